From an optimization exercise on the open Yosys and OpenROAD flow, aimed at small area, a short achievable clock period and few clock cycles per item; shortcuts taken in it are not production practice. Where RTL was checked, it was by simulation tests only, not by an equivalence proof against the original. Runs are listed by start time; runs that overlapped did not see each other's results, and the first one shown may already differ from the original design. Not every run is shown, and edits may drop behaviour that the tests do not exercise. For runs 2 to 10, 12 to 15, 19, 24 and 26, only the layout was checked, not whether the RTL still works. Power and IR drop assume default switching activity.

### design/flow/run.sh
#!/bin/bash
# synth_recipe.tcl (not shown) runs the flow's synth.tcl, then flattens the netlist and writes it again
# the make line also repeats each setting of config.mk as NAME=value (left out here)
make -C /OpenROAD-flow-scripts/flow DESIGN_CONFIG=/design/flow/config.mk WORK_HOME=/design/flow/orfs CLKGATE_MAP_FILE= SYNTH_SCRIPT=/design/flow/synth_recipe.tcl finish
### design/flow/config.mk
export PLATFORM = sky130hd
export DESIGN_NAME = nova16_alu
export DESIGN_NICKNAME = nova16_alu
export VERILOG_FILES = /design/flow/design.v
export SDC_FILE = /design/flow/constraint.sdc
export NUM_CORES = 4
export LEC_CHECK = 0
export CAP_MARGIN = 20
export CORE_MARGIN = 2
export CORE_UTILIZATION = 40
export SLEW_MARGIN = 20
### design/flow/constraint.sdc
create_clock -name core_clock -period 13.0 [get_ports {clk}]
set_input_delay 2.6000 -clock core_clock [delete_from_list [all_inputs] [get_ports {clk}]]
set_output_delay 2.6000 -clock core_clock [all_outputs]
set_load 0.01 [all_outputs]
### design/flow/design.v
`timescale 1ns/1ps
module nova16_alu (
    input  wire        clk,
    input  wire        rst,         
    input  wire        in_valid,
    output wire        in_ready,
    input  wire [7:0]  op,          
    input  wire        w16,         
    input  wire [15:0] a,           
    input  wire [15:0] b,           
    input  wire [11:0] flags_in,
    output reg         out_valid,
    output reg  [15:0] result,
    output reg         wr,          
    output reg         div_fault,   
    output reg  [11:0] flags_out
);
    localparam [7:0] OP_ADD = 8'h11, OP_SUB = 8'h12, OP_MUL = 8'h13, OP_DIV = 8'h14,
                     OP_INC = 8'h15, OP_DEC = 8'h16, OP_CMP = 8'h17, OP_AND = 8'h18,
                     OP_OR  = 8'h19, OP_XOR = 8'h1A, OP_NOT = 8'h1B, OP_SHL = 8'h1C,
                     OP_SHR = 8'h1D, OP_ROL = 8'h1E, OP_ROR = 8'h1F, OP_BTST = 8'h20,
                     OP_BSET = 8'h21, OP_BCLR = 8'h22, OP_BFLIP = 8'h23;
    localparam FS = 1, FV = 2, FC = 6, FZ = 7, FP = 8;
    wire [15:0] mask = w16 ? 16'hFFFF : 16'h00FF;
    wire [15:0] am   = a & mask;
    wire [15:0] bm   = b & mask;
    wire [3:0]  k    = w16 ? b[3:0] : {1'b0, b[2:0]};    
    wire        sa   = w16 ? am[15] : am[7];
    wire        sb   = w16 ? bm[15] : bm[7];
    function automatic msb(input [15:0] x, input wide);
        msb = wide ? x[15] : x[7];
    endfunction
    wire [15:0] addend = (op == OP_INC || op == OP_DEC) ? 16'd1 : bm;
    wire        sadd   = msb(addend, w16);
    wire [16:0] sum    = {1'b0, am} + {1'b0, addend};
    wire [16:0] diff   = {1'b0, am} - {1'b0, addend};
    wire [15:0] sum_r  = sum[15:0] & mask;
    wire [15:0] diff_r = diff[15:0] & mask;
    wire        sum_c  = w16 ? sum[16] : sum[8];
    wire        diff_c = am < addend;
    wire        sum_v  = (sa == sadd) && (msb(sum_r, w16) != sa);
    wire        diff_v = (sa != sadd) && (msb(diff_r, w16) != sa);
    wire [31:0] prod    = am * bm;
    wire [15:0] mul_lo  = prod[15:0] & mask;
    wire [15:0] mul_hi  = w16 ? prod[31:16] : {8'h00, prod[15:8]};
    wire [15:0] mul_shi = (mul_hi - (sa ? bm : 16'd0) - (sb ? am : 16'd0)) & mask;
    wire        mul_c   = mul_hi != 16'd0;
    wire        mul_v   = mul_shi != (msb(mul_lo, w16) ? mask : 16'd0);
    wire [16:0] shl_t = {1'b0, am} << k;            
    wire [16:0] shr_t = {am, 1'b0} >> k;            
    wire [31:0] rol16 = {am, am} << k;
    wire [15:0] rol8  = {am[7:0], am[7:0]} << k;
    wire [31:0] ror16 = {am, am} >> k;
    wire [15:0] ror8  = {am[7:0], am[7:0]} >> k;
    wire [15:0] shl_r = shl_t[15:0] & mask;
    wire        shl_c = w16 ? shl_t[16] : shl_t[8];
    wire [15:0] shr_r = shr_t[16:1];
    wire        shr_c = shr_t[0];
    wire [15:0] rol_r = w16 ? rol16[31:16] : {8'h00, rol8[15:8]};
    wire [15:0] ror_r = w16 ? ror16[15:0]  : {8'h00, ror8[7:0]};
    wire [15:0] bit_m   = 16'd1 << k;
    wire        bit_old = (am & bit_m) != 16'd0;
    reg  [15:0] r;
    reg         r_wr, r_fault, set_zsp, set_c, set_v, set_z;
    reg         c_val, v_val, z_val;
    always @* begin
        r       = am;
        r_wr    = 1'b0;
        r_fault = 1'b0;
        set_zsp = 1'b0;
        set_c   = 1'b0;
        set_v   = 1'b0;
        set_z   = 1'b0;
        c_val   = 1'b0;
        v_val   = 1'b0;
        z_val   = 1'b0;
        case (op)
            OP_ADD, OP_INC: begin
                r = sum_r; r_wr = 1'b1; set_zsp = 1'b1;
                set_c = 1'b1; c_val = sum_c; set_v = 1'b1; v_val = sum_v;
            end
            OP_SUB, OP_DEC, OP_CMP: begin
                r = diff_r; r_wr = (op != OP_CMP); set_zsp = 1'b1;
                set_c = 1'b1; c_val = diff_c; set_v = 1'b1; v_val = diff_v;
            end
            OP_MUL: begin
                r = mul_lo; r_wr = 1'b1; set_zsp = 1'b1;
                set_c = 1'b1; c_val = mul_c; set_v = 1'b1; v_val = mul_v;
            end
            OP_DIV: begin
                r_fault = 1'b1;
            end
            OP_AND, OP_OR, OP_XOR, OP_NOT: begin
                case (op)
                    OP_AND:  r = am & bm;
                    OP_OR:   r = am | bm;
                    OP_XOR:  r = am ^ bm;
                    default: r = ~am & mask;
                endcase
                r_wr = 1'b1; set_zsp = 1'b1;
                set_c = 1'b1; c_val = 1'b0; set_v = 1'b1; v_val = 1'b0;
            end
            OP_SHL, OP_SHR, OP_ROL, OP_ROR: begin
                if (k != 4'd0) begin
                    case (op)
                        OP_SHL:  begin r = shl_r; c_val = shl_c; end
                        OP_SHR:  begin r = shr_r; c_val = shr_c; end
                        OP_ROL:  begin r = rol_r; c_val = rol_r[0]; end
                        default: begin r = ror_r; c_val = msb(ror_r, w16); end
                    endcase
                    r_wr = 1'b1; set_zsp = 1'b1; set_c = 1'b1;
                end
            end
            OP_BTST: begin
                set_z = 1'b1; z_val = !bit_old;
            end
            OP_BSET: begin
                r = am | bit_m; r_wr = 1'b1; set_z = 1'b1; z_val = 1'b0;
            end
            OP_BCLR: begin
                r = am & ~bit_m; r_wr = 1'b1; set_z = 1'b1; z_val = 1'b1;
            end
            OP_BFLIP: begin
                r = am ^ bit_m; r_wr = 1'b1; set_z = 1'b1; z_val = bit_old;
            end
            default: ;
        endcase
    end
    reg [11:0] f;
    always @* begin
        f = flags_in;
        if (set_zsp) begin
            f[FZ] = (r == 16'd0);
            f[FS] = msb(r, w16);
            f[FP] = ~^r[7:0];
        end
        if (set_z) f[FZ] = z_val;
        if (set_c) f[FC] = c_val;
        if (set_v) f[FV] = v_val;
    end
    reg        busy;
    reg [3:0]  cnt;
    reg [15:0] d_rem, d_quo, d_div;
    reg        d_w16;
    reg [11:0] d_flags;
    wire [16:0] d_trial   = {d_rem, d_quo[15]} - {1'b0, d_div};
    wire        d_take    = !d_trial[16];
    wire [15:0] d_rem_nxt = d_take ? d_trial[15:0] : {d_rem[14:0], d_quo[15]};
    wire [15:0] d_quo_nxt = {d_quo[14:0], d_take};
    reg [11:0] d_f;
    always @* begin
        d_f     = d_flags;
        d_f[FZ] = (d_quo_nxt == 16'd0);
        d_f[FS] = msb(d_quo_nxt, d_w16);
        d_f[FP] = ~^d_quo_nxt[7:0];
        d_f[FC] = 1'b0;
        d_f[FV] = 1'b0;
    end
    wire accept    = in_valid && in_ready;
    wire start_div = accept && (op == OP_DIV) && (bm != 16'd0);
    assign in_ready = !busy;
    always @(posedge clk) begin
        if (rst) begin
            busy      <= 1'b0;
            out_valid <= 1'b0;
        end else begin
            out_valid <= 1'b0;
            if (busy) begin
                d_rem <= d_rem_nxt;
                d_quo <= d_quo_nxt;
                cnt   <= cnt + 4'd1;
                if (cnt == 4'd15) begin
                    busy      <= 1'b0;
                    out_valid <= 1'b1;
                    result    <= d_quo_nxt;
                    wr        <= 1'b1;
                    div_fault <= 1'b0;
                    flags_out <= d_f;
                end
            end else if (start_div) begin
                busy    <= 1'b1;
                cnt     <= 4'd0;
                d_rem   <= 16'd0;
                d_quo   <= am;
                d_div   <= bm;
                d_w16   <= w16;
                d_flags <= flags_in;
            end else if (accept) begin
                out_valid <= 1'b1;
                result    <= r;
                wr        <= r_wr;
                div_fault <= r_fault;
                flags_out <= f;
            end
        end
    end
endmodule
==> metrics.yaml, run 1 <==
crit_fanout: 7
drt_wl_total_mm: 90.71
synth_most_common_cell: "inv_1"
diodes: 0
synth_area_per_cell_um2: 8.174
drc: 0
post_cts_buffers: 0
finalMaxSlewViolations: 0
viasPerCell: 6.154
area_delta_synth_final_pct: 10.32
grt_pass1_vias: 21340
power_density_mw_per_mm2: 172.0
hold_viol_final: 0
clkTransAtPathRegs_ns: 0.08
grt_pass1_wl_mm: 136.3
period_needed_ns: 12.60
synth-async-reset-ratio_pct: 0
power.leakage_uw: 0.01082
track_usage_pct: 32.42
cpMaxStageDelayCell: "fa_1"
coreArea_mm2: 0.05381
synth-edff-count: 90
setup_viol: 0
nets: 3234
cts_buffers: 9
ys_ff_latch: 92
insertion_delay_ns: 0.39
yosys.area.top_type: "fa_1"
clock_skew_ns: 0.01395
dp.cells: 3394
dp_hpwl_mm: 70.81
status: "complete, no violations"
start_util_pct: 40.43
drt-initial-drc-count: 2132
drive_above_1_share_pct: 7.627
maxCapViolCount: 0
fin_cells: 3410
routed-via-count: 20990
worstHoldStart: "d_flags[10]"
crit_top_cell: "fa_1"
finalCritPeriodShare_pct: 96.91
path_buf_inv: 6
rr_startpoint: "d_quo[15]"
synth_area_mm2: 0.02176
worstSetupEndpointType: "flip-flop"
synthFlopType: "edfxtp_1"
die_h_um: 237.2
synthTopCellsByArea: "fa_1 (20%), ha_1 (15%), edfxtp_1 (12%)"
hold_class: "reg2reg"
syn_inst: 2662
rsz0062_at_grt: "false"
cts.sinks: 92
cts_hold_buffers: 0
synth_top_area_share_pct: 19.51
irDropWorstVdd_v: 0.0002950
ys_seq_area_share_pct: 12.60
holdWs_ns: 0.5553
cts_tree: "done"
dr.pass1.iters: 5
antenna_found_initial: 8
grt_max_degree: 64
synth_cell_types: 96
root_buffer: "clkbuf_16"
fin_util_pct: 44.60
setup.worst_path.start_class: "primary input"
rows: 85
worstMarginPinSlew_ns: 1.199
cts_resized: 0
gp_congestion: 1.019
dieWidth_um: 237.2
cpPeakStageDelay_ns: 0.59
crit_type: "in2reg"
setup_tns_ns: 0
fmax_ghz: 0.07937
wl_per_cell_um: 26.60
ioPinCount: 88
final_antenna_net_count: 0
h-tree-depth: 3
synthTopCellsByCount: "inv_1 (360), nand2_1 (267), nor2_1 (261)"
worstSetupStartpoint: "b[3]"
cpLargestDelayFamily: "adder cells"
overflow: 0
maxSlewHeadroom_pct: 19.22
worst-endpoint-required_ns: 13.10
portBuffers: 87
synth_warnings: 1
fp.dieArea_mm2: 0.05628
clk_path_buf_depth: 2
arrival_ns: 12.70
## registers in the layout, summed over array words and instances, names as in the netlist, 4 cells and up
register	count
d_div	16
cnt	4
result	16
d_rem	16
flags_out	12
d_flags	7
d_quo	16
## power breakdown
| group | total [uW] | internal [uW] | leakage, uW | switching (uW) |
|---|---|---|---|---|
| Clock | 277 | 137 | 0.000145 | 140 |
| Sequential | 332 | 330 | 0.000848 | 1.85 |
| Combinational | 3520 | 1370 | 0.00983 | 2150 |
## metrics by stage
step                setup WS, ns  total power (uW)  area [um^2]
floorplan                0.03687              2805        21760
global placement          0.2900              3719        23690
detailed placement        0.1989              3763        23700
CTS                       0.5889              4072        24000
global route            0.002844              4494        24000
finish                    0.4011              4129        24000
## layout make-up
cell class / count / area [um^2]
multi-input combinational: 2039 / 17000
clock buffer: 9 / 225.2
inverter: 369 / 1385
sequential: 92 / 2744
clock inverter: 7 / 75.07
tap: 696 / 870.8
fill: 5383 / 29810
timing repair buffer: 198 / 1699
## layout by cell type (no fill, tap or decap), types with 32 or more instances in the layout
| master | n |
|---|---|
| buf_4 | 111 |
| and3_1 | 60 |
| and2_1 | 35 |
| edfxtp_1 | 90 |
| o21ai_0 | 129 |
| a21oi_1 | 137 |
| ha_1 | 257 |
| a211oi_1 | 32 |
| clkdlybuf4s50_1 | 83 |
| xnor2_1 | 46 |
| nor3_1 | 35 |
| nand3_1 | 44 |
| inv_1 | 360 |
| nand2_1 | 267 |
| fa_1 | 212 |
| mux2i_1 | 61 |
| nor2_1 | 260 |
## routing by layer
metal | share of wire [%] | vias to the layer above | GRT usage, %
li1 | - | 9216 | -
met1 | 40 | 10320 | 42.22
met2 | 45 | 1161 | 51.53
met3 | 9.5 | 285 | 5.772
met4 | 6.1 | 6 | 16.92
met5 | 0.037 | - | 0
## worst paths after layout
kind | endpoint | slack [ns] | cells past startpoint
worst max-delay path | flags_out[2] | 0.40 | 35
worst min-delay path | flags_out[10] | 0.56 | 1
worst max register to register | flags_out[8] | 8.62 | 18
worst min register to register | flags_out[10] | 0.56 | 1
## kinds of logic after synthesis
family                   Yosys count  share of synthesized area [%]
adder cells (fa/ha/maj)          469                          34.28
multiplexers                     104                          6.170
flip-flops                        92                          12.60
AO/OA/AOI/OAI                    575                          17.37
XOR/XNOR                          63                          2.570
AND/OR/NAND/NOR                  828                          17.63
buffers and inverters            531                          9.373
Testbench counts, summed over its fixed seeds: cycles 12,792, ops 8,000.
==> run 2: changes to the inputs <==
==> design/flow/design.v (replaced) <==
`timescale 1ns/1ps
module nova16_alu (
    input  wire        clk,
    input  wire        rst,         
    input  wire        in_valid,
    output wire        in_ready,
    input  wire [7:0]  op,          
    input  wire        w16,         
    input  wire [15:0] a,           
    input  wire [15:0] b,           
    input  wire [11:0] flags_in,
    output reg         out_valid,
    output reg  [15:0] result,
    output reg         wr,          
    output reg         div_fault,   
    output reg  [11:0] flags_out
);
    localparam FS = 1, FV = 2, FC = 6, FZ = 7, FP = 8;
    function automatic [4:0] lzc16(input [15:0] x);
        integer i;
        begin
            lzc16 = 5'd16;
            for (i = 0; i < 16; i = i + 1)
                if (x[i]) lzc16 = 5'd15 - i[4:0];
        end
    endfunction
    reg        v1, w, lng;
    reg        c_as, c_sub, c_one, c_lg, c_sh, c_bt, c_mul, c_div;
    reg [1:0]  o;               
    reg [15:0] A, B;
    reg [11:0] F;
    wire [15:0] in_mask = w16 ? 16'hFFFF : 16'h00FF;
    wire [15:0] b_in    = b & in_mask;
    wire        i_bt    = op[5];
    wire [3:0]  i_c     = op[3:0];
    reg        p2, it, finz, fin;   
    reg        neg1, mreg, cpre, nn;
    reg [3:0]  cnt;
    reg [15:0] R;                   
    assign in_ready = !v1 || !lng || fin;
    wire p1 = v1 && lng && !p2 && !it && !finz;
    wire [15:0] mW = w ? 16'hFFFF : 16'h00FF;
    wire sa = w ? A[15] : A[7];
    wire sb = w ? B[15] : B[7];
    wire [3:0] k = w ? B[3:0] : {1'b0, B[2:0]};
    wire [4:0] lzA = lzc16(A ^ ({16{c_mul & sa}} & mW));
    wire [4:0] lzB = lzc16(B ^ ({16{c_mul & sb}} & mW));
    wire [4:0] nA  = 5'd16 - lzA + {4'd0, sa};
    wire [4:0] nB  = 5'd16 - lzB + {4'd0, sb};
    wire       swp = nA < nB;                       
    wire [4:0] nm  = swp ? nA : nB;
    wire [4:0] nd  = lzB - lzA + 5'd1;
    wire [4:0] n   = c_mul ? nm : nd;
    wire       zq  = c_mul ? (nm == 5'd0) : (lzA > lzB);
    wire [15:0] Xs = swp ? B : A;
    wire [3:0]  amt = p2 ? ~cnt : ((c_sh && !o[0]) ? k : (4'd0 - k));
    wire [15:0] rin = (w || p2) ? A : {A[7:0], A[7:0]};
    wire [31:0] rr  = {rin, rin} << amt;
    wire [15:0] rot = rr[31:16];
    wire [15:0] lm  = ~(16'hFFFF << amt);           
    wire        imul  = it && c_mul;
    wire        idiv  = it && c_div;
    wire        msub  = mreg & neg1;
    wire [15:0] Y     = c_one ? 16'd1 : ((imul && !mreg) ? 16'd0 : B);
    wire        sub   = it ? (c_div | msub) : c_sub;
    wire [16:0] op1   = it ? {idiv & R[15], R[14:0], idiv & A[15]} : {1'b0, A};
    wire [16:0] op2   = sub ? ~{1'b0, Y} : {1'b0, Y};
    wire [16:0] S     = op1 + op2 + {16'd0, sub};
    wire [15:0] zx  = op1[15:0] ^ op2[15:0];
    wire [15:0] zo  = op1[15:0] | op2[15:0];
    wire [15:0] zv  = ~(zx ^ {zo[14:0], sub});
    wire        zS  = (&zv[7:0]) && (!w || (&zv[15:8]));
    wire        c16   = S[16] ^ msub;
    wire        fill  = mreg && (neg1 ? !B[15] : B[15]);
    wire [15:0] hsh   = {result[14:0], R[15]};
    wire [15:0] hinc  = hsh + 16'd1;
    wire [15:0] hdec  = hsh - 16'd1;
    wire        h_up  = c16 & !fill;
    wire        h_dn  = !c16 & fill;
    wire [15:0] Hn    = h_up ? hinc : (h_dn ? hdec : hsh);
    wire        hz0   = hsh == 16'h0000, hff = hsh == 16'hFFFF;
    wire        h01   = hsh == 16'h0001, hfe = hsh == 16'hFFFE;
    wire        Hn0   = h_up ? hff : (h_dn ? h01 : hz0);
    wire        Hn1   = h_up ? hfe : (h_dn ? hz0 : hff);
    wire        mhi0  = w ? Hn0 : (S[15:8] == 8'h00);
    wire        mul_c = cpre | (nn & !mhi0);
    wire        mul_v = w ? (S[15] ? !Hn1 : !Hn0) : (S[15:8] != {8{S[7]}});
    wire        take  = !S[16];
    wire [15:0] qn    = {A[14:0], take};
    wire [15:0] bm  = 16'd1 << k;
    wire        l_and = c_bt ? (o == 2'd2) : (o == 2'd0);
    wire        l_or  = (o == 2'd1);
    wire [15:0] Y2  = c_bt ? ((o == 2'd2) ? ~bm : bm) : ((o == 2'd3) ? 16'hFFFF : B);
    wire [15:0] L   = l_and ? (A & Y2) : (l_or ? (A | Y2) : (A ^ Y2));
    wire [15:0] shm = o[1] ? 16'hFFFF : (!o[0] ? (16'hFFFF << k) : (mW >> k));
    wire last_mul = fin && it && c_mul;
    wire last_div = fin && it && c_div;
    reg [15:0] r;
    always @* begin
        if (finz)                    r = 16'd0;
        else if (last_div)           r = qn;
        else if (c_as || last_mul)   r = S[15:0];
        else if (c_sh)               r = rot & shm;
        else                         r = L;
        r = r & mW;
    end
    wire sy     = w ? Y[15] : Y[7];
    wire ssum   = w ? S[15] : S[7];
    wire add_v  = c_sub ? ((sa != sy) && (ssum != sa)) : ((sa == sy) && (ssum != sa));
    wire add_c  = w ? S[16] : S[8];
    wire kz     = (k == 4'd0);
    wire sh_c   = !o[0] ? rot[0] : (w ? rot[15] : rot[7]);
    reg        o_wr, o_fault;
    reg [11:0] f;
    always @* begin
        f       = F;
        o_wr    = 1'b0;
        o_fault = 1'b0;
        if (finz) begin
            o_wr = 1'b1;
            f[FZ] = 1'b1; f[FS] = 1'b0; f[FP] = 1'b1; f[FC] = 1'b0; f[FV] = 1'b0;
        end else if (last_div) begin
            o_wr  = 1'b1;
            f[FZ] = (A[14:0] == 15'd0) && !take;
            f[FS] = w ? A[14] : A[6];
            f[FP] = ~^qn[7:0];
            f[FC] = 1'b0;
            f[FV] = 1'b0;
        end else if (c_as || last_mul) begin
            o_wr  = !(c_as && o == 2'd3);           
            f[FZ] = zS;
            f[FS] = ssum;
            f[FP] = ~^S[7:0];
            f[FC] = c_as ? add_c : mul_c;
            f[FV] = c_as ? add_v : mul_v;
        end else if (c_lg) begin
            o_wr  = 1'b1;
            f[FZ] = (r == 16'd0);
            f[FS] = w ? r[15] : r[7];
            f[FP] = ~^r[7:0];
            f[FC] = 1'b0;
            f[FV] = 1'b0;
        end else if (c_sh) begin
            o_wr = !kz;
            if (!kz) begin
                f[FZ] = (r == 16'd0);
                f[FS] = w ? r[15] : r[7];
                f[FP] = ~^r[7:0];
                f[FC] = sh_c;
            end
        end else if (c_bt) begin
            o_wr  = (o != 2'd0);
            f[FZ] = (o == 2'd0) ? !rot[0] : (o == 2'd1 ? 1'b0 : (o == 2'd2 ? 1'b1 : rot[0]));
        end else begin
            o_fault = 1'b1;                         
        end
    end
    wire done = v1 && (!lng || fin);
    always @(posedge clk) begin
        out_valid <= !rst && done;
        if (imul && !fin)          result <= Hn;
        else if (p1)               result <= 16'd0;
        else                       result <= r;
        wr        <= o_wr;
        div_fault <= o_fault;
        flags_out <= f;
        if (rst) begin
            v1   <= 1'b0;
            p2   <= 1'b0;
            it   <= 1'b0;
            finz <= 1'b0;
            fin  <= 1'b0;
        end else if (in_ready) begin
            v1   <= in_valid;
            p2   <= 1'b0;
            it   <= 1'b0;
            finz <= 1'b0;
            fin  <= 1'b0;
        end else if (p1) begin
            finz <= zq;
            p2   <= !zq && c_div;
            it   <= !zq && c_mul;
            fin  <= zq || (c_mul && n == 5'd1);
        end else if (p2) begin
            p2   <= 1'b0;
            it   <= 1'b1;
            fin  <= (cnt == 4'd0);
        end else if (it) begin
            fin  <= (cnt == 4'd1);
        end
        if (in_ready) begin
            w     <= w16;
            lng   <= !i_bt && (i_c == 4'h3 || (i_c == 4'h4 && b_in != 16'd0));
            c_as  <= !i_bt && (i_c == 4'h1 || i_c == 4'h2 || i_c == 4'h5 || i_c == 4'h6 || i_c == 4'h7);
            c_sub <= !i_bt && (i_c == 4'h2 || i_c == 4'h6 || i_c == 4'h7);
            c_one <= !i_bt && (i_c == 4'h5 || i_c == 4'h6);
            c_lg  <= !i_bt && i_c[3:2] == 2'b10;
            c_sh  <= !i_bt && i_c[3:2] == 2'b11;
            c_bt  <= i_bt;
            c_mul <= !i_bt && i_c == 4'h3;
            c_div <= !i_bt && i_c == 4'h4;
            o     <= op[1:0];
            A     <= a & in_mask;
            B     <= b_in;
            F     <= flags_in;
        end else if (p1) begin
            cnt  <= n[3:0] - 4'd1;
            if (c_mul) begin
                A <= swp ? A : B;                   
                B <= w ? Xs : {{8{Xs[7]}}, Xs[7:0]};    
            end
            R    <= 16'd0;
            mreg <= 1'b1;
            neg1 <= swp ? sa : sb;
            cpre <= (sa && B[15:1] != 15'd0) || (sb && A[15:1] != 15'd0);
            nn   <= !sa && !sb;
        end else if (p2) begin
            A <= rot & ~lm;
            R <= rot & lm;
        end else if (it) begin
            cnt  <= cnt - 4'd1;
            neg1 <= 1'b0;
            if (c_mul) begin
                R    <= S[15:0];
                mreg <= A[cnt - 4'd1];
            end else begin
                R <= take ? S[15:0] : {R[14:0], A[15]};
                A <= qn;
            end
        end
    end
endmodule
==> run 2 against run 1 <==
  * Still clean on timing, DRC and antenna
  * Synthesized cell count fell by 35%
  * Fmax increased by 110%
  * Global-route usage down 1.9 points
  * Sequential share of layout area grew 9.1 points
  * Non-clock buffer count decreased by 75
  * Core utilization rose by 1.1 points
  * Routed wire length decreased by 40%
  * Critical path type is now reg2reg
  * Largest power group unchanged
==> metrics.yaml, run 2 <==
area_delta_synth_final_pct: 13.25
insertion_delay_ns: 0.45  # +0.06 ns
switching_share_pct: 43.18  # -12 points
synthFlopType: "edfxtp_1"
synth-edff-count: 80  # -11%
setup.worst_path.start_class: "flip-flop"
cpLargestDelayFamily: "compound AO/OA/AOI/OAI gates"
dr.pass1.iters: 6  # +1
grt_max_degree: 71  # +11%
p_int_uw: 1086  # -41%
cts.sinks: 116  # +26%
synth-async-reset-ratio_pct: 0  # unchanged
syn_inst: 1732  # -35%
portBuffers: 84  # -3.4%
finalCritPeriodShare_pct: 47.17  # -50 points
maxCapViolCount: 0  # unchanged
final_antenna_net_count: 0  # unchanged
power.leakage_uw: 0.006107  # -44%
dp.cells: 2172  # -36%
routed-via-count: 13790  # -34%
r2r_slack_ns: 6.87  # -1.75 ns
post_cts_buffers: 0  # unchanged
arrival_ns: 6.32  # -6.38 ns
cts_tree: "done"
cpMaxStageDelayCell: "edfxtp_1"
drive_above_1_share_pct: 7.973  # +0.35 points
grt_pass1_vias: 12680  # -41%
viasPerCell: 6.244  # +1.5%
fp.dieArea_mm2: 0.03507  # -38%
final_cell_mix: "nand2_1 (193), o21ai_0 (125), nor2_1 (119)"
setup_viol: 0  # unchanged
die_h_um: 187.3  # -21%
path_buf_inv: 1  # -5
cts_buffers: 17  # +8
n_fill_cell: 3354  # -38%
finalMaxSlewViolations: 0  # unchanged
drt_wl_total_mm: 54.73  # -40%
hold_viol_final: 0  # unchanged
clock_skew_ns: 0.01244  # -0.001516 ns
synth_cell_types: 92  # -4.2%
ys_ff_latch: 116  # +26%
power_density_mw_per_mm2: 125.6  # -27%
start_util_pct: 40.37  # -0.066 points
ys_seq_area_share_pct: 23.25  # +11 points
hold_class: "reg2reg"
path_cells: "mux2_2, nand2_1, a211o_1, a211oi_1, nor2_1, a21oi_1, o21ai_0, nand2_1, o221ai_1, and3_1, ha_1, inv_1, ha_1, xor2_1, ha_1, nor2b_1, o211ai_1, nand2_1, mux2_2, mux2i_1, o2111ai_1, xor2_1, a21oi_1"
worst-endpoint-required_ns: 13.18  # +0.08 ns
ioPinCount: 88  # unchanged
pwr-share-seq_pct: 25.5  # +18 points
synth_warnings: 1  # unchanged
root_buffer: "clkbuf_16"
irDropWorstVdd_v: 0.0001058  # -64%
coreArea_mm2: 0.03328  # -38%
yosys.area.top_type: "edfxtp_1"
crit_fanout: 20  # +13
crit_type: "reg2reg"
maxSlewHeadroom_pct: 28.67  # +9.5 points
track_usage_pct: 30.48  # -1.9 points
worstSetupEndpointType: "flip-flop"
rsz0062_at_grt: "false"
synth_most_common_cell: "nand2_1"
wl_per_cell_um: 24.78  # -6.8%
synth_top_area_share_pct: 17.88  # -1.6 points
layout_commonest_cell: "nand2_1"
rows: 67  # -21%
nets: 1904  # -41%
clk_path_buf_depth: 2  # unchanged
drt-initial-drc-count: 1794  # -16%
h-tree-depth: 4  # +1
grt_pass1_wl_mm: 80.30  # -41%
worstMarginPinSlew_ns: 1.070  # -0.1291 ns
power_frac_clock_pct: 25.2  # +19 points
synthTopCellsByArea: "edfxtp_1 (18%), ha_1 (9.5%), mux2i_1 (6.0%)"
clkTransAtPathRegs_ns: 0.06  # -0.02 ns
synth_area_mm2: 0.01343  # -38%
cpPeakStageDelay_ns: 0.80  # +0.21 ns
cts_resized: 0  # unchanged
dp_hpwl_mm: 40.47  # -43%
status: "complete, no violations"
synth_area_per_cell_um2: 7.756  # -5.1%
cts_hold_buffers: 0  # unchanged
drc: 0  # unchanged
fmax_ghz: 0.1631  # +110%
period_needed_ns: 6.132  # -6.467 ns
fin_cells: 2208  # -35%
gp_congestion: 0.9906  # -2.8%
dieWidth_um: 187.3  # -21%
setup_tns_ns: 0  # unchanged
p_switching_uw: 825.3  # -64%
synthTopCellsByCount: "nand2_1 (194), o21ai_0 (125), nor2_1 (119)"
combPwrFrac_pct: 49.3  # -36 points
antenna_found_initial: 1  # -7
overflow: 0  # unchanged
run 2: worst register-to-register path: stages (launching register included):
cell,delay (ns)
edfxtp_1,0.80
mux2_2,0.46
nand2_1,0.16
a211o_1,0.32
a211oi_1,0.24
nor2_1,0.08
a21oi_1,0.13
o21ai_0,0.11
nand2_1,0.11
o221ai_1,0.13
and3_1,0.22
ha_1,0.22
inv_1,0.06
ha_1,0.25
xor2_1,0.21
ha_1,0.25
nor2b_1,0.13
o211ai_1,0.22
nand2_1,0.51
mux2_2,0.46
mux2i_1,0.24
o2111ai_1,0.17
xor2_1,0.26
a21oi_1,0.10
run 2: logic make-up (layout without fill, tap and decap cells):
kind of cell | Yosys count | after routing | share of synthesized area (%)
xor gates and xnor gates | 102 | 102 | 6.650
and+or+nand+nor | 585 | 585 | 20.85
AOI/OAI and AO/OA | 475 | 475 | 23.23
other | 0 | 4 | 0
buffers and inverters | 239 | 263 | 7.060
DFF | 116 | 116 | 23.25
muxes | 110 | 110 | 9.016
adders and majority gates | 105 | 105 | 9.947
run 2: power by group through the flow:
stage                     logic, uW  clock network, uW  registers [uW]
after floorplan                 628                  0             470
after global placement          910                  0             492
after detailed placement        921                  0             492
after CTS                       926                487             485
after global routing           1010                502             490
final                           943                482             487
run 2: final cells by class:
type,instances,area [um^2],area share [%]
Multi-Input combinational cell,1377,9398,61.77
Sequential cell,116,3123,20.53
Timing Repair Buffer,123,1134,7.451
Tap cell,448,560.5,3.684
Clock buffer,17,425.4,2.796
Inverter,108,405.4,2.664
Clock inverter,15,158.9,1.044
Antenna cell,4,10.01,0.06579
run 2: final timing paths:
check,startpoint,endpoint,cells after the start
worst max-delay path,A[7],cnt[3],23
worst min-delay path,F[4],flags_out[4],0
worst max register to register,A[7],cnt[3],23
worst min register to register,F[4],flags_out[4],0
run 2: per-layer routing:
metal	global-route usage (%)	vias to the layer above	wire length, um
met3	4.859	123	4772
li1	-	6322	-
met2	47.27	729	24010
met1	41.51	6613	23440
met4	14.13	0	2509
met5	0	-	0
run 2: stage by stage:
stage	instance area, um^2	total power (uW)	util, %	hold slack (ns)	setup WS, ns
4_1_cts	15200	1898	45.68	0.3435	6.815
3_5_place_dp	14620	1413	43.92	0.3269	6.847
3_3_place_gp	14620	1402	43.92	0.3242	6.897
5_1_grt	15200	2006	45.69	0.3528	6.311
2_1_floorplan	13430	1097	-	0.3233	7.781
6_report	15210	1911	45.72	0.3428	6.868
==> run 3: changes to the inputs <==
--- a/design/flow/design.v
+++ b/design/flow/design.v
@@ -18,12 +18,20 @@
     localparam FS = 1, FV = 2, FC = 6, FZ = 7, FP = 8;
-    function automatic [4:0] lzc16(input [15:0] x);
-        integer i;
+    function automatic [15:0] smear(input [15:0] x);
+        reg [15:0] t;
         begin
-            lzc16 = 5'd16;
-            for (i = 0; i < 16; i = i + 1)
-                if (x[i]) lzc16 = 5'd15 - i[4:0];
+            t = x | (x >> 1);
+            t = t | (t >> 2);
+            t = t | (t >> 4);
+            smear = t | (t >> 8);
         end
     endfunction
-    reg        v1, w, lng;
-    reg        c_as, c_sub, c_one, c_lg, c_sh, c_bt, c_mul, c_div;
+    function automatic [3:0] topbit(input [15:0] t);
+        reg [15:0] h;
+        begin
+            h = t & ~(t >> 1);
+            topbit = {|(h & 16'hFF00), |(h & 16'hF0F0), |(h & 16'hCCCC), |(h & 16'hAAAA)};
+        end
+    endfunction
+    reg        v1, w;
+    reg        c_as, c_sub, c_one, c_lg, c_sh, c_bt, c_mul, c_div, c_lng;
     reg [1:0]  o;               
@@ -32,3 +40,2 @@
     wire [15:0] in_mask = w16 ? 16'hFFFF : 16'h00FF;
-    wire [15:0] b_in    = b & in_mask;
     wire        i_bt    = op[5];
@@ -39,4 +46,4 @@
     reg [15:0] R;                   
-    assign in_ready = !v1 || !lng || fin;
-    wire p1 = v1 && lng && !p2 && !it && !finz;
+    assign in_ready = !v1 || !c_lng || fin;
+    wire p1 = v1 && c_lng && !p2 && !it && !finz;
     wire [15:0] mW = w ? 16'hFFFF : 16'h00FF;
@@ -44,18 +51,21 @@
     wire sb = w ? B[15] : B[7];
-    wire [3:0] k = w ? B[3:0] : {1'b0, B[2:0]};
-    wire [4:0] lzA = lzc16(A ^ ({16{c_mul & sa}} & mW));
-    wire [4:0] lzB = lzc16(B ^ ({16{c_mul & sb}} & mW));
-    wire [4:0] nA  = 5'd16 - lzA + {4'd0, sa};
-    wire [4:0] nB  = 5'd16 - lzB + {4'd0, sb};
-    wire       swp = nA < nB;                       
-    wire [4:0] nm  = swp ? nA : nB;
-    wire [4:0] nd  = lzB - lzA + 5'd1;
-    wire [4:0] n   = c_mul ? nm : nd;
-    wire       zq  = c_mul ? (nm == 5'd0) : (lzA > lzB);
-    wire [15:0] Xs = swp ? B : A;
-    wire [3:0]  amt = p2 ? ~cnt : ((c_sh && !o[0]) ? k : (4'd0 - k));
-    wire [15:0] rin = (w || p2) ? A : {A[7:0], A[7:0]};
+    wire [3:0] k = {w & B[3], B[2:0]};
+    wire [15:0] vA = (c_mul & sa) ? {~A[14:0] & mW[14:0], 1'b1} : A;
+    wire [15:0] vB = (c_mul & sb) ? {~B[14:0] & mW[14:0], 1'b1} : B;
+    wire [15:0] tA = smear(vA);
+    wire [15:0] tB = smear(vB);
+    wire        lt = |(tB & ~tA);               
+    wire [3:0]  hA = topbit(tA);
+    wire [3:0]  hB = topbit(tB);
+    wire [3:0]  cnt1 = c_mul ? (lt ? hA : hB) : (hA - hB);
+    wire        bz   = !tB[0];                  
+    wire        zq   = c_mul ? !(tA[0] & tB[0]) : (lt | bz);
+    wire [15:0] Xs   = lt ? B : A;
+    wire        rgt = (c_sh && o[0]) || c_bt;
+    wire [3:0]  amt = p2 ? ~cnt : (rgt ? ~k : k);
+    wire [15:0] rx  = (w || p2) ? A : {A[7:0], A[7:0]};
+    wire [15:0] rin = (rgt && !p2) ? {rx[14:0], rx[15]} : rx;
     wire [31:0] rr  = {rin, rin} << amt;
     wire [15:0] rot = rr[31:16];
-    wire [15:0] lm  = ~(16'hFFFF << amt);           
+    wire [15:0] lm  = ~(16'hFFFF << amt);       
     wire        imul  = it && c_mul;
@@ -97,11 +107,8 @@
     wire last_div = fin && it && c_div;
-    reg [15:0] r;
-    always @* begin
-        if (finz)                    r = 16'd0;
-        else if (last_div)           r = qn;
-        else if (c_as || last_mul)   r = S[15:0];
-        else if (c_sh)               r = rot & shm;
-        else                         r = L;
-        r = r & mW;
-    end
+    wire s_add    = c_as || last_mul;
+    wire fault    = finz && c_div && (B == 16'd0);
+    wire [15:0] r = mW & (({16{last_div}} & qn) |
+                          ({16{s_add}}    & S[15:0]) |
+                          ({16{c_sh}}     & rot & shm) |
+                          ({16{c_lg | c_bt}} & L));
     wire sy     = w ? Y[15] : Y[7];
@@ -112,48 +119,29 @@
     wire sh_c   = !o[0] ? rot[0] : (w ? rot[15] : rot[7]);
-    reg        o_wr, o_fault;
+    wire rz     = (r == 16'd0);
+    wire rs     = w ? r[15] : r[7];
+    wire rp     = ~^r[7:0];
+    wire zsp_r  = c_lg || (c_sh && !kz);        
+    wire keep_f = (c_sh && kz) || fault;        
+    wire bt_z   = (o == 2'd0) ? !rot[0] : (o == 2'd1 ? 1'b0 : (o == 2'd2 ? 1'b1 : rot[0]));
+    wire z_new = (zsp_r & rz) | (s_add & zS) | (last_div & (A[14:0] == 15'd0) & !take) |
+                 (c_bt & bt_z) | (finz & !fault);
+    wire s_new = (zsp_r & rs) | (s_add & ssum) | (last_div & (w ? A[14] : A[6]));
+    wire p_new = (zsp_r & rp) | (s_add & ~^S[7:0]) | (last_div & ~^qn[7:0]) | (finz & !fault);
+    wire c_new = (c_as & add_c) | (last_mul & mul_c) | (c_sh & sh_c);
+    wire v_new = (c_as & add_v) | (last_mul & mul_v);
+    wire set_zsp = !keep_f && !c_bt;
+    wire set_cv  = !keep_f && !c_bt && !c_sh;
     reg [11:0] f;
     always @* begin
-        f       = F;
-        o_wr    = 1'b0;
-        o_fault = 1'b0;
-        if (finz) begin
-            o_wr = 1'b1;
-            f[FZ] = 1'b1; f[FS] = 1'b0; f[FP] = 1'b1; f[FC] = 1'b0; f[FV] = 1'b0;
-        end else if (last_div) begin
-            o_wr  = 1'b1;
-            f[FZ] = (A[14:0] == 15'd0) && !take;
-            f[FS] = w ? A[14] : A[6];
-            f[FP] = ~^qn[7:0];
-            f[FC] = 1'b0;
-            f[FV] = 1'b0;
-        end else if (c_as || last_mul) begin
-            o_wr  = !(c_as && o == 2'd3);           
-            f[FZ] = zS;
-            f[FS] = ssum;
-            f[FP] = ~^S[7:0];
-            f[FC] = c_as ? add_c : mul_c;
-            f[FV] = c_as ? add_v : mul_v;
-        end else if (c_lg) begin
-            o_wr  = 1'b1;
-            f[FZ] = (r == 16'd0);
-            f[FS] = w ? r[15] : r[7];
-            f[FP] = ~^r[7:0];
-            f[FC] = 1'b0;
-            f[FV] = 1'b0;
-        end else if (c_sh) begin
-            o_wr = !kz;
-            if (!kz) begin
-                f[FZ] = (r == 16'd0);
-                f[FS] = w ? r[15] : r[7];
-                f[FP] = ~^r[7:0];
-                f[FC] = sh_c;
-            end
-        end else if (c_bt) begin
-            o_wr  = (o != 2'd0);
-            f[FZ] = (o == 2'd0) ? !rot[0] : (o == 2'd1 ? 1'b0 : (o == 2'd2 ? 1'b1 : rot[0]));
-        end else begin
-            o_fault = 1'b1;                         
-        end
+        f = F;
+        if (!keep_f) f[FZ] = z_new;
+        if (set_zsp) begin
+            f[FS] = s_new;
+            f[FP] = p_new;
+        end
+        if (set_zsp) f[FC] = c_new;
+        if (set_cv)  f[FV] = v_new;
     end
-    wire done = v1 && (!lng || fin);
+    wire o_wr = !keep_f && !(c_as && o == 2'd3) && !(c_bt && o == 2'd0);
+    wire done = v1 && (!c_lng || fin);
     always @(posedge clk) begin
@@ -164,3 +152,3 @@
         wr        <= o_wr;
-        div_fault <= o_fault;
+        div_fault <= fault;
         flags_out <= f;
@@ -182,3 +170,3 @@
             it   <= !zq && c_mul;
-            fin  <= zq || (c_mul && n == 5'd1);
+            fin  <= zq || (c_mul && cnt1 == 4'd0);
         end else if (p2) begin
@@ -192,3 +180,2 @@
             w     <= w16;
-            lng   <= !i_bt && (i_c == 4'h3 || (i_c == 4'h4 && b_in != 16'd0));
             c_as  <= !i_bt && (i_c == 4'h1 || i_c == 4'h2 || i_c == 4'h5 || i_c == 4'h6 || i_c == 4'h7);
@@ -201,10 +188,11 @@
             c_div <= !i_bt && i_c == 4'h4;
+            c_lng <= !i_bt && (i_c == 4'h3 || i_c == 4'h4);
             o     <= op[1:0];
             A     <= a & in_mask;
-            B     <= b_in;
+            B     <= b & in_mask;
             F     <= flags_in;
         end else if (p1) begin
-            cnt  <= n[3:0] - 4'd1;
+            cnt  <= cnt1;
             if (c_mul) begin
-                A <= swp ? A : B;                   
+                A <= lt ? A : B;                        
                 B <= w ? Xs : {{8{Xs[7]}}, Xs[7:0]};    
@@ -213,3 +201,3 @@
             mreg <= 1'b1;
-            neg1 <= swp ? sa : sb;
+            neg1 <= lt ? sa : sb;
             cpre <= (sa && B[15:1] != 15'd0) || (sb && A[15:1] != 15'd0);
==> run 3 against run 2 <==
  * Worst setup slack worse by 0.31 ns
  * Sequential power down 0.8%
  * First-iteration DRC count down 9.1%
  * Fmax down 4.8%
  * Synthesized area down 3.9%
  * Count of clock-buffer cells in the layout up 5
  * Synthesized cell count down 4.7%
  * Routed wire length up 2.8%
  * Cell count down 5.7%
  * Flip-flop and latch count unchanged
  * Critical path type unchanged
  * Largest cell class unchanged
==> metrics.yaml, run 3 <==
wl_per_cell_um: 27.00  # +8.9%
drt_wl_total_mm: 56.24  # +2.8%
synthFlopType: "edfxtp_1"
power_density_mw_per_mm2: 120.4  # -4.1%
die_h_um: 183.7  # -1.9%
post_cts_buffers: 0  # unchanged
grt_pass1_wl_mm: 82.70  # +3.0%
setup.worst_path.start_class: "flip-flop"
rsz0062_at_grt: "false"
fmax_ghz: 0.1553  # -4.8%
hold-path-cell-count: 0  # unchanged
ioPinCount: 88  # unchanged
dr.pass1.iters: 8  # +2
setup_tns_ns: 0  # unchanged
root_buffer: "clkbuf_16"
nets: 1804  # -5.3%
dp.cells: 2050  # -5.6%
area_delta_synth_final_pct: 13.59
setup_viol: 0  # unchanged
synth_area_mm2: 0.01291  # -3.9%
setup_ws_ns: 6.560  # -0.3079 ns
reg2reg_to: "flags_out[8]"
synthTopCellsByCount: "nand2_1 (159), nor2_1 (147), o21ai_0 (129)"
layout_commonest_cell: "nand2_1"
grt_pass1_vias: 12590  # -0.72%
portBuffers: 84  # unchanged
min_to: "flags_out[11]"
worstMarginPinSlew_ns: 1.096  # +0.02631 ns
ys_ff_latch: 116  # unchanged
antenna_found_initial: 2  # +1
insertion_delay_ns: 0.44  # about the same
fp.dieArea_mm2: 0.03373  # -3.8%
synth_warnings: 1  # unchanged
period_needed_ns: 6.440  # +0.3079 ns
status: "complete, no violations"
maxSlewHeadroom_pct: 26.35  # -2.3 points
finalMaxSlewViolations: 0  # unchanged
hold_viol_final: 0  # unchanged
cts_tree: "done"
drc: 0  # unchanged
clock_skew_ns: 0.01821  # +0.005776 ns
worstHoldStart: "F[11]"
overflow: 0  # unchanged
worst-endpoint-required_ns: 13.33  # +0.15 ns
final_cell_mix: "nand2_1 (159), nor2_1 (147), o21ai_0 (129)"
cts_resized: 0  # unchanged
cts_buffers: 17  # unchanged
synth_cell_types: 84  # -8.7%
crit_fanout: 18  # -10%
crit_type: "reg2reg"
dieWidth_um: 183.7  # -1.9%
maxCapViolCount: 0  # unchanged
dp_hpwl_mm: 41.06  # +1.5%
finalCritPeriodShare_pct: 49.54  # +2.4 points
r2r_slack_ns: 6.56  # -0.31 ns
pre_cts_ws_ns: 6.726  # -0.1216 ns
hold_class: "reg2reg"
viasPerCell: 6.602  # +5.7%
yosys.area.top_type: "edfxtp_1"
cts_hold_buffers: 0  # unchanged
ff2ff_path_depth: 19  # -17%
final_antenna_net_count: 0  # unchanged
irDropWorstVdd_v: 0.00008488  # -20%
synthTopCellsByArea: "edfxtp_1 (19%), ha_1 (7.7%), dfxtp_1 (5.6%)"
drt-initial-drc-count: 1630  # -9.1%
power.leakage_uw: 0.005677  # -7.0%
start_util_pct: 40.81  # +0.45 points
fin_cells: 2083  # -5.7%
gp_congestion: 0.9915  # about the same
track_usage_pct: 33.22  # +2.7 points
clkTransAtPathRegs_ns: 0.06  # about the same
coreArea_mm2: 0.03164  # -4.9%
synth_top_area_share_pct: 18.60  # +0.72 points
ys_seq_area_share_pct: 24.19  # +0.94 points
worstSetupEndpointType: "flip-flop"
syn_inst: 1651  # -4.7%
rows: 65  # -3.0%
synth_most_common_cell: "nand2_1"
rr_startpoint: "c_div"
cts.sinks: 116  # unchanged
synth-async-reset-ratio_pct: 0  # unchanged
synth_area_per_cell_um2: 7.821  # +0.83%
arrival_ns: 6.77  # +0.45 ns
grt_max_degree: 51  # -28%
clk_path_buf_depth: 2  # unchanged
routed-via-count: 13750  # -0.25%
drive_above_1_share_pct: 7.381  # -0.59 points
synth-edff-count: 80  # unchanged
h-tree-depth: 4  # unchanged
[run 3: layout make-up]
cell class | instances | area, um^2
Antenna cell | 1 | 2.502
Inverter | 91 | 341.6
Multi-Input combinational cell | 1320 | 8966
Tap cell | 402 | 503.0
Fill cell | 3107 | 16970
Sequential cell | 116 | 3123
Timing Repair Buffer | 121 | 1119
Clock buffer | 22 | 454.2
Clock inverter | 10 | 157.7
[run 3: per-layer routing]
metal / track usage, % / routed length (um) / part of all wire (%) / vias up
met3: 8.281 / 6233 / 11 / 182
met1: 45.24 / 23220 / 41 / 6573
met5: 0 / 11 / 0.020 / -
met4: 15.87 / 2825 / 5.0 / 2
met2: 49.09 / 23950 / 43 / 876
li1: - / - / - / 6119
[run 3: logic make-up after synthesis]
| group | Yosys count | synth area share [%] |
|---|---|---|
| AOI/OAI and AO/OA | 491 | 25.56 |
| buffers and inverters | 215 | 6.570 |
| muxes | 96 | 8.227 |
| and+or+nand+nor | 555 | 20.91 |
| DFF | 116 | 24.19 |
| xor gates and xnor gates | 97 | 6.579 |
| adders and majority gates | 81 | 7.965 |
[run 3: stage by stage]
step | hold slack (ns) | total power, uW | cell area [um^2] | util, %
finish | 0.3381 | 1766 | 14670 | 46.36
global route | 0.3463 | 1837 | 14660 | 46.35
detailed placement | 0.3285 | 1232 | 14050 | 44.42
CTS | 0.3396 | 1739 | 14660 | 46.35
floorplan | 0.3233 | 961.7 | 12910 | -
global placement | 0.3243 | 1227 | 14050 | 44.41
[run 3: worst max path at each step]
stage                              end   from  slack, ns
after floorplan           flags_out[8]  c_mul       7.96
after global placement       result[7]  c_div       6.72
after detailed placement  flags_out[8]  c_div       6.73
after CTS                 flags_out[8]  c_div       6.72
after global routing      flags_out[8]  c_div       6.27
final                     flags_out[8]  c_div       6.56
[run 3: power by group]
part | internal [uW] | switching, uW
clock | 324 | 180
combinational | 297 | 482
sequential | 428 | 54.8
[run 3: worst max-delay path: stages (launching register included)]
cell	delay, ns
edfxtp_1	0.59
a21oi_1	0.25
a21o_1	0.71
mux2_2	0.36
inv_1	0.09
fa_1	0.46
a21o_1	0.19
a221oi_2	0.38
a21oi_1	0.25
o311ai_2	0.47
nand2_1	0.60
nand2_1	0.21
o221ai_1	0.14
a31oi_1	0.34
ha_1	0.30
xor2_1	0.17
xnor2_1	0.13
a221oi_1	0.28
o211ai_1	0.20
o21a_1	0.17
==> run 4: changes to the inputs <==
--- a/design/flow/config.mk
+++ b/design/flow/config.mk
@@ -7,5 +7,5 @@
 export LEC_CHECK = 0
-export CAP_MARGIN = 20
+export CAP_MARGIN = 60
 export CORE_MARGIN = 2
 export CORE_UTILIZATION = 40
-export SLEW_MARGIN = 20
+export SLEW_MARGIN = 80
==> run 4 against run 3 <==
  * Still clean
  * Clock skew shrank 0.0054 ns
  * Flip-flop and latch count unchanged
  * Synthesized area unchanged
  * Register-to-register slack better by 0.72 ns
  * Largest power group unchanged
==> metrics.yaml, run 4 <==
status: "complete, no violations"
clk_path_buf_depth: 2  # unchanged
final_cell_mix: "nand2_1 (150), nor2_1 (130), clkdlybuf4s50_1 (125)"
root_buffer: "clkbuf_16"
cts_resized: 0  # unchanged
fp.dieArea_mm2: 0.03373  # unchanged
p_switching_uw: 812.2  # +13%
ys_ff_latch: 116  # unchanged
clock_skew_ns: 0.01283  # -0.005378 ns
cpPeakStageDelay_ns: 0.53  # -0.18 ns
fmax_ghz: 0.1748  # +13%
holdWs_ns: 0.3419  # +0.003802 ns
start_util_pct: 40.81  # unchanged
routed-via-count: 14730  # +7.1%
finalCritPeriodShare_pct: 44.01  # -5.5 points
cts_buffers: 17  # unchanged
synth-edff-count: 80  # unchanged
area_delta_synth_final_pct: 40.46
path_buf_inv: 6  # +5
synth-async-reset-ratio_pct: 0  # unchanged
grt_pass1_wl_mm: 87.02  # +5.2%
final_antenna_net_count: 0  # unchanged
fin_util_pct: 57.33  # +11 points
drc: 0  # unchanged
arrival_ns: 6.06  # -0.71 ns
cts_hold_buffers: 0  # unchanged
worstSetupEndpointType: "flip-flop"
synth_area_per_cell_um2: 7.821  # unchanged
grt_max_degree: 47  # -7.8%
overflow: 0  # unchanged
drt-initial-drc-count: 1882  # +15%
nets: 2015  # +12%
viasPerCell: 6.422  # -2.7%
power.leakage_uw: 0.006842  # +21%
pre_cts_ws_ns: 7.353  # +0.6268 ns
clkTransAtPathRegs_ns: 0.06  # about the same
combPwrFrac_pct: 51.5  # +7.4 points
h-tree-depth: 4  # unchanged
power_frac_clock_pct: 25.7  # -2.9 points
worst-endpoint-required_ns: 13.34  # about the same
setup_tns_ns: 0  # unchanged
layout_commonest_cell: "nand2_1"
synthFlopType: "edfxtp_1"
setup_ws_ns: 7.279  # +0.7189 ns
drive_above_1_share_pct: 25.75  # +18 points
power_density_mw_per_mm2: 111.0  # -7.8%
switching_share_pct: 40.34  # -0.24 points
wl_per_cell_um: 25.78  # -4.5%
worstMarginPinSlew_ns: 0.3823  # -0.7140 ns
crit_type: "reg2reg"
cpMaxStageDelayCell: "edfxtp_1"
cpLargestDelayFamily: "buffers and inverters"
maxCapViolCount: 0  # unchanged
synthTopCellsByArea: "edfxtp_1 (19%), ha_1 (7.7%), dfxtp_1 (5.6%)"
post_cts_buffers: 0  # unchanged
rows: 65  # unchanged
synth_area_mm2: 0.01291  # unchanged
dr.pass1.iters: 9  # +1
p_int_uw: 1201  # +14%
pwr-share-seq_pct: 22.9  # -4.4 points
finalMaxSlewViolations: 0  # unchanged
cts_tree: "done"
multi_input_area_mm2: 0.01058  # +18%
period_needed_ns: 5.721  # -0.7189 ns
grt_pass1_vias: 13730  # +9.1%
syn_inst: 1651  # unchanged
synthTopCellsByCount: "nand2_1 (159), nor2_1 (147), o21ai_0 (129)"
drt_wl_total_mm: 59.11  # +5.1%
gp_congestion: 0.9915  # unchanged
crit_top_cell: "clkdlybuf4s50_1"
cts.sinks: 116  # unchanged
irDropWorstVdd_v: 0.0001319  # +55%
n_fill_cell: 2795  # -10%
synth_warnings: 1  # unchanged
synth_top_area_share_pct: 18.60  # unchanged
rsz0062_at_grt: "false"
dp_hpwl_mm: 45.28  # +10%
maxSlewHeadroom_pct: 74.51  # +48 points
setup.worst_path.start_class: "flip-flop"
synth_cell_types: 84  # unchanged
synth_most_common_cell: "nand2_1"
hold_viol_final: 0  # unchanged
setup_viol: 0  # unchanged
coreArea_mm2: 0.03164  # unchanged
die_h_um: 183.7  # unchanged
diodes: 0  # -1
yosys.area.top_type: "edfxtp_1"
total_power_uw: 2013  # +14%
dieWidth_um: 183.7  # unchanged
insertion_delay_ns: 0.45  # about the same
regArea_mm2: 0.003131  # +0.24%
crit_fanout: 18  # unchanged
track_usage_pct: 34.79  # +1.6 points
antenna_found_initial: 0  # -2
ys_seq_area_share_pct: 24.19  # unchanged
path_cells: "buf_6, or2_2, o21ai_4, buf_2, a222oi_1, clkdlybuf4s50_1, clkdlybuf4s50_1, clkdlybuf4s50_1, mux2i_2, mux2i_4, buf_2, mux2i_4, a211oi_2, a211oi_4, ha_1, xor2_1, xnor2_1, a221oi_1, o211ai_1, o21a_1"
portBuffers: 84  # unchanged
ioPinCount: 88  # unchanged
hold_class: "reg2reg"
## run 4: cell types whose count changed in the layout (fill, tap and decap cells not counted), moves of 20 or more
cell / before / now
buf_1: 0 / 30
buf_2: 0 / 72
clkdlybuf4s18_2: 0 / 22
clkdlybuf4s50_1: 84 / 125
mux2i_1: 66 / 36
mux2i_4: 1 / 21
o21ai_0: 129 / 90
o21ai_1: 7 / 27
## run 4: worst register-to-register path, cell delays in order (launching register included)
cell and delay, ns:
edfxtp_1 0.53, buf_6 0.26, or2_2 0.38, o21ai_4 0.22, buf_2 0.25, a222oi_1 0.12
clkdlybuf4s50_1 0.48, clkdlybuf4s50_1 0.46, clkdlybuf4s50_1 0.47, mux2i_2 0.26, mux2i_4 0.13, buf_2 0.18
mux2i_4 0.26, a211oi_2 0.09, a211oi_4 0.30, ha_1 0.29, xor2_1 0.15, xnor2_1 0.13
a221oi_1 0.30, o211ai_1 0.21, o21a_1 0.15
## run 4: per-layer routing
| layer | GRT usage, % | part of all wire, % | vias up |
|---|---|---|---|
| met4 | 16.32 | 5.2 | 0 |
| met1 | 46.41 | 41 | 7065 |
| li1 | - | - | 6554 |
| met3 | 8.815 | 11 | 181 |
| met2 | 52.68 | 43 | 926 |
| met5 | 0 | 0 | - |
## run 4: cell type report
cell class,count,share of cell area [%]
Inverter,91,2.056
Multi-Input combinational cell,1320,58.32
Tap cell,402,2.773
Clock buffer,23,2.635
Clock inverter,9,0.8348
Timing Repair Buffer,332,16.12
Sequential cell,116,17.26
## run 4: power groups by stage
stage,combinational (uW),sequential (uW),clock (uW)
2_1_floorplan,500,462,0
5_1_grt,1090,464,534
3_5_place_dp,964,466,0
3_3_place_gp,740,487,0
6_report,1040,461,517
4_1_cts,971,459,519
## run 4: logic make-up after synthesis
| group | count (synthesis) | share of synthesized area, % |
|---|---|---|
| AND/OR/NAND/NOR | 555 | 20.91 |
| AO/OA/AOI/OAI | 491 | 25.56 |
| buffers and inverters | 215 | 6.570 |
| flip-flops | 116 | 24.19 |
| XOR/XNOR | 97 | 6.579 |
| multiplexers | 96 | 8.227 |
| adder cells (fa/ha/maj) | 81 | 7.965 |
## run 4: final timing paths
check / from / to / slack (ns) / depth (start not counted)
setup / recovery: B[0] / flags_out[8] / 7.28 / 20
hold / removal: F[5] / flags_out[5] / 0.34 / 0
setup reg to reg: B[0] / flags_out[8] / 7.28 / 20
hold reg to reg: F[5] / flags_out[5] / 0.34 / 0
## run 4: through the flow
stage               area (um^2)  std cells
CTS                       17570       2274
finish                    18140       2293
floorplan                 12910       1651
detailed placement        16950       2242
global placement          14050       2050
global route              18140       2293
==> run 5: changes to the inputs <==
--- a/design/flow/design.v
+++ b/design/flow/design.v
@@ -34,2 +34,24 @@
     endfunction
+    function automatic [16:0] ksadd(input [16:0] x, input [16:0] y, input ci);
+        reg [16:0] g, p, gg, pp, g2, p2;
+        integer i, d;
+        begin
+            g = x & y;
+            p = x ^ y;
+            gg = g;
+            pp = p;
+            gg[0] = g[0] | (p[0] & ci);
+            for (d = 1; d < 17; d = d * 2) begin
+                g2 = gg;
+                p2 = pp;
+                for (i = d; i < 17; i = i + 1) begin
+                    g2[i] = gg[i] | (pp[i] & gg[i-d]);
+                    p2[i] = pp[i] & pp[i-d];
+                end
+                gg = g2;
+                pp = p2;
+            end
+            ksadd = p ^ {gg[15:0], ci};
+        end
+    endfunction
     reg        v1, w;
@@ -43,6 +65,9 @@
     reg        p2, it, finz, fin;   
-    reg        neg1, mreg, cpre, nn;
+    reg        neg1, cpre, nn;
+    reg        sub, yb;             
     reg [3:0]  cnt;
     reg [15:0] R;                   
-    assign in_ready = !v1 || !c_lng || fin;
+    reg  rdy;
+    wire ready = !v1 || !c_lng || fin;
+    assign in_ready = rdy;
     wire p1 = v1 && c_lng && !p2 && !it && !finz;
@@ -72,8 +97,6 @@
     wire        idiv  = it && c_div;
-    wire        msub  = mreg & neg1;
-    wire [15:0] Y     = c_one ? 16'd1 : ((imul && !mreg) ? 16'd0 : B);
-    wire        sub   = it ? (c_div | msub) : c_sub;
+    wire [15:0] Y     = {{15{yb}} & B[15:1], c_one | (yb & B[0])};
     wire [16:0] op1   = it ? {idiv & R[15], R[14:0], idiv & A[15]} : {1'b0, A};
-    wire [16:0] op2   = sub ? ~{1'b0, Y} : {1'b0, Y};
-    wire [16:0] S     = op1 + op2 + {16'd0, sub};
+    wire [16:0] op2   = {17{sub}} ^ {1'b0, Y};
+    wire [16:0] S     = ksadd(op1, op2, sub);
     wire [15:0] zx  = op1[15:0] ^ op2[15:0];
@@ -82,4 +105,4 @@
     wire        zS  = (&zv[7:0]) && (!w || (&zv[15:8]));
-    wire        c16   = S[16] ^ msub;
-    wire        fill  = mreg && (neg1 ? !B[15] : B[15]);
+    wire        c16   = S[16] ^ sub;
+    wire        fill  = yb && (neg1 ? !B[15] : B[15]);
     wire [15:0] hsh   = {result[14:0], R[15]};
@@ -109,6 +132,4 @@
     wire fault    = finz && c_div && (B == 16'd0);
-    wire [15:0] r = mW & (({16{last_div}} & qn) |
-                          ({16{s_add}}    & S[15:0]) |
-                          ({16{c_sh}}     & rot & shm) |
-                          ({16{c_lg | c_bt}} & L));
+    wire [15:0] rl = mW & (({16{c_sh}} & rot & shm) | ({16{c_lg | c_bt}} & L));
+    wire [15:0] r  = rl | (mW & (({16{last_div}} & qn) | ({16{s_add}} & S[15:0])));
     wire sy     = w ? Y[15] : Y[7];
@@ -119,5 +140,5 @@
     wire sh_c   = !o[0] ? rot[0] : (w ? rot[15] : rot[7]);
-    wire rz     = (r == 16'd0);
-    wire rs     = w ? r[15] : r[7];
-    wire rp     = ~^r[7:0];
+    wire rz     = (rl == 16'd0);
+    wire rs     = w ? rl[15] : rl[7];
+    wire rp     = ~^rl[7:0];
     wire zsp_r  = c_lg || (c_sh && !kz);        
@@ -146,2 +167,5 @@
     wire done = v1 && (!c_lng || fin);
+    wire fin_nx = p1 ? (zq || (c_mul && cnt1 == 4'd0)) :
+                  p2 ? (cnt == 4'd0) : (cnt == 4'd1);
+    wire i_lng  = !i_bt && (i_c == 4'h3 || i_c == 4'h4);
     always @(posedge clk) begin
@@ -160,3 +184,3 @@
             fin  <= 1'b0;
-        end else if (in_ready) begin
+        end else if (ready) begin
             v1   <= in_valid;
@@ -170,3 +194,3 @@
             it   <= !zq && c_mul;
-            fin  <= zq || (c_mul && cnt1 == 4'd0);
+            fin  <= fin_nx;
         end else if (p2) begin
@@ -174,7 +198,8 @@
             it   <= 1'b1;
-            fin  <= (cnt == 4'd0);
+            fin  <= fin_nx;
         end else if (it) begin
-            fin  <= (cnt == 4'd1);
-        end
-        if (in_ready) begin
+            fin  <= fin_nx;
+        end
+        rdy <= rst || (ready ? (!in_valid || !i_lng) : fin_nx);
+        if (ready) begin
             w     <= w16;
@@ -183,2 +208,4 @@
             c_one <= !i_bt && (i_c == 4'h5 || i_c == 4'h6);
+            sub   <= !i_bt && (i_c == 4'h2 || i_c == 4'h6 || i_c == 4'h7);
+            yb    <= !(!i_bt && (i_c == 4'h5 || i_c == 4'h6));
             c_lg  <= !i_bt && i_c[3:2] == 2'b10;
@@ -188,3 +215,3 @@
             c_div <= !i_bt && i_c == 4'h4;
-            c_lng <= !i_bt && (i_c == 4'h3 || i_c == 4'h4);
+            c_lng <= i_lng;
             o     <= op[1:0];
@@ -200,3 +227,4 @@
             R    <= 16'd0;
-            mreg <= 1'b1;
+            yb   <= 1'b1;
+            sub  <= c_div | (lt ? sa : sb);
             neg1 <= lt ? sa : sb;
@@ -205,2 +233,3 @@
         end else if (p2) begin
+            sub <= 1'b1;
             A <= rot & ~lm;
@@ -210,5 +239,6 @@
             neg1 <= 1'b0;
+            sub  <= c_div;
             if (c_mul) begin
                 R    <= S[15:0];
-                mreg <= A[cnt - 4'd1];
+                yb   <= A[cnt - 4'd1];
             end else begin
==> design/flow/flow/run.sh (new file) <==
#!/bin/bash
# The standard layout (standard.sh: ORFS synthesis to finish, same
# settings and constraints), with repair_timing asked to leave extra setup
# slack so that it also works on paths that already meet the 13 ns clock.
set -euo pipefail
bash standard.sh SETUP_SLACK_MARGIN=9.5 finish > standard.log 2>&1
==> design/flow/standard.sh (new file) <==
#!/bin/bash
# synth_recipe.tcl (not shown) runs the flow's synth.tcl, then flattens the netlist and writes it again
# the make line also repeats each setting of config.mk as NAME=value (left out here)
make -C /OpenROAD-flow-scripts/flow DESIGN_CONFIG=/design/flow/config.mk WORK_HOME=/design/flow/orfs CLKGATE_MAP_FILE= SYNTH_SCRIPT=/design/flow/synth_recipe.tcl "${@:-finish}"
--- a/design/flow/config.mk
+++ b/design/flow/config.mk
@@ -7,5 +7,5 @@
 export LEC_CHECK = 0
-export CAP_MARGIN = 60
+export CAP_MARGIN = 20
 export CORE_MARGIN = 2
 export CORE_UTILIZATION = 40
-export SLEW_MARGIN = 80
+export SLEW_MARGIN = 20
removed: design/flow/run.sh
==> run 5 against run 4 <==
  * Still clean
  * Final area grew 8.0%
  * Cell count grew 2.5%
  * Non-clock buffer count grew 52
  * Synthesized area shrank 0.89%
  * Flip-flop and latch count grew 2
  * Register-to-register slack gained 1.4 ns
  * Global-route usage grew 1.3 points
  * Fmax grew 32%
  * Core utilization grew 4.8 points
  * Combinational power grew 25%
  * Hold slack lost 0.0027 ns
  * Worst setup slack gained 1.4 ns
  * Critical path type unchanged
  * Critical endpoint unchanged
  * Largest power group unchanged
  * Highest routed layer unchanged
==> metrics.yaml, run 5 <==
hold_viol_final: 0  # unchanged
track_usage_pct: 36.06  # +1.3 points
ff2ff_path_depth: 20  # unchanged
synthTopCellsByCount: "nand2_1 (179), nor2_1 (136), o21ai_0 (123)"
syn_inst: 1654  # +0.18%
cts_tree: "done"
design_area_mm2: 0.01960  # +8.0%
nets: 2070  # +2.7%
worstHoldStart: "F[9]"
setup_tns_ns: 0  # unchanged
synth_warnings: 1  # unchanged
power.leakage_uw: 0.007666  # +12%
period_needed_ns: 4.323  # -1.399 ns
dp_hpwl_mm: 39.28  # -13%
gp_congestion: 1.045  # +5.4%
routed-via-count: 16010  # +8.7%
hold_class: "reg2reg"
finalMaxSlewViolations: 0  # unchanged
maxSlewHeadroom_pct: 35.93  # -39 points
clkTransAtPathRegs_ns: 0.06  # about the same
min_to: "flags_out[9]"
grt_pass1_vias: 14140  # +2.9%
cts_buffers: 17  # unchanged
drc: 0  # unchanged
worstMarginPinSlew_ns: 0.9611  # +0.5788 ns
r2r_slack_ns: 8.68  # +1.40 ns
layout_commonest_cell: "buf_4"
grt_max_degree: 64  # +36%
rows: 65  # unchanged
h-tree-depth: 4  # unchanged
synthTopCellsByArea: "edfxtp_1 (19%), ha_1 (7.7%), xnor2_1 (5.8%)"
synth_top_area_share_pct: 19.01  # +0.40 points
die_h_um: 182.9  # -0.44%
final_cell_mix: "buf_4 (209), nand2_1 (161), nor2_1 (112)"
n_fill_cell: 2531  # -9.4%
area_delta_synth_final_pct: 53.12
cts.sinks: 118  # +1.7%
drt-initial-drc-count: 2764  # +47%
viasPerCell: 6.810  # +6.0%
fmax_ghz: 0.2313  # +32%
crit_type: "reg2reg"
portBuffers: 84  # unchanged
setup.worst_path.start_class: "flip-flop"
setup_viol: 0  # unchanged
fp.dieArea_mm2: 0.03344  # -0.87%
drive_above_1_share_pct: 35.66  # +9.9 points
placed_area_mm2: 0.01409  # -17%
final_antenna_net_count: 0  # unchanged
synth_area_mm2: 0.01280  # -0.89%
status: "complete, no violations"
antenna_found_initial: 0  # unchanged
reg2reg_to: "flags_out[8]"
synthFlopType: "edfxtp_1"
drt_wl_total_mm: 64.66  # +9.4%
grt_pass1_wl_mm: 89.58  # +2.9%
rr_startpoint: "w"
synth-async-reset-ratio_pct: 0  # unchanged
clk_path_buf_depth: 2  # unchanged
synth_area_per_cell_um2: 7.737  # -1.1%
insertion_delay_ns: 0.45  # about the same
crit_fanout: 8  # -10
ys_seq_area_share_pct: 24.79  # +0.61 points
hold-path-cell-count: 0  # unchanged
ioPinCount: 88  # unchanged
cts_hold_buffers: 0  # unchanged
root_buffer: "clkbuf_16"
worst-endpoint-required_ns: 13.30  # -0.04 ns
synth_most_common_cell: "nand2_1"
clock_skew_ns: 0.009301  # -0.003532 ns
synth_cell_types: 83  # -1.2%
wl_per_cell_um: 27.50  # +6.7%
dr.pass1.iters: 7  # -2
yosys.area.top_type: "edfxtp_1"
start_util_pct: 40.56  # -0.26 points
synth-edff-count: 81  # +1.3%
dieWidth_um: 182.9  # -0.44%
rsz0062_at_grt: "true"
fin_cells: 2351  # +2.5%
finalCritPeriodShare_pct: 33.25  # -11 points
arrival_ns: 4.62  # -1.44 ns
coreArea_mm2: 0.03156  # -0.26%
maxCapViolCount: 0  # unchanged
dp.cells: 2040  # -9.0%
ys_ff_latch: 118  # +1.7%
overflow: 0  # unchanged
power_density_mw_per_mm2: 118.9  # +7.1%
irDropWorstVdd_v: 0.00009741  # -26%
worstSetupEndpointType: "flip-flop"
run 5: report_power, final:
part | total [uW] | internal (uW) | switching, uW
registers | 467 | 439 | 28.1
logic | 1300 | 588 | 711
clock network | 562 | 377 | 185
total | 2330 | 1400 | 924
run 5: cell type report:
cell class	instances	area, um^2	share of cell area, %
well taps	402	503.0	2.567
flip-flops and latches	118	3228	16.47
clock buffers	22	444.2	2.267
repair buffers	384	3857	19.69
clock inverters	10	226.5	1.156
diodes	3	7.507	0.03831
inverters	97	396.6	2.024
multi-input cells	1315	10930	55.79
run 5: worst max path at each step:
stage / start / to / slack (ns) / cells past startpoint
6_report: w / flags_out[8] / 8.68 / 20
5_1_grt: w / rdy / 8.55 / 20
4_1_cts: w / rdy / 8.85 / 18
3_5_place_dp: A[6] / flags_out[8] / 7.21 / 14
3_3_place_gp: A[6] / flags_out[8] / 7.31 / 14
2_1_floorplan: w / rdy / 9.11 / 19
run 5: what timing repair did:
item | in CTS | in global routing
setup endpoints to repair | 144 | 140
resized for setup | 467 | 200
pin swaps | 91 | 119
cloned | 14 | 3
setup buffers | 165 | 94
run 5: per-layer routing:
layer / routed length, um / track usage (%) / vias to the layer above
met5: 0 / 0 / -
met4: 5394 / 24.38 / 0
met3: 8750 / 9.690 / 393
met2: 26980 / 53.17 / 1405
met1: 23530 / 46.14 / 7549
li1: - / - / 6663
run 5: metrics by stage:
step / hold slack, ns / worst slack [ns] / total power (uW) / util [%]
after floorplan: 0.3233 / 9.112 / 1013 / -
after global placement: 0.3249 / 7.308 / 1255 / 44.65
after detailed placement: 0.3278 / 7.210 / 1264 / 44.65
after CTS: 0.3407 / 8.850 / 2068 / 56.25
after global routing: 0.3441 / 8.549 / 2388 / 62.07
final: 0.3392 / 8.677 / 2329 / 62.10
run 5: worst max-delay path: stages (launching register included):
cell and delay, ns:
edfxtp_1 0.41, buf_12 0.17, buf_12 0.12, buf_12 0.12
nor2_4 0.09, buf_12 0.17, mux2i_4 0.09, a222oi_1 0.34
buf_4 0.18, buf_6 0.09, nand2_2 0.04, and3_4 0.21
a21oi_4 0.19, mux2i_1 0.13, o32a_1 0.46, ha_4 0.27
xor2_4 0.19, xnor2_2 0.25, nor2_2 0.09, a2111oi_4 0.42
o21ai_1 0.10
run 5: logic make-up (layout without fill, tap and decap cells):
family,Yosys count,in the layout,synth area share [%]
muxes,68,68,6.453
and+or+nand+nor,559,560,20.98
AOI/OAI and AO/OA,501,503,25.82
xor gates and xnor gates,103,103,7.049
adders and majority gates,81,81,8.037
DFF,118,118,24.79
other,0,3,0
buffers and inverters,224,513,6.863
==> run 6: changes to the inputs <==
==> design/flow/run.sh (new file) <==
#!/bin/bash
# synth_recipe.tcl (not shown) runs the flow's synth.tcl, then flattens the netlist and writes it again
# the make line also repeats each setting of config.mk as NAME=value (left out here)
make -C /OpenROAD-flow-scripts/flow DESIGN_CONFIG=/design/flow/config.mk WORK_HOME=/design/flow/orfs CLKGATE_MAP_FILE= SYNTH_SCRIPT=/design/flow/synth_recipe.tcl finish
removed: design/flow/flow/run.sh
removed: design/flow/standard.sh
==> run 6 against run 5 <==
  * Count of clock-buffer cells in the layout down 5
  * Non-clock buffer count down 269
  * Synthesized cell count is the same
  * Via count is 14% lower
  * Synthesized area is the same
  * Highest routed layer is now met5
  * Flip-flop and latch count did not move
  * Combinational power decreased by about 40%
  * Largest cell class unchanged
  * Total power fell by 24%
  * Register-to-register slack lost 2.0 ns
  * Routed wire length down 16%
==> metrics.yaml, run 6 <==
arrival_ns: 6.58  # +1.96 ns
pwr-share-seq_pct: 27.6  # +7.5 points
grt_pass1_wl_mm: 79.76  # -11%
cts.sinks: 118  # unchanged
worstHoldStart: "F[5]"
gp_congestion: 1.041  # -0.41%
clock_skew_ns: 0.01619  # +0.006885 ns
cts_tree: "done"
root_buffer: "clkbuf_16"
synth_most_common_cell: "nand2_1"
routed-via-count: 13770  # -14%
syn_inst: 1654  # unchanged
power_density_mw_per_mm2: 122.6  # +3.1%
reg2reg_to: "flags_out[8]"
synth-edff-count: 81  # unchanged
track_usage_pct: 32.02  # -4.0 points
ys_ff_latch: 118  # unchanged
synthTopCellsByArea: "edfxtp_1 (19%), ha_1 (7.7%), xnor2_1 (5.8%)"
hold-path-cell-count: 0  # unchanged
power_frac_clock_pct: 28.4  # +4.3 points
layout_commonest_cell: "nand2_1"
placed_area_mm2: 0.01387  # -1.6%
cts_resized: 0  # -100%
dieWidth_um: 182.9  # unchanged
min_to: "flags_out[5]"
period_needed_ns: 6.308  # +1.985 ns
clkTransAtPathRegs_ns: 0.06  # about the same
cts_buffers: 17  # unchanged
synth-async-reset-ratio_pct: 0  # unchanged
status: "complete, no violations"
fmax_ghz: 0.1585  # -31%
wl_per_cell_um: 26.20  # -4.7%
ioPinCount: 88  # unchanged
drive_above_1_share_pct: 6.452  # -29 points
power.leakage_uw: 0.005589  # -27%
finalMaxSlewViolations: 0  # unchanged
synth_area_per_cell_um2: 7.737  # unchanged
portBuffers: 84  # unchanged
clk_path_buf_depth: 2  # unchanged
finalCritPeriodShare_pct: 48.52  # +15 points
synth_cell_types: 83  # unchanged
drt_wl_total_mm: 54.41  # -16%
synth_area_mm2: 0.01280  # unchanged
yosys.area.top_type: "edfxtp_1"
setup_ws_ns: 6.692  # -1.985 ns
area_delta_synth_final_pct: 13.12
nets: 1798  # -13%
ys_seq_area_share_pct: 24.79  # unchanged
synthFlopType: "edfxtp_1"
synthTopCellsByCount: "nand2_1 (179), nor2_1 (136), o21ai_0 (123)"
ff2ff_path_depth: 15  # -25%
setup_tns_ns: 0  # unchanged
switching_share_pct: 41.19  # +1.5 points
maxCapViolCount: 0  # unchanged
hold_class: "reg2reg"
drc: 0  # unchanged
worst-endpoint-required_ns: 13.27  # -0.03 ns
final_cell_mix: "nand2_1 (179), nor2_1 (135), o21ai_0 (123)"
cts_hold_buffers: 0  # unchanged
synth_top_area_share_pct: 19.01  # unchanged
crit_type: "reg2reg"
grt_max_degree: 54  # -16%
setup_viol: 0  # unchanged
combPwrFrac_pct: 43.9  # -12 points
rr_startpoint: "A[2]"
maxSlewHeadroom_pct: 23.27  # -13 points
crit_fanout: 18  # +10
fin_util_pct: 45.88  # -16 points
irDropWorstVdd_v: 0.00008444  # -13%
p_switching_uw: 730.9  # -21%
worstMarginPinSlew_ns: 1.147  # +0.1856 ns
holdWs_ns: 0.3370  # -0.002223 ns
die_h_um: 182.9  # unchanged
hold_viol_final: 0  # unchanged
dr.pass1.iters: 8  # +1
rsz0062_at_grt: "false"
start_util_pct: 40.56  # unchanged
setup.worst_path.start_class: "flip-flop"
design_area_mm2: 0.01448  # -26%
insertion_delay_ns: 0.44  # about the same
worstSetupEndpointType: "flip-flop"
p_int_uw: 1044  # -26%
grt_pass1_vias: 12400  # -12%
h-tree-depth: 4  # unchanged
coreArea_mm2: 0.03156  # unchanged
pre_cts_ws_ns: 7.091  # -0.1194 ns
drt-initial-drc-count: 2025  # -27%
viasPerCell: 6.629  # -2.7%
antenna_found_initial: 1  # +1
dp_hpwl_mm: 39.08  # -0.51%
r2r_slack_ns: 6.69  # -1.99 ns
synth_warnings: 1  # unchanged
rows: 65  # unchanged
overflow: 0  # unchanged
fp.dieArea_mm2: 0.03344  # unchanged
final_antenna_net_count: 0  # unchanged
post_cts_buffers: 0  # -100%
## run 6: worst max-delay path, cell delays in order (launching register included)
cell and delay, ns:
edfxtp_1 0.73, clkinv_1 0.70, o21ai_0 0.58, ha_1 0.35, a21o_1 0.12, a21oi_1 0.12
o21ai_0 0.43, nand4_1 0.23, o21ai_0 0.36, xor2_1 0.18, buf_4 0.25, xor2_1 0.72
xnor2_1 0.19, nor2_1 0.05, a2111oi_0 0.95, o21ai_0 0.17
## run 6: logic make-up (layout without fill, tap and decap cells)
group,count (synthesis),count (layout),synth area share (%)
AND/OR/NAND/NOR,559,559,20.98
buffers and inverters,224,244,6.863
adder cells (fa/ha/maj),81,81,8.037
XOR/XNOR,103,103,7.049
other,0,1,0
AO/OA/AOI/OAI,501,501,25.82
flip-flops,118,118,24.79
multiplexers,68,68,6.453
## run 6: how the worst max path moves through the flow
stage               depth (start not counted)  startpoint           end  slack [ns]
finish                                     15        A[2]  flags_out[8]        6.69
global route                               15        A[2]  flags_out[8]        6.64
CTS                                        15        A[2]  flags_out[8]        7.04
detailed placement                         15        A[2]  flags_out[8]        7.09
global placement                           15        A[2]  flags_out[8]        7.14
floorplan                                  17        B[2]         R[12]        8.03
## run 6: layout make-up
| cell class | count | area (um^2) |
|---|---|---|
| Fill cell | 3165 | 17080 |
| Clock buffer | 17 | 425.4 |
| Sequential cell | 118 | 3173 |
| Antenna cell | 1 | 2.502 |
| Timing Repair Buffer | 115 | 1074 |
| Multi-Input combinational cell | 1312 | 8753 |
| Clock inverter | 15 | 181.4 |
| Inverter | 97 | 364.1 |
| Tap cell | 402 | 503.0 |
## run 6: stage by stage
stage	cells	power [uW]
detailed placement	2044	1245
CTS	2076	1748
global route	2076	1846
finish	2077	1774
floorplan	1654	989.2
global placement	2044	1240
## run 6: power by group through the flow
stage / registers [uW] / clock network [uW] / logic (uW)
after floorplan: 471 / 0 / 519
after global placement: 493 / 0 / 746
after detailed placement: 494 / 0 / 751
after CTS: 486 / 506 / 756
after global routing: 491 / 523 / 832
final: 490 / 505 / 780
## run 6: metal layers
layer / GRT usage (%) / vias to the layer above / wire length, um
met5: 0 / - / 23
met4: 17.79 / 4 / 3481
met3: 6.970 / 231 / 6284
met2: 47.12 / 953 / 22670
met1: 43.55 / 6489 / 21950
li1: - / 6092 / -
==> run 7: changes to the inputs <==
--- a/design/flow/design.v
+++ b/design/flow/design.v
@@ -18,4 +18,4 @@
     localparam FS = 1, FV = 2, FC = 6, FZ = 7, FP = 8;
-    function automatic [15:0] smear(input [15:0] x);
-        reg [15:0] t;
+    function automatic [16:0] smear(input [16:0] x);
+        reg [16:0] t;
         begin
@@ -24,10 +24,12 @@
             t = t | (t >> 4);
-            smear = t | (t >> 8);
-        end
-    endfunction
-    function automatic [3:0] topbit(input [15:0] t);
-        reg [15:0] h;
+            t = t | (t >> 8);
+            smear = t | (t >> 16);
+        end
+    endfunction
+    function automatic [4:0] topbit(input [16:0] t);
+        reg [16:0] h;
         begin
             h = t & ~(t >> 1);
-            topbit = {|(h & 16'hFF00), |(h & 16'hF0F0), |(h & 16'hCCCC), |(h & 16'hAAAA)};
+            topbit = {h[16], |(h[15:0] & 16'hFF00), |(h[15:0] & 16'hF0F0),
+                      |(h[15:0] & 16'hCCCC), |(h[15:0] & 16'hAAAA)};
         end
@@ -65,4 +67,6 @@
     reg        p2, it, finz, fin;   
-    reg        neg1, cpre, nn;
-    reg        sub, yb;             
+    reg        cpre, nn;
+    reg        sub, yb, y2;         
+    reg        imul, idiv;          
+    reg        xa, xb;              
     reg [3:0]  cnt;
@@ -77,13 +81,26 @@
     wire [3:0] k = {w & B[3], B[2:0]};
-    wire [15:0] vA = (c_mul & sa) ? {~A[14:0] & mW[14:0], 1'b1} : A;
-    wire [15:0] vB = (c_mul & sb) ? {~B[14:0] & mW[14:0], 1'b1} : B;
-    wire [15:0] tA = smear(vA);
-    wire [15:0] tB = smear(vB);
+    function automatic [2:0] booth(input [2:0] d);
+        begin
+            booth = {d[2] & ~(d[1] & d[0]), d[1] ^ d[0], (d == 3'b011) || (d == 3'b100)};
+        end
+    endfunction
+    wire [16:0] vA = {A ^ ({16{xa}} & mW), 1'b1};
+    wire [16:0] vB = {B ^ ({16{xb}} & mW), 1'b1};
+    wire [16:0] tA = smear(vA);
+    wire [16:0] tB = smear(vB);
     wire        lt = |(tB & ~tA);               
-    wire [3:0]  hA = topbit(tA);
-    wire [3:0]  hB = topbit(tB);
-    wire [3:0]  cnt1 = c_mul ? (lt ? hA : hB) : (hA - hB);
-    wire        bz   = !tB[0];                  
-    wire        zq   = c_mul ? !(tA[0] & tB[0]) : (lt | bz);
+    wire [4:0]  hA = topbit(tA);
+    wire [4:0]  hB = topbit(tB);
+    wire [4:0]  hM = lt ? hA : hB;
+    wire [4:0]  hd = hA - hB;
+    wire [3:0]  cnt1 = c_mul ? {1'b0, hM[3:1]} : hd[3:0];
+    wire        az   = (A == 16'd0);
+    wire        bz   = (B == 16'd0);
+    wire        zq   = c_mul ? (az | bz) : (lt | bz);
     wire [15:0] Xs   = lt ? B : A;
+    wire [15:0] Ms   = lt ? A : B;
+    wire [16:0] Msh  = {Ms, 1'b0};
+    wire [2:0]  dig1 = Msh[{cnt1[2:0], 1'b0} +: 3];       
+    wire [18:0] Mq   = {A, 3'b000};
+    wire [2:0]  dign = Mq[{cnt[2:0], 1'b0} +: 3];         
     wire        rgt = (c_sh && o[0]) || c_bt;
@@ -95,6 +112,4 @@
     wire [15:0] lm  = ~(16'hFFFF << amt);       
-    wire        imul  = it && c_mul;
-    wire        idiv  = it && c_div;
-    wire [15:0] Y     = {{15{yb}} & B[15:1], c_one | (yb & B[0])};
-    wire [16:0] op1   = it ? {idiv & R[15], R[14:0], idiv & A[15]} : {1'b0, A};
+    wire [15:0] Y     = ({16{yb}} & B) | ({16{y2}} & {B[14:0], 1'b0}) | {15'd0, c_one};
+    wire [16:0] op1   = idiv ? {R, A[15]} : (imul ? {1'b0, R[13:0], 2'b00} : {1'b0, A});
     wire [16:0] op2   = {17{sub}} ^ {1'b0, Y};
@@ -106,4 +121,4 @@
     wire        c16   = S[16] ^ sub;
-    wire        fill  = yb && (neg1 ? !B[15] : B[15]);
-    wire [15:0] hsh   = {result[14:0], R[15]};
+    wire        fill  = (yb | y2) && (sub ? !B[15] : B[15]);
+    wire [15:0] hsh   = {result[13:0], R[15:14]};
     wire [15:0] hinc  = hsh + 16'd1;
@@ -203,4 +218,14 @@
         rdy <= rst || (ready ? (!in_valid || !i_lng) : fin_nx);
+        if (rst || ready) begin
+            imul <= 1'b0;
+            idiv <= 1'b0;
+        end else if (p1) begin
+            imul <= !zq && c_mul;
+        end else if (p2) begin
+            idiv <= 1'b1;
+        end
         if (ready) begin
             w     <= w16;
+            xa    <= !i_bt && i_c == 4'h3 && (w16 ? a[15] : a[7]);
+            xb    <= !i_bt && i_c == 4'h3 && (w16 ? b[15] : b[7]);
             c_as  <= !i_bt && (i_c == 4'h1 || i_c == 4'h2 || i_c == 4'h5 || i_c == 4'h6 || i_c == 4'h7);
@@ -210,2 +235,3 @@
             yb    <= !(!i_bt && (i_c == 4'h5 || i_c == 4'h6));
+            y2    <= 1'b0;
             c_lg  <= !i_bt && i_c[3:2] == 2'b10;
@@ -227,5 +253,6 @@
             R    <= 16'd0;
-            yb   <= 1'b1;
-            sub  <= c_div | (lt ? sa : sb);
-            neg1 <= lt ? sa : sb;
+            if (c_mul)
+                {sub, yb, y2} <= booth(dig1);
+            else
+                {sub, yb, y2} <= 3'b110;
             cpre <= (sa && B[15:1] != 15'd0) || (sb && A[15:1] != 15'd0);
@@ -233,3 +260,2 @@
         end else if (p2) begin
-            sub <= 1'b1;
             A <= rot & ~lm;
@@ -238,7 +264,5 @@
             cnt  <= cnt - 4'd1;
-            neg1 <= 1'b0;
-            sub  <= c_div;
             if (c_mul) begin
                 R    <= S[15:0];
-                yb   <= A[cnt - 4'd1];
+                {sub, yb, y2} <= booth(dign);
             end else begin
==> design/flow/flow/run.sh (new file) <==
#!/bin/bash
# The standard layout (standard.sh: ORFS synthesis to finish, same
# settings and constraints), with repair_timing asked to leave extra setup
# slack so that it also works on paths that already meet the 13 ns clock.
set -euo pipefail
bash standard.sh SETUP_SLACK_MARGIN=8.5 finish > standard.log 2>&1
==> design/flow/standard.sh (new file) <==
#!/bin/bash
# synth_recipe.tcl (not shown) runs the flow's synth.tcl, then flattens the netlist and writes it again
# the make line also repeats each setting of config.mk as NAME=value (left out here)
make -C /OpenROAD-flow-scripts/flow DESIGN_CONFIG=/design/flow/config.mk WORK_HOME=/design/flow/orfs CLKGATE_MAP_FILE= SYNTH_SCRIPT=/design/flow/synth_recipe.tcl "${@:-finish}"
removed: design/flow/run.sh
==> run 7 against run 6 <==
  * Clock skew grew 0.011 ns
  * Register-to-register slack gained 1.6 ns
  * Core utilization grew 4.0 points
  * Final area grew 19%
  * Combinational power grew 29%
  * Cell count grew 15%
  * Count of clock-buffer cells in the layout grew 3
  * Via count grew 11%
  * Critical endpoint is now yb
  * Largest cell class unchanged
  * Highest routed layer unchanged
==> metrics.yaml, run 7 <==
status: "complete, no violations"
combPwrFrac_pct: 51.5  # +7.6 points
hold_viol_final: 0  # unchanged
rsz0062_at_grt: "true"
maxCapViolCount: 0  # unchanged
synth_cell_types: 102  # +23%
final_cell_mix: "nand2_1 (166), nor2_1 (152), buf_4 (131)"
h-tree-depth: 4  # unchanged
dr.pass1.iters: 8  # unchanged
final_antenna_net_count: 0  # unchanged
synth-edff-count: 82  # +1.2%
antenna_found_initial: 2  # +1
worst-endpoint-required_ns: 13.17  # -0.10 ns
die_h_um: 191.7  # +4.8%
period_needed_ns: 4.709  # -1.599 ns
synthFlopType: "edfxtp_1"
synthTopCellsByCount: "nand2_1 (167), nor2_1 (153), a21oi_1 (119)"
worstSetupEndpointType: "flip-flop"
drt-initial-drc-count: 1854  # -8.4%
ioPinCount: 88  # unchanged
synthTopCellsByArea: "edfxtp_1 (17%), mux2i_1 (7.5%), ha_1 (7.4%)"
finalMaxSlewViolations: 0  # unchanged
insertion_delay_ns: 0.47  # +0.03 ns
coreArea_mm2: 0.03463  # +9.7%
synth_warnings: 1  # unchanged
maxSlewHeadroom_pct: 28.11  # +4.8 points
clk_path_buf_depth: 2  # unchanged
setup_viol: 0  # unchanged
nets: 2053  # +14%
layout_commonest_cell: "nand2_1"
worstHoldStart: "F[11]"
synth_top_area_share_pct: 17.48  # -1.5 points
drt_wl_total_mm: 61.55  # +13%
track_usage_pct: 32.94  # +0.92 points
synth_most_common_cell: "nand2_1"
fmax_ghz: 0.2124  # +34%
drive_above_1_share_pct: 17.56  # +11 points
worstMarginPinSlew_ns: 1.074  # -0.07237 ns
rr_startpoint: "A[14]"
root_buffer: "clkbuf_16"
viasPerCell: 6.447  # -2.7%
power_frac_clock_pct: 24.3  # -4.1 points
cts.sinks: 122  # +3.4%
wl_per_cell_um: 25.86  # -1.3%
total_power_uw: 1960  # +10%
cts_buffers: 17  # unchanged
syn_inst: 1800  # +8.8%
crit_fanout: 15  # -3
switching_share_pct: 41.61  # +0.42 points
overflow: 0  # unchanged
synth-async-reset-ratio_pct: 0  # unchanged
synth_area_per_cell_um2: 7.827  # +1.2%
rows: 68  # +4.6%
arrival_ns: 4.88  # -1.70 ns
grt_pass1_vias: 14000  # +13%
diodes: 0  # -1
p_int_uw: 1144  # +9.6%
setup_tns_ns: 0  # unchanged
synth_area_mm2: 0.01409  # +10%
multi_input_area_mm2: 0.01039  # +19%
n_fill_cell: 3337  # +5.4%
finalCritPeriodShare_pct: 36.22  # -12 points
grt_pass1_wl_mm: 88.85  # +11%
crit_type: "reg2reg"
pwr-share-seq_pct: 24.3  # -3.3 points
yosys.area.top_type: "edfxtp_1"
start_util_pct: 40.69  # +0.13 points
area_delta_synth_final_pct: 22.60
dieWidth_um: 191.7  # +4.8%
dp_hpwl_mm: 42.57  # +8.9%
ys_seq_area_share_pct: 23.16  # -1.6 points
ys_ff_latch: 122  # +3.4%
cts_hold_buffers: 0  # unchanged
gp_congestion: 1.024  # -1.7%
portBuffers: 84  # unchanged
power_density_mw_per_mm2: 113.5  # -7.4%
routed-via-count: 15350  # +11%
clkTransAtPathRegs_ns: 0.08  # +0.02 ns
setup.worst_path.start_class: "flip-flop"
fp.dieArea_mm2: 0.03674  # +9.9%
clock_skew_ns: 0.02739  # +0.01120 ns
p_switching_uw: 815.5  # +12%
grt_max_degree: 59  # +9.3%
power.leakage_uw: 0.006858  # +23%
hold_class: "reg2reg"
drc: 0  # unchanged
worstSetupStartpoint: "A[14]"
cts_tree: "done"
regArea_mm2: 0.003268  # +3.0%
irDropWorstVdd_v: 0.00009651  # +14%
## run 7: cell types whose count changed in the layout (fill, tap and decap cells not counted), sizes merged, moves of 12 or more
| cell | delta |
|---|---|
| nor2 | +19 |
| buf | +116 |
| a22oi | +24 |
| a21o | +12 |
| nand3 | +15 |
| mux2i | +62 |
| o31ai | +12 |
## run 7: cell families (layout without fill, tap and decap cells)
| family | after synthesis | after routing | share of synthesized area, % |
|---|---|---|---|
| compound gates | 531 | 531 | 25.12 |
| mux | 131 | 131 | 9.893 |
| fa+ha+maj | 85 | 85 | 7.655 |
| buf+inv | 228 | 353 | 6.607 |
| xor+xnor | 109 | 109 | 6.776 |
| simple gates | 594 | 594 | 20.78 |
| flops | 122 | 122 | 23.16 |
## run 7: power by group through the flow
stage | Clock [uW] | Sequential [uW] | Combinational [uW]
floorplan | 0 | 480 | 595
global placement | 0 | 496 | 834
detailed placement | 0 | 496 | 841
CTS | 483 | 477 | 915
global route | 494 | 478 | 1070
finish | 475 | 476 | 1010
## run 7: metrics by stage
stage / hold WS, ns / cell area (um^2) / std cells / setup slack [ns] / util (%)
finish: 0.3419 / 17270 / 2380 / 8.291 / 49.88
detailed placement: 0.3291 / 15230 / 2242 / 7.585 / 43.99
global placement: 0.3253 / 15230 / 2242 / 7.560 / 43.99
CTS: 0.3450 / 16590 / 2342 / 8.487 / 47.92
global route: 0.3475 / 17270 / 2380 / 8.253 / 49.88
floorplan: 0.3233 / 14090 / 1800 / 8.546 / -
## run 7: critical path: stages, from the launching register on
cell        delay (ns)
edfxtp_1          0.33
buf_4             0.33
clkinvlp_4        0.37
nor2_1            0.33
nand3_1           0.17
o21ai_0           0.40
a221oi_2          0.14
ha_2              0.19
inv_2             0.07
fa_1              0.42
nor2b_4           0.14
a311o_2           0.46
mux2_4            0.34
mux2i_1           0.17
ha_1              0.27
o21ai_2           0.15
o211ai_1          0.11
## run 7: final timing paths
path | to | slack, ns | depth (start not counted)
max | yb | 8.29 | 16
min reg2reg | flags_out[11] | 0.34 | 0
max reg2reg | yb | 8.29 | 16
min | flags_out[11] | 0.34 | 0
## run 7: metal layers
layer  vias to the layer above  GRT usage [%]  part of all wire [%]
met5                         -          1.511                  0.11
met4                         2          18.88                   6.2
met3                       246          7.875                    11
met2                       999          48.92                    42
met1                      7265          43.42                    40
li1                       6833              -                     -
## run 7: repair_timing
action / CTS / global route
pin swaps: 10 / 22
hold endpoints to repair: 0 / 0
setup endpoints to repair: 57 / 35
gates resized for setup: 55 / 80
gates cloned: 1 / 1
setup buffers: 67 / 37
## run 7: area by class of cell
cell class	instances	share of cell area, %
multi-input combinational	1450	60.12
sequential	122	18.92
timing repair buffer	233	12.31
tap	455	3.296
clock buffer	20	2.651
inverter	88	2.064
clock inverter	12	0.6302
==> run 8: changes to the inputs <==
==> design/flow/flow/run.sh (replaced) <==
#!/bin/bash
# The standard layout (standard.sh: ORFS synthesis to finish, same
# settings and constraints), with repair_timing asked to leave extra setup
# slack so that it also works on paths that already meet the 13 ns clock,
# and with the synthesis buffers replaced by the placer's.
set -euo pipefail
bash standard.sh SETUP_SLACK_MARGIN=9.5 REMOVE_ABC_BUFFERS=1 finish > standard.log 2>&1
==> run 8 against run 7 <==
  * Worst setup slack gained 0.32 ns
  * Still clean
  * Critical endpoint is now sub
  * Sequential power fell by 1%
  * Critical path depth up 2
  * Synthesized cell count unchanged
  * Cell count rose by 7.1%
==> metrics.yaml, run 8 <==
p_int_uw: 1369  # +20%
status: "complete, no violations"
combPwrFrac_pct: 57.4  # +5.9 points
synth_most_common_cell: "nand2_1"
fp.dieArea_mm2: 0.03674  # unchanged
synth_top_area_share_pct: 17.48  # unchanged
finalMaxSlewViolations: 0  # unchanged
portBuffers: 84  # unchanged
fin_util_pct: 59.62  # +9.7 points
start_util_pct: 40.69  # unchanged
cts_buffers: 17  # unchanged
synthFlopType: "edfxtp_1"
drt_wl_total_mm: 69.40  # +13%
synth_warnings: 1  # unchanged
insertion_delay_ns: 0.44  # -0.03 ns
drc: 0  # unchanged
finalCritPeriodShare_pct: 33.73  # -2.5 points
holdWs_ns: 0.3418  # -0.0001220 ns
layout_commonest_cell: "buf_4"
rows: 68  # unchanged
arrival_ns: 4.57  # -0.31 ns
grt_pass1_wl_mm: 98.90  # +11%
hold_class: "reg2reg"
worstMarginPinSlew_ns: 1.223  # +0.1484 ns
drive_above_1_share_pct: 34.83  # +17 points
setup_tns_ns: 0  # unchanged
root_buffer: "clkbuf_16"
worstSetupEndpointType: "flip-flop"
pwr-share-seq_pct: 20.2  # -4.1 points
period_needed_ns: 4.385  # -0.3238 ns
power_density_mw_per_mm2: 113.0  # -0.37%
dieWidth_um: 191.7  # unchanged
worstHoldStart: "F[9]"
worst-endpoint-required_ns: 13.19  # +0.02 ns
gp_congestion: 0.9803  # -4.2%
h-tree-depth: 4  # unchanged
ys_seq_area_share_pct: 23.16  # unchanged
fmax_ghz: 0.2280  # +7.4%
dr.pass1.iters: 6  # -2
maxSlewHeadroom_pct: 18.49  # -9.6 points
power_frac_clock_pct: 22.4  # -1.9 points
hold_viol_final: 0  # unchanged
hold-path-cell-count: 0  # unchanged
wl_per_cell_um: 27.22  # +5.2%
dp_hpwl_mm: 43.12  # +1.3%
ff2ff_path_depth: 18  # +2
ys_ff_latch: 122  # unchanged
crit_type: "reg2reg"
grt_pass1_vias: 15490  # +11%
coreArea_mm2: 0.03463  # unchanged
nets: 2221  # +8.2%
rsz0062_at_grt: "true"
routed-via-count: 16590  # +8.1%
cts_hold_buffers: 0  # unchanged
maxCapViolCount: 0  # unchanged
setup.worst_path.start_class: "flip-flop"
p_switching_uw: 964.7  # +18%
synth-async-reset-ratio_pct: 0  # unchanged
worstSetupStartpoint: "A[3]"
synth_area_per_cell_um2: 7.827  # unchanged
synthTopCellsByArea: "edfxtp_1 (17%), mux2i_1 (7.5%), ha_1 (7.4%)"
synth_area_mm2: 0.01409  # unchanged
viasPerCell: 6.504  # +0.88%
cts.sinks: 122  # unchanged
cts_tree: "done"
overflow: 0  # unchanged
min_to: "flags_out[9]"
clk_path_buf_depth: 2  # unchanged
r2r_slack_ns: 8.61  # +0.32 ns
clkTransAtPathRegs_ns: 0.06  # -0.02 ns
synthTopCellsByCount: "nand2_1 (167), nor2_1 (153), a21oi_1 (119)"
rr_startpoint: "A[3]"
synth-edff-count: 82  # unchanged
syn_inst: 1800  # unchanged
switching_share_pct: 41.33  # -0.28 points
reg2reg_to: "sub"
drt-initial-drc-count: 2065  # +11%
yosys.area.top_type: "edfxtp_1"
power.leakage_uw: 0.008312  # +21%
ioPinCount: 88  # unchanged
setup_viol: 0  # unchanged
synth_cell_types: 102  # unchanged
final_cell_mix: "buf_4 (232), nand2_1 (156), nor2_1 (139)"
die_h_um: 191.7  # unchanged
crit_fanout: 7  # -8
final_antenna_net_count: 0  # unchanged
clock_skew_ns: 0.01568  # -0.01170 ns
irDropWorstVdd_v: 0.00007411  # -23%
track_usage_pct: 36.55  # +3.6 points
grt_max_degree: 62  # +5.1%
area_delta_synth_final_pct: 46.54
antenna_found_initial: 4  # +2
## run 8: power groups by stage
stage,clock [uW],combinational (uW),sequential [uW]
2_1_floorplan,0,552,503
4_1_cts,527,1160,470
6_report,522,1340,471
3_3_place_gp,0,858,495
3_5_place_dp,0,860,495
5_1_grt,544,1390,473
## run 8: cell families (layout without fill, tap and decap cells)
family | count (synthesis) | count (layout) | share of synthesized area [%]
flip-flops | 122 | 122 | 23.16
XOR/XNOR | 109 | 109 | 6.776
other | 0 | 2 | 0
buffers and inverters | 228 | 520 | 6.607
AND/OR/NAND/NOR | 594 | 595 | 20.78
multiplexers | 131 | 131 | 9.893
AO/OA/AOI/OAI | 531 | 531 | 25.12
adder cells (fa/ha/maj) | 85 | 85 | 7.655
## run 8: worst max-delay path, cell delays in order (launching register included)
cell and delay [ns]:
edfxtp_1 0.40, buf_12 0.17, clkinvlp_4 0.17, and3_4 0.19, or2_4 0.26, a21oi_4 0.13
nor3_2 0.05, a21o_1 0.18, a221oi_2 0.28, ha_2 0.22, inv_2 0.04, fa_2 0.40
nor2b_4 0.14, buf_4 0.15, a311oi_4 0.43, a31oi_1 0.22, a211o_1 0.39, a31oi_1 0.20
o21ai_1 0.10
## run 8: worst max path at each step
| stage | to |
|---|---|
| finish | sub |
| global route | sub |
| CTS | yb |
| detailed placement | yb |
| global placement | flags_out[8] |
| floorplan | flags_out[8] |
## run 8: cell type report
class	instances	area, um^2
inverters	88	365.4
fillers	2991	13980
clock inverters	13	191.4
diodes	2	5.005
clock buffers	19	432.9
well taps	455	569.3
repair buffers	400	3988
multi-input cells	1451	11770
flip-flops and latches	122	3322
## run 8: per-stage QoR
| step | cell area [um^2] | setup slack [ns] | power [uW] | instances |
|---|---|---|---|---|
| 2_1_floorplan | 13490 | 7.730 | 1055 | 1660 |
| 6_report | 20640 | 8.615 | 2334 | 2550 |
| 4_1_cts | 19260 | 8.707 | 2152 | 2485 |
| 5_1_grt | 20640 | 8.511 | 2403 | 2548 |
| 3_3_place_gp | 15230 | 7.594 | 1352 | 2241 |
| 3_5_place_dp | 15230 | 7.594 | 1355 | 2241 |
## run 8: what timing repair did
action	4_1_cts	5_1_grt
gates cloned	13	2
resized for setup	516	166
endpoints found under the setup margin	133	100
setup buffers	199	61
pin swaps	101	85
## run 8: metal layers
metal	global-route usage (%)	up-vias	wire length [um]	share of wire (%)
met5	0	-	24	0.035
met1	45.15	7871	25740	37
met3	11.44	352	8602	12
met4	24.05	4	5589	8.1
li1	-	7214	-	-
met2	54.67	1144	29440	42
==> run 9: changes to the inputs <==
--- a/design/flow/design.v
+++ b/design/flow/design.v
@@ -73,2 +73,3 @@
     reg [15:0] R;                   
+    reg        hz, hm;              
     reg  rdy;
@@ -122,12 +123,12 @@
     wire        fill  = (yb | y2) && (sub ? !B[15] : B[15]);
-    wire [15:0] hsh   = {result[13:0], R[15:14]};
-    wire [15:0] hinc  = hsh + 16'd1;
-    wire [15:0] hdec  = hsh - 16'd1;
-    wire        h_up  = c16 & !fill;
-    wire        h_dn  = !c16 & fill;
-    wire [15:0] Hn    = h_up ? hinc : (h_dn ? hdec : hsh);
-    wire        hz0   = hsh == 16'h0000, hff = hsh == 16'hFFFF;
-    wire        h01   = hsh == 16'h0001, hfe = hsh == 16'hFFFE;
-    wire        Hn0   = h_up ? hff : (h_dn ? h01 : hz0);
-    wire        Hn1   = h_up ? hfe : (h_dn ? hz0 : hff);
+    wire [1:0]  r2    = R[15:14];
+    wire        e_eq  = (c16 == fill);
+    wire        e_up  = c16 & !fill;
+    wire        e_dn  = !c16 & fill;
+    wire        e0    = (r2 == 2'd0 && e_eq) || (r2 == 2'd1 && e_dn);
+    wire        em1   = (r2 == 2'd0 && e_dn);
+    wire        e4    = (r2 == 2'd3 && e_up);
+    wire        e3    = (r2 == 2'd3 && e_eq) || (r2 == 2'd2 && e_up);
+    wire        Hn0   = (hz & e0) | (hm & e4);
+    wire        Hn1   = (hz & em1) | (hm & e3);
     wire        mhi0  = w ? Hn0 : (S[15:8] == 8'h00);
@@ -187,5 +188,3 @@
         out_valid <= !rst && done;
-        if (imul && !fin)          result <= Hn;
-        else if (p1)               result <= 16'd0;
-        else                       result <= r;
+        result    <= r;
         wr        <= o_wr;
@@ -253,2 +252,4 @@
             R    <= 16'd0;
+            hz   <= 1'b1;
+            hm   <= 1'b0;
             if (c_mul)
@@ -266,2 +267,4 @@
                 R    <= S[15:0];
+                hz   <= Hn0;
+                hm   <= Hn1;
                 {sub, yb, y2} <= booth(dign);
==> design/flow/flow/run.sh (replaced) <==
#!/bin/bash
# The standard layout (standard.sh: ORFS synthesis to finish, same
# settings and constraints), with repair_timing asked to leave extra setup
# slack so that it also works on paths that already meet the 13 ns clock.
set -euo pipefail
bash standard.sh SETUP_SLACK_MARGIN=8.5 finish > standard.log 2>&1
==> run 9 against run 8 <==
  * Die area down 6.1%
  * Routed wire length decreased by 17%
  * First-iteration DRC count increased by 8.1%
  * Sequential power about the same
  * Count of clock-buffer cells in the layout is 2 higher
  * Non-clock buffer count fell by 181
  * Clock skew decreased by 0.0031 ns
  * Core utilization down 9.2 points
  * Global-route usage fell by 3.6 points
  * Sequential share of layout area up 4.2 points
  * Flip-flop and latch count rose by 2
  * Hold slack better by 0.00060 ns
==> metrics.yaml, run 9 <==
synthFlopType: "edfxtp_1"
final_cell_mix: "nand2_1 (147), nor2_1 (142), mux2i_1 (119)"
switching_share_pct: 41.58  # +0.25 points
path_buf_inv: 3  # -1
ioPinCount: 88  # unchanged
cpPeakStageDelay_ns: 0.51  # +0.08 ns
reg2reg_to: "yb"
clock_skew_ns: 0.01262  # -0.003056 ns
coreArea_mm2: 0.03254  # -6.0%
dieWidth_um: 185.7  # -3.1%
final_antenna_net_count: 0  # unchanged
nets: 1911  # -14%
track_usage_pct: 32.97  # -3.6 points
worstHoldStart: "F[4]"
drt_wl_total_mm: 57.37  # -17%
ys_seq_area_share_pct: 25.16  # +2.0 points
p_switching_uw: 850.8  # -12%
drive_above_1_share_pct: 16.13  # -19 points
h-tree-depth: 4  # unchanged
pre_cts_ws_ns: 7.124  # -0.4699 ns
synthTopCellsByCount: "nand2_1 (150), nor2_1 (149), mux2i_1 (140)"
wl_per_cell_um: 25.74  # -5.4%
synth_area_mm2: 0.01321  # -6.3%
power_frac_clock_pct: 24.1  # +1.7 points
clk_path_buf_depth: 2  # unchanged
die_h_um: 185.7  # -3.1%
rr_startpoint: "B[15]"
overflow: 0  # unchanged
hold-path-cell-count: 0  # unchanged
start_util_pct: 40.59  # -0.095 points
ys_ff_latch: 124  # +1.6%
synth_compound_area_share_pct: 23.07  # -2.1 points
path_cells: "buf_4, a21o_1, o32a_1, a211o_1, or2_4, o21ai_2, a31oi_1, o211ai_1, ha_2, inv_2, fa_1, nor2_2, o21bai_4, mux2i_4, buf_12, mux2i_1, mux2i_1, mux2_4, mux2_4, ha_4, o21ai_2, nand3_2"
synth-async-reset-ratio_pct: 0  # unchanged
maxCapViolCount: 0  # unchanged
power_density_mw_per_mm2: 124.7  # +10%
synth-edff-count: 84  # +2.4%
power.leakage_uw: 0.006556  # -21%
grt_pass1_wl_mm: 83.41  # -16%
grt_pass1_vias: 13180  # -15%
root_buffer: "clkbuf_16"
gp_congestion: 1.033  # +5.4%
cts_buffers: 17  # unchanged
synth_area_per_cell_um2: 7.884  # +0.73%
period_needed_ns: 5.246  # +0.8609 ns
worstMarginPinSlew_ns: 0.9268  # -0.2959 ns
setup.worst_path.start_class: "flip-flop"
combPwrFrac_pct: 52.9  # -4.5 points
synth_comb_area_leader: "compound AO/OA/AOI/OAI gates"
setup_tns_ns: 0  # unchanged
dr.pass1.iters: 6  # unchanged
cts_tree: "done"
min_to: "flags_out[4]"
setup_ws_ns: 7.754  # -0.8609 ns
synth_top_area_share_pct: 19.10  # +1.6 points
finalCritPeriodShare_pct: 40.35  # +6.6 points
drt-initial-drc-count: 2233  # +8.1%
routed-via-count: 14250  # -14%
setup_viol: 0  # unchanged
area_delta_synth_final_pct: 24.27
synth_warnings: 1  # unchanged
rsz0062_at_grt: "true"
syn_inst: 1675  # -6.9%
dp_hpwl_mm: 39.50  # -8.4%
cpMaxStageDelayCell: "fa_1"
synth_simple_gate_area_share_pct: 19.03  # -1.7 points
synth-adder-area-share_pct: 7.883  # +0.23 points
r2r_slack_ns: 7.75  # -0.86 ns
arrival_ns: 5.45  # +0.88 ns
synth.area.mux_share_pct: 11.80  # +1.9 points
antenna_found_initial: 1  # -3
fin_cells: 2229  # -13%
rows: 66  # -2.9%
hold_class: "reg2reg"
status: "complete, no violations"
irDropWorstVdd_v: 0.0001185  # +60%
fmax_ghz: 0.1906  # -16%
ff2ff_path_depth: 22  # +4
hold_viol_final: 0  # unchanged
synth_most_common_cell: "nand2_1"
p_int_uw: 1195  # -13%
finalMaxSlewViolations: 0  # unchanged
drc: 0  # unchanged
clkTransAtPathRegs_ns: 0.07  # about the same
fp.dieArea_mm2: 0.03449  # -6.1%
portBuffers: 84  # unchanged
yosys.area.top_type: "edfxtp_1"
crit_type: "reg2reg"
maxSlewHeadroom_pct: 37.92  # +19 points
layout_commonest_cell: "nand2_1"
cpLargestDelayFamily: "compound AO/OA/AOI/OAI gates"
cts.sinks: 124  # +1.6%
worst-endpoint-required_ns: 13.20  # about the same
dp.cells: 2110  # -5.8%
viasPerCell: 6.391  # -1.7%
synth_cell_types: 90  # -12%
worstSetupEndpointType: "flip-flop"
pwr-share-seq_pct: 23.0  # +2.8 points
crit_fanout: 16  # +9
grt_max_degree: 69  # +11%
yosys.area_share.xor_xnor_pct: 6.234  # -0.54 points
synthTopCellsByArea: "edfxtp_1 (19%), mux2i_1 (11%), ha_1 (7.6%)"
insertion_delay_ns: 0.46  # +0.02 ns
crit_cells: 22  # +4
run 9: per-stage QoR:
stage / instance area, um^2 / power, uW / hold WS [ns] / util, %
2_1_floorplan: 13270 / 1102 / 0.3233 / -
3_3_place_gp: 14510 / 1366 / 0.3236 / 44.60
3_5_place_dp: 14520 / 1372 / 0.3269 / 44.62
4_1_cts: 15900 / 1970 / 0.3430 / 48.86
5_1_grt: 16410 / 2130 / 0.3567 / 50.43
6_report: 16410 / 2046 / 0.3424 / 50.44
run 9: timing repair:
action / in CTS / in global routing
pin swaps: 18 / 29
hold buffers: 0 / 0
setup buffers: 48 / 35
cloned: 2 / 1
endpoints found under the setup margin: 29 / 11
endpoints found under the hold margin: 0 / 0
resized for setup: 75 / 49
run 9: logic make-up (layout without fill, tap and decap cells):
| family | after synthesis | after routing |
|---|---|---|
| and+or+nand+nor | 528 | 528 |
| AOI/OAI and AO/OA | 461 | 461 |
| buffers and inverters | 235 | 346 |
| muxes | 151 | 151 |
| DFF | 124 | 124 |
| xor gates and xnor gates | 94 | 94 |
| adders and majority gates | 82 | 82 |
| other | 0 | 1 |
run 9: cell type report:
class	count	area (um^2)
Fill cell	3180	16120
Multi-Input combinational cell	1316	9538
Sequential cell	124	3327
Timing Repair Buffer	219	2032
Tap cell	442	553.0
Clock buffer	21	504.2
Inverter	95	361.6
Clock inverter	11	93.84
Antenna cell	1	2.502
run 9: worst max-delay path by stage:
stage,startpoint,to,slack (ns)
after detailed placement,B[6],yb,7.12
final,B[15],yb,7.75
after global routing,B[15],yb,7.61
after global placement,B[6],yb,7.19
after floorplan,B[7],yb,8.02
after CTS,B[7],yb,7.73
run 9: per-layer routing:
| layer | share of wire [%] | track usage, % |
|---|---|---|
| met1 | 39 | 43.24 |
| met4 | 6.1 | 18.83 |
| met2 | 42 | 49.19 |
| met3 | 13 | 8.237 |
| met5 | 0 | 0 |
run 9: worst reg2reg max path: stages, from the launching register on:
cell	delay, ns
edfxtp_1	0.37
buf_4	0.22
a21o_1	0.22
o32a_1	0.41
a211o_1	0.32
or2_4	0.26
o21ai_2	0.12
a31oi_1	0.11
o211ai_1	0.24
ha_2	0.21
inv_2	0.04
fa_1	0.51
nor2_2	0.05
o21bai_4	0.19
mux2i_4	0.28
buf_12	0.17
mux2i_1	0.20
mux2i_1	0.10
mux2_4	0.29
mux2_4	0.28
ha_4	0.21
o21ai_2	0.11
nand3_2	0.08
run 9: power by group through the flow:
| stage | combinational [uW] | sequential [uW] | clock [uW] |
|---|---|---|---|
| finish | 1080 | 471 | 493 |
| global route | 1140 | 473 | 513 |
| CTS | 999 | 473 | 498 |
| detailed placement | 880 | 492 | 0 |
| global placement | 875 | 491 | 0 |
| floorplan | 620 | 482 | 0 |
==> run 10: changes to the inputs <==
--- a/design/flow/config.mk
+++ b/design/flow/config.mk
@@ -9,3 +9,3 @@
 export CORE_MARGIN = 2
-export CORE_UTILIZATION = 40
+export CORE_UTILIZATION = 65
 export SLEW_MARGIN = 20
==> run 10 against run 9 <==
  * Clock power grew 3%
  * Hold slack improved by 0.0050 ns
  * Routed wire length up 5.1%
  * Sequential power is 1% higher
  * Final area shrank 0.15%
  * Critical path depth did not move
  * Synthesized cell count did not move
==> metrics.yaml, run 10 <==
fmax_ghz: 0.1767  # -7.3%
setup_tns_ns: 0  # unchanged
die_h_um: 146.5  # -21%
cts_tree: "done"
cpPeakStageDelay_ns: 0.56  # +0.05 ns
drc: 0  # unchanged
crit_type: "reg2reg"
status: "complete, no violations"
dp_hpwl_mm: 36.96  # -6.4%
drt_wl_total_mm: 60.30  # +5.1%
hold_viol_final: 0  # unchanged
cts_buffers: 17  # unchanged
finalMaxSlewViolations: 0  # unchanged
h-tree-depth: 4  # unchanged
syn_inst: 1675  # unchanged
gp_congestion: 1.082  # +4.8%
period_needed_ns: 5.659  # +0.4130 ns
final_cell_mix: "nand2_1 (147), nor2_1 (143), buf_4 (121)"
portBuffers: 84  # unchanged
synth_area_mm2: 0.01321  # unchanged
drive_above_1_share_pct: 17.07  # +0.94 points
synthTopCellsByArea: "edfxtp_1 (19%), mux2i_1 (11%), ha_1 (7.6%)"
m1WireLength_mm: 19.43  # -14%
crit_fanout: 11  # -5
wl_met3_mm: 10.66  # +46%
area_delta_synth_final_pct: 24.08
start_util_pct: 65.69  # +25 points
wl_per_cell_um: 29.19  # +13%
routed.top_layer: "met5"
wl_met2_mm: 23.84  # -0.65%
viasPerCell: 7.563  # +18%
irDropWorstVdd_v: 0.0001189  # +0.33%
worstSetupEndpointType: "flip-flop"
overflow: 0  # unchanged
ys_seq_area_share_pct: 25.16  # unchanged
power.leakage_uw: 0.006586  # +0.46%
synth_top_area_share_pct: 19.10  # unchanged
arrival_ns: 5.85  # +0.40 ns
dr.pass1.iters: 11  # +5
fp.dieArea_mm2: 0.02147  # -38%
placed_area_mm2: 0.01421  # -2.1%
ys_ff_latch: 124  # unchanged
setup.worst_path.start_class: "flip-flop"
rows: 52  # -21%
coreArea_mm2: 0.02010  # -38%
cpMaxStageDelayCell: "a221oi_1"
grt_pass1_vias: 14310  # +8.6%
crit_top_cell: "buf_4"
grt_max_degree: 95  # +38%
root_buffer: "clkbuf_16"
grt_pass1_wl_mm: 83.82  # +0.49%
nets: 1918  # +0.37%
insertion_delay_ns: 0.45  # about the same
ioPinCount: 88  # unchanged
regArea_mm2: 0.003327  # unchanged
synth-edff-count: 84  # unchanged
clock_skew_ns: 0.01240  # -0.0002250 ns
synth_most_common_cell: "nand2_1"
setup_viol: 0  # unchanged
routed-via-count: 15630  # +9.7%
synthTopCellsByCount: "nand2_1 (150), nor2_1 (149), mux2i_1 (140)"
dieWidth_um: 146.5  # -21%
synth_area_per_cell_um2: 7.884  # unchanged
worst-endpoint-required_ns: 13.20  # about the same
power_density_mw_per_mm2: 130.1  # +4.4%
synth_cell_types: 90  # unchanged
maxCapViolCount: 0  # unchanged
maxSlewHeadroom_pct: 30.31  # -7.6 points
synth_warnings: 1  # unchanged
design_area_mm2: 0.01639  # -0.15%
final_antenna_net_count: 0  # unchanged
layout_commonest_cell: "nand2_1"
cts.sinks: 124  # unchanged
yosys.area.top_type: "edfxtp_1"
clkTransAtPathRegs_ns: 0.07  # about the same
hold_class: "reg2reg"
n_fill_cell: 1266  # -60%
multi_input_area_mm2: 0.009653  # +1.2%
synthFlopType: "edfxtp_1"
path_cells: "buf_8, buf_4, buf_4, and3_1, o21ai_1, a211o_1, or2_4, o21ai_2, a31oi_2, o211ai_1, ha_2, inv_2, fa_1, nor2_2, o21bai_4, buf_4, nor2_1, a211oi_1, nor2_1, a221oi_1, a21oi_1, a221o_1"
antenna_found_initial: 2  # +1
rsz0062_at_grt: "true"
clk_path_buf_depth: 2  # unchanged
drt-initial-drc-count: 3314  # +48%
worstMarginPinSlew_ns: 1.043  # +0.1159 ns
synth-async-reset-ratio_pct: 0  # unchanged
track_usage_pct: 51.21  # +18 points
finalCritPeriodShare_pct: 43.53  # +3.2 points
[run 10: per-layer routing]
| metal | track usage, % | up-vias |
|---|---|---|
| met5 | 0.9091 | - |
| met4 | 33.64 | 4 |
| met3 | 20.41 | 586 |
| met2 | 74.53 | 1646 |
| met1 | 62.68 | 7037 |
| li1 | - | 6353 |
[run 10: final timing paths]
check	from	slack [ns]	end	cells past startpoint
min reg2reg	F[10]	0.35	flags_out[10]	0
max reg2reg	B[6]	7.34	sub	22
min	F[10]	0.35	flags_out[10]	0
max	B[6]	7.34	sub	22
[run 10: cell families (layout without fill, tap and decap cells)]
logic type               Yosys count  in the layout  share of synthesized area [%]
AO/OA/AOI/OAI                    461            461                          23.07
XOR/XNOR                          94             94                          6.234
adder cells (fa/ha/maj)           82             82                          7.883
buffers and inverters            235            353                          6.812
flip-flops                       124            124                          25.16
multiplexers                     151            151                          11.80
other                              0              3                              0
AND/OR/NAND/NOR                  528            528                          19.03
[run 10: stage by stage]
step | cells | power [uW] | worst slack (ns) | utilization [%] | hold WS, ns
final | 2066 | 2133 | 7.341 | 81.51 | 0.3474
after floorplan | 1675 | 1102 | 8.022 | - | 0.3233
after global placement | 1927 | 1338 | 7.047 | 70.69 | 0.3232
after CTS | 2025 | 1946 | 7.778 | 77.82 | 0.3465
after detailed placement | 1927 | 1361 | 6.937 | 70.69 | 0.3269
after global routing | 2063 | 2177 | 7.380 | 81.47 | 0.3569
[run 10: layout make-up]
class / instances / area share, %
multi-input combinational: 1316 / 58.91
sequential: 124 / 20.30
timing repair buffer: 226 / 12.87
clock buffer: 17 / 2.596
inverter: 95 / 2.176
tap: 270 / 2.062
clock inverter: 15 / 1.046
antenna: 3 / 0.04581
[run 10: critical path: cells and delay by family (launching register included)]
kind                       cells  cell delay, ns
AOI/OAI and AO/OA             10            2.79
adders and majority gates      2            0.67
buffers and inverters          5            0.72
DFF                            1            0.36
and+or+nand+nor                5            0.87
[run 10: what timing repair did]
item                       4_1_cts  5_1_grt
pin swaps                       16       29
setup endpoints to repair       31       10
hold buffers                     0        0
setup buffers                   64       36
resized for setup               60       87
cloned                           2        2
[run 10: power by group]
part           internal [uW]  switching, uW  leakage [uW]
Clock                    275            236      0.000291
Combinational            476            670       0.00508
Sequential               456           20.0       0.00121
Total                   1210            926       0.00659
==> run 11: changes to the inputs <==
--- a/design/flow/design.v
+++ b/design/flow/design.v
@@ -72,3 +72,3 @@
     reg [3:0]  cnt;
-    reg [15:0] R;                   
+    reg [16:0] R;                   
     reg        hz, hm;              
@@ -101,5 +101,8 @@
     wire [15:0] Xs   = lt ? B : A;
-    wire [15:0] Ms   = lt ? A : B;
-    wire [16:0] Msh  = {Ms, 1'b0};
-    wire [2:0]  dig1 = Msh[{cnt1[2:0], 1'b0} +: 3];       
+    wire [16:0] Ash  = {A, 1'b0};
+    wire [16:0] Bsh  = {B, 1'b0};
+    wire [2:0]  dgA  = Ash[{hA[3:1], 1'b0} +: 3];
+    wire [2:0]  dgB  = Bsh[{hB[3:1], 1'b0} +: 3];
+    wire [2:0]  dig1 = lt ? dgA : dgB;                    
+    wire        one1 = lt ? (hA[3:1] == 3'd0) : (hB[3:1] == 3'd0);
     wire [18:0] Mq   = {A, 3'b000};
@@ -114,3 +117,3 @@
     wire [15:0] Y     = ({16{yb}} & B) | ({16{y2}} & {B[14:0], 1'b0}) | {15'd0, c_one};
-    wire [16:0] op1   = idiv ? {R, A[15]} : (imul ? {1'b0, R[13:0], 2'b00} : {1'b0, A});
+    wire [16:0] op1   = idiv ? {R[15:0], A[15]} : (imul ? {1'b0, R[13:0], 2'b00} : {1'b0, A});
     wire [16:0] op2   = {17{sub}} ^ {1'b0, Y};
@@ -124,11 +127,14 @@
     wire [1:0]  r2    = R[15:14];
-    wire        e_eq  = (c16 == fill);
-    wire        e_up  = c16 & !fill;
-    wire        e_dn  = !c16 & fill;
-    wire        e0    = (r2 == 2'd0 && e_eq) || (r2 == 2'd1 && e_dn);
-    wire        em1   = (r2 == 2'd0 && e_dn);
-    wire        e4    = (r2 == 2'd3 && e_up);
-    wire        e3    = (r2 == 2'd3 && e_eq) || (r2 == 2'd2 && e_up);
-    wire        Hn0   = (hz & e0) | (hm & e4);
-    wire        Hn1   = (hz & em1) | (hm & e3);
+    wire        e0_c0 = fill ? (r2 == 2'd1) : (r2 == 2'd0);
+    wire        e0_c1 = fill && (r2 == 2'd0);
+    wire        em_c0 = fill && (r2 == 2'd0);
+    wire        e4_c1 = !fill && (r2 == 2'd3);
+    wire        e3_c0 = !fill && (r2 == 2'd3);
+    wire        e3_c1 = fill ? (r2 == 2'd3) : (r2 == 2'd2);
+    wire        H0_c0 = hz & e0_c0;
+    wire        H0_c1 = (hz & e0_c1) | (hm & e4_c1);
+    wire        H1_c0 = (hz & em_c0) | (hm & e3_c0);
+    wire        H1_c1 = hm & e3_c1;
+    wire        Hn0   = c16 ? H0_c1 : H0_c0;
+    wire        Hn1   = c16 ? H1_c1 : H1_c0;
     wire        mhi0  = w ? Hn0 : (S[15:8] == 8'h00);
@@ -183,3 +189,3 @@
     wire done = v1 && (!c_lng || fin);
-    wire fin_nx = p1 ? (zq || (c_mul && cnt1 == 4'd0)) :
+    wire fin_nx = p1 ? (zq || (c_mul && one1)) :
                   p2 ? (cnt == 4'd0) : (cnt == 4'd1);
@@ -251,3 +257,3 @@
             end
-            R    <= 16'd0;
+            R    <= 17'd0;
             hz   <= 1'b1;
@@ -262,7 +268,7 @@
             A <= rot & ~lm;
-            R <= rot & lm;
+            R <= {1'b0, rot & lm};
         end else if (it) begin
             cnt  <= cnt - 4'd1;
+            R    <= S;
             if (c_mul) begin
-                R    <= S[15:0];
                 hz   <= Hn0;
@@ -271,4 +277,4 @@
             end else begin
-                R <= take ? S[15:0] : {R[14:0], A[15]};
-                A <= qn;
+                sub <= take;
+                A   <= qn;
             end
--- a/design/flow/config.mk
+++ b/design/flow/config.mk
@@ -9,3 +9,3 @@
 export CORE_MARGIN = 2
-export CORE_UTILIZATION = 65
+export CORE_UTILIZATION = 40
 export SLEW_MARGIN = 20
==> run 11 against run 10 <==
  * Still clean
  * Worst setup slack improved by 1.2 ns
  * Final area is 4.9% lower
  * Synthesized area up 4.2%
  * Combinational power is 29% lower
  * Core utilization fell by 35 points
  * Via count is 7.3% lower
  * Largest cell class unchanged
  * Highest routed layer is now met4
==> metrics.yaml, run 11 <==
portBuffers: 84  # unchanged
synth_area_mm2: 0.01376  # +4.2%
cts_buffers: 17  # unchanged
synth_warnings: 1  # unchanged
cts_tree: "done"
synthTopCellsByCount: "nand2_1 (171), nor2_1 (159), o21ai_0 (116)"
area_delta_synth_final_pct: 13.23
gp_congestion: 0.9825  # -9.2%
drc: 0  # unchanged
antenna_found_initial: 1  # -1
holdWs_ns: 0.3374  # -0.01002 ns
setup_tns_ns: 0  # unchanged
routed-via-count: 14490  # -7.3%
overflow: 0  # unchanged
rows: 67  # +29%
crit_type: "reg2reg"
fin_cells: 2228  # +7.8%
yosys.area_share.xor_xnor_pct: 6.093  # -0.14 points
worstSetupStartpoint: "o[0]"
rsz0062_at_grt: "true"
synthTopCellsByArea: "edfxtp_1 (18%), ha_1 (7.1%), dfxtp_1 (5.8%)"
die_h_um: 189.5  # +29%
viasPerCell: 6.505  # -14%
synth-adder-area-share_pct: 7.385  # -0.50 points
synth_area_per_cell_um2: 7.799  # -1.1%
fp.dieArea_mm2: 0.03590  # +67%
hold_class: "reg2reg"
fin_util_pct: 46.23  # -35 points
synthFlopType: "edfxtp_1"
track_usage_pct: 31.31  # -20 points
irDropWorstVdd_v: 0.0001017  # -14%
maxSlewHeadroom_pct: 29.53  # -0.78 points
cts.sinks: 124  # unchanged
setup.worst_path.start_class: "flip-flop"
grt_pass1_vias: 13310  # -7.0%
rr_startpoint: "o[0]"
h-tree-depth: 4  # unchanged
drt-initial-drc-count: 2140  # -35%
syn_inst: 1764  # +5.3%
final_cell_mix: "nand2_1 (169), nor2_1 (157), o21ai_0 (115)"
drt_wl_total_mm: 56.95  # -5.5%
worstMarginPinSlew_ns: 1.057  # +0.01422 ns
synth_top_area_share_pct: 18.33  # -0.77 points
reg2reg_to: "flags_out[7]"
diodes: 0  # -3
hold_viol_final: 0  # unchanged
finalMaxSlewViolations: 0  # unchanged
dieWidth_um: 189.5  # +29%
r2r_slack_ns: 8.56  # +1.22 ns
dp.cells: 2186  # +13%
grt_max_degree: 90  # -5.3%
maxCapViolCount: 0  # unchanged
ys_ff_latch: 124  # unchanged
ioPinCount: 88  # unchanged
synth-async-reset-ratio_pct: 0  # unchanged
worst-endpoint-required_ns: 13.32  # +0.12 ns
critical_path.endpoint: "flags_out[7]"
synth_compound_area_share_pct: 26.66  # +3.6 points
period_needed_ns: 4.443  # -1.216 ns
cts_hold_buffers: 0  # unchanged
status: "complete, no violations"
insertion_delay_ns: 0.46  # about the same
arrival_ns: 4.77  # -1.08 ns
clk_path_buf_depth: 2  # unchanged
dp_hpwl_mm: 41.34  # +12%
wl_per_cell_um: 25.56  # -12%
nets: 1903  # -0.78%
fmax_ghz: 0.2251  # +27%
dr.pass1.iters: 8  # -3
clock_skew_ns: 0.01827  # +0.005870 ns
start_util_pct: 40.83  # -25 points
power_density_mw_per_mm2: 113.4  # -13%
synth_most_common_cell: "nand2_1"
synth_simple_gate_area_share_pct: 20.23  # +1.2 points
synth_comb_area_leader: "compound AO/OA/AOI/OAI gates"
power.leakage_uw: 0.006141  # -6.7%
coreArea_mm2: 0.03370  # +68%
finalCritPeriodShare_pct: 34.18  # -9.4 points
crit_fanout: 28  # +17
ys_seq_area_share_pct: 24.15  # -1.0 points
yosys.area.top_type: "edfxtp_1"
synth-edff-count: 84  # unchanged
synth.area.mux_share_pct: 8.121  # -3.7 points
root_buffer: "clkbuf_16"
grt_pass1_wl_mm: 84.26  # +0.53%
ff2ff_path_depth: 16  # -27%
clkTransAtPathRegs_ns: 0.07  # about the same
worstSetupEndpointType: "flip-flop"
layout_commonest_cell: "nand2_1"
synth_cell_types: 103  # +14%
final_antenna_net_count: 0  # unchanged
setup_viol: 0  # unchanged
drive_above_1_share_pct: 10.06  # -7.0 points
## run 11: changes by cell type in the layout (fill, tap and decap cells not counted), sizes merged, moves of 10 or more
| cell | previous run | this run |
|---|---|---|
| buf | 138 | 55 |
| o22ai | 14 | 26 |
| a211oi | 8 | 30 |
| nand2 | 150 | 173 |
| nor3 | 43 | 57 |
| mux2i | 140 | 77 |
| nor2 | 149 | 163 |
| nor4 | 18 | 7 |
| nand3 | 55 | 40 |
| mux2 | 8 | 23 |
| or2 | 10 | 20 |
## run 11: report_power, final
| part | internal, uW | switching [uW] | leakage [uW] |
|---|---|---|---|
| combinational | 319 | 499 | 0.00466 |
| sequential | 455 | 24.8 | 0.00121 |
| clock | 255 | 214 | 0.000273 |
| total | 1030 | 738 | 0.00614 |
## run 11: worst min-delay path by stage
stage          startpoint            to  cells after the start
4_1_cts              F[5]  flags_out[5]                      0
5_1_grt              F[0]  flags_out[0]                      0
3_5_place_dp         F[5]  flags_out[5]                      0
3_3_place_gp         F[4]  flags_out[4]                      0
2_1_floorplan        F[0]  flags_out[0]                      0
6_report             F[5]  flags_out[5]                      0
## run 11: cell type report
type	instances	area [um^2]
Fill cell	3390	18120
Multi-Input combinational cell	1392	9480
Sequential cell	124	3327
Timing Repair Buffer	140	1304
Tap cell	448	560.5
Clock buffer	18	439.2
Inverter	92	350.3
Clock inverter	14	117.6
## run 11: what timing repair did
item	CTS	global route
pin swaps	0	2
setup buffers	5	5
gates resized for setup	3	22
endpoints found under the setup margin	3	17
endpoints found under the hold margin	0	0
## run 11: cell families (layout without fill, tap and decap cells)
logic type	count (synthesis)	count (layout)
AND/OR/NAND/NOR	583	583
AO/OA/AOI/OAI	535	535
buffers and inverters	248	264
flip-flops	124	124
multiplexers	103	103
XOR/XNOR	91	91
adder cells (fa/ha/maj)	80	80
## run 11: worst max-delay path, stage by stage, from the launching register on
cell,delay (ns)
edfxtp_1,0.33
buf_4,0.33
a21o_1,0.34
o21ai_2,0.18
a222oi_1,0.61
mux2i_1,0.26
a22oi_2,0.47
mux2i_2,0.23
a311oi_1,0.30
a21oi_1,0.10
ha_1,0.20
nand4_1,0.13
or2_2,0.15
a21oi_1,0.07
a311oi_1,0.24
a31oi_1,0.11
a41o_1,0.24
## run 11: per-stage QoR
step	setup slack [ns]	power [uW]	area (um^2)
after floorplan	8.959	1014	13760
after global placement	8.058	1258	14850
after CTS	8.460	1737	15450
after global routing	8.452	1836	15580
after detailed placement	8.052	1265	14850
final	8.557	1766	15580
## run 11: metal layers
metal	vias to the layer above	GRT usage (%)	routed length [um]
li1	6475	-	-
met5	-	0	0
met3	187	6.914	6238
met2	950	47.18	24270
met4	0	15.53	2923
met1	6881	42.19	23520
Testbench counts for the RTL of run 11, summed over its fixed seeds: cycles 10,466, ops 8,000.
==> run 12: changes to the inputs <==
--- a/design/flow/design.v
+++ b/design/flow/design.v
@@ -69,3 +69,3 @@
     reg        sub, yb, y2;         
-    reg        imul, idiv;          
+    reg [16:0] O1, O2;              
     reg        xa, xb;              
@@ -82,2 +82,7 @@
     wire [3:0] k = {w & B[3], B[2:0]};
+    function automatic [16:0] opnd2(input s, input p1x, input p2x, input one, input [15:0] x);
+        begin
+            opnd2 = {17{s}} ^ {1'b0, ({16{p1x}} & x) | ({16{p2x}} & {x[14:0], 1'b0}) | {15'd0, one}};
+        end
+    endfunction
     function automatic [2:0] booth(input [2:0] d);
@@ -116,5 +121,4 @@
     wire [15:0] lm  = ~(16'hFFFF << amt);       
-    wire [15:0] Y     = ({16{yb}} & B) | ({16{y2}} & {B[14:0], 1'b0}) | {15'd0, c_one};
-    wire [16:0] op1   = idiv ? {R[15:0], A[15]} : (imul ? {1'b0, R[13:0], 2'b00} : {1'b0, A});
-    wire [16:0] op2   = {17{sub}} ^ {1'b0, Y};
+    wire [16:0] op1   = O1;
+    wire [16:0] op2   = O2;
     wire [16:0] S     = ksadd(op1, op2, sub);
@@ -156,3 +160,3 @@
     wire [15:0] r  = rl | (mW & (({16{last_div}} & qn) | ({16{s_add}} & S[15:0])));
-    wire sy     = w ? Y[15] : Y[7];
+    wire sy     = (w ? O2[15] : O2[7]) ^ sub;
     wire ssum   = w ? S[15] : S[7];
@@ -192,2 +196,25 @@
     wire i_lng  = !i_bt && (i_c == 4'h3 || i_c == 4'h4);
+    wire i_one  = !i_bt && (i_c == 4'h5 || i_c == 4'h6);
+    wire i_sub  = !i_bt && (i_c == 4'h2 || i_c == 4'h6 || i_c == 4'h7);
+    wire [15:0] Xe = w ? Xs : {{8{Xs[7]}}, Xs[7:0]};    
+    wire [2:0]  bd1 = booth(dig1);
+    wire [2:0]  bdn = booth(dign);
+    always @(posedge clk) begin
+        if (ready) begin
+            O1 <= {1'b0, a & in_mask};
+            O2 <= opnd2(i_sub, !i_one, 1'b0, i_one, b & in_mask);
+        end else if (p1) begin
+            O1 <= 17'd0;
+            O2 <= opnd2(bd1[2], bd1[1], bd1[0], 1'b0, Xe);
+        end else if (p2) begin
+            O1 <= {rot & lm, rot[15]};
+            O2 <= ~{1'b0, B};
+        end else if (c_mul) begin
+            O1 <= {1'b0, S[13:0], 2'b00};
+            O2 <= opnd2(bdn[2], bdn[1], bdn[0], 1'b0, B);
+        end else begin
+            O1 <= {S[15:0], A[14]};
+            O2 <= opnd2(take, 1'b1, 1'b0, 1'b0, B);
+        end
+    end
     always @(posedge clk) begin
@@ -223,10 +250,2 @@
         rdy <= rst || (ready ? (!in_valid || !i_lng) : fin_nx);
-        if (rst || ready) begin
-            imul <= 1'b0;
-            idiv <= 1'b0;
-        end else if (p1) begin
-            imul <= !zq && c_mul;
-        end else if (p2) begin
-            idiv <= 1'b1;
-        end
         if (ready) begin
@@ -237,5 +256,5 @@
             c_sub <= !i_bt && (i_c == 4'h2 || i_c == 4'h6 || i_c == 4'h7);
-            c_one <= !i_bt && (i_c == 4'h5 || i_c == 4'h6);
-            sub   <= !i_bt && (i_c == 4'h2 || i_c == 4'h6 || i_c == 4'h7);
-            yb    <= !(!i_bt && (i_c == 4'h5 || i_c == 4'h6));
+            c_one <= i_one;
+            sub   <= i_sub;
+            yb    <= !i_one;
             y2    <= 1'b0;
@@ -255,3 +274,3 @@
                 A <= lt ? A : B;                        
-                B <= w ? Xs : {{8{Xs[7]}}, Xs[7:0]};    
+                B <= Xe;
             end
@@ -261,3 +280,3 @@
             if (c_mul)
-                {sub, yb, y2} <= booth(dig1);
+                {sub, yb, y2} <= bd1;
             else
@@ -275,3 +294,3 @@
                 hm   <= Hn1;
-                {sub, yb, y2} <= booth(dign);
+                {sub, yb, y2} <= bdn;
             end else begin
==> run 12 against run 11 <==
  * Still clean
  * Routed wire length rose by 26%
  * Global-route usage rose by 3.4 points
  * Highest routed layer unchanged
  * Fmax fell by 1.2%
  * Combinational power rose by 42%
  * Core utilization rose by 2.8 points
  * Die area rose by 10%
==> metrics.yaml, run 12 <==
status: "complete, no violations"
worstSetupEndpointType: "flip-flop"
maxSlewHeadroom_pct: 35.66  # +6.1 points
regArea_mm2: 0.003517  # +5.7%
pre_cts_ws_ns: 7.264  # -0.7871 ns
finalMaxSlewViolations: 0  # unchanged
synthTopCellsByCount: "nor2_1 (186), nand2_1 (176), a21oi_1 (153)"
synth_area_per_cell_um2: 7.634  # -2.1%
synth-async-reset-ratio_pct: 0  # unchanged
setup.worst_path.start_class: "flip-flop"
routed-via-count: 17070  # +18%
setup_viol: 0  # unchanged
min_to: "flags_out[5]"
drc: 0  # unchanged
placed_area_mm2: 0.01631  # +9.9%
power_density_mw_per_mm2: 120.2  # +6.0%
power.leakage_uw: 0.007178  # +17%
cts_buffers: 17  # unchanged
cts_tree: "done"
grt_pass1_wl_mm: 100.4  # +19%
synthTopCellsByArea: "edfxtp_1 (14%), dfxtp_1 (9.5%), ha_1 (6.4%)"
portBuffers: 84  # unchanged
ff2ff_path_depth: 17  # +1
syn_inst: 1995  # +13%
fmax_ghz: 0.2224  # -1.2%
worst-endpoint-required_ns: 13.35  # +0.03 ns
synthFlopType: "dfxtp_1"
path_cells: "buf_12, buf_16, a2111o_1, nor3_4, o22ai_2, or2_4, o211ai_1, buf_4, o21ai_0, o211ai_1, o21a_1, ha_4, clkinvlp_4, a221o_2, nor2_2, a311oi_2, o21ai_2"
dr.pass1.iters: 6  # -2
synth_warnings: 1  # unchanged
track_usage_pct: 34.69  # +3.4 points
synth_cell_types: 105  # +1.9%
rows: 71  # +6.0%
hold_viol_final: 0  # unchanged
root_buffer: "clkbuf_16"
rsz0062_at_grt: "true"
rr_startpoint: "w"
layout_commonest_cell: "nor2_1"
ys_seq_area_share_pct: 23.07  # -1.1 points
cts_hold_buffers: 0  # unchanged
largest_registers: "O1 x17, O2 x17"
period_needed_ns: 4.496  # +0.05221 ns
hold-path-cell-count: 0  # unchanged
diodes: 0  # unchanged
irDropWorstVdd_v: 0.00009127  # -10%
total_power_uw: 2214  # +25%
drt_wl_total_mm: 71.67  # +26%
holdWs_ns: 0.3414  # +0.004070 ns
h-tree-depth: 4  # unchanged
clk_path_buf_depth: 2  # unchanged
worstHoldStart: "F[5]"
cpPeakStageDelay_ns: 0.48  # -0.13 ns
setup_ws_ns: 8.504  # -0.05221 ns
cpMaxStageDelayCell: "a2111o_1"
finalCritPeriodShare_pct: 34.58  # +0.40 points
crit_fanout: 8  # -71%
setup_tns_ns: 0  # unchanged
synth_area_mm2: 0.01523  # +11%
synth_most_common_cell: "nor2_1"
viasPerCell: 6.573  # +1.0%
cts.sinks: 141  # +14%
synth-edff-count: 69  # -18%
r2r_slack_ns: 8.50  # -0.05 ns
crit_type: "reg2reg"
hold_class: "reg2reg"
grt_pass1_vias: 15110  # +14%
reg2reg_to: "O2[6]"
overflow: 0  # unchanged
coreArea_mm2: 0.03758  # +12%
yosys.area.top_type: "edfxtp_1"
dp_hpwl_mm: 48.85  # +18%
area_delta_synth_final_pct: 20.91
antenna_found_initial: 2  # +1
start_util_pct: 40.53  # -0.30 points
synth_top_area_share_pct: 13.60  # -4.7 points
dieWidth_um: 199.1  # +5.1%
multi_input_area_mm2: 0.01113  # +17%
design_area_mm2: 0.01841  # +18%
crit_top_cell: "o211ai_1"
ys_ff_latch: 141  # +14%
clkTransAtPathRegs_ns: 0.06  # about the same
die_h_um: 199.1  # +5.1%
clock_skew_ns: 0.01472  # -0.003548 ns
worstMarginPinSlew_ns: 0.9632  # -0.09383 ns
nets: 2210  # +16%
grt_max_degree: 56  # -38%
drt-initial-drc-count: 2585  # +21%
fp.dieArea_mm2: 0.03965  # +10%
gp_congestion: 1.035  # +5.3%
drive_above_1_share_pct: 16.20  # +6.1 points
wl_per_cell_um: 27.60  # +8.0%
final_cell_mix: "nor2_1 (178), nand2_1 (173), a21oi_1 (145)"
n_fill_cell: 3724  # +9.9%
insertion_delay_ns: 0.46  # about the same
final_antenna_net_count: 0  # unchanged
arrival_ns: 4.84  # +0.07 ns
maxCapViolCount: 0  # unchanged
ioPinCount: 88  # unchanged
## run 12: cell types whose count changed after synthesis, moves of 12 or more
| cell | before | now |
|---|---|---|
| nand3_1 | 40 | 57 |
| nor2_1 | 159 | 186 |
| o21ai_1 | 6 | 19 |
| o21ai_0 | 116 | 132 |
| xnor2_1 | 59 | 93 |
| xor2_1 | 29 | 17 |
| edfxtp_1 | 84 | 69 |
| clkbuf_1 | 102 | 122 |
| a21oi_1 | 106 | 153 |
| dfxtp_1 | 40 | 72 |
## run 12: through the flow
step	utilization, %	cells
floorplan	-	1995
detailed placement	43.42	2465
CTS	46.53	2531
finish	49.00	2597
global placement	43.42	2465
global route	49.00	2597
## run 12: how the worst max path moves through the flow
stage	start	end	slack (ns)	depth (start not counted)
floorplan	w	O2[14]	8.55	19
global placement	w	O2[14]	7.34	19
detailed placement	w	O2[14]	7.26	19
CTS	w	O2[14]	8.51	23
global route	w	O2[14]	8.36	22
finish	w	O2[6]	8.50	17
## run 12: layout make-up
type                       instances  share of cell area (%)
clock buffer                      17                   2.310
clock inverter                    15                   1.006
inverter                         105                   2.263
multi-input combinational       1581                   60.44
sequential                       141                   19.10
tap                              511                   3.472
timing repair buffer             226                   11.37
timing repair inverter             1                 0.04077
## run 12: per-layer routing
metal | track usage (%) | wire (um) | share of wire, %
met1 | 46.67 | 28570 | 40
met2 | 52.02 | 30170 | 42
met3 | 6.903 | 8068 | 11
met4 | 19.02 | 4865 | 6.8
met5 | 0 | 0 | 0
## run 12: cell families (layout without fill, tap and decap cells)
family | count (synthesis) | count (layout) | synth area share [%]
muxes | 96 | 96 | 6.852
adders and majority gates | 81 | 81 | 6.803
xor gates and xnor gates | 113 | 113 | 6.687
and+or+nand+nor | 641 | 641 | 20.15
DFF | 141 | 141 | 23.07
buffers and inverters | 275 | 364 | 7.525
AOI/OAI and AO/OA | 648 | 650 | 28.91
## run 12: report_power, final
part / total [uW] / internal [uW] / switching [uW]
Sequential: 533 / 501 / 31.6
Clock: 520 / 304 / 216
Combinational: 1160 / 464 / 696
## run 12: repair_timing
action,CTS,global route
pin swaps,10,34
endpoints found under the hold margin,0,0
setup buffers,31,59
endpoints found under the setup margin,48,22
cloned,3,7
resized for setup,60,81
## run 12: worst max-delay path, delay by kind of cell (launching register included)
kind / cells / cell delay (ns)
compound gates: 9 / 2.35
buf+inv: 4 / 0.72
simple gates: 3 / 0.70
flops: 1 / 0.43
fa+ha+maj: 1 / 0.17
==> run 13: changes to the inputs <==
--- a/design/flow/design.v
+++ b/design/flow/design.v
@@ -69,3 +69,4 @@
     reg        sub, yb, y2;         
-    reg [16:0] O1, O2;              
+    reg        q_and, q_or, q_ub, q_um, q_inv, q_one;    
+    reg        imul, idiv;          
     reg        xa, xb;              
@@ -82,7 +83,2 @@
     wire [3:0] k = {w & B[3], B[2:0]};
-    function automatic [16:0] opnd2(input s, input p1x, input p2x, input one, input [15:0] x);
-        begin
-            opnd2 = {17{s}} ^ {1'b0, ({16{p1x}} & x) | ({16{p2x}} & {x[14:0], 1'b0}) | {15'd0, one}};
-        end
-    endfunction
     function automatic [2:0] booth(input [2:0] d);
@@ -108,6 +104,14 @@
     wire [16:0] Bsh  = {B, 1'b0};
-    wire [2:0]  dgA  = Ash[{hA[3:1], 1'b0} +: 3];
-    wire [2:0]  dgB  = Bsh[{hB[3:1], 1'b0} +: 3];
+    reg  [2:0]  dgA, dgB;                                 
+    integer     j;
+    always @* begin
+        dgA = 3'd0;
+        dgB = 3'd0;
+        for (j = 0; j < 8; j = j + 1) begin
+            dgA = dgA | ({3{tA[2*j] & ~tA[2*j+2]}} & Ash[2*j +: 3]);
+            dgB = dgB | ({3{tB[2*j] & ~tB[2*j+2]}} & Bsh[2*j +: 3]);
+        end
+    end
     wire [2:0]  dig1 = lt ? dgA : dgB;                    
-    wire        one1 = lt ? (hA[3:1] == 3'd0) : (hB[3:1] == 3'd0);
+    wire        one1 = lt ? !tA[2] : !tB[2];
     wire [18:0] Mq   = {A, 3'b000};
@@ -121,4 +125,5 @@
     wire [15:0] lm  = ~(16'hFFFF << amt);       
-    wire [16:0] op1   = O1;
-    wire [16:0] op2   = O2;
+    wire [15:0] Y     = ({16{yb}} & B) | ({16{y2}} & {B[14:0], 1'b0}) | {15'd0, c_one};
+    wire [16:0] op1   = idiv ? {R[15:0], A[15]} : (imul ? {1'b0, R[13:0], 2'b00} : {1'b0, A});
+    wire [16:0] op2   = {17{sub}} ^ {1'b0, Y};
     wire [16:0] S     = ksadd(op1, op2, sub);
@@ -149,6 +154,4 @@
     wire [15:0] bm  = 16'd1 << k;
-    wire        l_and = c_bt ? (o == 2'd2) : (o == 2'd0);
-    wire        l_or  = (o == 2'd1);
-    wire [15:0] Y2  = c_bt ? ((o == 2'd2) ? ~bm : bm) : ((o == 2'd3) ? 16'hFFFF : B);
-    wire [15:0] L   = l_and ? (A & Y2) : (l_or ? (A | Y2) : (A ^ Y2));
+    wire [15:0] Y2  = ({16{q_ub}} & B) | ({16{q_um}} & (bm ^ {16{q_inv}})) | {16{q_one}};
+    wire [15:0] L   = q_and ? (A & Y2) : (q_or ? (A | Y2) : (A ^ Y2));
     wire [15:0] shm = o[1] ? 16'hFFFF : (!o[0] ? (16'hFFFF << k) : (mW >> k));
@@ -160,3 +163,3 @@
     wire [15:0] r  = rl | (mW & (({16{last_div}} & qn) | ({16{s_add}} & S[15:0])));
-    wire sy     = (w ? O2[15] : O2[7]) ^ sub;
+    wire sy     = w ? Y[15] : Y[7];
     wire ssum   = w ? S[15] : S[7];
@@ -196,25 +199,2 @@
     wire i_lng  = !i_bt && (i_c == 4'h3 || i_c == 4'h4);
-    wire i_one  = !i_bt && (i_c == 4'h5 || i_c == 4'h6);
-    wire i_sub  = !i_bt && (i_c == 4'h2 || i_c == 4'h6 || i_c == 4'h7);
-    wire [15:0] Xe = w ? Xs : {{8{Xs[7]}}, Xs[7:0]};    
-    wire [2:0]  bd1 = booth(dig1);
-    wire [2:0]  bdn = booth(dign);
-    always @(posedge clk) begin
-        if (ready) begin
-            O1 <= {1'b0, a & in_mask};
-            O2 <= opnd2(i_sub, !i_one, 1'b0, i_one, b & in_mask);
-        end else if (p1) begin
-            O1 <= 17'd0;
-            O2 <= opnd2(bd1[2], bd1[1], bd1[0], 1'b0, Xe);
-        end else if (p2) begin
-            O1 <= {rot & lm, rot[15]};
-            O2 <= ~{1'b0, B};
-        end else if (c_mul) begin
-            O1 <= {1'b0, S[13:0], 2'b00};
-            O2 <= opnd2(bdn[2], bdn[1], bdn[0], 1'b0, B);
-        end else begin
-            O1 <= {S[15:0], A[14]};
-            O2 <= opnd2(take, 1'b1, 1'b0, 1'b0, B);
-        end
-    end
     always @(posedge clk) begin
@@ -250,2 +230,16 @@
         rdy <= rst || (ready ? (!in_valid || !i_lng) : fin_nx);
+        q_and <= (!i_bt && i_c == 4'h8) || (i_bt && op[1:0] == 2'd2);
+        q_or  <= (op[1:0] == 2'd1);
+        q_ub  <= !i_bt && op[1:0] != 2'd3;
+        q_um  <= i_bt;
+        q_inv <= i_bt && op[1:0] == 2'd2;
+        q_one <= !i_bt && op[1:0] == 2'd3;
+        if (rst || ready) begin
+            imul <= 1'b0;
+            idiv <= 1'b0;
+        end else if (p1) begin
+            imul <= !zq && c_mul;
+        end else if (p2) begin
+            idiv <= 1'b1;
+        end
         if (ready) begin
@@ -256,5 +250,5 @@
             c_sub <= !i_bt && (i_c == 4'h2 || i_c == 4'h6 || i_c == 4'h7);
-            c_one <= i_one;
-            sub   <= i_sub;
-            yb    <= !i_one;
+            c_one <= !i_bt && (i_c == 4'h5 || i_c == 4'h6);
+            sub   <= !i_bt && (i_c == 4'h2 || i_c == 4'h6 || i_c == 4'h7);
+            yb    <= !(!i_bt && (i_c == 4'h5 || i_c == 4'h6));
             y2    <= 1'b0;
@@ -274,3 +268,3 @@
                 A <= lt ? A : B;                        
-                B <= Xe;
+                B <= w ? Xs : {{8{Xs[7]}}, Xs[7:0]};    
             end
@@ -280,3 +274,3 @@
             if (c_mul)
-                {sub, yb, y2} <= bd1;
+                {sub, yb, y2} <= booth(dig1);
             else
@@ -294,3 +288,3 @@
                 hm   <= Hn1;
-                {sub, yb, y2} <= bdn;
+                {sub, yb, y2} <= booth(dign);
             end else begin
==> run 13 against run 12 <==
  * Highest routed layer is now met5
  * Clock power barely moved
  * Non-clock buffer count decreased by 16
  * Critical endpoint is now flags_out[7]
  * Sequential share of layout area rose by 1.3 points
  * Critical path type unchanged
  * Clock skew shrank 0.0018 ns
  * Count of clock-buffer cells in the layout grew 5
==> metrics.yaml, run 13 <==
status: "complete, no violations"
power_density_mw_per_mm2: 110.3  # -8.2%
track_usage_pct: 33.94  # -0.75 points
finalCritPeriodShare_pct: 35.83  # +1.2 points
ys_ff_latch: 130  # -7.8%
path_buf_inv: 2  # -2
final_antenna_net_count: 0  # unchanged
crit_fanout: 8  # unchanged
synthFlopType: "edfxtp_1"
fmax_ghz: 0.2147  # -3.5%
yosys.area.top_type: "edfxtp_1"
grt_pass1_vias: 13910  # -7.9%
worstSetupEndpointType: "flip-flop"
cpLargestDelayFamily: "compound AO/OA/AOI/OAI gates"
drt_wl_total_mm: 63.26  # -12%
drt-initial-drc-count: 2215  # -14%
setup_ws_ns: 8.342  # -0.1621 ns
maxSlewHeadroom_pct: 26.11  # -9.5 points
cpMaxStageDelayCell: "or4_4"
cts_buffers: 17  # unchanged
antenna_found_initial: 2  # unchanged
setup_tns_ns: 0  # unchanged
routed-via-count: 15440  # -9.5%
path_cells: "buf_4, buf_12, o21a_1, a21oi_1, a211oi_1, a31oi_2, nand2_2, a31oi_4, mux2i_4, a32oi_4, ha_1, nand4_1, nor2_2, a21boi_4, nand3_2, o21ai_2, o21ba_1, or4_4, o41ai_4"
clkTransAtPathRegs_ns: 0.07  # about the same
grt_pass1_wl_mm: 89.78  # -11%
h-tree-depth: 4  # unchanged
wl_per_cell_um: 26.96  # -2.3%
finalMaxSlewViolations: 0  # unchanged
clk_path_buf_depth: 2  # unchanged
layout_commonest_cell: "nand2_1"
overflow: 0  # unchanged
portBuffers: 84  # unchanged
dp_hpwl_mm: 43.81  # -10%
setup.worst_path.start_class: "flip-flop"
hold_class: "reg2reg"
synth_area_per_cell_um2: 7.667  # +0.43%
synth_top_area_share_pct: 18.27  # +4.7 points
cts.sinks: 130  # -7.8%
ff2ff_path_depth: 19  # +2
rows: 68  # -4.2%
cts_tree: "done"
setup_viol: 0  # unchanged
grt_max_degree: 63  # +13%
synth_warnings: 1  # unchanged
dr.pass1.iters: 8  # +2
die_h_um: 189.8  # -4.7%
root_buffer: "clkbuf_16"
hold-path-cell-count: 0  # unchanged
maxCapViolCount: 0  # unchanged
arrival_ns: 4.99  # +0.15 ns
crit_cells: 19  # +2
pre_cts_ws_ns: 6.325  # -0.9396 ns
ioPinCount: 88  # unchanged
drive_above_1_share_pct: 15.62  # -0.59 points
synthTopCellsByArea: "edfxtp_1 (18%), ha_1 (7.1%), dfxtp_1 (6.7%)"
ys_seq_area_share_pct: 24.94  # +1.9 points
hold_viol_final: 0  # unchanged
nets: 2012  # -9.0%
drc: 0  # unchanged
cpPeakStageDelay_ns: 0.44  # -0.04 ns
synth-async-reset-ratio_pct: 0  # unchanged
gp_congestion: 1.020  # -1.4%
worst-endpoint-required_ns: 13.33  # -0.02 ns
synth-edff-count: 84  # +22%
viasPerCell: 6.582  # +0.15%
area_delta_synth_final_pct: 22.70
fp.dieArea_mm2: 0.03602  # -9.2%
insertion_delay_ns: 0.46  # about the same
synth_cell_types: 87  # -17%
dieWidth_um: 189.8  # -4.7%
irDropWorstVdd_v: 0.00009667  # +5.9%
final_cell_mix: "nand2_1 (191), nor2_1 (125), o21ai_0 (119)"
rsz0062_at_grt: "true"
worstMarginPinSlew_ns: 1.107  # +0.1436 ns
synth_area_mm2: 0.01381  # -9.3%
power.leakage_uw: 0.006557  # -8.7%
clock_skew_ns: 0.01290  # -0.001822 ns
start_util_pct: 40.27  # -0.26 points
syn_inst: 1801  # -9.7%
coreArea_mm2: 0.03429  # -8.8%
crit_type: "reg2reg"
synthTopCellsByCount: "nand2_1 (194), nor2_1 (137), o21ai_0 (134)"
period_needed_ns: 4.658  # +0.1621 ns
synth_most_common_cell: "nand2_1"
run 13: changes by cell type in the layout (fill, tap and decap cells not counted), sizes merged, moves of 15 or more:
cell,delta
o21ai,-19
xnor2,-30
buf,-15
a21oi,-27
edfxtp,+15
dfxtp,-26
nor2,-50
nand2,+19
o221ai,-22
run 13: area by class of cell:
class	count	area (um^2)
Timing Repair Buffer	210	1987
Multi-Input combinational cell	1416	9896
Sequential cell	130	3450
Tap cell	455	569.3
Antenna cell	2	5.005
Inverter	101	414.1
Clock inverter	10	103.9
Clock buffer	22	518.0
Fill cell	3319	17350
run 13: logic make-up (layout without fill, tap and decap cells):
logic type	after synthesis	count (layout)	share of synthesized area, %
simple gates	583	586	19.86
compound gates	576	577	28.18
buf+inv	259	343	7.448
flops	130	130	24.94
xor+xnor	93	93	5.999
fa+ha+maj	80	80	7.358
mux	80	80	6.216
other cells	0	2	0
run 13: routing by layer:
metal,wire (um),GRT usage (%),vias to the layer above
met3,6886,7.194,247
met1,24980,44.18,7314
met2,27150,51.68,1082
met4,4169,20.39,2
li1,-,-,6797
met5,76,0,-
run 13: timing repair:
action / in CTS / in global routing
hold buffers: 0 / 0
setup buffers: 45 / 39
pin swaps: 20 / 32
endpoints found under the setup margin: 11 / 25
gates resized for setup: 89 / 70
cloned: 4 / 4
run 13: metrics by stage:
step,hold slack [ns],total power [uW],cell area [um^2],instances,utilization (%)
floorplan,0.3233,979.2,13810,1801,-
global placement,0.3248,1226,14870,2220,43.36
detailed placement,0.3269,1230,14870,2220,43.36
CTS,0.3396,1803,16310,2301,47.56
global route,0.3468,1939,16940,2344,49.40
finish,0.3364,1869,16940,2346,49.41
run 13: path summary, 6_finish.rpt:
check | startpoint | to | slack [ns]
max | w | flags_out[7] | 8.34
min | F[3] | flags_out[3] | 0.34
max reg2reg | w | flags_out[7] | 8.34
min reg2reg | F[3] | flags_out[3] | 0.34
run 13: power breakdown:
group          internal [uW]  switching, uW  leakage, uW  total, uW
Sequential               472           30.1      0.00126        502
Clock                    307            215     0.000311        522
Combinational            336            509      0.00498        845
Total                   1120            754      0.00656       1870
==> run 14: changes to the inputs <==
--- a/design/flow/flow/run.sh
+++ b/design/flow/flow/run.sh
@@ -5,2 +5,2 @@
 set -euo pipefail
-bash standard.sh SETUP_SLACK_MARGIN=8.5 finish > standard.log 2>&1
+bash standard.sh SETUP_SLACK_MARGIN=9.0 finish > standard.log 2>&1
==> run 14 against run 13 <==
  * Still clean on timing, DRC and antenna
  * First-iteration DRC count down 9.6%
  * Global-route usage down 0.38 points
  * Flip-flop and latch count unchanged
  * Hold slack better by 0.010 ns
  * Core utilization up 1.9 points
  * Total power up 2.5%
  * Critical path depth down 3
  * Combinational power up 8.4%
  * Count of clock-buffer cells in the layout down 4
  * Via count up 1.3%
==> metrics.yaml, run 14 <==
status: "complete, no violations"
reg2reg_to: "flags_out[7]"
synth_area_mm2: 0.01381  # unchanged
worstSetupEndpointType: "flip-flop"
drc: 0  # unchanged
synthTopCellsByArea: "edfxtp_1 (18%), ha_1 (7.1%), dfxtp_1 (6.7%)"
h-tree-depth: 4  # unchanged
drive_above_1_share_pct: 18.95  # +3.3 points
wl_met2_mm: 27.41  # +0.98%
clkTransAtPathRegs_ns: 0.07  # about the same
antenna_found_initial: 0  # -2
m1WireLength_mm: 23.93  # -4.2%
overflow: 0  # unchanged
arrival_ns: 5.02  # +0.03 ns
maxSlewHeadroom_pct: 25.55  # -0.56 points
cpLargestDelayFamily: "compound AO/OA/AOI/OAI gates"
synth-edff-count: 84  # unchanged
ys_seq_area_share_pct: 24.94  # unchanged
min_to: "flags_out[3]"
cts_buffers: 17  # unchanged
maxCapViolCount: 0  # unchanged
grt_pass1_vias: 14120  # +1.5%
syn_inst: 1801  # unchanged
nets: 2054  # +2.1%
rr_startpoint: "cnt[1]"
holdWs_ns: 0.3465  # +0.01008 ns
worstMarginPinSlew_ns: 1.116  # +0.008775 ns
period_needed_ns: 4.696  # +0.03864 ns
track_usage_pct: 33.56  # -0.38 points
setup_tns_ns: 0  # unchanged
rows: 68  # unchanged
portBuffers: 84  # unchanged
hold_viol_final: 0  # unchanged
finalMaxSlewViolations: 0  # unchanged
clock_skew_ns: 0.01492  # +0.002017 ns
synth_warnings: 1  # unchanged
ioPinCount: 88  # unchanged
insertion_delay_ns: 0.46  # about the same
root_buffer: "clkbuf_16"
crit_type: "reg2reg"
final_cell_mix: "nand2_1 (188), buf_4 (137), nor2_1 (126)"
synthFlopType: "edfxtp_1"
power_density_mw_per_mm2: 109.0  # -1.2%
ff2ff_path_depth: 16  # -3
power.leakage_uw: 0.006898  # +5.2%
cts_tree: "done"
rsz0062_at_grt: "true"
grt_pass1_wl_mm: 89.61  # -0.19%
synth_most_common_cell: "nand2_1"
synthTopCellsByCount: "nand2_1 (194), nor2_1 (137), o21ai_0 (134)"
routed.top_layer: "met4"
worstHoldStart: "F[3]"
start_util_pct: 40.27  # unchanged
wl_met3_mm: 6.785  # -1.5%
dp.cells: 2220  # unchanged
synth_cell_types: 87  # unchanged
wl_per_cell_um: 26.19  # -2.9%
coreArea_mm2: 0.03429  # unchanged
synth-async-reset-ratio_pct: 0  # unchanged
fin_cells: 2386  # +1.7%
gp_congestion: 0.9872  # -3.3%
grt_max_degree: 58  # -7.9%
synth_area_per_cell_um2: 7.667  # unchanged
layout_commonest_cell: "nand2_1"
die_h_um: 189.8  # unchanged
irDropWorstVdd_v: 0.0001022  # +5.7%
viasPerCell: 6.556  # -0.40%
cpMaxStageDelayCell: "edfxtp_1"
total_power_uw: 1916  # +2.5%
dr.pass1.iters: 6  # -2
ys_ff_latch: 130  # unchanged
hold_class: "reg2reg"
cpPeakStageDelay_ns: 0.76  # +0.32 ns
clk_path_buf_depth: 2  # unchanged
cts.sinks: 130  # unchanged
hold-path-cell-count: 0  # unchanged
setup.worst_path.start_class: "flip-flop"
final_antenna_net_count: 0  # unchanged
drt-initial-drc-count: 2003  # -9.6%
n_fill_cell: 3273  # -1.4%
worst-endpoint-required_ns: 13.33  # about the same
synth_top_area_share_pct: 18.27  # unchanged
yosys.area.top_type: "edfxtp_1"
finalCritPeriodShare_pct: 36.13  # +0.30 points
dp_hpwl_mm: 42.27  # -3.5%
path_cells: "inv_1, o22ai_1, a222oi_1, mux2i_1, mux2_2, mux2i_4, a32oi_2, ha_4, nand4_1, nor2_2, a21boi_4, nand3_2, o21ai_1, o21ba_1, or4_4, o41ai_4"
routed-via-count: 15640  # +1.3%
r2r_slack_ns: 8.30  # -0.04 ns
fmax_ghz: 0.2129  # -0.82%
drt_wl_total_mm: 62.50  # -1.2%
fp.dieArea_mm2: 0.03602  # unchanged
setup_viol: 0  # unchanged
crit_fanout: 13  # +5
area_delta_synth_final_pct: 27.29
diodes: 0  # -2
fin_util_pct: 51.26  # +1.9 points
dieWidth_um: 189.8  # unchanged
path_buf_inv: 1  # -1
==> run 14: worst register-to-register path: cells and delay by family (launching register included) <==
kind / cells / cell delay [ns]
AO/OA/AOI/OAI: 7 / 1.60
adder cells (fa/ha/maj): 1 / 0.19
AND/OR/NAND/NOR: 4 / 0.94
flip-flops: 1 / 0.76
buffers and inverters: 1 / 0.27
multiplexers: 3 / 0.80
==> run 14: cells by family (layout without fill, tap and decap cells) <==
group / count (synthesis) / in the layout / synth area share, %
AO/OA/AOI/OAI: 576 / 577 / 28.18
XOR/XNOR: 93 / 93 / 5.999
adder cells (fa/ha/maj): 80 / 80 / 7.358
buffers and inverters: 259 / 388 / 7.448
flip-flops: 130 / 130 / 24.94
multiplexers: 80 / 80 / 6.216
AND/OR/NAND/NOR: 583 / 583 / 19.86
==> run 14: worst max path at each step <==
stage,end,startpoint,cells past startpoint,slack [ns]
6_report,flags_out[7],cnt[1],16,8.30
5_1_grt,flags_out[7],o[0],18,8.21
4_1_cts,flags_out[7],w,19,8.47
3_5_place_dp,flags_out[8],p2,16,7.26
3_3_place_gp,flags_out[7],p2,19,7.33
2_1_floorplan,flags_out[7],w,21,8.96
==> run 14: power breakdown <==
part / leakage (uW) / internal (uW) / total, uW / switching (uW)
Clock: 0.000298 / 284 / 503 / 219
Sequential: 0.00126 / 473 / 496 / 23.6
Combinational: 0.00534 / 377 / 916 / 539
==> run 14: metal layers <==
layer / track usage (%) / vias up
met5: 0 / -
met2: 53.27 / 1023
met4: 17.77 / 0
met1: 42.94 / 7492
met3: 6.936 / 269
li1: - / 6858
==> run 14: area by class of cell <==
class / count / area [um^2] / area share [%]
Tap cell: 455 / 569.3 / 3.239
Inverter: 101 / 389.1 / 2.214
Sequential cell: 130 / 3447 / 19.61
Clock buffer: 18 / 450.4 / 2.563
Multi-Input combinational cell: 1413 / 10070 / 57.32
Clock inverter: 14 / 157.7 / 0.8969
Timing Repair Buffer: 255 / 2489 / 14.16
==> run 14: per-stage QoR <==
step / setup slack, ns / instance area, um^2
floorplan: 8.961 / 13870
global placement: 7.327 / 14880
detailed placement: 7.261 / 14880
CTS: 8.466 / 16810
global route: 8.214 / 17580
finish: 8.304 / 17580
==> run 14: what timing repair did <==
action                                  4_1_cts  5_1_grt
cloned                                        4        5
pin swaps                                    33       41
resized for setup                           124       73
endpoints found under the setup margin       68       36
hold endpoints to repair                      0        0
hold buffers                                  0        0
setup buffers                                86       39
==> run 15: changes to the inputs <==
--- a/design/flow/design.v
+++ b/design/flow/design.v
@@ -70,2 +70,4 @@
     reg        q_and, q_or, q_ub, q_um, q_inv, q_one;    
+    reg        r_rgt;               
+    reg [3:0]  r_amt;               
     reg        imul, idiv;          
@@ -104,20 +106,11 @@
     wire [16:0] Bsh  = {B, 1'b0};
-    reg  [2:0]  dgA, dgB;                                 
-    integer     j;
-    always @* begin
-        dgA = 3'd0;
-        dgB = 3'd0;
-        for (j = 0; j < 8; j = j + 1) begin
-            dgA = dgA | ({3{tA[2*j] & ~tA[2*j+2]}} & Ash[2*j +: 3]);
-            dgB = dgB | ({3{tB[2*j] & ~tB[2*j+2]}} & Bsh[2*j +: 3]);
-        end
-    end
+    wire [2:0]  dgA  = Ash[{hA[3:1], 1'b0} +: 3];
+    wire [2:0]  dgB  = Bsh[{hB[3:1], 1'b0} +: 3];
     wire [2:0]  dig1 = lt ? dgA : dgB;                    
-    wire        one1 = lt ? !tA[2] : !tB[2];
+    wire        one1 = lt ? (hA[3:1] == 3'd0) : (hB[3:1] == 3'd0);
     wire [18:0] Mq   = {A, 3'b000};
     wire [2:0]  dign = Mq[{cnt[2:0], 1'b0} +: 3];         
-    wire        rgt = (c_sh && o[0]) || c_bt;
-    wire [3:0]  amt = p2 ? ~cnt : (rgt ? ~k : k);
+    wire [3:0]  amt = p2 ? ~cnt : r_amt;
     wire [15:0] rx  = (w || p2) ? A : {A[7:0], A[7:0]};
-    wire [15:0] rin = (rgt && !p2) ? {rx[14:0], rx[15]} : rx;
+    wire [15:0] rin = (r_rgt && !p2) ? {rx[14:0], rx[15]} : rx;
     wire [31:0] rr  = {rin, rin} << amt;
@@ -199,2 +192,4 @@
     wire i_lng  = !i_bt && (i_c == 4'h3 || i_c == 4'h4);
+    wire i_rgt  = i_bt || (i_c[3:2] == 2'b11 && i_c[0]);
+    wire [3:0] i_k = {w16 & b[3], b[2:0]};
     always @(posedge clk) begin
@@ -230,2 +225,4 @@
         rdy <= rst || (ready ? (!in_valid || !i_lng) : fin_nx);
+        r_rgt <= i_rgt;
+        r_amt <= i_rgt ? ~i_k : i_k;
         q_and <= (!i_bt && i_c == 4'h8) || (i_bt && op[1:0] == 2'd2);
--- a/design/flow/flow/run.sh
+++ b/design/flow/flow/run.sh
@@ -5,2 +5,2 @@
 set -euo pipefail
-bash standard.sh SETUP_SLACK_MARGIN=9.0 finish > standard.log 2>&1
+bash standard.sh SETUP_SLACK_MARGIN=8.5 finish > standard.log 2>&1
==> run 15 against run 14 <==
  * Highest routed layer unchanged
  * Hold slack lost 0.0022 ns
  * Synthesized area grew 2.0%
  * Flip-flop and latch count grew 5
  * Largest cell class unchanged
  * Sequential share of layout area grew 2.0 points
  * Die area grew 1.9%
  * Fmax grew 3.5%
  * Sequential power grew 5.0%
  * Final area shrank 6.6%
  * Global-route usage shrank 1.5 points
  * First-iteration DRC count grew 2.3%
==> metrics.yaml, run 15 <==
routed-via-count: 14740  # -5.8%
maxCapViolCount: 0  # unchanged
fp.dieArea_mm2: 0.03671  # +1.9%
synth_top_area_share_pct: 17.92  # -0.35 points
wl_per_cell_um: 26.18  # about the same
drc: 0  # unchanged
dp_hpwl_mm: 42.55  # +0.66%
hold_viol_final: 0  # unchanged
fin_cells: 2274  # -4.7%
hold-path-cell-count: 0  # unchanged
fmax_ghz: 0.2205  # +3.5%
synthFlopType: "edfxtp_1"
synth_area_per_cell_um2: 7.940  # +3.6%
cts.sinks: 135  # +3.8%
viasPerCell: 6.481  # -1.1%
synth_cell_types: 98  # +13%
final_antenna_net_count: 0  # unchanged
maxSlewHeadroom_pct: 27.25  # +1.7 points
drt_wl_total_mm: 59.53  # -4.7%
cpMaxStageDelayCell: "edfxtp_1"
syn_inst: 1773  # -1.6%
finalCritPeriodShare_pct: 34.89  # -1.2 points
arrival_ns: 4.85  # -0.17 ns
cts_tree: "done"
grt_pass1_vias: 13550  # -4.1%
period_needed_ns: 4.535  # -0.1610 ns
worstMarginPinSlew_ns: 1.082  # -0.03356 ns
coreArea_mm2: 0.03463  # +0.99%
overflow: 0  # unchanged
nets: 1942  # -5.5%
clkTransAtPathRegs_ns: 0.07  # about the same
drt-initial-drc-count: 2049  # +2.3%
synth_warnings: 1  # unchanged
dieWidth_um: 191.6  # +0.95%
portBuffers: 84  # unchanged
grt_pass1_wl_mm: 86.70  # -3.2%
synth_most_common_cell: "nand2_1"
clk_path_buf_depth: 2  # unchanged
final_cell_mix: "nand2_1 (181), o21ai_0 (122), nor2_1 (117)"
irDropWorstVdd_v: 0.00006979  # -32%
setup_tns_ns: 0  # unchanged
synthTopCellsByCount: "nand2_1 (183), o21ai_0 (123), nor2_1 (121)"
ys_seq_area_share_pct: 25.17  # +0.23 points
synth-edff-count: 84  # unchanged
setup_viol: 0  # unchanged
ioPinCount: 88  # unchanged
rows: 68  # unchanged
setup.worst_path.start_class: "flip-flop"
crit_type: "reg2reg"
power.leakage_uw: 0.006483  # -6.0%
start_util_pct: 40.66  # +0.38 points
area_delta_synth_final_pct: 16.64
antenna_found_initial: 0  # unchanged
synth-async-reset-ratio_pct: 0  # unchanged
ff2ff_path_depth: 11  # -5
diodes: 0  # unchanged
dr.pass1.iters: 6  # unchanged
crit_fanout: 13  # unchanged
yosys.area.top_type: "edfxtp_1"
cts_hold_buffers: 0  # unchanged
root_buffer: "clkbuf_16"
status: "complete, no violations"
layout_commonest_cell: "nand2_1"
die_h_um: 191.6  # +0.95%
path_cells: "or2_1, o21ai_0, o2111a_1, o221ai_1, o31ai_4, and2b_2, buf_4, mux2i_1, ha_1, o41ai_1, a21o_1"
synth_area_mm2: 0.01408  # +2.0%
drive_above_1_share_pct: 11.98  # -7.0 points
fin_util_pct: 47.42  # -3.8 points
r2r_slack_ns: 8.46  # +0.16 ns
track_usage_pct: 32.08  # -1.5 points
ys_ff_latch: 135  # +3.8%
cpPeakStageDelay_ns: 0.65  # -0.11 ns
h-tree-depth: 4  # unchanged
gp_congestion: 1.011  # +2.4%
worstSetupEndpointType: "flip-flop"
power_density_mw_per_mm2: 113.6  # +4.2%
grt_max_degree: 55  # -5.2%
dp.cells: 2182  # -1.7%
clock_skew_ns: 0.01275  # -0.002162 ns
synthTopCellsByArea: "edfxtp_1 (18%), dfxtp_1 (7.3%), ha_1 (6.9%)"
cts_buffers: 17  # unchanged
hold_class: "reg2reg"
insertion_delay_ns: 0.45  # about the same
worst-endpoint-required_ns: 13.32  # about the same
finalMaxSlewViolations: 0  # unchanged
rsz0062_at_grt: "false"
## run 15: report_power, final
part / switching [uW] / internal, uW / total (uW)
combinational: 515 / 338 / 853
sequential: 30.7 / 490 / 521
clock: 221 / 271 / 492
## run 15: final cells by class
type,instances,area [um^2]
clock buffers,19,475.5
flip-flops and latches,135,3556
fillers,3396,18210
well taps,455,569.3
inverters,99,376.6
repair buffers,176,1664
multi-input cells,1377,9677
clock inverters,13,102.6
## run 15: worst paths after layout
path | startpoint | endpoint
worst max-delay path | B[5] | sub
worst min-delay path | F[5] | flags_out[5]
worst max register to register | B[5] | sub
worst min register to register | F[5] | flags_out[5]
## run 15: metal layers
metal	wire [um]	global-route usage (%)	vias to the layer above
met3	6953	7.144	170
met1	23920	42.84	7016
met2	25780	49.29	959
met5	0	0	-
li1	-	-	6592
met4	2877	14.73	0
## run 15: what timing repair did
| item | 4_1_cts | 5_1_grt |
|---|---|---|
| setup endpoints to repair | 32 | 31 |
| setup buffers | 22 | 38 |
| resized for setup | 20 | 32 |
| pin swaps | 1 | 2 |
## run 15: through the flow
| stage | area (um^2) | power, uW | worst slack, ns | hold WS, ns |
|---|---|---|---|---|
| after floorplan | 14080 | 1044 | 8.984 | 0.3233 |
| final | 16420 | 1866 | 8.465 | 0.3443 |
| after detailed placement | 15070 | 1304 | 7.696 | 0.3306 |
| after global routing | 16420 | 1940 | 8.481 | 0.3587 |
| after global placement | 15070 | 1295 | 7.627 | 0.3247 |
| after CTS | 15910 | 1806 | 8.491 | 0.3468 |
## run 15: cells by family (layout without fill, tap and decap cells)
logic type / after synthesis / in the layout / synth area share (%)
buffers and inverters: 261 / 307 / 7.323
flip-flops: 135 / 135 / 25.17
AND/OR/NAND/NOR: 579 / 579 / 20.07
adder cells (fa/ha/maj): 80 / 80 / 7.217
XOR/XNOR: 96 / 96 / 6.070
multiplexers: 110 / 110 / 9.056
AO/OA/AOI/OAI: 512 / 512 / 25.10
## run 15: critical path, delay by kind of cell, from the launching register on
family | cells | cell delay, ns
AOI/OAI and AO/OA | 6 | 2.38
and+or+nand+nor | 2 | 0.70
DFF | 1 | 0.65
buffers and inverters | 1 | 0.31
adders and majority gates | 1 | 0.24
muxes | 1 | 0.12
==> run 16: changes to the inputs <==
--- a/design/flow/design.v
+++ b/design/flow/design.v
@@ -69,5 +69,2 @@
     reg        sub, yb, y2;         
-    reg        q_and, q_or, q_ub, q_um, q_inv, q_one;    
-    reg        r_rgt;               
-    reg [3:0]  r_amt;               
     reg        imul, idiv;          
@@ -112,5 +109,6 @@
     wire [2:0]  dign = Mq[{cnt[2:0], 1'b0} +: 3];         
-    wire [3:0]  amt = p2 ? ~cnt : r_amt;
+    wire        rgt = (c_sh && o[0]) || c_bt;
+    wire [3:0]  amt = p2 ? ~cnt : (rgt ? ~k : k);
     wire [15:0] rx  = (w || p2) ? A : {A[7:0], A[7:0]};
-    wire [15:0] rin = (r_rgt && !p2) ? {rx[14:0], rx[15]} : rx;
+    wire [15:0] rin = (rgt && !p2) ? {rx[14:0], rx[15]} : rx;
     wire [31:0] rr  = {rin, rin} << amt;
@@ -147,4 +145,6 @@
     wire [15:0] bm  = 16'd1 << k;
-    wire [15:0] Y2  = ({16{q_ub}} & B) | ({16{q_um}} & (bm ^ {16{q_inv}})) | {16{q_one}};
-    wire [15:0] L   = q_and ? (A & Y2) : (q_or ? (A | Y2) : (A ^ Y2));
+    wire        l_and = c_bt ? (o == 2'd2) : (o == 2'd0);
+    wire        l_or  = (o == 2'd1);
+    wire [15:0] Y2  = c_bt ? ((o == 2'd2) ? ~bm : bm) : ((o == 2'd3) ? 16'hFFFF : B);
+    wire [15:0] L   = l_and ? (A & Y2) : (l_or ? (A | Y2) : (A ^ Y2));
     wire [15:0] shm = o[1] ? 16'hFFFF : (!o[0] ? (16'hFFFF << k) : (mW >> k));
@@ -192,4 +192,2 @@
     wire i_lng  = !i_bt && (i_c == 4'h3 || i_c == 4'h4);
-    wire i_rgt  = i_bt || (i_c[3:2] == 2'b11 && i_c[0]);
-    wire [3:0] i_k = {w16 & b[3], b[2:0]};
     always @(posedge clk) begin
@@ -225,10 +223,2 @@
         rdy <= rst || (ready ? (!in_valid || !i_lng) : fin_nx);
-        r_rgt <= i_rgt;
-        r_amt <= i_rgt ? ~i_k : i_k;
-        q_and <= (!i_bt && i_c == 4'h8) || (i_bt && op[1:0] == 2'd2);
-        q_or  <= (op[1:0] == 2'd1);
-        q_ub  <= !i_bt && op[1:0] != 2'd3;
-        q_um  <= i_bt;
-        q_inv <= i_bt && op[1:0] == 2'd2;
-        q_one <= !i_bt && op[1:0] == 2'd3;
         if (rst || ready) begin
--- a/design/flow/flow/run.sh
+++ b/design/flow/flow/run.sh
@@ -5,2 +5,2 @@
 set -euo pipefail
-bash standard.sh SETUP_SLACK_MARGIN=8.5 finish > standard.log 2>&1
+bash standard.sh SETUP_SLACK_MARGIN=8.0 finish > standard.log 2>&1
==> run 16 against run 15 <==
  * Still clean
  * Core utilization is 1.5 points lower
  * Flip-flop and latch count is 11 lower
  * Clock power is 4.9% lower
  * Non-clock buffer count is 37 lower
  * Die area is 2.2% lower
  * Critical endpoint is now flags_out[7]
==> metrics.yaml, run 16 <==
crit_fanout: 46  # +33
synthTopCellsByArea: "edfxtp_1 (18%), ha_1 (7.1%), dfxtp_1 (5.8%)"
cts_buffers: 17  # unchanged
grt_max_degree: 90  # +64%
drt_wl_total_mm: 56.98  # -4.3%
status: "complete, no violations"
path_cells: "buf_4, a21oi_4, buf_4, mux2i_1, nand2_1, o221ai_1, mux2i_1, mux2i_1, a311oi_1, a21oi_1, ha_1, nand4_1, or2_2, nor2_1, nor4b_1, a41o_1"
min_to: "flags_out[5]"
start_util_pct: 40.83  # +0.17 points
synth_area_per_cell_um2: 7.799  # -1.8%
syn_inst: 1764  # -0.51%
cpPeakStageDelay_ns: 0.58  # -0.07 ns
ys_ff_latch: 124  # -8.1%
ioPinCount: 88  # unchanged
dr.pass1.iters: 6  # unchanged
fp.dieArea_mm2: 0.03590  # -2.2%
rows: 67  # -1.5%
setup_viol: 0  # unchanged
irDropWorstVdd_v: 0.0001012  # +45%
clk_path_buf_depth: 2  # unchanged
synth_most_common_cell: "nand2_1"
synth-edff-count: 84  # unchanged
overflow: 0  # unchanged
clkTransAtPathRegs_ns: 0.07  # about the same
synthFlopType: "edfxtp_1"
finalCritPeriodShare_pct: 37.47  # +2.6 points
ff2ff_path_depth: 16  # +5
wl_per_cell_um: 25.58  # -2.3%
routed-via-count: 14430  # -2.1%
cts_hold_buffers: 0  # unchanged
synth_warnings: 1  # unchanged
worstMarginPinSlew_ns: 1.027  # -0.05515 ns
setup.worst_path.start_class: "flip-flop"
synth_top_area_share_pct: 18.33  # +0.42 points
layout_commonest_cell: "nand2_1"
h-tree-depth: 4  # unchanged
synth-async-reset-ratio_pct: 0  # unchanged
arrival_ns: 5.26  # +0.41 ns
grt_pass1_vias: 13280  # -2.0%
clock_skew_ns: 0.01800  # +0.005247 ns
ys_seq_area_share_pct: 24.15  # -1.0 points
cts_tree: "done"
r2r_slack_ns: 8.13  # -0.34 ns
total_power_uw: 1757  # -5.8%
grt_pass1_wl_mm: 84.09  # -3.0%
drt-initial-drc-count: 1998  # -2.5%
power.leakage_uw: 0.006117  # -5.7%
hold-path-cell-count: 0  # unchanged
maxSlewHeadroom_pct: 31.54  # +4.3 points
insertion_delay_ns: 0.46  # about the same
synthTopCellsByCount: "nand2_1 (171), nor2_1 (159), o21ai_0 (116)"
hold_viol_final: 0  # unchanged
area_delta_synth_final_pct: 12.53
rr_startpoint: "c_bt"
rsz0062_at_grt: "false"
final_cell_mix: "nand2_1 (171), nor2_1 (157), o21ai_0 (116)"
track_usage_pct: 31.25  # -0.83 points
worst-endpoint-required_ns: 13.38  # +0.06 ns
synth_cell_types: 103  # +5.1%
viasPerCell: 6.479  # about the same
coreArea_mm2: 0.03370  # -2.7%
dp_hpwl_mm: 41.34  # -2.8%
worstHoldStart: "F[5]"
period_needed_ns: 4.871  # +0.3352 ns
drive_above_1_share_pct: 9.275  # -2.7 points
hold_class: "reg2reg"
maxCapViolCount: 0  # unchanged
gp_congestion: 0.9825  # -2.8%
nets: 1902  # -2.1%
reg2reg_to: "flags_out[7]"
crit_type: "reg2reg"
portBuffers: 84  # unchanged
diodes: 0  # unchanged
worstSetupStartpoint: "c_bt"
die_h_um: 189.5  # -1.1%
path_buf_inv: 2  # +1
setup_tns_ns: 0  # unchanged
final_antenna_net_count: 0  # unchanged
dieWidth_um: 189.5  # -1.1%
cts.sinks: 124  # -8.1%
cpLargestDelayFamily: "simple AND/OR/NAND/NOR gates"
drc: 0  # unchanged
n_fill_cell: 3386  # -0.29%
worstSetupEndpointType: "flip-flop"
synth_area_mm2: 0.01376  # -2.3%
finalMaxSlewViolations: 0  # unchanged
root_buffer: "clkbuf_16"
cpMaxStageDelayCell: "nand2_1"
yosys.area.top_type: "edfxtp_1"
power_density_mw_per_mm2: 113.5  # -0.11%
antenna_found_initial: 0  # unchanged
holdWs_ns: 0.3383  # -0.006035 ns
fmax_ghz: 0.2053  # -6.9%
crit_cells: 16  # +5
crit_top_cell: "mux2i_1"
[run 16: changes by cell type in the layout (fill, tap and decap cells not counted), moves of 14 or more]
cell	previous run	this run
a21oi_1	81	104
a221o_1	18	4
a22oi_1	26	42
buf_4	80	55
nand3_1	67	40
nor2_1	117	157
[run 16: how the worst max path moves through the flow]
stage	endpoint	slack (ns)
finish	flags_out[7]	8.13
CTS	flags_out[7]	8.03
detailed placement	flags_out[7]	8.05
floorplan	flags_out[6]	8.96
global placement	flags_out[7]	8.06
global route	flags_out[7]	8.09
[run 16: cell type report]
class / instances / area [um^2] / area share [%]
clock buffer: 18 / 439.2 / 2.837
multi-input combinational: 1392 / 9440 / 60.97
timing repair buffer: 139 / 1254 / 8.098
clock inverter: 14 / 117.6 / 0.7597
tap: 448 / 560.5 / 3.621
inverter: 92 / 346.6 / 2.239
sequential: 124 / 3324 / 21.47
[run 16: metal layers]
layer	up-vias	GRT usage (%)	part of all wire, %
met1	6905	42.05	42
met3	165	7.340	10
met5	-	0	0
li1	6466	-	-
met2	893	47.08	43
met4	0	14.94	4.9
[run 16: worst register-to-register path, stage by stage (launching register included)]
cell and delay, ns:
edfxtp_1 0.36, buf_4 0.30, a21oi_4 0.23, buf_4 0.24, mux2i_1 0.31, nand2_1 0.58
o221ai_1 0.50, mux2i_1 0.16, mux2i_1 0.53, a311oi_1 0.11, a21oi_1 0.22, ha_1 0.19
nand4_1 0.13, or2_2 0.34, nor2_1 0.08, nor4b_1 0.26, a41o_1 0.26
[run 16: per-stage QoR]
stage	worst slack [ns]	util, %	std cells	cell area [um^2]
4_1_cts	8.030	45.72	2218	15410
5_1_grt	8.090	45.94	2227	15480
3_5_place_dp	8.052	44.07	2186	14850
3_3_place_gp	8.058	44.07	2186	14850
6_report	8.129	45.94	2227	15480
2_1_floorplan	8.959	-	1764	13760
[run 16: logic make-up after synthesis]
family          Yosys count  share of synthesized area (%)
simple gates            583                          20.23
compound gates          535                          26.66
buf+inv                 248                          7.357
flops                   124                          24.15
mux                     103                          8.121
xor+xnor                 91                          6.093
fa+ha+maj                80                          7.385
[run 16: power breakdown]
| group | total [uW] | internal [uW] | switching, uW |
|---|---|---|---|
| sequential | 483 | 455 | 27.8 |
| combinational | 807 | 315 | 492 |
| clock | 468 | 255 | 213 |
| total | 1760 | 1020 | 732 |
[run 16: timing repair]
| item | CTS | global route |
|---|---|---|
| setup buffers | 0 | 9 |
| endpoints found under the setup margin | 0 | 2 |
| resized for setup | 0 | 2 |
Testbench counts for the RTL of run 16, summed over its fixed seeds: cycles 10,466, ops 8,000.
==> run 17: changes to the inputs <==
==> design/flow/flow/run.sh (replaced) <==
#!/bin/bash
# The standard layout (standard.sh: ORFS synthesis to finish, same
# settings and constraints), with repair_timing asked to leave extra setup
# slack so that it also works on paths that already meet the 13 ns clock,
# and with plain buffers (instead of delay cells) on the ports.
set -euo pipefail
bash standard.sh SETUP_SLACK_MARGIN=8.5 "BUFFER_PORTS_ARGS=-buffer_cell sky130_fd_sc_hd__buf_2" finish > standard.log 2>&1
==> run 17 against run 16 <==
  * Synthesized cell count did not move
  * Hold slack improved by 0.0065 ns
  * Fmax rose by 8.0%
  * Core utilization fell by 0.75 points
  * Total power rose by 0.32%
  * Non-clock buffer count rose by 10
  * Register-to-register slack improved by 0.36 ns
  * Flip-flop and latch count did not move
  * Combinational power fell by 2%
  * First-iteration DRC count rose by 2.6%
  * Global-route usage rose by 0.26 points
  * Critical endpoint unchanged
  * Largest cell class unchanged
==> metrics.yaml, run 17 <==
status: "complete, no violations"
setup_tns_ns: 0  # unchanged
routed-via-count: 14570  # +0.96%
irDropWorstVdd_v: 0.0001123  # +11%
h-tree-depth: 4  # unchanged
worstSetupEndpointType: "flip-flop"
crit_top_cell: "a21oi_1"
insertion_delay_ns: 0.44  # -0.02 ns
synth_warnings: 1  # unchanged
synthTopCellsByCount: "nand2_1 (171), nor2_1 (159), o21ai_0 (116)"
maxSlewHeadroom_pct: 28.20  # -3.3 points
hold_class: "reg2reg"
rr_startpoint: "B[0]"
root_buffer: "clkbuf_16"
diodes: 0  # unchanged
crit_type: "reg2reg"
min_to: "flags_out[5]"
cts.sinks: 124  # unchanged
power_frac_clock_pct: 28.0  # +1.4 points
wl_per_cell_um: 25.71  # +0.47%
synth_cell_types: 103  # unchanged
clk_path_buf_depth: 2  # unchanged
synth-adder-area-share_pct: 7.385  # unchanged
grt_pass1_vias: 13620  # +2.6%
setup.worst_path.start_class: "flip-flop"
p_int_uw: 1029  # +0.39%
cts_tree: "done"
synth_area_per_cell_um2: 7.799  # unchanged
nets: 1912  # +0.53%
finalMaxSlewViolations: 0  # unchanged
r2r_slack_ns: 8.49  # +0.36 ns
start_util_pct: 40.83  # unchanged
dp.cells: 2188  # +0.091%
n_fill_cell: 3431  # +1.3%
coreArea_mm2: 0.03370  # unchanged
ioPinCount: 88  # unchanged
synthTopCellsByArea: "edfxtp_1 (18%), ha_1 (7.1%), dfxtp_1 (5.8%)"
final_antenna_net_count: 0  # unchanged
ys_seq_area_share_pct: 24.15  # unchanged
clock_skew_ns: 0.01706  # -0.0009407 ns
fin_cells: 2237  # +0.45%
die_h_um: 189.5  # unchanged
synth_top_area_share_pct: 18.33  # unchanged
power_density_mw_per_mm2: 115.7  # +2.0%
cpMaxStageDelayCell: "nor2_1"
synthFlopType: "edfxtp_1"
worstHoldStart: "F[5]"
syn_inst: 1764  # unchanged
clkTransAtPathRegs_ns: 0.06  # about the same
pwr-share-seq_pct: 27.3  # -0.2 points
synth-edff-count: 84  # unchanged
yosys.area_share.xor_xnor_pct: 6.093  # unchanged
path_cells: "buf_4, nor2_1, o2111ai_1, and3_1, mux2i_1, nand2_1, o21a_1, a21oi_1, o32a_1, ha_1, nand4_1, or2_2, a21oi_1, a311oi_1, a31oi_1, a41o_1"
combPwrFrac_pct: 44.7  # -1.2 points
hold_viol_final: 0  # unchanged
power.leakage_uw: 0.006212  # +1.6%
cpPeakStageDelay_ns: 0.57  # about the same
setup_viol: 0  # unchanged
ff2ff_path_depth: 16  # unchanged
synth_simple_gate_area_share_pct: 20.23  # unchanged
viasPerCell: 6.512  # +0.51%
drive_above_1_share_pct: 14.98  # +5.7 points
drt-initial-drc-count: 2050  # +2.6%
worstMarginPinSlew_ns: 1.077  # +0.05008 ns
setup_ws_ns: 8.490  # +0.3610 ns
p_switching_uw: 734.0  # +0.23%
crit_fanout: 31  # -33%
maxCapViolCount: 0  # unchanged
ys_ff_latch: 124  # unchanged
fp.dieArea_mm2: 0.03590  # unchanged
synth.area.mux_share_pct: 8.121  # unchanged
drc: 0  # unchanged
path_buf_inv: 1  # -1
fmax_ghz: 0.2218  # +8.0%
antenna_found_initial: 0  # unchanged
dieWidth_um: 189.5  # unchanged
yosys.area.top_type: "edfxtp_1"
rows: 67  # unchanged
period_needed_ns: 4.510  # -0.3610 ns
synth-async-reset-ratio_pct: 0  # unchanged
final_cell_mix: "nand2_1 (170), nor2_1 (156), o21ai_0 (116)"
area_delta_synth_final_pct: 10.70
synth_most_common_cell: "nand2_1"
overflow: 0  # unchanged
arrival_ns: 4.88  # -0.38 ns
worst-endpoint-required_ns: 13.37  # about the same
dp_hpwl_mm: 41.52  # +0.42%
dr.pass1.iters: 7  # +1
reg2reg_to: "flags_out[7]"
cpLargestDelayFamily: "compound AO/OA/AOI/OAI gates"
cts_buffers: 17  # unchanged
cts_hold_buffers: 0  # unchanged
drt_wl_total_mm: 57.50  # +0.92%
synth_area_mm2: 0.01376  # unchanged
hold-path-cell-count: 0  # unchanged
gp_congestion: 1.027  # +4.6%
finalCritPeriodShare_pct: 34.69  # -2.8 points
switching_share_pct: 41.64  # about the same
track_usage_pct: 31.51  # +0.26 points
grt_max_degree: 54  # -40%
portBuffers: 84  # unchanged
grt_pass1_wl_mm: 84.83  # +0.88%
synth_compound_area_share_pct: 26.66  # unchanged
layout_commonest_cell: "nand2_1"
pre_cts_ws_ns: 8.041  # -0.01071 ns
rsz0062_at_grt: "true"
synth_comb_area_leader: "compound AO/OA/AOI/OAI gates"
run 17: cell counts after synthesis:
No cell type changed its count.
run 17: repair_timing:
action / 4_1_cts / 5_1_grt
pin swaps: 0 / 4
resized for setup: 6 / 13
endpoints found under the setup margin: 4 / 7
setup buffers: 11 / 6
run 17: logic make-up after synthesis:
family | after synthesis
fa+ha+maj | 80
xor+xnor | 91
mux | 103
simple gates | 583
flops | 124
buf+inv | 248
compound gates | 535
run 17: power groups by stage:
stage                     logic (uW)  registers [uW]  clock network (uW)
after CTS                        762             480                 498
after detailed placement         750             491                   0
after global placement           739             490                   0
after global routing             841             483                 514
after floorplan                  533             481                   0
final                            788             481                 493
run 17: stage by stage:
stage               cell area, um^2  hold slack (ns)  util, %  total power, uW
global placement              14450           0.3277    42.86             1229
global route                  15230           0.3616    45.20             1839
floorplan                     13760           0.3233        -             1014
CTS                           15150           0.3490    44.96             1740
finish                        15230           0.3448    45.20             1763
detailed placement            14450           0.3287    42.86             1241
run 17: metal layers:
metal	share of wire (%)	global-route usage, %	vias up	wire length (um)
met4	5.7	16.10	0	3269
met1	40	42.34	6871	23280
li1	-	-	6492	-
met5	0	0	-	0
met2	42	47.48	994	24360
met3	11	6.858	210	6591
run 17: how the worst max path moves through the flow:
stage	startpoint	to	slack, ns	depth (start not counted)
CTS	c_bt	flags_out[7]	8.55	16
detailed placement	c_bt	flags_out[7]	8.04	16
finish	B[0]	flags_out[7]	8.49	16
floorplan	B[2]	flags_out[6]	8.96	16
global placement	c_bt	flags_out[7]	8.09	16
global route	o[0]	flags_out[7]	8.42	17
run 17: final cells by class:
type | count | area (um^2) | share of cell area [%]
clock buffers | 18 | 439.2 | 2.883
clock inverters | 14 | 153.9 | 1.010
inverters | 92 | 350.3 | 2.300
multi-input cells | 1392 | 9462 | 62.12
flip-flops and latches | 124 | 3328 | 21.85
well taps | 448 | 560.5 | 3.680
repair buffers | 149 | 937.1 | 6.153
run 17: worst register-to-register path, delay by kind of cell (launching register included):
family / cells / cell delay (ns)
fa+ha+maj: 1 / 0.16
buf+inv: 1 / 0.29
compound gates: 8 / 1.90
mux: 1 / 0.34
flops: 1 / 0.37
simple gates: 5 / 1.39
==> run 18: changes to the inputs <==
--- a/design/flow/flow/run.sh
+++ b/design/flow/flow/run.sh
@@ -6,2 +6,2 @@
 set -euo pipefail
-bash standard.sh SETUP_SLACK_MARGIN=8.5 "BUFFER_PORTS_ARGS=-buffer_cell sky130_fd_sc_hd__buf_2" finish > standard.log 2>&1
+bash standard.sh SETUP_SLACK_MARGIN=9.0 "BUFFER_PORTS_ARGS=-buffer_cell sky130_fd_sc_hd__buf_2" finish > standard.log 2>&1
==> run 18 against run 17 <==
  * Final area up 9.7%
  * Via count up 4.9%
  * Fmax up 12%
  * Die area unchanged
  * Hold slack better by 0.0011 ns
  * First-iteration DRC count up 7.6%
  * Register-to-register slack better by 0.50 ns
  * Cell count up 4.1%
  * Clock skew down 0.00086 ns
  * Sequential share of layout area down 1.9 points
  * Total power up 6.1%
  * Largest power group unchanged
==> metrics.yaml, run 18 <==
crit_type: "reg2reg"
ys_seq_area_share_pct: 24.15  # unchanged
synthTopCellsByCount: "nand2_1 (171), nor2_1 (159), o21ai_0 (116)"
finalMaxSlewViolations: 0  # unchanged
drc: 0  # unchanged
die_h_um: 189.5  # unchanged
synth-async-reset-ratio_pct: 0  # unchanged
rsz0062_at_grt: "true"
synth_area_per_cell_um2: 7.799  # unchanged
finalCritPeriodShare_pct: 30.86  # -3.8 points
dr.pass1.iters: 6  # -1
drt-initial-drc-count: 2206  # +7.6%
insertion_delay_ns: 0.45  # about the same
drive_above_1_share_pct: 22.54  # +7.6 points
track_usage_pct: 33.19  # +1.7 points
coreArea_mm2: 0.03370  # unchanged
dp.cells: 2188  # unchanged
fin_util_pct: 49.57  # +4.4 points
root_buffer: "clkbuf_16"
yosys.area.top_type: "edfxtp_1"
ys_ff_latch: 124  # unchanged
wl_per_cell_um: 26.48  # +3.0%
fmax_ghz: 0.2492  # +12%
routed-via-count: 15290  # +4.9%
cts.sinks: 124  # unchanged
diodes: 0  # unchanged
start_util_pct: 40.83  # unchanged
gp_congestion: 0.9778  # -4.8%
n_fill_cell: 3304  # -3.7%
h-tree-depth: 4  # unchanged
viasPerCell: 6.563  # +0.78%
clk_path_buf_depth: 2  # unchanged
synth_most_common_cell: "nand2_1"
worstSetupEndpointType: "flip-flop"
final_antenna_net_count: 0  # unchanged
total_power_uw: 1870  # +6.1%
clkTransAtPathRegs_ns: 0.06  # about the same
synthFlopType: "edfxtp_1"
maxCapViolCount: 0  # unchanged
antenna_found_initial: 1  # +1
layout_commonest_cell: "nand2_1"
grt_max_degree: 81  # +50%
cts_tree: "done"
rows: 67  # unchanged
crit_fanout: 5  # -84%
power_density_mw_per_mm2: 112.0  # -3.3%
setup_tns_ns: 0  # unchanged
dp_hpwl_mm: 41.36  # -0.39%
setup_viol: 0  # unchanged
setup.worst_path.start_class: "flip-flop"
syn_inst: 1764  # unchanged
ioPinCount: 88  # unchanged
clock_skew_ns: 0.01620  # -0.0008582 ns
arrival_ns: 4.38  # -0.50 ns
synth_warnings: 1  # unchanged
period_needed_ns: 4.012  # -0.4974 ns
fin_cells: 2329  # +4.1%
nets: 2004  # +4.8%
area_delta_synth_final_pct: 21.42
power.leakage_uw: 0.006857  # +10%
hold_class: "reg2reg"
cts_buffers: 17  # unchanged
fp.dieArea_mm2: 0.03590  # unchanged
final_cell_mix: "nand2_1 (167), nor2_1 (151), buf_4 (126)"
synth_cell_types: 103  # unchanged
grt_pass1_wl_mm: 89.03  # +5.0%
synthTopCellsByArea: "edfxtp_1 (18%), ha_1 (7.1%), dfxtp_1 (5.8%)"
status: "complete, no violations"
synth_top_area_share_pct: 18.33  # unchanged
synth_area_mm2: 0.01376  # unchanged
drt_wl_total_mm: 61.68  # +7.3%
overflow: 0  # unchanged
worst-endpoint-required_ns: 13.37  # about the same
maxSlewHeadroom_pct: 26.36  # -1.8 points
cts_hold_buffers: 0  # unchanged
irDropWorstVdd_v: 0.0001087  # -3.2%
hold_viol_final: 0  # unchanged
dieWidth_um: 189.5  # unchanged
worstMarginPinSlew_ns: 1.105  # +0.02765 ns
grt_pass1_vias: 14020  # +2.9%
portBuffers: 84  # unchanged
synth-edff-count: 84  # unchanged
[run 18: cell counts after synthesis]
Identical to the previous run, type by type.
[run 18: layer usage]
layer	vias to the layer above	part of all wire (%)	GRT usage, %
li1	6676	-	-
met1	7224	39	43.79
met2	1116	42	49.76
met3	269	12	7.692
met4	0	6.7	18.84
met5	-	0	0
[run 18: worst max-delay path, stage by stage (launching register included)]
cell and delay [ns]:
edfxtp_1 0.46, buf_4 0.20, clkbuf_16 0.16, buf_4 0.14, mux2i_1 0.36, a22oi_1 0.18
and3_1 0.24, mux2i_4 0.22, nand2_1 0.09, o21a_2 0.21, a21oi_2 0.27, o32a_1 0.24
ha_2 0.18, nand4_1 0.13, or2_4 0.30, a21oi_2 0.13, a311oi_1 0.06, a31oi_1 0.20
a41o_1 0.16
[run 18: final timing paths]
kind,start,endpoint,slack [ns],cells past startpoint
worst max-delay path,w,flags_out[7],8.99,18
worst min-delay path,F[4],flags_out[4],0.35,0
worst max register to register,w,flags_out[7],8.99,18
worst min register to register,F[4],flags_out[4],0.35,0
[run 18: report_power, final]
part           switching [uW]  total (uW)  internal [uW]  leakage, uW
Clock                     206         479            273     0.000282
Sequential               18.0         472            454      0.00121
Combinational             547         919            371      0.00536
Total                     771        1870           1100      0.00686
[run 18: repair_timing]
item | in CTS | in global routing
setup buffers | 41 | 58
endpoints found under the setup margin | 38 | 17
gates resized for setup | 66 | 71
gates cloned | 6 | 4
pin swaps | 11 | 26
[run 18: cell families (layout without fill, tap and decap cells)]
family | after synthesis | count (layout) | synth area share (%)
flip-flops | 124 | 124 | 24.15
XOR/XNOR | 91 | 91 | 6.093
multiplexers | 103 | 103 | 8.121
AND/OR/NAND/NOR | 583 | 584 | 20.23
AO/OA/AOI/OAI | 535 | 535 | 26.66
buffers and inverters | 248 | 364 | 7.357
adder cells (fa/ha/maj) | 80 | 80 | 7.385
[run 18: layout make-up]
cell class              instances  area [um^2]  share of cell area, %
clock buffers                  19        442.9                  2.651
clock inverters                13        130.1                 0.7790
inverters                      92        354.1                  2.120
multi-input cells            1393         9913                  59.34
flip-flops and latches        124         3333                  19.95
well taps                     448        560.5                  3.356
repair buffers                240         1971                  11.80
[run 18: stage by stage]
stage | area (um^2) | hold slack, ns | setup WS (ns)
global route | 16700 | 0.3535 | 8.840
global placement | 14450 | 0.3245 | 8.090
detailed placement | 14450 | 0.3289 | 8.019
floorplan | 13760 | 0.3233 | 9.056
CTS | 15810 | 0.3469 | 8.966
finish | 16700 | 0.3459 | 8.988
==> run 19: changes to the inputs <==
--- a/design/flow/design.v
+++ b/design/flow/design.v
@@ -69,2 +69,5 @@
     reg        sub, yb, y2;         
+    reg        q_and, q_or, q_ub, q_um, q_inv, q_one;    
+    reg        r_rgt;               
+    reg [3:0]  r_amt;               
     reg        imul, idiv;          
@@ -109,6 +112,5 @@
     wire [2:0]  dign = Mq[{cnt[2:0], 1'b0} +: 3];         
-    wire        rgt = (c_sh && o[0]) || c_bt;
-    wire [3:0]  amt = p2 ? ~cnt : (rgt ? ~k : k);
+    wire [3:0]  amt = p2 ? ~cnt : r_amt;
     wire [15:0] rx  = (w || p2) ? A : {A[7:0], A[7:0]};
-    wire [15:0] rin = (rgt && !p2) ? {rx[14:0], rx[15]} : rx;
+    wire [15:0] rin = (r_rgt && !p2) ? {rx[14:0], rx[15]} : rx;
     wire [31:0] rr  = {rin, rin} << amt;
@@ -145,6 +147,4 @@
     wire [15:0] bm  = 16'd1 << k;
-    wire        l_and = c_bt ? (o == 2'd2) : (o == 2'd0);
-    wire        l_or  = (o == 2'd1);
-    wire [15:0] Y2  = c_bt ? ((o == 2'd2) ? ~bm : bm) : ((o == 2'd3) ? 16'hFFFF : B);
-    wire [15:0] L   = l_and ? (A & Y2) : (l_or ? (A | Y2) : (A ^ Y2));
+    wire [15:0] Y2  = ({16{q_ub}} & B) | ({16{q_um}} & (bm ^ {16{q_inv}})) | {16{q_one}};
+    wire [15:0] L   = q_and ? (A & Y2) : (q_or ? (A | Y2) : (A ^ Y2));
     wire [15:0] shm = o[1] ? 16'hFFFF : (!o[0] ? (16'hFFFF << k) : (mW >> k));
@@ -192,2 +192,4 @@
     wire i_lng  = !i_bt && (i_c == 4'h3 || i_c == 4'h4);
+    wire i_rgt  = i_bt || (i_c[3:2] == 2'b11 && i_c[0]);
+    wire [3:0] i_k = {w16 & b[3], b[2:0]};
     always @(posedge clk) begin
@@ -223,2 +225,10 @@
         rdy <= rst || (ready ? (!in_valid || !i_lng) : fin_nx);
+        r_rgt <= i_rgt;
+        r_amt <= i_rgt ? ~i_k : i_k;
+        q_and <= (!i_bt && i_c == 4'h8) || (i_bt && op[1:0] == 2'd2);
+        q_or  <= (op[1:0] == 2'd1);
+        q_ub  <= !i_bt && op[1:0] != 2'd3;
+        q_um  <= i_bt;
+        q_inv <= i_bt && op[1:0] == 2'd2;
+        q_one <= !i_bt && op[1:0] == 2'd3;
         if (rst || ready) begin
==> run 19 against run 18 <==
  * Still clean on timing, DRC and antenna
  * Worst setup slack lost 0.051 ns
  * Count of clock-buffer cells in the layout shrank 2
  * Fmax shrank 1.3%
  * Hold slack lost 0.00058 ns
  * Cell count grew 0.17%
  * Largest cell class unchanged
==> metrics.yaml, run 19 <==
grt_pass1_wl_mm: 89.17  # +0.16%
synthTopCellsByArea: "edfxtp_1 (18%), dfxtp_1 (7.3%), ha_1 (6.9%)"
p_int_uw: 1128  # +2.7%
synth.area.mux_share_pct: 9.056  # +0.94 points
hold-path-cell-count: 0  # unchanged
worstSetupStartpoint: "A[5]"
h-tree-depth: 4  # unchanged
rows: 68  # +1.5%
setup_tns_ns: 0  # unchanged
cts.sinks: 135  # +8.9%
synthTopCellsByCount: "nand2_1 (183), o21ai_0 (123), nor2_1 (121)"
synth_most_common_cell: "nand2_1"
pwr-share-seq_pct: 26.1  # +0.8 points
track_usage_pct: 33.00  # -0.19 points
antenna_found_initial: 3  # +2
dieWidth_um: 191.6  # +1.1%
synth_simple_gate_area_share_pct: 20.07  # -0.17 points
ioPinCount: 88  # unchanged
grt_max_degree: 68  # -16%
critical_path.endpoint: "flags_out[7]"
viasPerCell: 6.496  # -1.0%
final_cell_mix: "nand2_1 (181), buf_4 (130), nor2_1 (116)"
worst-endpoint-required_ns: 13.35  # -0.02 ns
synth_comb_area_leader: "compound AO/OA/AOI/OAI gates"
combPwrFrac_pct: 47.5  # -1.6 points
drc: 0  # unchanged
worstHoldStart: "F[4]"
clock_skew_ns: 0.01350  # -0.002702 ns
overflow: 0  # unchanged
crit_fanout: 18  # +13
routed-via-count: 15160  # -0.85%
die_h_um: 191.6  # +1.1%
coreArea_mm2: 0.03463  # +2.8%
nets: 2000  # -0.20%
ff2ff_path_depth: 15  # -3
final_antenna_net_count: 0  # unchanged
synth_compound_area_share_pct: 25.10  # -1.6 points
p_switching_uw: 828.2  # +7.4%
synth_top_area_share_pct: 17.92  # -0.42 points
finalCritPeriodShare_pct: 31.25  # +0.39 points
fp.dieArea_mm2: 0.03671  # +2.3%
syn_inst: 1773  # +0.51%
maxCapViolCount: 0  # unchanged
irDropWorstVdd_v: 0.00007506  # -31%
crit_type: "reg2reg"
insertion_delay_ns: 0.45  # about the same
synth_area_mm2: 0.01408  # +2.3%
drive_above_1_share_pct: 21.90  # -0.64 points
switching_share_pct: 42.33  # +1.1 points
cts_hold_buffers: 0  # unchanged
ys_ff_latch: 135  # +8.9%
clk_path_buf_depth: 2  # unchanged
portBuffers: 84  # unchanged
rr_startpoint: "A[5]"
hold_viol_final: 0  # unchanged
status: "complete, no violations"
r2r_slack_ns: 8.94  # -0.05 ns
ys_seq_area_share_pct: 25.17  # +1.0 points
start_util_pct: 40.66  # -0.17 points
total_power_uw: 1957  # +4.6%
grt_pass1_vias: 14200  # +1.3%
area_delta_synth_final_pct: 20.60
cts_tree: "done"
design_area_mm2: 0.01698  # +1.6%
layout_commonest_cell: "nand2_1"
maxSlewHeadroom_pct: 26.71  # +0.36 points
synth_warnings: 1  # unchanged
wl_per_cell_um: 26.63  # +0.55%
synth_area_per_cell_um2: 7.940  # +1.8%
power.leakage_uw: 0.006930  # +1.1%
fmax_ghz: 0.2461  # -1.3%
yosys.area.top_type: "edfxtp_1"
clkTransAtPathRegs_ns: 0.07  # about the same
dr.pass1.iters: 6  # unchanged
holdWs_ns: 0.3454  # -0.0005800 ns
power_frac_clock_pct: 26.4  # +0.8 points
synth_cell_types: 98  # -4.9%
synthFlopType: "edfxtp_1"
drt-initial-drc-count: 2017  # -8.6%
worstSetupEndpointType: "flip-flop"
dp_hpwl_mm: 42.71  # +3.3%
path_cells: "buf_4, inv_1, a31oi_1, o221ai_1, mux2i_1, mux2i_1, buf_4, mux2i_2, a32oi_2, ha_1, nand4_1, a211o_1, or4_1, nand4bb_1, o22ai_2"
cpPeakStageDelay_ns: 0.46  # about the same
synth-edff-count: 84  # unchanged
reg2reg_to: "flags_out[7]"
hold_class: "reg2reg"
period_needed_ns: 4.063  # +0.05082 ns
cts_buffers: 17  # unchanged
arrival_ns: 4.41  # +0.03 ns
setup.worst_path.start_class: "flip-flop"
synth-adder-area-share_pct: 7.216  # -0.17 points
placed_area_mm2: 0.01474  # +2.0%
worstMarginPinSlew_ns: 1.072  # -0.03305 ns
setup_viol: 0  # unchanged
drt_wl_total_mm: 62.12  # +0.72%
root_buffer: "clkbuf_16"
gp_congestion: 0.9905  # +1.3%
yosys.area_share.xor_xnor_pct: 6.070  # -0.023 points
power_density_mw_per_mm2: 115.2  # +2.9%
rsz0062_at_grt: "true"
cpMaxStageDelayCell: "inv_1"
synth-async-reset-ratio_pct: 0  # unchanged
finalMaxSlewViolations: 0  # unchanged
[run 19: cell count changes after synthesis, moves of 12 or more]
cell      previous run  this run
a21oi_1            106        82
a221o_1              4        18
a22oi_1             43        28
clkbuf_1           102       118
nand2_1            171       183
nand3_1             40        68
nor2_1             159       121
[run 19: cell type report]
type / count / area [um^2]
multi-input cells: 1378 / 10090
well taps: 455 / 569.3
clock inverters: 15 / 178.9
repair buffers: 233 / 1764
clock buffers: 17 / 425.4
diodes: 1 / 2.502
inverters: 99 / 387.9
fillers: 3375 / 17650
flip-flops and latches: 135 / 3563
[run 19: layer usage]
metal / share of wire (%) / wire, um / GRT usage, % / up-vias
met5: 0 / 0 / 0 / -
met4: 7.2 / 4483 / 20.06 / 0
met3: 11 / 6853 / 8.021 / 280
met2: 43 / 26750 / 50.75 / 987
met1: 39 / 24040 / 41.73 / 7184
li1: - / - / - / 6704
[run 19: per-stage QoR]
step	instances	util (%)	setup WS [ns]
final	2333	49.03	8.937
after global routing	2332	49.02	8.864
after CTS	2270	46.27	8.826
after detailed placement	2192	42.55	7.921
after global placement	2192	42.54	7.903
after floorplan	1773	-	9.026
[run 19: logic make-up (layout without fill, tap and decap cells)]
logic type	Yosys count	in the layout
DFF	135	135
adders and majority gates	80	80
AOI/OAI and AO/OA	512	512
xor gates and xnor gates	96	96
buffers and inverters	261	364
and+or+nand+nor	579	579
muxes	110	111
other	0	1
[run 19: timing repair]
| item | CTS | global route |
|---|---|---|
| gates resized for setup | 66 | 84 |
| cloned | 1 | 6 |
| setup endpoints to repair | 55 | 48 |
| setup buffers | 45 | 56 |
| pin swaps | 5 | 27 |
[run 19: power groups by stage]
stage	registers [uW]	logic [uW]	clock network, uW
6_report	510	930	517
2_1_floorplan	519	525	0
4_1_cts	514	826	519
3_3_place_gp	536	756	0
5_1_grt	513	982	532
3_5_place_dp	537	760	0
[run 19: worst min path at each step]
stage / endpoint / slack, ns
floorplan: flags_out[0] / 0.32
global placement: flags_out[9] / 0.32
detailed placement: flags_out[3] / 0.33
CTS: flags_out[0] / 0.35
global route: flags_out[0] / 0.35
finish: flags_out[4] / 0.35
[run 19: worst max-delay path, delay by kind of cell, from the launching register on]
kind                     cells  cell delay [ns]
flip-flops                   1             0.36
adder cells (fa/ha/maj)      1             0.19
buffers and inverters        3             0.89
multiplexers                 3             0.53
AND/OR/NAND/NOR              3             0.74
AO/OA/AOI/OAI                5             1.24
==> run 20: changes to the inputs <==
--- a/design/flow/design.v
+++ b/design/flow/design.v
@@ -69,5 +69,2 @@
     reg        sub, yb, y2;         
-    reg        q_and, q_or, q_ub, q_um, q_inv, q_one;    
-    reg        r_rgt;               
-    reg [3:0]  r_amt;               
     reg        imul, idiv;          
@@ -112,5 +109,6 @@
     wire [2:0]  dign = Mq[{cnt[2:0], 1'b0} +: 3];         
-    wire [3:0]  amt = p2 ? ~cnt : r_amt;
+    wire        rgt = (c_sh && o[0]) || c_bt;
+    wire [3:0]  amt = p2 ? ~cnt : (rgt ? ~k : k);
     wire [15:0] rx  = (w || p2) ? A : {A[7:0], A[7:0]};
-    wire [15:0] rin = (r_rgt && !p2) ? {rx[14:0], rx[15]} : rx;
+    wire [15:0] rin = (rgt && !p2) ? {rx[14:0], rx[15]} : rx;
     wire [31:0] rr  = {rin, rin} << amt;
@@ -147,4 +145,6 @@
     wire [15:0] bm  = 16'd1 << k;
-    wire [15:0] Y2  = ({16{q_ub}} & B) | ({16{q_um}} & (bm ^ {16{q_inv}})) | {16{q_one}};
-    wire [15:0] L   = q_and ? (A & Y2) : (q_or ? (A | Y2) : (A ^ Y2));
+    wire        l_and = c_bt ? (o == 2'd2) : (o == 2'd0);
+    wire        l_or  = (o == 2'd1);
+    wire [15:0] Y2  = c_bt ? ((o == 2'd2) ? ~bm : bm) : ((o == 2'd3) ? 16'hFFFF : B);
+    wire [15:0] L   = l_and ? (A & Y2) : (l_or ? (A | Y2) : (A ^ Y2));
     wire [15:0] shm = o[1] ? 16'hFFFF : (!o[0] ? (16'hFFFF << k) : (mW >> k));
@@ -192,4 +192,2 @@
     wire i_lng  = !i_bt && (i_c == 4'h3 || i_c == 4'h4);
-    wire i_rgt  = i_bt || (i_c[3:2] == 2'b11 && i_c[0]);
-    wire [3:0] i_k = {w16 & b[3], b[2:0]};
     always @(posedge clk) begin
@@ -225,10 +223,2 @@
         rdy <= rst || (ready ? (!in_valid || !i_lng) : fin_nx);
-        r_rgt <= i_rgt;
-        r_amt <= i_rgt ? ~i_k : i_k;
-        q_and <= (!i_bt && i_c == 4'h8) || (i_bt && op[1:0] == 2'd2);
-        q_or  <= (op[1:0] == 2'd1);
-        q_ub  <= !i_bt && op[1:0] != 2'd3;
-        q_um  <= i_bt;
-        q_inv <= i_bt && op[1:0] == 2'd2;
-        q_one <= !i_bt && op[1:0] == 2'd3;
         if (rst || ready) begin
--- a/design/flow/flow/run.sh
+++ b/design/flow/flow/run.sh
@@ -6,2 +6,2 @@
 set -euo pipefail
-bash standard.sh SETUP_SLACK_MARGIN=9.0 "BUFFER_PORTS_ARGS=-buffer_cell sky130_fd_sc_hd__buf_2" finish > standard.log 2>&1
+bash standard.sh SETUP_SLACK_MARGIN=9.5 "BUFFER_PORTS_ARGS=-buffer_cell sky130_fd_sc_hd__buf_2" finish > standard.log 2>&1
==> run 20 against run 19 <==
  * Still clean
  * Synthesized area shrank 2.3%
  * Fmax grew 3.3%
  * Combinational power grew 19%
  * Clock power shrank 5.6%
  * Largest cell class unchanged
==> metrics.yaml, run 20 <==
status: "complete, no violations"
arrival_ns: 4.31  # -0.10 ns
rows: 67  # -1.5%
crit_type: "reg2reg"
power_density_mw_per_mm2: 111.8  # -3.0%
crit_cells: 12  # -3
wl_per_cell_um: 28.24  # +6.1%
cts_buffers: 17  # unchanged
placed_area_mm2: 0.01447  # -1.8%
setup_tns_ns: 0  # unchanged
irDropWorstVdd_v: 0.0001023  # +36%
crit_fanout: 10  # -8
worst-endpoint-required_ns: 13.37  # +0.02 ns
syn_inst: 1764  # -0.51%
synth_top_area_share_pct: 18.33  # +0.42 points
hold_viol_final: 0  # unchanged
cts.sinks: 124  # -8.1%
grt_pass1_vias: 15100  # +6.4%
synth-async-reset-ratio_pct: 0  # unchanged
path_buf_inv: 1  # -2
worstMarginPinSlew_ns: 1.089  # +0.01760 ns
cts_hold_buffers: 0  # unchanged
drt_wl_total_mm: 68.24  # +9.8%
nets: 2090  # +4.5%
ys_ff_latch: 124  # -8.1%
fp.dieArea_mm2: 0.03590  # -2.2%
drt-initial-drc-count: 2386  # +18%
die_h_um: 189.5  # -1.1%
dp_hpwl_mm: 43.45  # +1.7%
area_delta_synth_final_pct: 34.54
maxCapViolCount: 0  # unchanged
cpMaxStageDelayCell: "nor2_1"
maxSlewHeadroom_pct: 27.12  # +0.41 points
setup.worst_path.start_class: "flip-flop"
coreArea_mm2: 0.03370  # -2.7%
routed-via-count: 15940  # +5.2%
synthTopCellsByArea: "edfxtp_1 (18%), ha_1 (7.1%), dfxtp_1 (5.8%)"
ff2ff_path_depth: 12  # -3
synth_area_mm2: 0.01376  # -2.3%
viasPerCell: 6.598  # +1.6%
root_buffer: "clkbuf_16"
design_area_mm2: 0.01851  # +9.0%
total_power_uw: 2069  # +5.8%
rsz0062_at_grt: "true"
grt_pass1_wl_mm: 98.35  # +10%
dieWidth_um: 189.5  # -1.1%
setup_viol: 0  # unchanged
period_needed_ns: 3.932  # -0.1305 ns
drc: 0  # unchanged
track_usage_pct: 36.93  # +3.9 points
synth_warnings: 1  # unchanged
finalMaxSlewViolations: 0  # unchanged
cpPeakStageDelay_ns: 0.90  # +0.44 ns
worstSetupEndpointType: "flip-flop"
r2r_slack_ns: 9.07  # +0.13 ns
crit_top_cell: "nor2_1"
drive_above_1_share_pct: 31.83  # +9.9 points
ioPinCount: 88  # unchanged
synth_area_per_cell_um2: 7.799  # -1.8%
worstHoldStart: "F[5]"
path_cells: "nor2_1, nor2_4, buf_4, o211a_2, a221oi_4, o22a_1, ha_2, nand4_1, or2_4, nor2_1, nor4b_2, a41o_1"
clock_skew_ns: 0.01315  # -0.0003466 ns
fmax_ghz: 0.2543  # +3.3%
portBuffers: 84  # unchanged
cpLargestDelayFamily: "simple AND/OR/NAND/NOR gates"
finalCritPeriodShare_pct: 30.25  # -1.0 points
synthFlopType: "edfxtp_1"
reg2reg_to: "flags_out[7]"
layout_commonest_cell: "buf_4"
h-tree-depth: 4  # unchanged
synthTopCellsByCount: "nand2_1 (171), nor2_1 (159), o21ai_0 (116)"
synth_most_common_cell: "nand2_1"
dr.pass1.iters: 10  # +4
rr_startpoint: "cnt[1]"
start_util_pct: 40.83  # +0.17 points
hold-path-cell-count: 0  # unchanged
min_to: "flags_out[5]"
final_antenna_net_count: 0  # unchanged
antenna_found_initial: 2  # -1
final_cell_mix: "buf_4 (187), nand2_1 (164), nor2_1 (147)"
power.leakage_uw: 0.007537  # +8.8%
grt_max_degree: 59  # -13%
synth_cell_types: 103  # +5.1%
clk_path_buf_depth: 2  # unchanged
yosys.area.top_type: "edfxtp_1"
gp_congestion: 0.9849  # -0.57%
fin_util_pct: 54.93  # +5.9 points
clkTransAtPathRegs_ns: 0.06  # about the same
hold_class: "reg2reg"
overflow: 0  # unchanged
cts_tree: "done"
ys_seq_area_share_pct: 24.15  # -1.0 points
synth-edff-count: 84  # unchanged
insertion_delay_ns: 0.46  # about the same
-- run 20: cell types whose count changed in the layout (fill, tap and decap cells not counted), sizes merged, moves of 10 or more --
cell,before,now
a211oi,19,30
a21oi,83,107
a221o,18,4
a22oi,28,44
a2bb2oi,12,1
buf,227,310
dfxtp,51,40
mux2,13,23
nand3,68,40
nor2,122,163
o21ai,138,124
o22ai,16,26
o31ai,15,5
or2,9,20
-- run 20: worst reg2reg max path: stages (launching register included) --
cell	delay, ns
edfxtp_1	0.56
nor2_1	0.90
nor2_4	0.11
buf_4	0.21
o211a_2	0.30
a221oi_4	0.39
o22a_1	0.23
ha_2	0.18
nand4_1	0.12
or2_4	0.30
nor2_1	0.07
nor4b_2	0.21
a41o_1	0.27
-- run 20: cell type report --
type | instances | area (um^2)
clock buffers | 20 | 457.9
inverters | 92 | 351.6
repair buffers | 322 | 2861
clock inverters | 12 | 110.1
well taps | 448 | 560.5
flip-flops and latches | 124 | 3354
multi-input cells | 1397 | 10810
fillers | 3143 | 15190
diodes | 1 | 2.502
-- run 20: kinds of logic (layout without fill, tap and decap cells) --
family | count (synthesis) | after routing | synth area share [%]
simple gates | 583 | 587 | 20.23
compound gates | 535 | 536 | 26.66
buf+inv | 248 | 446 | 7.357
flops | 124 | 124 | 24.15
mux | 103 | 103 | 8.121
xor+xnor | 91 | 91 | 6.093
fa+ha+maj | 80 | 80 | 7.385
other cells | 0 | 1 | 0
-- run 20: layer usage --
metal	track usage, %	vias to the layer above	wire length (um)
li1	-	6872	-
met1	47.20	7557	25740
met2	54.93	1176	28840
met3	10.23	336	8485
met4	23.14	0	5169
met5	0	-	0
-- run 20: worst max-delay path by stage --
| stage | slack, ns | endpoint | startpoint |
|---|---|---|---|
| 2_1_floorplan | 9.47 | flags_out[6] | B[0] |
| 3_3_place_gp | 7.94 | flags_out[7] | c_bt |
| 3_5_place_dp | 7.80 | flags_out[7] | c_bt |
| 4_1_cts | 9.21 | flags_out[7] | o[0] |
| 5_1_grt | 9.07 | flags_out[7] | cnt[1] |
| 6_report | 9.07 | flags_out[7] | cnt[1] |
-- run 20: timing repair --
item                                    4_1_cts  5_1_grt
setup buffers                               143       37
pin swaps                                    60       72
cloned                                       14        2
endpoints found under the setup margin      119       73
gates resized for setup                     228      146
-- run 20: stage by stage --
| stage | setup WS, ns | hold slack [ns] | cells |
|---|---|---|---|
| 5_1_grt | 9.070 | 0.3521 | 2415 |
| 6_report | 9.068 | 0.3427 | 2416 |
| 4_1_cts | 9.208 | 0.3441 | 2376 |
| 3_3_place_gp | 7.935 | 0.3249 | 2187 |
| 2_1_floorplan | 9.471 | 0.3233 | 1764 |
| 3_5_place_dp | 7.797 | 0.3304 | 2187 |
-- run 20: report_power, final --
part	total (uW)	leakage, uW	switching (uW)	internal, uW
Sequential	471	0.00122	15.6	455
Clock	488	0.000275	213	276
Combinational	1110	0.00605	629	481
Total	2070	0.00754	857	1210
Testbench counts for the RTL of run 20, summed over its fixed seeds: cycles 10,466, ops 8,000.
==> run 21: changes to the inputs <==
--- a/design/flow/design.v
+++ b/design/flow/design.v
@@ -69,2 +69,4 @@
     reg        sub, yb, y2;         
+    reg        q_and, q_or, q_ub, q_um, q_inv, q_one;    
+    reg [3:0]  r_amt;               
     reg        imul, idiv;          
@@ -101,7 +103,13 @@
     wire [15:0] Xs   = lt ? B : A;
-    wire [16:0] Ash  = {A, 1'b0};
-    wire [16:0] Bsh  = {B, 1'b0};
-    wire [2:0]  dgA  = Ash[{hA[3:1], 1'b0} +: 3];
-    wire [2:0]  dgB  = Bsh[{hB[3:1], 1'b0} +: 3];
-    wire [2:0]  dig1 = lt ? dgA : dgB;                    
+    reg         qA, qB;
+    integer     j;
+    always @(*) begin
+        qA = tA[1] & ~tA[2] & xa;
+        qB = tB[1] & ~tB[2] & xb;
+        for (j = 3; j < 16; j = j + 2) begin
+            qA = qA | (tA[j] & ~tA[j+1] & vA[j-1]);
+            qB = qB | (tB[j] & ~tB[j+1] & vB[j-1]);
+        end
+    end
+    wire [2:0]  bd1  = lt ? {xa, !qA, qA} : {xb, !qB, qB};    
     wire        one1 = lt ? (hA[3:1] == 3'd0) : (hB[3:1] == 3'd0);
@@ -109,7 +117,4 @@
     wire [2:0]  dign = Mq[{cnt[2:0], 1'b0} +: 3];         
-    wire        rgt = (c_sh && o[0]) || c_bt;
-    wire [3:0]  amt = p2 ? ~cnt : (rgt ? ~k : k);
-    wire [15:0] rx  = (w || p2) ? A : {A[7:0], A[7:0]};
-    wire [15:0] rin = (rgt && !p2) ? {rx[14:0], rx[15]} : rx;
-    wire [31:0] rr  = {rin, rin} << amt;
+    wire [3:0]  amt = p2 ? ~cnt : r_amt;
+    wire [31:0] rr  = {A, A} << amt;
     wire [15:0] rot = rr[31:16];
@@ -145,6 +150,4 @@
     wire [15:0] bm  = 16'd1 << k;
-    wire        l_and = c_bt ? (o == 2'd2) : (o == 2'd0);
-    wire        l_or  = (o == 2'd1);
-    wire [15:0] Y2  = c_bt ? ((o == 2'd2) ? ~bm : bm) : ((o == 2'd3) ? 16'hFFFF : B);
-    wire [15:0] L   = l_and ? (A & Y2) : (l_or ? (A | Y2) : (A ^ Y2));
+    wire [15:0] Y2  = ({16{q_ub}} & B) | ({16{q_um}} & (bm ^ {16{q_inv}})) | {16{q_one}};
+    wire [15:0] L   = q_and ? (A & Y2) : (q_or ? (A | Y2) : (A ^ Y2));
     wire [15:0] shm = o[1] ? 16'hFFFF : (!o[0] ? (16'hFFFF << k) : (mW >> k));
@@ -192,2 +195,4 @@
     wire i_lng  = !i_bt && (i_c == 4'h3 || i_c == 4'h4);
+    wire i_rgt  = i_bt || (i_c[3:2] == 2'b11 && i_c[0]);
+    wire [3:0] i_k = {w16 & b[3], b[2:0]};
     always @(posedge clk) begin
@@ -223,2 +228,9 @@
         rdy <= rst || (ready ? (!in_valid || !i_lng) : fin_nx);
+        r_amt <= i_rgt ? (4'd0 - i_k) : i_k;
+        q_and <= (!i_bt && i_c == 4'h8) || (i_bt && op[1:0] == 2'd2);
+        q_or  <= (op[1:0] == 2'd1);
+        q_ub  <= !i_bt && op[1:0] != 2'd3;
+        q_um  <= i_bt;
+        q_inv <= i_bt && op[1:0] == 2'd2;
+        q_one <= !i_bt && op[1:0] == 2'd3;
         if (rst || ready) begin
@@ -238,5 +250,2 @@
             c_one <= !i_bt && (i_c == 4'h5 || i_c == 4'h6);
-            sub   <= !i_bt && (i_c == 4'h2 || i_c == 4'h6 || i_c == 4'h7);
-            yb    <= !(!i_bt && (i_c == 4'h5 || i_c == 4'h6));
-            y2    <= 1'b0;
             c_lg  <= !i_bt && i_c[3:2] == 2'b10;
@@ -248,3 +257,3 @@
             o     <= op[1:0];
-            A     <= a & in_mask;
+            A     <= (!i_bt && i_c[3:2] == 2'b11 && !w16) ? {a[7:0], a[7:0]} : (a & in_mask);
             B     <= b & in_mask;
@@ -257,9 +266,2 @@
             end
-            R    <= 17'd0;
-            hz   <= 1'b1;
-            hm   <= 1'b0;
-            if (c_mul)
-                {sub, yb, y2} <= booth(dig1);
-            else
-                {sub, yb, y2} <= 3'b110;
             cpre <= (sa && B[15:1] != 15'd0) || (sb && A[15:1] != 15'd0);
@@ -268,15 +270,21 @@
             A <= rot & ~lm;
-            R <= {1'b0, rot & lm};
         end else if (it) begin
             cnt  <= cnt - 4'd1;
-            R    <= S;
-            if (c_mul) begin
-                hz   <= Hn0;
-                hm   <= Hn1;
-                {sub, yb, y2} <= booth(dign);
-            end else begin
-                sub <= take;
-                A   <= qn;
-            end
-        end
+            if (!c_mul)
+                A <= qn;
+        end
+    end
+    always @(posedge clk) begin
+        R  <= p1 ? 17'd0 : (p2 ? {1'b0, rot & lm} : S);
+        hz <= p1 | Hn0;
+        hm <= !p1 & Hn1;
+        if (ready)
+            {sub, yb, y2} <= {!i_bt && (i_c == 4'h2 || i_c == 4'h6 || i_c == 4'h7),
+                              !(!i_bt && (i_c == 4'h5 || i_c == 4'h6)), 1'b0};
+        else if (p1)
+            {sub, yb, y2} <= c_mul ? bd1 : 3'b110;
+        else if (c_mul)
+            {sub, yb, y2} <= booth(dign);
+        else
+            {sub, yb, y2} <= {p2 | take, 2'b10};
     end
--- a/design/flow/flow/run.sh
+++ b/design/flow/flow/run.sh
@@ -6,2 +6,2 @@
 set -euo pipefail
-bash standard.sh SETUP_SLACK_MARGIN=9.5 "BUFFER_PORTS_ARGS=-buffer_cell sky130_fd_sc_hd__buf_2" finish > standard.log 2>&1
+bash standard.sh SETUP_SLACK_MARGIN=8.5 "BUFFER_PORTS_ARGS=-buffer_cell sky130_fd_sc_hd__buf_2" finish > standard.log 2>&1
==> run 21 against run 20 <==
  * Largest power group unchanged
  * Highest routed layer unchanged
  * Core utilization fell by 10 points
  * Cell count is 11% lower
  * Fmax decreased by 13%
==> metrics.yaml, run 21 <==
rr_startpoint: "cnt[1]"
layout_commonest_cell: "nand2_1"
clock_skew_ns: 0.01461  # +0.001457 ns
status: "complete, no violations"
grt_pass1_wl_mm: 79.24  # -19%
cts.sinks: 134  # +8.1%
worstSetupEndpointType: "flip-flop"
dr.pass1.iters: 6  # -4
grt_max_degree: 83  # +41%
viasPerCell: 6.399  # -3.0%
final_antenna_net_count: 0  # unchanged
track_usage_pct: 29.94  # -7.0 points
antenna_found_initial: 0  # -2
yosys.area.top_type: "edfxtp_1"
setup_viol: 0  # unchanged
rows: 67  # unchanged
coreArea_mm2: 0.03328  # -1.2%
synth_top_area_share_pct: 14.30  # -4.0 points
insertion_delay_ns: 0.46  # about the same
rsz0062_at_grt: "true"
diodes: 0  # -1
synthTopCellsByCount: "nand2_1 (168), nor2_1 (138), clkbuf_1 (122)"
total_power_uw: 1709  # -17%
routed-via-count: 13820  # -13%
final_cell_mix: "nand2_1 (168), nor2_1 (136), o21ai_0 (119)"
portBuffers: 84  # unchanged
hold_viol_final: 0  # unchanged
synth-edff-count: 64  # -24%
synth_most_common_cell: "nand2_1"
arrival_ns: 4.89  # +0.58 ns
synth_compound_area_share_pct: 24.68  # -2.0 points
cts_tree: "done"
synth.area.mux_share_pct: 10.42  # +2.3 points
dieWidth_um: 187.3  # -1.1%
worstSetupStartpoint: "cnt[1]"
finalCritPeriodShare_pct: 34.67  # +4.4 points
clk_path_buf_depth: 2  # unchanged
overflow: 0  # unchanged
root_buffer: "clkbuf_16"
crit_fanout: 26  # +16
drive_above_1_share_pct: 14.72  # -17 points
drt_wl_total_mm: 53.64  # -21%
synth_warnings: 1  # unchanged
cts_hold_buffers: 0  # unchanged
dp_hpwl_mm: 37.86  # -13%
h-tree-depth: 4  # unchanged
fmax_ghz: 0.2219  # -13%
gp_congestion: 0.9778  # -0.72%
finalMaxSlewViolations: 0  # unchanged
setup.worst_path.start_class: "flip-flop"
area_delta_synth_final_pct: 10.88
synth_area_per_cell_um2: 7.961  # +2.1%
syn_inst: 1688  # -4.3%
worst-endpoint-required_ns: 13.38  # about the same
synth-async-reset-ratio_pct: 0  # unchanged
grt_pass1_vias: 12600  # -17%
ys_ff_latch: 134  # +8.1%
irDropWorstVdd_v: 0.0001051  # +2.7%
power_density_mw_per_mm2: 114.7  # +2.6%
synth_area_mm2: 0.01344  # -2.3%
power.leakage_uw: 0.006052  # -20%
worstMarginPinSlew_ns: 1.038  # -0.05074 ns
setup_tns_ns: 0  # unchanged
synth_comb_area_leader: "compound AO/OA/AOI/OAI gates"
fp.dieArea_mm2: 0.03508  # -2.3%
die_h_um: 187.3  # -1.1%
synthFlopType: "dfxtp_1"
worstHoldStart: "F[3]"
ioPinCount: 88  # unchanged
drc: 0  # unchanged
cpPeakStageDelay_ns: 0.61  # -0.29 ns
fin_cells: 2160  # -11%
synth-adder-area-share_pct: 7.467  # +0.083 points
path_cells: "inv_1, mux2i_4, buf_4, mux4_2, mux2i_2, mux2i_1, a32oi_1, ha_1, nand4_1, or3b_1, a2111oi_2, a2bb2oi_1"
synthTopCellsByArea: "edfxtp_1 (14%), dfxtp_1 (10%), ha_1 (7.2%)"
dp.cells: 2103  # -3.8%
drt-initial-drc-count: 1674  # -30%
wl_per_cell_um: 24.84  # -12%
maxSlewHeadroom_pct: 30.68  # +3.6 points
hold_class: "reg2reg"
period_needed_ns: 4.507  # +0.5748 ns
synth_cell_types: 81  # -21%
yosys.area_share.xor_xnor_pct: 6.657  # +0.56 points
cts_buffers: 17  # unchanged
nets: 1834  # -12%
ys_seq_area_share_pct: 24.73  # +0.58 points
maxCapViolCount: 0  # unchanged
fin_util_pct: 44.77  # -10 points
cpMaxStageDelayCell: "edfxtp_1"
n_fill_cell: 3383  # +7.6%
start_util_pct: 40.38  # -0.45 points
synth_simple_gate_area_share_pct: 18.62  # -1.6 points
crit_type: "reg2reg"
clkTransAtPathRegs_ns: 0.07  # about the same
run 21: repair_timing:
action	CTS	global route
gates resized for setup	8	8
setup endpoints to repair	5	22
setup buffers	2	23
run 21: layout make-up:
cell class / instances / area (um^2) / area share (%)
multi-input cells: 1297 / 9183 / 61.63
flip-flops and latches: 134 / 3329 / 22.34
repair buffers: 146 / 889.6 / 5.970
well taps: 448 / 560.5 / 3.762
clock buffers: 20 / 457.9 / 3.073
inverters: 103 / 390.4 / 2.620
clock inverters: 12 / 90.09 / 0.6046
run 21: report_power, final:
group / internal (uW) / total [uW] / switching [uW]
combinational: 269 / 698 / 429
clock: 258 / 476 / 218
sequential: 491 / 534 / 42.9
total: 1020 / 1710 / 690
run 21: routing by layer:
layer / GRT usage, % / wire length, um / vias to the layer above
li1: - / - / 6228
met1: 40.15 / 21810 / 6594
met2: 46.25 / 23680 / 866
met3: 6.191 / 5637 / 134
met4: 13.71 / 2521 / 0
met5: 0 / 0 / -
run 21: worst max-delay path, delay by kind of cell (launching register included):
| kind | cells | cell delay [ns] |
|---|---|---|
| multiplexers | 4 | 1.46 |
| AO/OA/AOI/OAI | 3 | 0.97 |
| buffers and inverters | 2 | 0.70 |
| flip-flops | 1 | 0.61 |
| AND/OR/NAND/NOR | 2 | 0.49 |
| adder cells (fa/ha/maj) | 1 | 0.21 |
run 21: kinds of logic after synthesis:
kind of cell	Yosys count
AND/OR/NAND/NOR	531
AO/OA/AOI/OAI	488
buffers and inverters	257
flip-flops	134
multiplexers	100
XOR/XNOR	99
adder cells (fa/ha/maj)	79
run 21: path summary, 6_finish.rpt:
| kind | to | cells past startpoint | slack (ns) |
|---|---|---|---|
| hold / removal | flags_out[3] | 0 | 0.34 |
| setup reg to reg | flags_out[7] | 12 | 8.49 |
| hold reg to reg | flags_out[3] | 0 | 0.34 |
| setup / recovery | flags_out[7] | 12 | 8.49 |
run 21: through the flow:
stage | cell area (um^2) | hold WS [ns] | worst slack, ns
after floorplan | 13440 | 0.3233 | 8.878
after global placement | 14100 | 0.3238 | 8.237
after detailed placement | 14100 | 0.3285 | 8.208
after CTS | 14690 | 0.3431 | 8.517
after global routing | 14900 | 0.3491 | 8.391
final | 14900 | 0.3402 | 8.493
Testbench counts for the RTL of run 21, summed over its fixed seeds: cycles 10,466, ops 8,000.
==> run 22: changes to the inputs <==
--- a/design/flow/flow/run.sh
+++ b/design/flow/flow/run.sh
@@ -6,2 +6,2 @@
 set -euo pipefail
-bash standard.sh SETUP_SLACK_MARGIN=8.5 "BUFFER_PORTS_ARGS=-buffer_cell sky130_fd_sc_hd__buf_2" finish > standard.log 2>&1
+bash standard.sh SETUP_SLACK_MARGIN=9.0 "BUFFER_PORTS_ARGS=-buffer_cell sky130_fd_sc_hd__buf_2" finish > standard.log 2>&1
==> run 22 against run 21 <==
  * First-iteration DRC count rose by 13%
  * Global-route usage is 0.38 points higher
  * Critical path type unchanged
  * Hold slack gained 0.0017 ns
  * Critical path depth is the same
  * Register-to-register slack better by 0.58 ns
  * Largest power group unchanged
  * Sequential power decreased by 1%
  * Combinational power rose by 7.9%
  * Count of clock-buffer cells in the layout decreased by 3
  * Synthesized cell count did not move
  * Via count grew 0.82%
  * Die area unchanged
  * Clock power rose by 16%
==> metrics.yaml, run 22 <==
status: "complete, no violations"
synth_simple_gate_area_share_pct: 18.62  # unchanged
synth_comb_area_leader: "compound AO/OA/AOI/OAI gates"
root_buffer: "clkbuf_16"
grt_pass1_vias: 12730  # +1.1%
power_frac_clock_pct: 30.2  # +2.3 points
dp_hpwl_mm: 37.47  # -1.0%
synth_cell_types: 81  # unchanged
drive_above_1_share_pct: 18.15  # +3.4 points
period_needed_ns: 3.924  # -0.5832 ns
viasPerCell: 6.398  # about the same
p_switching_uw: 707.2  # +2.4%
worstMarginPinSlew_ns: 1.066  # +0.02731 ns
placed_area_mm2: 0.01412  # +0.12%
arrival_ns: 4.30  # -0.59 ns
syn_inst: 1688  # unchanged
worst-endpoint-required_ns: 13.38  # about the same
worstSetupEndpointType: "flip-flop"
irDropWorstVdd_v: 0.0001103  # +5.0%
wl_per_cell_um: 24.81  # about the same
fmax_ghz: 0.2548  # +15%
switching_share_pct: 38.58  # -1.8 points
synth-edff-count: 64  # unchanged
hold_viol_final: 0  # unchanged
diodes: 0  # unchanged
grt_max_degree: 79  # -4.8%
final_antenna_net_count: 0  # unchanged
crit_top_cell: "mux2i_4"
synthTopCellsByArea: "edfxtp_1 (14%), dfxtp_1 (10%), ha_1 (7.2%)"
cts_buffers: 17  # unchanged
insertion_delay_ns: 0.46  # about the same
synth_area_mm2: 0.01344  # unchanged
power_density_mw_per_mm2: 117.7  # +2.6%
holdWs_ns: 0.3418  # +0.001660 ns
crit_fanout: 38  # +46%
drc: 0  # unchanged
hold_class: "reg2reg"
ys_ff_latch: 134  # unchanged
crit_type: "reg2reg"
clock_skew_ns: 0.01495  # +0.0003397 ns
area_delta_synth_final_pct: 15.85
rr_startpoint: "p2"
layout_commonest_cell: "nand2_1"
die_h_um: 187.3  # unchanged
synth_top_area_share_pct: 14.30  # unchanged
synth-async-reset-ratio_pct: 0  # unchanged
synth_most_common_cell: "nand2_1"
ys_seq_area_share_pct: 24.73  # unchanged
maxCapViolCount: 0  # unchanged
final_cell_mix: "nand2_1 (166), nor2_1 (134), o21ai_0 (115)"
power.leakage_uw: 0.006239  # +3.1%
m1WireLength_mm: 21.96  # +0.68%
synth-adder-area-share_pct: 7.467  # unchanged
clkTransAtPathRegs_ns: 0.07  # about the same
wl_met3_mm: 6.191  # +9.8%
rsz0062_at_grt: "true"
cpLargestDelayFamily: "multiplexers"
coreArea_mm2: 0.03328  # unchanged
dr.pass1.iters: 6  # unchanged
cts_tree: "done"
h-tree-depth: 4  # unchanged
cpPeakStageDelay_ns: 0.60  # about the same
synth_compound_area_share_pct: 24.68  # unchanged
worstHoldStart: "F[10]"
total_power_uw: 1833  # +7.2%
synthTopCellsByCount: "nand2_1 (168), nor2_1 (138), clkbuf_1 (122)"
routed.top_layer: "met4"
maxSlewHeadroom_pct: 28.85  # -1.8 points
cts.sinks: 134  # unchanged
finalCritPeriodShare_pct: 30.18  # -4.5 points
worstSetupStartpoint: "p2"
rows: 67  # unchanged
clk_path_buf_depth: 2  # unchanged
wl_met2_mm: 23.33  # -1.4%
gp_congestion: 0.9663  # -1.2%
routed-via-count: 13940  # +0.82%
combPwrFrac_pct: 41.1  # +0.2 points
path_buf_inv: 2  # unchanged
path_cells: "buf_12, mux2i_4, buf_6, mux4_2, mux2i_4, mux2i_1, a32oi_1, ha_1, nand4_1, or3b_1, a2111oi_4, a2bb2oi_1"
setup.worst_path.start_class: "flip-flop"
drt_wl_total_mm: 54.04  # +0.74%
track_usage_pct: 30.32  # +0.38 points
pwr-share-seq_pct: 28.7  # -2.6 points
antenna_found_initial: 0  # unchanged
overflow: 0  # unchanged
portBuffers: 84  # unchanged
nets: 1852  # +0.98%
synth_warnings: 1  # unchanged
dieWidth_um: 187.3  # unchanged
cpMaxStageDelayCell: "mux4_2"
yosys.area_share.xor_xnor_pct: 6.657  # unchanged
setup_tns_ns: 0  # unchanged
design_area_mm2: 0.01557  # +4.5%
synth.area.mux_share_pct: 10.42  # unchanged
setup_viol: 0  # unchanged
finalMaxSlewViolations: 0  # unchanged
start_util_pct: 40.38  # unchanged
p_int_uw: 1126  # +10%
synthFlopType: "dfxtp_1"
grt_pass1_wl_mm: 80.63  # +1.8%
fp.dieArea_mm2: 0.03508  # unchanged
synth_area_per_cell_um2: 7.961  # unchanged
yosys.area.top_type: "edfxtp_1"
drt-initial-drc-count: 1898  # +13%
ioPinCount: 88  # unchanged
==> run 22: cell counts after synthesis <==
Identical to the previous run, type by type.
==> run 22: worst paths after layout <==
kind,end,slack [ns],cells after the start
hold / removal,flags_out[10],0.34,0
setup / recovery,flags_out[7],9.08,12
hold reg to reg,flags_out[10],0.34,0
setup reg to reg,flags_out[7],9.08,12
==> run 22: repair_timing <==
action,CTS,global route
setup buffers,27,14
setup endpoints to repair,44,42
hold buffers,0,0
pin swaps,1,5
resized for setup,54,48
==> run 22: logic make-up (layout without fill, tap and decap cells) <==
group | count (synthesis) | after routing
XOR/XNOR | 99 | 99
AND/OR/NAND/NOR | 531 | 531
buffers and inverters | 257 | 299
adder cells (fa/ha/maj) | 79 | 79
flip-flops | 134 | 134
multiplexers | 100 | 100
AO/OA/AOI/OAI | 488 | 488
==> run 22: routing by layer <==
metal / global-route usage (%) / vias to the layer above
met5: 0 / -
met4: 14.04 / 0
met3: 7.523 / 157
met2: 45.90 / 863
met1: 40.59 / 6649
li1: - / 6266
==> run 22: cell type report <==
type                            count  area, um^2
Inverter                          103       391.6
Tap cell                          448       560.5
Sequential cell                   134        3333
Multi-Input combinational cell   1297        9490
Clock buffer                       17       425.4
Clock inverter                     15       226.5
Timing Repair Buffer              164        1140
Fill cell                        3334       17710
==> run 22: worst register-to-register path: stages (launching register included) <==
cell	delay [ns]
dfxtp_1	0.35
buf_12	0.24
mux2i_4	0.30
buf_6	0.31
mux4_2	0.61
mux2i_4	0.28
mux2i_1	0.25
a32oi_1	0.34
ha_1	0.21
nand4_1	0.10
or3b_1	0.40
a2111oi_4	0.28
a2bb2oi_1	0.18
==> run 22: power by group through the flow <==
stage	registers [uW]	logic (uW)	clock network, uW
finish	527	753	553
global route	533	798	578
CTS	529	706	557
detailed placement	549	663	0
global placement	547	659	0
floorplan	527	470	0
==> run 22: per-stage QoR <==
| step | cells | util (%) | setup WS [ns] |
|---|---|---|---|
| 5_1_grt | 2178 | 46.78 | 8.958 |
| 2_1_floorplan | 1688 | - | 9.018 |
| 4_1_cts | 2163 | 45.77 | 9.007 |
| 3_3_place_gp | 2104 | 42.43 | 8.216 |
| 3_5_place_dp | 2104 | 42.43 | 8.097 |
| 6_report | 2178 | 46.78 | 9.076 |
==> run 23: changes to the inputs <==
--- a/design/flow/flow/run.sh
+++ b/design/flow/flow/run.sh
@@ -6,2 +6,2 @@
 set -euo pipefail
-bash standard.sh SETUP_SLACK_MARGIN=9.0 "BUFFER_PORTS_ARGS=-buffer_cell sky130_fd_sc_hd__buf_2" finish > standard.log 2>&1
+bash standard.sh SETUP_SLACK_MARGIN=9.5 "BUFFER_PORTS_ARGS=-buffer_cell sky130_fd_sc_hd__buf_2" finish > standard.log 2>&1
==> run 23 against run 22 <==
  * Still clean
  * Core utilization rose by 6.2 points
  * Combinational power rose by 22%
  * Register-to-register slack improved by 0.23 ns
  * Synthesized cell count did not move
  * Count of clock-buffer cells in the layout rose by 4
  * Sequential power rose by 0.8%
  * Critical path type unchanged
  * Critical endpoint is now cnt[3]
==> metrics.yaml, run 23 <==
status: "complete, no violations"
track_usage_pct: 32.38  # +2.1 points
crit_fanout: 14  # -63%
worstHoldStart: "F[5]"
cts_tree: "done"
hold_class: "reg2reg"
worst-endpoint-required_ns: 13.18  # -0.20 ns
drt_wl_total_mm: 59.43  # +10%
n_fill_cell: 3172  # -4.9%
fp.dieArea_mm2: 0.03508  # unchanged
clkTransAtPathRegs_ns: 0.07  # about the same
power.leakage_uw: 0.007179  # +15%
rsz0062_at_grt: "true"
grt_use_met2_pct: 47.86  # +2.0 points
reg2reg_to: "cnt[3]"
switching_share_pct: 39.59  # +1.0 points
finalCritPeriodShare_pct: 28.38  # -1.8 points
combPwrFrac_pct: 47.2  # +6.1 points
nets: 1979  # +6.9%
dieWidth_um: 187.3  # unchanged
setup_tns_ns: 0  # unchanged
irDropWorstVdd_v: 0.0001049  # -4.9%
drt-initial-drc-count: 1953  # +2.9%
pwr-share-seq_pct: 27.3  # -1.4 points
worstSetupEndpointType: "flip-flop"
multi_input_area_mm2: 0.01016  # +7.1%
cpPeakStageDelay_ns: 0.56  # -0.04 ns
area_delta_synth_final_pct: 31.31
die_h_um: 187.3  # unchanged
hold_viol_final: 0  # unchanged
synthTopCellsByArea: "edfxtp_1 (14%), dfxtp_1 (10%), ha_1 (7.2%)"
p_int_uw: 1176  # +4.5%
synth_top_area_share_pct: 14.30  # unchanged
cts_hold_buffers: 0  # unchanged
synth_area_mm2: 0.01344  # unchanged
wl_per_cell_um: 25.78  # +3.9%
diodes: 0  # unchanged
regArea_mm2: 0.003353  # +0.60%
insertion_delay_ns: 0.46  # about the same
hold-path-cell-count: 0  # unchanged
drive_above_1_share_pct: 29.19  # +11 points
overflow: 0  # unchanged
ff2ff_path_depth: 16  # +4
design_area_mm2: 0.01765  # +13%
rr_startpoint: "w"
h-tree-depth: 4  # unchanged
start_util_pct: 40.38  # unchanged
use_met1_pct: 41.09  # +0.50 points
fin_cells: 2305  # +5.8%
root_buffer: "clkbuf_16"
fmax_ghz: 0.2711  # +6.4%
routed-via-count: 14780  # +6.0%
r2r_slack_ns: 9.31  # +0.23 ns
drc: 0  # unchanged
synthTopCellsByCount: "nand2_1 (168), nor2_1 (138), clkbuf_1 (122)"
dp.cells: 2102  # -0.095%
path_cells: "buf_12, and3_2, a22oi_2, buf_4, nor3_4, nand2_1, o21ai_2, or4_4, a221oi_2, ha_2, inv_1, a21o_1, a21oi_1, xor2_1, xnor2_1, o31ai_1"
final_antenna_net_count: 0  # unchanged
cpMaxStageDelayCell: "or4_4"
maxCapViolCount: 0  # unchanged
maxSlewHeadroom_pct: 28.44  # -0.41 points
arrival_ns: 3.87  # -0.43 ns
antenna_found_initial: 2  # +2
synth_area_per_cell_um2: 7.961  # unchanged
setup_viol: 0  # unchanged
worstMarginPinSlew_ns: 1.072  # +0.006173 ns
p_switching_uw: 770.5  # +9.0%
path_buf_inv: 3  # +1
crit_type: "reg2reg"
dp_hpwl_mm: 38.19  # +1.9%
syn_inst: 1688  # unchanged
clk_path_buf_depth: 2  # unchanged
portBuffers: 84  # unchanged
ys_seq_area_share_pct: 24.73  # unchanged
dr.pass1.iters: 6  # unchanged
yosys.area.top_type: "edfxtp_1"
layout_commonest_cell: "nand2_1"
synth-edff-count: 64  # unchanged
ys_ff_latch: 134  # unchanged
grt_pass1_vias: 13510  # +6.1%
coreArea_mm2: 0.03328  # unchanged
grt_max_degree: 78  # -1.3%
viasPerCell: 6.410  # +0.19%
setup.worst_path.start_class: "flip-flop"
synth_most_common_cell: "nand2_1"
rows: 67  # unchanged
synth_cell_types: 81  # unchanged
cts_buffers: 17  # unchanged
synth-async-reset-ratio_pct: 0  # unchanged
ioPinCount: 88  # unchanged
synthFlopType: "dfxtp_1"
power_frac_clock_pct: 25.5  # -4.7 points
top_usage_layer: "met2"
period_needed_ns: 3.689  # -0.2347 ns
final_cell_mix: "nand2_1 (163), buf_4 (158), nor2_1 (128)"
gp_congestion: 0.9881  # +2.3%
finalMaxSlewViolations: 0  # unchanged
power_density_mw_per_mm2: 110.3  # -6.3%
cts.sinks: 134  # unchanged
clock_skew_ns: 0.01590  # +0.0009470 ns
placed_area_mm2: 0.01417  # +0.32%
min_to: "flags_out[5]"
synth_warnings: 1  # unchanged
cpLargestDelayFamily: "compound AO/OA/AOI/OAI gates"
grt_pass1_wl_mm: 84.82  # +5.2%
globalRouteMet3Util_pct: 9.212  # +1.7 points
[run 23: cell counts after synthesis]
No cell type changed its count.
[run 23: power by group through the flow]
stage               Combinational, uW  Clock [uW]  Sequential [uW]
finish                            919         496              531
global route                      961         516              537
global placement                  654           0              551
floorplan                         477           0              527
detailed placement                660           0              552
CTS                               812         498              526
[run 23: worst reg2reg max path, stage by stage (launching register included)]
cell,delay (ns)
edfxtp_1,0.50
buf_12,0.21
and3_2,0.26
a22oi_2,0.23
buf_4,0.18
nor3_4,0.05
nand2_1,0.08
o21ai_2,0.07
or4_4,0.56
a221oi_2,0.21
ha_2,0.24
inv_1,0.04
a21o_1,0.17
a21oi_1,0.18
xor2_1,0.19
xnor2_1,0.17
o31ai_1,0.09
[run 23: kinds of logic after synthesis]
kind of cell               count (synthesis)  synth area share, %
and+or+nand+nor                          531                18.62
AOI/OAI and AO/OA                        488                24.68
buffers and inverters                    257                7.421
DFF                                      134                24.73
muxes                                    100                10.42
xor gates and xnor gates                  99                6.657
adders and majority gates                 79                7.467
[run 23: metal layers]
metal,vias to the layer above,share of wire [%]
li1,6537,-
met1,6979,38
met2,999,42
met3,259,12
met4,2,7.8
met5,-,0.024
[run 23: stage by stage]
stage,hold WS [ns],util (%),setup WS [ns],total power (uW)
global placement,0.3241,42.57,8.360,1205
CTS,0.3442,50.16,9.376,1836
detailed placement,0.3291,42.57,8.275,1212
floorplan,0.3233,-,9.394,1004
global route,0.3466,53.02,9.184,2013
finish,0.3406,53.02,9.311,1947
[run 23: area by class of cell]
class                           count  share of cell area (%)
Clock buffer                       21                   2.858
Sequential cell                   134                   19.00
Inverter                          103                   2.276
Timing Repair Buffer              290                   14.63
Tap cell                          448                   3.177
Multi-Input combinational cell   1298                   57.58
Clock inverter                     11                  0.4751
[run 23: what timing repair did]
action / in CTS / in global routing
setup buffers: 109 / 52
resized for setup: 183 / 100
cloned: 8 / 2
pin swaps: 45 / 44
endpoints found under the setup margin: 108 / 57
[run 23: how the worst max path moves through the flow]
| stage | startpoint | to | slack (ns) | cells past startpoint |
|---|---|---|---|---|
| floorplan | op[0] | rdy | 9.39 | 8 |
| global placement | cnt[0] | flags_out[7] | 8.36 | 12 |
| detailed placement | cnt[2] | flags_out[7] | 8.27 | 11 |
| CTS | w | flags_out[7] | 9.38 | 16 |
| global route | B[1] | flags_out[7] | 9.18 | 18 |
| finish | w | cnt[3] | 9.31 | 16 |
==> run 24: changes to the inputs <==
--- a/design/flow/design.v
+++ b/design/flow/design.v
@@ -117,3 +117,3 @@
     wire [2:0]  dign = Mq[{cnt[2:0], 1'b0} +: 3];         
-    wire [3:0]  amt = p2 ? ~cnt : r_amt;
+    wire [3:0]  amt = r_amt;
     wire [31:0] rr  = {A, A} << amt;
@@ -228,3 +228,6 @@
         rdy <= rst || (ready ? (!in_valid || !i_lng) : fin_nx);
-        r_amt <= i_rgt ? (4'd0 - i_k) : i_k;
+        if (ready)
+            r_amt <= i_rgt ? (4'd0 - i_k) : i_k;
+        else if (p1)
+            r_amt <= ~cnt1;
         q_and <= (!i_bt && i_c == 4'h8) || (i_bt && op[1:0] == 2'd2);
--- a/design/flow/flow/run.sh
+++ b/design/flow/flow/run.sh
@@ -6,2 +6,2 @@
 set -euo pipefail
-bash standard.sh SETUP_SLACK_MARGIN=9.5 "BUFFER_PORTS_ARGS=-buffer_cell sky130_fd_sc_hd__buf_2" finish > standard.log 2>&1
+bash standard.sh SETUP_SLACK_MARGIN=9.0 "BUFFER_PORTS_ARGS=-buffer_cell sky130_fd_sc_hd__buf_2" finish > standard.log 2>&1
==> run 24 against run 23 <==
  * Clock skew about the same
  * Routed wire length decreased by 9.3%
  * Die area decreased by 3.3%
  * Still clean
  * Highest routed layer is now met4
  * Worst setup slack got worse by 0.20 ns
  * Hold slack improved by 0.0014 ns
  * First-iteration DRC count decreased by 2.0%
  * Largest cell class unchanged
  * Largest power group unchanged
==> metrics.yaml, run 24 <==
routed-via-count: 13380  # -9.4%
nets: 1807  # -8.7%
final_cell_mix: "nand2_1 (147), nor2_1 (135), o21ai_0 (108)"
clock_skew_ns: 0.01637  # +0.0004713 ns
hold_class: "reg2reg"
portBuffers: 84  # unchanged
finalCritPeriodShare_pct: 29.88  # +1.5 points
rsz0062_at_grt: "false"
syn_inst: 1612  # -4.5%
fp.dieArea_mm2: 0.03393  # -3.3%
period_needed_ns: 3.884  # +0.1951 ns
path_buf_inv: 1  # -2
ys_seq_area_share_pct: 25.89  # +1.2 points
dp.cells: 2019  # -3.9%
dr.pass1.iters: 6  # unchanged
power_density_mw_per_mm2: 117.3  # +6.4%
setup.worst_path.start_class: "flip-flop"
grt_pass1_vias: 12110  # -10%
clkTransAtPathRegs_ns: 0.07  # about the same
multi_input_area_mm2: 0.008753  # -14%
synth_warnings: 1  # unchanged
hold_viol_final: 0  # unchanged
placed_area_mm2: 0.01361  # -3.9%
antenna_found_initial: 0  # -2
coreArea_mm2: 0.03180  # -4.5%
cts_buffers: 17  # unchanged
worst-endpoint-required_ns: 13.33  # +0.15 ns
ys_ff_latch: 134  # unchanged
area_delta_synth_final_pct: 15.14
dp_hpwl_mm: 36.64  # -4.1%
insertion_delay_ns: 0.45  # about the same
rows: 65  # -3.0%
setup_viol: 0  # unchanged
worstSetupEndpointType: "flip-flop"
synth-async-reset-ratio_pct: 0  # unchanged
holdWs_ns: 0.3421  # +0.001423 ns
cts_hold_buffers: 0  # unchanged
maxCapViolCount: 0  # unchanged
h-tree-depth: 4  # unchanged
viasPerCell: 6.309  # -1.6%
path_cells: "buf_4, mux2i_1, o21ai_0, ha_1, and3_1, nor2_1, nand3_1, o21ai_0, or2_2, xnor3_2, xnor2_1, a221oi_1, nor2_1"
cts_tree: "done"
grt_pass1_wl_mm: 78.25  # -7.8%
setup_tns_ns: 0  # unchanged
cpPeakStageDelay_ns: 0.66  # +0.10 ns
grt_max_degree: 50  # -36%
synthFlopType: "edfxtp_1"
drive_above_1_share_pct: 18.34  # -11 points
track_usage_pct: 31.28  # -1.1 points
irDropWorstVdd_v: 0.0001002  # -4.5%
start_util_pct: 40.85  # +0.47 points
worstMarginPinSlew_ns: 1.159  # +0.08683 ns
yosys.area.top_type: "edfxtp_1"
regArea_mm2: 0.003372  # +0.56%
dieWidth_um: 184.2  # -1.6%
arrival_ns: 4.21  # +0.34 ns
cpLargestDelayFamily: "compound AO/OA/AOI/OAI gates"
wl_per_cell_um: 25.42  # -1.4%
layout_commonest_cell: "nand2_1"
synth_cell_types: 91  # +12%
clk_path_buf_depth: 2  # unchanged
synth_area_mm2: 0.01299  # -3.3%
drt-initial-drc-count: 1914  # -2.0%
design_area_mm2: 0.01496  # -15%
n_fill_cell: 3145  # -0.85%
final_antenna_net_count: 0  # unchanged
crit_type: "reg2reg"
synthTopCellsByCount: "nand2_1 (149), nor2_1 (137), clkbuf_1 (111)"
drc: 0  # unchanged
synth-edff-count: 68  # +6.3%
root_buffer: "clkbuf_16"
crit_fanout: 12  # -2
synth_top_area_share_pct: 15.72  # +1.4 points
cts.sinks: 134  # unchanged
synthTopCellsByArea: "edfxtp_1 (16%), dfxtp_1 (10%), ha_1 (7.4%)"
status: "complete, no violations"
overflow: 0  # unchanged
drt_wl_total_mm: 53.91  # -9.3%
total_power_uw: 1755  # -9.9%
fmax_ghz: 0.2574  # -5.0%
maxSlewHeadroom_pct: 20.75  # -7.7 points
power.leakage_uw: 0.006208  # -14%
synth_area_per_cell_um2: 8.058  # +1.2%
synth_most_common_cell: "nand2_1"
cpMaxStageDelayCell: "edfxtp_1"
die_h_um: 184.2  # -1.6%
gp_congestion: 0.9820  # -0.62%
finalMaxSlewViolations: 0  # unchanged
fin_cells: 2121  # -8.0%
ioPinCount: 88  # unchanged
## run 24: cell count changes after synthesis, sizes merged, moves of 11 or more
cell and delta:
clkbuf -11, mux4 -11, nand2 -18, a21oi +13, and3 -20, a31oi -13
## run 24: area by class of cell
cell class	instances	share of cell area [%]
diodes	1	0.01673
clock buffers	18	2.936
clock inverters	14	0.9370
inverters	105	2.635
multi-input cells	1224	58.53
flip-flops and latches	134	22.55
well taps	435	3.639
repair buffers	190	8.759
## run 24: where the power goes
| part | internal [uW] | total (uW) | switching, uW |
|---|---|---|---|
| registers | 492 | 528 | 35.5 |
| logic | 280 | 728 | 448 |
| clock network | 274 | 499 | 225 |
## run 24: through the flow
step	util, %	worst slack, ns
2_1_floorplan	-	9.061
5_1_grt	47.02	8.976
4_1_cts	45.76	8.982
3_3_place_gp	42.81	8.052
6_report	47.03	9.116
3_5_place_dp	42.81	8.019
## run 24: path summary, 6_finish.rpt
| path | to | cells after the start | start | slack, ns |
|---|---|---|---|---|
| max reg2reg | flags_out[8] | 13 | A[14] | 9.12 |
| max | flags_out[8] | 13 | A[14] | 9.12 |
| min | flags_out[11] | 0 | F[11] | 0.34 |
| min reg2reg | flags_out[11] | 0 | F[11] | 0.34 |
## run 24: what timing repair did
item,4_1_cts,5_1_grt
resized for setup,18,25
setup endpoints to repair,67,58
cloned,0,1
pin swaps,2,3
setup buffers,38,30
## run 24: logic make-up after synthesis
family                   share of synthesized area, %
AND/OR/NAND/NOR                                 17.84
AO/OA/AOI/OAI                                   24.54
buffers and inverters                           7.793
flip-flops                                      25.89
XOR/XNOR                                        7.061
multiplexers                                    9.151
adder cells (fa/ha/maj)                         7.726
## run 24: metal layers
| layer | vias to the layer above | global-route usage [%] | wire (um) |
|---|---|---|---|
| li1 | 5979 | - | - |
| met1 | 6346 | 42.37 | 21610 |
| met2 | 912 | 47.49 | 22990 |
| met3 | 144 | 7.390 | 6861 |
| met4 | 0 | 13.47 | 2450 |
| met5 | - | 0 | 0 |
==> run 25: changes to the inputs <==
--- a/design/flow/design.v
+++ b/design/flow/design.v
@@ -117,3 +117,3 @@
     wire [2:0]  dign = Mq[{cnt[2:0], 1'b0} +: 3];         
-    wire [3:0]  amt = r_amt;
+    wire [3:0]  amt = p2 ? ~cnt : r_amt;
     wire [31:0] rr  = {A, A} << amt;
@@ -228,6 +228,3 @@
         rdy <= rst || (ready ? (!in_valid || !i_lng) : fin_nx);
-        if (ready)
-            r_amt <= i_rgt ? (4'd0 - i_k) : i_k;
-        else if (p1)
-            r_amt <= ~cnt1;
+        r_amt <= i_rgt ? (4'd0 - i_k) : i_k;
         q_and <= (!i_bt && i_c == 4'h8) || (i_bt && op[1:0] == 2'd2);
--- a/design/flow/flow/run.sh
+++ b/design/flow/flow/run.sh
@@ -6,2 +6,2 @@
 set -euo pipefail
-bash standard.sh SETUP_SLACK_MARGIN=9.0 "BUFFER_PORTS_ARGS=-buffer_cell sky130_fd_sc_hd__buf_2" finish > standard.log 2>&1
+bash standard.sh SETUP_SLACK_MARGIN=9.25 "BUFFER_PORTS_ARGS=-buffer_cell sky130_fd_sc_hd__buf_2" finish > standard.log 2>&1
==> run 25 against run 24 <==
  * Worst setup slack improved by 0.026 ns
  * Via count increased by 7.5%
  * Critical endpoint is now flags_out[7]
  * Critical path type unchanged
  * Final area increased by 10%
  * Die area increased by 3.4%
  * Clock skew decreased by 0.0027 ns
  * Sequential power about the same
  * Routed wire length increased by 3.1%
  * Still clean on timing, DRC and antenna
  * Fmax increased by 0.66%
  * Combinational power increased by 14%
  * Critical path depth decreased by 2
==> metrics.yaml, run 25 <==
insertion_delay_ns: 0.45  # about the same
clk_path_buf_depth: 2  # unchanged
antenna_found_initial: 0  # unchanged
track_usage_pct: 30.38  # -0.89 points
setup_viol: 0  # unchanged
syn_inst: 1688  # +4.7%
maxSlewHeadroom_pct: 30.23  # +9.5 points
dieWidth_um: 187.3  # +1.7%
routed-via-count: 14380  # +7.5%
fp.dieArea_mm2: 0.03508  # +3.4%
finalMaxSlewViolations: 0  # unchanged
worstSetupEndpointType: "flip-flop"
cts.sinks: 134  # unchanged
overflow: 0  # unchanged
viasPerCell: 6.430  # +1.9%
hold_class: "reg2reg"
grt_pass1_vias: 13070  # +8.0%
portBuffers: 84  # unchanged
final_cell_mix: "nand2_1 (164), nor2_1 (131), buf_4 (107)"
synthTopCellsByCount: "nand2_1 (168), nor2_1 (138), clkbuf_1 (122)"
status: "complete, no violations"
worst-endpoint-required_ns: 13.37  # +0.04 ns
synth_warnings: 1  # unchanged
grt_pass1_wl_mm: 80.80  # +3.3%
period_needed_ns: 3.859  # -0.02563 ns
ys_ff_latch: 134  # unchanged
irDropWorstVdd_v: 0.00009721  # -3.0%
cts_tree: "done"
rsz0062_at_grt: "true"
rows: 67  # +3.1%
arrival_ns: 4.23  # +0.02 ns
drt_wl_total_mm: 55.58  # +3.1%
wl_per_cell_um: 24.86  # -2.2%
clkTransAtPathRegs_ns: 0.07  # about the same
ys_seq_area_share_pct: 24.73  # -1.2 points
synthFlopType: "dfxtp_1"
power_density_mw_per_mm2: 112.5  # -4.1%
synth-edff-count: 64  # -5.9%
grt_max_degree: 77  # +54%
maxCapViolCount: 0  # unchanged
setup.worst_path.start_class: "flip-flop"
holdWs_ns: 0.3371  # -0.004926 ns
placed_area_mm2: 0.01414  # +3.8%
synthTopCellsByArea: "edfxtp_1 (14%), dfxtp_1 (10%), ha_1 (7.2%)"
ioPinCount: 88  # unchanged
area_delta_synth_final_pct: 22.85
drt-initial-drc-count: 1873  # -2.1%
layout_commonest_cell: "nand2_1"
root_buffer: "clkbuf_16"
crit_fanout: 30  # +18
power.leakage_uw: 0.006623  # +6.7%
synth_top_area_share_pct: 14.30  # -1.4 points
design_area_mm2: 0.01651  # +10%
die_h_um: 187.3  # +1.7%
finalCritPeriodShare_pct: 29.68  # -0.20 points
rr_startpoint: "p2"
fmax_ghz: 0.2592  # +0.66%
synth_cell_types: 81  # -11%
nets: 1909  # +5.6%
synth_area_mm2: 0.01344  # +3.5%
synth_most_common_cell: "nand2_1"
start_util_pct: 40.38  # -0.47 points
cts_buffers: 17  # unchanged
setup_tns_ns: 0  # unchanged
dr.pass1.iters: 7  # +1
drive_above_1_share_pct: 24.01  # +5.7 points
h-tree-depth: 4  # unchanged
drc: 0  # unchanged
hold_viol_final: 0  # unchanged
clock_skew_ns: 0.01368  # -0.002691 ns
coreArea_mm2: 0.03328  # +4.7%
synth_area_per_cell_um2: 7.961  # -1.2%
cts_hold_buffers: 0  # unchanged
dp_hpwl_mm: 37.92  # +3.5%
synth-async-reset-ratio_pct: 0  # unchanged
crit_type: "reg2reg"
worstMarginPinSlew_ns: 1.045  # -0.1137 ns
worstHoldStart: "F[4]"
final_antenna_net_count: 0  # unchanged
gp_congestion: 0.9990  # +1.7%
worstSetupStartpoint: "p2"
yosys.area.top_type: "edfxtp_1"
## run 25: changes by cell type after synthesis, sizes merged, moves of 10 or more
cell,delta
and3,+20
nand2,+18
a21oi,-13
a31oi,+13
clkbuf,+11
mux4,+11
mux2,-10
o21ai,+10
## run 25: routing by layer
layer  routed length, um  part of all wire [%]  GRT usage, %
met4                3470                   6.2         17.43
met3                6662                    12         8.574
met5                   0                     0             0
met2               23530                    42         44.62
met1               21920                    39         39.88
## run 25: cells by family (layout without fill, tap and decap cells)
logic type / count (synthesis) / count (layout) / share of synthesized area (%)
adder cells (fa/ha/maj): 79 / 79 / 7.467
AND/OR/NAND/NOR: 531 / 532 / 18.62
XOR/XNOR: 99 / 99 / 6.657
other: 0 / 1 / 0
buffers and inverters: 257 / 355 / 7.421
AO/OA/AOI/OAI: 488 / 488 / 24.68
flip-flops: 134 / 134 / 24.73
multiplexers: 100 / 100 / 10.42
## run 25: final timing paths
path                       end  slack, ns  cells past startpoint
hold / removal    flags_out[4]       0.34                      0
setup / recovery  flags_out[7]       9.14                     11
setup reg to reg  flags_out[7]       9.14                     11
hold reg to reg   flags_out[4]       0.34                      0
## run 25: report_power, final
group	total, uW	internal, uW	leakage (uW)	switching, uW
logic	827	341	0.00505	486
clock network	503	270	0.000294	233
registers	527	491	0.00128	36.4
total	1860	1100	0.00662	755
## run 25: layout make-up
type / instances / area (um^2)
Multi-Input combinational cell: 1298 / 9889
Fill cell: 3211 / 16770
Clock buffer: 19 / 464.2
Tap cell: 448 / 560.5
Antenna cell: 1 / 2.502
Clock inverter: 13 / 118.9
Timing Repair Buffer: 220 / 1730
Sequential cell: 134 / 3341
Inverter: 103 / 401.6
## run 25: what timing repair did
action / CTS / global route
setup buffers: 42 / 49
endpoints found under the setup margin: 71 / 45
pin swaps: 13 / 35
gates cloned: 0 / 6
gates resized for setup: 103 / 116
## run 25: worst max-delay path, stage by stage, from the launching register on
cell and delay, ns:
dfxtp_4 0.48, mux2i_4 0.27, buf_8 0.27, mux4_2 0.61, mux2i_4 0.27, mux2i_2 0.20
a32oi_1 0.33, ha_2 0.24, nand4_1 0.11, or3b_4 0.40, a2111oi_4 0.40, a2bb2oi_1 0.20
## run 25: per-stage QoR
stage / utilization, % / total power, uW / worst slack (ns) / std cells
floorplan: - / 996.9 / 9.256 / 1688
global placement: 42.48 / 1208 / 8.368 / 2106
detailed placement: 42.48 / 1215 / 8.315 / 2106
CTS: 46.52 / 1761 / 9.251 / 2180
global route: 49.60 / 1937 / 9.107 / 2235
finish: 49.60 / 1857 / 9.141 / 2236
Testbench counts for the RTL of run 25, summed over its fixed seeds: cycles 10,466, ops 8,000.
==> run 26: changes to the inputs <==
--- a/design/flow/design.v
+++ b/design/flow/design.v
@@ -117,3 +117,3 @@
     wire [2:0]  dign = Mq[{cnt[2:0], 1'b0} +: 3];         
-    wire [3:0]  amt = p2 ? ~cnt : r_amt;
+    wire [3:0]  amt = r_amt;
     wire [31:0] rr  = {A, A} << amt;
@@ -228,3 +228,6 @@
         rdy <= rst || (ready ? (!in_valid || !i_lng) : fin_nx);
-        r_amt <= i_rgt ? (4'd0 - i_k) : i_k;
+        if (ready)
+            r_amt <= i_rgt ? (4'd0 - i_k) : i_k;
+        else if (p1)
+            r_amt <= ~cnt1;
         q_and <= (!i_bt && i_c == 4'h8) || (i_bt && op[1:0] == 2'd2);
==> run 26 against run 25 <==
  * Still clean
  * Die area shrank 3.3%
  * Hold slack gained 0.0044 ns
  * Count of clock-buffer cells in the layout shrank 1
  * Critical path depth grew 8
  * Synthesized cell count shrank 4.5%
  * Critical path type unchanged
  * Critical endpoint is now flags_out[8]
  * Largest cell class unchanged
  * Largest power group unchanged
  * Highest routed layer unchanged
==> metrics.yaml, run 26 <==
status: "complete, no violations"
placed_area_mm2: 0.01364  # -3.5%
synth-async-reset-ratio_pct: 0  # unchanged
worstSetupEndpointType: "flip-flop"
dp_hpwl_mm: 36.56  # -3.6%
worstMarginPinSlew_ns: 0.9530  # -0.09210 ns
grt_pass1_vias: 12460  # -4.7%
drive_above_1_share_pct: 21.80  # -2.2 points
clk_path_buf_depth: 2  # unchanged
wl_per_cell_um: 25.37  # +2.0%
hold_class: "reg2reg"
viasPerCell: 6.328  # -1.6%
synth-edff-count: 68  # +6.3%
antenna_found_initial: 1  # +1
synth_area_per_cell_um2: 8.058  # +1.2%
layout_commonest_cell: "nand2_1"
routed-via-count: 13590  # -5.5%
dieWidth_um: 184.2  # -1.6%
n_fill_cell: 3033  # -5.5%
start_util_pct: 40.85  # +0.47 points
synth_warnings: 1  # unchanged
cts_tree: "done"
worst-endpoint-required_ns: 13.34  # -0.03 ns
gp_congestion: 0.9926  # -0.64%
synthTopCellsByCount: "nand2_1 (149), nor2_1 (137), clkbuf_1 (111)"
area_delta_synth_final_pct: 19.18
dr.pass1.iters: 9  # +2
crit_fanout: 8  # -73%
arrival_ns: 4.05  # -0.18 ns
power_density_mw_per_mm2: 116.4  # +3.5%
design_area_mm2: 0.01548  # -6.2%
portBuffers: 84  # unchanged
synthTopCellsByArea: "edfxtp_1 (16%), dfxtp_1 (10%), ha_1 (7.4%)"
synthFlopType: "edfxtp_1"
synth_most_common_cell: "nand2_1"
grt_max_degree: 41  # -47%
coreArea_mm2: 0.03180  # -4.5%
worstHoldStart: "F[11]"
ioPinCount: 88  # unchanged
final_cell_mix: "nand2_1 (146), nor2_1 (131), buf_4 (116)"
cts.sinks: 134  # unchanged
drc: 0  # unchanged
final_antenna_net_count: 0  # unchanged
syn_inst: 1612  # -4.5%
rows: 65  # -3.0%
synth_area_mm2: 0.01299  # -3.3%
maxSlewHeadroom_pct: 36.38  # +6.1 points
finalMaxSlewViolations: 0  # unchanged
drt_wl_total_mm: 54.46  # -2.0%
h-tree-depth: 4  # unchanged
overflow: 0  # unchanged
holdWs_ns: 0.3415  # +0.004355 ns
track_usage_pct: 31.65  # +1.3 points
clock_skew_ns: 0.01631  # +0.002630 ns
power.leakage_uw: 0.006433  # -2.9%
fp.dieArea_mm2: 0.03393  # -3.3%
drt-initial-drc-count: 1803  # -3.7%
finalCritPeriodShare_pct: 28.55  # -1.1 points
cpMaxStageDelayCell: "edfxtp_1"
root_buffer: "clkbuf_16"
maxCapViolCount: 0  # unchanged
irDropWorstVdd_v: 0.0001042  # +7.2%
synth_top_area_share_pct: 15.72  # +1.4 points
setup.worst_path.start_class: "flip-flop"
path_cells: "buf_12, and2_4, buf_4, nor3_2, xor2_1, a221o_1, inv_1, ha_1, mux2i_1, nor2_1, a21oi_1, o32a_1, ha_1, xnor2_2, xnor2_1, a21oi_1, o21ai_1, a221oi_2, nor2_1"
cpPeakStageDelay_ns: 0.47  # -0.14 ns
ys_seq_area_share_pct: 25.89  # +1.2 points
grt_pass1_wl_mm: 79.19  # -2.0%
insertion_delay_ns: 0.46  # about the same
nets: 1833  # -4.0%
yosys.area.top_type: "edfxtp_1"
period_needed_ns: 3.712  # -0.1472 ns
worstSetupStartpoint: "w"
cts_buffers: 17  # unchanged
setup_tns_ns: 0  # unchanged
fmax_ghz: 0.2694  # +4.0%
rsz0062_at_grt: "true"
crit_type: "reg2reg"
setup_viol: 0  # unchanged
die_h_um: 184.2  # -1.6%
clkTransAtPathRegs_ns: 0.07  # about the same
rr_startpoint: "w"
synth_cell_types: 91  # +12%
hold_viol_final: 0  # unchanged
ys_ff_latch: 134  # unchanged
[run 26: power breakdown]
part           switching [uW]  leakage (uW)  internal (uW)
combinational             469       0.00485            309
clock                     224      0.000289            274
sequential               34.9       0.00129            492
[run 26: per-stage QoR]
step / util, % / setup slack [ns] / total power, uW / cells
floorplan: - / 9.261 / 984.9 / 1612
global placement: 42.90 / 8.247 / 1188 / 2022
detailed placement: 42.91 / 8.237 / 1195 / 2022
CTS: 46.90 / 9.258 / 1732 / 2114
global route: 48.67 / 9.151 / 1871 / 2146
finish: 48.68 / 9.288 / 1803 / 2147
[run 26: final cells by class]
class | instances | area [um^2] | area share [%]
tap | 435 | 544.3 | 3.516
multi-input combinational | 1224 | 9019 | 58.26
clock buffer | 18 | 439.2 | 2.837
antenna | 1 | 2.502 | 0.01617
clock inverter | 14 | 138.9 | 0.8972
inverter | 105 | 394.1 | 2.546
sequential | 134 | 3378 | 21.82
timing repair buffer | 216 | 1564 | 10.10
[run 26: worst max-delay path, delay by kind of cell (launching register included)]
kind / cells / cell delay (ns)
compound gates: 6 / 1.27
fa+ha+maj: 2 / 0.49
flops: 1 / 0.47
simple gates: 4 / 0.44
buf+inv: 3 / 0.40
xor+xnor: 3 / 0.37
mux: 1 / 0.13
[run 26: what timing repair did]
item                       in CTS  in global routing
resized for setup              49                 56
pin swaps                       7                 23
hold buffers                    0                  0
setup buffers                  59                 29
setup endpoints to repair      76                 33
cloned                          1                  2
[run 26: routing by layer]
layer | vias up | part of all wire (%) | GRT usage [%]
met4 | 0 | 6.3 | 17.66
met2 | 917 | 42 | 47.15
met1 | 6385 | 39 | 41.59
met3 | 235 | 12 | 8.220
met5 | - | 0 | 0
li1 | 6050 | - | -
[run 26: cell families after synthesis]
family	share of synthesized area (%)
flops	25.89
xor+xnor	7.061
compound gates	24.54
fa+ha+maj	7.726
mux	9.151
simple gates	17.84
buf+inv	7.793
[run 26: path summary, 6_finish.rpt]
path / cells past startpoint / slack (ns) / to
worst max-delay path: 19 / 9.29 / flags_out[8]
worst min-delay path: 0 / 0.34 / flags_out[11]
worst max register to register: 19 / 9.29 / flags_out[8]
worst min register to register: 0 / 0.34 / flags_out[11]
==> run 27: changes to the inputs <==
--- a/design/flow/design.v
+++ b/design/flow/design.v
@@ -125,6 +125,3 @@
     wire [16:0] S     = ksadd(op1, op2, sub);
-    wire [15:0] zx  = op1[15:0] ^ op2[15:0];
-    wire [15:0] zo  = op1[15:0] | op2[15:0];
-    wire [15:0] zv  = ~(zx ^ {zo[14:0], sub});
-    wire        zS  = (&zv[7:0]) && (!w || (&zv[15:8]));
+    wire        zS  = (S[7:0] == 8'd0) && (!w || (S[15:8] == 8'd0));
     wire        c16   = S[16] ^ sub;
--- a/design/flow/flow/run.sh
+++ b/design/flow/flow/run.sh
@@ -6,2 +6,2 @@
 set -euo pipefail
-bash standard.sh SETUP_SLACK_MARGIN=9.25 "BUFFER_PORTS_ARGS=-buffer_cell sky130_fd_sc_hd__buf_2" finish > standard.log 2>&1
+bash standard.sh SETUP_SLACK_MARGIN=9.0 "BUFFER_PORTS_ARGS=-buffer_cell sky130_fd_sc_hd__buf_2" finish > standard.log 2>&1
==> run 27 against run 26 <==
  * Die area decreased by 4.9%
  * Flip-flop and latch count unchanged
  * Via count decreased by 2.0%
  * Clock power decreased by 1%
  * Sequential share of layout area increased by 1.5 points
  * Worst setup slack got worse by 0.19 ns
  * Largest cell class unchanged
  * Largest power group unchanged
  * Critical path depth decreased by 1
  * Synthesized area decreased by 5.0%
  * Count of clock-buffer cells in the layout decreased by 1
  * Fmax decreased by 4.8%
  * Still clean
  * Core utilization decreased by 1.4 points
  * Critical path type unchanged
  * Highest routed layer unchanged
  * Total power decreased by 1.9%
==> metrics.yaml, run 27 <==
ys_ff_latch: 134  # unchanged
synth-edff-count: 68  # unchanged
dp_hpwl_mm: 35.78  # -2.1%
cts_buffers: 17  # unchanged
area_delta_synth_final_pct: 17.02
portBuffers: 84  # unchanged
worstMarginPinSlew_ns: 1.058  # +0.1054 ns
synth_area_per_cell_um2: 7.862  # -2.4%
finalMaxSlewViolations: 0  # unchanged
h-tree-depth: 4  # unchanged
synth_area_mm2: 0.01234  # -5.0%
synth_cell_types: 81  # -11%
setup_tns_ns: 0  # unchanged
worstSetupEndpointType: "flip-flop"
synth_most_common_cell: "nand2_1"
arrival_ns: 4.24  # +0.19 ns
irDropWorstVdd_v: 0.00009696  # -7.0%
drt_wl_total_mm: 52.13  # -4.3%
maxSlewHeadroom_pct: 29.45  # -6.9 points
grt_pass1_vias: 12130  # -2.6%
antenna_found_initial: 0  # -1
power_density_mw_per_mm2: 122.5  # +5.2%
setup.worst_path.start_class: "flip-flop"
gp_congestion: 1.030  # +3.8%
yosys.area.top_type: "edfxtp_1"
crit_type: "reg2reg"
synth_simple_gate_area_share_pct: 19.06  # +1.2 points
routed-via-count: 13320  # -2.0%
synth_top_area_share_pct: 16.55  # +0.83 points
layout_commonest_cell: "nand2_1"
overflow: 0  # unchanged
clkTransAtPathRegs_ns: 0.07  # about the same
crit_fanout: 59  # +51
worst-endpoint-required_ns: 13.34  # about the same
r2r_slack_ns: 9.10  # -0.19 ns
final_cell_mix: "nand2_1 (159), nor2_1 (143), o21ai_0 (105)"
dieWidth_um: 179.6  # -2.5%
grt_max_degree: 67  # +63%
synthTopCellsByArea: "edfxtp_1 (17%), dfxtp_1 (11%), ha_1 (6.7%)"
synthFlopType: "edfxtp_1"
dr.pass1.iters: 7  # -2
power.leakage_uw: 0.005877  # -8.6%
ioPinCount: 88  # unchanged
fmax_ghz: 0.2564  # -4.8%
fp.dieArea_mm2: 0.03226  # -4.9%
track_usage_pct: 30.84  # -0.81 points
ys_seq_area_share_pct: 27.26  # +1.4 points
holdWs_ns: 0.3413  # -0.0001890 ns
syn_inst: 1569  # -2.7%
synth_compound_area_share_pct: 27.23  # +2.7 points
drc: 0  # unchanged
setup_viol: 0  # unchanged
synth-adder-area-share_pct: 7.019  # -0.71 points
grt_pass1_wl_mm: 75.88  # -4.2%
hold-path-cell-count: 0  # unchanged
n_fill_cell: 3053  # +0.66%
ff2ff_path_depth: 18  # -1
cts_tree: "done"
drt-initial-drc-count: 1957  # +8.5%
clock_skew_ns: 0.01531  # -0.0009987 ns
wl_per_cell_um: 25.64  # +1.1%
synth_comb_area_leader: "compound AO/OA/AOI/OAI gates"
root_buffer: "clkbuf_16"
rows: 64  # -1.5%
final_antenna_net_count: 0  # unchanged
nets: 1748  # -4.6%
synth_warnings: 1  # unchanged
clk_path_buf_depth: 2  # unchanged
diodes: 0  # -1
insertion_delay_ns: 0.45  # about the same
cts.sinks: 134  # unchanged
hold_class: "reg2reg"
yosys.area_share.xor_xnor_pct: 5.467  # -1.6 points
synth.area.mux_share_pct: 7.323  # -1.8 points
drive_above_1_share_pct: 18.33  # -3.5 points
fin_util_pct: 47.31  # -1.4 points
viasPerCell: 6.550  # +3.5%
synth-async-reset-ratio_pct: 0  # unchanged
finalCritPeriodShare_pct: 30.00  # +1.4 points
maxCapViolCount: 0  # unchanged
start_util_pct: 40.43  # -0.41 points
status: "complete, no violations"
coreArea_mm2: 0.03051  # -4.1%
rsz0062_at_grt: "true"
synthTopCellsByCount: "nand2_1 (160), nor2_1 (144), clkbuf_1 (109)"
period_needed_ns: 3.900  # +0.1885 ns
hold_viol_final: 0  # unchanged
die_h_um: 179.6  # -2.5%
-- run 27: per-layer routing --
| layer | routed length [um] | global-route usage, % | up-vias |
|---|---|---|---|
| met3 | 5958 | 7.010 | 210 |
| met4 | 3340 | 16.78 | 0 |
| met1 | 20930 | 41.54 | 6285 |
| met2 | 21900 | 45.76 | 913 |
| li1 | - | - | 5908 |
| met5 | 0 | 0 | - |
-- run 27: kinds of logic after synthesis --
| logic type | Yosys count |
|---|---|
| and+or+nand+nor | 505 |
| AOI/OAI and AO/OA | 493 |
| buffers and inverters | 211 |
| DFF | 134 |
| muxes | 81 |
| xor gates and xnor gates | 77 |
| adders and majority gates | 68 |
-- run 27: final cells by class --
type                       count  area [um^2]  share of cell area, %
clock inverter                15        145.1                  1.005
multi-input combinational   1224         8443                  58.49
tap                          396        495.5                  3.432
inverter                      68        259.0                  1.794
clock buffer                  17        425.4                  2.947
timing repair buffer         179         1297                  8.988
sequential                   134         3369                  23.34
-- run 27: what timing repair did --
item                       CTS  global route
gates resized for setup     24            57
gates cloned                 0             3
pin swaps                    4            20
setup buffers               23            32
setup endpoints to repair   44            30
hold buffers                 0             0
-- run 27: worst paths after layout --
kind | to | startpoint
setup / recovery | flags_out[8] | w
hold / removal | flags_out[0] | F[0]
setup reg to reg | flags_out[8] | w
hold reg to reg | flags_out[0] | F[0]
-- run 27: metrics by stage --
step / instances / setup slack (ns) / power (uW) / area [um^2]
2_1_floorplan: 1569 / 9.067 / 964.8 / 12340
3_3_place_gp: 1943 / 8.398 / 1167 / 12970
3_5_place_dp: 1943 / 8.369 / 1173 / 12970
4_1_cts: 1998 / 8.832 / 1686 / 13850
5_1_grt: 2033 / 8.943 / 1837 / 14440
6_report: 2033 / 9.100 / 1769 / 14440
-- run 27: critical path: stages (launching register included) --
cell      delay (ns)
edfxtp_1        0.41
buf_12          0.21
and2_0          0.36
nor2_1          0.19
nand2_1         0.08
xnor2_1         0.14
a221o_1         0.37
inv_1           0.07
ha_1            0.21
nor2_1          0.10
a211oi_1        0.06
a21oi_1         0.24
o22a_1          0.23
ha_1            0.25
xor2_1          0.15
xnor2_1         0.20
o21ai_1         0.16
a21oi_2         0.25
nor2_1          0.06
-- run 27: where the power goes --
group / leakage (uW) / internal (uW) / switching, uW
Clock: 0.000287 / 256 / 234
Combinational: 0.00430 / 289 / 455
Sequential: 0.00129 / 496 / 39.0
Total: 0.00588 / 1040 / 728
Testbench counts for the RTL of run 27, summed over its fixed seeds: cycles 10,466, ops 8,000.
==> run 28: changes to the inputs <==
--- a/design/flow/design.v
+++ b/design/flow/design.v
@@ -74,3 +74,2 @@
     reg [3:0]  cnt;
-    reg [16:0] R;                   
     reg        hz, hm;              
@@ -122,3 +121,3 @@
     wire [15:0] Y     = ({16{yb}} & B) | ({16{y2}} & {B[14:0], 1'b0}) | {15'd0, c_one};
-    wire [16:0] op1   = idiv ? {R[15:0], A[15]} : (imul ? {1'b0, R[13:0], 2'b00} : {1'b0, A});
+    wire [16:0] op1   = idiv ? {result, A[15]} : (imul ? {1'b0, result[13:0], 2'b00} : {1'b0, A});
     wire [16:0] op2   = {17{sub}} ^ {1'b0, Y};
@@ -128,3 +127,3 @@
     wire        fill  = (yb | y2) && (sub ? !B[15] : B[15]);
-    wire [1:0]  r2    = R[15:14];
+    wire [1:0]  r2    = result[15:14];
     wire        e0_c0 = fill ? (r2 == 2'd1) : (r2 == 2'd0);
@@ -196,3 +195,6 @@
         out_valid <= !rst && done;
-        result    <= r;
+        if (p1 || p2 || (it && !fin))
+            result <= p1 ? 16'd0 : (p2 ? (rot & lm) : S[15:0]);
+        else
+            result <= r;
         wr        <= o_wr;
@@ -277,3 +279,2 @@
     always @(posedge clk) begin
-        R  <= p1 ? 17'd0 : (p2 ? {1'b0, rot & lm} : S);
         hz <= p1 | Hn0;
==> run 28 against run 27 <==
  * Critical endpoint is now r_amt[3]
  * Non-clock buffer count shrank 24
  * Via count decreased by 1.2%
  * Still clean on timing, DRC and antenna
  * Sequential share of layout area down 1.5 points
==> metrics.yaml, run 28 <==
fin_cells: 2001  # -1.6%
final_antenna_net_count: 0  # unchanged
maxSlewHeadroom_pct: 18.19  # -11 points
nets: 1716  # -1.8%
worstHoldStart: "F[0]"
dieWidth_um: 179.1  # -0.26%
path_cells: "buf_4, inv_1, or4_4, a2111o_1, o311ai_1, buf_4, ha_1, a21o_1, a21oi_1, xnor2_1, xnor2_1, nor2_1, a21oi_1"
maxCapViolCount: 0  # unchanged
worstMarginPinSlew_ns: 1.223  # +0.1644 ns
wl_per_cell_um: 25.70  # +0.21%
synthTopCellsByArea: "edfxtp_1 (17%), dfxtp_1 (8.2%), ha_1 (6.7%)"
synth_cell_types: 84  # +3.7%
dp_hpwl_mm: 36.22  # +1.2%
fp.dieArea_mm2: 0.03209  # -0.53%
rows: 64  # unchanged
ioPinCount: 88  # unchanged
synth_most_common_cell: "nand2_1"
diodes: 0  # unchanged
fmax_ghz: 0.2537  # -1.1%
final_cell_mix: "nand2_1 (143), nor2_1 (132), a21oi_1 (117)"
area_delta_synth_final_pct: 13.64
worst-endpoint-required_ns: 13.16  # -0.18 ns
finalCritPeriodShare_pct: 30.32  # +0.32 points
arrival_ns: 4.10  # -0.14 ns
synth_top_area_share_pct: 16.64  # +0.089 points
viasPerCell: 6.574  # +0.36%
crit_fanout: 14  # -76%
ff2ff_path_depth: 13  # -5
wl_met2_mm: 22.01  # +0.49%
synth-async-reset-ratio_pct: 0  # unchanged
cts_hold_buffers: 0  # unchanged
power_density_mw_per_mm2: 117.0  # -4.5%
drive_above_1_share_pct: 17.51  # -0.82 points
wl_met3_mm: 6.108  # +2.5%
setup_viol: 0  # unchanged
synth-edff-count: 68  # unchanged
layout_commonest_cell: "nand2_1"
portBuffers: 84  # unchanged
grt_pass1_wl_mm: 75.58  # -0.39%
cts_buffers: 17  # unchanged
track_usage_pct: 31.80  # +0.95 points
m1WireLength_mm: 20.61  # -1.5%
largest_registers: "A x16, B x16, result x16"
r2r_slack_ns: 9.06  # -0.04 ns
dp.cells: 1944  # +0.051%
antenna_found_initial: 1  # +1
finalMaxSlewViolations: 0  # unchanged
worstSetupEndpointType: "flip-flop"
ys_seq_area_share_pct: 24.80  # -2.5 points
clkTransAtPathRegs_ns: 0.06  # about the same
irDropWorstVdd_v: 0.0001060  # +9.3%
routed-via-count: 13150  # -1.2%
rr_startpoint: "A[8]"
dr.pass1.iters: 6  # -1
status: "complete, no violations"
ys_ff_latch: 118  # -12%
syn_inst: 1562  # -0.45%
drt_wl_total_mm: 51.42  # -1.4%
hold_viol_final: 0  # unchanged
overflow: 0  # unchanged
power.leakage_uw: 0.005497  # -6.5%
routed.top_layer: "met4"
clk_path_buf_depth: 2  # unchanged
root_buffer: "clkbuf_16"
grt_max_degree: 51  # -24%
yosys.area.top_type: "edfxtp_1"
gp_congestion: 0.9903  # -3.8%
setup.worst_path.start_class: "flip-flop"
grt_pass1_vias: 11950  # -1.5%
setup_tns_ns: 0  # unchanged
coreArea_mm2: 0.03043  # -0.26%
h-tree-depth: 4  # unchanged
hold_class: "reg2reg"
cts_tree: "done"
reg2reg_to: "r_amt[3]"
hold-path-cell-count: 0  # unchanged
cpPeakStageDelay_ns: 0.59  # +0.18 ns
rsz0062_at_grt: "true"
synth_warnings: 1  # unchanged
min_to: "flags_out[0]"
cpMaxStageDelayCell: "or4_4"
die_h_um: 179.1  # -0.26%
drt-initial-drc-count: 1864  # -4.8%
synth_area_mm2: 0.01227  # -0.54%
cts.sinks: 118  # -12%
synthTopCellsByCount: "nand2_1 (145), nor2_1 (133), a21oi_1 (121)"
insertion_delay_ns: 0.45  # about the same
period_needed_ns: 3.942  # +0.04165 ns
crit_type: "reg2reg"
synth_area_per_cell_um2: 7.855  # about the same
synthFlopType: "edfxtp_1"
drc: 0  # unchanged
clock_skew_ns: 0.01552  # +0.0002122 ns
start_util_pct: 40.32  # -0.11 points
[run 28: power breakdown]
part	switching, uW	leakage (uW)	internal [uW]
combinational	442	0.00405	257
sequential	30.2	0.00115	426
clock	205	0.000291	271
[run 28: worst max-delay path: cells and delay by family (launching register included)]
family,cells,cell delay (ns)
AO/OA/AOI/OAI,5,1.33
adder cells (fa/ha/maj),1,0.23
flip-flops,1,0.34
buffers and inverters,3,0.74
AND/OR/NAND/NOR,2,0.76
XOR/XNOR,2,0.24
[run 28: metal layers]
metal	track usage, %	vias to the layer above
li1	-	5902
met1	42.10	6249
met2	47.61	845
met3	8.291	158
met4	16.16	0
met5	0	-
[run 28: worst max path at each step]
stage          slack [ns]           end  startpoint  cells after the start
4_1_cts              8.97  flags_out[6]        B[1]                     13
6_report             9.06      r_amt[3]        A[8]                     13
3_3_place_gp         8.40  flags_out[6]        imul                     12
5_1_grt              8.99  flags_out[6]       B[11]                     14
2_1_floorplan        9.06  flags_out[6]         sub                     14
3_5_place_dp         8.36  flags_out[6]        imul                     12
[run 28: cells by family (layout without fill, tap and decap cells)]
family / count (synthesis) / in the layout / synth area share, %
and+or+nand+nor: 492 / 492 / 19.17
buffers and inverters: 207 / 250 / 6.567
xor gates and xnor gates: 75 / 75 / 5.354
muxes: 72 / 72 / 7.893
adders and majority gates: 68 / 68 / 7.057
DFF: 118 / 118 / 24.80
AOI/OAI and AO/OA: 530 / 530 / 29.16
[run 28: area by class of cell]
cell class | count | area [um^2]
clock buffers | 17 | 425.4
clock inverters | 15 | 158.9
fillers | 3047 | 16490
inverters | 63 | 240.2
multi-input cells | 1237 | 8598
flip-flops and latches | 118 | 3049
well taps | 396 | 495.5
repair buffers | 155 | 975.9
[run 28: stage by stage]
step	worst slack, ns	util, %	hold slack, ns	power (uW)	area, um^2
6_report	9.058	45.82	0.3451	1632	13940
5_1_grt	8.988	45.82	0.3537	1697	13940
4_1_cts	8.970	45.07	0.3478	1589	13720
3_5_place_dp	8.364	42.61	0.3314	1103	12970
3_3_place_gp	8.399	42.59	0.3234	1098	12960
2_1_floorplan	9.060	-	0.3233	898.3	12270
[run 28: timing repair]
action                                  in CTS  in global routing
endpoints found under the setup margin       7                 55
setup buffers                               12                 13
gates resized for setup                     19                 34
hold endpoints to repair                     0                  0
pin swaps                                    1                  1
Testbench counts for the RTL of run 28, summed over its fixed seeds: cycles 10,466, ops 8,000.
==> run 29: changes to the inputs <==
--- a/design/flow/config.mk
+++ b/design/flow/config.mk
@@ -10,2 +10,3 @@
 export CORE_UTILIZATION = 40
+export CTS_BUF_LIST = sky130_fd_sc_hd__clkbuf_4 sky130_fd_sc_hd__clkbuf_8
 export SLEW_MARGIN = 20
==> run 29 against run 28 <==
  * Clock skew increased by 0.0092 ns
  * Fmax rose by 1.1%
  * Via count shrank 0.49%
  * Combinational power is essentially flat
==> metrics.yaml, run 29 <==
status: "complete, no violations"
drt-initial-drc-count: 1851  # -0.70%
grt_pass1_wl_mm: 75.30  # -0.37%
finalMaxSlewViolations: 0  # unchanged
synthTopCellsByArea: "edfxtp_1 (17%), dfxtp_1 (8.2%), ha_1 (6.7%)"
drc: 0  # unchanged
wl_per_cell_um: 25.64  # -0.20%
synth_top_area_share_pct: 16.64  # unchanged
cts_buffers: 17  # unchanged
ys_ff_latch: 118  # unchanged
largest_registers: "A x16, B x16, result x16"
worstSetupEndpointType: "flip-flop"
period_needed_ns: 3.900  # -0.04138 ns
portBuffers: 84  # unchanged
fp.dieArea_mm2: 0.03209  # unchanged
crit_type: "reg2reg"
dp_hpwl_mm: 36.22  # unchanged
synth_most_common_cell: "nand2_1"
clkTransAtPathRegs_ns: 0.08  # +0.02 ns
rsz0062_at_grt: "false"
power.leakage_uw: 0.005416  # -1.5%
track_usage_pct: 31.63  # -0.17 points
setup_viol: 0  # unchanged
clk_path_buf_depth: 2  # unchanged
ioPinCount: 88  # unchanged
die_h_um: 179.1  # unchanged
maxCapViolCount: 0  # unchanged
power_density_mw_per_mm2: 109.0  # -6.9%
r2r_slack_ns: 9.10  # +0.04 ns
arrival_ns: 4.26  # +0.16 ns
worstMarginPinSlew_ns: 1.128  # -0.09439 ns
clock_skew_ns: 0.02474  # +0.009216 ns
hold_viol_final: 0  # unchanged
diodes: 0  # unchanged
cts_tree: "done"
overflow: 0  # unchanged
yosys.area.top_type: "edfxtp_1"
fmax_ghz: 0.2564  # +1.1%
routed-via-count: 13090  # -0.49%
synth_area_mm2: 0.01227  # unchanged
cts.sinks: 118  # unchanged
insertion_delay_ns: 0.48  # +0.03 ns
cpMaxStageDelayCell: "edfxtp_1"
hold-path-cell-count: 0  # unchanged
area_delta_synth_final_pct: 12.17
dr.pass1.iters: 8  # +2
synth-async-reset-ratio_pct: 0  # unchanged
grt_max_degree: 51  # unchanged
irDropWorstVdd_v: 0.00007609  # -28%
layout_commonest_cell: "nand2_1"
gp_congestion: 0.9903  # unchanged
grt_pass1_vias: 11980  # +0.28%
synth_area_per_cell_um2: 7.855  # unchanged
synth-edff-count: 68  # unchanged
coreArea_mm2: 0.03043  # unchanged
final_antenna_net_count: 0  # unchanged
hold_class: "reg2reg"
setup.worst_path.start_class: "flip-flop"
start_util_pct: 40.32  # unchanged
synthTopCellsByCount: "nand2_1 (145), nor2_1 (133), a21oi_1 (121)"
dieWidth_um: 179.1  # unchanged
rows: 64  # unchanged
crit_top_cell: "a2111oi_2"
setup_tns_ns: 0  # unchanged
root_buffer: "clkbuf_8"
cpPeakStageDelay_ns: 0.56  # -0.03 ns
path_cells: "a22oi_2, xnor2_1, ha_1, a21o_1, a2111oi_2, nor3_1, o21ai_1, nand3_2, a2111oi_2, nor4b_4, a211oi_1, o32a_1"
final_cell_mix: "nand2_1 (143), nor2_1 (132), a21oi_1 (117)"
finalCritPeriodShare_pct: 30.00  # -0.32 points
drive_above_1_share_pct: 17.58  # +0.073 points
synth_warnings: 1  # unchanged
synth_cell_types: 84  # unchanged
total_power_uw: 1499  # -8.1%
worst-endpoint-required_ns: 13.36  # +0.20 ns
crit_fanout: 7  # -7
nets: 1715  # -0.058%
h-tree-depth: 4  # unchanged
maxSlewHeadroom_pct: 24.50  # +6.3 points
drt_wl_total_mm: 51.29  # -0.25%
ff2ff_path_depth: 12  # -1
ys_seq_area_share_pct: 24.80  # unchanged
viasPerCell: 6.545  # -0.44%
synthFlopType: "edfxtp_1"
antenna_found_initial: 1  # unchanged
syn_inst: 1562  # unchanged
==> run 29: cell counts after synthesis <==
No cell type changed its count.
==> run 29: worst paths after layout <==
check                           start      endpoint
worst min register to register   F[5]  flags_out[5]
worst min-delay path             F[5]  flags_out[5]
worst max-delay path            B[12]  flags_out[6]
worst max register to register  B[12]  flags_out[6]
==> run 29: stage by stage <==
stage,cell area [um^2],instances,worst slack [ns],utilization [%],hold WS (ns)
CTS,13520,1988,8.970,44.44,0.3533
finish,13760,2000,9.100,45.23,0.3495
global route,13760,2000,8.977,45.23,0.3603
floorplan,12270,1562,9.060,-,0.3233
detailed placement,12970,1944,8.364,42.61,0.3314
global placement,12960,1944,8.399,42.59,0.3234
==> run 29: worst max-delay path, delay by kind of cell (launching register included) <==
family | cells | cell delay [ns]
AO/OA/AOI/OAI | 7 | 2.09
AND/OR/NAND/NOR | 3 | 0.64
flip-flops | 1 | 0.56
adder cells (fa/ha/maj) | 1 | 0.41
XOR/XNOR | 1 | 0.10
==> run 29: report_power, final <==
part / leakage [uW] / internal (uW) / total, uW / switching (uW)
Sequential: 0.00115 / 425 / 456 / 30.4
Combinational: 0.00406 / 258 / 699 / 441
Clock: 0.000204 / 159 / 345 / 186
==> run 29: final cells by class <==
type / instances / area (um^2)
clock inverter: 15 / 158.9
fill: 3063 / 16670
inverter: 63 / 240.2
clock buffer: 17 / 234.0
multi-input combinational: 1237 / 8607
sequential: 118 / 3049
timing repair buffer: 154 / 977.2
tap: 396 / 495.5
==> run 29: what timing repair did <==
action / CTS / global route
endpoints found under the setup margin: 7 / 55
pin swaps: 1 / 1
setup buffers: 12 / 12
gates resized for setup: 19 / 38
hold buffers: 0 / 0
==> run 29: kinds of logic after synthesis <==
| logic type | share of synthesized area (%) |
|---|---|
| AOI/OAI and AO/OA | 29.16 |
| xor gates and xnor gates | 5.354 |
| adders and majority gates | 7.057 |
| buffers and inverters | 6.567 |
| DFF | 24.80 |
| muxes | 7.893 |
| and+or+nand+nor | 19.17 |
==> run 29: layer usage <==
metal / vias up / track usage, % / share of wire [%]
li1: 5895 / - / -
met1: 6220 / 41.98 / 41
met2: 826 / 47.18 / 43
met3: 149 / 8.439 / 12
met4: 0 / 15.89 / 5.3
met5: - / 0 / 0
==> run 30: changes to the inputs <==
--- a/design/flow/flow/run.sh
+++ b/design/flow/flow/run.sh
@@ -6,2 +6,2 @@
 set -euo pipefail
-bash standard.sh SETUP_SLACK_MARGIN=9.0 "BUFFER_PORTS_ARGS=-buffer_cell sky130_fd_sc_hd__buf_2" finish > standard.log 2>&1
+bash standard.sh SETUP_SLACK_MARGIN=9.25 "BUFFER_PORTS_ARGS=-buffer_cell sky130_fd_sc_hd__buf_2" finish > standard.log 2>&1
==> run 30 against run 29 <==
  * Final area increased by 5.6%
  * Via count increased by 1.2%
  * Non-clock buffer count increased by 36
  * First-iteration DRC count decreased by 2.8%
  * Register-to-register slack improved by 0.16 ns
  * Still clean
  * Clock skew decreased by 0.0057 ns
  * Critical path type unchanged
  * Count of clock-buffer cells in the layout increased by 1
  * Global-route usage increased by 0.56 points
  * Cell count increased by 1.8%
==> metrics.yaml, run 30 <==
status: "complete, no violations"
cts.sinks: 118  # unchanged
routed-via-count: 13250  # +1.2%
synth_warnings: 1  # unchanged
synth_area_per_cell_um2: 7.855  # unchanged
grt_pass1_wl_mm: 75.80  # +0.67%
finalMaxSlewViolations: 0  # unchanged
power.leakage_uw: 0.005690  # +5.0%
viasPerCell: 6.506  # -0.59%
synth_cell_types: 84  # unchanged
hold_class: "reg2reg"
grt_use_met2_pct: 47.66  # +0.48 points
period_needed_ns: 3.742  # -0.1586 ns
layout_commonest_cell: "nand2_1"
maxCapViolCount: 0  # unchanged
rsz0062_at_grt: "true"
gp_congestion: 0.9811  # -0.93%
ioPinCount: 88  # unchanged
worstSetupEndpointType: "flip-flop"
synth_most_common_cell: "nand2_1"
fin_cells: 2037  # +1.8%
track_usage_pct: 32.19  # +0.56 points
area_delta_synth_final_pct: 18.47
power_density_mw_per_mm2: 107.2  # -1.7%
clock_skew_ns: 0.01906  # -0.005679 ns
synth-async-reset-ratio_pct: 0  # unchanged
hold_viol_final: 0  # unchanged
cts_tree: "done"
drive_above_1_share_pct: 22.62  # +5.0 points
crit_fanout: 7  # unchanged
rows: 64  # unchanged
synthTopCellsByArea: "edfxtp_1 (17%), dfxtp_1 (8.2%), ha_1 (6.7%)"
start_util_pct: 40.32  # unchanged
die_h_um: 179.1  # unchanged
clkTransAtPathRegs_ns: 0.09  # about the same
insertion_delay_ns: 0.48  # about the same
drc: 0  # unchanged
setup_tns_ns: 0  # unchanged
cts_buffers: 17  # unchanged
final_cell_mix: "nand2_1 (142), nor2_1 (128), a21oi_1 (112)"
worst-endpoint-required_ns: 13.31  # -0.05 ns
overflow: 0  # unchanged
portBuffers: 84  # unchanged
dp_hpwl_mm: 36.78  # +1.6%
drt_wl_total_mm: 52.76  # +2.9%
cts_hold_buffers: 0  # unchanged
arrival_ns: 4.05  # -0.21 ns
synthTopCellsByCount: "nand2_1 (145), nor2_1 (133), a21oi_1 (121)"
maxSlewHeadroom_pct: 30.18  # +5.7 points
root_buffer: "clkbuf_8"
yosys.area.top_type: "edfxtp_1"
setup_viol: 0  # unchanged
synth_top_area_share_pct: 16.64  # unchanged
grt_pass1_vias: 12100  # +0.95%
final_antenna_net_count: 0  # unchanged
irDropWorstVdd_v: 0.00006958  # -8.6%
largest_registers: "A x16, B x16, result x16"
fmax_ghz: 0.2673  # +4.2%
ys_ff_latch: 118  # unchanged
synthFlopType: "edfxtp_1"
syn_inst: 1562  # unchanged
dr.pass1.iters: 5  # -3
finalCritPeriodShare_pct: 28.78  # -1.2 points
fp.dieArea_mm2: 0.03209  # unchanged
coreArea_mm2: 0.03043  # unchanged
clk_path_buf_depth: 2  # unchanged
use_met1_pct: 42.77  # +0.80 points
crit_type: "reg2reg"
nets: 1751  # +2.1%
dp.cells: 1943  # -0.051%
synth_area_mm2: 0.01227  # unchanged
wl_per_cell_um: 25.90  # +1.0%
top_usage_layer: "met2"
drt-initial-drc-count: 1800  # -2.8%
antenna_found_initial: 1  # unchanged
worstMarginPinSlew_ns: 1.043  # -0.08486 ns
globalRouteMet3Util_pct: 7.782  # -0.66 points
ys_seq_area_share_pct: 24.80  # unchanged
grt_max_degree: 51  # unchanged
dieWidth_um: 179.1  # unchanged
setup.worst_path.start_class: "flip-flop"
h-tree-depth: 4  # unchanged
synth-edff-count: 68  # unchanged
==> run 30: worst max-delay path, stage by stage (launching register included) <==
cell	delay [ns]
edfxtp_1	0.50
buf_8	0.18
inv_2	0.09
or4_4	0.54
a2111o_1	0.52
buf_4	0.18
o31ai_1	0.38
nor3_4	0.12
a211oi_1	0.40
a211oi_2	0.12
a211oi_1	0.56
==> run 30: area by class of cell <==
type,instances,area [um^2]
Antenna cell,1,2.502
Clock buffer,18,241.5
Clock inverter,14,141.4
Fill cell,2976,15890
Inverter,63,244.0
Multi-Input combinational cell,1237,8980
Sequential cell,118,3057
Tap cell,396,495.5
Timing Repair Buffer,190,1374
==> run 30: kinds of logic (layout without fill, tap and decap cells) <==
kind of cell / after synthesis / in the layout / share of synthesized area [%]
AND/OR/NAND/NOR: 492 / 492 / 19.17
buffers and inverters: 207 / 285 / 6.567
flip-flops: 118 / 118 / 24.80
multiplexers: 72 / 72 / 7.893
XOR/XNOR: 75 / 75 / 5.354
adder cells (fa/ha/maj): 68 / 68 / 7.057
AO/OA/AOI/OAI: 530 / 530 / 29.16
other: 0 / 1 / 0
==> run 30: metal layers <==
| layer | up-vias | share of wire [%] |
|---|---|---|
| met3 | 181 | 11 |
| li1 | 5980 | - |
| met1 | 6293 | 40 |
| met2 | 799 | 42 |
| met5 | - | 0 |
| met4 | 0 | 6.2 |
==> run 30: path summary, 6_finish.rpt <==
| path | start | endpoint | slack, ns | cells after the start |
|---|---|---|---|---|
| setup / recovery | A[10] | yb | 9.26 | 10 |
| hold / removal | F[5] | flags_out[5] | 0.35 | 0 |
| setup reg to reg | A[10] | yb | 9.26 | 10 |
| hold reg to reg | F[5] | flags_out[5] | 0.35 | 0 |
==> run 30: what timing repair did <==
item,4_1_cts,5_1_grt
endpoints found under the setup margin,56,49
setup buffers,25,33
pin swaps,6,26
resized for setup,45,108
gates cloned,0,3
==> run 30: power by group <==
part / total (uW) / internal (uW) / switching (uW)
Combinational: 756 / 291 / 465
Clock: 346 / 159 / 188
Sequential: 455 / 425 / 29.7
==> run 30: through the flow <==
stage | utilization [%] | hold WS, ns | power [uW] | setup slack (ns) | cell area [um^2]
after floorplan | - | 0.3233 | 898.5 | 9.155 | 12280
after global placement | 42.59 | 0.3234 | 1096 | 8.441 | 12960
after detailed placement | 42.59 | 0.3285 | 1104 | 8.364 | 12960
after CTS | 45.03 | 0.3511 | 1475 | 9.237 | 13700
after global routing | 47.76 | 0.3568 | 1623 | 9.199 | 14530
final | 47.77 | 0.3479 | 1558 | 9.258 | 14540
==> run 31: changes to the inputs <==
--- a/design/flow/flow/run.sh
+++ b/design/flow/flow/run.sh
@@ -6,2 +6,2 @@
 set -euo pipefail
-bash standard.sh SETUP_SLACK_MARGIN=9.25 "BUFFER_PORTS_ARGS=-buffer_cell sky130_fd_sc_hd__buf_2" finish > standard.log 2>&1
+bash standard.sh SETUP_SLACK_MARGIN=8.75 "BUFFER_PORTS_ARGS=-buffer_cell sky130_fd_sc_hd__buf_2" finish > standard.log 2>&1
==> run 31 against run 30 <==
  * Still clean
  * Critical path type unchanged
  * Cell count is 2.3% lower
  * Clock power hardly changed
  * Count of clock-buffer cells in the layout is 1 lower
  * Critical endpoint is now flags_out[6]
  * Worst setup slack worse by 0.40 ns
  * Non-clock buffer count is 45 lower
==> metrics.yaml, run 31 <==
pre_cts_ws_ns: 8.364  # -0.0004400 ns
synthFlopType: "edfxtp_1"
nets: 1706  # -2.6%
maxSlewHeadroom_pct: 18.92  # -11 points
worst-endpoint-required_ns: 13.36  # +0.05 ns
setup_ws_ns: 8.853  # -0.4049 ns
layout_commonest_cell: "nand2_1"
synth_warnings: 1  # unchanged
coreArea_mm2: 0.03043  # unchanged
finalMaxSlewViolations: 0  # unchanged
design_area_mm2: 0.01354  # -6.8%
cts_tree: "done"
holdWs_ns: 0.3495  # +0.001641 ns
ys_ff_latch: 118  # unchanged
path_cells: "a22oi_1, xnor2_1, ha_1, a21o_1, a2111oi_1, nor3_1, o21ai_1, nand3_1, a2111oi_1, nor4b_4, a211oi_1, o32a_1"
crit_top_cell: "a2111oi_1"
gp_congestion: 0.9903  # +0.94%
drt_wl_total_mm: 50.72  # -3.9%
h-tree-depth: 4  # unchanged
syn_inst: 1562  # unchanged
period_needed_ns: 4.147  # +0.4049 ns
fp.dieArea_mm2: 0.03209  # unchanged
power.leakage_uw: 0.005328  # -6.3%
worstMarginPinSlew_ns: 1.212  # +0.1683 ns
grt_pass1_vias: 11910  # -1.6%
placed_area_mm2: 0.01297  # about the same
final_cell_mix: "nand2_1 (144), nor2_1 (132), a21oi_1 (121)"
cts_buffers: 17  # unchanged
arrival_ns: 4.50  # +0.45 ns
hold_class: "reg2reg"
rows: 64  # unchanged
diodes: 0  # -1
dieWidth_um: 179.1  # unchanged
worstSetupEndpointType: "flip-flop"
power_density_mw_per_mm2: 109.5  # +2.2%
portBuffers: 84  # unchanged
rsz0062_at_grt: "true"
area_delta_synth_final_pct: 10.38
clk_path_buf_depth: 2  # unchanged
clkTransAtPathRegs_ns: 0.08  # about the same
dr.pass1.iters: 6  # +1
fmax_ghz: 0.2412  # -9.8%
synth_area_per_cell_um2: 7.855  # unchanged
synth-async-reset-ratio_pct: 0  # unchanged
insertion_delay_ns: 0.48  # about the same
die_h_um: 179.1  # unchanged
cts.sinks: 118  # unchanged
routed-via-count: 13000  # -1.9%
maxCapViolCount: 0  # unchanged
status: "complete, no violations"
synth_cell_types: 84  # unchanged
cpPeakStageDelay_ns: 0.58  # +0.02 ns
grt_max_degree: 51  # unchanged
crit_type: "reg2reg"
largest_registers: "A x16, B x16, result x16"
cpMaxStageDelayCell: "a2111oi_1"
synthTopCellsByCount: "nand2_1 (145), nor2_1 (133), a21oi_1 (121)"
viasPerCell: 6.528  # +0.33%
grt_pass1_wl_mm: 75.08  # -0.96%
finalCritPeriodShare_pct: 31.90  # +3.1 points
synthTopCellsByArea: "edfxtp_1 (17%), dfxtp_1 (8.2%), ha_1 (6.7%)"
synth_area_mm2: 0.01227  # unchanged
setup_tns_ns: 0  # unchanged
synth-edff-count: 68  # unchanged
synth_most_common_cell: "nand2_1"
cpLargestDelayFamily: "compound AO/OA/AOI/OAI gates"
drive_above_1_share_pct: 15.42  # -7.2 points
clock_skew_ns: 0.02256  # +0.003499 ns
antenna_found_initial: 0  # -1
crit_fanout: 7  # unchanged
track_usage_pct: 31.53  # -0.66 points
ys_seq_area_share_pct: 24.80  # unchanged
ioPinCount: 88  # unchanged
synth_top_area_share_pct: 16.64  # unchanged
path_buf_inv: 0  # -3
drc: 0  # unchanged
irDropWorstVdd_v: 0.00007525  # +8.1%
dp_hpwl_mm: 36.22  # -1.5%
setup_viol: 0  # unchanged
root_buffer: "clkbuf_8"
setup.worst_path.start_class: "flip-flop"
start_util_pct: 40.32  # unchanged
wl_per_cell_um: 25.47  # -1.7%
drt-initial-drc-count: 1806  # +0.33%
yosys.area.top_type: "edfxtp_1"
final_antenna_net_count: 0  # unchanged
hold_viol_final: 0  # unchanged
overflow: 0  # unchanged
run 31: cell count changes in the layout (fill, tap and decap cells not counted), moves of 5 or more:
cell / delta
o21ai_0: +9
ha_2: -6
ha_1: +8
xnor2_2: -6
buf_4: -25
a22oi_1: +8
xnor2_1: +8
a21oi_2: -7
buf_6: -11
o21ai_2: -5
a21oi_1: +9
a22oi_2: -8
run 31: where the power goes:
part           internal, uW  switching (uW)
Clock                   160             187
Combinational           249             429
Sequential              425            33.3
Total                   834             649
run 31: repair_timing:
action | in CTS | in global routing
setup buffers | 6 | 9
hold buffers | 0 | 0
endpoints found under the setup margin | 4 | 42
pin swaps | 1 | 1
endpoints found under the hold margin | 0 | 0
resized for setup | 5 | 14
run 31: cell type report:
cell class              instances  area [um^2]
multi-input cells            1237         8483
flip-flops and latches        118         3049
inverters                      63        240.2
repair buffers                145        882.1
fillers                      3086        16890
well taps                     396        495.5
clock inverters                15        158.9
clock buffers                  17        234.0
run 31: logic make-up (layout without fill, tap and decap cells):
| logic type | Yosys count | after routing | share of synthesized area [%] |
|---|---|---|---|
| compound gates | 530 | 530 | 29.16 |
| mux | 72 | 72 | 7.893 |
| buf+inv | 207 | 240 | 6.567 |
| flops | 118 | 118 | 24.80 |
| fa+ha+maj | 68 | 68 | 7.057 |
| simple gates | 492 | 492 | 19.17 |
| xor+xnor | 75 | 75 | 5.354 |
run 31: path summary, 6_finish.rpt:
check / startpoint / end / slack, ns / depth (start not counted)
setup / recovery: B[11] / flags_out[6] / 8.85 / 12
hold / removal: F[10] / flags_out[10] / 0.35 / 0
hold reg to reg: F[10] / flags_out[10] / 0.35 / 0
setup reg to reg: B[11] / flags_out[6] / 8.85 / 12
run 31: worst register-to-register path: stages (launching register included):
cell	delay [ns]
edfxtp_1	0.56
a22oi_1	0.36
xnor2_1	0.11
ha_1	0.40
a21o_1	0.24
a2111oi_1	0.58
nor3_1	0.09
o21ai_1	0.26
nand3_1	0.21
a2111oi_1	0.39
nor4b_4	0.39
a211oi_1	0.13
o32a_1	0.32
run 31: per-stage QoR:
step | util [%] | total power [uW] | instances
final | 44.51 | 1483 | 1991
after global routing | 44.51 | 1551 | 1991
after CTS | 44.10 | 1451 | 1982
after detailed placement | 42.61 | 1103 | 1944
after global placement | 42.59 | 1098 | 1944
after floorplan | - | 898.3 | 1562
run 31: per-layer routing:
metal	up-vias	wire length (um)	share of wire, %	GRT usage (%)
met1	6170	20690	41	42.41
met5	-	0	0	0
met3	135	5655	11	7.761
met4	0	2594	5.1	16.16
met2	803	21780	43	46.68
li1	5889	-	-	-
==> run 32: changes to the inputs <==
--- a/design/flow/flow/run.sh
+++ b/design/flow/flow/run.sh
@@ -6,2 +6,2 @@
 set -euo pipefail
-bash standard.sh SETUP_SLACK_MARGIN=8.75 "BUFFER_PORTS_ARGS=-buffer_cell sky130_fd_sc_hd__buf_2" finish > standard.log 2>&1
+bash standard.sh SETUP_SLACK_MARGIN=9.0 "BUFFER_PORTS_ARGS=-buffer_cell sky130_fd_sc_hd__buf_2" finish > standard.log 2>&1
--- a/design/flow/config.mk
+++ b/design/flow/config.mk
@@ -9,3 +9,3 @@
 export CORE_MARGIN = 2
-export CORE_UTILIZATION = 40
+export CORE_UTILIZATION = 50
 export CTS_BUF_LIST = sky130_fd_sc_hd__clkbuf_4 sky130_fd_sc_hd__clkbuf_8
==> run 32 against run 31 <==
  * Total power is 2.1% higher
  * Sequential power hardly changed
  * Register-to-register slack gained 0.16 ns
  * Cell count fell by 3.1%
  * Core utilization rose by 12 points
==> metrics.yaml, run 32 <==
status: "complete, no violations"
synth-edff-count: 68  # unchanged
h-tree-depth: 4  # unchanged
cpMaxStageDelayCell: "a22oi_1"
drive_above_1_share_pct: 17.71  # +2.3 points
clkTransAtPathRegs_ns: 0.10  # +0.02 ns
drt-initial-drc-count: 1941  # +7.5%
synthFlopType: "edfxtp_1"
synth_most_common_cell: "nand2_1"
worstMarginPinSlew_ns: 1.065  # -0.1463 ns
layout_commonest_cell: "nand2_1"
n_fill_cell: 2326  # -25%
period_needed_ns: 3.990  # -0.1565 ns
power_density_mw_per_mm2: 110.0  # +0.43%
clk_path_buf_depth: 2  # unchanged
grt_pass1_wl_mm: 74.32  # -1.0%
synth-adder-area-share_pct: 7.057  # unchanged
dp_hpwl_mm: 35.19  # -2.8%
synth_comb_area_leader: "compound AO/OA/AOI/OAI gates"
overflow: 0  # unchanged
die_h_um: 160.6  # -10%
cts.sinks: 118  # unchanged
ys_ff_latch: 118  # unchanged
portBuffers: 84  # unchanged
final_cell_mix: "nand2_1 (143), nor2_1 (132), a21oi_1 (116)"
start_util_pct: 50.75  # +10 points
yosys.area.top_type: "edfxtp_1"
synth.area.mux_share_pct: 7.893  # unchanged
viasPerCell: 6.886  # +5.5%
arrival_ns: 4.33  # -0.17 ns
drt_wl_total_mm: 50.50  # -0.43%
insertion_delay_ns: 0.46  # -0.02 ns
fin_util_pct: 56.94  # +12 points
track_usage_pct: 38.21  # +6.7 points
final_antenna_net_count: 0  # unchanged
synth_warnings: 1  # unchanged
worstSetupEndpointType: "flip-flop"
drc: 0  # unchanged
cpPeakStageDelay_ns: 0.40  # -0.18 ns
setup.worst_path.start_class: "flip-flop"
synth_area_mm2: 0.01227  # unchanged
fp.dieArea_mm2: 0.02581  # -20%
root_buffer: "clkbuf_8"
synthTopCellsByCount: "nand2_1 (145), nor2_1 (133), a21oi_1 (121)"
synth_area_per_cell_um2: 7.855  # unchanged
finalMaxSlewViolations: 0  # unchanged
cts_buffers: 17  # unchanged
synth_compound_area_share_pct: 29.16  # unchanged
yosys.area_share.xor_xnor_pct: 5.354  # unchanged
rows: 57  # -11%
crit_type: "reg2reg"
synth_top_area_share_pct: 16.64  # unchanged
grt_max_degree: 51  # unchanged
irDropWorstVdd_v: 0.00006240  # -17%
finalCritPeriodShare_pct: 30.69  # -1.2 points
gp_congestion: 1.004  # +1.4%
area_delta_synth_final_pct: 12.21
setup_viol: 0  # unchanged
nets: 1715  # +0.53%
synth-async-reset-ratio_pct: 0  # unchanged
routed-via-count: 13280  # +2.2%
synthTopCellsByArea: "edfxtp_1 (17%), dfxtp_1 (8.2%), ha_1 (6.7%)"
crit_fanout: 12  # +5
maxCapViolCount: 0  # unchanged
coreArea_mm2: 0.02418  # -21%
maxSlewHeadroom_pct: 28.88  # +10 points
fmax_ghz: 0.2506  # +3.9%
grt_pass1_vias: 11920  # +0.084%
largest_registers: "A x16, B x16, result x16"
path_cells: "buf_4, a22oi_1, xnor2_1, ha_1, a31o_2, a221oi_1, mux2i_1, o211ai_1, nand3_1, a2111oi_1, nor4b_4, a211oi_1, o32a_1"
power.leakage_uw: 0.005435  # +2.0%
synth_cell_types: 84  # unchanged
hold-path-cell-count: 0  # unchanged
syn_inst: 1562  # unchanged
hold_class: "reg2reg"
cts_tree: "done"
hold_viol_final: 0  # unchanged
setup_tns_ns: 0  # unchanged
antenna_found_initial: 0  # unchanged
worst-endpoint-required_ns: 13.34  # -0.02 ns
synth_simple_gate_area_share_pct: 19.17  # unchanged
dr.pass1.iters: 6  # unchanged
ioPinCount: 88  # unchanged
clock_skew_ns: 0.02631  # +0.003748 ns
rsz0062_at_grt: "true"
wl_per_cell_um: 26.18  # +2.8%
ys_seq_area_share_pct: 24.80  # unchanged
ff2ff_path_depth: 13  # +1
dieWidth_um: 160.6  # -10%
run 32: area by class of cell:
class	count	area, um^2	area share, %
Inverter	63	236.5	1.718
Clock inverter	15	183.9	1.336
Timing Repair Buffer	154	997.2	7.243
Antenna cell	1	2.502	0.01818
Tap cell	324	405.4	2.945
Multi-Input combinational cell	1237	8655	62.86
Clock buffer	17	234.0	1.700
Sequential cell	118	3053	22.18
run 32: final timing paths:
path         start            to  slack [ns]
max          B[11]  flags_out[6]        9.01
min           F[3]  flags_out[3]        0.35
max reg2reg  B[11]  flags_out[6]        9.01
min reg2reg   F[3]  flags_out[3]        0.35
run 32: power by group:
group / internal, uW / switching (uW)
combinational: 261 / 443
sequential: 425 / 33.9
clock: 149 / 203
run 32: cell families after synthesis:
kind of cell	count (synthesis)
xor+xnor	75
mux	72
fa+ha+maj	68
simple gates	492
compound gates	530
buf+inv	207
flops	118
run 32: routing by layer:
layer	vias to the layer above	share of wire, %	wire length (um)	track usage, %
li1	5907	-	-	-
met1	6309	41	20960	54.23
met2	922	41	20640	54.58
met3	146	12	6190	8.600
met4	0	5.4	2709	18.88
met5	-	0	0	0
run 32: metrics by stage:
| step | instance area [um^2] | instances | hold slack, ns | total power (uW) | worst slack [ns] |
|---|---|---|---|---|---|
| 2_1_floorplan | 12270 | 1562 | 0.3233 | 898.3 | 9.060 |
| 3_3_place_gp | 12820 | 1865 | 0.3241 | 1095 | 8.177 |
| 3_5_place_dp | 12820 | 1865 | 0.3301 | 1100 | 8.031 |
| 4_1_cts | 13520 | 1921 | 0.3568 | 1468 | 9.020 |
| 5_1_grt | 13760 | 1928 | 0.3708 | 1579 | 8.840 |
| 6_report | 13770 | 1929 | 0.3537 | 1514 | 9.010 |
run 32: worst max-delay path: cells and delay by family, from the launching register on:
kind                     cells  cell delay, ns
flip-flops                   1            0.37
XOR/XNOR                     1            0.13
AND/OR/NAND/NOR              2            0.63
multiplexers                 1            0.16
AO/OA/AOI/OAI                7            1.97
buffers and inverters        1            0.23
adder cells (fa/ha/maj)      1            0.38
run 32: repair_timing:
item | in CTS | in global routing
setup endpoints to repair | 54 | 38
hold buffers | 0 | 0
setup buffers | 24 | 6
pin swaps | 3 | 7
gates resized for setup | 25 | 42
==> run 33: changes to the inputs <==
--- a/design/flow/config.mk
+++ b/design/flow/config.mk
@@ -9,4 +9,5 @@
 export CORE_MARGIN = 2
-export CORE_UTILIZATION = 50
+export CORE_UTILIZATION = 40
 export CTS_BUF_LIST = sky130_fd_sc_hd__clkbuf_4 sky130_fd_sc_hd__clkbuf_8
+export GPL_ROUTABILITY_DRIVEN = 0
 export SLEW_MARGIN = 20
==> run 33 against run 32 <==
  * Total power is 2.8% lower
  * Largest cell class unchanged
  * Sequential power hardly changed
  * Critical path depth stayed put
  * Fmax is 1.8% higher
  * Routed wire length is 2.8% lower
  * Sequential share of layout area is 0.062 points higher
  * Critical path type unchanged
==> metrics.yaml, run 33 <==
status: "complete, no violations"
start_util_pct: 40.32  # -10 points
pwr-share-seq_pct: 31.2  # +0.9 points
n_fill_cell: 3065  # +32%
setup_tns_ns: 0  # unchanged
ys_seq_area_share_pct: 24.80  # unchanged
synthTopCellsByArea: "edfxtp_1 (17%), dfxtp_1 (8.2%), ha_1 (6.7%)"
setup_viol: 0  # unchanged
area_delta_synth_final_pct: 12.12  # about the same
maxCapViolCount: 0  # unchanged
cts_tree: "done"
synth_area_per_cell_um2: 7.855  # unchanged
ioPinCount: 88  # unchanged
p_int_uw: 826.5  # -1.0%
portBuffers: 84  # unchanged
cts_hold_buffers: 0  # unchanged
hold_viol_final: 0  # unchanged
largest_registers: "A x16, B x16, result x16"
irDropWorstVdd_v: 0.00006944  # +11%
dr.pass1.iters: 9  # +3
synth-async-reset-ratio_pct: 0  # unchanged
syn_inst: 1562  # unchanged
h-tree-depth: 4  # unchanged
min_to: "flags_out[9]"
wl_per_cell_um: 24.52  # -6.3%
arrival_ns: 4.27  # -0.06 ns
drc: 0  # unchanged
grt_max_degree: 51  # unchanged
grt_pass1_wl_mm: 73.07  # -1.7%
finalMaxSlewViolations: 0  # unchanged
final_cell_mix: "nand2_1 (143), nor2_1 (130), a21oi_1 (118)"
clkTransAtPathRegs_ns: 0.08  # -0.02 ns
rr_startpoint: "B[0]"
crit_top_cell: "a21oi_1"
rsz0062_at_grt: "true"
switching_share_pct: 43.86  # -1.0 points
clk_path_buf_depth: 2  # unchanged
period_needed_ns: 3.919  # -0.07070 ns
synth_top_area_share_pct: 16.64  # unchanged
maxSlewHeadroom_pct: 30.20  # +1.3 points
path_cells: "buf_4, a211oi_4, a21oi_1, fa_2, a21oi_2, o2111ai_2, a21o_1, a21oi_1, xnor2_2, a2111oi_2, nor4b_4, a211oi_1, o32a_1"
ys_ff_latch: 118  # unchanged
synthTopCellsByCount: "nand2_1 (145), nor2_1 (133), a21oi_1 (121)"
diodes: 0  # -1
synth_area_mm2: 0.01227  # unchanged
overflow: 0  # unchanged
fmax_ghz: 0.2551  # +1.8%
dieWidth_um: 179.1  # +12%
hold-path-cell-count: 0  # unchanged
rows: 64  # +12%
total_power_uw: 1472  # -2.8%
power_frac_clock_pct: 21.3  # -1.9 points
cts.sinks: 118  # unchanged
crit_fanout: 17  # +5
root_buffer: "clkbuf_8"
hold_class: "reg2reg"
fp.dieArea_mm2: 0.03209  # +24%
viasPerCell: 6.594  # -4.2%
crit_type: "reg2reg"
final_antenna_net_count: 0  # unchanged
worst-endpoint-required_ns: 13.35  # about the same
insertion_delay_ns: 0.48  # +0.02 ns
antenna_found_initial: 0  # unchanged
track_usage_pct: 30.33  # -7.9 points
worstHoldStart: "F[9]"
grt_pass1_vias: 11810  # -0.88%
finalCritPeriodShare_pct: 30.15  # -0.54 points
coreArea_mm2: 0.03043  # +26%
regArea_mm2: 0.003059  # +0.20%
synth-edff-count: 68  # unchanged
power_density_mw_per_mm2: 107.0  # -2.7%
r2r_slack_ns: 9.08  # +0.07 ns
die_h_um: 179.1  # +12%
reg2reg_to: "flags_out[6]"
yosys.area.top_type: "edfxtp_1"
multi_input_area_mm2: 0.008627  # -0.32%
drt-initial-drc-count: 2103  # +8.3%
synthFlopType: "edfxtp_1"
drt_wl_total_mm: 49.06  # -2.8%
synth_cell_types: 84  # unchanged
power.leakage_uw: 0.005382  # -0.97%
dp_hpwl_mm: 34.90  # -0.84%
setup.worst_path.start_class: "flip-flop"
synth_warnings: 1  # unchanged
combPwrFrac_pct: 47.5  # +1.0 points
ff2ff_path_depth: 13  # unchanged
synth_most_common_cell: "nand2_1"
worstMarginPinSlew_ns: 1.046  # -0.01977 ns
layout_commonest_cell: "nand2_1"
worstSetupEndpointType: "flip-flop"
routed-via-count: 13200  # -0.67%
cpMaxStageDelayCell: "edfxtp_1"
drive_above_1_share_pct: 17.63  # -0.073 points
clock_skew_ns: 0.02766  # +0.001354 ns
p_switching_uw: 645.7  # -5.0%
cts_buffers: 17  # unchanged
nets: 1716  # +0.058%
cpPeakStageDelay_ns: 0.48  # +0.08 ns
[run 33: critical path, delay by kind of cell, from the launching register on]
kind / cells / cell delay (ns)
AO/OA/AOI/OAI: 9 / 2.07
flip-flops: 1 / 0.48
adder cells (fa/ha/maj): 1 / 0.44
AND/OR/NAND/NOR: 1 / 0.35
buffers and inverters: 1 / 0.25
XOR/XNOR: 1 / 0.20
[run 33: worst max path at each step]
stage / startpoint / slack, ns / to / depth (start not counted)
floorplan: sub / 9.06 / flags_out[6] / 14
global placement: imul / 8.38 / flags_out[6] / 12
detailed placement: imul / 8.39 / flags_out[8] / 13
CTS: A[1] / 8.97 / flags_out[8] / 15
global route: B[1] / 8.95 / flags_out[8] / 15
finish: B[0] / 9.08 / flags_out[6] / 13
[run 33: area by class of cell]
type | instances | area share (%)
inverter | 63 | 1.746
clock buffer | 18 | 1.755
timing repair buffer | 155 | 7.094
tap | 396 | 3.602
multi-input combinational | 1237 | 62.71
clock inverter | 14 | 0.8549
sequential | 118 | 22.24
[run 33: cells by family after synthesis]
logic type / count (synthesis) / synth area share (%)
flip-flops: 118 / 24.80
buffers and inverters: 207 / 6.567
AO/OA/AOI/OAI: 530 / 29.16
multiplexers: 72 / 7.893
AND/OR/NAND/NOR: 492 / 19.17
adder cells (fa/ha/maj): 68 / 7.057
XOR/XNOR: 75 / 5.354
[run 33: power by group through the flow]
stage          sequential [uW]  clock, uW  combinational, uW
2_1_floorplan              458          0                440
3_3_place_gp               474          0                617
3_5_place_dp               475          0                622
4_1_cts                    461        316                645
5_1_grt                    462        331                745
6_report                   459        313                700
[run 33: stage by stage]
step	hold WS [ns]	std cells	area [um^2]	utilization [%]	worst slack (ns)
after global routing	0.3698	2001	13760	45.21	8.948
after global placement	0.3232	1939	12920	42.47	8.384
after CTS	0.3540	1986	13480	44.30	8.973
after floorplan	0.3233	1562	12270	-	9.060
final	0.3517	2001	13760	45.21	9.081
after detailed placement	0.3294	1939	12920	42.47	8.389
[run 33: what timing repair did]
item                       in CTS  in global routing
gates resized for setup        22                 39
hold endpoints to repair        0                  0
setup buffers                  15                 15
pin swaps                       2                  4
setup endpoints to repair      57                 51
[run 33: per-layer routing]
metal | global-route usage [%] | share of wire [%] | vias to the layer above
met3 | 5.958 | 12 | 178
met4 | 14.42 | 5.7 | 0
met2 | 44.73 | 42 | 889
met1 | 42.35 | 40 | 6230
li1 | - | - | 5898
met5 | 0 | 0 | -
==> run 34: changes to the inputs <==
--- a/design/flow/config.mk
+++ b/design/flow/config.mk
@@ -11,3 +11,3 @@
 export CTS_BUF_LIST = sky130_fd_sc_hd__clkbuf_4 sky130_fd_sc_hd__clkbuf_8
-export GPL_ROUTABILITY_DRIVEN = 0
 export SLEW_MARGIN = 20
+export TNS_END_PERCENT = 20
==> run 34 against run 33 <==
  * Via count down 0.74%
  * Still clean
  * Sequential power about the same
  * Critical path type unchanged
  * Final area about the same
  * Hold slack got worse by 0.0026 ns
  * Flip-flop and latch count stayed put
  * Largest cell class unchanged
==> metrics.yaml, run 34 <==
final_cell_mix: "nand2_1 (143), nor2_1 (132), a21oi_1 (117)"
hold_viol_final: 0  # unchanged
synth_cell_types: 84  # unchanged
synthFlopType: "edfxtp_1"
power_density_mw_per_mm2: 109.0  # +1.8%
h-tree-depth: 4  # unchanged
rows: 64  # unchanged
globalRouteMet3Util_pct: 8.439  # +2.5 points
maxSlewHeadroom_pct: 20.57  # -9.6 points
path_buf_inv: 1  # unchanged
dieWidth_um: 179.1  # unchanged
overflow: 0  # unchanged
nets: 1716  # unchanged
start_util_pct: 40.32  # unchanged
root_buffer: "clkbuf_8"
largest_registers: "A x16, B x16, result x16"
synthTopCellsByCount: "nand2_1 (145), nor2_1 (133), a21oi_1 (121)"
insertion_delay_ns: 0.48  # about the same
ioPinCount: 88  # unchanged
rsz0062_at_grt: "true"
syn_inst: 1562  # unchanged
diodes: 0  # unchanged
cpPeakStageDelay_ns: 0.61  # +0.13 ns
synth-edff-count: 68  # unchanged
track_usage_pct: 31.61  # +1.3 points
yosys.area_share.xor_xnor_pct: 5.354  # unchanged
fp.dieArea_mm2: 0.03209  # unchanged
synth_top_area_share_pct: 16.64  # unchanged
synth_most_common_cell: "nand2_1"
synth_comb_area_leader: "compound AO/OA/AOI/OAI gates"
cpMaxStageDelayCell: "or4_4"
drc: 0  # unchanged
synth.area.mux_share_pct: 7.893  # unchanged
cts.sinks: 118  # unchanged
synth_warnings: 1  # unchanged
regArea_mm2: 0.003049  # -0.33%
layout_commonest_cell: "nand2_1"
worstMarginPinSlew_ns: 1.187  # +0.1414 ns
top_usage_layer: "met2"
crit_type: "reg2reg"
gp_congestion: 0.9903
arrival_ns: 4.15  # -0.12 ns
period_needed_ns: 3.934  # +0.01460 ns
holdWs_ns: 0.3491  # -0.002553 ns
cts_hold_buffers: 0  # unchanged
cts_tree: "done"
clock_skew_ns: 0.02439  # -0.003269 ns
setup_tns_ns: 0  # unchanged
ys_ff_latch: 118  # unchanged
clk_path_buf_depth: 2  # unchanged
wl_per_cell_um: 25.59  # +4.4%
drt_wl_total_mm: 51.21  # +4.4%
worst-endpoint-required_ns: 13.22  # -0.13 ns
setup.worst_path.start_class: "flip-flop"
synth_area_per_cell_um2: 7.855  # unchanged
setup_viol: 0  # unchanged
path_cells: "buf_4, or4_4, o22a_1, nor2_4, o21a_2, a22oi_1, o2111ai_1, a211oi_1, ha_1, fa_1, xor2_1, nor2_1, o31a_1"
synth-async-reset-ratio_pct: 0  # unchanged
placed_area_mm2: 0.01297  # +0.33%
dp_hpwl_mm: 36.22  # +3.8%
power.leakage_uw: 0.005411  # +0.54%
fmax_ghz: 0.2542  # -0.37%
routed-via-count: 13100  # -0.74%
yosys.area.top_type: "edfxtp_1"
worstSetupEndpointType: "flip-flop"
n_fill_cell: 3073  # +0.26%
coreArea_mm2: 0.03043  # unchanged
hold_class: "reg2reg"
area_delta_synth_final_pct: 12.09  # about the same
viasPerCell: 6.545  # -0.74%
cts_buffers: 17  # unchanged
portBuffers: 84  # unchanged
finalCritPeriodShare_pct: 30.26  # +0.11 points
grt_pass1_vias: 11970  # +1.4%
maxCapViolCount: 0  # unchanged
design_area_mm2: 0.01375  # about the same
final_antenna_net_count: 0  # unchanged
ys_seq_area_share_pct: 24.80  # unchanged
grt_use_met2_pct: 47.12  # +2.4 points
drive_above_1_share_pct: 17.51  # -0.12 points
grt_max_degree: 51  # unchanged
die_h_um: 179.1  # unchanged
crit_fanout: 20  # +3
synth-adder-area-share_pct: 7.057  # unchanged
antenna_found_initial: 1  # +1
synthTopCellsByArea: "edfxtp_1 (17%), dfxtp_1 (8.2%), ha_1 (6.7%)"
synth_area_mm2: 0.01227  # unchanged
finalMaxSlewViolations: 0  # unchanged
use_met1_pct: 41.99  # -0.36 points
dr.pass1.iters: 7  # -2
clkTransAtPathRegs_ns: 0.08  # about the same
grt_pass1_wl_mm: 75.26  # +3.0%
cpLargestDelayFamily: "compound AO/OA/AOI/OAI gates"
irDropWorstVdd_v: 0.00007638  # +10%
synth_compound_area_share_pct: 29.16  # unchanged
synth_simple_gate_area_share_pct: 19.17  # unchanged
multi_input_area_mm2: 0.008598  # -0.33%
drt-initial-drc-count: 1842  # -12%
status: "complete, no violations"
run 34: cell counts after synthesis:
No cell type changed its count.
run 34: power by group:
part / total, uW / internal, uW / switching (uW)
Sequential: 456 / 425 / 30.5
Clock: 346 / 160 / 187
Combinational: 696 / 257 / 439
run 34: worst register-to-register path, stage by stage (launching register included):
cell       delay [ns]
edfxtp_1         0.39
buf_4            0.27
or4_4            0.62
o22a_1           0.28
nor2_4           0.17
o21a_2           0.20
a22oi_1          0.08
o2111ai_1        0.28
a211oi_1         0.14
ha_1             0.27
fa_1             0.44
xor2_1           0.19
nor2_1           0.08
o31a_1           0.27
run 34: cells by family (layout without fill, tap and decap cells):
group	Yosys count	after routing
XOR/XNOR	75	75
AND/OR/NAND/NOR	492	492
AO/OA/AOI/OAI	530	530
adder cells (fa/ha/maj)	68	68
multiplexers	72	72
flip-flops	118	118
buffers and inverters	207	250
run 34: path summary, 6_finish.rpt:
check                            from  slack, ns  cells after the start            to
worst max register to register  A[11]       9.07                     13        cnt[2]
worst min register to register   F[0]       0.35                      0  flags_out[0]
worst max-delay path            A[11]       9.07                     13        cnt[2]
worst min-delay path             F[0]       0.35                      0  flags_out[0]
run 34: area by class of cell:
type | instances | share of cell area [%]
clock inverters | 15 | 1.155
multi-input cells | 1237 | 62.52
inverters | 63 | 1.747
flip-flops and latches | 118 | 22.17
clock buffers | 17 | 1.701
well taps | 396 | 3.603
repair buffers | 155 | 7.105
run 34: stage by stage:
step / worst slack (ns) / util [%] / total power (uW) / cells
2_1_floorplan: 9.060 / - / 898.3 / 1562
3_3_place_gp: 8.399 / 42.59 / 1098 / 1944
3_5_place_dp: 8.364 / 42.61 / 1103 / 1944
4_1_cts: 8.949 / 44.42 / 1458 / 1988
5_1_grt: 8.942 / 45.20 / 1567 / 2001
6_report: 9.066 / 45.20 / 1499 / 2001
run 34: routing by layer:
metal,share of wire (%),wire [um]
met2,43,21800
met4,5.5,2820
met1,40,20720
met3,11,5865
met5,0,0
run 34: timing repair:
item | CTS | global route
endpoints found under the setup margin | 7 | 55
gates resized for setup | 18 | 35
pin swaps | 1 | 1
cloned | 0 | 0
setup buffers | 12 | 13
==> run 35: changes to the inputs <==
--- a/design/flow/flow/run.sh
+++ b/design/flow/flow/run.sh
@@ -6,2 +6,2 @@
 set -euo pipefail
-bash standard.sh SETUP_SLACK_MARGIN=9.0 "BUFFER_PORTS_ARGS=-buffer_cell sky130_fd_sc_hd__buf_2" finish > standard.log 2>&1
+bash standard.sh SETUP_SLACK_MARGIN=9.3 "BUFFER_PORTS_ARGS=-buffer_cell sky130_fd_sc_hd__buf_2" finish > standard.log 2>&1
==> run 35 against run 34 <==
  * Still clean on timing, DRC and antenna
  * Synthesized area is the same
  * Via count is 4.0% higher
  * Worst setup slack better by 0.19 ns
  * Largest cell class unchanged
==> metrics.yaml, run 35 <==
worst-endpoint-required_ns: 13.39  # +0.17 ns
crit_type: "reg2reg"
synth_area_mm2: 0.01227  # unchanged
cts_buffers: 17  # unchanged
power.leakage_uw: 0.005833  # +7.8%
synth-edff-count: 68  # unchanged
n_fill_cell: 3030  # -1.4%
cts_tree: "done"
cpPeakStageDelay_ns: 0.64  # +0.03 ns
power_frac_clock_pct: 22.2  # -0.9 points
drt_wl_total_mm: 53.53  # +4.5%
clock_skew_ns: 0.03025  # +0.005855 ns
synthTopCellsByArea: "edfxtp_1 (17%), dfxtp_1 (8.2%), ha_1 (6.7%)"
grt_pass1_vias: 12230  # +2.1%
synth_area_per_cell_um2: 7.855  # unchanged
drt-initial-drc-count: 1928  # +4.7%
worstMarginPinSlew_ns: 1.079  # -0.1083 ns
p_int_uw: 879.1  # +4.4%
irDropWorstVdd_v: 0.00007039  # -7.8%
rows: 64  # unchanged
fin_util_pct: 48.65  # +3.5 points
root_buffer: "clkbuf_8"
setup_ws_ns: 9.258  # +0.1920 ns
synth-async-reset-ratio_pct: 0  # unchanged
yosys.area.top_type: "edfxtp_1"
status: "complete, no violations"
rsz0062_at_grt: "true"
final_antenna_net_count: 0  # unchanged
clkTransAtPathRegs_ns: 0.10  # +0.02 ns
path_cells: "buf_6, or4_4, nor4b_2, nand4_1, o32ai_1, nor2_1, o311ai_0, mux2i_1, o21ai_1"
maxSlewHeadroom_pct: 27.82  # +7.2 points
fmax_ghz: 0.2672  # +5.1%
setup_viol: 0  # unchanged
area_delta_synth_final_pct: 20.66
switching_share_pct: 44.83  # +1.0 points
dieWidth_um: 179.1  # unchanged
viasPerCell: 6.599  # +0.83%
gp_congestion: 1.005  # +1.5%
finalMaxSlewViolations: 0  # unchanged
grt_max_degree: 51  # unchanged
drc: 0  # unchanged
portBuffers: 84  # unchanged
power_density_mw_per_mm2: 107.6  # -1.2%
syn_inst: 1562  # unchanged
hold_viol_final: 0  # unchanged
synth_cell_types: 84  # unchanged
start_util_pct: 40.32  # unchanged
clk_path_buf_depth: 2  # unchanged
layout_commonest_cell: "nand2_1"
dr.pass1.iters: 7  # unchanged
p_switching_uw: 714.3  # +8.8%
largest_registers: "A x16, B x16, result x16"
cpMaxStageDelayCell: "o32ai_1"
crit_fanout: 20  # unchanged
routed-via-count: 13620  # +4.0%
worstSetupEndpointType: "flip-flop"
drive_above_1_share_pct: 24.66  # +7.1 points
ys_ff_latch: 118  # unchanged
synthFlopType: "edfxtp_1"
nets: 1778  # +3.6%
wl_per_cell_um: 25.93  # +1.3%
synth_most_common_cell: "nand2_1"
holdWs_ns: 0.3436  # -0.005478 ns
grt_pass1_wl_mm: 77.00  # +2.3%
synth_top_area_share_pct: 16.64  # unchanged
maxCapViolCount: 0  # unchanged
fp.dieArea_mm2: 0.03209  # unchanged
setup_tns_ns: 0  # unchanged
cts.sinks: 118  # unchanged
setup.worst_path.start_class: "flip-flop"
combPwrFrac_pct: 49.1  # +2.6 points
h-tree-depth: 4  # unchanged
synth_warnings: 1  # unchanged
total_power_uw: 1593  # +6.3%
finalCritPeriodShare_pct: 28.78  # -1.5 points
cts_hold_buffers: 0  # unchanged
overflow: 0  # unchanged
pwr-share-seq_pct: 28.7  # -1.7 points
dp_hpwl_mm: 36.25  # about the same
arrival_ns: 4.13  # -0.02 ns
track_usage_pct: 32.37  # +0.75 points
antenna_found_initial: 1  # unchanged
period_needed_ns: 3.742  # -0.1920 ns
die_h_um: 179.1  # unchanged
final_cell_mix: "nand2_1 (140), nor2_1 (126), buf_4 (115)"
hold_class: "reg2reg"
ys_seq_area_share_pct: 24.80  # unchanged
pre_cts_ws_ns: 8.409  # +0.04550 ns
ioPinCount: 88  # unchanged
coreArea_mm2: 0.03043  # unchanged
insertion_delay_ns: 0.47  # about the same
synthTopCellsByCount: "nand2_1 (145), nor2_1 (133), a21oi_1 (121)"
-- run 35: cell counts after synthesis --
No cell type changed its count.
-- run 35: critical path: cells and delay by family, from the launching register on --
family                 cells  cell delay [ns]
AO/OA/AOI/OAI              3             1.01
buffers and inverters      1             0.21
flip-flops                 1             0.39
multiplexers               1             0.29
AND/OR/NAND/NOR            4             1.75
-- run 35: area by class of cell --
class | instances | area [um^2] | area share [%]
inverter | 63 | 244.0 | 1.648
clock inverter | 15 | 168.9 | 1.141
multi-input combinational | 1237 | 9045 | 61.10
tap | 396 | 495.5 | 3.347
clock buffer | 17 | 234.0 | 1.580
sequential | 118 | 3059 | 20.66
timing repair buffer | 217 | 1555 | 10.51
antenna | 1 | 2.502 | 0.01690
-- run 35: routing by layer --
metal  part of all wire [%]  global-route usage (%)  routed length (um)  up-vias
li1                       -                       -                   -     6031
met1                     39                   43.58               21140     6495
met2                     43                   48.51               23000      909
met3                     12                   7.718                6484      184
met4                    5.4                   15.66                2894        2
met5                  0.021                       0                  11        -
-- run 35: cell families after synthesis --
group,count (synthesis),synth area share [%]
compound gates,530,29.16
simple gates,492,19.17
buf+inv,207,6.567
flops,118,24.80
xor+xnor,75,5.354
mux,72,7.893
fa+ha+maj,68,7.057
-- run 35: per-stage QoR --
| step | instance area, um^2 | instances |
|---|---|---|
| floorplan | 12280 | 1562 |
| global placement | 12930 | 1939 |
| detailed placement | 12930 | 1939 |
| CTS | 13910 | 2016 |
| global route | 14800 | 2063 |
| finish | 14800 | 2064 |
-- run 35: what timing repair did --
| item | CTS | global route |
|---|---|---|
| setup buffers | 45 | 45 |
| pin swaps | 8 | 43 |
| gates resized for setup | 58 | 112 |
| cloned | 0 | 2 |
| setup endpoints to repair | 73 | 49 |
-- run 35: power by group through the flow --
stage / sequential (uW) / combinational (uW) / clock, uW
after global placement: 476 / 626 / 0
after global routing: 460 / 827 / 369
final: 457 / 782 / 354
after detailed placement: 476 / 629 / 0
after CTS: 455 / 687 / 357
after floorplan: 458 / 440 / 0
-- run 35: final timing paths --
path               from      endpoint  slack [ns]  depth (start not counted)
hold / removal     F[5]  flags_out[5]        0.34                          0
setup / recovery  A[11]           rdy        9.26                          9
hold reg to reg    F[5]  flags_out[5]        0.34                          0
setup reg to reg  A[11]           rdy        9.26                          9

==> static timing again, ports no longer ideal <==
In the flow no input, the clock included, has a driving cell. The finished layouts below were timed again as built, in two steps.
Step 1: set_driving_cell puts a clkbuf_16 on clk and a buf_2 on each other input, an assumption about the parent block.
Step 2 moves the port delays by t, midway between the first and last clock arrival at a register: inputs arrive t later, outputs are due t later. That takes back most of the time a late clock gives input paths.
Three values: ideal, step 1, step 2; two values: the first two.
run | shift t [ns] | setup WS [ns] | hold slack, ns | clock arrival spread, ns | worst slew at a driven data input, ns
run 1 | 0.438 | 0.401 / 0.425 / -0.013 | 0.555 / 0.555 / 0.555 | 0.017 / 0.016 | 0.06
run 2 | 0.495 | 6.868 / 6.868 / 6.868 | 0.343 / 0.343 / 0.343 | 0.013 / 0.013 | 0.04
run 3 | 0.486 | 6.560 / 6.560 / 6.560 | 0.338 / 0.338 / 0.338 | 0.018 / 0.019 | 0.05
run 4 | 0.494 | 7.279 / 7.279 / 7.279 | 0.342 / 0.342 / 0.342 | 0.013 / 0.013 | 0.05
run 5 | 0.493 | 8.677 / 8.677 / 8.677 | 0.339 / 0.339 / 0.339 | 0.010 / 0.010 | 0.04
run 6 | 0.484 | 6.692 / 6.692 / 6.692 | 0.337 / 0.337 / 0.337 | 0.017 / 0.016 | 0.05
run 7 | 0.510 | 8.291 / 8.291 / 8.291 | 0.342 / 0.342 / 0.342 | 0.030 / 0.030 | 0.04
run 8 | 0.487 | 8.615 / 8.615 / 8.615 | 0.342 / 0.342 / 0.342 | 0.016 / 0.016 | 0.05
run 9 | 0.506 | 7.754 / 7.754 / 7.754 | 0.342 / 0.342 / 0.342 | 0.012 / 0.012 | 0.04
run 10 | 0.494 | 7.341 / 7.341 / 7.341 | 0.347 / 0.347 / 0.347 | 0.013 / 0.014 | 0.05
run 11 | 0.498 | 8.557 / 8.557 / 8.557 | 0.337 / 0.337 / 0.337 | 0.018 / 0.018 | 0.04
run 12 | 0.504 | 8.504 / 8.504 / 8.123 | 0.341 / 0.341 / 0.341 | 0.015 / 0.015 | 0.05
run 13 | 0.506 | 8.342 / 8.342 / 8.050 | 0.336 / 0.336 / 0.336 | 0.013 / 0.013 | 0.06
run 14 | 0.508 | 8.304 / 8.304 / 8.304 | 0.347 / 0.347 / 0.347 | 0.015 / 0.015 | 0.04
run 15 | 0.489 | 8.465 / 8.465 / 8.313 | 0.344 / 0.344 / 0.344 | 0.013 / 0.014 | 0.04
run 16 | 0.502 | 8.129 / 8.129 / 8.129 | 0.338 / 0.338 / 0.338 | 0.018 / 0.018 | 0.04
run 17 | 0.486 | 8.490 / 8.490 / 8.490 | 0.345 / 0.345 / 0.345 | 0.017 / 0.017 | 0.04
run 18 | 0.496 | 8.988 / 8.988 / 8.988 | 0.346 / 0.346 / 0.346 | 0.016 / 0.016 | 0.03
run 19 | 0.489 | 8.937 / 8.937 / 8.856 | 0.345 / 0.345 / 0.345 | 0.014 / 0.015 | 0.05
run 20 | 0.499 | 9.068 / 9.068 / 9.068 | 0.343 / 0.343 / 0.343 | 0.014 / 0.013 | 0.04
run 21 | 0.499 | 8.493 / 8.493 / 8.493 | 0.340 / 0.340 / 0.340 | 0.015 / 0.015 | 0.04
run 22 | 0.502 | 9.076 / 9.076 / 8.769 | 0.342 / 0.342 / 0.342 | 0.015 / 0.015 | 0.04
run 23 | 0.503 | 9.311 / 9.311 / 9.094 | 0.341 / 0.341 / 0.341 | 0.016 / 0.016 | 0.05
run 24 | 0.498 | 9.116 / 9.116 / 8.689 | 0.342 / 0.342 / 0.342 | 0.016 / 0.016 | 0.05
run 25 | 0.496 | 9.141 / 9.141 / 8.893 | 0.337 / 0.337 / 0.337 | 0.018 / 0.018 | 0.04
run 26 | 0.502 | 9.288 / 9.288 / 8.963 | 0.341 / 0.341 / 0.341 | 0.017 / 0.017 | 0.05
run 27 | 0.500 | 9.100 / 9.100 / 8.963 | 0.341 / 0.341 / 0.341 | 0.015 / 0.015 | 0.04
run 28 | 0.490 | 9.058 / 9.058 / 8.817 | 0.345 / 0.345 / 0.345 | 0.015 / 0.016 | 0.04
run 29 | 0.518 | 9.100 / 9.100 / 8.828 | 0.350 / 0.350 / 0.350 | 0.025 / 0.026 | 0.04
run 30 | 0.520 | 9.258 / 9.258 / 8.981 | 0.348 / 0.348 / 0.348 | 0.019 / 0.019 | 0.04
run 31 | 0.514 | 8.853 / 8.853 / 8.831 | 0.350 / 0.350 / 0.350 | 0.022 / 0.023 | 0.04
run 32 | 0.491 | 9.010 / 9.010 / 9.010 | 0.354 / 0.354 / 0.354 | 0.026 / 0.027 | 0.04
run 33 | 0.511 | 9.081 / 9.081 / 8.950 | 0.352 / 0.352 / 0.352 | 0.028 / 0.028 | 0.04
run 34 | 0.518 | 9.066 / 9.066 / 8.819 | 0.349 / 0.349 / 0.349 | 0.025 / 0.024 | 0.04
run 35 | 0.497 | 9.258 / 9.258 / 8.928 | 0.344 / 0.344 / 0.344 | 0.031 / 0.031 | 0.04
Met with ideal ports but missed after step 2: setup timing in run 1. For run 24, which loses most, drivers alone change the setup slack by 0.000 ns; drivers and shift together by -0.427 ns.
